This design comes from an exercise in tuning for small area, a short achievable clock period and few clock cycles per item on the open sky130 flow, not from production work. At most, simulation tests tie the RTL to the original design; equivalence was not proved. Runs are listed by start time; runs that overlapped did not see each other's results, and the first one shown may already differ from the original design. Some runs may be left out. An edit can pass the tests and still lose a function that they never use. The RTL of run 5 was laid out without a check of its function.

[flow/design.v]
module cmpr_enc4 (
    input  wire         clk,
    input  wire         rst,
    input  wire         in_valid,
    output wire         in_ready,
    input  wire [511:0] in_pixels,
    input  wire [31:0]  in_dim,
    output reg          out_valid,
    output reg  [15:0]  out_r0,
    output reg  [15:0]  out_r1,
    output reg  [31:0]  out_idx,
    output reg  [3:0]   out_flags
);
    localparam [31:0] BLACK = 32'h000000FF;
    localparam [31:0] WHITE = 32'hFFFFFFFF;
    localparam [2:0] S_IDLE  = 3'd0,
                     S_PAIR  = 3'd1,
                     S_KEYS  = 3'd2,
                     S_INDEX = 3'd3,
                     S_DONE  = 3'd4;
    reg [2:0] state;
    reg [31:0] pix  [0:15];
    reg [15:0] inb;       
    reg [15:0] surv;      
    reg        need_pt;
    function [35:0] cdist;
        input [31:0] s;
        input [31:0] p;
        reg signed [8:0] dr, dg, db, da;
        reg [17:0] sq_rgb;
        reg [15:0] sq_a;
        reg [15:0] aa;
        begin
            dr = $signed({1'b0, s[31:24]}) - $signed({1'b0, p[31:24]});
            dg = $signed({1'b0, s[23:16]}) - $signed({1'b0, p[23:16]});
            db = $signed({1'b0, s[15:8]})  - $signed({1'b0, p[15:8]});
            da = $signed({1'b0, s[7:0]})   - $signed({1'b0, p[7:0]});
            sq_rgb = dr * dr + dg * dg + db * db;
            sq_a   = da * da;
            aa     = s[7:0] * p[7:0];
            cdist   = 36'd195075 * sq_a + 36'd2 * sq_rgb * aa;
        end
    endfunction
    function [15:0] enc565;
        input [31:0] c;
        begin
            enc565 = {c[31:27], c[23:18], c[15:11]};
        end
    endfunction
    function [7:0] blend21;
        input [7:0] a;
        input [7:0] b;
        reg [9:0] s;
        begin
            s = {1'b0, a, 1'b0} + {2'b00, b};
            blend21 = s / 3;
        end
    endfunction
    function [7:0] avg2;
        input [7:0] a;
        input [7:0] b;
        reg [8:0] s;
        begin
            s = {1'b0, a} + {1'b0, b};
            avg2 = s[8:1];
        end
    endfunction
    reg  [31:0] du_s, du_p;
    wire [35:0] du_d = cdist(du_s, du_p);
    reg [3:0]  pi, pj;
    reg [3:0]  best_a, best_b;
    reg [35:0] best_d;
    reg        found;
    reg [31:0] pal [0:3];
    reg [3:0]  ip;         
    reg [1:0]  ie;         
    reg [35:0] min_d;
    reg [1:0]  min_e;
    reg [31:0] idx_w;
    always @(*) begin
        if (state == S_PAIR) begin
            du_s = pix[pi];
            du_p = pix[pj];
        end else begin
            du_s = pix[ip];
            du_p = pal[ie];
        end
    end
    reg [3:0]  first_s;
    reg        any_s;
    integer    k;
    always @(*) begin
        first_s = 4'd0;
        any_s   = 1'b0;
        for (k = 15; k >= 0; k = k - 1) begin
            if (surv[k]) begin
                first_s = k[3:0];
                any_s   = 1'b1;
            end
        end
    end
    reg [31:0] ka, kb, ka_n, kb_n;
    reg [15:0] ra, rb, ra_n, rb_n;
    reg        f_def, f_tie, f_swp;
    always @(*) begin
        f_def = 1'b0;
        f_tie = 1'b0;
        f_swp = 1'b0;
        if (found) begin
            ka = pix[best_a];
            kb = pix[best_b];
        end else if (any_s) begin
            ka = pix[first_s];
            kb = pix[first_s];
        end else begin
            ka = BLACK;
            kb = WHITE;
            f_def = 1'b1;
        end
        ra = enc565(ka);
        rb = enc565(kb);
        if (any_s && ra == rb && ka != kb) begin
            kb    = (ra == 16'h0000) ? WHITE : BLACK;
            rb    = enc565(kb);
            f_tie = 1'b1;
        end
        if ((need_pt && ra > rb) || (!need_pt && ra < rb)) begin
            ka_n  = kb;
            kb_n  = ka;
            ra_n  = rb;
            rb_n  = ra;
            f_swp = 1'b1;
        end else begin
            ka_n = ka;
            kb_n = kb;
            ra_n = ra;
            rb_n = rb;
        end
    end
    wire        four = ra_n > rb_n;
    wire [31:0] bl_ab = {blend21(ka_n[31:24], kb_n[31:24]),
                         blend21(ka_n[23:16], kb_n[23:16]),
                         blend21(ka_n[15:8],  kb_n[15:8]), 8'hFF};
    wire [31:0] bl_ba = {blend21(kb_n[31:24], ka_n[31:24]),
                         blend21(kb_n[23:16], ka_n[23:16]),
                         blend21(kb_n[15:8],  ka_n[15:8]), 8'hFF};
    wire [23:0] av    = {avg2(ka_n[31:24], kb_n[31:24]),
                         avg2(ka_n[23:16], kb_n[23:16]),
                         avg2(ka_n[15:8],  kb_n[15:8])};
    wire [31:0] cur = pix[ip];
    reg  [1:0]  exact_e, trans_e;
    reg         exact_hit, trans_hit;
    integer     e;
    always @(*) begin
        exact_e   = 2'd0;
        exact_hit = 1'b0;
        trans_e   = 2'd0;
        trans_hit = 1'b0;
        for (e = 3; e >= 0; e = e - 1) begin
            if (pal[e] == cur) begin
                exact_e   = e[1:0];
                exact_hit = 1'b1;
            end
            if (pal[e][7:0] == 8'd0) begin
                trans_e   = e[1:0];
                trans_hit = 1'b1;
            end
        end
    end
    wire        take_cur  = (ie == 2'd0) || (du_d < min_d);
    wire [1:0]  min_e_nx  = take_cur ? ie : min_e;
    wire [1:0]  pix_index = !inb[ip]                          ? 2'd0 :
                            exact_hit                         ? exact_e :
                            (cur[7:0] < 8'd16 && trans_hit)   ? trans_e :
                                                                min_e_nx;
    assign in_ready = (state == S_IDLE);
    integer n;
    always @(posedge clk) begin
        if (rst) begin
            state     <= S_IDLE;
            out_valid <= 1'b0;
        end else begin
            out_valid <= 1'b0;
            case (state)
                S_IDLE: begin
                    if (in_valid) begin
                        for (n = 0; n < 16; n = n + 1) begin
                            pix[n]  <= in_pixels[32*n +: 32];
                            inb[n]  <= ({12'd0, n[1:0]} < in_dim[15:0]) &&
                                       ({12'd0, n[3:2]} < in_dim[31:16]);
                            surv[n] <= ({12'd0, n[1:0]} < in_dim[15:0]) &&
                                       ({12'd0, n[3:2]} < in_dim[31:16]) &&
                                       (in_pixels[32*n +: 8] >= 8'd16);
                        end
                        need_pt <= 1'b0;
                        for (n = 0; n < 16; n = n + 1) begin
                            if (({12'd0, n[1:0]} < in_dim[15:0]) &&
                                ({12'd0, n[3:2]} < in_dim[31:16]) &&
                                (in_pixels[32*n +: 8] < 8'd16))
                                need_pt <= 1'b1;
                        end
                        pi    <= 4'd0;
                        pj    <= 4'd1;
                        found <= 1'b0;
                        state <= S_PAIR;
                    end
                end
                S_PAIR: begin
                    if (surv[pi] && surv[pj] && (!found || du_d > best_d)) begin
                        best_d <= du_d;
                        best_a <= pi;
                        best_b <= pj;
                        found  <= 1'b1;
                    end
                    if (pj == 4'd15) begin
                        if (pi == 4'd14) begin
                            state <= S_KEYS;
                        end else begin
                            pi <= pi + 4'd1;
                            pj <= pi + 4'd2;
                        end
                    end else begin
                        pj <= pj + 4'd1;
                    end
                end
                S_KEYS: begin
                    pal[0] <= ka_n;
                    pal[1] <= kb_n;
                    if (four) begin
                        pal[2] <= bl_ab;
                        pal[3] <= bl_ba;
                    end else begin
                        pal[2] <= {av, 8'hFF};
                        pal[3] <= {av, 8'h00};
                    end
                    out_r0    <= ra_n;
                    out_r1    <= rb_n;
                    out_flags <= {f_swp, f_tie, f_def, need_pt};
                    ip    <= 4'd0;
                    ie    <= 2'd0;
                    idx_w <= 32'd0;
                    state <= S_INDEX;
                end
                S_INDEX: begin
                    min_d <= take_cur ? du_d : min_d;
                    min_e <= min_e_nx;
                    if (ie == 2'd3) begin
                        idx_w <= {idx_w[29:0], pix_index};
                        ie    <= 2'd0;
                        if (ip == 4'd15)
                            state <= S_DONE;
                        else
                            ip <= ip + 4'd1;
                    end else begin
                        ie <= ie + 2'd1;
                    end
                end
                S_DONE: begin
                    out_idx   <= idx_w;
                    out_valid <= 1'b1;
                    state     <= S_IDLE;
                end
                default: state <= S_IDLE;
            endcase
        end
    end
endmodule
[flow/run.sh]
#!/bin/bash
# synth_recipe.tcl (not shown) runs the flow's synth.tcl, then flattens the netlist and writes it again
# the make line also repeats each setting of config.mk as NAME=value (left out here)
make -C /OpenROAD-flow-scripts/flow DESIGN_CONFIG=/design/flow/config.mk WORK_HOME=/design/flow/orfs CLKGATE_MAP_FILE= SYNTH_SCRIPT=/design/flow/synth_recipe.tcl finish
[flow/config.mk]
export PLATFORM = sky130hd
export DESIGN_NAME = cmpr_enc4
export DESIGN_NICKNAME = cmpr_enc4
export VERILOG_FILES = /design/flow/design.v
export SDC_FILE = /design/flow/constraint.sdc
export NUM_CORES = 8
export LEC_CHECK = 0
export CAP_MARGIN = 20
export CORE_MARGIN = 2
export CORE_UTILIZATION = 25
export PLACE_DENSITY = 0.45
export SLEW_MARGIN = 20
[flow/constraint.sdc]
create_clock -name core_clock -period 23.0 [get_ports {clk}]
set_input_delay 4.6000 -clock core_clock [delete_from_list [all_inputs] [get_ports {clk}]]
set_output_delay 4.6000 -clock core_clock [all_outputs]
set_load 0.01 [all_outputs]
==> impl_metrics.tcl, run 1 <==
set metrics [dict create \
    status "timing/DRC/antenna clean" \
    grt_first_pass_wirelength_um 840000 \
    antenna_found_initial 75 \
    regArea_um2 24800 \
    cts_root_buffer "clkbuf_16" \
    drive_above_1_share 0.107 \
    vias_per_cell 6.10 \
    drtIter0Drc 14600 \
    coreArea_um2 363000 \
    cts-htree-levels 3 \
    synth_warnings 3 \
    critPathTopFamily "adder cells" \
    hold_viol_final 0 \
    crit_arrival_ns 22.74 \
    final_util 0.303 \
    routed_wl_um 634000 \
    cts.path.max_buffers 4 \
    finalCriticalPeriod_ns 22.11 \
    rows 221 \
    max-slew-margin-rel 0.121 \
    grtUsageTotal 0.333 \
    tightest_slew_ns 1.31 \
    synthFlopType "edfxtp_1" \
    worst-path-buf-inv 17 \
    drc 0 \
    syn_to_final_growth_pct 20.6 \
    ys_types 121 \
    synth-edff-count 823 \
    gp_congestion 1.09 \
    io_buffers 616 \
    worstHoldPathType "register to register" \
    clk_latency_ns 0.93 \
    die_area_um2 369000 \
    fin_nets 12300 \
    drt_pre_antenna_iters 14 \
    netlist_area_um2 91000 \
    via_count 93900 \
    synth_nets 11500 \
    grt_pass1_vias 92000 \
    setup_viol 0 \
    cts_hold_buffers 0 \
    post-dp-hpwl_um 485000 \
    chipWidth_um 607 \
    clock_skew_ns 0.119 \
    worstSetupEndpointType "register" \
    slew_violations 0 \
    die_height_um 607 \
    cts_tree "done" \
    syn_inst 9666 \
    cts_buffers 107 \
    overflow 0 \
    multi_input_area_um2 59800 \
    cts.clk_slew.worst_paths_ns 0.06 \
    start_util 0.251 \
    synth-async-reset-ratio 0 \
    whs_ns 0.423 \
    critPathMaxStageDelay_ns 0.69 \
    start_kind "register" \
    wl_per_cell_um 41.2 \
    postRouteAntennaNets 0 \
    grt_max_degree 155 \
    clock_sink_count 827 \
    nFillCells 37700 \
    critPathSlowestCell "a2111oi_4" \
    io_pins 617 \
    path_common_cell "fa_1" \
    yosys_register_bits 827 \
    finalSetupTns_ns 0 \
    synth_area_per_cell_um2 9.42 \
    max_freq_ghz 0.0452 \
    crit_type "register to register" \
    crit_path_max_fanout 15 \
    post-route-period-util 0.961 \
    yosysSeqAreaShare 0.272 \
    cp.required_ns 23.63 \
    maxCapViolCount 0 \
]
Yosys cell counts, types with 174 or more instances:
cell         n  share of area
inv_1     1160          0.048
edfxtp_1   823           0.27
nand2_1    733          0.030
fa_1       642           0.14
ha_1       640          0.088
nor2_1     545          0.022
a21oi_1    484          0.027
a22oi_1    419          0.035
clkbuf_1   383          0.016
xnor2_1    303          0.029
o21ai_0    277          0.015
a22o_1     255          0.025
a221oi_1   247          0.024
and2_1     205          0.014
nand3_1    174         0.0096
layout make-up:
type | instances | share of cell area
antenna | 78 | 0.00178
tap | 4794 | 0.0546
clock inverter | 72 | 0.00561
timing repair buffer | 1238 | 0.102
clock buffer | 121 | 0.0249
sequential | 827 | 0.226
multi-input combinational | 7079 | 0.545
inverter | 1174 | 0.0402
metal layers:
layer | vias to the layer above | share of wire | routed length, um | GRT usage
li1 | 37100 | - | - | -
met1 | 46900 | 0.36 | 231000 | 0.381
met2 | 7393 | 0.43 | 275000 | 0.508
met3 | 2413 | 0.10 | 65400 | 0.113
met4 | 36 | 0.10 | 63400 | 0.268
met5 | - | 0.00048 | 305 | 0
path summary, 6_finish.rpt:
check / start / end / slack (ns) / cells past startpoint
worst max-delay path: pj[0]$_SDFFCE_PN1P_ / min_d[9]$_DFFE_PP_ / 0.89 / 89
worst min-delay path: idx_w[31]$_SDFFCE_PN0P_ / out_idx[31]$_DFFE_PP_ / 0.42 / 0
worst max register to register: pj[0]$_SDFFCE_PN1P_ / min_d[9]$_DFFE_PP_ / 0.89 / 89
worst min register to register: idx_w[31]$_SDFFCE_PN0P_ / out_idx[31]$_DFFE_PP_ / 0.42 / 0
cell families (layout without fill, tap and decap cells):
group	count (synthesis)	in the layout	synth area share
and+or+nand+nor	2438	2438	0.132
DFF	827	827	0.272
muxes	259	259	0.0327
other	0	78	0
adders and majority gates	1282	1282	0.229
buffers and inverters	1760	2605	0.0783
xor gates and xnor gates	389	389	0.0376
AOI/OAI and AO/OA	2711	2711	0.218
stage by stage:
| step | setup slack [ns] | cell area, um2 | std cells |
|---|---|---|---|
| after floorplan | 0.807 | 91000 | 9666 |
| after global placement | 0.294 | 106000 | 15100 |
| after detailed placement | 0.417 | 106000 | 15100 |
| after CTS | 0.305 | 109000 | 15300 |
| after global routing | -0.0284 | 110000 | 15300 |
| final | 0.892 | 110000 | 15400 |
flip-flops by register name, indices dropped and copies added (netlist names):
register and flops:
inb 16, pi 4, found 1, ie 2, out_flags 4, idx_w 32, best_d 36, pj 4
out_idx 32, best_b 4, out_r1 16, pix 512, best_a 4, min_e 2, min_d 36, need_pt 1
pal 81, ip 4, state 3, surv 16, out_valid 1, out_r0 16
repair_timing:
item,4_1_cts,5_1_grt
setup buffers,0,30
endpoints found under the hold margin,0,0
endpoints found under the setup margin,0,85
gates resized for setup,0,42
cell usage in the layout (no fill, tap or decap), types with 298 or more instances in the layout:
master / Yosys / routed
fa_1: 642 / 642
xnor2_1: 303 / 298
buf_4: 69 / 585
edfxtp_1: 823 / 823
nand2_1: 733 / 730
clkdlybuf4s50_1: 0 / 616
a22oi_1: 419 / 419
ha_1: 640 / 637
nor2_1: 545 / 529
a21oi_1: 484 / 476
inv_1: 1160 / 1158
Testbench counts, summed over its fixed seeds: cycles 95,744, blocks 512.
Power of run 1 is not shown: default switching activity piles up to over one toggle a cycle in this logic, so the estimate is an artifact.
## Run 2: large edit since run 1, in outline
flow/design.v: 267 -> 2462 lines; modules unchanged: 0
  cmpr_enc4: edited, 267 -> 734 lines, not shown
  cmpr_sqd: new, 342 lines
  cmpr_gbe: new, 1241 lines, shown in part
  cmpr_bl21: new, 145 lines
==> module cmpr_sqd as of run 2 <==
module cmpr_sqd (input clk, input [23:0] a, input [23:0] b, output [17:0] q);
    wire [8:0] d0 = {1'b0, a[23:16]} - {1'b0, b[23:16]};
    reg  [8:0] d0_r;
    wire [8:0] d1 = {1'b0, a[15:8]} - {1'b0, b[15:8]};
    reg  [8:0] d1_r;
    wire [8:0] d2 = {1'b0, a[7:0]} - {1'b0, b[7:0]};
    reg  [8:0] d2_r;
    always @(posedge clk) begin d0_r <= d0; d1_r <= d1; d2_r <= d2; end
    wire t_0 = d0_r[0] & d0_r[1];
    wire t_1 = d0_r[0] & d0_r[2];
    wire t_2 = d0_r[0] & d0_r[3];
    wire t_3 = d0_r[0] & d0_r[4];
    wire t_4 = d0_r[0] & d0_r[5];
    wire t_5 = d0_r[0] & d0_r[6];
    wire t_6 = d0_r[0] & d0_r[7];
    wire t_7 = d0_r[1] & d0_r[2];
    wire t_8 = d0_r[1] & d0_r[3];
    wire t_9 = d0_r[1] & d0_r[4];
    wire t_10 = d0_r[1] & d0_r[5];
    wire t_11 = d0_r[1] & d0_r[6];
    wire t_12 = d0_r[1] & d0_r[7];
    wire t_13 = d0_r[2] & d0_r[3];
    wire t_14 = d0_r[2] & d0_r[4];
    wire t_15 = d0_r[2] & d0_r[5];
    wire t_16 = d0_r[2] & d0_r[6];
    wire t_17 = d0_r[2] & d0_r[7];
    wire t_18 = d0_r[3] & d0_r[4];
    wire t_19 = d0_r[3] & d0_r[5];
    wire t_20 = d0_r[3] & d0_r[6];
    wire t_21 = d0_r[3] & d0_r[7];
    wire t_22 = d0_r[4] & d0_r[5];
    wire t_23 = d0_r[4] & d0_r[6];
    wire t_24 = d0_r[4] & d0_r[7];
    wire t_25 = d0_r[5] & d0_r[6];
    wire t_26 = d0_r[5] & d0_r[7];
    wire t_27 = d0_r[6] & d0_r[7];
    wire t_28 = ~(d0_r[8] & d0_r[0]);
    wire t_29 = ~(d0_r[8] & d0_r[1]);
    wire t_30 = ~(d0_r[8] & d0_r[2]);
    wire t_31 = ~(d0_r[8] & d0_r[3]);
    wire t_32 = ~(d0_r[8] & d0_r[4]);
    wire t_33 = ~(d0_r[8] & d0_r[5]);
    wire t_34 = ~(d0_r[8] & d0_r[6]);
    wire t_35 = ~(d0_r[8] & d0_r[7]);
    wire t_36 = d1_r[0] & d1_r[1];
    wire t_37 = d1_r[0] & d1_r[2];
    wire t_38 = d1_r[0] & d1_r[3];
    wire t_39 = d1_r[0] & d1_r[4];
    wire t_40 = d1_r[0] & d1_r[5];
    wire t_41 = d1_r[0] & d1_r[6];
    wire t_42 = d1_r[0] & d1_r[7];
    wire t_43 = d1_r[1] & d1_r[2];
    wire t_44 = d1_r[1] & d1_r[3];
    wire t_45 = d1_r[1] & d1_r[4];
    wire t_46 = d1_r[1] & d1_r[5];
    wire t_47 = d1_r[1] & d1_r[6];
    wire t_48 = d1_r[1] & d1_r[7];
    wire t_49 = d1_r[2] & d1_r[3];
    wire t_50 = d1_r[2] & d1_r[4];
    wire t_51 = d1_r[2] & d1_r[5];
    wire t_52 = d1_r[2] & d1_r[6];
    wire t_53 = d1_r[2] & d1_r[7];
    wire t_54 = d1_r[3] & d1_r[4];
    wire t_55 = d1_r[3] & d1_r[5];
    wire t_56 = d1_r[3] & d1_r[6];
    wire t_57 = d1_r[3] & d1_r[7];
    wire t_58 = d1_r[4] & d1_r[5];
    wire t_59 = d1_r[4] & d1_r[6];
    wire t_60 = d1_r[4] & d1_r[7];
    wire t_61 = d1_r[5] & d1_r[6];
    wire t_62 = d1_r[5] & d1_r[7];
    wire t_63 = d1_r[6] & d1_r[7];
    wire t_64 = ~(d1_r[8] & d1_r[0]);
    wire t_65 = ~(d1_r[8] & d1_r[1]);
    wire t_66 = ~(d1_r[8] & d1_r[2]);
    wire t_67 = ~(d1_r[8] & d1_r[3]);
    wire t_68 = ~(d1_r[8] & d1_r[4]);
    wire t_69 = ~(d1_r[8] & d1_r[5]);
    wire t_70 = ~(d1_r[8] & d1_r[6]);
    wire t_71 = ~(d1_r[8] & d1_r[7]);
    wire t_72 = d2_r[0] & d2_r[1];
    wire t_73 = d2_r[0] & d2_r[2];
    wire t_74 = d2_r[0] & d2_r[3];
    wire t_75 = d2_r[0] & d2_r[4];
    wire t_76 = d2_r[0] & d2_r[5];
    wire t_77 = d2_r[0] & d2_r[6];
    wire t_78 = d2_r[0] & d2_r[7];
    wire t_79 = d2_r[1] & d2_r[2];
    wire t_80 = d2_r[1] & d2_r[3];
    wire t_81 = d2_r[1] & d2_r[4];
    wire t_82 = d2_r[1] & d2_r[5];
    wire t_83 = d2_r[1] & d2_r[6];
    wire t_84 = d2_r[1] & d2_r[7];
    wire t_85 = d2_r[2] & d2_r[3];
    wire t_86 = d2_r[2] & d2_r[4];
    wire t_87 = d2_r[2] & d2_r[5];
    wire t_88 = d2_r[2] & d2_r[6];
    wire t_89 = d2_r[2] & d2_r[7];
    wire t_90 = d2_r[3] & d2_r[4];
    wire t_91 = d2_r[3] & d2_r[5];
    wire t_92 = d2_r[3] & d2_r[6];
    wire t_93 = d2_r[3] & d2_r[7];
    wire t_94 = d2_r[4] & d2_r[5];
    wire t_95 = d2_r[4] & d2_r[6];
    wire t_96 = d2_r[4] & d2_r[7];
    wire t_97 = d2_r[5] & d2_r[6];
    wire t_98 = d2_r[5] & d2_r[7];
    wire t_99 = d2_r[6] & d2_r[7];
    wire t_100 = ~(d2_r[8] & d2_r[0]);
    wire t_101 = ~(d2_r[8] & d2_r[1]);
    wire t_102 = ~(d2_r[8] & d2_r[2]);
    wire t_103 = ~(d2_r[8] & d2_r[3]);
    wire t_104 = ~(d2_r[8] & d2_r[4]);
    wire t_105 = ~(d2_r[8] & d2_r[5]);
    wire t_106 = ~(d2_r[8] & d2_r[6]);
    wire t_107 = ~(d2_r[8] & d2_r[7]);
    wire t_108 = t_6 ^ t_11 ^ t_15;
    wire t_109 = (t_6 & t_11) | (t_6 & t_15) | (t_11 & t_15);
    wire t_110 = t_12 ^ t_16;
    wire t_111 = t_12 & t_16;
    wire t_112 = t_17 ^ t_20 ^ t_22;
    wire t_113 = (t_17 & t_20) | (t_17 & t_22) | (t_20 & t_22);
    wire t_114 = d0_r[5] ^ t_29 ^ t_53;
    wire t_115 = (d0_r[5] & t_29) | (d0_r[5] & t_53) | (t_29 & t_53);
    wire t_116 = t_4 ^ t_9 ^ t_13;
    wire t_117 = (t_4 & t_9) | (t_4 & t_13) | (t_9 & t_13);
    wire t_118 = d0_r[3] ^ t_40;
    wire t_119 = d0_r[3] & t_40;
    wire t_120 = t_5 ^ t_10 ^ t_14;
    wire t_121 = (t_5 & t_10) | (t_5 & t_14) | (t_10 & t_14);
    wire t_122 = t_18 ^ d0_r[4] ^ t_42;
    wire t_123 = (t_18 & d0_r[4]) | (t_18 & t_42) | (d0_r[4] & t_42);
    wire t_124 = t_47 ^ t_51 ^ t_54;
    wire t_125 = (t_47 & t_51) | (t_47 & t_54) | (t_51 & t_54);
    wire t_126 = d1_r[4] ^ t_78;
    wire t_127 = d1_r[4] & t_78;
    wire t_128 = t_19 ^ t_28 ^ t_48;
    wire t_129 = (t_19 & t_28) | (t_19 & t_48) | (t_28 & t_48);
    wire t_130 = t_52 ^ t_55 ^ t_64;
    wire t_131 = (t_52 & t_55) | (t_52 & t_64) | (t_55 & t_64);
    wire t_132 = t_84 ^ t_88 ^ t_91;
    wire t_133 = (t_84 & t_88) | (t_84 & t_91) | (t_88 & t_91);
    wire t_134 = t_100 ^ 1;
    wire t_135 = t_100 & 1;
    wire t_136 = t_56 ^ t_58 ^ d1_r[5];
    wire t_137 = (t_56 & t_58) | (t_56 & d1_r[5]) | (t_58 & d1_r[5]);
    wire t_138 = t_65 ^ t_89 ^ t_92;
    wire t_139 = (t_65 & t_89) | (t_65 & t_92) | (t_89 & t_92);
    wire t_140 = t_94 ^ d2_r[5] ^ t_101;
    wire t_141 = (t_94 & d2_r[5]) | (t_94 & t_101) | (d2_r[5] & t_101);
    wire t_142 = 1 ^ t_112 ^ t_114;
    wire t_143 = (1 & t_112) | (1 & t_114) | (t_112 & t_114);
    wire t_144 = t_21 ^ t_23 ^ t_30;
    wire t_145 = (t_21 & t_23) | (t_21 & t_30) | (t_23 & t_30);
    wire t_146 = t_57 ^ t_59 ^ t_66;
    wire t_147 = (t_57 & t_59) | (t_57 & t_66) | (t_59 & t_66);
    wire t_148 = t_93 ^ t_95 ^ t_102;
    wire t_149 = (t_93 & t_95) | (t_93 & t_102) | (t_95 & t_102);
    wire t_150 = t_24 ^ t_25 ^ d0_r[6];
    wire t_151 = (t_24 & t_25) | (t_24 & d0_r[6]) | (t_25 & d0_r[6]);
    wire t_152 = t_31 ^ t_60 ^ t_61;
    wire t_153 = (t_31 & t_60) | (t_31 & t_61) | (t_60 & t_61);
    wire t_154 = d1_r[6] ^ t_67 ^ t_96;
    wire t_155 = (d1_r[6] & t_67) | (d1_r[6] & t_96) | (t_67 & t_96);
    wire t_156 = t_2 ^ t_7 ^ d0_r[2];
    wire t_157 = (t_2 & t_7) | (t_2 & d0_r[2]) | (t_7 & d0_r[2]);
    wire t_158 = t_38 ^ t_43;
    wire t_159 = t_38 & t_43;
    wire t_160 = t_3 ^ t_8 ^ t_39;
    wire t_161 = (t_3 & t_8) | (t_3 & t_39) | (t_8 & t_39);
    wire t_162 = t_45 ^ t_49 ^ d1_r[3];
    wire t_163 = (t_45 & t_49) | (t_45 & d1_r[3]) | (t_49 & d1_r[3]);
    wire t_164 = t_76 ^ t_81 ^ t_85;
    wire t_165 = (t_76 & t_81) | (t_76 & t_85) | (t_81 & t_85);
    wire t_166 = t_41 ^ t_46 ^ t_50;
    wire t_167 = (t_41 & t_46) | (t_41 & t_50) | (t_46 & t_50);
    wire t_168 = t_77 ^ t_82 ^ t_86;
    wire t_169 = (t_77 & t_82) | (t_77 & t_86) | (t_82 & t_86);
    wire t_170 = t_120 ^ t_117;
    wire t_171 = t_120 & t_117;
    wire t_172 = t_83 ^ t_87 ^ t_90;
    wire t_173 = (t_83 & t_87) | (t_83 & t_90) | (t_87 & t_90);
    wire t_174 = d2_r[4] ^ t_108 ^ t_122;
    wire t_175 = (d2_r[4] & t_108) | (d2_r[4] & t_122) | (t_108 & t_122);
    wire t_176 = t_124 ^ t_126 ^ t_121;
    wire t_177 = (t_124 & t_126) | (t_124 & t_121) | (t_126 & t_121);
    wire t_178 = t_110 ^ t_109 ^ t_128;
    wire t_179 = (t_110 & t_109) | (t_110 & t_128) | (t_109 & t_128);
    wire t_180 = t_130 ^ t_132 ^ t_134;
    wire t_181 = (t_130 & t_132) | (t_130 & t_134) | (t_132 & t_134);
    wire t_182 = t_123 ^ t_125 ^ t_127;
    wire t_183 = (t_123 & t_125) | (t_123 & t_127) | (t_125 & t_127);
    wire t_184 = t_111 ^ t_136 ^ t_138;
    wire t_185 = (t_111 & t_136) | (t_111 & t_138) | (t_136 & t_138);
    wire t_186 = t_140 ^ t_142 ^ t_129;
    wire t_187 = (t_140 & t_142) | (t_140 & t_129) | (t_142 & t_129);
    wire t_188 = t_131 ^ t_133 ^ t_135;
    wire t_189 = (t_131 & t_133) | (t_131 & t_135) | (t_133 & t_135);
    wire t_190 = t_113 ^ t_115 ^ t_144;
    wire t_191 = (t_113 & t_115) | (t_113 & t_144) | (t_115 & t_144);
    wire t_192 = t_146 ^ t_148 ^ t_137;
    wire t_193 = (t_146 & t_148) | (t_146 & t_137) | (t_148 & t_137);
    wire t_194 = t_139 ^ t_141 ^ t_143;
    wire t_195 = (t_139 & t_141) | (t_139 & t_143) | (t_141 & t_143);
    wire t_196 = t_97 ^ d2_r[6] ^ t_103;
    wire t_197 = (t_97 & d2_r[6]) | (t_97 & t_103) | (d2_r[6] & t_103);
    wire t_198 = t_150 ^ t_152 ^ t_154;
    wire t_199 = (t_150 & t_152) | (t_150 & t_154) | (t_152 & t_154);
    wire t_200 = t_145 ^ t_147 ^ t_149;
    wire t_201 = (t_145 & t_147) | (t_145 & t_149) | (t_147 & t_149);
    wire t_202 = t_26 ^ t_32 ^ t_62;
    wire t_203 = (t_26 & t_32) | (t_26 & t_62) | (t_32 & t_62);
    wire t_204 = t_68 ^ t_98 ^ t_104;
    wire t_205 = (t_68 & t_98) | (t_68 & t_104) | (t_98 & t_104);
    wire t_206 = t_151 ^ t_153 ^ t_155;
    wire t_207 = (t_151 & t_153) | (t_151 & t_155) | (t_153 & t_155);
    wire t_208 = t_27 ^ d0_r[7] ^ t_33;
    wire t_209 = (t_27 & d0_r[7]) | (t_27 & t_33) | (d0_r[7] & t_33);
    wire t_210 = t_63 ^ d1_r[7] ^ t_69;
    wire t_211 = (t_63 & d1_r[7]) | (t_63 & t_69) | (d1_r[7] & t_69);
    wire t_212 = t_99 ^ d2_r[7] ^ t_105;
    wire t_213 = (t_99 & d2_r[7]) | (t_99 & t_105) | (d2_r[7] & t_105);
    wire t_214 = t_0 ^ d0_r[1] ^ t_36;
    wire t_215 = (t_0 & d0_r[1]) | (t_0 & t_36) | (d0_r[1] & t_36);
    wire t_216 = d1_r[2] ^ t_74 ^ t_79;
    wire t_217 = (d1_r[2] & t_74) | (d1_r[2] & t_79) | (t_74 & t_79);
    wire t_218 = t_44 ^ t_75 ^ t_80;
    wire t_219 = (t_44 & t_75) | (t_44 & t_80) | (t_75 & t_80);
    wire t_220 = t_160 ^ t_157;
    wire t_221 = t_160 & t_157;
    wire t_222 = d2_r[3] ^ t_116 ^ t_118;
    wire t_223 = (d2_r[3] & t_116) | (d2_r[3] & t_118) | (t_116 & t_118);
    wire t_224 = t_162 ^ t_164 ^ t_161;
    wire t_225 = (t_162 & t_164) | (t_162 & t_161) | (t_164 & t_161);
    wire t_226 = t_119 ^ t_166 ^ t_168;
    wire t_227 = (t_119 & t_166) | (t_119 & t_168) | (t_166 & t_168);
    wire t_228 = t_170 ^ t_163 ^ t_165;
    wire t_229 = (t_170 & t_163) | (t_170 & t_165) | (t_163 & t_165);
    wire t_230 = t_172 ^ t_174 ^ t_176;
    wire t_231 = (t_172 & t_174) | (t_172 & t_176) | (t_174 & t_176);
    wire t_232 = t_167 ^ t_169 ^ t_171;
    wire t_233 = (t_167 & t_169) | (t_167 & t_171) | (t_169 & t_171);
    wire t_234 = t_178 ^ t_180 ^ t_182;
    wire t_235 = (t_178 & t_180) | (t_178 & t_182) | (t_180 & t_182);
    wire t_236 = t_173 ^ t_175 ^ t_177;
    wire t_237 = (t_173 & t_175) | (t_173 & t_177) | (t_175 & t_177);
    wire t_238 = t_184 ^ t_186 ^ t_188;
    wire t_239 = (t_184 & t_186) | (t_184 & t_188) | (t_186 & t_188);
    wire t_240 = t_179 ^ t_181 ^ t_183;
    wire t_241 = (t_179 & t_181) | (t_179 & t_183) | (t_181 & t_183);
    wire t_242 = t_190 ^ t_192 ^ t_194;
    wire t_243 = (t_190 & t_192) | (t_190 & t_194) | (t_192 & t_194);
    wire t_244 = t_185 ^ t_187 ^ t_189;
    wire t_245 = (t_185 & t_187) | (t_185 & t_189) | (t_187 & t_189);
    wire t_246 = t_196 ^ t_198 ^ t_200;
    wire t_247 = (t_196 & t_198) | (t_196 & t_200) | (t_198 & t_200);
    wire t_248 = t_191 ^ t_193 ^ t_195;
    wire t_249 = (t_191 & t_193) | (t_191 & t_195) | (t_193 & t_195);
    wire t_250 = t_202 ^ t_204 ^ t_206;
    wire t_251 = (t_202 & t_204) | (t_202 & t_206) | (t_204 & t_206);
    wire t_252 = t_197 ^ t_199 ^ t_201;
    wire t_253 = (t_197 & t_199) | (t_197 & t_201) | (t_199 & t_201);
    wire t_254 = t_208 ^ t_210 ^ t_212;
    wire t_255 = (t_208 & t_210) | (t_208 & t_212) | (t_210 & t_212);
    wire t_256 = t_203 ^ t_205 ^ t_207;
    wire t_257 = (t_203 & t_205) | (t_203 & t_207) | (t_205 & t_207);
    wire t_258 = t_34 ^ t_70 ^ t_106;
    wire t_259 = (t_34 & t_70) | (t_34 & t_106) | (t_70 & t_106);
    wire t_260 = t_209 ^ t_211 ^ t_213;
    wire t_261 = (t_209 & t_211) | (t_209 & t_213) | (t_211 & t_213);
    wire t_262 = t_35 ^ d0_r[8] ^ t_71;
    wire t_263 = (t_35 & d0_r[8]) | (t_35 & t_71) | (d0_r[8] & t_71);
    wire t_264 = d1_r[8] ^ t_107 ^ d2_r[8];
    wire t_265 = (d1_r[8] & t_107) | (d1_r[8] & d2_r[8]) | (t_107 & d2_r[8]);
    wire t_266 = d1_r[1] ^ t_72;
    wire t_267 = d1_r[1] & t_72;
    wire t_268 = t_1 ^ t_37 ^ t_73;
    wire t_269 = (t_1 & t_37) | (t_1 & t_73) | (t_37 & t_73);
    wire t_270 = d2_r[2] ^ t_156 ^ t_158;
    wire t_271 = (d2_r[2] & t_156) | (d2_r[2] & t_158) | (t_156 & t_158);
    wire t_272 = t_159 ^ t_218 ^ t_220;
    wire t_273 = (t_159 & t_218) | (t_159 & t_220) | (t_218 & t_220);
    wire t_274 = t_222 ^ t_224 ^ t_219;
    wire t_275 = (t_222 & t_224) | (t_222 & t_219) | (t_224 & t_219);
    wire t_276 = t_226 ^ t_228 ^ t_223;
    wire t_277 = (t_226 & t_228) | (t_226 & t_223) | (t_228 & t_223);
    wire t_278 = t_230 ^ t_232 ^ t_227;
    wire t_279 = (t_230 & t_232) | (t_230 & t_227) | (t_232 & t_227);
    wire t_280 = t_234 ^ t_236 ^ t_231;
    wire t_281 = (t_234 & t_236) | (t_234 & t_231) | (t_236 & t_231);
    wire t_282 = t_238 ^ t_240 ^ t_235;
    wire t_283 = (t_238 & t_240) | (t_238 & t_235) | (t_240 & t_235);
    wire t_284 = t_242 ^ t_244 ^ t_239;
    wire t_285 = (t_242 & t_244) | (t_242 & t_239) | (t_244 & t_239);
    wire t_286 = t_246 ^ t_248 ^ t_243;
    wire t_287 = (t_246 & t_248) | (t_246 & t_243) | (t_248 & t_243);
    wire t_288 = t_250 ^ t_252 ^ t_247;
    wire t_289 = (t_250 & t_252) | (t_250 & t_247) | (t_252 & t_247);
    wire t_290 = t_254 ^ t_256 ^ t_251;
    wire t_291 = (t_254 & t_256) | (t_254 & t_251) | (t_256 & t_251);
    wire t_292 = t_258 ^ t_260 ^ t_255;
    wire t_293 = (t_258 & t_260) | (t_258 & t_255) | (t_260 & t_255);
    wire t_294 = t_262 ^ t_264 ^ t_259;
    wire t_295 = (t_262 & t_264) | (t_262 & t_259) | (t_264 & t_259);
    wire t_296 = 1 ^ t_263;
    wire t_297 = 1 & t_263;
    wire t_298 = d0_r[0] ^ d1_r[0];
    wire t_299 = d0_r[0] & d1_r[0];
    wire t_300 = d2_r[1] ^ t_214;
    wire t_301 = d2_r[1] & t_214;
    wire t_302 = t_215 ^ t_268 ^ t_267;
    wire t_303 = (t_215 & t_268) | (t_215 & t_267) | (t_268 & t_267);
    wire t_304 = t_216 ^ t_270 ^ t_269;
    wire t_305 = (t_216 & t_270) | (t_216 & t_269) | (t_270 & t_269);
    wire t_306 = t_217 ^ t_272 ^ t_271;
    wire t_307 = (t_217 & t_272) | (t_217 & t_271) | (t_272 & t_271);
    wire t_308 = t_221 ^ t_274 ^ t_273;
    wire t_309 = (t_221 & t_274) | (t_221 & t_273) | (t_274 & t_273);
    wire t_310 = t_225 ^ t_276 ^ t_275;
    wire t_311 = (t_225 & t_276) | (t_225 & t_275) | (t_276 & t_275);
    wire t_312 = t_229 ^ t_278 ^ t_277;
    wire t_313 = (t_229 & t_278) | (t_229 & t_277) | (t_278 & t_277);
    wire t_314 = t_233 ^ t_280 ^ t_279;
    wire t_315 = (t_233 & t_280) | (t_233 & t_279) | (t_280 & t_279);
    wire t_316 = t_237 ^ t_282 ^ t_281;
    wire t_317 = (t_237 & t_282) | (t_237 & t_281) | (t_282 & t_281);
    wire t_318 = t_241 ^ t_284 ^ t_283;
    wire t_319 = (t_241 & t_284) | (t_241 & t_283) | (t_284 & t_283);
    wire t_320 = t_245 ^ t_286 ^ t_285;
    wire t_321 = (t_245 & t_286) | (t_245 & t_285) | (t_286 & t_285);
    wire t_322 = t_249 ^ t_288 ^ t_287;
    wire t_323 = (t_249 & t_288) | (t_249 & t_287) | (t_288 & t_287);
    wire t_324 = t_253 ^ t_290 ^ t_289;
    wire t_325 = (t_253 & t_290) | (t_253 & t_289) | (t_290 & t_289);
    wire t_326 = t_257 ^ t_292 ^ t_291;
    wire t_327 = (t_257 & t_292) | (t_257 & t_291) | (t_292 & t_291);
    wire t_328 = t_261 ^ t_294 ^ t_293;
    wire t_329 = (t_261 & t_294) | (t_261 & t_293) | (t_294 & t_293);
    wire t_330 = t_265 ^ t_296 ^ t_295;
    wire t_331 = (t_265 & t_296) | (t_265 & t_295) | (t_296 & t_295);
    assign q = {t_330, t_328, t_326, t_324, t_322, t_320, t_318, t_316, t_314, t_312, t_310, t_308, t_306, t_304, t_302, t_266, t_299, d2_r[0]} + {t_329, t_327, t_325, t_323, t_321, t_319, t_317, t_315, t_313, t_311, t_309, t_307, t_305, t_303, t_301, t_300, 1'b0, t_298};
endmodule
==> module cmpr_gbe as of run 2, first 47 of 1241 lines <==
module cmpr_gbe (input clk, input [7:0] sa, input [7:0] pa, input [17:0] sq, output reg [34:0] ra, output reg [34:0] rb);
    reg [7:0] sa_r, pa_r; reg [15:0] aa, dsq;
    always @(posedge clk) begin sa_r <= sa; pa_r <= pa; end
    wire [8:0] da = {1'b0, sa_r} - {1'b0, pa_r};
    wire g_0 = sa_r[0] & pa_r[0];
    wire g_1 = sa_r[0] & pa_r[1];
    wire g_2 = sa_r[0] & pa_r[2];
    wire g_3 = sa_r[0] & pa_r[3];
    wire g_4 = sa_r[0] & pa_r[4];
    wire g_5 = sa_r[0] & pa_r[5];
    wire g_6 = sa_r[0] & pa_r[6];
    wire g_7 = sa_r[0] & pa_r[7];
    wire g_8 = sa_r[1] & pa_r[0];
    wire g_9 = sa_r[1] & pa_r[1];
    wire g_10 = sa_r[1] & pa_r[2];
    wire g_11 = sa_r[1] & pa_r[3];
    wire g_12 = sa_r[1] & pa_r[4];
    wire g_13 = sa_r[1] & pa_r[5];
    wire g_14 = sa_r[1] & pa_r[6];
    wire g_15 = sa_r[1] & pa_r[7];
    wire g_16 = sa_r[2] & pa_r[0];
    wire g_17 = sa_r[2] & pa_r[1];
    wire g_18 = sa_r[2] & pa_r[2];
    wire g_19 = sa_r[2] & pa_r[3];
    wire g_20 = sa_r[2] & pa_r[4];
    wire g_21 = sa_r[2] & pa_r[5];
    wire g_22 = sa_r[2] & pa_r[6];
    wire g_23 = sa_r[2] & pa_r[7];
    wire g_24 = sa_r[3] & pa_r[0];
    wire g_25 = sa_r[3] & pa_r[1];
    wire g_26 = sa_r[3] & pa_r[2];
    wire g_27 = sa_r[3] & pa_r[3];
    wire g_28 = sa_r[3] & pa_r[4];
    wire g_29 = sa_r[3] & pa_r[5];
    wire g_30 = sa_r[3] & pa_r[6];
    wire g_31 = sa_r[3] & pa_r[7];
    wire g_32 = sa_r[4] & pa_r[0];
    wire g_33 = sa_r[4] & pa_r[1];
    wire g_34 = sa_r[4] & pa_r[2];
    wire g_35 = sa_r[4] & pa_r[3];
    wire g_36 = sa_r[4] & pa_r[4];
    wire g_37 = sa_r[4] & pa_r[5];
    wire g_38 = sa_r[4] & pa_r[6];
    wire g_39 = sa_r[4] & pa_r[7];
    wire g_40 = sa_r[5] & pa_r[0];
    wire g_41 = sa_r[5] & pa_r[1];
    wire g_42 = sa_r[5] & pa_r[2];
==> module cmpr_bl21 as of run 2 <==
module cmpr_bl21 (input [7:0] a, input [7:0] b, output [7:0] q, output rnz);
    wire d_0 = b[0] ^ a[1];
    wire d_1 = b[0] & a[1];
    wire d_2 = a[0] ^ b[1] ^ a[2];
    wire d_3 = (a[0] & b[1]) | (a[0] & a[2]) | (b[1] & a[2]);
    wire d_4 = b[3] ^ a[4];
    wire d_5 = b[3] & a[4];
    wire d_6 = b[0] ^ a[1] ^ b[2];
    wire d_7 = (b[0] & a[1]) | (b[0] & b[2]) | (a[1] & b[2]);
    wire d_8 = a[3] ^ b[4] ^ a[5];
    wire d_9 = (a[3] & b[4]) | (a[3] & a[5]) | (b[4] & a[5]);
    wire d_10 = a[6] ^ b[6];
    wire d_11 = a[6] & b[6];
    wire d_12 = a[0] ^ b[1] ^ a[2];
    wire d_13 = (a[0] & b[1]) | (a[0] & a[2]) | (b[1] & a[2]);
    wire d_14 = b[3] ^ a[4] ^ b[5];
    wire d_15 = (b[3] & a[4]) | (b[3] & b[5]) | (a[4] & b[5]);
    wire d_16 = a[6] ^ a[7] ^ b[7];
    wire d_17 = (a[6] & a[7]) | (a[6] & b[7]) | (a[7] & b[7]);
    wire d_18 = b[0] ^ a[1] ^ b[2];
    wire d_19 = (b[0] & a[1]) | (b[0] & b[2]) | (a[1] & b[2]);
    wire d_20 = a[3] ^ b[4] ^ a[5];
    wire d_21 = (a[3] & b[4]) | (a[3] & a[5]) | (b[4] & a[5]);
    wire d_22 = b[6] ^ a[7];
    wire d_23 = b[6] & a[7];
    wire d_24 = a[0] ^ b[1] ^ a[2];
    wire d_25 = (a[0] & b[1]) | (a[0] & a[2]) | (b[1] & a[2]);
    wire d_26 = b[3] ^ a[4] ^ b[5];
    wire d_27 = (b[3] & a[4]) | (b[3] & b[5]) | (a[4] & b[5]);
    wire d_28 = a[6] ^ b[7];
    wire d_29 = a[6] & b[7];
    wire d_30 = a[1] ^ b[2] ^ a[3];
    wire d_31 = (a[1] & b[2]) | (a[1] & a[3]) | (b[2] & a[3]);
    wire d_32 = b[4] ^ a[5] ^ b[6];
    wire d_33 = (b[4] & a[5]) | (b[4] & b[6]) | (a[5] & b[6]);
    wire d_34 = a[2] ^ b[3] ^ a[4];
    wire d_35 = (a[2] & b[3]) | (a[2] & a[4]) | (b[3] & a[4]);
    wire d_36 = b[0] ^ a[1];
    wire d_37 = b[0] & a[1];
    wire d_38 = a[0] ^ b[1] ^ a[2];
    wire d_39 = (a[0] & b[1]) | (a[0] & a[2]) | (b[1] & a[2]);
    wire d_40 = a[3] ^ b[3];
    wire d_41 = a[3] & b[3];
    wire d_42 = b[2] ^ a[3] ^ a[4];
    wire d_43 = (b[2] & a[3]) | (b[2] & a[4]) | (a[3] & a[4]);
    wire d_44 = b[4] ^ b[5] ^ d_0;
    wire d_45 = (b[4] & b[5]) | (b[4] & d_0) | (b[5] & d_0);
    wire d_46 = a[5] ^ b[5] ^ b[6];
    wire d_47 = (a[5] & b[5]) | (a[5] & b[6]) | (b[5] & b[6]);
    wire d_48 = d_2 ^ d_4 ^ d_1;
    wire d_49 = (d_2 & d_4) | (d_2 & d_1) | (d_4 & d_1);
    wire d_50 = b[7] ^ d_6 ^ d_8;
    wire d_51 = (b[7] & d_6) | (b[7] & d_8) | (d_6 & d_8);
    wire d_52 = d_10 ^ d_3 ^ d_5;
    wire d_53 = (d_10 & d_3) | (d_10 & d_5) | (d_3 & d_5);
    wire d_54 = d_12 ^ d_14 ^ d_16;
    wire d_55 = (d_12 & d_14) | (d_12 & d_16) | (d_14 & d_16);
    wire d_56 = d_7 ^ d_9 ^ d_11;
    wire d_57 = (d_7 & d_9) | (d_7 & d_11) | (d_9 & d_11);
    wire d_58 = d_18 ^ d_20 ^ d_22;
    wire d_59 = (d_18 & d_20) | (d_18 & d_22) | (d_20 & d_22);
    wire d_60 = d_13 ^ d_15 ^ d_17;
    wire d_61 = (d_13 & d_15) | (d_13 & d_17) | (d_15 & d_17);
    wire d_62 = d_24 ^ d_26 ^ d_28;
    wire d_63 = (d_24 & d_26) | (d_24 & d_28) | (d_26 & d_28);
    wire d_64 = d_19 ^ d_21 ^ d_23;
    wire d_65 = (d_19 & d_21) | (d_19 & d_23) | (d_21 & d_23);
    wire d_66 = a[7] ^ d_30 ^ d_32;
    wire d_67 = (a[7] & d_30) | (a[7] & d_32) | (d_30 & d_32);
    wire d_68 = d_25 ^ d_27 ^ d_29;
    wire d_69 = (d_25 & d_27) | (d_25 & d_29) | (d_27 & d_29);
    wire d_70 = b[5] ^ a[6] ^ b[7];
    wire d_71 = (b[5] & a[6]) | (b[5] & b[7]) | (a[6] & b[7]);
    wire d_72 = d_34 ^ d_31 ^ d_33;
    wire d_73 = (d_34 & d_31) | (d_34 & d_33) | (d_31 & d_33);
    wire d_74 = a[3] ^ b[4] ^ a[5];
    wire d_75 = (a[3] & b[4]) | (a[3] & a[5]) | (b[4] & a[5]);
    wire d_76 = b[6] ^ a[7] ^ d_35;
    wire d_77 = (b[6] & a[7]) | (b[6] & d_35) | (a[7] & d_35);
    wire d_78 = a[4] ^ b[5] ^ a[6];
    wire d_79 = (a[4] & b[5]) | (a[4] & a[6]) | (b[5] & a[6]);
    wire d_80 = a[0] ^ a[1];
    wire d_81 = a[0] & a[1];
    wire d_82 = a[2] ^ b[2] ^ b[3];
    wire d_83 = (a[2] & b[2]) | (a[2] & b[3]) | (b[2] & b[3]);
    wire d_84 = b[4] ^ d_38 ^ d_40;
    wire d_85 = (b[4] & d_38) | (b[4] & d_40) | (d_38 & d_40);
    wire d_86 = d_42 ^ d_44 ^ d_39;
    wire d_87 = (d_42 & d_44) | (d_42 & d_39) | (d_44 & d_39);
    wire d_88 = d_46 ^ d_48 ^ d_43;
    wire d_89 = (d_46 & d_48) | (d_46 & d_43) | (d_48 & d_43);
    wire d_90 = d_50 ^ d_52 ^ d_47;
    wire d_91 = (d_50 & d_52) | (d_50 & d_47) | (d_52 & d_47);
    wire d_92 = d_54 ^ d_56 ^ d_51;
    wire d_93 = (d_54 & d_56) | (d_54 & d_51) | (d_56 & d_51);
    wire d_94 = d_58 ^ d_60 ^ d_55;
    wire d_95 = (d_58 & d_60) | (d_58 & d_55) | (d_60 & d_55);
    wire d_96 = d_62 ^ d_64 ^ d_59;
    wire d_97 = (d_62 & d_64) | (d_62 & d_59) | (d_64 & d_59);
    wire d_98 = d_66 ^ d_68 ^ d_63;
    wire d_99 = (d_66 & d_68) | (d_66 & d_63) | (d_68 & d_63);
    wire d_100 = d_70 ^ d_72 ^ d_67;
    wire d_101 = (d_70 & d_72) | (d_70 & d_67) | (d_72 & d_67);
    wire d_102 = d_74 ^ d_76 ^ d_71;
    wire d_103 = (d_74 & d_76) | (d_74 & d_71) | (d_76 & d_71);
    wire d_104 = b[7] ^ d_78 ^ d_75;
    wire d_105 = (b[7] & d_78) | (b[7] & d_75) | (d_78 & d_75);
    wire d_106 = a[5] ^ b[6] ^ a[7];
    wire d_107 = (a[5] & b[6]) | (a[5] & a[7]) | (b[6] & a[7]);
    wire d_108 = a[0] ^ b[0];
    wire d_109 = a[0] & b[0];
    wire d_110 = b[1] ^ b[2] ^ d_80;
    wire d_111 = (b[1] & b[2]) | (b[1] & d_80) | (b[2] & d_80);
    wire d_112 = d_36 ^ d_82 ^ d_81;
    wire d_113 = (d_36 & d_82) | (d_36 & d_81) | (d_82 & d_81);
    wire d_114 = d_37 ^ d_84 ^ d_83;
    wire d_115 = (d_37 & d_84) | (d_37 & d_83) | (d_84 & d_83);
    wire d_116 = d_41 ^ d_86 ^ d_85;
    wire d_117 = (d_41 & d_86) | (d_41 & d_85) | (d_86 & d_85);
    wire d_118 = d_45 ^ d_88 ^ d_87;
    wire d_119 = (d_45 & d_88) | (d_45 & d_87) | (d_88 & d_87);
    wire d_120 = d_49 ^ d_90 ^ d_89;
    wire d_121 = (d_49 & d_90) | (d_49 & d_89) | (d_90 & d_89);
    wire d_122 = d_53 ^ d_92 ^ d_91;
    wire d_123 = (d_53 & d_92) | (d_53 & d_91) | (d_92 & d_91);
    wire d_124 = d_57 ^ d_94 ^ d_93;
    wire d_125 = (d_57 & d_94) | (d_57 & d_93) | (d_94 & d_93);
    wire d_126 = d_61 ^ d_96 ^ d_95;
    wire d_127 = (d_61 & d_96) | (d_61 & d_95) | (d_96 & d_95);
    wire d_128 = d_65 ^ d_98 ^ d_97;
    wire d_129 = (d_65 & d_98) | (d_65 & d_97) | (d_98 & d_97);
    wire d_130 = d_69 ^ d_100 ^ d_99;
    wire d_131 = (d_69 & d_100) | (d_69 & d_99) | (d_100 & d_99);
    wire d_132 = d_73 ^ d_102 ^ d_101;
    wire d_133 = (d_73 & d_102) | (d_73 & d_101) | (d_102 & d_101);
    wire d_134 = d_77 ^ d_104 ^ d_103;
    wire d_135 = (d_77 & d_104) | (d_77 & d_103) | (d_104 & d_103);
    wire d_136 = d_79 ^ d_106 ^ d_105;
    wire d_137 = (d_79 & d_106) | (d_79 & d_105) | (d_106 & d_105);
    wire d_138 = a[6] ^ b[7] ^ d_107;
    wire d_139 = (a[6] & b[7]) | (a[6] & d_107) | (b[7] & d_107);
    wire [18:0] s = {1'b0, a[7], d_138, d_136, d_134, d_132, d_130, d_128, d_126, d_124, d_122, d_120, d_118, d_116, d_114, d_112, d_110, b[1], b[0]} + {1'b0, d_139, d_137, d_135, d_133, d_131, d_129, d_127, d_125, d_123, d_121, d_119, d_117, d_115, d_113, d_111, d_109, d_108, 1'b0};
    assign q = s[18:11];
    assign rnz = s[10] | s[9];    
endmodule
--- a/flow/config.mk
+++ b/flow/config.mk
@@ -7,6 +7,6 @@
 export LEC_CHECK = 0
 export CAP_MARGIN = 20
 export CORE_MARGIN = 2
-export CORE_UTILIZATION = 25
-export PLACE_DENSITY = 0.45
+export CORE_UTILIZATION = 45
+export PLACE_DENSITY = 0.6
 export SLEW_MARGIN = 20
==> run 2 against run 1 <==
Against the previous run: the layout now fails its checks (capacitance limit, slew limit); die area is 110% higher; routed wire length increased by 140%; synthesized area grew to 3.8 times the previous value; via count rose to 2.8 times the previous value; utilization is 20 points higher; clock-buffer cell count grew 487; largest cell class unchanged; clock skew up 0.030 ns; cell area grew to 3.5 times the previous value; critical path depth down 61; setup slack improved by 13 ns; final cell count rose to 3.0 times the previous value; maximum frequency grew 140%.
==> impl_metrics.tcl, run 2 <==
set metrics [dict create \
    rrSetupSlack_ns 13.90 \
    antenna_found_initial 383 \
    cp.depth 28 \
    grt_max_degree 59 \
    ys_types 108 \
    so_faults "capacitance limit, slew limit" \
    post-dp-hpwl_um 1190000 \
    gp_congestion 1.11 \
    syn_to_final_growth_pct 11.0 \
    reg2reg_to "g2r0[22]$_DFF_P_" \
    vias_per_cell 5.71 \
    die_area_um2 768000 \
    rsz0062_at_grt "no" \
    clock_sink_count 3835 \
    finalSetupTns_ns 0 \
    crit_type "register to register" \
    synth_area_per_cell_um2 9.85 \
    worstHoldPathType "register to register" \
    cts_buffers 454 \
    multi_input_area_um2 238000 \
    syn_inst 34800 \
    chipWidth_um 877 \
    crit_arrival_ns 10.13 \
    grt_first_pass_wirelength_um 2080000 \
    tightest_slew_ns 1.52 \
    cts_root_buffer "clkbuf_16" \
    clock_skew_ns 0.149 \
    cts_tree "done" \
    timing.final.ws_setup_ns 13.90 \
    worst-path-buf-inv 2 \
    grt_pass1_vias 270000 \
    synthTopCellsByArea "fa_1 (26%), dfxtp_1 (21%), ha_1 (10%), inv_1 (6.2%), and2_1 (6.2%)" \
    synth-async-reset-ratio 0 \
    overflow 0 \
    r2r_cells 28 \
    cp.required_ns 24.03 \
    synthFlopType "dfxtp_1" \
    wl_per_cell_um 32.5 \
    routed_wl_um 1500000 \
    reg_top3 "g2r0 x44, g2r1 x44, gbest x44" \
    die_height_um 877 \
    post_cts_buffers 0 \
    setup_viol 0 \
    pre_cts_slack_ns 13.89 \
    yosys.area.top_type "fa_1" \
    post-route-period-util 0.396 \
    start_util 0.451 \
    postRouteAntennaNets 0 \
    max_freq_ghz 0.110 \
    io_pins 617 \
    slew_violations 8 \
    crit_path_max_fanout 35 \
    hold_end "t1[23]$_DFF_P_" \
    drtIter0Drc 24900 \
    final_cells 46300 \
    grtUsageTotal 0.385 \
    path_common_cell "ha_1" \
    finalCriticalPeriod_ns 9.10 \
    rows 320 \
    coreArea_um2 759000 \
    synthTopCellsByCount "inv_1 (5678), fa_1 (4495), dfxtp_1 (3526), and2_1 (3370), ha_1 (2800)" \
    drt_pre_antenna_iters 9 \
    regArea_um2 79900 \
    fin_nets 43100 \
    max-slew-margin-rel -0.0143 \
    synth.most_common_cell "inv_1" \
    cts.clk_slew.worst_paths_ns 0.06 \
    synth_warnings 3 \
    status "failed layout checks" \
    maxCapViolCount 1 \
    yosysTopAreaCellShare 0.263 \
    cts.path.max_buffers 4 \
    place_inst 44900 \
    yosysSeqAreaShare 0.233 \
    clk_latency_ns 1.20 \
    yosys_register_bits 3835 \
    most-common-layout-cells "inv_1 (5677), fa_1 (4495), dfxtp_1 (3482), and2_1 (3370), ha_1 (2800)" \
    cts_resized 0 \
    whs_ns 0.251 \
    nFillCells 70300 \
    synth-edff-count 309 \
    timing.rr.start "t4[31]$_DFF_P_" \
    io_buffers 616 \
    drive_above_1_share 0.0847 \
    worstSetupEndpointType "register" \
    cts-htree-levels 5 \
    start_kind "register" \
    hold_start "b12[32]$_DFF_P_" \
    netlist_area_um2 343000 \
    min_path_cells 0 \
    synth_nets 42600 \
    cts_hold_buffers 0 \
    critPathTopFamily "compound AO/OA/AOI/OAI gates" \
    drc 0 \
    critPathMaxStageDelay_ns 0.85 \
    hold_viol_final 0 \
    final_common_cell "inv_1" \
    via_count 265000 \
    critPathSlowestCell "dfxtp_1" \
]
-- run 2: area by class of cell --
class / count / share of cell area
diodes: 553 / 0.00364
clock buffers: 608 / 0.0341
clock inverters: 240 / 0.00904
inverters: 5689 / 0.0562
multi-input cells: 24000 / 0.625
flip-flops and latches: 3835 / 0.210
well taps: 10100 / 0.0334
repair buffers: 1247 / 0.0287
-- run 2: through the flow --
| stage | utilization | area [um2] |
|---|---|---|
| 6_report | 0.501 | 380000 |
| 3_5_place_dp | 0.477 | 362000 |
| 5_1_grt | 0.500 | 380000 |
| 2_1_floorplan | - | 343000 |
| 4_1_cts | 0.499 | 379000 |
| 3_3_place_gp | 0.477 | 362000 |
-- run 2: worst max path at each step --
| stage | from | endpoint |
|---|---|---|
| after floorplan | t4[30]$_DFF_P_ | g2r0[23]$_DFF_P_ |
| after global placement | t4[31]$_DFF_P_ | g2r1[1]$_DFF_P_ |
| after detailed placement | t4[31]$_DFF_P_ | g2r0[22]$_DFF_P_ |
| after CTS | t4[31]$_DFF_P_ | g2r0[22]$_DFF_P_ |
| after global routing | t4[31]$_DFF_P_ | g2r0[22]$_DFF_P_ |
| final | t4[31]$_DFF_P_ | g2r0[22]$_DFF_P_ |
-- run 2: routing by layer --
layer  vias to the layer above  global-route usage  wire length (um)
li1                     113000                   -                 -
met1                    134000               0.458            568000
met2                     13400               0.573            635000
met3                      4207               0.123            150000
met4                       150               0.309            150000
met5                         -             0.00105              1070
-- run 2: cell families (layout without fill, tap and decap cells) --
logic type	after synthesis	count (layout)	share of synthesized area
adders and majority gates	7295	7295	0.365
AOI/OAI and AO/OA	4497	4497	0.0859
and+or+nand+nor	8565	8565	0.132
muxes	2253	2253	0.0714
other	0	553	0
DFF	3835	3835	0.233
buffers and inverters	6928	7784	0.0764
xor gates and xnor gates	1410	1410	0.0364
Testbench counts for the RTL of run 2, summed over its fixed seeds: cycles 7,611, blocks 512.
Power of run 2 is left out for the same reason.
==> run 3, diff against run 2 <==
--- a/flow/design.v
+++ b/flow/design.v
@@ -39,18 +39,6 @@
             else                prank = {~xa[3:0], ~xb[3:0]};
         end
     endfunction
-    function [25:0] fnode;
-        input [25:0] x;
-        input [25:0] y;
-        input        mn;
-        fnode = ((y > x) ^ mn) ? y : x;
-    endfunction
-    function [43:0] gnode;
-        input [43:0] x;
-        input [43:0] y;
-        input        mn;
-        gnode = ((y > x) ^ mn) ? y : x;
-    endfunction
     reg        aPass, aDone, aGen, aNeedPt, aAny, aFirst;
     reg [3:0]  aFirstS, oA;
     reg [2:0]  bSt;
@@ -64,7 +52,7 @@
     wire xfer   = aDoneNow & bFreeNow;
     assign in_ready = inrdy;             
     wire accept = in_valid & inrdy;
-    wire [2:0] bLen1      = bGen ? 3'd7 : 3'd3;
+    wire [2:0] bLen1      = (segA | bGen) ? 3'd7 : 3'd3;
     wire       aLastPass  = ~aGen | aPass;
     wire       aPassEnd   = segA & (cnt == 3'd7);
     wire       aFinal     = aPassEnd & aLastPass;
@@ -89,13 +77,15 @@
     wire       bGen_n     = xfer ? aGen : bGen;
     wire       bReady_n   = (bSt_n == B_READY);
     wire       startB     = segEnd & bReady_n;
-    wire       startA     = segEnd & ~bReady_n & aFull_n & ~aDone_n;
+    wire       startA     = segEnd & aFull_n & ~aDone_n & (~bReady_n | (~bGen_n & aPass_n));
+    wire       startBo    = startB & ~startA;      
     wire       segA_n     = segEnd ? startA : segA;
     wire       segB_n     = segEnd ? startB : segB;
     wire [2:0] cnt_n      = segEnd ? 3'd0 : cnt + 3'd1;
-    wire       aFinNext   = segA_n & (cnt_n == 3'd7) & (~aGen | aPass_n);
+    wire       aFinNext   = segA & ~segEnd & (cnt == 3'd6) & aLastPass;    
     wire       aDoneNow_n = ~xfer & (aDoneNow | aFinNext);
-    wire       bFreeNow_n = (bSt_n == B_EMPTY) | (segB_n & (cnt_n == (bGen_n ? 3'd7 : 3'd3)));
+    wire       bEmpty_n   = ~xfer & (bFinal | (bSt == B_EMPTY));
+    wire       bFreeNow_n = bEmpty_n | (segB & ~segEnd & (cnt == ((segA | bGen) ? 3'd6 : 3'd2)));
     always @(posedge clk) begin
         if (rst) begin
             aFull    <= 1'b0;
@@ -133,19 +123,20 @@
             aFullC[ci]    <= ~rst & (accept | (aFullC[ci] & ~xfer));
             aDoneNowC[ci] <= ~rst & ~xfer & (aDoneNowC[ci] | aFinNext);
         end
-        for (ci = 0; ci < 16; ci = ci + 1)
-            segBU[ci] <= ~rst & (segEnd ? startB : segBU[ci]);
+        for (ci = 0; ci < 16; ci = ci + 1)    
+            segBU[ci] <= ~rst & (segEnd ? (ci[2] ? startB : startBo) : segBU[ci]);
         for (ci = 0; ci < 4; ci = ci + 1)
-            segBO[ci] <= ~rst & (segEnd ? startB : segBO[ci]);
+            segBO[ci] <= ~rst & (segEnd ? (ci[0] ? startB : startBo) : segBO[ci]);
         for (ci = 0; ci < 8; ci = ci + 1)
             pass1G[ci] <= ~rst & (segEnd ? (startA & aPass_n) : pass1G[ci]);
     end
     wire [7:0] xferG = aDoneNowC & {8{bFreeNow}};
     wire [7:0] ldA   = ~aFullC | xferG;      
-    reg  [31:0] dimR;
-    always @(posedge clk) dimR <= in_dim;
-    wire [3:0] colm = {|dimR[15:2], (|dimR[15:2]) | (&dimR[1:0]), |dimR[15:1], |dimR[15:0]};
-    wire [3:0] rowm = {|dimR[31:18], (|dimR[31:18]) | (&dimR[17:16]), |dimR[31:17], |dimR[31:16]};
+    reg  [3:0] colm, rowm;    
+    always @(posedge clk) begin
+        colm <= {|in_dim[15:2], (|in_dim[15:2]) | (&in_dim[1:0]), |in_dim[15:1], |in_dim[15:0]};
+        rowm <= {|in_dim[31:18], (|in_dim[31:18]) | (&in_dim[17:16]), |in_dim[31:17], |in_dim[31:16]};
+    end
     reg [33:0] a0;
     reg [33:0] a1;
     reg [33:0] a2;
@@ -271,11 +262,8 @@
     wire [31:0] opb14 = segBU[14] ? palx2 : a15[31:0];
     wire [31:0] opa15 = oa3;
     wire [31:0] opb15 = palx3;
-    localparam TW = 1 + 1 + 4 + 1 + 1 + 1 + 1 + 1 + 8 + 16;
-    wire [TW-1:0] t0 = {segA | segB, segB, segB ? oB : oA, aPass,
-                         (segA & (cnt == 3'd0) & ~aPass) | (segB & (cnt == 3'd0)),
-                         aFinal | bFinal, segB ? bGen : aGen, bFour,
-                         {b12[32], b12[33], b8[32], b8[33], b4[32], b4[33], b0[32], b0[33]},
+    localparam TW = 25 + 17;
+    wire [TW-1:0] t0 = {segA, oA, aPass, segA & (cnt == 3'd0) & ~aPass, aFinal, aGen,
                          {1'b0,
                          (aFirst ? survC[8] & survC[15] : a8[33] & a15[33]),
                          (aFirst ? survC[8] & survC[14] : a8[33] & a14[33]),
@@ -291,176 +279,262 @@
                          (aPass ? (aFirst ? survC[0] & survC[8] : a0[33] & a8[33]) : (aFirst ? survC[0] & survC[4] : a0[33] & a4[33])),
                          (aPass ? (aFirst ? survC[0] & survC[7] : a0[33] & a7[33]) : (aFirst ? survC[0] & survC[3] : a0[33] & a3[33])),
                          (aPass ? (aFirst ? survC[0] & survC[6] : a0[33] & a6[33]) : (aFirst ? survC[0] & survC[2] : a0[33] & a2[33])),
-                         (aPass ? (aFirst ? survC[0] & survC[5] : a0[33] & a5[33]) : (aFirst ? survC[0] & survC[1] : a0[33] & a1[33]))}};
+                         (aPass ? (aFirst ? survC[0] & survC[5] : a0[33] & a5[33]) : (aFirst ? survC[0] & survC[1] : a0[33] & a1[33]))},
+                         segB, oB, bFinal, bGen, bFour, segA & segB,
+                         {b12[32], b12[33], b8[32], b8[33], b4[32], b4[33], b0[32], b0[33]}};
     reg  [TW-1:0] t1, t2, t3, t4, t5;
     always @(posedge clk) begin
         t1 <= t0; t2 <= t1; t3 <= t2; t4 <= t3; t5 <= t4;
         if (rst) begin
-            t1[TW-1] <= 1'b0; t2[TW-1] <= 1'b0; t3[TW-1] <= 1'b0; t4[TW-1] <= 1'b0; t5[TW-1] <= 1'b0;
+            t1[41] <= 1'b0; t2[41] <= 1'b0; t3[41] <= 1'b0; t4[41] <= 1'b0; t5[41] <= 1'b0;
+            t1[16] <= 1'b0; t2[16] <= 1'b0; t3[16] <= 1'b0; t4[16] <= 1'b0; t5[16] <= 1'b0;
         end
     end
-    wire        t1v = t1[TW-1], t1b = t1[TW-2];
-    wire [3:0]  t1o = t1[TW-3:TW-6];
-    wire        t1c = t1[TW-7], t1first = t1[TW-8], t1last = t1[TW-9], t1gen = t1[TW-10], t1four = t1[TW-11];
-    wire [7:0]  t1ov = t1[23:16];
-    wire [15:0] t1vld = t1[15:0];
-    wire        t2v = t2[TW-1], t2b = t2[TW-2];
-    wire [3:0]  t2o = t2[TW-3:TW-6];
-    wire        t2c = t2[TW-7], t2first = t2[TW-8], t2last = t2[TW-9], t2gen = t2[TW-10], t2four = t2[TW-11];
-    wire [7:0]  t2ov = t2[23:16];
-    wire [15:0] t2vld = t2[15:0];
-    wire        t3v = t3[TW-1], t3b = t3[TW-2];
-    wire [3:0]  t3o = t3[TW-3:TW-6];
-    wire        t3c = t3[TW-7], t3first = t3[TW-8], t3last = t3[TW-9], t3gen = t3[TW-10], t3four = t3[TW-11];
-    wire [7:0]  t3ov = t3[23:16];
-    wire [15:0] t3vld = t3[15:0];
-    wire        t4v = t4[TW-1], t4b = t4[TW-2];
-    wire [3:0]  t4o = t4[TW-3:TW-6];
-    wire        t4c = t4[TW-7], t4first = t4[TW-8], t4last = t4[TW-9], t4gen = t4[TW-10], t4four = t4[TW-11];
-    wire [7:0]  t4ov = t4[23:16];
-    wire [15:0] t4vld = t4[15:0];
-    wire        t5v = t5[TW-1], t5b = t5[TW-2];
-    wire [3:0]  t5o = t5[TW-3:TW-6];
-    wire        t5c = t5[TW-7], t5first = t5[TW-8], t5last = t5[TW-9], t5gen = t5[TW-10], t5four = t5[TW-11];
-    wire [7:0]  t5ov = t5[23:16];
-    wire [15:0] t5vld = t5[15:0];
+    wire        t1vA = t1[41], t1c = t1[36], t1firstA = t1[35], t1lastA = t1[34], t1genA = t1[33];
+    wire [3:0]  t1oA = t1[40:37];
+    wire [15:0] t1vld = t1[32:17];
+    wire        t1vB = t1[16], t1lastB = t1[11], t1genB = t1[10], t1four = t1[9], t1half = t1[8];
+    wire [3:0]  t1oB = t1[15:12];
+    wire [7:0]  t1ov = t1[7:0];
+    wire        t2vA = t2[41], t2c = t2[36], t2firstA = t2[35], t2lastA = t2[34], t2genA = t2[33];
+    wire [3:0]  t2oA = t2[40:37];
+    wire [15:0] t2vld = t2[32:17];
+    wire        t2vB = t2[16], t2lastB = t2[11], t2genB = t2[10], t2four = t2[9], t2half = t2[8];
+    wire [3:0]  t2oB = t2[15:12];
+    wire [7:0]  t2ov = t2[7:0];
+    wire        t3vA = t3[41], t3c = t3[36], t3firstA = t3[35], t3lastA = t3[34], t3genA = t3[33];
+    wire [3:0]  t3oA = t3[40:37];
+    wire [15:0] t3vld = t3[32:17];
+    wire        t3vB = t3[16], t3lastB = t3[11], t3genB = t3[10], t3four = t3[9], t3half = t3[8];
+    wire [3:0]  t3oB = t3[15:12];
+    wire [7:0]  t3ov = t3[7:0];
+    wire        t4vA = t4[41], t4c = t4[36], t4firstA = t4[35], t4lastA = t4[34], t4genA = t4[33];
+    wire [3:0]  t4oA = t4[40:37];
+    wire [15:0] t4vld = t4[32:17];
+    wire        t4vB = t4[16], t4lastB = t4[11], t4genB = t4[10], t4four = t4[9], t4half = t4[8];
+    wire [3:0]  t4oB = t4[15:12];
+    wire [7:0]  t4ov = t4[7:0];
+    wire        t5vA = t5[41], t5c = t5[36], t5firstA = t5[35], t5lastA = t5[34], t5genA = t5[33];
+    wire [3:0]  t5oA = t5[40:37];
+    wire [15:0] t5vld = t5[32:17];
+    wire        t5vB = t5[16], t5lastB = t5[11], t5genB = t5[10], t5four = t5[9], t5half = t5[8];
+    wire [3:0]  t5oB = t5[15:12];
+    wire [7:0]  t5ov = t5[7:0];
     reg [15:0] segB1;      
     always @(posedge clk) segB1 <= segBU;
     wire [17:0] sq0;
     cmpr_sqd su0 (.clk(clk), .a(opa0[31:8]), .b(opb0[31:8]), .q(sq0));
-    reg  [25:0] fl0;
-    always @(posedge clk) fl0 <= segB1[0] ? {sq0, 2'd0, 6'd0} : (t1vld[0] ? {sq0, prank(t1o, 4'd0, 4'd1)} : 26'd0);
+    reg  [26:0] fl0;
+    always @(posedge clk) fl0 <= {segB1[0] | t1vld[0], sq0, segB1[0] ? {2'd0, 6'd0} : prank(t1oA, 4'd0, t1c ? 4'd5 : 4'd1)};
     wire [17:0] sq1;
     cmpr_sqd su1 (.clk(clk), .a(opa1[31:8]), .b(opb1[31:8]), .q(sq1));
-    reg  [25:0] fl1;
-    always @(posedge clk) fl1 <= segB1[1] ? {sq1, 2'd1, 6'd0} : (t1vld[1] ? {sq1, prank(t1o, 4'd0, 4'd2)} : 26'd0);
+    reg  [26:0] fl1;
+    always @(posedge clk) fl1 <= {segB1[1] | t1vld[1], sq1, segB1[1] ? {2'd1, 6'd0} : prank(t1oA, 4'd0, t1c ? 4'd6 : 4'd2)};
     wire [17:0] sq2;
     cmpr_sqd su2 (.clk(clk), .a(opa2[31:8]), .b(opb2[31:8]), .q(sq2));
-    reg  [25:0] fl2;
-    always @(posedge clk) fl2 <= segB1[2] ? {sq2, 2'd2, 6'd0} : (t1vld[2] ? {sq2, prank(t1o, 4'd0, 4'd3)} : 26'd0);
+    reg  [26:0] fl2;
+    always @(posedge clk) fl2 <= {segB1[2] | t1vld[2], sq2, segB1[2] ? {2'd2, 6'd0} : prank(t1oA, 4'd0, t1c ? 4'd7 : 4'd3)};
     wire [17:0] sq3;
     cmpr_sqd su3 (.clk(clk), .a(opa3[31:8]), .b(opb3[31:8]), .q(sq3));
-    reg  [25:0] fl3;
-    always @(posedge clk) fl3 <= segB1[3] ? {((t1four | t1gen) ? sq3 : 18'd97537), 2'd3, 6'd0} : (t1vld[3] ? {sq3, prank(t1o, 4'd0, 4'd4)} : 26'd0);
+    reg  [26:0] fl3;
+    always @(posedge clk) fl3 <= {segB1[3] | t1vld[3], ((t1four | t1genB | ~segB1[3]) ? sq3 : 18'd97537), segB1[3] ? {2'd3, 6'd0} : prank(t1oA, 4'd0, t1c ? 4'd8 : 4'd4)};
     wire [17:0] sq4;
     cmpr_sqd su4 (.clk(clk), .a(opa4[31:8]), .b(opb4[31:8]), .q(sq4));
-    reg  [25:0] fl4;
-    always @(posedge clk) fl4 <= segB1[4] ? {sq4, 2'd0, 6'd0} : (t1vld[4] ? {sq4, prank(t1o, 4'd0, 4'd5)} : 26'd0);
+    reg  [26:0] fl4;
+    always @(posedge clk) fl4 <= {segB1[4] | t1vld[4], sq4, segB1[4] ? {2'd0, 6'd0} : prank(t1oA, 4'd0, 4'd5)};
     wire [17:0] sq5;
     cmpr_sqd su5 (.clk(clk), .a(opa5[31:8]), .b(opb5[31:8]), .q(sq5));
-    reg  [25:0] fl5;
-    always @(posedge clk) fl5 <= segB1[5] ? {sq5, 2'd1, 6'd0} : (t1vld[5] ? {sq5, prank(t1o, 4'd0, 4'd6)} : 26'd0);
+    reg  [26:0] fl5;
+    always @(posedge clk) fl5 <= {segB1[5] | t1vld[5], sq5, segB1[5] ? {2'd1, 6'd0} : prank(t1oA, 4'd0, 4'd6)};
     wire [17:0] sq6;
     cmpr_sqd su6 (.clk(clk), .a(opa6[31:8]), .b(opb6[31:8]), .q(sq6));
-    reg  [25:0] fl6;
-    always @(posedge clk) fl6 <= segB1[6] ? {sq6, 2'd2, 6'd0} : (t1vld[6] ? {sq6, prank(t1o, 4'd0, 4'd7)} : 26'd0);
+    reg  [26:0] fl6;
+    always @(posedge clk) fl6 <= {segB1[6] | t1vld[6], sq6, segB1[6] ? {2'd2, 6'd0} : prank(t1oA, 4'd0, 4'd7)};
     wire [17:0] sq7;
     cmpr_sqd su7 (.clk(clk), .a(opa7[31:8]), .b(opb7[31:8]), .q(sq7));
-    reg  [25:0] fl7;
-    always @(posedge clk) fl7 <= segB1[7] ? {((t1four | t1gen) ? sq7 : 18'd97537), 2'd3, 6'd0} : (t1vld[7] ? {sq7, prank(t1o, 4'd0, 4'd8)} : 26'd0);
+    reg  [26:0] fl7;
+    always @(posedge clk) fl7 <= {segB1[7] | t1vld[7], ((t1four | t1genB | ~segB1[7]) ? sq7 : 18'd97537), segB1[7] ? {2'd3, 6'd0} : prank(t1oA, 4'd0, 4'd8)};
     wire [17:0] sq8;
     cmpr_sqd su8 (.clk(clk), .a(opa8[31:8]), .b(opb8[31:8]), .q(sq8));
-    reg  [25:0] fl8;
-    always @(posedge clk) fl8 <= segB1[8] ? {sq8, 2'd0, 6'd0} : (t1vld[8] ? {sq8, prank(t1o, 4'd8, 4'd9)} : 26'd0);
+    reg  [26:0] fl8;
+    always @(posedge clk) fl8 <= {segB1[8] | t1vld[8], sq8, segB1[8] ? {2'd0, 6'd0} : prank(t1oA, 4'd8, t1c ? 4'd13 : 4'd9)};
     wire [17:0] sq9;
     cmpr_sqd su9 (.clk(clk), .a(opa9[31:8]), .b(opb9[31:8]), .q(sq9));
-    reg  [25:0] fl9;
-    always @(posedge clk) fl9 <= segB1[9] ? {sq9, 2'd1, 6'd0} : (t1vld[9] ? {sq9, prank(t1o, 4'd8, 4'd10)} : 26'd0);
+    reg  [26:0] fl9;
+    always @(posedge clk) fl9 <= {segB1[9] | t1vld[9], sq9, segB1[9] ? {2'd1, 6'd0} : prank(t1oA, 4'd8, t1c ? 4'd14 : 4'd10)};
     wire [17:0] sq10;
     cmpr_sqd su10 (.clk(clk), .a(opa10[31:8]), .b(opb10[31:8]), .q(sq10));
-    reg  [25:0] fl10;
-    always @(posedge clk) fl10 <= segB1[10] ? {sq10, 2'd2, 6'd0} : (t1vld[10] ? {sq10, prank(t1o, 4'd8, 4'd11)} : 26'd0);
+    reg  [26:0] fl10;
+    always @(posedge clk) fl10 <= {segB1[10] | t1vld[10], sq10, segB1[10] ? {2'd2, 6'd0} : prank(t1oA, 4'd8, t1c ? 4'd15 : 4'd11)};
     wire [17:0] sq11;
     cmpr_sqd su11 (.clk(clk), .a(opa11[31:8]), .b(opb11[31:8]), .q(sq11));
-    reg  [25:0] fl11;
-    always @(posedge clk) fl11 <= segB1[11] ? {((t1four | t1gen) ? sq11 : 18'd97537), 2'd3, 6'd0} : (t1vld[11] ? {sq11, prank(t1o, 4'd8, 4'd12)} : 26'd0);
+    reg  [26:0] fl11;
+    always @(posedge clk) fl11 <= {segB1[11] | t1vld[11], ((t1four | t1genB | ~segB1[11]) ? sq11 : 18'd97537), segB1[11] ? {2'd3, 6'd0} : prank(t1oA, 4'd8, 4'd12)};
     wire [17:0] sq12;
     cmpr_sqd su12 (.clk(clk), .a(opa12[31:8]), .b(opb12[31:8]), .q(sq12));
-    reg  [25:0] fl12;
-    always @(posedge clk) fl12 <= segB1[12] ? {sq12, 2'd0, 6'd0} : (t1vld[12] ? {sq12, prank(t1o, 4'd8, 4'd13)} : 26'd0);
+    reg  [26:0] fl12;
+    always @(posedge clk) fl12 <= {segB1[12] | t1vld[12], sq12, segB1[12] ? {2'd0, 6'd0} : prank(t1oA, 4'd8, 4'd13)};
     wire [17:0] sq13;
     cmpr_sqd su13 (.clk(clk), .a(opa13[31:8]), .b(opb13[31:8]), .q(sq13));
-    reg  [25:0] fl13;
-    always @(posedge clk) fl13 <= segB1[13] ? {sq13, 2'd1, 6'd0} : (t1vld[13] ? {sq13, prank(t1o, 4'd8, 4'd14)} : 26'd0);
+    reg  [26:0] fl13;
+    always @(posedge clk) fl13 <= {segB1[13] | t1vld[13], sq13, segB1[13] ? {2'd1, 6'd0} : prank(t1oA, 4'd8, 4'd14)};
     wire [17:0] sq14;
     cmpr_sqd su14 (.clk(clk), .a(opa14[31:8]), .b(opb14[31:8]), .q(sq14));
-    reg  [25:0] fl14;
-    always @(posedge clk) fl14 <= segB1[14] ? {sq14, 2'd2, 6'd0} : (t1vld[14] ? {sq14, prank(t1o, 4'd8, 4'd15)} : 26'd0);
+    reg  [26:0] fl14;
+    always @(posedge clk) fl14 <= {segB1[14] | t1vld[14], sq14, segB1[14] ? {2'd2, 6'd0} : prank(t1oA, 4'd8, 4'd15)};
     wire [17:0] sq15;
     cmpr_sqd su15 (.clk(clk), .a(opa15[31:8]), .b(opb15[31:8]), .q(sq15));
-    reg  [25:0] fl15;
-    always @(posedge clk) fl15 <= segB1[15] ? {((t1four | t1gen) ? sq15 : 18'd97537), 2'd3, 6'd0} : (26'd0);
-    wire [25:0] f1_0 = fnode(fl0, fl1, t2b);
-    wire [25:0] f1_1 = fnode(fl2, fl3, t2b);
-    wire [25:0] f1_2 = fnode(fl4, fl5, t2b);
-    wire [25:0] f1_3 = fnode(fl6, fl7, t2b);
-    wire [25:0] f1_4 = fnode(fl8, fl9, t2b);
-    wire [25:0] f1_5 = fnode(fl10, fl11, t2b);
-    wire [25:0] f1_6 = fnode(fl12, fl13, t2b);
-    wire [25:0] f1_7 = fnode(fl14, fl15, t2b);
-    reg  [25:0] f2r0, f2r1, f2r2, f2r3;
-    always @(posedge clk) begin
-        f2r0 <= fnode(f1_0, f1_1, t2b);
-        f2r1 <= fnode(f1_2, f1_3, t2b);
-        f2r2 <= fnode(f1_4, f1_5, t2b);
-        f2r3 <= fnode(f1_6, f1_7, t2b);
-    end
-    reg  [25:0] froot;
-    always @(posedge clk) froot <= fnode(fnode(f2r0, f2r1, 1'b0), fnode(f2r2, f2r3, 1'b0), 1'b0);
-    reg  [25:0] fbest;
-    wire [25:0] fbest_n = t4first ? froot : fnode(fbest, froot, 1'b0);
-    always @(posedge clk) if (t4v & ~t4b) fbest <= fbest_n;
+    reg  [26:0] fl15;
+    always @(posedge clk) fl15 <= {segB1[15] | 1'b0, ((t1four | t1genB | ~segB1[15]) ? sq15 : 18'd97537), segB1[15] ? {2'd3, 6'd0} : 8'd0};
+    reg  [26:0] f2r0, f2r1, f2r2, f2r3, froot, fbest;
+    wire ft0_g01 = (fl1 > fl0) ^ t2vB;    
+    wire ft0_g02 = (fl2 > fl0) ^ t2vB;    
+    wire ft0_g03 = (fl3 > fl0) ^ t2vB;    
+    wire ft0_g12 = (fl2 > fl1) ^ t2vB;    
+    wire ft0_g13 = (fl3 > fl1) ^ t2vB;    
+    wire ft0_g23 = (fl3 > fl2) ^ t2vB;    
+    wire ft0_w0 = ~ft0_g01 & ~ft0_g02 & ~ft0_g03;
+    wire ft0_w1 = ~ft0_g12 & ~ft0_g13 & ft0_g01;
+    wire ft0_w2 = ~ft0_g23 & ft0_g02 & ft0_g12;
+    wire ft0_w3 = ft0_g03 & ft0_g13 & ft0_g23;
+    always @(posedge clk) f2r0 <= (({27{ft0_w0}} & fl0) | ({27{ft0_w1}} & fl1) | ({27{ft0_w2}} & fl2) | ({27{ft0_w3}} & fl3));
+    wire ft1_g01 = (fl5 > fl4) ^ t2vB;    
+    wire ft1_g02 = (fl6 > fl4) ^ t2vB;    
+    wire ft1_g03 = (fl7 > fl4) ^ t2vB;    
+    wire ft1_g12 = (fl6 > fl5) ^ t2vB;    
+    wire ft1_g13 = (fl7 > fl5) ^ t2vB;    
+    wire ft1_g23 = (fl7 > fl6) ^ t2vB;    
+    wire ft1_w0 = ~ft1_g01 & ~ft1_g02 & ~ft1_g03;
+    wire ft1_w1 = ~ft1_g12 & ~ft1_g13 & ft1_g01;
+    wire ft1_w2 = ~ft1_g23 & ft1_g02 & ft1_g12;
+    wire ft1_w3 = ft1_g03 & ft1_g13 & ft1_g23;
+    always @(posedge clk) f2r1 <= (({27{ft1_w0}} & fl4) | ({27{ft1_w1}} & fl5) | ({27{ft1_w2}} & fl6) | ({27{ft1_w3}} & fl7));
+    wire ft2_g01 = (fl9 > fl8) ^ t2vB;    
+    wire ft2_g02 = (fl10 > fl8) ^ t2vB;    
+    wire ft2_g03 = (fl11 > fl8) ^ t2vB;    
+    wire ft2_g12 = (fl10 > fl9) ^ t2vB;    
+    wire ft2_g13 = (fl11 > fl9) ^ t2vB;    
+    wire ft2_g23 = (fl11 > fl10) ^ t2vB;    
+    wire ft2_w0 = ~ft2_g01 & ~ft2_g02 & ~ft2_g03;
+    wire ft2_w1 = ~ft2_g12 & ~ft2_g13 & ft2_g01;
+    wire ft2_w2 = ~ft2_g23 & ft2_g02 & ft2_g12;
+    wire ft2_w3 = ft2_g03 & ft2_g13 & ft2_g23;
+    always @(posedge clk) f2r2 <= (({27{ft2_w0}} & fl8) | ({27{ft2_w1}} & fl9) | ({27{ft2_w2}} & fl10) | ({27{ft2_w3}} & fl11));
+    wire ft3_g01 = (fl13 > fl12) ^ t2vB;    
+    wire ft3_g02 = (fl14 > fl12) ^ t2vB;    
+    wire ft3_g03 = (fl15 > fl12) ^ t2vB;    
+    wire ft3_g12 = (fl14 > fl13) ^ t2vB;    
+    wire ft3_g13 = (fl15 > fl13) ^ t2vB;    
+    wire ft3_g23 = (fl15 > fl14) ^ t2vB;    
+    wire ft3_w0 = ~ft3_g01 & ~ft3_g02 & ~ft3_g03;
+    wire ft3_w1 = ~ft3_g12 & ~ft3_g13 & ft3_g01;
+    wire ft3_w2 = ~ft3_g23 & ft3_g02 & ft3_g12;
+    wire ft3_w3 = ft3_g03 & ft3_g13 & ft3_g23;
+    always @(posedge clk) f2r3 <= (({27{ft3_w0}} & fl12) | ({27{ft3_w1}} & fl13) | ({27{ft3_w2}} & fl14) | ({27{ft3_w3}} & fl15));
+    wire fr_g01 = (f2r1 > f2r0) ^ 1'b0;    
+    wire fr_g02 = (f2r2 > f2r0) ^ 1'b0;    
+    wire fr_g03 = (f2r3 > f2r0) ^ 1'b0;    
+    wire fr_g12 = (f2r2 > f2r1) ^ 1'b0;    
+    wire fr_g13 = (f2r3 > f2r1) ^ 1'b0;    
+    wire fr_g23 = (f2r3 > f2r2) ^ 1'b0;    
+    wire fr_w0 = ~fr_g01 & ~fr_g02 & ~fr_g03;
+    wire fr_w1 = ~fr_g12 & ~fr_g13 & fr_g01;
+    wire fr_w2 = ~fr_g23 & fr_g02 & fr_g12;
+    wire fr_w3 = fr_g03 & fr_g13 & fr_g23;
+    always @(posedge clk) froot <= (({27{fr_w0}} & f2r0) | ({27{fr_w1}} & f2r1) | ({27{fr_w2}} & f2r2) | ({27{fr_w3}} & f2r3));
+    wire [26:0] fbest_n = (t4firstA | (froot > fbest)) ? froot : fbest;
+    always @(posedge clk) if (t4vA) fbest <= fbest_n;
     wire [34:0] gra0, grb0;
     cmpr_gbe gb0 (.clk(clk), .sa(opa0[7:0]), .pa(opb0[7:0]), .sq(fl0[25:8]), .ra(gra0), .rb(grb0));
     reg  [34:0] gd0;
     always @(posedge clk) gd0 <= gra0 + grb0;
-    wire [43:0] gl0 = {t4b | t4vld[0], gd0, t4b ? {2'd0, 6'd0} : prank(t4o, 4'd0, t4c ? 4'd5 : 4'd1)};
+    reg  [8:0] gk0a, gk0b;
+    always @(posedge clk) begin gk0a <= {fl0[26], fl0[7:0]}; gk0b <= gk0a; end
+    wire [43:0] gl0 = {gk0b[8], gd0, gk0b[7:0]};
     wire [34:0] gra1, grb1;
     cmpr_gbe gb1 (.clk(clk), .sa(opa1[7:0]), .pa(opb1[7:0]), .sq(fl1[25:8]), .ra(gra1), .rb(grb1));
     reg  [34:0] gd1;
     always @(posedge clk) gd1 <= gra1 + grb1;
-    wire [43:0] gl1 = {t4b | t4vld[1], gd1, t4b ? {2'd1, 6'd0} : prank(t4o, 4'd0, t4c ? 4'd6 : 4'd2)};
+    reg  [8:0] gk1a, gk1b;
+    always @(posedge clk) begin gk1a <= {fl1[26], fl1[7:0]}; gk1b <= gk1a; end
+    wire [43:0] gl1 = {gk1b[8], gd1, gk1b[7:0]};
     wire [34:0] gra2, grb2;
     cmpr_gbe gb2 (.clk(clk), .sa(opa2[7:0]), .pa(opb2[7:0]), .sq(fl2[25:8]), .ra(gra2), .rb(grb2));
     reg  [34:0] gd2;
     always @(posedge clk) gd2 <= gra2 + grb2;
-    wire [43:0] gl2 = {t4b | t4vld[2], gd2, t4b ? {2'd2, 6'd0} : prank(t4o, 4'd0, t4c ? 4'd7 : 4'd3)};
+    reg  [8:0] gk2a, gk2b;
+    always @(posedge clk) begin gk2a <= {fl2[26], fl2[7:0]}; gk2b <= gk2a; end
+    wire [43:0] gl2 = {gk2b[8], gd2, gk2b[7:0]};
     wire [34:0] gra3, grb3;
     cmpr_gbe gb3 (.clk(clk), .sa(opa3[7:0]), .pa(opb3[7:0]), .sq(fl3[25:8]), .ra(gra3), .rb(grb3));
     reg  [34:0] gd3;
     always @(posedge clk) gd3 <= gra3 + grb3;
-    wire [43:0] gl3 = {t4b | t4vld[3], gd3, t4b ? {2'd3, 6'd0} : prank(t4o, 4'd0, t4c ? 4'd8 : 4'd4)};
+    reg  [8:0] gk3a, gk3b;
+    always @(posedge clk) begin gk3a <= {fl3[26], fl3[7:0]}; gk3b <= gk3a; end
+    wire [43:0] gl3 = {gk3b[8], gd3, gk3b[7:0]};
     wire [34:0] gra4, grb4;
     cmpr_gbe gb4 (.clk(clk), .sa(opa8[7:0]), .pa(opb8[7:0]), .sq(fl8[25:8]), .ra(gra4), .rb(grb4));
     reg  [34:0] gd4;
     always @(posedge clk) gd4 <= gra4 + grb4;
-    wire [43:0] gl4 = {t4b | t4vld[8], gd4, t4b ? {2'd0, 6'd0} : prank(t4o, 4'd8, t4c ? 4'd13 : 4'd9)};
+    reg  [8:0] gk4a, gk4b;
+    always @(posedge clk) begin gk4a <= {fl8[26], fl8[7:0]}; gk4b <= gk4a; end
+    wire [43:0] gl4 = {gk4b[8], gd4, gk4b[7:0]};
     wire [34:0] gra5, grb5;
     cmpr_gbe gb5 (.clk(clk), .sa(opa9[7:0]), .pa(opb9[7:0]), .sq(fl9[25:8]), .ra(gra5), .rb(grb5));
     reg  [34:0] gd5;
     always @(posedge clk) gd5 <= gra5 + grb5;
-    wire [43:0] gl5 = {t4b | t4vld[9], gd5, t4b ? {2'd1, 6'd0} : prank(t4o, 4'd8, t4c ? 4'd14 : 4'd10)};
+    reg  [8:0] gk5a, gk5b;
+    always @(posedge clk) begin gk5a <= {fl9[26], fl9[7:0]}; gk5b <= gk5a; end
+    wire [43:0] gl5 = {gk5b[8], gd5, gk5b[7:0]};
     wire [34:0] gra6, grb6;
     cmpr_gbe gb6 (.clk(clk), .sa(opa10[7:0]), .pa(opb10[7:0]), .sq(fl10[25:8]), .ra(gra6), .rb(grb6));
     reg  [34:0] gd6;
     always @(posedge clk) gd6 <= gra6 + grb6;
-    wire [43:0] gl6 = {t4b | t4vld[10], gd6, t4b ? {2'd2, 6'd0} : prank(t4o, 4'd8, t4c ? 4'd15 : 4'd11)};
+    reg  [8:0] gk6a, gk6b;
+    always @(posedge clk) begin gk6a <= {fl10[26], fl10[7:0]}; gk6b <= gk6a; end
+    wire [43:0] gl6 = {gk6b[8], gd6, gk6b[7:0]};
     wire [34:0] gra7, grb7;
     cmpr_gbe gb7 (.clk(clk), .sa(opa11[7:0]), .pa(opb11[7:0]), .sq(fl11[25:8]), .ra(gra7), .rb(grb7));
     reg  [34:0] gd7;
     always @(posedge clk) gd7 <= gra7 + grb7;
-    wire [43:0] gl7 = {t4b | t4vld[11], gd7, t4b ? {2'd3, 6'd0} : prank(t4o, 4'd8, 4'd12)};
-    reg [43:0] g2r0, g2r1;
-    always @(posedge clk) begin
-        g2r0 <= gnode(gnode(gl0, gl1, t4b), gnode(gl2, gl3, t4b), t4b);
-        g2r1 <= gnode(gnode(gl4, gl5, t4b), gnode(gl6, gl7, t4b), t4b);
-    end
-    reg  [43:0] gbest;
-    wire [43:0] groot   = gnode(g2r0, g2r1, 1'b0);
-    wire [43:0] gbest_n = t5first ? groot : gnode(gbest, groot, 1'b0);
-    always @(posedge clk) if (t5v & ~t5b) gbest <= gbest_n;
-    wire fDone = t4v & ~t4b & t4last & ~t4gen;
-    wire gDone = t5v & ~t5b & t5last & t5gen;
+    reg  [8:0] gk7a, gk7b;
+    always @(posedge clk) begin gk7a <= {fl11[26], fl11[7:0]}; gk7b <= gk7a; end
+    wire [43:0] gl7 = {gk7b[8], gd7, gk7b[7:0]};
+    wire t4gi = t4vB & t4genB;    
+    reg [43:0] g2r0, g2r1, gbest;
+    wire gt0_g01 = (gl1 > gl0) ^ t4gi;    
+    wire gt0_g02 = (gl2 > gl0) ^ t4gi;    
+    wire gt0_g03 = (gl3 > gl0) ^ t4gi;    
+    wire gt0_g12 = (gl2 > gl1) ^ t4gi;    
+    wire gt0_g13 = (gl3 > gl1) ^ t4gi;    
+    wire gt0_g23 = (gl3 > gl2) ^ t4gi;    
+    wire gt0_w0 = ~gt0_g01 & ~gt0_g02 & ~gt0_g03;
+    wire gt0_w1 = ~gt0_g12 & ~gt0_g13 & gt0_g01;
+    wire gt0_w2 = ~gt0_g23 & gt0_g02 & gt0_g12;
+    wire gt0_w3 = gt0_g03 & gt0_g13 & gt0_g23;
+    always @(posedge clk) g2r0 <= (({44{gt0_w0}} & gl0) | ({44{gt0_w1}} & gl1) | ({44{gt0_w2}} & gl2) | ({44{gt0_w3}} & gl3));
+    wire gt1_g01 = (gl5 > gl4) ^ t4gi;    
+    wire gt1_g02 = (gl6 > gl4) ^ t4gi;    
+    wire gt1_g03 = (gl7 > gl4) ^ t4gi;    
+    wire gt1_g12 = (gl6 > gl5) ^ t4gi;    
+    wire gt1_g13 = (gl7 > gl5) ^ t4gi;    
+    wire gt1_g23 = (gl7 > gl6) ^ t4gi;    
+    wire gt1_w0 = ~gt1_g01 & ~gt1_g02 & ~gt1_g03;
+    wire gt1_w1 = ~gt1_g12 & ~gt1_g13 & gt1_g01;
+    wire gt1_w2 = ~gt1_g23 & gt1_g02 & gt1_g12;
+    wire gt1_w3 = gt1_g03 & gt1_g13 & gt1_g23;
+    always @(posedge clk) g2r1 <= (({44{gt1_w0}} & gl4) | ({44{gt1_w1}} & gl5) | ({44{gt1_w2}} & gl6) | ({44{gt1_w3}} & gl7));
+    wire gr_g01 = (g2r1 > g2r0) ^ 1'b0;    
+    wire gr_g02 = (gbc > g2r0) ^ 1'b0;    
+    wire gr_g12 = (gbc > g2r1) ^ 1'b0;    
+    wire gr_w0 = ~gr_g01 & ~gr_g02;
+    wire gr_w1 = ~gr_g12 & gr_g01;
+    wire gr_w2 = gr_g02 & gr_g12;
+    wire [43:0] gbc = t5firstA ? 44'd0 : gbest;
+    wire [43:0] gbest_n = (({44{gr_w0}} & g2r0) | ({44{gr_w1}} & g2r1) | ({44{gr_w2}} & gbc));
+    always @(posedge clk) if (t5vA) gbest <= gbest_n;
+    wire fDone = t4vA & t4lastA & ~t4genA;
+    wire gDone = t5vA & t5lastA & t5genA;
     always @(posedge clk) begin
         if (rst)
             rpValid <= 1'b0;
@@ -469,7 +543,7 @@
         else if (bSt == B_WAITK && rpValid)
             rpValid <= 1'b0;
         if (fDone) begin
-            rpFound <= |fbest_n[7:0];
+            rpFound <= fbest_n[26];
             rpI     <= ~fbest_n[7:4];
             rpJ     <= ~fbest_n[3:0];
         end else if (gDone) begin
@@ -536,14 +610,12 @@
     reg  [15:0] bR0, bR1;
     reg  [3:0]  bFlags;
     wire [23:0] blQ2, blQ3, avQ;
-    wire [2:0]  blR;
     genvar gc;
     generate for (gc = 0; gc < 3; gc = gc + 1) begin : blend
         wire [8:0] ab = {1'b0, pal0[8*gc+15:8*gc+8]} + {1'b0, pal1[8*gc+15:8*gc+8]};
-        cmpr_bl21 bl (.a(pal0[8*gc+15:8*gc+8]), .b(pal1[8*gc+15:8*gc+8]), .q(blQ2[8*gc+7:8*gc]), .rnz(blR[gc]));
-        wire [8:0] q3 = ab - {1'b0, blQ2[8*gc+7:8*gc]} - {8'd0, blR[gc]};
-        assign blQ3[8*gc+7:8*gc] = q3[7:0];
-        assign avQ[8*gc+7:8*gc]  = ab[8:1];
+        cmpr_bl21 bl2 (.a(pal0[8*gc+15:8*gc+8]), .b(pal1[8*gc+15:8*gc+8]), .q(blQ2[8*gc+7:8*gc]));
+        cmpr_bl21 bl3 (.a(pal1[8*gc+15:8*gc+8]), .b(pal0[8*gc+15:8*gc+8]), .q(blQ3[8*gc+7:8*gc]));
+        assign avQ[8*gc+7:8*gc] = ab[8:1];
     end endgenerate
     always @(posedge clk) begin
         if (bSt == B_WAITK && rpValid) begin
@@ -574,149 +646,149 @@
     wire [1:0] fres3 = ires(t3ov[7:6], f2r3[7:6]);
     wire [1:0] gres0 = ires(t5ov[1:0], g2r0[7:6]);
     wire [1:0] gres1 = ires(t5ov[5:4], g2r1[7:6]);
-    wire fIdx = t3v & t3b & ~t3gen;
-    wire gIdx = t5v & t5b & t5gen;
+    wire fIdx = t3vB & ~t3genB;
+    wire gIdx = t5vB & t5genB;
     always @(posedge clk) begin
         begin : fw0
             reg [3:0] df, dg;
-            df = 4'd0 - t3o;
-            dg = 4'd0 - t5o;
-            if (fIdx && df[1:0] == 2'd0)
+            df = 4'd0 - t3oB;
+            dg = 4'd0 - t5oB;
+            if (fIdx && df[1:0] == 2'd0 && (~t3half || df[2]))
                 out_idx[31:30] <= df[3:2] == 2'd0 ? fres0 : df[3:2] == 2'd1 ? fres1 : df[3:2] == 2'd2 ? fres2 : fres3;
             else if (gIdx && dg[2:0] == 3'd0)
                 out_idx[31:30] <= dg[3] ? gres1 : gres0;
         end
         begin : fw1
             reg [3:0] df, dg;
-            df = 4'd1 - t3o;
-            dg = 4'd1 - t5o;
-            if (fIdx && df[1:0] == 2'd0)
+            df = 4'd1 - t3oB;
+            dg = 4'd1 - t5oB;
+            if (fIdx && df[1:0] == 2'd0 && (~t3half || df[2]))
                 out_idx[29:28] <= df[3:2] == 2'd0 ? fres0 : df[3:2] == 2'd1 ? fres1 : df[3:2] == 2'd2 ? fres2 : fres3;
             else if (gIdx && dg[2:0] == 3'd0)
                 out_idx[29:28] <= dg[3] ? gres1 : gres0;
         end
         begin : fw2
             reg [3:0] df, dg;
-            df = 4'd2 - t3o;
-            dg = 4'd2 - t5o;
-            if (fIdx && df[1:0] == 2'd0)
+            df = 4'd2 - t3oB;
+            dg = 4'd2 - t5oB;
+            if (fIdx && df[1:0] == 2'd0 && (~t3half || df[2]))
                 out_idx[27:26] <= df[3:2] == 2'd0 ? fres0 : df[3:2] == 2'd1 ? fres1 : df[3:2] == 2'd2 ? fres2 : fres3;
             else if (gIdx && dg[2:0] == 3'd0)
                 out_idx[27:26] <= dg[3] ? gres1 : gres0;
         end
         begin : fw3
             reg [3:0] df, dg;
-            df = 4'd3 - t3o;
-            dg = 4'd3 - t5o;
-            if (fIdx && df[1:0] == 2'd0)
+            df = 4'd3 - t3oB;
+            dg = 4'd3 - t5oB;
+            if (fIdx && df[1:0] == 2'd0 && (~t3half || df[2]))
                 out_idx[25:24] <= df[3:2] == 2'd0 ? fres0 : df[3:2] == 2'd1 ? fres1 : df[3:2] == 2'd2 ? fres2 : fres3;
             else if (gIdx && dg[2:0] == 3'd0)
                 out_idx[25:24] <= dg[3] ? gres1 : gres0;
         end
         begin : fw4
             reg [3:0] df, dg;
-            df = 4'd4 - t3o;
-            dg = 4'd4 - t5o;
-            if (fIdx && df[1:0] == 2'd0)
+            df = 4'd4 - t3oB;
+            dg = 4'd4 - t5oB;
+            if (fIdx && df[1:0] == 2'd0 && (~t3half || df[2]))
                 out_idx[23:22] <= df[3:2] == 2'd0 ? fres0 : df[3:2] == 2'd1 ? fres1 : df[3:2] == 2'd2 ? fres2 : fres3;
             else if (gIdx && dg[2:0] == 3'd0)
                 out_idx[23:22] <= dg[3] ? gres1 : gres0;
         end
         begin : fw5
             reg [3:0] df, dg;
-            df = 4'd5 - t3o;
-            dg = 4'd5 - t5o;
-            if (fIdx && df[1:0] == 2'd0)
+            df = 4'd5 - t3oB;
+            dg = 4'd5 - t5oB;
+            if (fIdx && df[1:0] == 2'd0 && (~t3half || df[2]))
                 out_idx[21:20] <= df[3:2] == 2'd0 ? fres0 : df[3:2] == 2'd1 ? fres1 : df[3:2] == 2'd2 ? fres2 : fres3;
             else if (gIdx && dg[2:0] == 3'd0)
                 out_idx[21:20] <= dg[3] ? gres1 : gres0;
         end
         begin : fw6
             reg [3:0] df, dg;
-            df = 4'd6 - t3o;
-            dg = 4'd6 - t5o;
-            if (fIdx && df[1:0] == 2'd0)
+            df = 4'd6 - t3oB;
+            dg = 4'd6 - t5oB;
+            if (fIdx && df[1:0] == 2'd0 && (~t3half || df[2]))
                 out_idx[19:18] <= df[3:2] == 2'd0 ? fres0 : df[3:2] == 2'd1 ? fres1 : df[3:2] == 2'd2 ? fres2 : fres3;
             else if (gIdx && dg[2:0] == 3'd0)
                 out_idx[19:18] <= dg[3] ? gres1 : gres0;
         end
         begin : fw7
             reg [3:0] df, dg;
-            df = 4'd7 - t3o;
-            dg = 4'd7 - t5o;
-            if (fIdx && df[1:0] == 2'd0)
+            df = 4'd7 - t3oB;
+            dg = 4'd7 - t5oB;
+            if (fIdx && df[1:0] == 2'd0 && (~t3half || df[2]))
                 out_idx[17:16] <= df[3:2] == 2'd0 ? fres0 : df[3:2] == 2'd1 ? fres1 : df[3:2] == 2'd2 ? fres2 : fres3;
             else if (gIdx && dg[2:0] == 3'd0)
                 out_idx[17:16] <= dg[3] ? gres1 : gres0;
         end
         begin : fw8
             reg [3:0] df, dg;
-            df = 4'd8 - t3o;
-            dg = 4'd8 - t5o;
-            if (fIdx && df[1:0] == 2'd0)
+            df = 4'd8 - t3oB;
+            dg = 4'd8 - t5oB;
+            if (fIdx && df[1:0] == 2'd0 && (~t3half || df[2]))
                 out_idx[15:14] <= df[3:2] == 2'd0 ? fres0 : df[3:2] == 2'd1 ? fres1 : df[3:2] == 2'd2 ? fres2 : fres3;
             else if (gIdx && dg[2:0] == 3'd0)
                 out_idx[15:14] <= dg[3] ? gres1 : gres0;
         end
         begin : fw9
             reg [3:0] df, dg;
-            df = 4'd9 - t3o;
-            dg = 4'd9 - t5o;
-            if (fIdx && df[1:0] == 2'd0)
+            df = 4'd9 - t3oB;
+            dg = 4'd9 - t5oB;
+            if (fIdx && df[1:0] == 2'd0 && (~t3half || df[2]))
                 out_idx[13:12] <= df[3:2] == 2'd0 ? fres0 : df[3:2] == 2'd1 ? fres1 : df[3:2] == 2'd2 ? fres2 : fres3;
             else if (gIdx && dg[2:0] == 3'd0)
                 out_idx[13:12] <= dg[3] ? gres1 : gres0;
         end
         begin : fw10
             reg [3:0] df, dg;
-            df = 4'd10 - t3o;
-            dg = 4'd10 - t5o;
-            if (fIdx && df[1:0] == 2'd0)
+            df = 4'd10 - t3oB;
+            dg = 4'd10 - t5oB;
+            if (fIdx && df[1:0] == 2'd0 && (~t3half || df[2]))
                 out_idx[11:10] <= df[3:2] == 2'd0 ? fres0 : df[3:2] == 2'd1 ? fres1 : df[3:2] == 2'd2 ? fres2 : fres3;
             else if (gIdx && dg[2:0] == 3'd0)
                 out_idx[11:10] <= dg[3] ? gres1 : gres0;
         end
         begin : fw11
             reg [3:0] df, dg;
-            df = 4'd11 - t3o;
-            dg = 4'd11 - t5o;
-            if (fIdx && df[1:0] == 2'd0)
+            df = 4'd11 - t3oB;
+            dg = 4'd11 - t5oB;
+            if (fIdx && df[1:0] == 2'd0 && (~t3half || df[2]))
                 out_idx[9:8] <= df[3:2] == 2'd0 ? fres0 : df[3:2] == 2'd1 ? fres1 : df[3:2] == 2'd2 ? fres2 : fres3;
             else if (gIdx && dg[2:0] == 3'd0)
                 out_idx[9:8] <= dg[3] ? gres1 : gres0;
         end
         begin : fw12
             reg [3:0] df, dg;
-            df = 4'd12 - t3o;
-            dg = 4'd12 - t5o;
-            if (fIdx && df[1:0] == 2'd0)
+            df = 4'd12 - t3oB;
+            dg = 4'd12 - t5oB;
+            if (fIdx && df[1:0] == 2'd0 && (~t3half || df[2]))
                 out_idx[7:6] <= df[3:2] == 2'd0 ? fres0 : df[3:2] == 2'd1 ? fres1 : df[3:2] == 2'd2 ? fres2 : fres3;
             else if (gIdx && dg[2:0] == 3'd0)
                 out_idx[7:6] <= dg[3] ? gres1 : gres0;
         end
         begin : fw13
             reg [3:0] df, dg;
-            df = 4'd13 - t3o;
-            dg = 4'd13 - t5o;
-            if (fIdx && df[1:0] == 2'd0)
+            df = 4'd13 - t3oB;
+            dg = 4'd13 - t5oB;
+            if (fIdx && df[1:0] == 2'd0 && (~t3half || df[2]))
                 out_idx[5:4] <= df[3:2] == 2'd0 ? fres0 : df[3:2] == 2'd1 ? fres1 : df[3:2] == 2'd2 ? fres2 : fres3;
             else if (gIdx && dg[2:0] == 3'd0)
                 out_idx[5:4] <= dg[3] ? gres1 : gres0;
         end
         begin : fw14
             reg [3:0] df, dg;
-            df = 4'd14 - t3o;
-            dg = 4'd14 - t5o;
-            if (fIdx && df[1:0] == 2'd0)
+            df = 4'd14 - t3oB;
+            dg = 4'd14 - t5oB;
+            if (fIdx && df[1:0] == 2'd0 && (~t3half || df[2]))
                 out_idx[3:2] <= df[3:2] == 2'd0 ? fres0 : df[3:2] == 2'd1 ? fres1 : df[3:2] == 2'd2 ? fres2 : fres3;
             else if (gIdx && dg[2:0] == 3'd0)
                 out_idx[3:2] <= dg[3] ? gres1 : gres0;
         end
         begin : fw15
             reg [3:0] df, dg;
-            df = 4'd15 - t3o;
-            dg = 4'd15 - t5o;
-            if (fIdx && df[1:0] == 2'd0)
+            df = 4'd15 - t3oB;
+            dg = 4'd15 - t5oB;
+            if (fIdx && df[1:0] == 2'd0 && (~t3half || df[2]))
                 out_idx[1:0] <= df[3:2] == 2'd0 ? fres0 : df[3:2] == 2'd1 ? fres1 : df[3:2] == 2'd2 ? fres2 : fres3;
             else if (gIdx && dg[2:0] == 3'd0)
                 out_idx[1:0] <= dg[3] ? gres1 : gres0;
@@ -729,7 +801,7 @@
         if (rst)
             out_valid <= 1'b0;
         else
-            out_valid <= (fIdx & t3last) | (gIdx & t5last);
+            out_valid <= (fIdx & t3lastB) | (gIdx & t5lastB);
     end
 endmodule
 module cmpr_sqd (input clk, input [23:0] a, input [23:0] b, output [17:0] q);
@@ -1075,9 +1147,8 @@
     assign q = {t_330, t_328, t_326, t_324, t_322, t_320, t_318, t_316, t_314, t_312, t_310, t_308, t_306, t_304, t_302, t_266, t_299, d2_r[0]} + {t_329, t_327, t_325, t_323, t_321, t_319, t_317, t_315, t_313, t_311, t_309, t_307, t_305, t_303, t_301, t_300, 1'b0, t_298};
 endmodule
 module cmpr_gbe (input clk, input [7:0] sa, input [7:0] pa, input [17:0] sq, output reg [34:0] ra, output reg [34:0] rb);
-    reg [7:0] sa_r, pa_r; reg [15:0] aa, dsq;
-    always @(posedge clk) begin sa_r <= sa; pa_r <= pa; end
-    wire [8:0] da = {1'b0, sa_r} - {1'b0, pa_r};
+    reg [7:0] sa_r, pa_r; reg [8:0] da; reg [15:0] aa, dsq;
+    always @(posedge clk) begin sa_r <= sa; pa_r <= pa; da <= {1'b0, sa} - {1'b0, pa}; end
     wire g_0 = sa_r[0] & pa_r[0];
     wire g_1 = sa_r[0] & pa_r[1];
     wire g_2 = sa_r[0] & pa_r[2];
@@ -2315,7 +2386,7 @@
     wire m_1007 = 1 & m_939;
     always @(posedge clk) begin ra <= {m_1006, m_1004, m_1002, m_1000, m_998, m_996, m_994, m_992, m_990, m_988, m_986, m_984, m_982, m_980, m_978, m_976, m_974, m_972, m_970, m_968, m_966, m_964, m_962, m_960, m_958, m_956, m_954, m_952, m_950, m_948, m_946, m_944, m_942, dsq[1], dsq[0]}; rb <= {m_1005, m_1003, m_1001, m_999, m_997, m_995, m_993, m_991, m_989, m_987, m_985, m_983, m_981, m_979, m_977, m_975, m_973, m_971, m_969, m_967, m_965, m_963, m_961, m_959, m_957, m_955, m_953, m_951, m_949, m_947, m_945, m_943, m_941, m_940, 1'b0}; end
 endmodule
-module cmpr_bl21 (input [7:0] a, input [7:0] b, output [7:0] q, output rnz);
+module cmpr_bl21 (input [7:0] a, input [7:0] b, output [7:0] q);
     wire d_0 = b[0] ^ a[1];
     wire d_1 = b[0] & a[1];
     wire d_2 = a[0] ^ b[1] ^ a[2];
@@ -2458,5 +2529,4 @@
     wire d_139 = (a[6] & b[7]) | (a[6] & d_107) | (b[7] & d_107);
     wire [18:0] s = {1'b0, a[7], d_138, d_136, d_134, d_132, d_130, d_128, d_126, d_124, d_122, d_120, d_118, d_116, d_114, d_112, d_110, b[1], b[0]} + {1'b0, d_139, d_137, d_135, d_133, d_131, d_129, d_127, d_125, d_123, d_121, d_119, d_117, d_115, d_113, d_111, d_109, d_108, 1'b0};
     assign q = s[18:11];
-    assign rnz = s[10] | s[9];    
 endmodule
==> run 3 against run 2 <==
Against the previous run: still fails the layout checks on capacitance limit, slew limit; setup slack better by 1.8 ns; critical path depth shrank 27; first-iteration DRC count increased by 12%; critical endpoint is now in_ready; largest cell class unchanged.
==> impl_metrics.tcl, run 3 <==
set metrics [dict create \
    status "failed layout checks" \
    so_faults "capacitance limit, slew limit" \
    netlist_area_um2 359000 \
    final_util 0.500 \
    reg_top3 "g2r0 x44, g2r1 x44, gbest x44" \
    grt_first_pass_wirelength_um 2220000 \
    max-slew-margin-rel -0.242 \
    vias_per_cell 5.80 \
    pre_cts_slack_ns 16.25 \
    synthFlopType "dfxtp_1" \
    finalCriticalPeriod_ns 7.28 \
    post-route-period-util 0.317 \
    cts_buffers 467 \
    most-common-layout-cells "inv_1 (5870), fa_1 (4597), dfxtp_1 (3620), and2_1 (3581), ha_1 (3490)" \
    synth_warnings 3 \
    grt_max_degree 61 \
    worstHoldPathType "register to register" \
    setup_viol 0 \
    synthTopCellsByArea "fa_1 (26%), dfxtp_1 (21%), ha_1 (12%), and2_1 (6.2%), inv_1 (6.1%)" \
    start_kind "register" \
    maxCapViolCount 1 \
    synth_area_per_cell_um2 9.90 \
    io_buffers 616 \
    cts.clk_slew.worst_paths_ns 0.06 \
    cts_tree "done" \
    critPathSlowestCell "clkdlybuf4s50_1" \
    synthTopCellsByCount "inv_1 (5872), fa_1 (4597), dfxtp_1 (3715), and2_1 (3581), ha_1 (3490)" \
    syn_to_final_growth_pct 11.0 \
    reg2reg_to "pal2[23]$_DFFE_PN_" \
    hold_viol_final 0 \
    cts_root_buffer "clkbuf_16" \
    drive_above_1_share 0.0823 \
    yosysTopAreaCellShare 0.256 \
    cp.depth 1 \
    coreArea_um2 797000 \
    clock_skew_ns 0.197 \
    synth_nets 44900 \
    cts.path.max_buffers 4 \
    crit_chain "clkdlybuf4s50_1" \
    min_path_cells 0 \
    place_area_um2 380000 \
    critPathTopFamily "buffers and inverters" \
    final_common_cell "inv_1" \
    post_cts_buffers 0 \
    tightest_slew_ns 1.86 \
    cts_resized 0 \
    cp.required_ns 18.40 \
    crit_path_max_fanout 7 \
    cts_hold_buffers 0 \
    die_area_um2 805000 \
    via_count 280000 \
    yosys_register_bits 4025 \
    postRouteAntennaNets 0 \
    rsz0062_at_grt "no" \
    post-dp-hpwl_um 1280000 \
    wl_met3_um 166000 \
    crit_arrival_ns 2.68 \
    drt_pre_antenna_iters 13 \
    hold_start "gb7.ra[0]$_DFF_P_" \
    finalSetupTns_ns 0 \
    wl_per_cell_um 33.2 \
    yosys.area.top_type "fa_1" \
    grtUsageTotal 0.392 \
    synth-edff-count 310 \
    multi_input_area_um2 250000 \
    cts-htree-levels 5 \
    gp_congestion 1.09 \
    overflow 0 \
    drtIter0Drc 27900 \
    r2r_cells 17 \
    top_layer "met5" \
    routed_wl_um 1600000 \
    yosysSeqAreaShare 0.233 \
    antenna_found_initial 402 \
    synth.most_common_cell "inv_1" \
    clk_latency_ns 1.23 \
    drc 0 \
    rows 328 \
    ys_types 94 \
    rrSetupSlack_ns 16.82 \
    hold_end "gd7[0]$_DFF_P_" \
    crit_type "register to primary output" \
    syn_inst 36300 \
    grt_pass1_vias 282000 \
    die_height_um 897 \
    worst-path-buf-inv 1 \
    clock_sink_count 4025 \
    m1WireLength_um 608000 \
    synth-async-reset-ratio 0 \
    fin_nets 45500 \
    worstSetupEndpointType "primary output" \
    max_freq_ghz 0.137 \
    chipWidth_um 897 \
    io_pins 617 \
    timing.rr.start "pal1[24]$_DFFE_PN_" \
    routed-wl-met2_um 677000 \
    design_area_um2 398000 \
    regArea_um2 83800 \
    slew_violations 13 \
    critPathMaxStageDelay_ns 1.05 \
    timing.final.ws_setup_ns 15.72 \
    start_util 0.451 \
    nFillCells 73500 \
]
## run 3: cell type report
class	count	area share
multi-input cells	25200	0.627
flip-flops and latches	4025	0.210
inverters	5875	0.0554
well taps	10600	0.0332
clock buffers	591	0.0331
repair buffers	1286	0.0282
clock inverters	284	0.00945
diodes	480	0.00302
## run 3: worst max-delay path by stage
stage	slack (ns)	end	start
2_1_floorplan	17.38	aDoneNow$_SDFF_PP0_	rst
3_3_place_gp	16.24	colm[0]$_DFF_P_	in_dim[6]
3_5_place_dp	16.25	colm[0]$_DFF_P_	in_dim[6]
4_1_cts	15.69	in_ready	inrdy$_SDFF_PP1_
5_1_grt	15.68	in_ready	inrdy$_SDFF_PP1_
6_report	15.72	in_ready	inrdy$_SDFF_PP1_
## run 3: cell families after synthesis
group / after synthesis / share of synthesized area
mux: 1699 / 0.0526
simple gates: 8759 / 0.131
fa+ha+maj: 8087 / 0.378
flops: 4025 / 0.233
xor+xnor: 1378 / 0.0336
compound gates: 5301 / 0.0986
buf+inv: 7017 / 0.0735
## run 3: layer usage
metal,vias up,track usage
li1,120000,-
met4,160,0.301
met3,4568,0.129
met2,15300,0.579
met1,141000,0.472
met5,-,0.00552
## run 3: per-stage QoR
| stage | cells | hold slack, ns |
|---|---|---|
| after floorplan | 36300 | 0.310 |
| after global placement | 47000 | 0.310 |
| after detailed placement | 47000 | 0.312 |
| after CTS | 47800 | 0.309 |
| after global routing | 48000 | 0.300 |
| final | 48300 | 0.313 |
Testbench counts for the RTL of run 3, summed over its fixed seeds: cycles 7,247, blocks 512.
Power of run 3 is left out for the same reason.
==> run 4, diff against run 3 <==
--- a/flow/config.mk
+++ b/flow/config.mk
@@ -5,8 +5,8 @@
 export SDC_FILE = /design/flow/constraint.sdc
 export NUM_CORES = 8
 export LEC_CHECK = 0
-export CAP_MARGIN = 20
+export CAP_MARGIN = 35
 export CORE_MARGIN = 2
 export CORE_UTILIZATION = 45
 export PLACE_DENSITY = 0.6
-export SLEW_MARGIN = 20
+export SLEW_MARGIN = 35
==> run 4 against run 3 <==
Against the previous run: now clean on timing, DRC and antenna; largest cell class unchanged; clock skew is 0.040 ns lower; critical path depth stayed put; synthesized cell count stayed put; critical endpoint unchanged; routed wire length is 0.27% higher; critical path type unchanged; sequential share of layout area hardly changed; utilization is 0.092 points higher; clock-buffer cell count is 12 higher; first-iteration DRC count is 2.9% higher; highest routed layer unchanged.
==> impl_metrics.tcl, run 4 <==
set metrics [dict create \
    io_pins 617 \
    synth_comb_area_leader "adder cells" \
    cts.clk_slew.worst_paths_ns 0.07 \
    slew_violations 0 \
    drtIter0Drc 28700 \
    drc 0 \
    cts.path.max_buffers 4 \
    postRouteAntennaNets 0 \
    final_common_cell "inv_1" \
    drive_above_1_share 0.0862 \
    startpoint "inrdy$_SDFF_PP1_" \
    yosys_register_bits 4025 \
    regArea_um2 83900 \
    r2r_cells 17 \
    grtUsageTotal 0.392 \
    synthMuxAreaShare 0.0526 \
    cts_resized 0 \
    crit_arrival_ns 2.66 \
    synthTopCellsByArea "fa_1 (26%), dfxtp_1 (21%), ha_1 (12%), and2_1 (6.2%), inv_1 (6.1%)" \
    coreArea_um2 797000 \
    synthFlopType "dfxtp_1" \
    overflow 0 \
    critPathMaxStageDelay_ns 1.03 \
    syn_inst 36300 \
    synth_warnings 3 \
    die_height_um 897 \
    post_cts_buffers 0 \
    syn_to_final_growth_pct 11.2 \
    synthSimpleGateAreaFrac 0.131 \
    cts-htree-levels 5 \
    chipWidth_um 897 \
    hold_viol_final 0 \
    synth-compound-area-share 0.0986 \
    cts_buffers 473 \
    start_kind "register" \
    synth-xor-area-share 0.0336 \
    die_area_um2 805000 \
    min_path_cells 0 \
    place_inst 47000 \
    setup_viol 0 \
    vias_per_cell 5.81 \
    clock_sink_count 4025 \
    post-dp-hpwl_um 1280000 \
    synthTopCellsByCount "inv_1 (5872), fa_1 (4597), dfxtp_1 (3715), and2_1 (3581), ha_1 (3490)" \
    grt_first_pass_wirelength_um 2220000 \
    io_buffers 616 \
    clock_skew_ns 0.157 \
    yosysSeqAreaShare 0.233 \
    nFillCells 73400 \
    max_freq_ghz 0.138 \
    clk_latency_ns 1.24 \
    multi_input_area_um2 250000 \
    start_util 0.451 \
    critPathSlowestCell "clkdlybuf4s50_1" \
    synthAdderAreaFrac 0.378 \
    synth_nets 44900 \
    via_count 281000 \
    finalSetupTns_ns 0 \
    crit_path_end "in_ready" \
    reg2reg_to "pal2[23]$_DFFE_PN_" \
    drt_pre_antenna_iters 11 \
    crit_type "register to primary output" \
    maxCapViolCount 0 \
    synth-async-reset-ratio 0 \
    timing.rr.start "pal1[24]$_DFFE_PN_" \
    yosysTopAreaCellShare 0.256 \
    cp.depth 1 \
    synth-edff-count 310 \
    post-route-period-util 0.316 \
    synth_area_per_cell_um2 9.90 \
    most-common-layout-cells "inv_1 (5869), fa_1 (4597), and2_1 (3581), dfxtp_1 (3535), ha_1 (3490)" \
    rrSetupSlack_ns 16.91 \
    routed_wl_um 1610000 \
    wl_per_cell_um 33.3 \
    cts_hold_buffers 0 \
    worst-path-buf-inv 1 \
    rows 328 \
    rsz0062_at_grt "no" \
    crit_chain "clkdlybuf4s50_1" \
    max-slew-margin-rel 0.235 \
    crit_path_max_fanout 7 \
    synth.most_common_cell "inv_1" \
    cts_root_buffer "clkbuf_16" \
    worstSetupEndpointType "primary output" \
    yosys.area.top_type "fa_1" \
    gp_congestion 1.09 \
    ys_types 94 \
    cp.required_ns 18.40 \
    antenna_found_initial 400 \
    grt_max_degree 61 \
    netlist_area_um2 359000 \
    critPathTopFamily "buffers and inverters" \
    fin_nets 45500 \
    status "timing/DRC/antenna clean" \
    worstHoldPathType "register to register" \
    grt_pass1_vias 281000 \
    reg_top3 "g2r0 x44, g2r1 x44, gbest x44" \
    tightest_slew_ns 1.14 \
    finalCriticalPeriod_ns 7.26 \
    cts_tree "done" \
    final_cells 48300 \
]
run 4: cell counts after synthesis:
No cell type changed its count.
run 4: cell families after synthesis:
family                   Yosys count
XOR/XNOR                        1378
AND/OR/NAND/NOR                 8759
flip-flops                      4025
multiplexers                    1699
adder cells (fa/ha/maj)         8087
buffers and inverters           7017
AO/OA/AOI/OAI                   5301
run 4: how the worst min path moves through the flow:
stage                                end         startpoint
after floorplan           gd0[0]$_DFF_P_  gb0.ra[0]$_DFF_P_
after detailed placement  gd3[1]$_DFF_P_  gb3.rb[1]$_DFF_P_
after global routing       t5[0]$_DFF_P_      t4[0]$_DFF_P_
final                     gd1[0]$_DFF_P_  gb1.ra[0]$_DFF_P_
after CTS                  t5[5]$_DFF_P_      t4[5]$_DFF_P_
after global placement    t5[11]$_DFF_P_     t4[11]$_DFF_P_
run 4: cell type report:
class | instances | share of cell area
inverter | 5875 | 0.0553
timing repair buffer | 1292 | 0.0285
tap | 10600 | 0.0331
sequential | 4025 | 0.210
clock inverter | 284 | 0.00905
antenna | 485 | 0.00304
multi-input combinational | 25200 | 0.627
clock buffer | 603 | 0.0333
run 4: per-stage QoR:
stage,setup WS (ns),cell area (um2),utilization,hold WS [ns]
2_1_floorplan,17.38,359000,-,0.310
3_3_place_gp,16.24,380000,0.477,0.310
3_5_place_dp,16.27,381000,0.478,0.312
4_1_cts,15.70,397000,0.499,0.313
5_1_grt,15.70,398000,0.500,0.315
6_report,15.74,399000,0.501,0.303
run 4: layer usage:
| metal | up-vias | GRT usage | wire (um) |
|---|---|---|---|
| li1 | 120000 | - | - |
| met3 | 4709 | 0.129 | 168000 |
| met5 | - | 0.00963 | 1410 |
| met4 | 160 | 0.307 | 156000 |
| met2 | 15300 | 0.576 | 674000 |
| met1 | 141000 | 0.474 | 608000 |
Power of run 4 is left out for the same reason.
==> run 5, diff against run 4 <==
--- a/flow/design.v
+++ b/flow/design.v
@@ -13,7 +13,7 @@
 );
     localparam [31:0] BLACK = 32'h000000FF;
     localparam [31:0] WHITE = 32'hFFFFFFFF;
-    localparam [2:0] B_EMPTY = 3'd0, B_WAITK = 3'd1, B_K2 = 3'd2, B_K3 = 3'd3, B_READY = 3'd4;
+    localparam [2:0] B_EMPTY = 3'd0, B_WAITK = 3'd1, B_K2 = 3'd2, B_K3 = 3'd3, B_K4 = 3'd5, B_READY = 3'd4;
     function [15:0] enc565;
         input [31:0] c;
         enc565 = {c[31:27], c[23:18], c[15:11]};
@@ -50,7 +50,8 @@
     reg        rpValid, rpFound;
     reg [3:0]  rpI, rpJ;
     wire xfer   = aDoneNow & bFreeNow;
-    assign in_ready = inrdy;             
+    reg  inrdyP;                         
+    assign in_ready = inrdyP;            
     wire accept = in_valid & inrdy;
     wire [2:0] bLen1      = (segA | bGen) ? 3'd7 : 3'd3;
     wire       aLastPass  = ~aGen | aPass;
@@ -70,7 +71,8 @@
         else case (bSt)
             B_WAITK: bSt_n = rpValid ? B_K2 : B_WAITK;
             B_K2:    bSt_n = B_K3;
-            B_K3:    bSt_n = B_READY;
+            B_K3:    bSt_n = B_K4;
+            B_K4:    bSt_n = B_READY;
             default: bSt_n = bSt;
         endcase
     end
@@ -99,6 +101,7 @@
             aDoneNow <= 1'b0;
             bFreeNow <= 1'b1;
             inrdy    <= 1'b1;
+            inrdyP   <= 1'b1;
         end else begin
             aFull    <= aFull_n;
             aDone    <= aDone_n;
@@ -111,6 +114,7 @@
             aDoneNow <= aDoneNow_n;
             bFreeNow <= bFreeNow_n;
             inrdy    <= ~aFull_n | (aDoneNow_n & bFreeNow_n);
+            inrdyP   <= ~(accept | (aFullC[0] & ~xfer)) | (~xfer & (aDoneNowC[0] | aFinNext) & bFreeNow_n);
         end
     end
     reg [7:0] aFullC, aDoneNowC;
@@ -282,12 +286,12 @@
                          (aPass ? (aFirst ? survC[0] & survC[5] : a0[33] & a5[33]) : (aFirst ? survC[0] & survC[1] : a0[33] & a1[33]))},
                          segB, oB, bFinal, bGen, bFour, segA & segB,
                          {b12[32], b12[33], b8[32], b8[33], b4[32], b4[33], b0[32], b0[33]}};
-    reg  [TW-1:0] t1, t2, t3, t4, t5;
+    reg  [TW-1:0] t1, t2, t3, t4;
     always @(posedge clk) begin
-        t1 <= t0; t2 <= t1; t3 <= t2; t4 <= t3; t5 <= t4;
+        t1 <= t0; t2 <= t1; t3 <= t2; t4 <= t3;
         if (rst) begin
-            t1[41] <= 1'b0; t2[41] <= 1'b0; t3[41] <= 1'b0; t4[41] <= 1'b0; t5[41] <= 1'b0;
-            t1[16] <= 1'b0; t2[16] <= 1'b0; t3[16] <= 1'b0; t4[16] <= 1'b0; t5[16] <= 1'b0;
+            t1[41] <= 1'b0; t2[41] <= 1'b0; t3[41] <= 1'b0; t4[41] <= 1'b0;
+            t1[16] <= 1'b0; t2[16] <= 1'b0; t3[16] <= 1'b0; t4[16] <= 1'b0;
         end
     end
     wire        t1vA = t1[41], t1c = t1[36], t1firstA = t1[35], t1lastA = t1[34], t1genA = t1[33];
@@ -314,12 +318,6 @@
     wire        t4vB = t4[16], t4lastB = t4[11], t4genB = t4[10], t4four = t4[9], t4half = t4[8];
     wire [3:0]  t4oB = t4[15:12];
     wire [7:0]  t4ov = t4[7:0];
-    wire        t5vA = t5[41], t5c = t5[36], t5firstA = t5[35], t5lastA = t5[34], t5genA = t5[33];
-    wire [3:0]  t5oA = t5[40:37];
-    wire [15:0] t5vld = t5[32:17];
-    wire        t5vB = t5[16], t5lastB = t5[11], t5genB = t5[10], t5four = t5[9], t5half = t5[8];
-    wire [3:0]  t5oB = t5[15:12];
-    wire [7:0]  t5ov = t5[7:0];
     reg [15:0] segB1;      
     always @(posedge clk) segB1 <= segBU;
     wire [17:0] sq0;
@@ -446,79 +444,71 @@
     always @(posedge clk) if (t4vA) fbest <= fbest_n;
     wire [34:0] gra0, grb0;
     cmpr_gbe gb0 (.clk(clk), .sa(opa0[7:0]), .pa(opb0[7:0]), .sq(fl0[25:8]), .ra(gra0), .rb(grb0));
-    reg  [34:0] gd0;
-    always @(posedge clk) gd0 <= gra0 + grb0;
-    reg  [8:0] gk0a, gk0b;
-    always @(posedge clk) begin gk0a <= {fl0[26], fl0[7:0]}; gk0b <= gk0a; end
-    wire [43:0] gl0 = {gk0b[8], gd0, gk0b[7:0]};
+    wire [34:0] gd0 = gra0 + grb0;
+    reg  [8:0] gk0;
+    always @(posedge clk) gk0 <= {fl0[26], fl0[7:0]};
+    wire [43:0] gl0 = {gk0[8], gd0, gk0[7:0]};
     wire [34:0] gra1, grb1;
     cmpr_gbe gb1 (.clk(clk), .sa(opa1[7:0]), .pa(opb1[7:0]), .sq(fl1[25:8]), .ra(gra1), .rb(grb1));
-    reg  [34:0] gd1;
-    always @(posedge clk) gd1 <= gra1 + grb1;
-    reg  [8:0] gk1a, gk1b;
-    always @(posedge clk) begin gk1a <= {fl1[26], fl1[7:0]}; gk1b <= gk1a; end
-    wire [43:0] gl1 = {gk1b[8], gd1, gk1b[7:0]};
+    wire [34:0] gd1 = gra1 + grb1;
+    reg  [8:0] gk1;
+    always @(posedge clk) gk1 <= {fl1[26], fl1[7:0]};
+    wire [43:0] gl1 = {gk1[8], gd1, gk1[7:0]};
     wire [34:0] gra2, grb2;
     cmpr_gbe gb2 (.clk(clk), .sa(opa2[7:0]), .pa(opb2[7:0]), .sq(fl2[25:8]), .ra(gra2), .rb(grb2));
-    reg  [34:0] gd2;
-    always @(posedge clk) gd2 <= gra2 + grb2;
-    reg  [8:0] gk2a, gk2b;
-    always @(posedge clk) begin gk2a <= {fl2[26], fl2[7:0]}; gk2b <= gk2a; end
-    wire [43:0] gl2 = {gk2b[8], gd2, gk2b[7:0]};
+    wire [34:0] gd2 = gra2 + grb2;
+    reg  [8:0] gk2;
+    always @(posedge clk) gk2 <= {fl2[26], fl2[7:0]};
+    wire [43:0] gl2 = {gk2[8], gd2, gk2[7:0]};
     wire [34:0] gra3, grb3;
     cmpr_gbe gb3 (.clk(clk), .sa(opa3[7:0]), .pa(opb3[7:0]), .sq(fl3[25:8]), .ra(gra3), .rb(grb3));
-    reg  [34:0] gd3;
-    always @(posedge clk) gd3 <= gra3 + grb3;
-    reg  [8:0] gk3a, gk3b;
-    always @(posedge clk) begin gk3a <= {fl3[26], fl3[7:0]}; gk3b <= gk3a; end
-    wire [43:0] gl3 = {gk3b[8], gd3, gk3b[7:0]};
+    wire [34:0] gd3 = gra3 + grb3;
+    reg  [8:0] gk3;
+    always @(posedge clk) gk3 <= {fl3[26], fl3[7:0]};
+    wire [43:0] gl3 = {gk3[8], gd3, gk3[7:0]};
     wire [34:0] gra4, grb4;
     cmpr_gbe gb4 (.clk(clk), .sa(opa8[7:0]), .pa(opb8[7:0]), .sq(fl8[25:8]), .ra(gra4), .rb(grb4));
-    reg  [34:0] gd4;
-    always @(posedge clk) gd4 <= gra4 + grb4;
-    reg  [8:0] gk4a, gk4b;
-    always @(posedge clk) begin gk4a <= {fl8[26], fl8[7:0]}; gk4b <= gk4a; end
-    wire [43:0] gl4 = {gk4b[8], gd4, gk4b[7:0]};
+    wire [34:0] gd4 = gra4 + grb4;
+    reg  [8:0] gk4;
+    always @(posedge clk) gk4 <= {fl8[26], fl8[7:0]};
+    wire [43:0] gl4 = {gk4[8], gd4, gk4[7:0]};
     wire [34:0] gra5, grb5;
     cmpr_gbe gb5 (.clk(clk), .sa(opa9[7:0]), .pa(opb9[7:0]), .sq(fl9[25:8]), .ra(gra5), .rb(grb5));
-    reg  [34:0] gd5;
-    always @(posedge clk) gd5 <= gra5 + grb5;
-    reg  [8:0] gk5a, gk5b;
-    always @(posedge clk) begin gk5a <= {fl9[26], fl9[7:0]}; gk5b <= gk5a; end
-    wire [43:0] gl5 = {gk5b[8], gd5, gk5b[7:0]};
+    wire [34:0] gd5 = gra5 + grb5;
+    reg  [8:0] gk5;
+    always @(posedge clk) gk5 <= {fl9[26], fl9[7:0]};
+    wire [43:0] gl5 = {gk5[8], gd5, gk5[7:0]};
     wire [34:0] gra6, grb6;
     cmpr_gbe gb6 (.clk(clk), .sa(opa10[7:0]), .pa(opb10[7:0]), .sq(fl10[25:8]), .ra(gra6), .rb(grb6));
-    reg  [34:0] gd6;
-    always @(posedge clk) gd6 <= gra6 + grb6;
-    reg  [8:0] gk6a, gk6b;
-    always @(posedge clk) begin gk6a <= {fl10[26], fl10[7:0]}; gk6b <= gk6a; end
-    wire [43:0] gl6 = {gk6b[8], gd6, gk6b[7:0]};
+    wire [34:0] gd6 = gra6 + grb6;
+    reg  [8:0] gk6;
+    always @(posedge clk) gk6 <= {fl10[26], fl10[7:0]};
+    wire [43:0] gl6 = {gk6[8], gd6, gk6[7:0]};
     wire [34:0] gra7, grb7;
     cmpr_gbe gb7 (.clk(clk), .sa(opa11[7:0]), .pa(opb11[7:0]), .sq(fl11[25:8]), .ra(gra7), .rb(grb7));
-    reg  [34:0] gd7;
-    always @(posedge clk) gd7 <= gra7 + grb7;
-    reg  [8:0] gk7a, gk7b;
-    always @(posedge clk) begin gk7a <= {fl11[26], fl11[7:0]}; gk7b <= gk7a; end
-    wire [43:0] gl7 = {gk7b[8], gd7, gk7b[7:0]};
-    wire t4gi = t4vB & t4genB;    
+    wire [34:0] gd7 = gra7 + grb7;
+    reg  [8:0] gk7;
+    always @(posedge clk) gk7 <= {fl11[26], fl11[7:0]};
+    wire [43:0] gl7 = {gk7[8], gd7, gk7[7:0]};
+    wire t3gi = t3vB & t3genB;    
     reg [43:0] g2r0, g2r1, gbest;
-    wire gt0_g01 = (gl1 > gl0) ^ t4gi;    
-    wire gt0_g02 = (gl2 > gl0) ^ t4gi;    
-    wire gt0_g03 = (gl3 > gl0) ^ t4gi;    
-    wire gt0_g12 = (gl2 > gl1) ^ t4gi;    
-    wire gt0_g13 = (gl3 > gl1) ^ t4gi;    
-    wire gt0_g23 = (gl3 > gl2) ^ t4gi;    
+    wire gt0_g01 = (gl1 > gl0) ^ t3gi;    
+    wire gt0_g02 = (gl2 > gl0) ^ t3gi;    
+    wire gt0_g03 = (gl3 > gl0) ^ t3gi;    
+    wire gt0_g12 = (gl2 > gl1) ^ t3gi;    
+    wire gt0_g13 = (gl3 > gl1) ^ t3gi;    
+    wire gt0_g23 = (gl3 > gl2) ^ t3gi;    
     wire gt0_w0 = ~gt0_g01 & ~gt0_g02 & ~gt0_g03;
     wire gt0_w1 = ~gt0_g12 & ~gt0_g13 & gt0_g01;
     wire gt0_w2 = ~gt0_g23 & gt0_g02 & gt0_g12;
     wire gt0_w3 = gt0_g03 & gt0_g13 & gt0_g23;
     always @(posedge clk) g2r0 <= (({44{gt0_w0}} & gl0) | ({44{gt0_w1}} & gl1) | ({44{gt0_w2}} & gl2) | ({44{gt0_w3}} & gl3));
-    wire gt1_g01 = (gl5 > gl4) ^ t4gi;    
-    wire gt1_g02 = (gl6 > gl4) ^ t4gi;    
-    wire gt1_g03 = (gl7 > gl4) ^ t4gi;    
-    wire gt1_g12 = (gl6 > gl5) ^ t4gi;    
-    wire gt1_g13 = (gl7 > gl5) ^ t4gi;    
-    wire gt1_g23 = (gl7 > gl6) ^ t4gi;    
+    wire gt1_g01 = (gl5 > gl4) ^ t3gi;    
+    wire gt1_g02 = (gl6 > gl4) ^ t3gi;    
+    wire gt1_g03 = (gl7 > gl4) ^ t3gi;    
+    wire gt1_g12 = (gl6 > gl5) ^ t3gi;    
+    wire gt1_g13 = (gl7 > gl5) ^ t3gi;    
+    wire gt1_g23 = (gl7 > gl6) ^ t3gi;    
     wire gt1_w0 = ~gt1_g01 & ~gt1_g02 & ~gt1_g03;
     wire gt1_w1 = ~gt1_g12 & ~gt1_g13 & gt1_g01;
     wire gt1_w2 = ~gt1_g23 & gt1_g02 & gt1_g12;
@@ -530,11 +520,11 @@
     wire gr_w0 = ~gr_g01 & ~gr_g02;
     wire gr_w1 = ~gr_g12 & gr_g01;
     wire gr_w2 = gr_g02 & gr_g12;
-    wire [43:0] gbc = t5firstA ? 44'd0 : gbest;
+    wire [43:0] gbc = t4firstA ? 44'd0 : gbest;
     wire [43:0] gbest_n = (({44{gr_w0}} & g2r0) | ({44{gr_w1}} & g2r1) | ({44{gr_w2}} & gbc));
-    always @(posedge clk) if (t5vA) gbest <= gbest_n;
+    always @(posedge clk) if (t4vA) gbest <= gbest_n;
     wire fDone = t4vA & t4lastA & ~t4genA;
-    wire gDone = t5vA & t5lastA & t5genA;
+    wire gDone = t4vA & t4lastA & t4genA;
     always @(posedge clk) begin
         if (rst)
             rpValid <= 1'b0;
@@ -609,12 +599,14 @@
     wire        kFour = kSwp ? kLt : kGt;
     reg  [15:0] bR0, bR1;
     reg  [3:0]  bFlags;
-    wire [23:0] blQ2, blQ3, avQ;
+    reg         k4;    
+    always @(posedge clk) k4 <= ~rst & (bSt == B_K3);
+    reg  [23:0] blA, blB;    
+    wire [23:0] blQ, avQ;
     genvar gc;
     generate for (gc = 0; gc < 3; gc = gc + 1) begin : blend
         wire [8:0] ab = {1'b0, pal0[8*gc+15:8*gc+8]} + {1'b0, pal1[8*gc+15:8*gc+8]};
-        cmpr_bl21 bl2 (.a(pal0[8*gc+15:8*gc+8]), .b(pal1[8*gc+15:8*gc+8]), .q(blQ2[8*gc+7:8*gc]));
-        cmpr_bl21 bl3 (.a(pal1[8*gc+15:8*gc+8]), .b(pal0[8*gc+15:8*gc+8]), .q(blQ3[8*gc+7:8*gc]));
+        cmpr_bl21 bl (.a(blA[8*gc+7:8*gc]), .b(blB[8*gc+7:8*gc]), .q(blQ[8*gc+7:8*gc]));
         assign avQ[8*gc+7:8*gc] = ab[8:1];
     end endgenerate
     always @(posedge clk) begin
@@ -625,15 +617,20 @@
         if (bSt == B_K2) begin
             pal0   <= kSwp ? kB2 : kA;
             pal1   <= kSwp ? kA : kB2;
+            blA    <= kSwp ? kB2[31:8] : kA[31:8];
+            blB    <= kSwp ? kA[31:8] : kB2[31:8];
             bR0    <= kSwp ? kRb2 : kRa;
             bR1    <= kSwp ? kRa : kRb2;
             bFour  <= kFour;
             bFlags <= {kSwp, kTie, ~bAny, bNeedPt};
         end
         if (bSt == B_K3) begin
-            pal2 <= bFour ? blQ2 : avQ;
-            pal3 <= bFour ? blQ3 : avQ;
+            pal2 <= bFour ? blQ : avQ;
+            blA  <= blB;
+            blB  <= blA;
         end
+        if (k4)
+            pal3 <= bFour ? blQ : avQ;
     end
     function [1:0] ires;
         input [1:0] code;    
@@ -644,15 +641,15 @@
     wire [1:0] fres1 = ires(t3ov[3:2], f2r1[7:6]);
     wire [1:0] fres2 = ires(t3ov[5:4], f2r2[7:6]);
     wire [1:0] fres3 = ires(t3ov[7:6], f2r3[7:6]);
-    wire [1:0] gres0 = ires(t5ov[1:0], g2r0[7:6]);
-    wire [1:0] gres1 = ires(t5ov[5:4], g2r1[7:6]);
+    wire [1:0] gres0 = ires(t4ov[1:0], g2r0[7:6]);
+    wire [1:0] gres1 = ires(t4ov[5:4], g2r1[7:6]);
     wire fIdx = t3vB & ~t3genB;
-    wire gIdx = t5vB & t5genB;
+    wire gIdx = t4vB & t4genB;
     always @(posedge clk) begin
         begin : fw0
             reg [3:0] df, dg;
             df = 4'd0 - t3oB;
-            dg = 4'd0 - t5oB;
+            dg = 4'd0 - t4oB;
             if (fIdx && df[1:0] == 2'd0 && (~t3half || df[2]))
                 out_idx[31:30] <= df[3:2] == 2'd0 ? fres0 : df[3:2] == 2'd1 ? fres1 : df[3:2] == 2'd2 ? fres2 : fres3;
             else if (gIdx && dg[2:0] == 3'd0)
@@ -661,7 +658,7 @@
         begin : fw1
             reg [3:0] df, dg;
             df = 4'd1 - t3oB;
-            dg = 4'd1 - t5oB;
+            dg = 4'd1 - t4oB;
             if (fIdx && df[1:0] == 2'd0 && (~t3half || df[2]))
                 out_idx[29:28] <= df[3:2] == 2'd0 ? fres0 : df[3:2] == 2'd1 ? fres1 : df[3:2] == 2'd2 ? fres2 : fres3;
             else if (gIdx && dg[2:0] == 3'd0)
@@ -670,7 +667,7 @@
         begin : fw2
             reg [3:0] df, dg;
             df = 4'd2 - t3oB;
-            dg = 4'd2 - t5oB;
+            dg = 4'd2 - t4oB;
             if (fIdx && df[1:0] == 2'd0 && (~t3half || df[2]))
                 out_idx[27:26] <= df[3:2] == 2'd0 ? fres0 : df[3:2] == 2'd1 ? fres1 : df[3:2] == 2'd2 ? fres2 : fres3;
             else if (gIdx && dg[2:0] == 3'd0)
@@ -679,7 +676,7 @@
         begin : fw3
             reg [3:0] df, dg;
             df = 4'd3 - t3oB;
-            dg = 4'd3 - t5oB;
+            dg = 4'd3 - t4oB;
             if (fIdx && df[1:0] == 2'd0 && (~t3half || df[2]))
                 out_idx[25:24] <= df[3:2] == 2'd0 ? fres0 : df[3:2] == 2'd1 ? fres1 : df[3:2] == 2'd2 ? fres2 : fres3;
             else if (gIdx && dg[2:0] == 3'd0)
@@ -688,7 +685,7 @@
         begin : fw4
             reg [3:0] df, dg;
             df = 4'd4 - t3oB;
-            dg = 4'd4 - t5oB;
+            dg = 4'd4 - t4oB;
             if (fIdx && df[1:0] == 2'd0 && (~t3half || df[2]))
                 out_idx[23:22] <= df[3:2] == 2'd0 ? fres0 : df[3:2] == 2'd1 ? fres1 : df[3:2] == 2'd2 ? fres2 : fres3;
             else if (gIdx && dg[2:0] == 3'd0)
@@ -697,7 +694,7 @@
         begin : fw5
             reg [3:0] df, dg;
             df = 4'd5 - t3oB;
-            dg = 4'd5 - t5oB;
+            dg = 4'd5 - t4oB;
             if (fIdx && df[1:0] == 2'd0 && (~t3half || df[2]))
                 out_idx[21:20] <= df[3:2] == 2'd0 ? fres0 : df[3:2] == 2'd1 ? fres1 : df[3:2] == 2'd2 ? fres2 : fres3;
             else if (gIdx && dg[2:0] == 3'd0)
@@ -706,7 +703,7 @@
         begin : fw6
             reg [3:0] df, dg;
             df = 4'd6 - t3oB;
-            dg = 4'd6 - t5oB;
+            dg = 4'd6 - t4oB;
             if (fIdx && df[1:0] == 2'd0 && (~t3half || df[2]))
                 out_idx[19:18] <= df[3:2] == 2'd0 ? fres0 : df[3:2] == 2'd1 ? fres1 : df[3:2] == 2'd2 ? fres2 : fres3;
             else if (gIdx && dg[2:0] == 3'd0)
@@ -715,7 +712,7 @@
         begin : fw7
             reg [3:0] df, dg;
             df = 4'd7 - t3oB;
-            dg = 4'd7 - t5oB;
+            dg = 4'd7 - t4oB;
             if (fIdx && df[1:0] == 2'd0 && (~t3half || df[2]))
                 out_idx[17:16] <= df[3:2] == 2'd0 ? fres0 : df[3:2] == 2'd1 ? fres1 : df[3:2] == 2'd2 ? fres2 : fres3;
             else if (gIdx && dg[2:0] == 3'd0)
@@ -724,7 +721,7 @@
         begin : fw8
             reg [3:0] df, dg;
             df = 4'd8 - t3oB;
-            dg = 4'd8 - t5oB;
+            dg = 4'd8 - t4oB;
             if (fIdx && df[1:0] == 2'd0 && (~t3half || df[2]))
                 out_idx[15:14] <= df[3:2] == 2'd0 ? fres0 : df[3:2] == 2'd1 ? fres1 : df[3:2] == 2'd2 ? fres2 : fres3;
             else if (gIdx && dg[2:0] == 3'd0)
@@ -733,7 +730,7 @@
         begin : fw9
             reg [3:0] df, dg;
             df = 4'd9 - t3oB;
-            dg = 4'd9 - t5oB;
+            dg = 4'd9 - t4oB;
             if (fIdx && df[1:0] == 2'd0 && (~t3half || df[2]))
                 out_idx[13:12] <= df[3:2] == 2'd0 ? fres0 : df[3:2] == 2'd1 ? fres1 : df[3:2] == 2'd2 ? fres2 : fres3;
             else if (gIdx && dg[2:0] == 3'd0)
@@ -742,7 +739,7 @@
         begin : fw10
             reg [3:0] df, dg;
             df = 4'd10 - t3oB;
-            dg = 4'd10 - t5oB;
+            dg = 4'd10 - t4oB;
             if (fIdx && df[1:0] == 2'd0 && (~t3half || df[2]))
                 out_idx[11:10] <= df[3:2] == 2'd0 ? fres0 : df[3:2] == 2'd1 ? fres1 : df[3:2] == 2'd2 ? fres2 : fres3;
             else if (gIdx && dg[2:0] == 3'd0)
@@ -751,7 +748,7 @@
         begin : fw11
             reg [3:0] df, dg;
             df = 4'd11 - t3oB;
-            dg = 4'd11 - t5oB;
+            dg = 4'd11 - t4oB;
             if (fIdx && df[1:0] == 2'd0 && (~t3half || df[2]))
                 out_idx[9:8] <= df[3:2] == 2'd0 ? fres0 : df[3:2] == 2'd1 ? fres1 : df[3:2] == 2'd2 ? fres2 : fres3;
             else if (gIdx && dg[2:0] == 3'd0)
@@ -760,7 +757,7 @@
         begin : fw12
             reg [3:0] df, dg;
             df = 4'd12 - t3oB;
-            dg = 4'd12 - t5oB;
+            dg = 4'd12 - t4oB;
             if (fIdx && df[1:0] == 2'd0 && (~t3half || df[2]))
                 out_idx[7:6] <= df[3:2] == 2'd0 ? fres0 : df[3:2] == 2'd1 ? fres1 : df[3:2] == 2'd2 ? fres2 : fres3;
             else if (gIdx && dg[2:0] == 3'd0)
@@ -769,7 +766,7 @@
         begin : fw13
             reg [3:0] df, dg;
             df = 4'd13 - t3oB;
-            dg = 4'd13 - t5oB;
+            dg = 4'd13 - t4oB;
             if (fIdx && df[1:0] == 2'd0 && (~t3half || df[2]))
                 out_idx[5:4] <= df[3:2] == 2'd0 ? fres0 : df[3:2] == 2'd1 ? fres1 : df[3:2] == 2'd2 ? fres2 : fres3;
             else if (gIdx && dg[2:0] == 3'd0)
@@ -778,7 +775,7 @@
         begin : fw14
             reg [3:0] df, dg;
             df = 4'd14 - t3oB;
-            dg = 4'd14 - t5oB;
+            dg = 4'd14 - t4oB;
             if (fIdx && df[1:0] == 2'd0 && (~t3half || df[2]))
                 out_idx[3:2] <= df[3:2] == 2'd0 ? fres0 : df[3:2] == 2'd1 ? fres1 : df[3:2] == 2'd2 ? fres2 : fres3;
             else if (gIdx && dg[2:0] == 3'd0)
@@ -787,7 +784,7 @@
         begin : fw15
             reg [3:0] df, dg;
             df = 4'd15 - t3oB;
-            dg = 4'd15 - t5oB;
+            dg = 4'd15 - t4oB;
             if (fIdx && df[1:0] == 2'd0 && (~t3half || df[2]))
                 out_idx[1:0] <= df[3:2] == 2'd0 ? fres0 : df[3:2] == 2'd1 ? fres1 : df[3:2] == 2'd2 ? fres2 : fres3;
             else if (gIdx && dg[2:0] == 3'd0)
@@ -801,7 +798,7 @@
         if (rst)
             out_valid <= 1'b0;
         else
-            out_valid <= (fIdx & t3lastB) | (gIdx & t5lastB);
+            out_valid <= (fIdx & t3lastB) | (gIdx & t4lastB);
     end
 endmodule
 module cmpr_sqd (input clk, input [23:0] a, input [23:0] b, output [17:0] q);
==> flow/flow/run.sh (new file) <==
#!/bin/bash
# Layout flow: the standard ORFS flow (standard.sh), unchanged except that the port
# buffers that global placement inserts are sky130_fd_sc_hd__buf_4 cells.
set -e -o pipefail
export BUFFER_PORTS_ARGS="-buffer_cell sky130_fd_sc_hd__buf_4"
bash standard.sh > standard.log 2>&1
==> flow/standard.sh (new file) <==
#!/bin/bash
# synth_recipe.tcl (not shown) runs the flow's synth.tcl, then flattens the netlist and writes it again
# the make line also repeats each setting of config.mk as NAME=value (left out here)
make -C /OpenROAD-flow-scripts/flow DESIGN_CONFIG=/design/flow/config.mk WORK_HOME=/design/flow/orfs CLKGATE_MAP_FILE= SYNTH_SCRIPT=/design/flow/synth_recipe.tcl "${@:-finish}"
removed: flow/run.sh
==> run 5 against run 4 <==
Against the previous run: sequential cell count is 311 lower; still clean on timing, DRC and antenna; maximum frequency is 5.9% lower; critical endpoint is now g2r0[0]$_DFF_P_; final cell count is 2.9% lower.
==> impl_metrics.tcl, run 5 <==
set metrics [dict create \
    clk_latency_ns 1.30 \
    via_count 277000 \
    syn_to_final_growth_pct 10.3 \
    r2r_cells 26 \
    vias_per_cell 5.89 \
    die_height_um 885 \
    drive_above_1_share 0.103 \
    cp.required_ns 24.02 \
    post-route-period-util 0.335 \
    chipWidth_um 885 \
    fin_nets 44400 \
    yosys.area.top_type "fa_1" \
    coreArea_um2 774000 \
    finalCriticalPeriod_ns 7.71 \
    hold_start "t2[4]$_DFF_P_" \
    timing.final.ws_setup_ns 15.29 \
    rows 323 \
    path_common_cell "inv_1" \
    cts_buffers 435 \
    pre_cts_slack_ns 15.46 \
    maxCapViolCount 0 \
    reg_top3 "g2r0 x44, g2r1 x44, gbest x44" \
    wl_per_cell_um 34.1 \
    hold_viol_final 0 \
    cts_tree "done" \
    synthFlopType "dfxtp_1" \
    post-dp-hpwl_um 1280000 \
    io_pins 617 \
    max_freq_ghz 0.130 \
    nFillCells 71600 \
    overflow 0 \
    die_area_um2 784000 \
    cts-htree-levels 5 \
    yosys_register_bits 3714 \
    regArea_um2 78200 \
    crit_type "register to register" \
    cts_resized 0 \
    rrSetupSlack_ns 15.29 \
    cts.path.max_buffers 4 \
    antenna_found_initial 382 \
    tightest_slew_ns 1.18 \
    yosysTopAreaCellShare 0.257 \
    status "timing/DRC/antenna clean" \
    start_util 0.452 \
    timing.rr.start "gb1.rb[18]$_DFF_P_" \
    synth-async-reset-ratio 0 \
    clock_skew_ns 0.270 \
    crit_path_max_fanout 25 \
    max-slew-margin-rel 0.212 \
    finalSetupTns_ns 0 \
    critPathMaxStageDelay_ns 0.50 \
    critPathSlowestCell "o31ai_1" \
    rsz0062_at_grt "no" \
    drtIter0Drc 29900 \
    synth.most_common_cell "inv_1" \
    whs_ns 0.300 \
    grt_pass1_vias 276000 \
    synth_nets 43900 \
    synthTopCellsByArea "fa_1 (26%), dfxtp_1 (19%), ha_1 (12%), and2_1 (6.6%), inv_1 (6.1%)" \
    start_kind "register" \
    cts_root_buffer "clkbuf_16" \
    cts.clk_slew.worst_paths_ns 0.06 \
    reg2reg_to "g2r0[0]$_DFF_P_" \
    grtUsageTotal 0.399 \
    routed_wl_um 1600000 \
    multi_input_area_um2 247000 \
    setup_viol 0 \
    slew_violations 0 \
    synth_warnings 3 \
    yosysSeqAreaShare 0.223 \
    final_common_cell "inv_1" \
    most-common-layout-cells "inv_1 (5683), fa_1 (4489), and2_1 (3689), ha_1 (3395), dfxtp_1 (3213)" \
    drt_pre_antenna_iters 13 \
    hold_end "t3[4]$_DFF_P_" \
    min_path_cells 0 \
    grt_max_degree 66 \
    synth_area_per_cell_um2 9.85 \
    worstHoldPathType "register to register" \
    synth-edff-count 358 \
    synthTopCellsByCount "inv_1 (5686), fa_1 (4489), and2_1 (3691), ha_1 (3395), dfxtp_1 (3356)" \
    clock_sink_count 3714 \
    post_cts_buffers 0 \
    drc 0 \
    cts_hold_buffers 0 \
    io_buffers 616 \
    gp_congestion 1.12 \
    syn_inst 35500 \
    grt_first_pass_wirelength_um 2190000 \
    crit_arrival_ns 8.74 \
    netlist_area_um2 350000 \
    ys_types 117 \
    postRouteAntennaNets 0 \
    worstSetupEndpointType "register" \
]
-- run 5: cell count changes in the layout (fill, tap and decap cells not counted), moves of 108 or more --
| cell | delta |
|---|---|
| a21o_1 | -217 |
| and2_1 | +108 |
| buf_4 | +509 |
| clkdlybuf4s50_1 | -615 |
| dfxtp_1 | -322 |
| diode_2 | -123 |
| fa_1 | -108 |
| inv_1 | -186 |
| nor2_1 | -154 |
| o21a_1 | +113 |
| o21bai_1 | +128 |
-- run 5: through the flow --
step | cells | utilization | cell area [um2]
after floorplan | 35500 | - | 350000
after global placement | 45700 | 0.475 | 367000
after detailed placement | 45800 | 0.476 | 369000
after CTS | 46600 | 0.496 | 384000
after global routing | 46800 | 0.498 | 385000
final | 46900 | 0.498 | 386000
-- run 5: how the worst max path moves through the flow --
| stage | depth (start not counted) | endpoint | from |
|---|---|---|---|
| final | 26 | g2r0[0]$_DFF_P_ | gb1.rb[18]$_DFF_P_ |
| after floorplan | 28 | g2r1[35]$_DFF_P_ | gb6.rb[2]$_DFF_P_ |
| after global placement | 26 | g2r0[0]$_DFF_P_ | gb1.rb[18]$_DFF_P_ |
| after global routing | 26 | g2r0[4]$_DFF_P_ | gb1.rb[18]$_DFF_P_ |
| after detailed placement | 27 | g2r1[26]$_DFF_P_ | gb6.rb[2]$_DFF_P_ |
| after CTS | 26 | g2r0[0]$_DFF_P_ | gb1.rb[18]$_DFF_P_ |
-- run 5: cells by family after synthesis --
logic type               share of synthesized area
AO/OA/AOI/OAI                                0.100
XOR/XNOR                                    0.0345
adder cells (fa/ha/maj)                      0.379
buffers and inverters                       0.0739
flip-flops                                   0.223
multiplexers                                0.0560
AND/OR/NAND/NOR                              0.133
-- run 5: area by class of cell --
type	count	area share
Timing Repair Buffer	1204	0.0248
Multi-Input combinational cell	24900	0.641
Inverter	5693	0.0554
Sequential cell	3714	0.203
Clock buffer	548	0.0315
Antenna cell	362	0.00235
Tap cell	10200	0.0332
Clock inverter	261	0.00863
-- run 5: worst max-delay path, delay by kind of cell, from the launching register on --
kind / cells / cell delay, ns
AOI/OAI and AO/OA: 15 / 4.24
and+or+nand+nor: 4 / 1.14
buffers and inverters: 4 / 0.84
adders and majority gates: 2 / 0.73
xor gates and xnor gates: 1 / 0.32
DFF: 1 / 0.30
-- run 5: layer usage --
| metal | global-route usage | up-vias | wire length, um |
|---|---|---|---|
| met5 | 0.000485 | - | 1080 |
| met4 | 0.336 | 163 | 169000 |
| met3 | 0.133 | 4516 | 175000 |
| met2 | 0.569 | 15500 | 653000 |
| met1 | 0.487 | 140000 | 602000 |
| li1 | - | 117000 | - |
Power of run 5 is left out for the same reason.
==> run 6, diff against run 5 <==
--- a/flow/design.v
+++ b/flow/design.v
@@ -286,12 +286,12 @@
                          (aPass ? (aFirst ? survC[0] & survC[5] : a0[33] & a5[33]) : (aFirst ? survC[0] & survC[1] : a0[33] & a1[33]))},
                          segB, oB, bFinal, bGen, bFour, segA & segB,
                          {b12[32], b12[33], b8[32], b8[33], b4[32], b4[33], b0[32], b0[33]}};
-    reg  [TW-1:0] t1, t2, t3, t4;
+    reg  [TW-1:0] t1, t2, t3, t4, t5;
     always @(posedge clk) begin
-        t1 <= t0; t2 <= t1; t3 <= t2; t4 <= t3;
+        t1 <= t0; t2 <= t1; t3 <= t2; t4 <= t3; t5 <= t4;
         if (rst) begin
-            t1[41] <= 1'b0; t2[41] <= 1'b0; t3[41] <= 1'b0; t4[41] <= 1'b0;
-            t1[16] <= 1'b0; t2[16] <= 1'b0; t3[16] <= 1'b0; t4[16] <= 1'b0;
+            t1[41] <= 1'b0; t2[41] <= 1'b0; t3[41] <= 1'b0; t4[41] <= 1'b0; t5[41] <= 1'b0;
+            t1[16] <= 1'b0; t2[16] <= 1'b0; t3[16] <= 1'b0; t4[16] <= 1'b0; t5[16] <= 1'b0;
         end
     end
     wire        t1vA = t1[41], t1c = t1[36], t1firstA = t1[35], t1lastA = t1[34], t1genA = t1[33];
@@ -318,6 +318,12 @@
     wire        t4vB = t4[16], t4lastB = t4[11], t4genB = t4[10], t4four = t4[9], t4half = t4[8];
     wire [3:0]  t4oB = t4[15:12];
     wire [7:0]  t4ov = t4[7:0];
+    wire        t5vA = t5[41], t5c = t5[36], t5firstA = t5[35], t5lastA = t5[34], t5genA = t5[33];
+    wire [3:0]  t5oA = t5[40:37];
+    wire [15:0] t5vld = t5[32:17];
+    wire        t5vB = t5[16], t5lastB = t5[11], t5genB = t5[10], t5four = t5[9], t5half = t5[8];
+    wire [3:0]  t5oB = t5[15:12];
+    wire [7:0]  t5ov = t5[7:0];
     reg [15:0] segB1;      
     always @(posedge clk) segB1 <= segBU;
     wire [17:0] sq0;
@@ -429,86 +435,86 @@
     wire ft3_w2 = ~ft3_g23 & ft3_g02 & ft3_g12;
     wire ft3_w3 = ft3_g03 & ft3_g13 & ft3_g23;
     always @(posedge clk) f2r3 <= (({27{ft3_w0}} & fl12) | ({27{ft3_w1}} & fl13) | ({27{ft3_w2}} & fl14) | ({27{ft3_w3}} & fl15));
-    wire fr_g01 = (f2r1 > f2r0) ^ 1'b0;    
-    wire fr_g02 = (f2r2 > f2r0) ^ 1'b0;    
-    wire fr_g03 = (f2r3 > f2r0) ^ 1'b0;    
-    wire fr_g12 = (f2r2 > f2r1) ^ 1'b0;    
-    wire fr_g13 = (f2r3 > f2r1) ^ 1'b0;    
-    wire fr_g23 = (f2r3 > f2r2) ^ 1'b0;    
-    wire fr_w0 = ~fr_g01 & ~fr_g02 & ~fr_g03;
-    wire fr_w1 = ~fr_g12 & ~fr_g13 & fr_g01;
-    wire fr_w2 = ~fr_g23 & fr_g02 & fr_g12;
-    wire fr_w3 = fr_g03 & fr_g13 & fr_g23;
-    always @(posedge clk) froot <= (({27{fr_w0}} & f2r0) | ({27{fr_w1}} & f2r1) | ({27{fr_w2}} & f2r2) | ({27{fr_w3}} & f2r3));
+    wire [26:0] fr01 = (f2r1 > f2r0) ? f2r1 : f2r0;
+    wire [26:0] fr23 = (f2r3 > f2r2) ? f2r3 : f2r2;
+    always @(posedge clk) froot <= (fr23 > fr01) ? fr23 : fr01;
     wire [26:0] fbest_n = (t4firstA | (froot > fbest)) ? froot : fbest;
     always @(posedge clk) if (t4vA) fbest <= fbest_n;
     wire [34:0] gra0, grb0;
     cmpr_gbe gb0 (.clk(clk), .sa(opa0[7:0]), .pa(opb0[7:0]), .sq(fl0[25:8]), .ra(gra0), .rb(grb0));
-    wire [34:0] gd0 = gra0 + grb0;
-    reg  [8:0] gk0;
-    always @(posedge clk) gk0 <= {fl0[26], fl0[7:0]};
-    wire [43:0] gl0 = {gk0[8], gd0, gk0[7:0]};
+    reg  [34:0] gd0;
+    always @(posedge clk) gd0 <= gra0 + grb0;
+    reg  [8:0] gk0a, gk0b;
+    always @(posedge clk) begin gk0a <= {fl0[26], fl0[7:0]}; gk0b <= gk0a; end
+    wire [43:0] gl0 = {gk0b[8], gd0, gk0b[7:0]};
     wire [34:0] gra1, grb1;
     cmpr_gbe gb1 (.clk(clk), .sa(opa1[7:0]), .pa(opb1[7:0]), .sq(fl1[25:8]), .ra(gra1), .rb(grb1));
-    wire [34:0] gd1 = gra1 + grb1;
-    reg  [8:0] gk1;
-    always @(posedge clk) gk1 <= {fl1[26], fl1[7:0]};
-    wire [43:0] gl1 = {gk1[8], gd1, gk1[7:0]};
+    reg  [34:0] gd1;
+    always @(posedge clk) gd1 <= gra1 + grb1;
+    reg  [8:0] gk1a, gk1b;
+    always @(posedge clk) begin gk1a <= {fl1[26], fl1[7:0]}; gk1b <= gk1a; end
+    wire [43:0] gl1 = {gk1b[8], gd1, gk1b[7:0]};
     wire [34:0] gra2, grb2;
     cmpr_gbe gb2 (.clk(clk), .sa(opa2[7:0]), .pa(opb2[7:0]), .sq(fl2[25:8]), .ra(gra2), .rb(grb2));
-    wire [34:0] gd2 = gra2 + grb2;
-    reg  [8:0] gk2;
-    always @(posedge clk) gk2 <= {fl2[26], fl2[7:0]};
-    wire [43:0] gl2 = {gk2[8], gd2, gk2[7:0]};
+    reg  [34:0] gd2;
+    always @(posedge clk) gd2 <= gra2 + grb2;
+    reg  [8:0] gk2a, gk2b;
+    always @(posedge clk) begin gk2a <= {fl2[26], fl2[7:0]}; gk2b <= gk2a; end
+    wire [43:0] gl2 = {gk2b[8], gd2, gk2b[7:0]};
     wire [34:0] gra3, grb3;
     cmpr_gbe gb3 (.clk(clk), .sa(opa3[7:0]), .pa(opb3[7:0]), .sq(fl3[25:8]), .ra(gra3), .rb(grb3));
-    wire [34:0] gd3 = gra3 + grb3;
-    reg  [8:0] gk3;
-    always @(posedge clk) gk3 <= {fl3[26], fl3[7:0]};
-    wire [43:0] gl3 = {gk3[8], gd3, gk3[7:0]};
+    reg  [34:0] gd3;
+    always @(posedge clk) gd3 <= gra3 + grb3;
+    reg  [8:0] gk3a, gk3b;
+    always @(posedge clk) begin gk3a <= {fl3[26], fl3[7:0]}; gk3b <= gk3a; end
+    wire [43:0] gl3 = {gk3b[8], gd3, gk3b[7:0]};
     wire [34:0] gra4, grb4;
     cmpr_gbe gb4 (.clk(clk), .sa(opa8[7:0]), .pa(opb8[7:0]), .sq(fl8[25:8]), .ra(gra4), .rb(grb4));
-    wire [34:0] gd4 = gra4 + grb4;
-    reg  [8:0] gk4;
-    always @(posedge clk) gk4 <= {fl8[26], fl8[7:0]};
-    wire [43:0] gl4 = {gk4[8], gd4, gk4[7:0]};
+    reg  [34:0] gd4;
+    always @(posedge clk) gd4 <= gra4 + grb4;
+    reg  [8:0] gk4a, gk4b;
+    always @(posedge clk) begin gk4a <= {fl8[26], fl8[7:0]}; gk4b <= gk4a; end
+    wire [43:0] gl4 = {gk4b[8], gd4, gk4b[7:0]};
     wire [34:0] gra5, grb5;
     cmpr_gbe gb5 (.clk(clk), .sa(opa9[7:0]), .pa(opb9[7:0]), .sq(fl9[25:8]), .ra(gra5), .rb(grb5));
-    wire [34:0] gd5 = gra5 + grb5;
-    reg  [8:0] gk5;
-    always @(posedge clk) gk5 <= {fl9[26], fl9[7:0]};
-    wire [43:0] gl5 = {gk5[8], gd5, gk5[7:0]};
+    reg  [34:0] gd5;
+    always @(posedge clk) gd5 <= gra5 + grb5;
+    reg  [8:0] gk5a, gk5b;
+    always @(posedge clk) begin gk5a <= {fl9[26], fl9[7:0]}; gk5b <= gk5a; end
+    wire [43:0] gl5 = {gk5b[8], gd5, gk5b[7:0]};
     wire [34:0] gra6, grb6;
     cmpr_gbe gb6 (.clk(clk), .sa(opa10[7:0]), .pa(opb10[7:0]), .sq(fl10[25:8]), .ra(gra6), .rb(grb6));
-    wire [34:0] gd6 = gra6 + grb6;
-    reg  [8:0] gk6;
-    always @(posedge clk) gk6 <= {fl10[26], fl10[7:0]};
-    wire [43:0] gl6 = {gk6[8], gd6, gk6[7:0]};
+    reg  [34:0] gd6;
+    always @(posedge clk) gd6 <= gra6 + grb6;
+    reg  [8:0] gk6a, gk6b;
+    always @(posedge clk) begin gk6a <= {fl10[26], fl10[7:0]}; gk6b <= gk6a; end
+    wire [43:0] gl6 = {gk6b[8], gd6, gk6b[7:0]};
     wire [34:0] gra7, grb7;
     cmpr_gbe gb7 (.clk(clk), .sa(opa11[7:0]), .pa(opb11[7:0]), .sq(fl11[25:8]), .ra(gra7), .rb(grb7));
-    wire [34:0] gd7 = gra7 + grb7;
-    reg  [8:0] gk7;
-    always @(posedge clk) gk7 <= {fl11[26], fl11[7:0]};
-    wire [43:0] gl7 = {gk7[8], gd7, gk7[7:0]};
-    wire t3gi = t3vB & t3genB;    
+    reg  [34:0] gd7;
+    always @(posedge clk) gd7 <= gra7 + grb7;
+    reg  [8:0] gk7a, gk7b;
+    always @(posedge clk) begin gk7a <= {fl11[26], fl11[7:0]}; gk7b <= gk7a; end
+    wire [43:0] gl7 = {gk7b[8], gd7, gk7b[7:0]};
+    wire t4gi = t4vB & t4genB;    
     reg [43:0] g2r0, g2r1, gbest;
-    wire gt0_g01 = (gl1 > gl0) ^ t3gi;    
-    wire gt0_g02 = (gl2 > gl0) ^ t3gi;    
-    wire gt0_g03 = (gl3 > gl0) ^ t3gi;    
-    wire gt0_g12 = (gl2 > gl1) ^ t3gi;    
-    wire gt0_g13 = (gl3 > gl1) ^ t3gi;    
-    wire gt0_g23 = (gl3 > gl2) ^ t3gi;    
+    wire gt0_g01 = (gl1 > gl0) ^ t4gi;    
+    wire gt0_g02 = (gl2 > gl0) ^ t4gi;    
+    wire gt0_g03 = (gl3 > gl0) ^ t4gi;    
+    wire gt0_g12 = (gl2 > gl1) ^ t4gi;    
+    wire gt0_g13 = (gl3 > gl1) ^ t4gi;    
+    wire gt0_g23 = (gl3 > gl2) ^ t4gi;    
     wire gt0_w0 = ~gt0_g01 & ~gt0_g02 & ~gt0_g03;
     wire gt0_w1 = ~gt0_g12 & ~gt0_g13 & gt0_g01;
     wire gt0_w2 = ~gt0_g23 & gt0_g02 & gt0_g12;
     wire gt0_w3 = gt0_g03 & gt0_g13 & gt0_g23;
     always @(posedge clk) g2r0 <= (({44{gt0_w0}} & gl0) | ({44{gt0_w1}} & gl1) | ({44{gt0_w2}} & gl2) | ({44{gt0_w3}} & gl3));
-    wire gt1_g01 = (gl5 > gl4) ^ t3gi;    
-    wire gt1_g02 = (gl6 > gl4) ^ t3gi;    
-    wire gt1_g03 = (gl7 > gl4) ^ t3gi;    
-    wire gt1_g12 = (gl6 > gl5) ^ t3gi;    
-    wire gt1_g13 = (gl7 > gl5) ^ t3gi;    
-    wire gt1_g23 = (gl7 > gl6) ^ t3gi;    
+    wire gt1_g01 = (gl5 > gl4) ^ t4gi;    
+    wire gt1_g02 = (gl6 > gl4) ^ t4gi;    
+    wire gt1_g03 = (gl7 > gl4) ^ t4gi;    
+    wire gt1_g12 = (gl6 > gl5) ^ t4gi;    
+    wire gt1_g13 = (gl7 > gl5) ^ t4gi;    
+    wire gt1_g23 = (gl7 > gl6) ^ t4gi;    
     wire gt1_w0 = ~gt1_g01 & ~gt1_g02 & ~gt1_g03;
     wire gt1_w1 = ~gt1_g12 & ~gt1_g13 & gt1_g01;
     wire gt1_w2 = ~gt1_g23 & gt1_g02 & gt1_g12;
@@ -520,11 +526,11 @@
     wire gr_w0 = ~gr_g01 & ~gr_g02;
     wire gr_w1 = ~gr_g12 & gr_g01;
     wire gr_w2 = gr_g02 & gr_g12;
-    wire [43:0] gbc = t4firstA ? 44'd0 : gbest;
+    wire [43:0] gbc = t5firstA ? 44'd0 : gbest;
     wire [43:0] gbest_n = (({44{gr_w0}} & g2r0) | ({44{gr_w1}} & g2r1) | ({44{gr_w2}} & gbc));
-    always @(posedge clk) if (t4vA) gbest <= gbest_n;
+    always @(posedge clk) if (t5vA) gbest <= gbest_n;
     wire fDone = t4vA & t4lastA & ~t4genA;
-    wire gDone = t4vA & t4lastA & t4genA;
+    wire gDone = t5vA & t5lastA & t5genA;
     always @(posedge clk) begin
         if (rst)
             rpValid <= 1'b0;
@@ -585,8 +591,8 @@
             4'd15: kPixJ = b15[31:0];
         endcase
     end
-    wire [31:0] kA   = bAny ? pal0 : BLACK;
-    wire [31:0] kB   = bAny ? pal1 : WHITE;
+    wire [31:0] kA   = pal0;    
+    wire [31:0] kB   = pal1;
     wire [15:0] kRa  = enc565(kA);
     wire [15:0] kRb  = enc565(kB);
     wire        kTie = bAny & (kRa == kRb) & (kA != kB);
@@ -599,8 +605,13 @@
     wire        kFour = kSwp ? kLt : kGt;
     reg  [15:0] bR0, bR1;
     reg  [3:0]  bFlags;
-    reg         k4;    
-    always @(posedge clk) k4 <= ~rst & (bSt == B_K3);
+    reg         k2, k3, k4;    
+    wire        k1 = (bSt == B_WAITK) & rpValid;
+    always @(posedge clk) begin
+        k2 <= ~rst & k1;
+        k3 <= ~rst & k2;
+        k4 <= ~rst & k3;
+    end
     reg  [23:0] blA, blB;    
     wire [23:0] blQ, avQ;
     genvar gc;
@@ -610,11 +621,11 @@
         assign avQ[8*gc+7:8*gc] = ab[8:1];
     end endgenerate
     always @(posedge clk) begin
-        if (bSt == B_WAITK && rpValid) begin
-            pal0 <= kPixI;
-            pal1 <= kPixJ;
+        if (k1) begin
+            pal0 <= bAny ? kPixI : BLACK;
+            pal1 <= bAny ? kPixJ : WHITE;
         end
-        if (bSt == B_K2) begin
+        if (k2) begin
             pal0   <= kSwp ? kB2 : kA;
             pal1   <= kSwp ? kA : kB2;
             blA    <= kSwp ? kB2[31:8] : kA[31:8];
@@ -624,7 +635,7 @@
             bFour  <= kFour;
             bFlags <= {kSwp, kTie, ~bAny, bNeedPt};
         end
-        if (bSt == B_K3) begin
+        if (k3) begin
             pal2 <= bFour ? blQ : avQ;
             blA  <= blB;
             blB  <= blA;
@@ -641,164 +652,175 @@
     wire [1:0] fres1 = ires(t3ov[3:2], f2r1[7:6]);
     wire [1:0] fres2 = ires(t3ov[5:4], f2r2[7:6]);
     wire [1:0] fres3 = ires(t3ov[7:6], f2r3[7:6]);
-    wire [1:0] gres0 = ires(t4ov[1:0], g2r0[7:6]);
-    wire [1:0] gres1 = ires(t4ov[5:4], g2r1[7:6]);
+    wire [1:0] gres0 = ires(t5ov[1:0], g2r0[7:6]);
+    wire [1:0] gres1 = ires(t5ov[5:4], g2r1[7:6]);
+    reg  [15:0] oR0, oR1;
+    reg  [31:0] oIdx;
+    reg  [3:0]  oFlags;
+    reg         oValid;
+    reg         bLastQ;    
+    always @(posedge clk) bLastQ <= ~rst & segB & ~segEnd & (cnt == ((segA | bGen) ? 3'd6 : 3'd2));
     wire fIdx = t3vB & ~t3genB;
-    wire gIdx = t4vB & t4genB;
+    wire gIdx = t5vB & t5genB;
     always @(posedge clk) begin
         begin : fw0
             reg [3:0] df, dg;
             df = 4'd0 - t3oB;
-            dg = 4'd0 - t4oB;
+            dg = 4'd0 - t5oB;
             if (fIdx && df[1:0] == 2'd0 && (~t3half || df[2]))
-                out_idx[31:30] <= df[3:2] == 2'd0 ? fres0 : df[3:2] == 2'd1 ? fres1 : df[3:2] == 2'd2 ? fres2 : fres3;
+                oIdx[31:30] <= df[3:2] == 2'd0 ? fres0 : df[3:2] == 2'd1 ? fres1 : df[3:2] == 2'd2 ? fres2 : fres3;
             else if (gIdx && dg[2:0] == 3'd0)
-                out_idx[31:30] <= dg[3] ? gres1 : gres0;
+                oIdx[31:30] <= dg[3] ? gres1 : gres0;
         end
         begin : fw1
             reg [3:0] df, dg;
             df = 4'd1 - t3oB;
-            dg = 4'd1 - t4oB;
+            dg = 4'd1 - t5oB;
             if (fIdx && df[1:0] == 2'd0 && (~t3half || df[2]))
-                out_idx[29:28] <= df[3:2] == 2'd0 ? fres0 : df[3:2] == 2'd1 ? fres1 : df[3:2] == 2'd2 ? fres2 : fres3;
+                oIdx[29:28] <= df[3:2] == 2'd0 ? fres0 : df[3:2] == 2'd1 ? fres1 : df[3:2] == 2'd2 ? fres2 : fres3;
             else if (gIdx && dg[2:0] == 3'd0)
-                out_idx[29:28] <= dg[3] ? gres1 : gres0;
+                oIdx[29:28] <= dg[3] ? gres1 : gres0;
         end
         begin : fw2
             reg [3:0] df, dg;
             df = 4'd2 - t3oB;
-            dg = 4'd2 - t4oB;
+            dg = 4'd2 - t5oB;
             if (fIdx && df[1:0] == 2'd0 && (~t3half || df[2]))
-                out_idx[27:26] <= df[3:2] == 2'd0 ? fres0 : df[3:2] == 2'd1 ? fres1 : df[3:2] == 2'd2 ? fres2 : fres3;
+                oIdx[27:26] <= df[3:2] == 2'd0 ? fres0 : df[3:2] == 2'd1 ? fres1 : df[3:2] == 2'd2 ? fres2 : fres3;
             else if (gIdx && dg[2:0] == 3'd0)
-                out_idx[27:26] <= dg[3] ? gres1 : gres0;
+                oIdx[27:26] <= dg[3] ? gres1 : gres0;
         end
         begin : fw3
             reg [3:0] df, dg;
             df = 4'd3 - t3oB;
-            dg = 4'd3 - t4oB;
+            dg = 4'd3 - t5oB;
             if (fIdx && df[1:0] == 2'd0 && (~t3half || df[2]))
-                out_idx[25:24] <= df[3:2] == 2'd0 ? fres0 : df[3:2] == 2'd1 ? fres1 : df[3:2] == 2'd2 ? fres2 : fres3;
+                oIdx[25:24] <= df[3:2] == 2'd0 ? fres0 : df[3:2] == 2'd1 ? fres1 : df[3:2] == 2'd2 ? fres2 : fres3;
             else if (gIdx && dg[2:0] == 3'd0)
-                out_idx[25:24] <= dg[3] ? gres1 : gres0;
+                oIdx[25:24] <= dg[3] ? gres1 : gres0;
         end
         begin : fw4
             reg [3:0] df, dg;
             df = 4'd4 - t3oB;
-            dg = 4'd4 - t4oB;
+            dg = 4'd4 - t5oB;
             if (fIdx && df[1:0] == 2'd0 && (~t3half || df[2]))
-                out_idx[23:22] <= df[3:2] == 2'd0 ? fres0 : df[3:2] == 2'd1 ? fres1 : df[3:2] == 2'd2 ? fres2 : fres3;
+                oIdx[23:22] <= df[3:2] == 2'd0 ? fres0 : df[3:2] == 2'd1 ? fres1 : df[3:2] == 2'd2 ? fres2 : fres3;
             else if (gIdx && dg[2:0] == 3'd0)
-                out_idx[23:22] <= dg[3] ? gres1 : gres0;
+                oIdx[23:22] <= dg[3] ? gres1 : gres0;
         end
         begin : fw5
             reg [3:0] df, dg;
             df = 4'd5 - t3oB;
-            dg = 4'd5 - t4oB;
+            dg = 4'd5 - t5oB;
             if (fIdx && df[1:0] == 2'd0 && (~t3half || df[2]))
-                out_idx[21:20] <= df[3:2] == 2'd0 ? fres0 : df[3:2] == 2'd1 ? fres1 : df[3:2] == 2'd2 ? fres2 : fres3;
+                oIdx[21:20] <= df[3:2] == 2'd0 ? fres0 : df[3:2] == 2'd1 ? fres1 : df[3:2] == 2'd2 ? fres2 : fres3;
             else if (gIdx && dg[2:0] == 3'd0)
-                out_idx[21:20] <= dg[3] ? gres1 : gres0;
+                oIdx[21:20] <= dg[3] ? gres1 : gres0;
         end
         begin : fw6
             reg [3:0] df, dg;
             df = 4'd6 - t3oB;
-            dg = 4'd6 - t4oB;
+            dg = 4'd6 - t5oB;
             if (fIdx && df[1:0] == 2'd0 && (~t3half || df[2]))
-                out_idx[19:18] <= df[3:2] == 2'd0 ? fres0 : df[3:2] == 2'd1 ? fres1 : df[3:2] == 2'd2 ? fres2 : fres3;
+                oIdx[19:18] <= df[3:2] == 2'd0 ? fres0 : df[3:2] == 2'd1 ? fres1 : df[3:2] == 2'd2 ? fres2 : fres3;
             else if (gIdx && dg[2:0] == 3'd0)
-                out_idx[19:18] <= dg[3] ? gres1 : gres0;
+                oIdx[19:18] <= dg[3] ? gres1 : gres0;
         end
         begin : fw7
             reg [3:0] df, dg;
             df = 4'd7 - t3oB;
-            dg = 4'd7 - t4oB;
+            dg = 4'd7 - t5oB;
             if (fIdx && df[1:0] == 2'd0 && (~t3half || df[2]))
-                out_idx[17:16] <= df[3:2] == 2'd0 ? fres0 : df[3:2] == 2'd1 ? fres1 : df[3:2] == 2'd2 ? fres2 : fres3;
+                oIdx[17:16] <= df[3:2] == 2'd0 ? fres0 : df[3:2] == 2'd1 ? fres1 : df[3:2] == 2'd2 ? fres2 : fres3;
             else if (gIdx && dg[2:0] == 3'd0)
-                out_idx[17:16] <= dg[3] ? gres1 : gres0;
+                oIdx[17:16] <= dg[3] ? gres1 : gres0;
         end
         begin : fw8
             reg [3:0] df, dg;
             df = 4'd8 - t3oB;
-            dg = 4'd8 - t4oB;
+            dg = 4'd8 - t5oB;
             if (fIdx && df[1:0] == 2'd0 && (~t3half || df[2]))
-                out_idx[15:14] <= df[3:2] == 2'd0 ? fres0 : df[3:2] == 2'd1 ? fres1 : df[3:2] == 2'd2 ? fres2 : fres3;
+                oIdx[15:14] <= df[3:2] == 2'd0 ? fres0 : df[3:2] == 2'd1 ? fres1 : df[3:2] == 2'd2 ? fres2 : fres3;
             else if (gIdx && dg[2:0] == 3'd0)
-                out_idx[15:14] <= dg[3] ? gres1 : gres0;
+                oIdx[15:14] <= dg[3] ? gres1 : gres0;
         end
         begin : fw9
             reg [3:0] df, dg;
             df = 4'd9 - t3oB;
-            dg = 4'd9 - t4oB;
+            dg = 4'd9 - t5oB;
             if (fIdx && df[1:0] == 2'd0 && (~t3half || df[2]))
-                out_idx[13:12] <= df[3:2] == 2'd0 ? fres0 : df[3:2] == 2'd1 ? fres1 : df[3:2] == 2'd2 ? fres2 : fres3;
+                oIdx[13:12] <= df[3:2] == 2'd0 ? fres0 : df[3:2] == 2'd1 ? fres1 : df[3:2] == 2'd2 ? fres2 : fres3;
             else if (gIdx && dg[2:0] == 3'd0)
-                out_idx[13:12] <= dg[3] ? gres1 : gres0;
+                oIdx[13:12] <= dg[3] ? gres1 : gres0;
         end
         begin : fw10
             reg [3:0] df, dg;
             df = 4'd10 - t3oB;
-            dg = 4'd10 - t4oB;
+            dg = 4'd10 - t5oB;
             if (fIdx && df[1:0] == 2'd0 && (~t3half || df[2]))
-                out_idx[11:10] <= df[3:2] == 2'd0 ? fres0 : df[3:2] == 2'd1 ? fres1 : df[3:2] == 2'd2 ? fres2 : fres3;
+                oIdx[11:10] <= df[3:2] == 2'd0 ? fres0 : df[3:2] == 2'd1 ? fres1 : df[3:2] == 2'd2 ? fres2 : fres3;
             else if (gIdx && dg[2:0] == 3'd0)
-                out_idx[11:10] <= dg[3] ? gres1 : gres0;
+                oIdx[11:10] <= dg[3] ? gres1 : gres0;
         end
         begin : fw11
             reg [3:0] df, dg;
             df = 4'd11 - t3oB;
-            dg = 4'd11 - t4oB;
+            dg = 4'd11 - t5oB;
             if (fIdx && df[1:0] == 2'd0 && (~t3half || df[2]))
-                out_idx[9:8] <= df[3:2] == 2'd0 ? fres0 : df[3:2] == 2'd1 ? fres1 : df[3:2] == 2'd2 ? fres2 : fres3;
+                oIdx[9:8] <= df[3:2] == 2'd0 ? fres0 : df[3:2] == 2'd1 ? fres1 : df[3:2] == 2'd2 ? fres2 : fres3;
             else if (gIdx && dg[2:0] == 3'd0)
-                out_idx[9:8] <= dg[3] ? gres1 : gres0;
+                oIdx[9:8] <= dg[3] ? gres1 : gres0;
         end
         begin : fw12
             reg [3:0] df, dg;
             df = 4'd12 - t3oB;
-            dg = 4'd12 - t4oB;
+            dg = 4'd12 - t5oB;
             if (fIdx && df[1:0] == 2'd0 && (~t3half || df[2]))
-                out_idx[7:6] <= df[3:2] == 2'd0 ? fres0 : df[3:2] == 2'd1 ? fres1 : df[3:2] == 2'd2 ? fres2 : fres3;
+                oIdx[7:6] <= df[3:2] == 2'd0 ? fres0 : df[3:2] == 2'd1 ? fres1 : df[3:2] == 2'd2 ? fres2 : fres3;
             else if (gIdx && dg[2:0] == 3'd0)
-                out_idx[7:6] <= dg[3] ? gres1 : gres0;
+                oIdx[7:6] <= dg[3] ? gres1 : gres0;
         end
         begin : fw13
             reg [3:0] df, dg;
             df = 4'd13 - t3oB;
-            dg = 4'd13 - t4oB;
+            dg = 4'd13 - t5oB;
             if (fIdx && df[1:0] == 2'd0 && (~t3half || df[2]))
-                out_idx[5:4] <= df[3:2] == 2'd0 ? fres0 : df[3:2] == 2'd1 ? fres1 : df[3:2] == 2'd2 ? fres2 : fres3;
+                oIdx[5:4] <= df[3:2] == 2'd0 ? fres0 : df[3:2] == 2'd1 ? fres1 : df[3:2] == 2'd2 ? fres2 : fres3;
             else if (gIdx && dg[2:0] == 3'd0)
-                out_idx[5:4] <= dg[3] ? gres1 : gres0;
+                oIdx[5:4] <= dg[3] ? gres1 : gres0;
         end
         begin : fw14
             reg [3:0] df, dg;
             df = 4'd14 - t3oB;
-            dg = 4'd14 - t4oB;
+            dg = 4'd14 - t5oB;
             if (fIdx && df[1:0] == 2'd0 && (~t3half || df[2]))
-                out_idx[3:2] <= df[3:2] == 2'd0 ? fres0 : df[3:2] == 2'd1 ? fres1 : df[3:2] == 2'd2 ? fres2 : fres3;
+                oIdx[3:2] <= df[3:2] == 2'd0 ? fres0 : df[3:2] == 2'd1 ? fres1 : df[3:2] == 2'd2 ? fres2 : fres3;
             else if (gIdx && dg[2:0] == 3'd0)
-                out_idx[3:2] <= dg[3] ? gres1 : gres0;
+                oIdx[3:2] <= dg[3] ? gres1 : gres0;
         end
         begin : fw15
             reg [3:0] df, dg;
             df = 4'd15 - t3oB;
-            dg = 4'd15 - t4oB;
+            dg = 4'd15 - t5oB;
             if (fIdx && df[1:0] == 2'd0 && (~t3half || df[2]))
-                out_idx[1:0] <= df[3:2] == 2'd0 ? fres0 : df[3:2] == 2'd1 ? fres1 : df[3:2] == 2'd2 ? fres2 : fres3;
+                oIdx[1:0] <= df[3:2] == 2'd0 ? fres0 : df[3:2] == 2'd1 ? fres1 : df[3:2] == 2'd2 ? fres2 : fres3;
             else if (gIdx && dg[2:0] == 3'd0)
-                out_idx[1:0] <= dg[3] ? gres1 : gres0;
+                oIdx[1:0] <= dg[3] ? gres1 : gres0;
         end
-        if (bFinal) begin
-            out_r0    <= bR0;
-            out_r1    <= bR1;
-            out_flags <= bFlags;
+        if (bLastQ) begin
+            oR0    <= bR0;
+            oR1    <= bR1;
+            oFlags <= bFlags;
         end
         if (rst)
-            out_valid <= 1'b0;
+            oValid <= 1'b0;
         else
-            out_valid <= (fIdx & t3lastB) | (gIdx & t4lastB);
+            oValid <= (fIdx & t3lastB) | (gIdx & t5lastB);
+        out_r0    <= oR0;
+        out_r1    <= oR1;
+        out_idx   <= oIdx;
+        out_flags <= oFlags;
+        out_valid <= ~rst & oValid;
     end
 endmodule
 module cmpr_sqd (input clk, input [23:0] a, input [23:0] b, output [17:0] q);
==> flow/flow/run.sh (replaced) <==
#!/bin/bash
# Layout flow: the standard ORFS flow (standard.sh) with two changes:
#  - the port buffers that global placement inserts are sky130_fd_sc_hd__buf_4 cells;
#  - after global placement, each flip-flop whose only load is an output port's buffer is
#    moved next to that buffer (detailed placement then legalizes it), so that the
#    register-to-output paths do not carry a long wire.
set -e -o pipefail
export BUFFER_PORTS_ARGS="-buffer_cell sky130_fd_sc_hd__buf_4"
bash standard.sh 3_3_place_gp > standard_place_gp.log 2>&1
openroad -no_init -exit flow/out_regs.tcl > out_regs.log 2>&1
bash standard.sh > standard.log 2>&1
==> flow/flow/out_regs.tcl (new file) <==
# Move each flip-flop that drives only an output port's buffer next to that buffer.
set res orfs/results/sky130hd/cmpr_enc4/base
read_db $res/3_3_place_gp.odb
set block [ord::get_db_block]
set moved 0
foreach bterm [$block getBTerms] {
  if {[$bterm getIoType] ne "OUTPUT"} { continue }
  set net [$bterm getNet]
  if {$net eq "NULL"} { continue }
  set buf ""
  foreach it [$net getITerms] {
    if {[$it isOutputSignal]} { set buf [$it getInst] }
  }
  if {$buf eq ""} { continue }
  set bin ""
  foreach it [$buf getITerms] {
    if {[$it isInputSignal]} { set bin [$it getNet] }
  }
  if {$bin eq "" || $bin eq "NULL"} { continue }
  set iterms [$bin getITerms]
  if {[llength $iterms] != 2} { continue }
  set drv ""
  foreach it $iterms {
    if {[$it isOutputSignal]} { set drv [$it getInst] }
  }
  if {$drv eq ""} { continue }
  set m [[$drv getMaster] getName]
  if {![string match "*__df*" $m] && ![string match "*__edf*" $m]} { continue }
  set loc [$buf getLocation]
  $drv setLocation [lindex $loc 0] [lindex $loc 1]
  $drv setPlacementStatus PLACED
  incr moved
  puts "moved [$drv getName] ($m) to $loc for [$bterm getName]"
}
puts "moved $moved flip-flops"
write_db $res/3_3_place_gp.odb
==> run 6 against run 5 <==
Against the previous run: still clean on timing, DRC and antenna; final cell count up 2.3%; first-iteration DRC count fell by 13%; register-to-register slack improved by 1.5 ns; maximum frequency up 24%; via count is 1.4% lower; cell area grew 2.6%; clock skew shrank 0.17 ns; die area grew 2.4%; sequential cell count increased by 433; critical endpoint is now out_r1[9]; largest cell class unchanged.
==> impl_metrics.tcl, run 6 <==
set metrics [dict create \
    yosysTopAreaCellShare 0.250 \
    grt_first_pass_wirelength_um 2090000 \
    drive_above_1_share 0.104 \
    synthTopCellsByCount "inv_1 (5815), fa_1 (4471), dfxtp_1 (3789), and2_1 (3575), ha_1 (3361)" \
    netlist_area_um2 358000 \
    ys_types 94 \
    drtIter0Drc 25900 \
    clk_latency_ns 1.19 \
    post_cts_buffers 0 \
    syn_to_final_growth_pct 10.5 \
    synth-edff-count 358 \
    yosys.area.top_type "fa_1" \
    worst-path-buf-inv 1 \
    max-slew-margin-rel 0.239 \
    cts_hold_buffers 0 \
    gp_congestion 1.08 \
    status "timing/DRC/antenna clean" \
    overflow 0 \
    cts-htree-levels 5 \
    yosysSeqAreaShare 0.242 \
    hold_viol_final 0 \
    most-common-layout-cells "inv_1 (5814), fa_1 (4470), dfxtp_1 (3627), and2_1 (3575), ha_1 (3359)" \
    synth_warnings 3 \
    maxCapViolCount 0 \
    chipWidth_um 896 \
    synth_area_per_cell_um2 9.94 \
    setup_viol 0 \
    rsz0062_at_grt "no" \
    cp.required_ns 18.40 \
    synth-async-reset-ratio 0 \
    cts_resized 0 \
    antenna_found_initial 367 \
    cts.path.max_buffers 4 \
    grtUsageTotal 0.367 \
    fin_nets 44900 \
    cts_tree "done" \
    synth.most_common_cell "inv_1" \
    drt_pre_antenna_iters 10 \
    start_util 0.451 \
    routed_wl_um 1490000 \
    reg_top3 "g2r0 x44, g2r1 x44, gbest x44" \
    max_freq_ghz 0.160 \
    synthTopCellsByArea "fa_1 (25%), dfxtp_1 (21%), ha_1 (12%), and2_1 (6.2%), inv_1 (6.1%)" \
    worstHoldPathType "register to register" \
    final_common_cell "inv_1" \
    cts_root_buffer "clkbuf_16" \
    post-route-period-util 0.271 \
    critPathTopFamily "flip-flops" \
    crit_path_max_fanout 1 \
    drc 0 \
    io_buffers 616 \
    via_count 273000 \
    critPathSlowestCell "dfxtp_1" \
    slew_violations 0 \
    finalCriticalPeriod_ns 6.24 \
    whs_ns 0.289 \
    crit_type "register to primary output" \
    syn_inst 36000 \
    grt_max_degree 85 \
    clock_skew_ns 0.104 \
    synthFlopType "dfxtp_1" \
    coreArea_um2 793000 \
    wl_per_cell_um 31.1 \
    post-dp-hpwl_um 1200000 \
    cts_buffers 478 \
    finalSetupTns_ns 0 \
    crit_arrival_ns 1.64 \
    die_area_um2 803000 \
    die_height_um 896 \
    vias_per_cell 5.68 \
    grt_pass1_vias 276000 \
    yosys_register_bits 4147 \
    nFillCells 73500 \
    tightest_slew_ns 1.14 \
    start_kind "register" \
    cts.clk_slew.worst_paths_ns 0.06 \
    synth_nets 44400 \
    rows 327 \
    postRouteAntennaNets 0 \
    crit_chain "buf_4" \
    io_pins 617 \
    worstSetupEndpointType "primary output" \
    critPathMaxStageDelay_ns 0.33 \
    clock_sink_count 4147 \
]
==> run 6: cell count changes after synthesis, sizes merged, moves of 70 or more <==
cell,delta
mux2i,+108
a21o,+71
inv,+128
nor2,+104
o21bai,-99
o21a,-153
dfxtp,+433
and2,-116
a22oi,-162
a21oi,+70
nand2,+181
==> run 6: per-stage QoR <==
stage | setup WS, ns | instances | util | instance area, um2
final | 16.76 | 48000 | 0.499 | 396000
after global routing | 16.52 | 47800 | 0.498 | 395000
after detailed placement | 16.48 | 46600 | 0.475 | 377000
after floorplan | 17.40 | 36000 | - | 358000
after CTS | 16.71 | 47400 | 0.496 | 394000
after global placement | 16.56 | 46500 | 0.474 | 376000
==> run 6: final timing paths <==
path	startpoint	endpoint	slack (ns)	cells after the start
setup reg to reg	f2r2[20]$_DFF_P_	froot[4]$_DFF_P_	16.79	25
hold reg to reg	gk3a[3]$_DFF_P_	gk3b[3]$_DFF_P_	0.29	0
hold / removal	gk3a[3]$_DFF_P_	gk3b[3]$_DFF_P_	0.29	0
setup / recovery	out_r1[9]$_DFF_P_	out_r1[9]	16.76	1
==> run 6: cell families (layout without fill, tap and decap cells) <==
group           after synthesis  after routing  synth area share
simple gates               8718           8718             0.130
flops                      4147           4147             0.242
buf+inv                    6972           7892            0.0734
other cells                   0            569                 0
mux                        1910           1910            0.0600
compound gates             5058           5058            0.0933
fa+ha+maj                  7832           7832             0.368
xor+xnor                   1382           1382            0.0338
==> run 6: layout make-up <==
cell class	instances	area, um2	area share
Clock buffer	639	13700	0.0345
Antenna cell	569	1420	0.00360
Clock inverter	252	3350	0.00847
Sequential cell	4147	86800	0.219
Multi-Input combinational cell	24900	246000	0.623
Inverter	5818	21800	0.0552
Timing Repair Buffer	1183	9020	0.0228
Tap cell	10500	13200	0.0333
==> run 6: metal layers <==
layer  track usage  share of wire  vias up
met2         0.540           0.42    13500
met4         0.315           0.11      126
met5             0        0.00054        -
li1              -              -   118000
met1         0.445           0.38   137000
met3         0.102          0.095     4148
==> run 6: worst reg2reg max path: cells and delay by family (launching register included) <==
family                     cells  cell delay [ns]
and+or+nand+nor                4             0.27
DFF                            1             0.32
buffers and inverters          4             0.78
muxes                          2             0.67
AOI/OAI and AO/OA             13             3.44
adders and majority gates      2             0.62
Testbench counts for the RTL of run 6, summed over its fixed seeds: cycles 7,339, blocks 512.
Power of run 6 is left out for the same reason.
==> run 7, diff against run 6 <==
--- a/flow/config.mk
+++ b/flow/config.mk
@@ -7,6 +7,6 @@
 export LEC_CHECK = 0
 export CAP_MARGIN = 35
 export CORE_MARGIN = 2
-export CORE_UTILIZATION = 45
-export PLACE_DENSITY = 0.6
+export CORE_UTILIZATION = 52
+export PLACE_DENSITY = 0.64
 export SLEW_MARGIN = 35
==> run 7 against run 6 <==
Against the previous run: routed wire length is 0.60% lower; first-iteration DRC count is 12% higher; setup slack worse by 0.22 ns; sequential share of layout area is 0.16 points higher; global-route usage is 5.6 points higher; clock skew is 0.013 ns higher; die area is 13% lower; highest routed layer unchanged.
==> impl_metrics.tcl, run 7 <==
set metrics [dict create \
    synthMuxAreaShare 0.0600 \
    ys_types 94 \
    yosysSeqAreaShare 0.242 \
    synth_nets 44400 \
    final_common_cell "inv_1" \
    start_kind "register" \
    whs_ns 0.305 \
    crit_path_max_fanout 52 \
    post-dp-hpwl_um 1190000 \
    tightest_slew_ns 1.16 \
    cts_tree "done" \
    timing.final.ws_setup_ns 16.54 \
    clock_sink_count 4147 \
    yosys_register_bits 4147 \
    syn_inst 36000 \
    netlist_area_um2 358000 \
    cts_hold_buffers 0 \
    finalCriticalPeriod_ns 6.46 \
    yosys.area.top_type "fa_1" \
    coreArea_um2 685000 \
    pre_cts_slack_ns 16.80 \
    grtUsageTotal 0.423 \
    postRouteAntennaNets 0 \
    final_util 0.573 \
    cts_root_buffer "clkbuf_16" \
    synth.most_common_cell "inv_1" \
    grt_first_pass_wirelength_um 2080000 \
    yosysTopAreaCellShare 0.250 \
    start_util 0.522 \
    grt_max_degree 67 \
    max_freq_ghz 0.155 \
    io_pins 617 \
    grt_pass1_vias 276000 \
    setup_viol 0 \
    rsz0062_at_grt "no" \
    cts_resized 0 \
    synth-xor-area-share 0.0338 \
    worstHoldPathType "register to register" \
    via_count 274000 \
    clk_latency_ns 1.19 \
    cts.clk_slew.worst_paths_ns 0.06 \
    chipWidth_um 834 \
    hold_viol_final 0 \
    io_buffers 616 \
    synthAdderAreaFrac 0.368 \
    most-common-layout-cells "inv_1 (5814), fa_1 (4470), dfxtp_1 (3633), and2_1 (3574), ha_1 (3359)" \
    synthFlopType "dfxtp_1" \
    drt_pre_antenna_iters 10 \
    vias_per_cell 5.90 \
    synth-compound-area-share 0.0933 \
    synthTopCellsByCount "inv_1 (5815), fa_1 (4471), dfxtp_1 (3789), and2_1 (3575), ha_1 (3361)" \
    drc 0 \
    maxCapViolCount 0 \
    drtIter0Drc 28900 \
    syn_to_final_growth_pct 9.70 \
    synthSimpleGateAreaFrac 0.130 \
    cp.required_ns 23.85 \
    drive_above_1_share 0.103 \
    post_cts_buffers 0 \
    routed_wl_um 1480000 \
    cts.path.max_buffers 4 \
    overflow 0 \
    slew_violations 0 \
    wl_per_cell_um 32.0 \
    max-slew-margin-rel 0.223 \
    reg_top3 "g2r0 x44, g2r1 x44, gbest x44" \
    gp_congestion 1.10 \
    post-route-period-util 0.281 \
    clock_skew_ns 0.117 \
    synth_comb_area_leader "adder cells" \
    synth-edff-count 358 \
    synth-async-reset-ratio 0 \
    antenna_found_initial 338 \
    fin_nets 44900 \
    nFillCells 60100 \
    finalSetupTns_ns 0 \
    die_height_um 834 \
    rows 304 \
    die_area_um2 695000 \
    synthTopCellsByArea "fa_1 (25%), dfxtp_1 (21%), ha_1 (12%), and2_1 (6.2%), inv_1 (6.1%)" \
    synth_warnings 3 \
    crit_arrival_ns 7.31 \
    worstSetupEndpointType "register" \
    cts_buffers 472 \
    crit_type "register to register" \
    cts-htree-levels 5 \
    synth_area_per_cell_um2 9.94 \
    status "timing/DRC/antenna clean" \
]
[run 7: changes by cell type in the layout (fill, tap and decap cells not counted), sizes merged, moves of 5 or more]
cell	change
diode	-251
clkbuf	-35
inv	+22
buf	-17
clkinv	+16
bufinv	-5
[run 7: logic make-up (layout without fill, tap and decap cells)]
family          count (synthesis)  in the layout
other cells                     0            318
simple gates                 8718           8718
flops                        4147           4147
fa+ha+maj                    7832           7832
buf+inv                      6972           7871
xor+xnor                     1382           1382
compound gates               5058           5058
mux                          1910           1910
[run 7: routing by layer]
layer | routed length (um) | part of all wire | GRT usage | vias up
met5 | 1190 | 0.00080 | 0.00642 | -
met4 | 158000 | 0.11 | 0.366 | 160
met3 | 145000 | 0.098 | 0.116 | 4487
met2 | 629000 | 0.42 | 0.625 | 14600
met1 | 551000 | 0.37 | 0.510 | 137000
li1 | - | - | - | 118000
[run 7: worst paths after layout]
kind	slack (ns)	cells after the start	to	start
setup / recovery	16.54	12	blB[21]$_DFFE_PP_	pal1[22]$_DFFE_PP_
hold / removal	0.31	0	gk4b[3]$_DFF_P_	gk4a[3]$_DFF_P_
setup reg to reg	16.54	12	blB[21]$_DFFE_PP_	pal1[22]$_DFFE_PP_
hold reg to reg	0.31	0	gk4b[3]$_DFF_P_	gk4a[3]$_DFF_P_
[run 7: cell type report]
cell class | instances | area [um2] | share of cell area
Antenna cell | 318 | 796 | 0.00203
Clock buffer | 604 | 13200 | 0.0337
Clock inverter | 283 | 3510 | 0.00893
Inverter | 5818 | 21800 | 0.0556
Multi-Input combinational cell | 24900 | 246000 | 0.627
Sequential cell | 4147 | 86800 | 0.221
Tap cell | 9180 | 11500 | 0.0293
Timing Repair Buffer | 1166 | 8860 | 0.0226
[run 7: stage by stage]
step           std cells  instance area (um2)
6_report           46400               393000
5_1_grt            46300               392000
4_1_cts            46100               391000
3_5_place_dp       45200               375000
3_3_place_gp       45200               374000
2_1_floorplan      36000               358000
[run 7: critical path: stages (launching register included)]
cell,delay [ns]
edfxtp_1,1.08
inv_1,0.10
ha_1,0.41
nand4_1,0.23
nor4_1,0.75
o211ai_1,0.18
buf_4,0.32
nor2_4,0.60
a21o_1,0.15
mux2_4,0.37
buf_4,0.76
mux2i_1,0.95
o21ai_0,0.18
Power of run 7 is left out for the same reason.
==> run 8, diff against run 7 <==
--- a/flow/design.v
+++ b/flow/design.v
@@ -13,7 +13,7 @@
 );
     localparam [31:0] BLACK = 32'h000000FF;
     localparam [31:0] WHITE = 32'hFFFFFFFF;
-    localparam [2:0] B_EMPTY = 3'd0, B_WAITK = 3'd1, B_K2 = 3'd2, B_K3 = 3'd3, B_K4 = 3'd5, B_READY = 3'd4;
+    localparam [2:0] B_EMPTY = 3'd0, B_WAITK = 3'd1, B_K1 = 3'd2, B_K2 = 3'd3, B_K3 = 3'd5, B_READY = 3'd4;
     function [15:0] enc565;
         input [31:0] c;
         enc565 = {c[31:27], c[23:18], c[15:11]};
@@ -69,10 +69,10 @@
         else if (bFinal)
             bSt_n = B_EMPTY;
         else case (bSt)
-            B_WAITK: bSt_n = rpValid ? B_K2 : B_WAITK;
+            B_WAITK: bSt_n = rpValid ? B_K1 : B_WAITK;
+            B_K1:    bSt_n = B_K2;
             B_K2:    bSt_n = B_K3;
-            B_K3:    bSt_n = B_K4;
-            B_K4:    bSt_n = B_READY;
+            B_K3:    bSt_n = B_READY;
             default: bSt_n = bSt;
         endcase
     end
@@ -228,6 +228,9 @@
     end
     reg  [31:0] pal0, pal1;
     reg  [23:0] pal2, pal3;
+    reg         bSwp;     
+    wire [31:0] palx0 = bSwp ? pal1 : pal0;
+    wire [31:0] palx1 = bSwp ? pal0 : pal1;
     wire [31:0] palx2 = {pal2, 8'hFF};
     wire [31:0] palx3 = {pal3, bFour ? 8'hFF : 8'h00};
     wire [31:0] oa0 = segBO[0] ? b0[31:0] : a0[31:0];
@@ -235,33 +238,33 @@
     wire [31:0] oa2 = segBO[2] ? b8[31:0] : a8[31:0];
     wire [31:0] oa3 = segBO[3] ? b12[31:0] : a8[31:0];
     wire [31:0] opa0 = oa0;
-    wire [31:0] opb0 = segBU[0] ? pal0 : pass1G[0] ? a5[31:0] : a1[31:0];
+    wire [31:0] opb0 = segBU[0] ? palx0 : pass1G[0] ? a5[31:0] : a1[31:0];
     wire [31:0] opa1 = oa0;
-    wire [31:0] opb1 = segBU[1] ? pal1 : pass1G[1] ? a6[31:0] : a2[31:0];
+    wire [31:0] opb1 = segBU[1] ? palx1 : pass1G[1] ? a6[31:0] : a2[31:0];
     wire [31:0] opa2 = oa0;
     wire [31:0] opb2 = segBU[2] ? palx2 : pass1G[2] ? a7[31:0] : a3[31:0];
     wire [31:0] opa3 = oa0;
     wire [31:0] opb3 = segBU[3] ? palx3 : pass1G[3] ? a8[31:0] : a4[31:0];
     wire [31:0] opa4 = oa1;
-    wire [31:0] opb4 = segBU[4] ? pal0 : a5[31:0];
+    wire [31:0] opb4 = segBU[4] ? palx0 : a5[31:0];
     wire [31:0] opa5 = oa1;
-    wire [31:0] opb5 = segBU[5] ? pal1 : a6[31:0];
+    wire [31:0] opb5 = segBU[5] ? palx1 : a6[31:0];
     wire [31:0] opa6 = oa1;
     wire [31:0] opb6 = segBU[6] ? palx2 : a7[31:0];
     wire [31:0] opa7 = oa1;
     wire [31:0] opb7 = segBU[7] ? palx3 : a8[31:0];
     wire [31:0] opa8 = oa2;
-    wire [31:0] opb8 = segBU[8] ? pal0 : pass1G[4] ? a13[31:0] : a9[31:0];
+    wire [31:0] opb8 = segBU[8] ? palx0 : pass1G[4] ? a13[31:0] : a9[31:0];
     wire [31:0] opa9 = oa2;
-    wire [31:0] opb9 = segBU[9] ? pal1 : pass1G[5] ? a14[31:0] : a10[31:0];
+    wire [31:0] opb9 = segBU[9] ? palx1 : pass1G[5] ? a14[31:0] : a10[31:0];
     wire [31:0] opa10 = oa2;
     wire [31:0] opb10 = segBU[10] ? palx2 : pass1G[6] ? a15[31:0] : a11[31:0];
     wire [31:0] opa11 = oa2;
     wire [31:0] opb11 = segBU[11] ? palx3 : pass1G[7] ? a12[31:0] : a12[31:0];
     wire [31:0] opa12 = oa3;
-    wire [31:0] opb12 = segBU[12] ? pal0 : a13[31:0];
+    wire [31:0] opb12 = segBU[12] ? palx0 : a13[31:0];
     wire [31:0] opa13 = oa3;
-    wire [31:0] opb13 = segBU[13] ? pal1 : a14[31:0];
+    wire [31:0] opb13 = segBU[13] ? palx1 : a14[31:0];
     wire [31:0] opa14 = oa3;
     wire [31:0] opb14 = segBU[14] ? palx2 : a15[31:0];
     wire [31:0] opa15 = oa3;
@@ -435,9 +438,17 @@
     wire ft3_w2 = ~ft3_g23 & ft3_g02 & ft3_g12;
     wire ft3_w3 = ft3_g03 & ft3_g13 & ft3_g23;
     always @(posedge clk) f2r3 <= (({27{ft3_w0}} & fl12) | ({27{ft3_w1}} & fl13) | ({27{ft3_w2}} & fl14) | ({27{ft3_w3}} & fl15));
-    wire [26:0] fr01 = (f2r1 > f2r0) ? f2r1 : f2r0;
-    wire [26:0] fr23 = (f2r3 > f2r2) ? f2r3 : f2r2;
-    always @(posedge clk) froot <= (fr23 > fr01) ? fr23 : fr01;
+    wire fr_g01 = (f2r1 > f2r0) ^ 1'b0;    
+    wire fr_g02 = (f2r2 > f2r0) ^ 1'b0;    
+    wire fr_g03 = (f2r3 > f2r0) ^ 1'b0;    
+    wire fr_g12 = (f2r2 > f2r1) ^ 1'b0;    
+    wire fr_g13 = (f2r3 > f2r1) ^ 1'b0;    
+    wire fr_g23 = (f2r3 > f2r2) ^ 1'b0;    
+    wire fr_w0 = ~fr_g01 & ~fr_g02 & ~fr_g03;
+    wire fr_w1 = ~fr_g12 & ~fr_g13 & fr_g01;
+    wire fr_w2 = ~fr_g23 & fr_g02 & fr_g12;
+    wire fr_w3 = fr_g03 & fr_g13 & fr_g23;
+    always @(posedge clk) froot <= (({27{fr_w0}} & f2r0) | ({27{fr_w1}} & f2r1) | ({27{fr_w2}} & f2r2) | ({27{fr_w3}} & f2r3));
     wire [26:0] fbest_n = (t4firstA | (froot > fbest)) ? froot : fbest;
     always @(posedge clk) if (t4vA) fbest <= fbest_n;
     wire [34:0] gra0, grb0;
@@ -536,7 +547,7 @@
             rpValid <= 1'b0;
         else if (fDone | gDone)
             rpValid <= 1'b1;
-        else if (bSt == B_WAITK && rpValid)
+        else if (k0)
             rpValid <= 1'b0;
         if (fDone) begin
             rpFound <= fbest_n[26];
@@ -550,47 +561,22 @@
     end
     wire [3:0] kSelI = rpFound ? rpI : bFirstS;
     wire [3:0] kSelJ = rpFound ? rpJ : bFirstS;
-    wire [3:0] kPosI = kSelI - oB;
-    wire [3:0] kPosJ = kSelJ - oB;
-    reg  [31:0] kPixI, kPixJ;
-    always @(*) begin
-        case (kPosI)
-            4'd0: kPixI = b0[31:0];
-            4'd1: kPixI = b1[31:0];
-            4'd2: kPixI = b2[31:0];
-            4'd3: kPixI = b3[31:0];
-            4'd4: kPixI = b4[31:0];
-            4'd5: kPixI = b5[31:0];
-            4'd6: kPixI = b6[31:0];
-            4'd7: kPixI = b7[31:0];
-            4'd8: kPixI = b8[31:0];
-            4'd9: kPixI = b9[31:0];
-            4'd10: kPixI = b10[31:0];
-            4'd11: kPixI = b11[31:0];
-            4'd12: kPixI = b12[31:0];
-            4'd13: kPixI = b13[31:0];
-            4'd14: kPixI = b14[31:0];
-            4'd15: kPixI = b15[31:0];
-        endcase
-        case (kPosJ)
-            4'd0: kPixJ = b0[31:0];
-            4'd1: kPixJ = b1[31:0];
-            4'd2: kPixJ = b2[31:0];
-            4'd3: kPixJ = b3[31:0];
-            4'd4: kPixJ = b4[31:0];
-            4'd5: kPixJ = b5[31:0];
-            4'd6: kPixJ = b6[31:0];
-            4'd7: kPixJ = b7[31:0];
-            4'd8: kPixJ = b8[31:0];
-            4'd9: kPixJ = b9[31:0];
-            4'd10: kPixJ = b10[31:0];
-            4'd11: kPixJ = b11[31:0];
-            4'd12: kPixJ = b12[31:0];
-            4'd13: kPixJ = b13[31:0];
-            4'd14: kPixJ = b14[31:0];
-            4'd15: kPixJ = b15[31:0];
-        endcase
+    wire [3:0] kPosI = kSelI - oB - 4'd1;
+    wire [3:0] kPosJ = kSelJ - oB - 4'd1;
+    wire        k0 = (bSt == B_WAITK) & rpValid;
+    reg         k1, k2, k3;    
+    always @(posedge clk) begin
+        k1 <= ~rst & k0;
+        k2 <= ~rst & k1;
+        k3 <= ~rst & k2;
     end
+    reg  [15:0] kOhI, kOhJ;
+    always @(posedge clk) if (k0) begin
+        kOhI <= 16'd1 << kPosI;
+        kOhJ <= 16'd1 << kPosJ;
+    end
+    wire [31:0] kPixI = ({32{kOhI[0]}} & b0[31:0]) | ({32{kOhI[1]}} & b1[31:0]) | ({32{kOhI[2]}} & b2[31:0]) | ({32{kOhI[3]}} & b3[31:0]) | ({32{kOhI[4]}} & b4[31:0]) | ({32{kOhI[5]}} & b5[31:0]) | ({32{kOhI[6]}} & b6[31:0]) | ({32{kOhI[7]}} & b7[31:0]) | ({32{kOhI[8]}} & b8[31:0]) | ({32{kOhI[9]}} & b9[31:0]) | ({32{kOhI[10]}} & b10[31:0]) | ({32{kOhI[11]}} & b11[31:0]) | ({32{kOhI[12]}} & b12[31:0]) | ({32{kOhI[13]}} & b13[31:0]) | ({32{kOhI[14]}} & b14[31:0]) | ({32{kOhI[15]}} & b15[31:0]);
+    wire [31:0] kPixJ = ({32{kOhJ[0]}} & b0[31:0]) | ({32{kOhJ[1]}} & b1[31:0]) | ({32{kOhJ[2]}} & b2[31:0]) | ({32{kOhJ[3]}} & b3[31:0]) | ({32{kOhJ[4]}} & b4[31:0]) | ({32{kOhJ[5]}} & b5[31:0]) | ({32{kOhJ[6]}} & b6[31:0]) | ({32{kOhJ[7]}} & b7[31:0]) | ({32{kOhJ[8]}} & b8[31:0]) | ({32{kOhJ[9]}} & b9[31:0]) | ({32{kOhJ[10]}} & b10[31:0]) | ({32{kOhJ[11]}} & b11[31:0]) | ({32{kOhJ[12]}} & b12[31:0]) | ({32{kOhJ[13]}} & b13[31:0]) | ({32{kOhJ[14]}} & b14[31:0]) | ({32{kOhJ[15]}} & b15[31:0]);
     wire [31:0] kA   = pal0;    
     wire [31:0] kB   = pal1;
     wire [15:0] kRa  = enc565(kA);
@@ -605,19 +591,12 @@
     wire        kFour = kSwp ? kLt : kGt;
     reg  [15:0] bR0, bR1;
     reg  [3:0]  bFlags;
-    reg         k2, k3, k4;    
-    wire        k1 = (bSt == B_WAITK) & rpValid;
-    always @(posedge clk) begin
-        k2 <= ~rst & k1;
-        k3 <= ~rst & k2;
-        k4 <= ~rst & k3;
-    end
-    reg  [23:0] blA, blB;    
-    wire [23:0] blQ, avQ;
+    wire [23:0] blQ2, blQ3, avQ;
     genvar gc;
     generate for (gc = 0; gc < 3; gc = gc + 1) begin : blend
         wire [8:0] ab = {1'b0, pal0[8*gc+15:8*gc+8]} + {1'b0, pal1[8*gc+15:8*gc+8]};
-        cmpr_bl21 bl (.a(blA[8*gc+7:8*gc]), .b(blB[8*gc+7:8*gc]), .q(blQ[8*gc+7:8*gc]));
+        cmpr_bl21 bl2 (.a(pal0[8*gc+15:8*gc+8]), .b(pal1[8*gc+15:8*gc+8]), .q(blQ2[8*gc+7:8*gc]));
+        cmpr_bl21 bl3 (.a(pal1[8*gc+15:8*gc+8]), .b(pal0[8*gc+15:8*gc+8]), .q(blQ3[8*gc+7:8*gc]));
         assign avQ[8*gc+7:8*gc] = ab[8:1];
     end endgenerate
     always @(posedge clk) begin
@@ -626,22 +605,17 @@
             pal1 <= bAny ? kPixJ : WHITE;
         end
         if (k2) begin
-            pal0   <= kSwp ? kB2 : kA;
-            pal1   <= kSwp ? kA : kB2;
-            blA    <= kSwp ? kB2[31:8] : kA[31:8];
-            blB    <= kSwp ? kA[31:8] : kB2[31:8];
-            bR0    <= kSwp ? kRb2 : kRa;
-            bR1    <= kSwp ? kRa : kRb2;
+            pal1   <= kB2;
+            bR0    <= kRa;
+            bR1    <= kRb2;
+            bSwp   <= kSwp;
             bFour  <= kFour;
             bFlags <= {kSwp, kTie, ~bAny, bNeedPt};
         end
         if (k3) begin
-            pal2 <= bFour ? blQ : avQ;
-            blA  <= blB;
-            blB  <= blA;
+            pal2 <= bFour ? (bSwp ? blQ3 : blQ2) : avQ;
+            pal3 <= bFour ? (bSwp ? blQ2 : blQ3) : avQ;
         end
-        if (k4)
-            pal3 <= bFour ? blQ : avQ;
     end
     function [1:0] ires;
         input [1:0] code;    
@@ -808,8 +782,8 @@
                 oIdx[1:0] <= dg[3] ? gres1 : gres0;
         end
         if (bLastQ) begin
-            oR0    <= bR0;
-            oR1    <= bR1;
+            oR0    <= bSwp ? bR1 : bR0;
+            oR1    <= bSwp ? bR0 : bR1;
             oFlags <= bFlags;
         end
         if (rst)
--- a/flow/config.mk
+++ b/flow/config.mk
@@ -7,6 +7,6 @@
 export LEC_CHECK = 0
 export CAP_MARGIN = 35
 export CORE_MARGIN = 2
-export CORE_UTILIZATION = 52
-export PLACE_DENSITY = 0.64
+export CORE_UTILIZATION = 45
+export PLACE_DENSITY = 0.6
 export SLEW_MARGIN = 35
==> run 8 against run 7 <==
Against the previous run: clock skew decreased by 0.018 ns; first-iteration DRC count grew 1.9%; sequential cell count shrank 16; synthesized cell count up 3.3%; die area up 18%; final cell count rose by 6.2%; critical endpoint is now pal3[15]$_DFFE_PP_.
==> impl_metrics.tcl, run 8 <==
set metrics [dict create \
    startpoint "pal1[22]$_DFFE_PP_" \
    tightest_slew_ns 1.20 \
    clock_skew_ns 0.0995 \
    vias_per_cell 5.80 \
    max-slew-margin-rel 0.188 \
    overflow 0 \
    io_pins 617 \
    drive_above_1_share 0.0999 \
    synth-edff-count 342 \
    routed_wl_um 1630000 \
    io_buffers 616 \
    post-route-period-util 0.277 \
    setup_viol 0 \
    crit_type "register to register" \
    synth_area_per_cell_um2 9.82 \
    chipWidth_um 905 \
    yosys_register_bits 4131 \
    hold_start "gk7a[6]$_DFF_P_" \
    rsz0062_at_grt "no" \
    grt_max_degree 105 \
    fin_nets 46400 \
    start_util 0.451 \
    final_common_cell "inv_1" \
    cts-htree-levels 6 \
    grt_pass1_vias 288000 \
    cts_buffers 518 \
    clk_latency_ns 1.21 \
    netlist_area_um2 366000 \
    reg_top3 "g2r0 x44, g2r1 x44, gbest x44" \
    status "timing/DRC/antenna clean" \
    syn_inst 37200 \
    maxCapViolCount 0 \
    gp_congestion 1.08 \
    antenna_found_initial 377 \
    start_kind "register" \
    drt_pre_antenna_iters 9 \
    finalCriticalPeriod_ns 6.36 \
    max_freq_ghz 0.157 \
    slew_violations 0 \
    syn_to_final_growth_pct 10.5 \
    grtUsageTotal 0.391 \
    via_count 286000 \
    ys_types 112 \
    synth_warnings 3 \
    drc 0 \
    yosysSeqAreaShare 0.236 \
    crit_path_end "pal3[15]$_DFFE_PP_" \
    r2r_cells 19 \
    postRouteAntennaNets 0 \
    die_area_um2 820000 \
    rows 331 \
    grt_first_pass_wirelength_um 2260000 \
    synth-async-reset-ratio 0 \
    cts_resized 0 \
    cp.required_ns 23.92 \
    cts_tree "done" \
    synth_nets 45900 \
    yosys.area.top_type "fa_1" \
    cts.clk_slew.worst_paths_ns 0.06 \
    crit_arrival_ns 7.29 \
    synthTopCellsByCount "inv_1 (5885), fa_1 (4591), dfxtp_1 (3789), and2_1 (3617), ha_1 (3498)" \
    synthFlopType "dfxtp_1" \
    cts.path.max_buffers 4 \
    finalSetupTns_ns 0 \
    post-dp-hpwl_um 1300000 \
    hold_viol_final 0 \
    rrSetupSlack_ns 16.64 \
    most-common-layout-cells "inv_1 (5884), fa_1 (4591), dfxtp_1 (3635), and2_1 (3614), ha_1 (3498)" \
    coreArea_um2 811000 \
    cts_hold_buffers 0 \
    synth.most_common_cell "inv_1" \
    crit_path_max_fanout 8 \
    reg2reg_to "pal3[15]$_DFFE_PP_" \
    worstSetupEndpointType "register" \
    synthTopCellsByArea "fa_1 (25%), dfxtp_1 (21%), ha_1 (12%), and2_1 (6.2%), inv_1 (6.0%)" \
    cts_root_buffer "clkbuf_16" \
    drtIter0Drc 29500 \
    yosysTopAreaCellShare 0.251 \
    post_cts_buffers 0 \
    timing.rr.start "pal1[22]$_DFFE_PP_" \
    clock_sink_count 4131 \
    wl_per_cell_um 33.0 \
    worstHoldPathType "register to register" \
    die_height_um 905 \
]
==> run 8: critical path, cell delays in order, from the launching register on <==
cell and delay, ns:
edfxtp_1 0.66, inv_1 0.27, ha_1 0.49, inv_1 0.15, fa_1 0.50, inv_1 0.05, fa_1 0.49, fa_1 0.52
inv_1 0.05, ha_1 0.31, a21oi_1 0.16, nor2b_1 0.07, o21ai_0 0.16, o211ai_1 0.18, o41ai_1 0.73, o21ai_1 0.31
o41ai_1 0.53, inv_1 0.10, a21oi_1 0.23, o221ai_1 0.14
==> run 8: kinds of logic (layout without fill, tap and decap cells) <==
kind of cell,count (synthesis),after routing,synth area share
muxes,1633,1633,0.0499
adders and majority gates,8089,8089,0.371
xor gates and xnor gates,1370,1370,0.0328
DFF,4131,4131,0.236
other,0,318,0
and+or+nand+nor,9153,9153,0.133
buffers and inverters,7117,8029,0.0732
AOI/OAI and AO/OA,5728,5728,0.104
==> run 8: final cells by class <==
type | instances | area, um2
Fill cell | 75400 | 407000
Multi-Input combinational cell | 26000 | 254000
Sequential cell | 4131 | 86300
Inverter | 5888 | 22100
Clock buffer | 700 | 14900
Tap cell | 10800 | 13500
Timing Repair Buffer | 1211 | 9240
Clock inverter | 230 | 2680
Antenna cell | 318 | 796
==> run 8: per-stage QoR <==
stage | cells | worst slack, ns | util | instance area [um2] | hold slack (ns)
final | 49300 | 16.64 | 0.498 | 404000 | 0.300
after global routing | 49000 | 16.33 | 0.497 | 403000 | 0.306
after CTS | 49000 | 16.68 | 0.496 | 403000 | 0.298
after detailed placement | 48000 | 16.52 | 0.475 | 385000 | 0.312
after global placement | 48000 | 16.46 | 0.474 | 384000 | 0.310
after floorplan | 37200 | 17.40 | - | 366000 | 0.310
==> run 8: how the worst min path moves through the flow <==
stage                      end  slack [ns]  cells after the start
4_1_cts         gd1[0]$_DFF_P_        0.30                      0
5_1_grt         gd1[0]$_DFF_P_        0.31                      0
3_5_place_dp   gk0b[6]$_DFF_P_        0.31                      0
2_1_floorplan   gd0[0]$_DFF_P_        0.31                      0
3_3_place_gp    t5[14]$_DFF_P_        0.31                      0
6_report       gk7b[6]$_DFF_P_        0.30                      0
==> run 8: routing by layer <==
| layer | wire length, um | GRT usage | share of wire |
|---|---|---|---|
| met5 | 1070 | 0.000983 | 0.00066 |
| met4 | 158000 | 0.308 | 0.097 |
| met3 | 158000 | 0.112 | 0.097 |
| met2 | 681000 | 0.573 | 0.42 |
| met1 | 629000 | 0.485 | 0.39 |
Testbench counts for the RTL of run 8, summed over its fixed seeds: cycles 7,339, blocks 512.
Power of run 8 is left out for the same reason.
==> run 9, diff against run 8 <==
==> flow/config.mk (replaced) <==
export PLATFORM = sky130hd
export DESIGN_NAME = cmpr_enc4
export DESIGN_NICKNAME = cmpr_enc4
export VERILOG_FILES = /design/flow/design.v
export SDC_FILE = /design/flow/constraint.sdc
export NUM_CORES = 8
export LEC_CHECK = 0
export CAP_MARGIN = 25
export CORE_MARGIN = 2
export CORE_UTILIZATION = 42
export PLACE_DENSITY = 0.58
export SLEW_MARGIN = 25
==> run 9 against run 8 <==
Against the previous run: global-route usage decreased by 2.6 points; synthesized area is the same; sequential cell count did not move; critical endpoint unchanged; still clean; sequential share of layout area fell by 0.092 points; highest routed layer unchanged; first-iteration DRC count decreased by 3.8%; non-clock buffer count down 4; via count decreased by 0.40%.
==> impl_metrics.tcl, run 9 <==
set metrics [dict create \
    regArea_um2 86200 \
    post_cts_buffers 0 \
    crit_type "register to register" \
    via_count 284000 \
    drt_pre_antenna_iters 9 \
    reg_top3 "g2r0 x44, g2r1 x44, gbest x44" \
    finalSetupTns_ns 0 \
    path_common_cell "inv_1" \
    grt_max_degree 96 \
    grt_first_pass_wirelength_um 2250000 \
    clk_latency_ns 1.23 \
    clock_skew_ns 0.143 \
    yosys.area.top_type "fa_1" \
    gp_congestion 1.08 \
    yosysTopAreaCellShare 0.251 \
    yosys_register_bits 4131 \
    crit_arrival_ns 7.44 \
    syn_to_final_growth_pct 10.8 \
    critPathSlowestCell "o41ai_1" \
    status "timing/DRC/antenna clean" \
    drc 0 \
    overflow 0 \
    cts_root_buffer "clkbuf_16" \
    tightest_slew_ns 1.26 \
    synth-edff-count 342 \
    design_area_um2 405000 \
    nFillCells 81700 \
    slew_violations 0 \
    finalCriticalPeriod_ns 6.51 \
    synth-async-reset-ratio 0 \
    setup_viol 0 \
    synthFlopType "dfxtp_1" \
    wl_per_cell_um 32.4 \
    start_kind "register" \
    ys_types 112 \
    rsz0062_at_grt "no" \
    crit_path_max_fanout 8 \
    cts.path.max_buffers 4 \
    post-route-period-util 0.283 \
    synth_area_per_cell_um2 9.82 \
    worstHoldPathType "register to register" \
    synth_nets 45900 \
    cts_resized 0 \
    synth.most_common_cell "inv_1" \
    netlist_area_um2 366000 \
    io_buffers 616 \
    critPathMaxStageDelay_ns 0.74 \
    yosysSeqAreaShare 0.236 \
    grtUsageTotal 0.366 \
    die_area_um2 878000 \
    clock_sink_count 4131 \
    cts.clk_slew.worst_paths_ns 0.06 \
    multi_input_area_um2 254000 \
    whs_ns 0.315 \
    synthTopCellsByCount "inv_1 (5885), fa_1 (4591), dfxtp_1 (3789), and2_1 (3617), ha_1 (3498)" \
    start_util 0.422 \
    drive_above_1_share 0.0971 \
    grt_pass1_vias 289000 \
    routed_wl_um 1620000 \
    cts-htree-levels 6 \
    hold_viol_final 0 \
    vias_per_cell 5.68 \
    rows 342 \
    postRouteAntennaNets 0 \
    die_height_um 937 \
    coreArea_um2 867000 \
    max_freq_ghz 0.154 \
    cts_hold_buffers 0 \
    cts_tree "done" \
    final_common_cell "inv_1" \
    syn_inst 37200 \
    rrSetupSlack_ns 16.49 \
    place_area_um2 385000 \
    cp.required_ns 23.93 \
    chipWidth_um 937 \
    io_pins 617 \
    worstSetupEndpointType "register" \
    maxCapViolCount 0 \
    most-common-layout-cells "inv_1 (5885), fa_1 (4591), dfxtp_1 (3708), and2_1 (3614), ha_1 (3498)" \
    antenna_found_initial 358 \
    synth_warnings 3 \
    drtIter0Drc 28300 \
    crit_chain "inv_1 > ha_1 > inv_1 > fa_1 > inv_1 > fa_1 > fa_1 > inv_1 > ha_1 > a21oi_1 > nor2b_1 > o21ai_0 > o211ai_1 > o41ai_1 > o21ai_1 > o41ai_1 > inv_1 > a21oi_1 > o221ai_1" \
    fin_nets 46400 \
    post-dp-hpwl_um 1300000 \
    max-slew-margin-rel 0.157 \
    synthTopCellsByArea "fa_1 (25%), dfxtp_1 (21%), ha_1 (12%), and2_1 (6.2%), inv_1 (6.0%)" \
    cts_buffers 524 \
]
==> run 9: cell counts after synthesis <==
No cell type changed its count.
==> run 9: final timing paths <==
kind / from / endpoint / cells past startpoint
min reg2reg: gk3a[5]$_DFF_P_ / gk3b[5]$_DFF_P_ / 0
min: gk3a[5]$_DFF_P_ / gk3b[5]$_DFF_P_ / 0
max reg2reg: pal1[22]$_DFFE_PP_ / pal3[15]$_DFFE_PP_ / 19
max: pal1[22]$_DFFE_PP_ / pal3[15]$_DFFE_PP_ / 19
==> run 9: cell families (layout without fill, tap and decap cells) <==
logic type / after synthesis / count (layout) / share of synthesized area
adders and majority gates: 8089 / 8089 / 0.371
muxes: 1633 / 1633 / 0.0499
AOI/OAI and AO/OA: 5728 / 5728 / 0.104
xor gates and xnor gates: 1370 / 1370 / 0.0328
buffers and inverters: 7117 / 8053 / 0.0732
and+or+nand+nor: 9153 / 9153 / 0.133
DFF: 4131 / 4131 / 0.236
other: 0 / 371 / 0
==> run 9: stage by stage <==
step,util,setup WS (ns),cells
finish,0.467,16.49,50100
global route,0.466,16.11,49800
CTS,0.465,16.54,49700
detailed placement,0.444,16.49,48700
global placement,0.444,16.54,48700
floorplan,-,17.40,37200
==> run 9: area by class of cell <==
| type | instances | share of cell area |
|---|---|---|
| multi-input combinational | 26000 | 0.626 |
| sequential | 4131 | 0.213 |
| inverter | 5888 | 0.0546 |
| clock buffer | 684 | 0.0361 |
| tap | 11500 | 0.0356 |
| timing repair buffer | 1207 | 0.0226 |
| clock inverter | 274 | 0.00955 |
| antenna | 371 | 0.00229 |
==> run 9: worst max-delay path, delay by kind of cell (launching register included) <==
| kind | cells | cell delay (ns) |
|---|---|---|
| adders and majority gates | 5 | 2.33 |
| buffers and inverters | 5 | 0.64 |
| DFF | 1 | 0.62 |
| and+or+nand+nor | 1 | 0.06 |
| AOI/OAI and AO/OA | 8 | 2.60 |
==> run 9: per-layer routing <==
layer  global-route usage  vias to the layer above  part of all wire
met5             0.000109                        -           0.00041
met2                0.540                    14000              0.42
met4                0.284                       98             0.094
met1                0.454                   144000              0.39
met3               0.0971                     3886             0.090
li1                     -                   123000                 -
Power of run 9 is left out for the same reason.
==> run 10, diff against run 9 <==
--- a/flow/design.v
+++ b/flow/design.v
@@ -48,6 +48,7 @@
     reg [2:0]  cnt;
     reg        aFull, aDoneNow, bFreeNow, inrdy;
     reg        rpValid, rpFound;
+    wire       gDirect;    
     reg [3:0]  rpI, rpJ;
     wire xfer   = aDoneNow & bFreeNow;
     reg  inrdyP;                         
@@ -69,7 +70,7 @@
         else if (bFinal)
             bSt_n = B_EMPTY;
         else case (bSt)
-            B_WAITK: bSt_n = rpValid ? B_K1 : B_WAITK;
+            B_WAITK: bSt_n = (rpValid | gDirect) ? B_K1 : B_WAITK;
             B_K1:    bSt_n = B_K2;
             B_K2:    bSt_n = B_K3;
             B_K3:    bSt_n = B_READY;
@@ -228,11 +229,14 @@
     end
     reg  [31:0] pal0, pal1;
     reg  [23:0] pal2, pal3;
-    reg         bSwp;     
-    wire [31:0] palx0 = bSwp ? pal1 : pal0;
-    wire [31:0] palx1 = bSwp ? pal0 : pal1;
-    wire [31:0] palx2 = {pal2, 8'hFF};
-    wire [31:0] palx3 = {pal3, bFour ? 8'hFF : 8'h00};
+    reg         bSwp;
+    reg  [31:0] palU0, palU1;
+    wire [31:0] palx0 = palU0;
+    wire [31:0] palx1 = palU1;
+    wire [23:0] pal23 = bSwp ? pal3 : pal2;
+    wire [23:0] pal32 = bSwp ? pal2 : pal3;
+    wire [31:0] palx2 = {pal23, 8'hFF};
+    wire [31:0] palx3 = {pal32, bFour ? 8'hFF : 8'h00};
     wire [31:0] oa0 = segBO[0] ? b0[31:0] : a0[31:0];
     wire [31:0] oa1 = segBO[1] ? b4[31:0] : a0[31:0];
     wire [31:0] oa2 = segBO[2] ? b8[31:0] : a8[31:0];
@@ -542,10 +546,11 @@
     always @(posedge clk) if (t5vA) gbest <= gbest_n;
     wire fDone = t4vA & t4lastA & ~t4genA;
     wire gDone = t5vA & t5lastA & t5genA;
+    assign gDirect = gDone & (bSt == B_WAITK) & ~rpValid;
     always @(posedge clk) begin
         if (rst)
             rpValid <= 1'b0;
-        else if (fDone | gDone)
+        else if (fDone | (gDone & ~gDirect))
             rpValid <= 1'b1;
         else if (k0)
             rpValid <= 1'b0;
@@ -564,16 +569,23 @@
     wire [3:0] kPosI = kSelI - oB - 4'd1;
     wire [3:0] kPosJ = kSelJ - oB - 4'd1;
     wire        k0 = (bSt == B_WAITK) & rpValid;
+    wire [3:0]  oBn = oB + 4'd1;
+    wire [15:0] gOhI0 = 16'd1 << (~g2r0[7:4] - oBn), gOhJ0 = 16'd1 << (~g2r0[3:0] - oBn);
+    wire [15:0] gOhI1 = 16'd1 << (~g2r1[7:4] - oBn), gOhJ1 = 16'd1 << (~g2r1[3:0] - oBn);
+    wire [15:0] gOhI2 = 16'd1 << (~gbest[7:4] - oBn), gOhJ2 = 16'd1 << (~gbest[3:0] - oBn);
+    wire [15:0] gOhF  = 16'd1 << (bFirstS - oBn);
+    wire [15:0] gOhI  = gbest_n[43] ? (({16{gr_w0}} & gOhI0) | ({16{gr_w1}} & gOhI1) | ({16{gr_w2}} & gOhI2)) : gOhF;
+    wire [15:0] gOhJ  = gbest_n[43] ? (({16{gr_w0}} & gOhJ0) | ({16{gr_w1}} & gOhJ1) | ({16{gr_w2}} & gOhJ2)) : gOhF;
     reg         k1, k2, k3;    
     always @(posedge clk) begin
-        k1 <= ~rst & k0;
+        k1 <= ~rst & (k0 | gDirect);
         k2 <= ~rst & k1;
         k3 <= ~rst & k2;
     end
     reg  [15:0] kOhI, kOhJ;
-    always @(posedge clk) if (k0) begin
-        kOhI <= 16'd1 << kPosI;
-        kOhJ <= 16'd1 << kPosJ;
+    always @(posedge clk) if (k0 | gDirect) begin
+        kOhI <= gDirect ? gOhI : 16'd1 << kPosI;
+        kOhJ <= gDirect ? gOhJ : 16'd1 << kPosJ;
     end
     wire [31:0] kPixI = ({32{kOhI[0]}} & b0[31:0]) | ({32{kOhI[1]}} & b1[31:0]) | ({32{kOhI[2]}} & b2[31:0]) | ({32{kOhI[3]}} & b3[31:0]) | ({32{kOhI[4]}} & b4[31:0]) | ({32{kOhI[5]}} & b5[31:0]) | ({32{kOhI[6]}} & b6[31:0]) | ({32{kOhI[7]}} & b7[31:0]) | ({32{kOhI[8]}} & b8[31:0]) | ({32{kOhI[9]}} & b9[31:0]) | ({32{kOhI[10]}} & b10[31:0]) | ({32{kOhI[11]}} & b11[31:0]) | ({32{kOhI[12]}} & b12[31:0]) | ({32{kOhI[13]}} & b13[31:0]) | ({32{kOhI[14]}} & b14[31:0]) | ({32{kOhI[15]}} & b15[31:0]);
     wire [31:0] kPixJ = ({32{kOhJ[0]}} & b0[31:0]) | ({32{kOhJ[1]}} & b1[31:0]) | ({32{kOhJ[2]}} & b2[31:0]) | ({32{kOhJ[3]}} & b3[31:0]) | ({32{kOhJ[4]}} & b4[31:0]) | ({32{kOhJ[5]}} & b5[31:0]) | ({32{kOhJ[6]}} & b6[31:0]) | ({32{kOhJ[7]}} & b7[31:0]) | ({32{kOhJ[8]}} & b8[31:0]) | ({32{kOhJ[9]}} & b9[31:0]) | ({32{kOhJ[10]}} & b10[31:0]) | ({32{kOhJ[11]}} & b11[31:0]) | ({32{kOhJ[12]}} & b12[31:0]) | ({32{kOhJ[13]}} & b13[31:0]) | ({32{kOhJ[14]}} & b14[31:0]) | ({32{kOhJ[15]}} & b15[31:0]);
@@ -613,8 +625,10 @@
             bFlags <= {kSwp, kTie, ~bAny, bNeedPt};
         end
         if (k3) begin
-            pal2 <= bFour ? (bSwp ? blQ3 : blQ2) : avQ;
-            pal3 <= bFour ? (bSwp ? blQ2 : blQ3) : avQ;
+            pal2  <= bFour ? blQ2 : avQ;
+            pal3  <= bFour ? blQ3 : avQ;
+            palU0 <= bSwp ? pal1 : pal0;
+            palU1 <= bSwp ? pal0 : pal1;
         end
     end
     function [1:0] ires;
@@ -628,10 +642,6 @@
     wire [1:0] fres3 = ires(t3ov[7:6], f2r3[7:6]);
     wire [1:0] gres0 = ires(t5ov[1:0], g2r0[7:6]);
     wire [1:0] gres1 = ires(t5ov[5:4], g2r1[7:6]);
-    reg  [15:0] oR0, oR1;
-    reg  [31:0] oIdx;
-    reg  [3:0]  oFlags;
-    reg         oValid;
     reg         bLastQ;    
     always @(posedge clk) bLastQ <= ~rst & segB & ~segEnd & (cnt == ((segA | bGen) ? 3'd6 : 3'd2));
     wire fIdx = t3vB & ~t3genB;
@@ -642,159 +652,154 @@
             df = 4'd0 - t3oB;
             dg = 4'd0 - t5oB;
             if (fIdx && df[1:0] == 2'd0 && (~t3half || df[2]))
-                oIdx[31:30] <= df[3:2] == 2'd0 ? fres0 : df[3:2] == 2'd1 ? fres1 : df[3:2] == 2'd2 ? fres2 : fres3;
+                out_idx[31:30] <= df[3:2] == 2'd0 ? fres0 : df[3:2] == 2'd1 ? fres1 : df[3:2] == 2'd2 ? fres2 : fres3;
             else if (gIdx && dg[2:0] == 3'd0)
-                oIdx[31:30] <= dg[3] ? gres1 : gres0;
+                out_idx[31:30] <= dg[3] ? gres1 : gres0;
         end
         begin : fw1
             reg [3:0] df, dg;
             df = 4'd1 - t3oB;
             dg = 4'd1 - t5oB;
             if (fIdx && df[1:0] == 2'd0 && (~t3half || df[2]))
-                oIdx[29:28] <= df[3:2] == 2'd0 ? fres0 : df[3:2] == 2'd1 ? fres1 : df[3:2] == 2'd2 ? fres2 : fres3;
+                out_idx[29:28] <= df[3:2] == 2'd0 ? fres0 : df[3:2] == 2'd1 ? fres1 : df[3:2] == 2'd2 ? fres2 : fres3;
             else if (gIdx && dg[2:0] == 3'd0)
-                oIdx[29:28] <= dg[3] ? gres1 : gres0;
+                out_idx[29:28] <= dg[3] ? gres1 : gres0;
         end
         begin : fw2
             reg [3:0] df, dg;
             df = 4'd2 - t3oB;
             dg = 4'd2 - t5oB;
             if (fIdx && df[1:0] == 2'd0 && (~t3half || df[2]))
-                oIdx[27:26] <= df[3:2] == 2'd0 ? fres0 : df[3:2] == 2'd1 ? fres1 : df[3:2] == 2'd2 ? fres2 : fres3;
+                out_idx[27:26] <= df[3:2] == 2'd0 ? fres0 : df[3:2] == 2'd1 ? fres1 : df[3:2] == 2'd2 ? fres2 : fres3;
             else if (gIdx && dg[2:0] == 3'd0)
-                oIdx[27:26] <= dg[3] ? gres1 : gres0;
+                out_idx[27:26] <= dg[3] ? gres1 : gres0;
         end
         begin : fw3
             reg [3:0] df, dg;
             df = 4'd3 - t3oB;
             dg = 4'd3 - t5oB;
             if (fIdx && df[1:0] == 2'd0 && (~t3half || df[2]))
-                oIdx[25:24] <= df[3:2] == 2'd0 ? fres0 : df[3:2] == 2'd1 ? fres1 : df[3:2] == 2'd2 ? fres2 : fres3;
+                out_idx[25:24] <= df[3:2] == 2'd0 ? fres0 : df[3:2] == 2'd1 ? fres1 : df[3:2] == 2'd2 ? fres2 : fres3;
             else if (gIdx && dg[2:0] == 3'd0)
-                oIdx[25:24] <= dg[3] ? gres1 : gres0;
+                out_idx[25:24] <= dg[3] ? gres1 : gres0;
         end
         begin : fw4
             reg [3:0] df, dg;
             df = 4'd4 - t3oB;
             dg = 4'd4 - t5oB;
             if (fIdx && df[1:0] == 2'd0 && (~t3half || df[2]))
-                oIdx[23:22] <= df[3:2] == 2'd0 ? fres0 : df[3:2] == 2'd1 ? fres1 : df[3:2] == 2'd2 ? fres2 : fres3;
+                out_idx[23:22] <= df[3:2] == 2'd0 ? fres0 : df[3:2] == 2'd1 ? fres1 : df[3:2] == 2'd2 ? fres2 : fres3;
             else if (gIdx && dg[2:0] == 3'd0)
-                oIdx[23:22] <= dg[3] ? gres1 : gres0;
+                out_idx[23:22] <= dg[3] ? gres1 : gres0;
         end
         begin : fw5
             reg [3:0] df, dg;
             df = 4'd5 - t3oB;
             dg = 4'd5 - t5oB;
             if (fIdx && df[1:0] == 2'd0 && (~t3half || df[2]))
-                oIdx[21:20] <= df[3:2] == 2'd0 ? fres0 : df[3:2] == 2'd1 ? fres1 : df[3:2] == 2'd2 ? fres2 : fres3;
+                out_idx[21:20] <= df[3:2] == 2'd0 ? fres0 : df[3:2] == 2'd1 ? fres1 : df[3:2] == 2'd2 ? fres2 : fres3;
             else if (gIdx && dg[2:0] == 3'd0)
-                oIdx[21:20] <= dg[3] ? gres1 : gres0;
+                out_idx[21:20] <= dg[3] ? gres1 : gres0;
         end
         begin : fw6
             reg [3:0] df, dg;
             df = 4'd6 - t3oB;
             dg = 4'd6 - t5oB;
             if (fIdx && df[1:0] == 2'd0 && (~t3half || df[2]))
-                oIdx[19:18] <= df[3:2] == 2'd0 ? fres0 : df[3:2] == 2'd1 ? fres1 : df[3:2] == 2'd2 ? fres2 : fres3;
+                out_idx[19:18] <= df[3:2] == 2'd0 ? fres0 : df[3:2] == 2'd1 ? fres1 : df[3:2] == 2'd2 ? fres2 : fres3;
             else if (gIdx && dg[2:0] == 3'd0)
-                oIdx[19:18] <= dg[3] ? gres1 : gres0;
+                out_idx[19:18] <= dg[3] ? gres1 : gres0;
         end
         begin : fw7
             reg [3:0] df, dg;
             df = 4'd7 - t3oB;
             dg = 4'd7 - t5oB;
             if (fIdx && df[1:0] == 2'd0 && (~t3half || df[2]))
-                oIdx[17:16] <= df[3:2] == 2'd0 ? fres0 : df[3:2] == 2'd1 ? fres1 : df[3:2] == 2'd2 ? fres2 : fres3;
+                out_idx[17:16] <= df[3:2] == 2'd0 ? fres0 : df[3:2] == 2'd1 ? fres1 : df[3:2] == 2'd2 ? fres2 : fres3;
             else if (gIdx && dg[2:0] == 3'd0)
-                oIdx[17:16] <= dg[3] ? gres1 : gres0;
+                out_idx[17:16] <= dg[3] ? gres1 : gres0;
         end
         begin : fw8
             reg [3:0] df, dg;
             df = 4'd8 - t3oB;
             dg = 4'd8 - t5oB;
             if (fIdx && df[1:0] == 2'd0 && (~t3half || df[2]))
-                oIdx[15:14] <= df[3:2] == 2'd0 ? fres0 : df[3:2] == 2'd1 ? fres1 : df[3:2] == 2'd2 ? fres2 : fres3;
+                out_idx[15:14] <= df[3:2] == 2'd0 ? fres0 : df[3:2] == 2'd1 ? fres1 : df[3:2] == 2'd2 ? fres2 : fres3;
             else if (gIdx && dg[2:0] == 3'd0)
-                oIdx[15:14] <= dg[3] ? gres1 : gres0;
+                out_idx[15:14] <= dg[3] ? gres1 : gres0;
         end
         begin : fw9
             reg [3:0] df, dg;
             df = 4'd9 - t3oB;
             dg = 4'd9 - t5oB;
             if (fIdx && df[1:0] == 2'd0 && (~t3half || df[2]))
-                oIdx[13:12] <= df[3:2] == 2'd0 ? fres0 : df[3:2] == 2'd1 ? fres1 : df[3:2] == 2'd2 ? fres2 : fres3;
+                out_idx[13:12] <= df[3:2] == 2'd0 ? fres0 : df[3:2] == 2'd1 ? fres1 : df[3:2] == 2'd2 ? fres2 : fres3;
             else if (gIdx && dg[2:0] == 3'd0)
-                oIdx[13:12] <= dg[3] ? gres1 : gres0;
+                out_idx[13:12] <= dg[3] ? gres1 : gres0;
         end
         begin : fw10
             reg [3:0] df, dg;
             df = 4'd10 - t3oB;
             dg = 4'd10 - t5oB;
             if (fIdx && df[1:0] == 2'd0 && (~t3half || df[2]))
-                oIdx[11:10] <= df[3:2] == 2'd0 ? fres0 : df[3:2] == 2'd1 ? fres1 : df[3:2] == 2'd2 ? fres2 : fres3;
+                out_idx[11:10] <= df[3:2] == 2'd0 ? fres0 : df[3:2] == 2'd1 ? fres1 : df[3:2] == 2'd2 ? fres2 : fres3;
             else if (gIdx && dg[2:0] == 3'd0)
-                oIdx[11:10] <= dg[3] ? gres1 : gres0;
+                out_idx[11:10] <= dg[3] ? gres1 : gres0;
         end
         begin : fw11
             reg [3:0] df, dg;
             df = 4'd11 - t3oB;
             dg = 4'd11 - t5oB;
             if (fIdx && df[1:0] == 2'd0 && (~t3half || df[2]))
-                oIdx[9:8] <= df[3:2] == 2'd0 ? fres0 : df[3:2] == 2'd1 ? fres1 : df[3:2] == 2'd2 ? fres2 : fres3;
+                out_idx[9:8] <= df[3:2] == 2'd0 ? fres0 : df[3:2] == 2'd1 ? fres1 : df[3:2] == 2'd2 ? fres2 : fres3;
             else if (gIdx && dg[2:0] == 3'd0)
-                oIdx[9:8] <= dg[3] ? gres1 : gres0;
+                out_idx[9:8] <= dg[3] ? gres1 : gres0;
         end
         begin : fw12
             reg [3:0] df, dg;
             df = 4'd12 - t3oB;
             dg = 4'd12 - t5oB;
             if (fIdx && df[1:0] == 2'd0 && (~t3half || df[2]))
-                oIdx[7:6] <= df[3:2] == 2'd0 ? fres0 : df[3:2] == 2'd1 ? fres1 : df[3:2] == 2'd2 ? fres2 : fres3;
+                out_idx[7:6] <= df[3:2] == 2'd0 ? fres0 : df[3:2] == 2'd1 ? fres1 : df[3:2] == 2'd2 ? fres2 : fres3;
             else if (gIdx && dg[2:0] == 3'd0)
-                oIdx[7:6] <= dg[3] ? gres1 : gres0;
+                out_idx[7:6] <= dg[3] ? gres1 : gres0;
         end
         begin : fw13
             reg [3:0] df, dg;
             df = 4'd13 - t3oB;
             dg = 4'd13 - t5oB;
             if (fIdx && df[1:0] == 2'd0 && (~t3half || df[2]))
-                oIdx[5:4] <= df[3:2] == 2'd0 ? fres0 : df[3:2] == 2'd1 ? fres1 : df[3:2] == 2'd2 ? fres2 : fres3;
+                out_idx[5:4] <= df[3:2] == 2'd0 ? fres0 : df[3:2] == 2'd1 ? fres1 : df[3:2] == 2'd2 ? fres2 : fres3;
             else if (gIdx && dg[2:0] == 3'd0)
-                oIdx[5:4] <= dg[3] ? gres1 : gres0;
+                out_idx[5:4] <= dg[3] ? gres1 : gres0;
         end
         begin : fw14
             reg [3:0] df, dg;
             df = 4'd14 - t3oB;
             dg = 4'd14 - t5oB;
             if (fIdx && df[1:0] == 2'd0 && (~t3half || df[2]))
-                oIdx[3:2] <= df[3:2] == 2'd0 ? fres0 : df[3:2] == 2'd1 ? fres1 : df[3:2] == 2'd2 ? fres2 : fres3;
+                out_idx[3:2] <= df[3:2] == 2'd0 ? fres0 : df[3:2] == 2'd1 ? fres1 : df[3:2] == 2'd2 ? fres2 : fres3;
             else if (gIdx && dg[2:0] == 3'd0)
-                oIdx[3:2] <= dg[3] ? gres1 : gres0;
+                out_idx[3:2] <= dg[3] ? gres1 : gres0;
         end
         begin : fw15
             reg [3:0] df, dg;
             df = 4'd15 - t3oB;
             dg = 4'd15 - t5oB;
             if (fIdx && df[1:0] == 2'd0 && (~t3half || df[2]))
-                oIdx[1:0] <= df[3:2] == 2'd0 ? fres0 : df[3:2] == 2'd1 ? fres1 : df[3:2] == 2'd2 ? fres2 : fres3;
+                out_idx[1:0] <= df[3:2] == 2'd0 ? fres0 : df[3:2] == 2'd1 ? fres1 : df[3:2] == 2'd2 ? fres2 : fres3;
             else if (gIdx && dg[2:0] == 3'd0)
-                oIdx[1:0] <= dg[3] ? gres1 : gres0;
+                out_idx[1:0] <= dg[3] ? gres1 : gres0;
         end
         if (bLastQ) begin
-            oR0    <= bSwp ? bR1 : bR0;
-            oR1    <= bSwp ? bR0 : bR1;
-            oFlags <= bFlags;
+            out_r0    <= bSwp ? bR1 : bR0;
+            out_r1    <= bSwp ? bR0 : bR1;
+            out_flags <= bFlags;
         end
         if (rst)
-            oValid <= 1'b0;
+            out_valid <= 1'b0;
         else
-            oValid <= (fIdx & t3lastB) | (gIdx & t5lastB);
-        out_r0    <= oR0;
-        out_r1    <= oR1;
-        out_idx   <= oIdx;
-        out_flags <= oFlags;
-        out_valid <= ~rst & oValid;
+            out_valid <= (fIdx & t3lastB) | (gIdx & t5lastB);
     end
 endmodule
 module cmpr_sqd (input clk, input [23:0] a, input [23:0] b, output [17:0] q);
==> flow/config.mk (replaced) <==
export PLATFORM = sky130hd
export DESIGN_NAME = cmpr_enc4
export DESIGN_NICKNAME = cmpr_enc4
export VERILOG_FILES = /design/flow/design.v
export SDC_FILE = /design/flow/constraint.sdc
export NUM_CORES = 8
export LEC_CHECK = 0
export CAP_MARGIN = 35
export CORE_MARGIN = 2
export CORE_UTILIZATION = 45
export PLACE_DENSITY = 0.6
export SLEW_MARGIN = 35
==> run 10 against run 9 <==
Against the previous run: clock skew rose by 0.055 ns; synthesized area rose by 1.3%; routed wire length rose by 1.4%; critical path type is now register to primary output.
==> impl_metrics.tcl, run 10 <==
set metrics [dict create \
    drive_above_1_share 0.102 \
    design_area_um2 409000 \
    grt_max_degree 82 \
    synthAdderAreaFrac 0.367 \
    ys_types 105 \
    io_buffers 616 \
    most-common-layout-cells "inv_1 (5864), fa_1 (4590), dfxtp_1 (3582), and2_1 (3566), ha_1 (3526)" \
    post-dp-hpwl_um 1310000 \
    synthTopCellsByCount "inv_1 (5865), fa_1 (4590), dfxtp_1 (3720), and2_1 (3568), ha_1 (3527)" \
    cp.required_ns 18.40 \
    cts.clk_slew.worst_paths_ns 0.06 \
    place_area_um2 390000 \
    drt_pre_antenna_iters 9 \
    synth_warnings 3 \
    synth_nets 46600 \
    synth-edff-count 406 \
    synthTopCellsByArea "fa_1 (25%), dfxtp_1 (20%), ha_1 (12%), and2_1 (6.0%), inv_1 (5.9%)" \
    critPathMaxStageDelay_ns 0.40 \
    r2r_cells 16 \
    yosysSeqAreaShare 0.234 \
    yosys.area.top_type "fa_1" \
    cts_resized 0 \
    status "timing/DRC/antenna clean" \
    drtIter0Drc 31500 \
    io_pins 617 \
    tightest_slew_ns 1.12 \
    vias_per_cell 5.88 \
    finalSetupTns_ns 0 \
    crit_type "register to primary output" \
    synth-compound-area-share 0.103 \
    pre_cts_slack_ns 16.53 \
    cts.path.max_buffers 4 \
    gp_congestion 1.12 \
    synthMuxAreaShare 0.0512 \
    finalCriticalPeriod_ns 6.40 \
    cp.depth 1 \
    slew_violations 0 \
    drc 0 \
    fin_nets 47000 \
    post-route-period-util 0.278 \
    clock_sink_count 4126 \
    cts_hold_buffers 0 \
    max_freq_ghz 0.156 \
    critPathTopFamily "flip-flops" \
    synth-xor-area-share 0.0329 \
    overflow 0 \
    timing.final.ws_setup_ns 16.60 \
    yosysTopAreaCellShare 0.248 \
    antenna_found_initial 362 \
    routed_wl_um 1650000 \
    maxCapViolCount 0 \
    critPathSlowestCell "edfxtp_1" \
    worstSetupEndpointType "primary output" \
    post_cts_buffers 0 \
    rows 333 \
    syn_to_final_growth_pct 10.4 \
    crit_path_max_fanout 1 \
    grt_pass1_vias 295000 \
    final_util 0.498 \
    reg_top3 "g2r0 x44, g2r1 x44, gbest x44" \
    wl_per_cell_um 32.9 \
    crit_chain "buf_4" \
    synthFlopType "dfxtp_1" \
    synth-async-reset-ratio 0 \
    worst-path-buf-inv 1 \
    setup_viol 0 \
    die_height_um 911 \
    crit_arrival_ns 1.80 \
    clock_skew_ns 0.199 \
    min_path_cells 0 \
    yosys_register_bits 4126 \
    start_kind "register" \
    clk_latency_ns 1.26 \
    syn_inst 37900 \
    postRouteAntennaNets 0 \
    hold_viol_final 0 \
    max-slew-margin-rel 0.253 \
    cts_tree "done" \
    grtUsageTotal 0.390 \
    synth_area_per_cell_um2 9.77 \
    rsz0062_at_grt "no" \
    cts-htree-levels 5 \
    die_area_um2 831000 \
    start_util 0.451 \
    final_common_cell "inv_1" \
    synth.most_common_cell "inv_1" \
    synthSimpleGateAreaFrac 0.139 \
    grt_first_pass_wirelength_um 2290000 \
    worstHoldPathType "register to register" \
    coreArea_um2 821000 \
    cts_buffers 482 \
    via_count 294000 \
    cts_root_buffer "clkbuf_16" \
    chipWidth_um 911 \
    synth_comb_area_leader "adder cells" \
    netlist_area_um2 370000 \
]
run 10: cell types whose count changed in the layout (fill, tap and decap cells not counted), sizes merged, moves of 64 or more:
cell     change
a22oi      -149
a2bb2oi     -89
a31oi      +174
a41oi       +68
buf        +108
clkbuf      -95
dfxtp       -69
edfxtp      +64
nand2      +286
nor2        -71
nor4       +265
o21ai      -144
run 10: path summary, 6_finish.rpt:
check	end	start	slack, ns
worst min register to register	t2[15]$_DFF_P_	t1[15]$_DFF_P_	0.28
worst max register to register	pal3[6]$_DFFE_PP_	pal1[9]$_DFFE_PP_	17.15
worst max-delay path	out_r1[8]	out_r1[8]$_DFFE_PP_	16.60
worst min-delay path	t2[15]$_DFF_P_	t1[15]$_DFF_P_	0.28
run 10: per-layer routing:
layer / up-vias / part of all wire / wire, um / GRT usage
met5: - / 0.00052 / 860 / 0
met4: 126 / 0.10 / 165000 / 0.313
met3: 4357 / 0.11 / 173000 / 0.121
met2: 16000 / 0.41 / 683000 / 0.566
met1: 148000 / 0.38 / 625000 / 0.478
li1: 126000 / - / - / -
run 10: layout make-up:
type / instances / area (um2)
Sequential cell: 4126 / 86900
Timing Repair Buffer: 1314 / 10200
Inverter: 5868 / 22000
Clock buffer: 590 / 13200
Multi-Input combinational cell: 26600 / 258000
Fill cell: 75700 / 412000
Clock inverter: 314 / 4030
Tap cell: 10900 / 13600
Antenna cell: 354 / 886
run 10: through the flow:
step	cells	hold WS, ns
4_1_cts	49700	0.277
3_3_place_gp	48700	0.310
6_report	50000	0.281
5_1_grt	49800	0.285
2_1_floorplan	37900	0.310
3_5_place_dp	48800	0.312
run 10: kinds of logic (layout without fill, tap and decap cells):
logic type	Yosys count	count (layout)
compound gates	5704	5704
xor+xnor	1393	1393
fa+ha+maj	8118	8118
buf+inv	7219	8086
flops	4126	4126
mux	1705	1705
other cells	0	354
simple gates	9644	9644
Testbench counts for the RTL of run 10, summed over its fixed seeds: cycles 7,254, blocks 512.
Power of run 10 is left out for the same reason.
==> run 11, diff against run 10 <==
--- a/flow/config.mk
+++ b/flow/config.mk
@@ -7,6 +7,6 @@
 export LEC_CHECK = 0
 export CAP_MARGIN = 35
 export CORE_MARGIN = 2
-export CORE_UTILIZATION = 45
-export PLACE_DENSITY = 0.6
+export CORE_UTILIZATION = 48
+export PLACE_DENSITY = 0.62
 export SLEW_MARGIN = 35
==> run 11 against run 10 <==
Against the previous run: cell area is 0.38% lower; global-route usage increased by 2.9 points; critical path depth stayed put; synthesized cell count did not move; die area is 6.2% lower; via count is 0.41% higher; sequential cell count unchanged; setup slack better by 0.029 ns; synthesized area is the same; highest routed layer unchanged; non-clock buffer count fell by 47; clock skew fell by 0.018 ns.
==> impl_metrics.tcl, run 11 <==
set metrics [dict create \
    ys_types 105 \
    die_height_um 883 \
    worstSetupEndpointType "primary output" \
    synthTopCellsByCount "inv_1 (5865), fa_1 (4590), dfxtp_1 (3720), and2_1 (3568), ha_1 (3527)" \
    yosys_register_bits 4126 \
    grt_pass1_vias 294000 \
    yosys.area.top_type "fa_1" \
    routed_wl_um 1650000 \
    worst-path-buf-inv 1 \
    cts_resized 0 \
    yosysTopAreaCellShare 0.248 \
    drtIter0Drc 32200 \
    status "timing/DRC/antenna clean" \
    cts_hold_buffers 0 \
    post_cts_buffers 0 \
    setup_viol 0 \
    clock_skew_ns 0.181 \
    cts-htree-levels 5 \
    drive_above_1_share 0.100 \
    grt_first_pass_wirelength_um 2290000 \
    place_inst 48000 \
    max-slew-margin-rel 0.160 \
    start_kind "register" \
    gp_congestion 1.11 \
    synth_area_per_cell_um2 9.77 \
    slew_violations 0 \
    post-dp-hpwl_um 1310000 \
    final_common_cell "inv_1" \
    regArea_um2 86900 \
    crit_type "register to primary output" \
    chipWidth_um 883 \
    overflow 0 \
    cts_root_buffer "clkbuf_16" \
    io_pins 617 \
    synth-async-reset-ratio 0 \
    synth-edff-count 406 \
    tightest_slew_ns 1.26 \
    coreArea_um2 769000 \
    drt_pre_antenna_iters 10 \
    synth.most_common_cell "inv_1" \
    synth_nets 46600 \
    postRouteAntennaNets 0 \
    post-route-period-util 0.277 \
    netlist_area_um2 370000 \
    maxCapViolCount 0 \
    multi_input_area_um2 258000 \
    finalSetupTns_ns 0 \
    hold_viol_final 0 \
    crit_arrival_ns 1.77 \
    io_buffers 616 \
    antenna_found_initial 363 \
    critPathTopFamily "flip-flops" \
    start_util 0.482 \
    finalCriticalPeriod_ns 6.37 \
    most-common-layout-cells "inv_1 (5863), fa_1 (4590), and2_1 (3566), dfxtp_1 (3562), ha_1 (3526)" \
    synthFlopType "dfxtp_1" \
    cts.clk_slew.worst_paths_ns 0.07 \
    via_count 295000 \
    reg_top3 "g2r0 x44, g2r1 x44, gbest x44" \
    vias_per_cell 5.99 \
    crit_path_max_fanout 1 \
    fin_nets 47000 \
    synthTopCellsByArea "fa_1 (25%), dfxtp_1 (20%), ha_1 (12%), and2_1 (6.0%), inv_1 (5.9%)" \
    cts_tree "done" \
    clock_sink_count 4126 \
    cp.required_ns 18.40 \
    critPathSlowestCell "edfxtp_1" \
    nFillCells 69500 \
    cts.path.max_buffers 4 \
    yosysSeqAreaShare 0.234 \
    syn_to_final_growth_pct 9.94 \
    rows 322 \
    rsz0062_at_grt "no" \
    final_util 0.530 \
    critPathMaxStageDelay_ns 0.41 \
    crit_chain "buf_4" \
    grt_max_degree 78 \
    synth_warnings 3 \
    die_area_um2 779000 \
    worstHoldPathType "register to register" \
    clk_latency_ns 1.25 \
    drc 0 \
    final_cells 49300 \
    syn_inst 37900 \
    cts_buffers 476 \
    wl_per_cell_um 33.5 \
    grtUsageTotal 0.419 \
    max_freq_ghz 0.157 \
]
-- run 11: cell counts after synthesis --
No cell type changed its count.
-- run 11: layer usage --
metal  track usage  part of all wire  vias up
met5             0           0.00062        -
met1         0.512              0.38   148000
met2         0.600              0.41    16800
met3         0.136              0.11     4512
met4         0.348              0.10      128
li1              -                 -   126000
-- run 11: cell type report --
cell class / instances / share of cell area
Clock inverter: 294 / 0.00902
Sequential cell: 4126 / 0.213
Tap cell: 10200 / 0.0314
Timing Repair Buffer: 1267 / 0.0240
Multi-Input combinational cell: 26600 / 0.634
Clock buffer: 595 / 0.0319
Inverter: 5868 / 0.0541
Antenna cell: 375 / 0.00230
-- run 11: path summary, 6_finish.rpt --
check,endpoint,depth (start not counted),slack (ns),from
hold / removal,t3[3]$_DFF_P_,0,0.31,t2[3]$_DFF_P_
setup / recovery,out_r0[12],1,16.63,out_r0[12]$_DFFE_PP_
setup reg to reg,pal2[6]$_DFFE_PP_,16,17.05,pal1[10]$_DFFE_PP_
hold reg to reg,t3[3]$_DFF_P_,0,0.31,t2[3]$_DFF_P_
-- run 11: cell families (layout without fill, tap and decap cells) --
logic type	after synthesis	after routing	synth area share
AO/OA/AOI/OAI	5704	5704	0.103
multiplexers	1705	1705	0.0512
other	0	375	0
XOR/XNOR	1393	1393	0.0329
AND/OR/NAND/NOR	9644	9644	0.139
adder cells (fa/ha/maj)	8118	8118	0.367
buffers and inverters	7219	8024	0.0734
flip-flops	4126	4126	0.234
-- run 11: through the flow --
step	area, um2	hold slack [ns]	worst slack [ns]
finish	407000	0.315	16.63
global route	407000	0.319	16.63
CTS	406000	0.305	16.63
detailed placement	389000	0.312	16.24
global placement	388000	0.310	16.26
floorplan	370000	0.310	17.40
Power of run 11 is left out for the same reason.
==> run 12, diff against run 11 <==
--- a/flow/design.v
+++ b/flow/design.v
@@ -644,6 +644,10 @@
     wire [1:0] gres1 = ires(t5ov[5:4], g2r1[7:6]);
     reg         bLastQ;    
     always @(posedge clk) bLastQ <= ~rst & segB & ~segEnd & (cnt == ((segA | bGen) ? 3'd6 : 3'd2));
+    reg  [15:0] oR0, oR1;
+    reg  [31:0] oIdx;
+    reg  [3:0]  oFlags;
+    reg         oValid;
     wire fIdx = t3vB & ~t3genB;
     wire gIdx = t5vB & t5genB;
     always @(posedge clk) begin
@@ -652,154 +656,159 @@
             df = 4'd0 - t3oB;
             dg = 4'd0 - t5oB;
             if (fIdx && df[1:0] == 2'd0 && (~t3half || df[2]))
-                out_idx[31:30] <= df[3:2] == 2'd0 ? fres0 : df[3:2] == 2'd1 ? fres1 : df[3:2] == 2'd2 ? fres2 : fres3;
+                oIdx[31:30] <= df[3:2] == 2'd0 ? fres0 : df[3:2] == 2'd1 ? fres1 : df[3:2] == 2'd2 ? fres2 : fres3;
             else if (gIdx && dg[2:0] == 3'd0)
-                out_idx[31:30] <= dg[3] ? gres1 : gres0;
+                oIdx[31:30] <= dg[3] ? gres1 : gres0;
         end
         begin : fw1
             reg [3:0] df, dg;
             df = 4'd1 - t3oB;
             dg = 4'd1 - t5oB;
             if (fIdx && df[1:0] == 2'd0 && (~t3half || df[2]))
-                out_idx[29:28] <= df[3:2] == 2'd0 ? fres0 : df[3:2] == 2'd1 ? fres1 : df[3:2] == 2'd2 ? fres2 : fres3;
+                oIdx[29:28] <= df[3:2] == 2'd0 ? fres0 : df[3:2] == 2'd1 ? fres1 : df[3:2] == 2'd2 ? fres2 : fres3;
             else if (gIdx && dg[2:0] == 3'd0)
-                out_idx[29:28] <= dg[3] ? gres1 : gres0;
+                oIdx[29:28] <= dg[3] ? gres1 : gres0;
         end
         begin : fw2
             reg [3:0] df, dg;
             df = 4'd2 - t3oB;
             dg = 4'd2 - t5oB;
             if (fIdx && df[1:0] == 2'd0 && (~t3half || df[2]))
-                out_idx[27:26] <= df[3:2] == 2'd0 ? fres0 : df[3:2] == 2'd1 ? fres1 : df[3:2] == 2'd2 ? fres2 : fres3;
+                oIdx[27:26] <= df[3:2] == 2'd0 ? fres0 : df[3:2] == 2'd1 ? fres1 : df[3:2] == 2'd2 ? fres2 : fres3;
             else if (gIdx && dg[2:0] == 3'd0)
-                out_idx[27:26] <= dg[3] ? gres1 : gres0;
+                oIdx[27:26] <= dg[3] ? gres1 : gres0;
         end
         begin : fw3
             reg [3:0] df, dg;
             df = 4'd3 - t3oB;
             dg = 4'd3 - t5oB;
             if (fIdx && df[1:0] == 2'd0 && (~t3half || df[2]))
-                out_idx[25:24] <= df[3:2] == 2'd0 ? fres0 : df[3:2] == 2'd1 ? fres1 : df[3:2] == 2'd2 ? fres2 : fres3;
+                oIdx[25:24] <= df[3:2] == 2'd0 ? fres0 : df[3:2] == 2'd1 ? fres1 : df[3:2] == 2'd2 ? fres2 : fres3;
             else if (gIdx && dg[2:0] == 3'd0)
-                out_idx[25:24] <= dg[3] ? gres1 : gres0;
+                oIdx[25:24] <= dg[3] ? gres1 : gres0;
         end
         begin : fw4
             reg [3:0] df, dg;
             df = 4'd4 - t3oB;
             dg = 4'd4 - t5oB;
             if (fIdx && df[1:0] == 2'd0 && (~t3half || df[2]))
-                out_idx[23:22] <= df[3:2] == 2'd0 ? fres0 : df[3:2] == 2'd1 ? fres1 : df[3:2] == 2'd2 ? fres2 : fres3;
+                oIdx[23:22] <= df[3:2] == 2'd0 ? fres0 : df[3:2] == 2'd1 ? fres1 : df[3:2] == 2'd2 ? fres2 : fres3;
             else if (gIdx && dg[2:0] == 3'd0)
-                out_idx[23:22] <= dg[3] ? gres1 : gres0;
+                oIdx[23:22] <= dg[3] ? gres1 : gres0;
         end
         begin : fw5
             reg [3:0] df, dg;
             df = 4'd5 - t3oB;
             dg = 4'd5 - t5oB;
             if (fIdx && df[1:0] == 2'd0 && (~t3half || df[2]))
-                out_idx[21:20] <= df[3:2] == 2'd0 ? fres0 : df[3:2] == 2'd1 ? fres1 : df[3:2] == 2'd2 ? fres2 : fres3;
+                oIdx[21:20] <= df[3:2] == 2'd0 ? fres0 : df[3:2] == 2'd1 ? fres1 : df[3:2] == 2'd2 ? fres2 : fres3;
             else if (gIdx && dg[2:0] == 3'd0)
-                out_idx[21:20] <= dg[3] ? gres1 : gres0;
+                oIdx[21:20] <= dg[3] ? gres1 : gres0;
         end
         begin : fw6
             reg [3:0] df, dg;
             df = 4'd6 - t3oB;
             dg = 4'd6 - t5oB;
             if (fIdx && df[1:0] == 2'd0 && (~t3half || df[2]))
-                out_idx[19:18] <= df[3:2] == 2'd0 ? fres0 : df[3:2] == 2'd1 ? fres1 : df[3:2] == 2'd2 ? fres2 : fres3;
+                oIdx[19:18] <= df[3:2] == 2'd0 ? fres0 : df[3:2] == 2'd1 ? fres1 : df[3:2] == 2'd2 ? fres2 : fres3;
             else if (gIdx && dg[2:0] == 3'd0)
-                out_idx[19:18] <= dg[3] ? gres1 : gres0;
+                oIdx[19:18] <= dg[3] ? gres1 : gres0;
         end
         begin : fw7
             reg [3:0] df, dg;
             df = 4'd7 - t3oB;
             dg = 4'd7 - t5oB;
             if (fIdx && df[1:0] == 2'd0 && (~t3half || df[2]))
-                out_idx[17:16] <= df[3:2] == 2'd0 ? fres0 : df[3:2] == 2'd1 ? fres1 : df[3:2] == 2'd2 ? fres2 : fres3;
+                oIdx[17:16] <= df[3:2] == 2'd0 ? fres0 : df[3:2] == 2'd1 ? fres1 : df[3:2] == 2'd2 ? fres2 : fres3;
             else if (gIdx && dg[2:0] == 3'd0)
-                out_idx[17:16] <= dg[3] ? gres1 : gres0;
+                oIdx[17:16] <= dg[3] ? gres1 : gres0;
         end
         begin : fw8
             reg [3:0] df, dg;
             df = 4'd8 - t3oB;
             dg = 4'd8 - t5oB;
             if (fIdx && df[1:0] == 2'd0 && (~t3half || df[2]))
-                out_idx[15:14] <= df[3:2] == 2'd0 ? fres0 : df[3:2] == 2'd1 ? fres1 : df[3:2] == 2'd2 ? fres2 : fres3;
+                oIdx[15:14] <= df[3:2] == 2'd0 ? fres0 : df[3:2] == 2'd1 ? fres1 : df[3:2] == 2'd2 ? fres2 : fres3;
             else if (gIdx && dg[2:0] == 3'd0)
-                out_idx[15:14] <= dg[3] ? gres1 : gres0;
+                oIdx[15:14] <= dg[3] ? gres1 : gres0;
         end
         begin : fw9
             reg [3:0] df, dg;
             df = 4'd9 - t3oB;
             dg = 4'd9 - t5oB;
             if (fIdx && df[1:0] == 2'd0 && (~t3half || df[2]))
-                out_idx[13:12] <= df[3:2] == 2'd0 ? fres0 : df[3:2] == 2'd1 ? fres1 : df[3:2] == 2'd2 ? fres2 : fres3;
+                oIdx[13:12] <= df[3:2] == 2'd0 ? fres0 : df[3:2] == 2'd1 ? fres1 : df[3:2] == 2'd2 ? fres2 : fres3;
             else if (gIdx && dg[2:0] == 3'd0)
-                out_idx[13:12] <= dg[3] ? gres1 : gres0;
+                oIdx[13:12] <= dg[3] ? gres1 : gres0;
         end
         begin : fw10
             reg [3:0] df, dg;
             df = 4'd10 - t3oB;
             dg = 4'd10 - t5oB;
             if (fIdx && df[1:0] == 2'd0 && (~t3half || df[2]))
-                out_idx[11:10] <= df[3:2] == 2'd0 ? fres0 : df[3:2] == 2'd1 ? fres1 : df[3:2] == 2'd2 ? fres2 : fres3;
+                oIdx[11:10] <= df[3:2] == 2'd0 ? fres0 : df[3:2] == 2'd1 ? fres1 : df[3:2] == 2'd2 ? fres2 : fres3;
             else if (gIdx && dg[2:0] == 3'd0)
-                out_idx[11:10] <= dg[3] ? gres1 : gres0;
+                oIdx[11:10] <= dg[3] ? gres1 : gres0;
         end
         begin : fw11
             reg [3:0] df, dg;
             df = 4'd11 - t3oB;
             dg = 4'd11 - t5oB;
             if (fIdx && df[1:0] == 2'd0 && (~t3half || df[2]))
-                out_idx[9:8] <= df[3:2] == 2'd0 ? fres0 : df[3:2] == 2'd1 ? fres1 : df[3:2] == 2'd2 ? fres2 : fres3;
+                oIdx[9:8] <= df[3:2] == 2'd0 ? fres0 : df[3:2] == 2'd1 ? fres1 : df[3:2] == 2'd2 ? fres2 : fres3;
             else if (gIdx && dg[2:0] == 3'd0)
-                out_idx[9:8] <= dg[3] ? gres1 : gres0;
+                oIdx[9:8] <= dg[3] ? gres1 : gres0;
         end
         begin : fw12
             reg [3:0] df, dg;
             df = 4'd12 - t3oB;
             dg = 4'd12 - t5oB;
             if (fIdx && df[1:0] == 2'd0 && (~t3half || df[2]))
-                out_idx[7:6] <= df[3:2] == 2'd0 ? fres0 : df[3:2] == 2'd1 ? fres1 : df[3:2] == 2'd2 ? fres2 : fres3;
+                oIdx[7:6] <= df[3:2] == 2'd0 ? fres0 : df[3:2] == 2'd1 ? fres1 : df[3:2] == 2'd2 ? fres2 : fres3;
             else if (gIdx && dg[2:0] == 3'd0)
-                out_idx[7:6] <= dg[3] ? gres1 : gres0;
+                oIdx[7:6] <= dg[3] ? gres1 : gres0;
         end
         begin : fw13
             reg [3:0] df, dg;
             df = 4'd13 - t3oB;
             dg = 4'd13 - t5oB;
             if (fIdx && df[1:0] == 2'd0 && (~t3half || df[2]))
-                out_idx[5:4] <= df[3:2] == 2'd0 ? fres0 : df[3:2] == 2'd1 ? fres1 : df[3:2] == 2'd2 ? fres2 : fres3;
+                oIdx[5:4] <= df[3:2] == 2'd0 ? fres0 : df[3:2] == 2'd1 ? fres1 : df[3:2] == 2'd2 ? fres2 : fres3;
             else if (gIdx && dg[2:0] == 3'd0)
-                out_idx[5:4] <= dg[3] ? gres1 : gres0;
+                oIdx[5:4] <= dg[3] ? gres1 : gres0;
         end
         begin : fw14
             reg [3:0] df, dg;
             df = 4'd14 - t3oB;
             dg = 4'd14 - t5oB;
             if (fIdx && df[1:0] == 2'd0 && (~t3half || df[2]))
-                out_idx[3:2] <= df[3:2] == 2'd0 ? fres0 : df[3:2] == 2'd1 ? fres1 : df[3:2] == 2'd2 ? fres2 : fres3;
+                oIdx[3:2] <= df[3:2] == 2'd0 ? fres0 : df[3:2] == 2'd1 ? fres1 : df[3:2] == 2'd2 ? fres2 : fres3;
             else if (gIdx && dg[2:0] == 3'd0)
-                out_idx[3:2] <= dg[3] ? gres1 : gres0;
+                oIdx[3:2] <= dg[3] ? gres1 : gres0;
         end
         begin : fw15
             reg [3:0] df, dg;
             df = 4'd15 - t3oB;
             dg = 4'd15 - t5oB;
             if (fIdx && df[1:0] == 2'd0 && (~t3half || df[2]))
-                out_idx[1:0] <= df[3:2] == 2'd0 ? fres0 : df[3:2] == 2'd1 ? fres1 : df[3:2] == 2'd2 ? fres2 : fres3;
+                oIdx[1:0] <= df[3:2] == 2'd0 ? fres0 : df[3:2] == 2'd1 ? fres1 : df[3:2] == 2'd2 ? fres2 : fres3;
             else if (gIdx && dg[2:0] == 3'd0)
-                out_idx[1:0] <= dg[3] ? gres1 : gres0;
+                oIdx[1:0] <= dg[3] ? gres1 : gres0;
         end
         if (bLastQ) begin
-            out_r0    <= bSwp ? bR1 : bR0;
-            out_r1    <= bSwp ? bR0 : bR1;
-            out_flags <= bFlags;
+            oR0    <= bSwp ? bR1 : bR0;
+            oR1    <= bSwp ? bR0 : bR1;
+            oFlags <= bFlags;
         end
         if (rst)
-            out_valid <= 1'b0;
+            oValid <= 1'b0;
         else
-            out_valid <= (fIdx & t3lastB) | (gIdx & t5lastB);
+            oValid <= (fIdx & t3lastB) | (gIdx & t5lastB);
+        out_r0    <= oR0;
+        out_r1    <= oR1;
+        out_idx   <= oIdx;
+        out_flags <= oFlags;
+        out_valid <= ~rst & oValid;
     end
 endmodule
 module cmpr_sqd (input clk, input [23:0] a, input [23:0] b, output [17:0] q);
==> run 12 against run 11 <==
Against the previous run: clock-buffer cell count is 76 higher; synthesized cell count fell by 3.7%; routed wire length down 3.3%; global-route usage is 0.62 points lower; final cell count fell by 2.7%; via count fell by 5.2%; maximum frequency up 2.2%; utilization up 0.13 points.
==> impl_metrics.tcl, run 12 <==
set metrics [dict create \
    synth_warnings 3 \
    overflow 0 \
    gp_congestion 1.10 \
    wl_per_cell_um 33.3 \
    netlist_area_um2 364000 \
    syn_to_final_growth_pct 10.4 \
    drt_pre_antenna_iters 11 \
    max_freq_ghz 0.160 \
    critPathMaxStageDelay_ns 0.32 \
    post-dp-hpwl_um 1270000 \
    hold_viol_final 0 \
    cts.clk_slew.worst_paths_ns 0.06 \
    die_height_um 875 \
    crit_arrival_ns 1.64 \
    routed_wl_um 1590000 \
    finalCriticalPeriod_ns 6.24 \
    ys_types 87 \
    cts_resized 0 \
    final_common_cell "inv_1" \
    worst-path-buf-inv 1 \
    synthTopCellsByCount "inv_1 (5882), fa_1 (4590), dfxtp_1 (3789), and2_1 (3560), ha_1 (3527)" \
    drive_above_1_share 0.105 \
    critPathTopFamily "flip-flops" \
    status "timing/DRC/antenna clean" \
    most-common-layout-cells "inv_1 (5881), fa_1 (4590), dfxtp_1 (3598), and2_1 (3559), ha_1 (3527)" \
    io_buffers 616 \
    slew_violations 0 \
    cp.required_ns 18.40 \
    reg_top3 "g2r0 x44, g2r1 x44, gbest x44" \
    io_pins 617 \
    clock_skew_ns 0.109 \
    tightest_slew_ns 1.12 \
    vias_per_cell 5.83 \
    coreArea_um2 758000 \
    grt_first_pass_wirelength_um 2210000 \
    yosysTopAreaCellShare 0.252 \
    worstHoldPathType "register to register" \
    antenna_found_initial 296 \
    yosys_register_bits 4195 \
    post_cts_buffers 0 \
    cts.path.max_buffers 4 \
    clk_latency_ns 1.19 \
    worstSetupEndpointType "primary output" \
    chipWidth_um 875 \
    die_area_um2 766000 \
    grtUsageTotal 0.412 \
    synth_nets 45200 \
    crit_chain "buf_4" \
    grt_pass1_vias 285000 \
    cts_root_buffer "clkbuf_16" \
    max-slew-margin-rel 0.251 \
    pre_cts_slack_ns 16.58 \
    grt_max_degree 121 \
    yosysSeqAreaShare 0.242 \
    crit_path_max_fanout 1 \
    synth_area_per_cell_um2 9.98 \
    yosys.area.top_type "fa_1" \
    cts_buffers 519 \
    setup_viol 0 \
    drc 0 \
    syn_inst 36500 \
    rows 320 \
    cts_hold_buffers 0 \
    postRouteAntennaNets 0 \
    start_util 0.481 \
    synth-async-reset-ratio 0 \
    cts_tree "done" \
    synthTopCellsByArea "fa_1 (25%), dfxtp_1 (21%), ha_1 (12%), and2_1 (6.1%), inv_1 (6.1%)" \
    via_count 280000 \
    finalSetupTns_ns 0 \
    place_area_um2 384000 \
    clock_sink_count 4195 \
    post-route-period-util 0.271 \
    start_kind "register" \
    drtIter0Drc 28300 \
    critPathSlowestCell "dfxtp_1" \
    synth-edff-count 406 \
    synthFlopType "dfxtp_1" \
    synth.most_common_cell "inv_1" \
    crit_type "register to primary output" \
    cts-htree-levels 6 \
    rsz0062_at_grt "no" \
    maxCapViolCount 0 \
    timing.final.ws_setup_ns 16.76 \
    fin_nets 45800 \
    design_area_um2 402000 \
]
## run 12: layer usage
layer,GRT usage,vias up,part of all wire
li1,-,120000,-
met1,0.494,141000,0.37
met2,0.610,14200,0.42
met3,0.115,4375,0.095
met4,0.360,104,0.11
met5,0,-,0.00052
## run 12: final timing paths
check,start,to,slack [ns],depth (start not counted)
worst max-delay path,out_r0[15]$_DFF_P_,out_r0[15],16.76,1
worst min-delay path,gk2a[4]$_DFF_P_,gk2b[4]$_DFF_P_,0.30,0
worst max register to register,pal0[26]$_SDFFCE_PN0P_,pal3[22]$_DFFE_PP_,16.82,18
worst min register to register,gk2a[4]$_DFF_P_,gk2b[4]$_DFF_P_,0.30,0
## run 12: through the flow
stage	hold slack [ns]	utilization	std cells
floorplan	0.310	-	36500
global placement	0.310	0.505	46700
detailed placement	0.312	0.506	46700
CTS	0.306	0.530	47700
global route	0.325	0.530	47700
finish	0.302	0.531	47900
## run 12: kinds of logic after synthesis
logic type,share of synthesized area
adder cells (fa/ha/maj),0.373
AO/OA/AOI/OAI,0.0970
buffers and inverters,0.0727
XOR/XNOR,0.0336
AND/OR/NAND/NOR,0.130
flip-flops,0.242
multiplexers,0.0519
## run 12: area by class of cell
type	instances	area, um2
tap	10100	12700
inverter	5885	22100
clock inverter	264	3230
multi-input combinational	25300	251000
antenna	269	673
timing repair buffer	1245	9510
sequential	4195	88300
fill	68500	356000
clock buffer	671	14600
Testbench counts for the RTL of run 12, summed over its fixed seeds: cycles 7,262, blocks 512.
Power of run 12 is left out for the same reason.
==> run 13, diff against run 12 <==
==> flow/flow/run.sh (replaced) <==
#!/bin/bash
# Layout flow: the standard ORFS flow (standard.sh) with these changes:
#  - the port buffers that global placement inserts are sky130_fd_sc_hd__buf_4 cells;
#  - after global placement, each flip-flop whose only load is an output port's buffer is
#    moved next to that buffer (detailed placement then legalizes it), so that the
#    register-to-output paths do not carry a long wire;
#  - clock tree synthesis inserts no dummy loads (its default arguments otherwise).
set -e -o pipefail
export BUFFER_PORTS_ARGS="-buffer_cell sky130_fd_sc_hd__buf_4"
export CTS_ARGS="-sink_clustering_enable -repair_clock_nets -dont_use_dummy_load"
bash standard.sh 3_3_place_gp > standard_place_gp.log 2>&1
openroad -no_init -exit flow/out_regs.tcl > out_regs.log 2>&1
bash standard.sh > standard.log 2>&1
==> run 13 against run 12 <==
Against the previous run: non-clock buffer count rose by 3; largest cell class unchanged; still clean; clock skew rose by 0.023 ns; critical path depth did not move.
==> impl_metrics.tcl, run 13 <==
set metrics [dict create \
    synth_warnings 3 \
    post_cts_buffers 0 \
    multi_input_area_um2 251000 \
    crit_path_max_fanout 1 \
    coreArea_um2 758000 \
    yosysSeqAreaShare 0.242 \
    synthTopCellsByCount "inv_1 (5882), fa_1 (4590), dfxtp_1 (3789), and2_1 (3560), ha_1 (3527)" \
    tightest_slew_ns 1.12 \
    drc 0 \
    grtUsageTotal 0.412 \
    place_inst 46700 \
    wl_per_cell_um 33.5 \
    io_pins 617 \
    yosys_register_bits 4195 \
    design_area_um2 398000 \
    syn_inst 36500 \
    max-slew-margin-rel 0.247 \
    syn_to_final_growth_pct 9.09 \
    rrSetupSlack_ns 16.87 \
    crit_chain "buf_4" \
    start_kind "register" \
    synth-async-reset-ratio 0 \
    critPathSlowestCell "dfxtp_1" \
    netlist_area_um2 364000 \
    rsz0062_at_grt "no" \
    final_cells 47500 \
    overflow 0 \
    postRouteAntennaNets 0 \
    regArea_um2 88300 \
    status "timing/DRC/antenna clean" \
    ys_types 87 \
    cts-htree-levels 6 \
    yosysTopAreaCellShare 0.252 \
    grt_pass1_vias 285000 \
    nFillCells 68900 \
    routed_wl_um 1590000 \
    cts.path.max_buffers 4 \
    finalCriticalPeriod_ns 6.23 \
    cts_tree "done" \
    synth.most_common_cell "inv_1" \
    hold_viol_final 0 \
    synth-edff-count 406 \
    start_util 0.481 \
    final_common_cell "inv_1" \
    vias_per_cell 5.87 \
    r2r_cells 18 \
    max_freq_ghz 0.161 \
    cp.depth 1 \
    io_buffers 616 \
    synth_area_per_cell_um2 9.98 \
    clk_latency_ns 1.17 \
    worstSetupEndpointType "primary output" \
    synthTopCellsByArea "fa_1 (25%), dfxtp_1 (21%), ha_1 (12%), and2_1 (6.1%), inv_1 (6.1%)" \
    maxCapViolCount 0 \
    crit_arrival_ns 1.63 \
    cts_hold_buffers 0 \
    critPathTopFamily "flip-flops" \
    setup_viol 0 \
    slew_violations 0 \
    post-route-period-util 0.271 \
    most-common-layout-cells "inv_1 (5882), fa_1 (4590), dfxtp_1 (3601), and2_1 (3559), ha_1 (3527)" \
    hold_end "t2[2]$_DFF_P_" \
    die_area_um2 766000 \
    via_count 279000 \
    final_util 0.524 \
    crit_type "register to primary output" \
    antenna_found_initial 314 \
    fin_nets 45800 \
    min_path_cells 0 \
    hold_start "t1[2]$_DFF_P_" \
    clock_skew_ns 0.132 \
    rows 320 \
    post-dp-hpwl_um 1270000 \
    worstHoldPathType "register to register" \
    cts_buffers 519 \
    critPathMaxStageDelay_ns 0.31 \
    timing.rr.start "pal0[26]$_SDFFCE_PN0P_" \
    yosys.area.top_type "fa_1" \
    finalSetupTns_ns 0 \
    gp_congestion 1.10 \
    reg_top3 "g2r0 x44, g2r1 x44, gbest x44" \
    drive_above_1_share 0.0971 \
    grt_first_pass_wirelength_um 2210000 \
    die_height_um 875 \
    clock_sink_count 4195 \
    drt_pre_antenna_iters 13 \
    cts_root_buffer "clkbuf_16" \
    place_area_um2 384000 \
    cts.clk_slew.worst_paths_ns 0.06 \
    grt_max_degree 121 \
    chipWidth_um 875 \
    synthFlopType "dfxtp_1" \
    synth_nets 45200 \
    cts_resized 0 \
    cp.required_ns 18.40 \
    worst-path-buf-inv 1 \
    reg2reg_to "pal3[22]$_DFFE_PP_" \
    drtIter0Drc 28300 \
]
[run 13: cell count changes in the layout (fill, tap and decap cells not counted), moves of 24 or more]
cell | before | now
clkbuf_8 | 68 | 0
clkinvlp_4 | 36 | 0
diode_2 | 269 | 234
clkinv_4 | 24 | 0
clkbuf_1 | 68 | 0
bufinv_16 | 46 | 0
inv_6 | 36 | 0
clkinv_2 | 78 | 0
[run 13: kinds of logic after synthesis]
group           synth area share
buf+inv                   0.0727
fa+ha+maj                  0.373
flops                      0.242
compound gates            0.0970
simple gates               0.130
mux                       0.0519
xor+xnor                  0.0336
[run 13: worst max path at each step]
stage	end	startpoint	slack, ns
after floorplan	aDoneNowC[1]$_DFF_P_	rst	17.40
after global placement	colm[0]$_DFF_P_	in_dim[3]	16.23
final	out_r0[5]	out_r0[5]$_DFF_P_	16.77
after global routing	pal3[22]$_DFFE_PP_	pal0[26]$_SDFFCE_PN0P_	16.56
after detailed placement	segBU[0]$_DFF_P_	rst	16.58
after CTS	out_r0[6]	out_r0[6]$_DFF_P_	16.73
[run 13: stage by stage]
step	setup WS, ns	hold slack (ns)
after floorplan	17.40	0.310
after global placement	16.23	0.310
after detailed placement	16.58	0.312
after CTS	16.73	0.288
after global routing	16.56	0.299
final	16.77	0.292
[run 13: final cells by class]
| class | instances | share of cell area |
|---|---|---|
| sequential | 4195 | 0.222 |
| antenna | 234 | 0.00147 |
| clock buffer | 519 | 0.0327 |
| timing repair buffer | 1248 | 0.0240 |
| multi-input combinational | 25300 | 0.632 |
| tap | 10100 | 0.0319 |
| inverter | 5885 | 0.0556 |
[run 13: metal layers]
metal  vias up  routed length [um]  GRT usage
met3      4345              152000      0.115
li1     120000                   -          -
met2     14300              672000      0.607
met4       106              175000      0.363
met1    141000              592000      0.493
met5         -                 762   0.000186
Power of run 13 is left out for the same reason.
==> run 14, diff against run 13 <==
--- a/flow/design.v
+++ b/flow/design.v
@@ -13,7 +13,7 @@
 );
     localparam [31:0] BLACK = 32'h000000FF;
     localparam [31:0] WHITE = 32'hFFFFFFFF;
-    localparam [2:0] B_EMPTY = 3'd0, B_WAITK = 3'd1, B_K1 = 3'd2, B_K2 = 3'd3, B_K3 = 3'd5, B_READY = 3'd4;
+    localparam [2:0] B_EMPTY = 3'd0, B_WAITK = 3'd1, B_K2 = 3'd2, B_K3 = 3'd3, B_K4 = 3'd5, B_READY = 3'd4;
     function [15:0] enc565;
         input [31:0] c;
         enc565 = {c[31:27], c[23:18], c[15:11]};
@@ -48,7 +48,6 @@
     reg [2:0]  cnt;
     reg        aFull, aDoneNow, bFreeNow, inrdy;
     reg        rpValid, rpFound;
-    wire       gDirect;    
     reg [3:0]  rpI, rpJ;
     wire xfer   = aDoneNow & bFreeNow;
     reg  inrdyP;                         
@@ -70,10 +69,10 @@
         else if (bFinal)
             bSt_n = B_EMPTY;
         else case (bSt)
-            B_WAITK: bSt_n = (rpValid | gDirect) ? B_K1 : B_WAITK;
-            B_K1:    bSt_n = B_K2;
+            B_WAITK: bSt_n = rpValid ? B_K2 : B_WAITK;
             B_K2:    bSt_n = B_K3;
-            B_K3:    bSt_n = B_READY;
+            B_K3:    bSt_n = B_K4;
+            B_K4:    bSt_n = B_READY;
             default: bSt_n = bSt;
         endcase
     end
@@ -230,13 +229,10 @@
     reg  [31:0] pal0, pal1;
     reg  [23:0] pal2, pal3;
     reg         bSwp;
-    reg  [31:0] palU0, palU1;
-    wire [31:0] palx0 = palU0;
-    wire [31:0] palx1 = palU1;
-    wire [23:0] pal23 = bSwp ? pal3 : pal2;
-    wire [23:0] pal32 = bSwp ? pal2 : pal3;
-    wire [31:0] palx2 = {pal23, 8'hFF};
-    wire [31:0] palx3 = {pal32, bFour ? 8'hFF : 8'h00};
+    wire [31:0] palx0 = bSwp ? pal1 : pal0;
+    wire [31:0] palx1 = bSwp ? pal0 : pal1;
+    wire [31:0] palx2 = {bSwp ? pal3 : pal2, 8'hFF};
+    wire [31:0] palx3 = {bSwp ? pal2 : pal3, bFour ? 8'hFF : 8'h00};
     wire [31:0] oa0 = segBO[0] ? b0[31:0] : a0[31:0];
     wire [31:0] oa1 = segBO[1] ? b4[31:0] : a0[31:0];
     wire [31:0] oa2 = segBO[2] ? b8[31:0] : a8[31:0];
@@ -546,14 +542,30 @@
     always @(posedge clk) if (t5vA) gbest <= gbest_n;
     wire fDone = t4vA & t4lastA & ~t4genA;
     wire gDone = t5vA & t5lastA & t5genA;
-    assign gDirect = gDone & (bSt == B_WAITK) & ~rpValid;
+    reg  [15:0] kOhI, kOhJ;
+    wire        rpInB  = (bSt == B_WAITK);
+    wire        rpFnd  = fDone ? fbest_n[26] : gbest_n[43];
+    wire [3:0]  rpNI   = fDone ? ~fbest_n[7:4] : ~gbest_n[7:4];
+    wire [3:0]  rpNJ   = fDone ? ~fbest_n[3:0] : ~gbest_n[3:0];
+    wire [3:0]  rpFS   = rpInB ? bFirstS : aFirstS;
+    wire [3:0]  rpOff  = rpInB ? oB + 4'd1 : (xfer ? oA : oA + 4'd1);
+    wire [15:0] kOhNI  = 16'd1 << ((rpFnd ? rpNI : rpFS) - rpOff);
+    wire [15:0] kOhNJ  = 16'd1 << ((rpFnd ? rpNJ : rpFS) - rpOff);
     always @(posedge clk) begin
         if (rst)
             rpValid <= 1'b0;
-        else if (fDone | (gDone & ~gDirect))
+        else if (fDone | gDone)
             rpValid <= 1'b1;
-        else if (k0)
+        else if (bSt == B_WAITK && rpValid)
             rpValid <= 1'b0;
+        if (fDone | gDone)
+            kOhI <= kOhNI;
+        else if (~xfer)
+            kOhI <= {kOhI[0], kOhI[15:1]};
+        if (fDone | gDone)
+            kOhJ <= kOhNJ;
+        else if (~xfer)
+            kOhJ <= {kOhJ[0], kOhJ[15:1]};
         if (fDone) begin
             rpFound <= fbest_n[26];
             rpI     <= ~fbest_n[7:4];
@@ -564,29 +576,6 @@
             rpJ     <= ~gbest_n[3:0];
         end
     end
-    wire [3:0] kSelI = rpFound ? rpI : bFirstS;
-    wire [3:0] kSelJ = rpFound ? rpJ : bFirstS;
-    wire [3:0] kPosI = kSelI - oB - 4'd1;
-    wire [3:0] kPosJ = kSelJ - oB - 4'd1;
-    wire        k0 = (bSt == B_WAITK) & rpValid;
-    wire [3:0]  oBn = oB + 4'd1;
-    wire [15:0] gOhI0 = 16'd1 << (~g2r0[7:4] - oBn), gOhJ0 = 16'd1 << (~g2r0[3:0] - oBn);
-    wire [15:0] gOhI1 = 16'd1 << (~g2r1[7:4] - oBn), gOhJ1 = 16'd1 << (~g2r1[3:0] - oBn);
-    wire [15:0] gOhI2 = 16'd1 << (~gbest[7:4] - oBn), gOhJ2 = 16'd1 << (~gbest[3:0] - oBn);
-    wire [15:0] gOhF  = 16'd1 << (bFirstS - oBn);
-    wire [15:0] gOhI  = gbest_n[43] ? (({16{gr_w0}} & gOhI0) | ({16{gr_w1}} & gOhI1) | ({16{gr_w2}} & gOhI2)) : gOhF;
-    wire [15:0] gOhJ  = gbest_n[43] ? (({16{gr_w0}} & gOhJ0) | ({16{gr_w1}} & gOhJ1) | ({16{gr_w2}} & gOhJ2)) : gOhF;
-    reg         k1, k2, k3;    
-    always @(posedge clk) begin
-        k1 <= ~rst & (k0 | gDirect);
-        k2 <= ~rst & k1;
-        k3 <= ~rst & k2;
-    end
-    reg  [15:0] kOhI, kOhJ;
-    always @(posedge clk) if (k0 | gDirect) begin
-        kOhI <= gDirect ? gOhI : 16'd1 << kPosI;
-        kOhJ <= gDirect ? gOhJ : 16'd1 << kPosJ;
-    end
     wire [31:0] kPixI = ({32{kOhI[0]}} & b0[31:0]) | ({32{kOhI[1]}} & b1[31:0]) | ({32{kOhI[2]}} & b2[31:0]) | ({32{kOhI[3]}} & b3[31:0]) | ({32{kOhI[4]}} & b4[31:0]) | ({32{kOhI[5]}} & b5[31:0]) | ({32{kOhI[6]}} & b6[31:0]) | ({32{kOhI[7]}} & b7[31:0]) | ({32{kOhI[8]}} & b8[31:0]) | ({32{kOhI[9]}} & b9[31:0]) | ({32{kOhI[10]}} & b10[31:0]) | ({32{kOhI[11]}} & b11[31:0]) | ({32{kOhI[12]}} & b12[31:0]) | ({32{kOhI[13]}} & b13[31:0]) | ({32{kOhI[14]}} & b14[31:0]) | ({32{kOhI[15]}} & b15[31:0]);
     wire [31:0] kPixJ = ({32{kOhJ[0]}} & b0[31:0]) | ({32{kOhJ[1]}} & b1[31:0]) | ({32{kOhJ[2]}} & b2[31:0]) | ({32{kOhJ[3]}} & b3[31:0]) | ({32{kOhJ[4]}} & b4[31:0]) | ({32{kOhJ[5]}} & b5[31:0]) | ({32{kOhJ[6]}} & b6[31:0]) | ({32{kOhJ[7]}} & b7[31:0]) | ({32{kOhJ[8]}} & b8[31:0]) | ({32{kOhJ[9]}} & b9[31:0]) | ({32{kOhJ[10]}} & b10[31:0]) | ({32{kOhJ[11]}} & b11[31:0]) | ({32{kOhJ[12]}} & b12[31:0]) | ({32{kOhJ[13]}} & b13[31:0]) | ({32{kOhJ[14]}} & b14[31:0]) | ({32{kOhJ[15]}} & b15[31:0]);
     wire [31:0] kA   = pal0;    
@@ -603,12 +592,19 @@
     wire        kFour = kSwp ? kLt : kGt;
     reg  [15:0] bR0, bR1;
     reg  [3:0]  bFlags;
-    wire [23:0] blQ2, blQ3, avQ;
+    reg         k2, k3, k4;    
+    wire        k1 = (bSt == B_WAITK) & rpValid;
+    always @(posedge clk) begin
+        k2 <= ~rst & k1;
+        k3 <= ~rst & k2;
+        k4 <= ~rst & k3;
+    end
+    reg  [23:0] blA, blB;    
+    wire [23:0] blQ, avQ;
     genvar gc;
     generate for (gc = 0; gc < 3; gc = gc + 1) begin : blend
         wire [8:0] ab = {1'b0, pal0[8*gc+15:8*gc+8]} + {1'b0, pal1[8*gc+15:8*gc+8]};
-        cmpr_bl21 bl2 (.a(pal0[8*gc+15:8*gc+8]), .b(pal1[8*gc+15:8*gc+8]), .q(blQ2[8*gc+7:8*gc]));
-        cmpr_bl21 bl3 (.a(pal1[8*gc+15:8*gc+8]), .b(pal0[8*gc+15:8*gc+8]), .q(blQ3[8*gc+7:8*gc]));
+        cmpr_bl21 bl (.a(blA[8*gc+7:8*gc]), .b(blB[8*gc+7:8*gc]), .q(blQ[8*gc+7:8*gc]));
         assign avQ[8*gc+7:8*gc] = ab[8:1];
     end endgenerate
     always @(posedge clk) begin
@@ -618,6 +614,8 @@
         end
         if (k2) begin
             pal1   <= kB2;
+            blA    <= kA[31:8];
+            blB    <= kB2[31:8];
             bR0    <= kRa;
             bR1    <= kRb2;
             bSwp   <= kSwp;
@@ -625,11 +623,12 @@
             bFlags <= {kSwp, kTie, ~bAny, bNeedPt};
         end
         if (k3) begin
-            pal2  <= bFour ? blQ2 : avQ;
-            pal3  <= bFour ? blQ3 : avQ;
-            palU0 <= bSwp ? pal1 : pal0;
-            palU1 <= bSwp ? pal0 : pal1;
+            pal2 <= bFour ? blQ : avQ;
+            blA  <= blB;
+            blB  <= blA;
         end
+        if (k4)
+            pal3 <= bFour ? blQ : avQ;
     end
     function [1:0] ires;
         input [1:0] code;    
@@ -642,12 +641,12 @@
     wire [1:0] fres3 = ires(t3ov[7:6], f2r3[7:6]);
     wire [1:0] gres0 = ires(t5ov[1:0], g2r0[7:6]);
     wire [1:0] gres1 = ires(t5ov[5:4], g2r1[7:6]);
-    reg         bLastQ;    
-    always @(posedge clk) bLastQ <= ~rst & segB & ~segEnd & (cnt == ((segA | bGen) ? 3'd6 : 3'd2));
     reg  [15:0] oR0, oR1;
     reg  [31:0] oIdx;
     reg  [3:0]  oFlags;
     reg         oValid;
+    reg         bLastQ;    
+    always @(posedge clk) bLastQ <= ~rst & segB & ~segEnd & (cnt == ((segA | bGen) ? 3'd6 : 3'd2));
     wire fIdx = t3vB & ~t3genB;
     wire gIdx = t5vB & t5genB;
     always @(posedge clk) begin
==> run 14 against run 13 <==
Against the previous run: global-route usage is 1.5 points higher; synthesized area fell by 0.46%; sequential cell count fell by 25; cell area fell by 0.55%; sequential share of layout area decreased by 0.065 points; first-iteration DRC count rose by 12%; clock skew grew 0.077 ns; clock-buffer cell count shrank 35; final cell count up 0.59%; critical path depth increased by 19; critical path type is now register to register; maximum frequency down 9.2%; critical endpoint is now kOhI[12]$_DFFE_PP_; hold slack lost 0.015 ns.
==> impl_metrics.tcl, run 14 <==
set metrics [dict create \
    min_path_cells 0 \
    synth_nets 45400 \
    post-route-period-util 0.298 \
    cts_resized 0 \
    regArea_um2 87600 \
    max-slew-margin-rel 0.211 \
    drtIter0Drc 31600 \
    routed_wl_um 1640000 \
    vias_per_cell 6.01 \
    setup_viol 0 \
    cts_root_buffer "clkbuf_16" \
    post-dp-hpwl_um 1290000 \
    maxCapViolCount 0 \
    netlist_area_um2 363000 \
    fin_nets 45900 \
    grtUsageTotal 0.427 \
    start_util 0.481 \
    critPathSlowestCell "or4_1" \
    synth_area_per_cell_um2 9.82 \
    multi_input_area_um2 250000 \
    chipWidth_um 873 \
    nFillCells 68500 \
    critPathMaxStageDelay_ns 0.65 \
    postRouteAntennaNets 0 \
    grt_max_degree 57 \
    wl_per_cell_um 34.3 \
    grt_first_pass_wirelength_um 2270000 \
    io_pins 617 \
    antenna_found_initial 406 \
    hold_viol_final 0 \
    syn_to_final_growth_pct 8.99 \
    drive_above_1_share 0.0952 \
    final_common_cell "inv_1" \
    drc 0 \
    yosys.area.top_type "fa_1" \
    io_buffers 616 \
    start_kind "register" \
    synth-edff-count 381 \
    rsz0062_at_grt "no" \
    synthFlopType "dfxtp_1" \
    crit_type "register to register" \
    worstSetupEndpointType "register" \
    cts.clk_slew.worst_paths_ns 0.06 \
    overflow 0 \
    place_area_um2 381000 \
    synthTopCellsByArea "fa_1 (25%), dfxtp_1 (21%), ha_1 (12%), and2_1 (6.2%), inv_1 (6.1%)" \
    max_freq_ghz 0.146 \
    critPathTopFamily "compound AO/OA/AOI/OAI gates" \
    slew_violations 0 \
    cts_buffers 484 \
    ys_types 95 \
    clock_skew_ns 0.209 \
    worst-path-buf-inv 2 \
    clk_latency_ns 1.23 \
    clock_sink_count 4170 \
    tightest_slew_ns 1.17 \
    finalCriticalPeriod_ns 6.85 \
    post_cts_buffers 0 \
    design_area_um2 395000 \
    coreArea_um2 754000 \
    status "timing/DRC/antenna clean" \
    via_count 287000 \
    crit_chain "buf_4 > nor2b_1 > ha_1 > a211oi_1 > o211ai_1 > a31oi_1 > o221ai_1 > or4_1 > nand2_1 > and2_1 > buf_4 > a22oi_1 > o21ai_0 > nor2_1 > o31a_1 > ha_1 > a21oi_1 > xor2_1 > xor2_1 > a32o_1" \
    whs_ns 0.277 \
    yosys_register_bits 4170 \
    cts_tree "done" \
    die_height_um 873 \
    synth_warnings 3 \
    reg_top3 "g2r0 x44, g2r1 x44, gbest x44" \
    yosysTopAreaCellShare 0.248 \
    drt_pre_antenna_iters 12 \
    cp.required_ns 23.98 \
    cts.path.max_buffers 4 \
    gp_congestion 1.13 \
    cts-htree-levels 5 \
    grt_pass1_vias 287000 \
    r2r_cells 20 \
    synth.most_common_cell "inv_1" \
    worstHoldPathType "register to register" \
    cp.depth 20 \
    rows 319 \
    crit_arrival_ns 7.83 \
    yosysSeqAreaShare 0.241 \
    die_area_um2 763000 \
    crit_path_max_fanout 48 \
    cts_hold_buffers 0 \
    finalSetupTns_ns 0 \
    synth-async-reset-ratio 0 \
    most-common-layout-cells "inv_1 (5887), fa_1 (4489), and2_1 (3621), dfxtp_1 (3619), ha_1 (3420)" \
    synthTopCellsByCount "inv_1 (5888), fa_1 (4489), dfxtp_1 (3789), and2_1 (3623), ha_1 (3420)" \
    syn_inst 36900 \
]
[run 14: cell types whose count changed after synthesis, moves of 67 or more]
cell / change
a21o_1: -201
nand2_1: +193
o211ai_1: +171
o21ai_0: +171
a222oi_1: -159
o21a_1: +154
a22oi_1: +142
ha_1: -107
fa_1: -101
nor4_1: +80
xnor2_1: -78
nand4_1: -70
a221o_1: -69
nand3_1: +67
[run 14: area by class of cell]
class	instances	share of cell area
multi-input combinational	25600	0.633
inverter	5891	0.0559
antenna	404	0.00256
clock buffer	484	0.0306
sequential	4170	0.221
timing repair buffer	1238	0.0244
tap	9951	0.0315
[run 14: kinds of logic (layout without fill, tap and decap cells)]
kind of cell / count (synthesis) / count (layout) / share of synthesized area
compound gates: 5540 / 5540 / 0.101
flops: 4170 / 4170 / 0.241
mux: 1673 / 1673 / 0.0516
other cells: 0 / 404 / 0
xor+xnor: 1330 / 1330 / 0.0321
fa+ha+maj: 7909 / 7909 / 0.366
buf+inv: 7122 / 7613 / 0.0738
simple gates: 9185 / 9185 / 0.135
[run 14: per-stage QoR]
stage / cells / worst slack, ns / util
4_1_cts: 47300 / 16.19 / 0.522
3_3_place_gp: 46800 / 16.25 / 0.504
2_1_floorplan: 36900 / 17.40 / -
6_report: 47800 / 16.15 / 0.524
5_1_grt: 47500 / 15.79 / 0.523
3_5_place_dp: 46900 / 16.29 / 0.506
[run 14: final timing paths]
path | slack [ns] | to | from
worst min register to register | 0.28 | gk5b[3]$_DFF_P_ | gk5a[3]$_DFF_P_
worst max-delay path | 16.15 | kOhI[12]$_DFFE_PP_ | t5[35]$_DFF_P_
worst max register to register | 16.15 | kOhI[12]$_DFFE_PP_ | t5[35]$_DFF_P_
worst min-delay path | 0.28 | gk5b[3]$_DFF_P_ | gk5a[3]$_DFF_P_
[run 14: layer usage]
layer,vias up,global-route usage,share of wire
li1,121000,-,-
met1,144000,0.521,0.38
met2,16800,0.604,0.41
met3,5047,0.154,0.11
met4,170,0.351,0.10
met5,-,0.00335,0.00076
Testbench counts for the RTL of run 14, summed over its fixed seeds: cycles 7,339, blocks 512.
Power of run 14 is left out for the same reason.
==> run 15, diff against run 14 <==
==> flow/design.v: back to that of run 12 <==
--- a/flow/config.mk
+++ b/flow/config.mk
@@ -7,6 +7,6 @@
 export LEC_CHECK = 0
 export CAP_MARGIN = 35
 export CORE_MARGIN = 2
-export CORE_UTILIZATION = 48
-export PLACE_DENSITY = 0.62
+export CORE_UTILIZATION = 45
+export PLACE_DENSITY = 0.6
 export SLEW_MARGIN = 35
==> run 15 against run 14 <==
Against the previous run: utilization shrank 3.3 points; critical path depth shrank 19; synthesized cell count shrank 1.1%; die area grew 7.1%; non-clock buffer count shrank 45; global-route usage shrank 4.6 points; hold slack gained 0.040 ns; synthesized area grew 0.46%; setup slack gained 0.63 ns; routed wire length shrank 4.1%; maximum frequency grew 10%; cell area grew 0.41%; critical path type is now register to primary output; critical endpoint is now out_r1[3]; largest cell class unchanged.
==> impl_metrics.tcl, run 15 <==
set metrics [dict create \
    ys_types 87 \
    wl_met3_um 155000 \
    routed_wl_um 1570000 \
    synth-edff-count 406 \
    routed-wl-met2_um 661000 \
    design_area_um2 397000 \
    cts_hold_buffers 0 \
    tightest_slew_ns 1.24 \
    rows 330 \
    crit_arrival_ns 1.63 \
    cts_buffers 485 \
    hold_viol_final 0 \
    chipWidth_um 904 \
    cts_tree "done" \
    via_count 279000 \
    drt_pre_antenna_iters 11 \
    start_util 0.451 \
    coreArea_um2 807000 \
    post-route-period-util 0.271 \
    netlist_area_um2 364000 \
    clk_latency_ns 1.26 \
    maxCapViolCount 0 \
    synth_warnings 3 \
    clock_sink_count 4195 \
    place_area_um2 384000 \
    drc 0 \
    cts_root_buffer "clkbuf_16" \
    grt_first_pass_wirelength_um 2190000 \
    syn_to_final_growth_pct 8.93 \
    cts-htree-levels 5 \
    finalSetupTns_ns 0 \
    critPathTopFamily "flip-flops" \
    synth-async-reset-ratio 0 \
    grt_max_degree 79 \
    status "timing/DRC/antenna clean" \
    rsz0062_at_grt "no" \
    io_pins 617 \
    post_cts_buffers 0 \
    synth_area_per_cell_um2 9.98 \
    overflow 0 \
    cts_resized 0 \
    drive_above_1_share 0.0943 \
    fin_nets 45700 \
    drtIter0Drc 28400 \
    critPathMaxStageDelay_ns 0.33 \
    vias_per_cell 5.80 \
    worst-path-buf-inv 1 \
    max_freq_ghz 0.161 \
    grt_pass1_vias 282000 \
    synthFlopType "dfxtp_1" \
    crit_type "register to primary output" \
    slew_violations 0 \
    post-dp-hpwl_um 1250000 \
    postRouteAntennaNets 0 \
    finalCriticalPeriod_ns 6.23 \
    reg_top3 "g2r0 x44, g2r1 x44, gbest x44" \
    wl_per_cell_um 32.7 \
    nFillCells 74700 \
    start_kind "register" \
    gp_congestion 1.10 \
    m1WireLength_um 591000 \
    grtUsageTotal 0.381 \
    critPathSlowestCell "dfxtp_1" \
    max-slew-margin-rel 0.167 \
    yosysTopAreaCellShare 0.252 \
    cts.clk_slew.worst_paths_ns 0.06 \
    synth_nets 45200 \
    antenna_found_initial 327 \
    io_buffers 616 \
    final_common_cell "inv_1" \
    setup_viol 0 \
    synthTopCellsByArea "fa_1 (25%), dfxtp_1 (21%), ha_1 (12%), and2_1 (6.1%), inv_1 (6.1%)" \
    crit_path_max_fanout 1 \
    cts.path.max_buffers 4 \
    die_area_um2 817000 \
    die_height_um 904 \
    syn_inst 36500 \
    top_layer "met5" \
    worstSetupEndpointType "primary output" \
    most-common-layout-cells "inv_1 (5882), fa_1 (4590), dfxtp_1 (3606), and2_1 (3560), ha_1 (3526)" \
    clock_skew_ns 0.235 \
    yosys_register_bits 4195 \
    yosys.area.top_type "fa_1" \
    synth.most_common_cell "inv_1" \
    synthTopCellsByCount "inv_1 (5882), fa_1 (4590), dfxtp_1 (3789), and2_1 (3560), ha_1 (3527)" \
    crit_chain "buf_4" \
    cp.required_ns 18.40 \
    worstHoldPathType "register to register" \
    yosysSeqAreaShare 0.242 \
]
## run 15: changes by cell type after synthesis, moves of 101 or more
| cell | before | now |
|---|---|---|
| a21o_1 | 844 | 1045 |
| nand2_1 | 2222 | 2029 |
| o211ai_1 | 224 | 53 |
| o21ai_0 | 1019 | 848 |
| a222oi_1 | 40 | 199 |
| o21a_1 | 438 | 284 |
| a22oi_1 | 375 | 233 |
| ha_1 | 3420 | 3527 |
| fa_1 | 4489 | 4590 |
## run 15: final timing paths
check                                             from                  to  slack [ns]  cells after the start
worst max register to register  pal0[26]$_SDFFCE_PN0P_  pal3[22]$_DFFE_PP_       16.82                     18
worst min-delay path                    t3[33]$_DFF_P_      t4[33]$_DFF_P_        0.32                      0
worst min register to register          t3[33]$_DFF_P_      t4[33]$_DFF_P_        0.32                      0
worst max-delay path                 out_r1[3]$_DFF_P_           out_r1[3]       16.77                      1
## run 15: layout make-up
class | count | area, um2 | area share
Sequential cell | 4195 | 88300 | 0.222
Tap cell | 10800 | 13500 | 0.0340
Inverter | 5885 | 22100 | 0.0556
Multi-Input combinational cell | 25300 | 251000 | 0.632
Timing Repair Buffer | 1193 | 9050 | 0.0228
Clock buffer | 485 | 12100 | 0.0306
Antenna cell | 330 | 826 | 0.00208
## run 15: cells by family after synthesis
| group | share of synthesized area |
|---|---|
| XOR/XNOR | 0.0336 |
| multiplexers | 0.0519 |
| AND/OR/NAND/NOR | 0.130 |
| flip-flops | 0.242 |
| AO/OA/AOI/OAI | 0.0970 |
| buffers and inverters | 0.0727 |
| adder cells (fa/ha/maj) | 0.373 |
## run 15: stage by stage
step           hold slack [ns]  std cells  setup WS (ns)   util
2_1_floorplan            0.310      36500          17.40      -
3_3_place_gp             0.310      47300          16.25  0.474
3_5_place_dp             0.312      47300          16.38  0.475
4_1_cts                  0.315      47800          16.72  0.490
5_1_grt                  0.320      47900          16.51  0.491
6_report                 0.317      48200          16.77  0.492
## run 15: routing by layer
metal,global-route usage,up-vias
li1,-,120000
met1,0.460,140000
met2,0.558,14600
met3,0.115,4346
met4,0.323,114
met5,0,-
Testbench counts for the RTL of run 15, summed over its fixed seeds: cycles 7,262, blocks 512.
Power of run 15 is left out for the same reason.

==> static timing again, ports no longer ideal <==
The flow's constraints put no driver on any port. The routed layouts listed below were extracted and timed again, unchanged, in two steps.
Step 1, drivers: a clkbuf_16 drives clk and a buf_2 each remaining input, both assumed.
Step 2 moves the port delays by t, midway between the first and last clock arrival at a register: inputs arrive t later, outputs are due t later. That takes back most of the time a late clock gives input paths.
a / b / c = ideal / step 1 / step 2; a / b = the first two.
| run | t, ns | setup WS [ns] | worst setup path at the end |
|---|---|---|---|
| run 1 | 0.990 | 0.892 / 0.892 / 0.892 | register to register |
| run 2 | 1.291 | 13.897 / 13.897 / 13.897 | register to register |
| run 3 | 1.288 | 15.720 / 15.563 / 15.973 | input to register |
| run 4 | 1.305 | 15.743 / 15.589 / 16.184 | input to register |
| run 5 | 1.331 | 15.288 / 15.288 / 15.288 | register to register |
| run 6 | 1.285 | 16.763 / 16.611 / 16.363 | input to register |
| run 7 | 1.282 | 16.542 / 16.542 / 16.542 | register to register |
| run 8 | 1.298 | 16.635 / 16.572 / 16.425 | input to register |
| run 9 | 1.302 | 16.489 / 16.489 / 16.426 | input to register |
| run 10 | 1.306 | 16.598 / 16.452 / 16.457 | input to register |
| run 11 | 1.335 | 16.627 / 16.451 / 16.553 | input to register |
| run 12 | 1.288 | 16.764 / 16.603 / 16.552 | input to register |
| run 13 | 1.280 | 16.774 / 16.609 / 16.555 | input to register |
| run 14 | 1.280 | 16.146 / 16.146 / 16.146 | register to register |
| run 15 | 1.296 | 16.771 / 16.605 / 16.240 | input to register |
For run 15, which loses most, drivers alone change the setup slack by -0.166 ns; drivers and shift together by -0.531 ns.
